This design comes from an exercise in tuning for small area and a short achievable clock period on the open sky130 flow, not from production work. At most, simulation tests tie the RTL to the original design; equivalence was not proved. The runs stand in the order in which they began. Some may have run side by side, so a run need not build on the results above it, and the first need not be the original design. Not every run is shown, and edits may drop behaviour that the tests do not exercise. Only the layout flow was run in runs 9 and 26; the RTL was not checked for function there. Power figures rest on the tool's default switching activity, not on a simulated workload.

**run.sh**
```bash
#!/bin/bash
# synth_recipe.tcl (not shown) runs the flow's synth.tcl, then flattens the netlist and writes it again
# the make line also repeats each setting of config.mk as NAME=value (left out here)
make -C /OpenROAD-flow-scripts/flow DESIGN_CONFIG=/design/flow/config.mk WORK_HOME=/design/flow/orfs CLKGATE_MAP_FILE= SYNTH_SCRIPT=/design/flow/synth_recipe.tcl finish
```
**config.mk**
```make
export PLATFORM = sky130hd
export DESIGN_NAME = fcb
export DESIGN_NICKNAME = fcb
export VERILOG_FILES = /design/flow/design.v
export SDC_FILE = /design/flow/constraint.sdc
export NUM_CORES = 4
export LEC_CHECK = 0
export CAP_MARGIN = 20
export CORE_MARGIN = 2
export CORE_UTILIZATION = 40
export SLEW_MARGIN = 20
```
**constraint.sdc**
```tcl
create_clock -name core_clock -period 25.0 [get_ports {clk}]
set_input_delay 5.0000 -clock core_clock [delete_from_list [all_inputs] [get_ports {clk}]]
set_output_delay 5.0000 -clock core_clock [all_outputs]
set_load 0.01 [all_outputs]
```
**design.v**
```verilog
module fcb (
    input              clk,
    input              rst,
    input              rx_valid,
    input      [7:0]   rx_byte,
    output reg         dec_valid,
    output reg [2:0]   dec_evt,
    output reg [3:0]   dec_len,
    output reg [87:0]  dec_data,
    output reg [1:0]   s2c_kind,
    output reg [1:0]   s2c_host,
    output reg [10:0]  s2c_id,
    output reg [3:0]   s2c_dlc,
    input      [1:0]   cnt_sel,
    output     [15:0]  cnt_val,
    input              enc_valid,
    input      [3:0]   enc_len,
    input      [87:0]  enc_data,
    output             enc_ready,
    output reg         enc_refused,
    input              can_valid,
    input              can_ext,
    input      [28:0]  can_id,
    input      [3:0]   can_dlc,
    input      [63:0]  can_data,
    input      [31:0]  pt_mask,
    output             can_ready,
    output reg         c2s_valid,
    output reg [1:0]   c2s_res,
    output reg [2:0]   c2s_kind,
    output reg [23:0]  c2s_arg,
    output reg [3:0]   c2s_opc,
    output reg [4:0]   c2s_sid,
    output             tx_valid,
    output     [7:0]   tx_byte,
    input              tx_ready
);
    localparam RXCAP = 13;
    localparam CNT_MAX = 16'hFFFF;
    localparam EV_NONE     = 3'd0;
    localparam EV_IDLE     = 3'd1;
    localparam EV_DELIVER  = 3'd2;
    localparam EV_OVERFLOW = 3'd3;
    localparam EV_CHAIN    = 3'd4;
    localparam EV_SUM      = 3'd5;
    localparam EV_SHORT    = 3'd6;
    localparam S2C_CAN  = 2'd0;
    localparam S2C_HOST = 2'd1;
    localparam S2C_DROP = 2'd2;
    localparam C2S_DROP  = 2'd0;
    localparam C2S_LOCAL = 2'd1;
    localparam C2S_NOOP  = 2'd2;
    localparam C2S_FWD   = 2'd3;
    reg [7:0]  rx_buf [0:RXCAP-1];
    reg [3:0]  rx_len;
    reg [15:0] cnt_overflow;
    reg [15:0] cnt_checksum;
    reg [15:0] cnt_short;
    reg [15:0] cnt_unknown;
    reg         chk_bad_chain;
    reg [7:0]   chk_sum;
    reg [12:0]  reach;
    reg [12:0]  is_code;          
    reg [7:0]   blk [0:11];       
    reg         chain_end;
    integer     i, j;
    always @* begin
        reach = 13'd1;
        for (j = 1; j < RXCAP; j = j + 1)
            for (i = 0; i < j; i = i + 1)
                if (reach[i] && i < rx_len && {24'd0, rx_buf[i]} == j - i)
                    reach[j] = 1'b1;
        chain_end = 1'b0;
        for (i = 0; i < RXCAP; i = i + 1)
            if (reach[i] && i < rx_len && {28'd0, rx_len} == i + {24'd0, rx_buf[i]})
                chain_end = 1'b1;
        chk_bad_chain = !chain_end;
        is_code = 13'd0;
        for (j = 1; j < RXCAP; j = j + 1)
            is_code[j] = reach[j] && j < rx_len;
        chk_sum = 8'd0;
        for (j = 1; j < RXCAP; j = j + 1) begin
            blk[j-1] = is_code[j] ? 8'd0 : rx_buf[j];
            if (j < rx_len)
                chk_sum = chk_sum + blk[j-1];
        end
    end
    wire [3:0]  pl_len = rx_len - 4'd2;
    reg  [87:0] pl_data;
    always @* begin
        for (j = 0; j < 11; j = j + 1)
            pl_data[8*j +: 8] = (j < pl_len) ? blk[j] : 8'd0;
    end
    reg [1:0]  sp_kind;
    reg [1:0]  sp_host;
    wire [15:0] sp_id16 = {blk[0], blk[1]};
    wire [3:0]  sp_opc  = sp_id16[8:5];
    always @* begin
        sp_kind = S2C_DROP;
        sp_host = 2'd0;
        if (blk[0] == 8'hFF) begin
            case (blk[1])
                8'h01: begin sp_kind = S2C_HOST; sp_host = 2'd0; end
                8'h02: begin sp_kind = S2C_HOST; sp_host = 2'd1; end
                8'hFF: begin sp_kind = S2C_HOST; sp_host = 2'd2; end
                default: sp_kind = S2C_DROP;
            endcase
        end else if (sp_id16 > 16'h07FF) begin
            sp_kind = S2C_DROP;                        
        end else if (pl_len - 4'd2 > 4'd8) begin
            sp_kind = S2C_DROP;                        
        end else if (sp_id16[10:9] != 2'd0 || sp_opc == 4'd0 || sp_opc > 4'd4) begin
            sp_kind = S2C_DROP;                        
        end else begin
            sp_kind = S2C_CAN;
        end
    end
    wire rx_data  = rx_valid && (rx_byte != 8'd0);
    wire rx_delim = rx_valid && (rx_byte == 8'd0);
    reg [2:0] ev;
    always @* begin
        ev = EV_NONE;
        if (rx_data) begin
            ev = (rx_len == RXCAP) ? EV_OVERFLOW : EV_NONE;
        end else if (rx_delim) begin
            if (rx_len == 4'd0)
                ev = EV_IDLE;
            else if (chk_bad_chain)
                ev = EV_CHAIN;
            else if (chk_sum != 8'd0)
                ev = EV_SUM;
            else if (rx_len < 4'd5)
                ev = EV_SHORT;
            else
                ev = EV_DELIVER;
        end
    end
    always @(posedge clk) begin
        if (rx_data && rx_len != RXCAP)
            rx_buf[rx_len] <= rx_byte;
    end
    always @(posedge clk) begin
        if (rst) begin
            rx_len    <= 4'd0;
            dec_valid <= 1'b0;
        end else begin
            dec_valid <= rx_valid;
            if (rx_data && rx_len != RXCAP)
                rx_len <= rx_len + 4'd1;
            else if (rx_valid)
                rx_len <= 4'd0;
        end
    end
    always @(posedge clk) begin
        dec_evt  <= ev;
        dec_len  <= pl_len;
        dec_data <= pl_data;
        s2c_kind <= sp_kind;
        s2c_host <= sp_host;
        s2c_id   <= sp_id16[10:0];
        s2c_dlc  <= pl_len - 4'd2;
    end
    reg         enc_busy;
    assign enc_ready = !enc_busy;
    assign can_ready = !enc_busy && !enc_valid;
    wire can_take = can_valid && can_ready;
    wire enc_take = enc_valid && enc_ready;
    wire [4:0] ext_tag = can_id[28:24];
    wire [1:0] std_rsv = can_id[10:9];
    wire [3:0] std_opc = can_id[8:5];
    wire [4:0] std_sid = can_id[4:0];
    reg [1:0] cr_res;
    reg [2:0] cr_kind;
    always @* begin
        cr_res  = C2S_DROP;
        cr_kind = 3'd0;
        if (can_ext) begin
            cr_res = C2S_LOCAL;
            case (ext_tag)
                5'h1F: cr_kind = 3'd0;    
                5'h1E: cr_kind = 3'd1;    
                5'h1D: cr_kind = 3'd2;    
                5'h1C: cr_kind = 3'd3;    
                5'h1B: cr_kind = 3'd4;    
                5'h00: cr_kind = 3'd5;    
                5'h01: cr_kind = 3'd6;    
                default: cr_res = C2S_DROP;
            endcase
        end else if (std_rsv != 2'd0 || std_opc == 4'd0 || std_opc > 4'd4) begin
            cr_res = C2S_DROP;
        end else if (!pt_mask[std_sid] || std_sid == 5'd0) begin
            cr_res = C2S_NOOP;
        end else begin
            cr_res = C2S_FWD;
        end
    end
    always @(posedge clk) begin
        if (rst)
            c2s_valid <= 1'b0;
        else
            c2s_valid <= can_take;
    end
    always @(posedge clk) begin
        c2s_res  <= cr_res;
        c2s_kind <= cr_kind;
        c2s_arg  <= can_id[23:0];
        c2s_opc  <= std_opc;
        c2s_sid  <= std_sid;
    end
    wire inc_overflow = !rst && ev == EV_OVERFLOW;
    wire inc_checksum = !rst && (ev == EV_CHAIN || ev == EV_SUM);
    wire inc_short    = !rst && ev == EV_SHORT;
    wire unk_dec      = ev == EV_DELIVER && sp_kind == S2C_DROP;
    wire unk_can      = can_take && cr_res == C2S_DROP;
    wire [1:0] inc_unknown = rst ? 2'd0 : {1'b0, unk_dec} + {1'b0, unk_can};
    wire [16:0] unk_sum = {1'b0, cnt_unknown} + {15'd0, inc_unknown};
    always @(posedge clk) begin
        if (rst) begin
            cnt_overflow <= 16'd0;
            cnt_checksum <= 16'd0;
            cnt_short    <= 16'd0;
            cnt_unknown  <= 16'd0;
        end else begin
            if (inc_overflow && cnt_overflow != CNT_MAX)
                cnt_overflow <= cnt_overflow + 16'd1;
            if (inc_checksum && cnt_checksum != CNT_MAX)
                cnt_checksum <= cnt_checksum + 16'd1;
            if (inc_short && cnt_short != CNT_MAX)
                cnt_short <= cnt_short + 16'd1;
            cnt_unknown <= unk_sum[16] ? CNT_MAX : unk_sum[15:0];
        end
    end
    assign cnt_val = (cnt_sel == 2'd0) ? cnt_overflow :
                     (cnt_sel == 2'd1) ? cnt_checksum :
                     (cnt_sel == 2'd2) ? cnt_short    : cnt_unknown;
    reg [3:0]  ep_len;
    reg [87:0] ep_data;
    always @* begin
        if (enc_valid) begin
            ep_len  = enc_len;
            ep_data = enc_data;
        end else begin
            ep_len  = can_dlc + 4'd2;
            ep_data = {8'd0, can_data, can_id[7:0], 5'd0, can_id[10:8]};
        end
    end
    reg [7:0] eb [0:11];
    reg [7:0] e_sum;
    always @* begin
        e_sum = 8'd0;
        for (j = 0; j < 11; j = j + 1)
            if (j < ep_len)
                e_sum = e_sum + ep_data[8*j +: 8];
        for (j = 0; j < 12; j = j + 1) begin
            if (j < ep_len)
                eb[j] = ep_data[8*j +: 8];
            else if (j == {28'd0, ep_len})
                eb[j] = 8'd0 - e_sum;
            else
                eb[j] = 8'd0;
        end
    end
    reg [7:0] es [0:12];
    reg [3:0] e_m;
    reg [3:0] e_dist;
    reg       e_found;
    integer   k;
    always @* begin
        e_m = ep_len + 4'd1;
        for (j = 0; j < 13; j = j + 1) begin
            e_dist  = e_m + 4'd1 - j[3:0];
            e_found = 1'b0;
            for (k = j + 1; k < 13; k = k + 1) begin
                if (!e_found && k <= e_m && eb[k-1] == 8'd0) begin
                    e_dist  = k[3:0] - j[3:0];
                    e_found = 1'b1;
                end
            end
            if (j == 0 || eb[j-1] == 8'd0)
                es[j] = {4'd0, e_dist};
            else
                es[j] = eb[j-1];
        end
    end
    reg [7:0] frame [0:13];
    reg [3:0] frame_left;       
    wire start_frame = (enc_take && enc_len <= 4'd11) ||
                       (can_take && cr_res == C2S_FWD);
    assign tx_valid = enc_busy;
    assign tx_byte  = frame[0];
    always @(posedge clk) begin
        if (rst) begin
            enc_busy    <= 1'b0;
            enc_refused <= 1'b0;
            frame_left  <= 4'd0;
        end else begin
            enc_refused <= enc_take && enc_len > 4'd11;
            if (start_frame) begin
                enc_busy   <= 1'b1;
                frame_left <= ep_len + 4'd2;
            end else if (enc_busy && tx_ready) begin
                if (frame_left == 4'd0)
                    enc_busy <= 1'b0;
                frame_left <= frame_left - 4'd1;
            end
        end
    end
    always @(posedge clk) begin
        if (start_frame) begin
            for (j = 0; j < 14; j = j + 1) begin
                if (j < 13 && j <= {28'd0, ep_len} + 1)
                    frame[j] <= es[j];
                else
                    frame[j] <= 8'd0;
            end
        end else if (enc_busy && tx_ready) begin
            for (j = 0; j < 13; j = j + 1)
                frame[j] <= frame[j+1];
            frame[13] <= 8'd0;
        end
    end
endmodule
```
==> summary.txt, run 1 <==
Detail Route Antenna Nets - 0
Final worst-path cycle share - 0.908
Leak Pwr - 15.5 nW
Setup Skew - 27.5 ps
Gr usage total - 0.271
Mapped Cells - 3,679
Number of core rows - 103
Clock Path Buffers - 3
Final-stage net count - 4,517
Area added between synthesis and finish - 21.1%
Seq/Total Area, Yosys - 0.331
Reg-to-reg critical path endpoint - cnt_unknown[9]
Total clock sinks - 426
Crit path top cell by count - ha_1
Post-synthesis compound-gate area fraction - 0.201
Starting DRT DRC Count - 3,011
Fraction of layout cells with a size suffix above 1 - 0.0719
Sequential Area - 0.0106 mm^2
Startpoint Class - input port
Hold Crit Start - rx_buf[6][5]
WP data required - 25,340 ps
Cell Pwr Density - 104 mW/mm^2
Vias/cell - 5.85
Min-delay worst type - flip-flop to flip-flop
CTS-repair resized insts - 0
Crit path buf inv count - 5
Via Count - 30,000
Worst setup path endpoint - frame[1][3]
CP endpoint kind - flip-flop
Total gr overflow - 0
Die H - 287 um
Setup ws final - 2310 ps
Ports - 420
Seq cells post-synth - 426
Total negative setup slack - 0 ps
Slew HR - 0.241
Clock tree from TritonCTS - done
Max FO, Critical Path - 13
Crit path kind - input port to flip-flop
Synth unique cells - 109
YS warnings - 6
Vias in the first global route - 28,400
Final Hold Viols - 0
Die area - 0.0824 mm^2
Most used flip-flop cell after synthesis - dfxtp_1
Drt first pass iters - 6
Multiplexer area fraction after synthesis - 0.0614
Status - complete, no violations
Post-layout minimum cycle time - 22,690 ps
Fin. max-slew vios - 0
Syn Nets - 4,156
H-tree depth - 2
Worst-Margin Slew - 1120 ps
CP delay by family, top - compound AO/OA/AOI/OAI gates
Hold-fix buffers, CTS - 0
Worst flop-to-flop path startpoint - rx_len[1]
Largest net degree at the start of global routing - 90
Placed inst area - 0.0373 mm^2
Fmax - 0.0441 GHz
Adder-cell share of the synthesized area - 0.0984
Root buffer cell - clkbuf_16
Endpoints failing setup - 0
CP arrival - 23,030 ps
Placer Congestion - 0.974
Post-CTS Setup Inserts - 0
Detail Placement HPWL - 88,900 um
Reg clk slew, reported paths - 60 ps
Place WS - 2170 ps
Initial Util - 0.405
Total routed wirelength - 115,000 um
Fillers - 7,663
Core Area - 0.0791 mm^2
Clk latency of the worst-skew pair - 600 ps
CP Depth - 73
Critical Path Slowest Stage Cell - ha_1
FF-to-FF path depth - 73
Peak supply drop - 0.000177 V
Worst Hold Depth - 1
Final instance area - 0.0388 mm^2
Largest family of logic cells by synthesized area - simple AND/OR/NAND/NOR gates
Initial antenna violation count - 1
Residual DRC - 0
Async S/R FF share, synth - 0
EDFF count, synth - 208
RSZ-0062 raised after global routing - false
Delay of the slowest critical-path stage - 720 ps
First-pass GRT wire length - 173,000 um
Max-Cap Viols - 0
R2R setup slack - 6190 ps
Avg Cell Area, Syn - 8.72 um^2
Multi-input gate area - 0.0200 mm^2
CP Launch Point - can_dlc[1]
Post-synthesis xor/xnor area fraction - 0.0598
Chip Width - 287 um
IO Port Bufs - 418
Avg WL per Cell - 22.4 um
Simple-gate share of the synthesized area - 0.205
CTS Buf Count - 46
Synth Cell Area - 0.0321 mm^2
## Yosys cell counts (28+ instances only)
cell type / number / share of area
nand2_1: 360 / 0.042
nor2_1: 303 / 0.035
o21ai_0: 231 / 0.036
a21oi_1: 228 / 0.036
dfxtp_1: 218 / 0.14
ha_1: 217 / 0.085
edfxtp_1: 208 / 0.19
inv_1: 193 / 0.023
xnor2_1: 124 / 0.034
clkbuf_1: 121 / 0.014
and2_1: 115 / 0.022
nand3_1: 87 / 0.014
xor2_1: 82 / 0.022
and3_1: 80 / 0.016
mux2_2: 80 / 0.028
nor3_1: 79 / 0.012
nor2b_1: 69 / 0.013
a21o_1: 64 / 0.015
mux2i_1: 49 / 0.015
a31oi_1: 44 / 0.0086
a22o_1: 42 / 0.011
nor4_1: 39 / 0.0076
nand4_1: 34 / 0.0066
a211oi_1: 32 / 0.0075
o211ai_1: 29 / 0.0068
a22oi_1: 28 / 0.0066
nand2b_1: 28 / 0.0055
o21a_1: 28 / 0.0066
## registers in the layout, indices dropped and copies added (netlist names), 2 cells and up
signal / flops
frame: 104
rx_buf: 104
dec_data: 88
c2s_arg: 17
cnt_checksum: 16
cnt_overflow: 16
cnt_short: 16
cnt_unknown: 16
s2c_id: 11
c2s_sid: 4
frame_left: 4
rx_len: 4
s2c_dlc: 4
c2s_kind: 3
c2s_opc: 3
dec_evt: 3
dec_len: 3
c2s_res: 2
s2c_host: 2
s2c_kind: 2
## routing by layer
| metal | share of wire | global-route usage | routed length (um) |
|---|---|---|---|
| met3 | 0.070 | 0.0280 | 8000 |
| met1 | 0.42 | 0.365 | 48800 |
| met2 | 0.47 | 0.453 | 54100 |
| met4 | 0.034 | 0.0913 | 3950 |
| met5 | 0 | 0 | 0 |
## cell type report
class                           count  area share
Multi-Input combinational cell   2891       0.516
Timing Repair Buffer              476       0.119
Clock buffer                       59      0.0324
Antenna cell                        3    0.000193
Tap cell                         1050      0.0338
Inverter                          199      0.0192
Sequential cell                   426       0.273
Clock inverter                     26     0.00647
## placed cells by master, fill, tap and decap left out, types with 64 or more instances in the layout
| cell | instances |
|---|---|
| nand3_1 | 87 |
| a21oi_1 | 228 |
| a21o_1 | 64 |
| clkdlybuf4s50_1 | 415 |
| and2_1 | 115 |
| nand2_1 | 359 |
| edfxtp_1 | 208 |
| nor2_1 | 303 |
| nor2b_1 | 69 |
| ha_1 | 217 |
| xnor2_1 | 124 |
| mux2_2 | 80 |
| and3_1 | 80 |
| xor2_1 | 82 |
| o21ai_0 | 231 |
| dfxtp_1 | 217 |
| nor3_1 | 79 |
| inv_1 | 193 |
## worst reg2reg max path, delay by kind of cell (launching register included)
family                     cells  cell delay [ps]
AOI/OAI and AO/OA             23             4870
buffers and inverters          5              820
adders and majority gates     16             5510
and+or+nand+nor               20             5300
xor gates and xnor gates       7             1320
DFF                            1              330
muxes                          2              580
## how the worst min path moves through the flow
stage                       to  slack [ps]
6_report          dec_data[45]         510
5_1_grt            frame[0][5]         530
4_1_cts           dec_data[45]         510
3_5_place_dp      dec_data[45]         490
3_3_place_gp   cnt_overflow[8]         500
2_1_floorplan       s2c_dlc[0]         380
## power breakdown
group	internal [W]	switching (W)	leakage [nW]	total, W
Clock	0.000391	0.000298	0.732	0.000689
Combinational	0.000945	0.00162	11.0	0.00256
Sequential	0.000777	0.0000141	3.77	0.000791
## per-stage QoR
stage	hold slack [ps]	util	instances	power, W
final	508	0.491	5130	0.00404
after global routing	531	0.491	5127	0.00426
after CTS	508	0.491	5127	0.00399
after detailed placement	491	0.472	5042	0.00329
after global placement	500	0.472	5042	0.00328
after floorplan	384	-	3679	0.00246
## kinds of logic (layout without fill, tap and decap cells)
family	after synthesis	count (layout)
DFF	426	426
xor gates and xnor gates	211	211
AOI/OAI and AO/OA	971	971
muxes	155	155
and+or+nand+nor	1315	1315
adders and majority gates	239	239
other	0	3
buffers and inverters	362	760
==> run 2, diff against run 1 <==
==> design.v (replaced) <==
module fcb (
    input              clk,
    input              rst,
    input              rx_valid,
    input      [7:0]   rx_byte,
    output reg         dec_valid,
    output reg [2:0]   dec_evt,
    output     [3:0]   dec_len,
    output reg [87:0]  dec_data,
    output reg [1:0]   s2c_kind,
    output     [1:0]   s2c_host,
    output     [10:0]  s2c_id,
    output     [3:0]   s2c_dlc,
    input      [1:0]   cnt_sel,
    output     [15:0]  cnt_val,
    input              enc_valid,
    input      [3:0]   enc_len,
    input      [87:0]  enc_data,
    output             enc_ready,
    output reg         enc_refused,
    input              can_valid,
    input              can_ext,
    input      [28:0]  can_id,
    input      [3:0]   can_dlc,
    input      [63:0]  can_data,
    input      [31:0]  pt_mask,
    output             can_ready,
    output reg         c2s_valid,
    output reg [1:0]   c2s_res,
    output reg [2:0]   c2s_kind,
    output     [23:0]  c2s_arg,
    output     [3:0]   c2s_opc,
    output     [4:0]   c2s_sid,
    output             tx_valid,
    output reg [7:0]   tx_byte,
    input              tx_ready
);
    localparam CNT_MAX = 16'hFFFF;
    localparam EV_NONE     = 3'd0;
    localparam EV_IDLE     = 3'd1;
    localparam EV_DELIVER  = 3'd2;
    localparam EV_OVERFLOW = 3'd3;
    localparam EV_CHAIN    = 3'd4;
    localparam EV_SUM      = 3'd5;
    localparam EV_SHORT    = 3'd6;
    localparam S2C_CAN  = 2'd0;
    localparam S2C_HOST = 2'd1;
    localparam S2C_DROP = 2'd2;
    localparam C2S_DROP  = 2'd0;
    localparam C2S_LOCAL = 2'd1;
    localparam C2S_NOOP  = 2'd2;
    localparam C2S_FWD   = 2'd3;
    integer i, j, k, q;
    reg        rx_empty;
    reg [3:0]  rx_lm2;
    reg [3:0]  rx_dist;
    reg [7:0]  rx_sum;
    wire rx_zero  = (rx_byte == 8'd0);
    wire rx_data  = rx_valid && !rx_zero;
    wire rx_full  = !rx_empty && rx_lm2 == 4'd11;           
    wire rx_code  = rx_empty || rx_dist == 4'd0;            
    wire [7:0] rx_blk = rx_code ? 8'd0 : rx_byte;           
    wire [3:0] rx_slot = rx_lm2 + 4'd1;                    
    wire rx_short = rx_lm2 == 4'd15 || rx_lm2 <= 4'd2;      
    wire [7:0] p0 = dec_data[7:0];
    wire [7:0] p1 = dec_data[15:8];
    reg [1:0] sp_kind;
    always @* begin
        if (p0 == 8'hFF)
            sp_kind = (p1 == 8'h01 || p1 == 8'h02 || p1 == 8'hFF) ? S2C_HOST : S2C_DROP;
        else if (p0[7:3] == 5'd0 && p0[2:1] == 2'd0 && rx_lm2 <= 4'd10 &&
                 ({p0[0], p1[7:5]} != 4'd0) && ({p0[0], p1[7:5]} <= 4'd4))
            sp_kind = S2C_CAN;
        else
            sp_kind = S2C_DROP;
    end
    assign dec_len  = rx_lm2;
    assign s2c_host = {p1[7], ~p1[0]};
    assign s2c_id   = {p0[2:0], p1};
    assign s2c_dlc  = rx_lm2 - 4'd2;
    always @* s2c_kind = sp_kind;
    reg [2:0] ev;
    always @* begin
        if (!rx_zero)
            ev = rx_full ? EV_OVERFLOW : EV_NONE;
        else if (rx_empty)
            ev = EV_IDLE;
        else if (rx_dist != 4'd0)
            ev = EV_CHAIN;
        else if (rx_sum != 8'd0)
            ev = EV_SUM;
        else if (rx_short)
            ev = EV_SHORT;
        else
            ev = EV_DELIVER;
    end
    always @(posedge clk) begin
        if (rst) begin
            rx_empty  <= 1'b1;
            dec_valid <= 1'b0;
        end else begin
            dec_valid <= rx_valid;
            if (rx_valid) begin
                if (!rx_data || rx_full)
                    rx_empty <= 1'b1;
                else
                    rx_empty <= 1'b0;
            end
        end
    end
    always @(posedge clk) begin
        dec_evt <= ev;
        if (rx_data && !rx_full) begin
            rx_lm2  <= rx_empty ? 4'd15 : rx_lm2 + 4'd1;
            rx_dist <= !rx_code ? rx_dist - 4'd1 :
                       (rx_byte[7:4] != 4'd0) ? 4'd15 : rx_byte[3:0] - 4'd1;
            rx_sum  <= (rx_empty ? 8'd0 : rx_sum) + rx_blk;
            for (j = 0; j < 11; j = j + 1)
                if (!rx_empty && rx_slot == j)
                    dec_data[8*j +: 8] <= rx_blk;
        end
    end
    reg         enc_busy;
    assign enc_ready = !enc_busy;
    assign can_ready = !enc_busy && !enc_valid;
    assign tx_valid  = enc_busy;
    wire can_take = can_valid && can_ready;
    wire enc_take = enc_valid && enc_ready;
    wire [4:0] ext_tag = can_id[28:24];
    wire [3:0] std_opc = can_id[8:5];
    wire [4:0] std_sid = can_id[4:0];
    reg [1:0] cr_res;
    reg [2:0] cr_kind;
    always @* begin
        cr_res  = C2S_DROP;
        cr_kind = 3'd0;
        if (can_ext) begin
            cr_res = C2S_LOCAL;
            case (ext_tag)
                5'h1F: cr_kind = 3'd0;
                5'h1E: cr_kind = 3'd1;
                5'h1D: cr_kind = 3'd2;
                5'h1C: cr_kind = 3'd3;
                5'h1B: cr_kind = 3'd4;
                5'h00: cr_kind = 3'd5;
                5'h01: cr_kind = 3'd6;
                default: cr_res = C2S_DROP;
            endcase
        end else if (can_id[10:9] != 2'd0 || std_opc == 4'd0 || std_opc > 4'd4) begin
            cr_res = C2S_DROP;
        end else if (!pt_mask[std_sid] || std_sid == 5'd0) begin
            cr_res = C2S_NOOP;
        end else begin
            cr_res = C2S_FWD;
        end
    end
    always @(posedge clk) begin
        if (rst)
            c2s_valid <= 1'b0;
        else
            c2s_valid <= can_take;
        c2s_res  <= cr_res;
        c2s_kind <= cr_kind;
    end
    reg [15:0] cnt_overflow;
    reg [15:0] cnt_checksum;
    reg [15:0] cnt_short;
    reg [15:0] cnt_unknown;
    wire inc_overflow = rx_valid && ev == EV_OVERFLOW;
    wire inc_checksum = rx_valid && (ev == EV_CHAIN || ev == EV_SUM);
    wire inc_short    = rx_valid && ev == EV_SHORT;
    wire unk_dec      = rx_valid && ev == EV_DELIVER && sp_kind == S2C_DROP;
    wire unk_can      = can_take && cr_res == C2S_DROP;
    wire [16:0] unk_sum = {1'b0, cnt_unknown} + {15'd0, unk_dec & unk_can, unk_dec ^ unk_can};
    always @(posedge clk) begin
        if (rst) begin
            cnt_overflow <= 16'd0;
            cnt_checksum <= 16'd0;
            cnt_short    <= 16'd0;
            cnt_unknown  <= 16'd0;
        end else begin
            if (inc_overflow && cnt_overflow != CNT_MAX)
                cnt_overflow <= cnt_overflow + 16'd1;
            if (inc_checksum && cnt_checksum != CNT_MAX)
                cnt_checksum <= cnt_checksum + 16'd1;
            if (inc_short && cnt_short != CNT_MAX)
                cnt_short <= cnt_short + 16'd1;
            cnt_unknown <= unk_sum[16] ? CNT_MAX : unk_sum[15:0];
        end
    end
    assign cnt_val = (cnt_sel == 2'd0) ? cnt_overflow :
                     (cnt_sel == 2'd1) ? cnt_checksum :
                     (cnt_sel == 2'd2) ? cnt_short    : cnt_unknown;
    wire [3:0] src_len = enc_valid ? enc_len : can_dlc + 4'd2;
    reg  [87:0] src;
    always @* begin
        for (i = 0; i < 11; i = i + 1)
            src[8*i +: 8] = (i < src_len) ? enc_data[8*i +: 8] : 8'd0;
        if (!enc_valid) begin
            src[7:0]   = {can_ext ? can_id[15:11] : 5'd0, can_id[10:8]};
            src[15:8]  = can_id[7:0];
            src[23:16] = can_ext ? can_id[23:16] : (can_dlc != 4'd0) ? can_data[7:0] : 8'd0;
            for (i = 3; i < 10; i = i + 1)
                src[8*i +: 8] = (i < src_len) ? can_data[8*(i-2) +: 8] : 8'd0;
            src[87:80] = 8'd0;
        end
    end
    reg [7:0] src_sum;
    always @* begin
        src_sum = 8'd0;
        for (i = 0; i < 11; i = i + 1)
            src_sum = src_sum + src[8*i +: 8];
    end
    reg [7:0] pay [0:10];
    reg [7:0] e_csum;          
    reg       e_first;         
    reg [3:0] e_k;             
    assign c2s_arg = {pay[2], pay[0], pay[1]};
    assign c2s_opc = {pay[0][0], pay[1][7:5]};
    assign c2s_sid = pay[1][4:0];
    wire start_frame = (enc_take && enc_len <= 4'd11) ||
                       (can_take && cr_res == C2S_FWD);
    wire [7:0] e_x    = (e_k == 4'd0) ? e_csum : pay[0];
    wire       e_code = e_first || e_x == 8'd0;
    wire       e_csz  = e_csum == 8'd0;
    reg [3:0]  e_dist;
    reg [11:0] e_hit;
    always @* begin
        e_dist  = e_k + 4'd1 + {3'd0, e_first};
        for (k = 11; k >= 0; k = k - 1) begin
            e_hit[k] = (k == e_k) && e_csz;
            if (k < 11 && k < e_k && pay[k] == 8'd0)
                e_hit[k] = 1'b1;
            if ((k > 0 || e_first) && e_hit[k])
                e_dist = k + {3'd0, e_first};
        end
    end
    always @* begin
        if (e_k == 4'd15)
            tx_byte = 8'd0;
        else if (e_code)
            tx_byte = {4'd0, e_dist};
        else
            tx_byte = e_x;
    end
    always @(posedge clk) begin
        if (rst) begin
            enc_busy    <= 1'b0;
            enc_refused <= 1'b0;
        end else begin
            enc_refused <= enc_take && enc_len > 4'd11;
            if (!enc_busy)
                enc_busy <= start_frame;
            else if (tx_ready && !e_first && e_k == 4'd15)
                enc_busy <= 1'b0;
        end
    end
    always @(posedge clk) begin
        if (!enc_busy) begin
            for (q = 0; q < 11; q = q + 1)
                pay[q] <= src[8*q +: 8];
            e_csum  <= 8'd0 - src_sum;
            e_first <= 1'b1;
            e_k     <= src_len;
        end else if (tx_ready) begin
            e_first <= 1'b0;
            if (!e_first) begin
                e_k <= e_k - 4'd1;
                for (q = 0; q < 10; q = q + 1)
                    pay[q] <= pay[q+1];
            end
        end
    end
endmodule
==> run 2 against run 1 <==
Clock power shrank 34%; critical path type is now input port to output pin; largest cell class unchanged; clock-buffer cell count shrank 22; sequential power down 23%; still clean; clock skew fell by 11 ps.
==> summary.txt, run 2 <==
Core Area - 0.0407 mm^2 (was 0.0791 mm^2)
Top Registers - dec_data x88, pay x88 (was frame x104, rx_buf x104, dec_data x88)
Fin. max-slew vios - 0 (unchanged)
Synth Cell Area - 0.0165 mm^2 (was 0.0321 mm^2)
Total gr overflow - 0 (unchanged)
Worst Hold End - cnt_overflow[1] (was dec_data[45])
Multi-input gate area - 0.00799 mm^2 (was 0.0200 mm^2)
Most used flip-flop cell after synthesis - edfxtp_1 (was dfxtp_1)
Chip Width - 207 um (was 287 um)
Dpl cells - 2,382 (was 5,042)
Avg Cell Area, Syn - 11.0 um^2 (was 8.72 um^2)
H-tree depth - 1 (was 2)
Fillers - 3,650 (was 7,663)
Synth top area share - 0.371 (was 0.195)
Part of the power in combinational logic - 0.424 (was 0.634)
Synth unique cells - 76 (was 109)
Detail Placement HPWL - 42,400 um (was 88,900 um)
Starting DRT DRC Count - 957 (was 3,011)
FF-to-FF path depth - 17 (was 73)
CP endpoint kind - output pin (was flip-flop)
Reg clk slew, reported paths - 60 ps (about the same)
RSZ-0062 raised after global routing - false (unchanged)
Cell Pwr Density - 83.3 mW/mm^2 (was 104 mW/mm^2)
Gr usage total - 0.239 (was 0.271)
Hold-fix buffers, CTS - 0 (unchanged)
Worst Hold Depth - 2 (was 1)
Die H - 207 um (was 287 um)
Initial antenna violation count - 0 (was 1)
IO Port Bufs - 418 (unchanged)
Startpoint Class - input port (unchanged)
EDFF count, synth - 204 (was 208)
WP data required - 20,000 ps (was 25,340 ps)
Non-Filler Instances - 2,439 (was 5,130)
Clock Path Buffers - 3 (unchanged)
Syn Nets - 1,846 (was 4,156)
Clock share of power - 0.246 (was 0.170)
Die area - 0.0429 mm^2 (was 0.0824 mm^2)
Psw - 0.000651 W (was 0.00193 W)
Clock tree from TritonCTS - done (unchanged)
Seq/Total Area, Yosys - 0.466 (was 0.331)
Final instance area - 0.0221 mm^2 (was 0.0388 mm^2)
Area added between synthesis and finish - 33.7% (was 21.1%)
YS warnings - 2 (was 6)
Fmax - 0.0818 GHz (was 0.0441 GHz)
Crit path kind - input port to output pin (was input port to flip-flop)
Met3 usage - 0.0403 (was 0.0280)
Sequential Area - 0.00769 mm^2 (was 0.0106 mm^2)
Post-CTS Setup Inserts - 0 (unchanged)
Total clock sinks - 282 (was 426)
Leak Pwr - 8.44 nW (was 15.5 nW)
Max FO, Critical Path - 16 (was 13)
Clk latency of the worst-skew pair - 560 ps (was 600 ps)
Hold Crit Start - cnt_overflow[1] (was rx_buf[6][5])
Reg-to-reg critical path endpoint - cnt_unknown[8] (was cnt_unknown[9])
CTS-repair resized insts - 0 (unchanged)
GR Util met1 - 0.311 (was 0.365)
Residual DRC - 0 (unchanged)
Initial Util - 0.405 (about the same)
Placed inst area - 0.0210 mm^2 (was 0.0373 mm^2)
Status - complete, no violations (unchanged)
Synth cell count leaders - 204 x edfxtp_1, 128 x nand2_1, 124 x nor2_1, 116 x inv_1, 78 x dfxtp_1 (was 360 x nand2_1, 303 x nor2_1, 231 x o21ai_0, 228 x a21oi_1, 218 x dfxtp_1)
Top cells by area, synth - edfxtp_1 37%, dfxtp_1 9.5%, fa_1 7.0% (was edfxtp_1 19%, dfxtp_1 14%, ha_1 8.5%)
Min-delay worst type - flip-flop to flip-flop (unchanged)
Fraction of layout cells with a size suffix above 1 - 0.0823 (was 0.0719)
Max-Cap Viols - 0 (unchanged)
Synth area leader - edfxtp_1 (unchanged)
Most common cell after layout, fill and taps aside - clkdlybuf4s50_1 (unchanged)
Internal power - 0.00119 W (was 0.00211 W)
Setup Skew - 16.0 ps (was 27.5 ps)
Vias/cell - 5.34 (was 5.85)
Detail Route Antenna Nets - 0 (unchanged)
Ports - 420 (unchanged)
Number of core rows - 74 (was 103)
Final-stage net count - 2,229 (was 4,517)
Post-layout minimum cycle time - 12,220 ps (was 22,690 ps)
Count leader, synth - edfxtp_1 (was nand2_1)
Avg WL per Cell - 21.6 um (was 22.4 um)
Design Power - 0.00184 W (was 0.00404 W)
Total negative setup slack - 0 ps (unchanged)
First-pass GRT wire length - 78,900 um (was 173,000 um)
Via Count - 13,000 (was 30,000)
Endpoints failing setup - 0 (unchanged)
GR peak layer - met2 (unchanged)
Worst flop-to-flop path startpoint - rx_lm2[2] (was rx_len[1])
Most frequent cells in the layout - 416 x clkdlybuf4s50_1, 204 x edfxtp_1, 128 x nand2_1 (was 415 x clkdlybuf4s50_1, 359 x nand2_1, 303 x nor2_1)
Final Hold Viols - 0 (unchanged)
Sw frac - 0.354 (was 0.477)
Peak supply drop - 0.000123 V (was 0.000177 V)
Root buffer cell - clkbuf_16 (unchanged)
R2R setup slack - 19,610 ps (was 6190 ps)
Final worst-path cycle share - 0.489 (was 0.908)
Largest net degree at the start of global routing - 85 (was 90)
CTS Buf Count - 31 (was 46)
Placer Congestion - 0.927 (was 0.974)
Total routed wirelength - 52,700 um (was 115,000 um)
Met2 Track Usage GR - 0.417 (was 0.453)
Mapped Cells - 1,502 (was 3,679)
Ant diodes - 0 (was 3)
Drt first pass iters - 5 (was 6)
Async S/R FF share, synth - 0 (unchanged)
Seq cells post-synth - 282 (was 426)
Vias in the first global route - 12,900 (was 28,400)
Worst-Margin Slew - 1120 ps (about the same)
Slew HR - 0.245 (was 0.241)
CP arrival - 7220 ps (was 23,030 ps)
Seq pwr share - 0.330 (was 0.196)
Final core utilization - 0.542 (was 0.491)
==> run 2: cell types whose count changed after synthesis, moves of 140 or more <==
cell / delta
ha_1: -169
dfxtp_1: -140
nor2_1: -179
nand2_1: -232
a21oi_1: -158
o21ai_0: -182
==> run 2: cell type report <==
class                   count  share of cell area
clock buffers              37              0.0366
clock inverters            18             0.00828
inverters                 118              0.0201
multi-input cells        1020               0.362
flip-flops and latches    282               0.348
well taps                 532              0.0302
repair buffers            432               0.195
==> run 2: worst max-delay path by stage <==
stage                     slack [ps]  startpoint           to
after detailed placement       12750  cnt_sel[0]   cnt_val[1]
after CTS                      12750  cnt_sel[0]   cnt_val[1]
after global routing           12670  cnt_sel[1]  cnt_val[13]
after global placement         12780  cnt_sel[0]   cnt_val[1]
after floorplan                13660  cnt_sel[1]  cnt_val[13]
final                          12780  cnt_sel[0]   cnt_val[3]
==> run 2: cell families after synthesis <==
family | after synthesis | synth area share
and+or+nand+nor | 478 | 0.145
DFF | 282 | 0.466
AOI/OAI and AO/OA | 232 | 0.0917
buffers and inverters | 200 | 0.0511
muxes | 115 | 0.0912
adders and majority gates | 106 | 0.107
xor gates and xnor gates | 89 | 0.0489
==> run 2: power groups by stage <==
stage	logic, W	registers, W	clock network [W]
final	0.000780	0.000607	0.000452
after global routing	0.000855	0.000610	0.000478
after CTS	0.000791	0.000607	0.000458
after detailed placement	0.000787	0.000616	0
after global placement	0.000786	0.000616	0
after floorplan	0.000506	0.000605	0
==> run 2: worst max-delay path, cell delays in order <==
cell,delay (ps)
clkdlybuf4s50_1,1090
mux4_2,620
clkdlybuf4s50_1,510
==> run 2: per-stage QoR <==
step,setup WS [ps],hold slack [ps]
6_report,12780,496
5_1_grt,12670,531
4_1_cts,12750,500
3_5_place_dp,12750,490
3_3_place_gp,12780,477
2_1_floorplan,13660,463
==> run 2: layer usage <==
layer,share of wire,vias up
met1,0.42,6301
met4,0.022,0
li1,-,6129
met2,0.49,536
met3,0.068,68
met5,0,-
==> run 3, diff against run 2 <==
==> flow/run.sh (new file) <==
#!/bin/bash
set -uo pipefail
bash standard.sh "BUFFER_PORTS_ARGS=-buffer_cell sky130_fd_sc_hd__buf_1" finish > flow_standard.log 2>&1
==> standard.sh (new file) <==
#!/bin/bash
# synth_recipe.tcl (not shown) runs the flow's synth.tcl, then flattens the netlist and writes it again
# the make line also repeats each setting of config.mk as NAME=value (left out here)
make -C /OpenROAD-flow-scripts/flow DESIGN_CONFIG=/design/flow/config.mk WORK_HOME=/design/flow/orfs CLKGATE_MAP_FILE= SYNTH_SCRIPT=/design/flow/synth_recipe.tcl "${@:-finish}"
--- a/config.mk
+++ b/config.mk
@@ -10,2 +10,3 @@
 export CORE_UTILIZATION = 40
+export CTS_BUF_LIST = sky130_fd_sc_hd__clkbuf_4
 export SLEW_MARGIN = 20
removed: run.sh
==> run 3 against run 2 <==
Still clean on timing, DRC and antenna; clock skew up 62 ps; non-clock buffer count down 3; final cell count up 3.3%.
==> summary.txt, run 3 <==
CTS-repair resized insts - 0 (unchanged)
Setup ws final - 13,700 ps (was 12,780 ps)
Chip Width - 207 um (unchanged)
CTS Buf Count - 78 (was 31)
Synth top area share - 0.371 (unchanged)
Most frequent cells in the layout - 414 x buf_1, 204 x edfxtp_1, 128 x nand2_1 (was 416 x clkdlybuf4s50_1, 204 x edfxtp_1, 128 x nand2_1)
Fraction of layout cells with a size suffix above 1 - 0.114 (was 0.0823)
Detail Route Antenna Nets - 0 (unchanged)
Slew HR - 0.243 (was 0.245)
Seq/Total Area, Yosys - 0.466 (unchanged)
Die H - 207 um (unchanged)
Final Hold Viols - 0 (unchanged)
Largest family of logic cells by synthesized area - simple AND/OR/NAND/NOR gates (unchanged)
Root buffer cell - clkbuf_4 (was clkbuf_16)
Crit path top cell by count - fa_1 (was clkdlybuf4s50_1)
Final-stage net count - 2,273 (was 2,229)
Total clock sinks - 282 (unchanged)
Setup Skew - 77.9 ps (was 16.0 ps)
First-pass GRT wire length - 77,700 um (was 78,900 um)
Number of core rows - 74 (unchanged)
RSZ-0062 raised after global routing - false (unchanged)
Count leader, synth - edfxtp_1 (unchanged)
Cell Pwr Density - 90.5 mW/mm^2 (was 83.3 mW/mm^2)
Fin. max-slew vios - 0 (unchanged)
Crit path kind - input port to flip-flop (was input port to output pin)
Clock Path Buffers - 3 (unchanged)
Synth area leader - edfxtp_1 (unchanged)
Crit path buf inv count - 4 (was 2)
Residual DRC - 0 (unchanged)
Most used flip-flop cell after synthesis - edfxtp_1 (unchanged)
Initial Util - 0.405 (unchanged)
Max-Cap Viols - 0 (unchanged)
Async S/R FF share, synth - 0 (unchanged)
Crit path cell chain - clkbuf_4, inv_2, mux2_2, nor2_1, a21oi_1, a222oi_1, fa_1, fa_1, fa_1, fa_1, inv_1, fa_1, inv_1, ha_1, a21oi_1, o21bai_1, a21oi_1, xor2_1, xnor2_1, xnor2_1 (was clkdlybuf4s50_1, mux4_2, clkdlybuf4s50_1)
Total negative setup slack - 0 ps (unchanged)
Top Registers - dec_data x88, pay x88 (unchanged)
Delay of the slowest critical-path stage - 750 ps (was 1090 ps)
Endpoints failing setup - 0 (unchanged)
Simple-gate share of the synthesized area - 0.145 (unchanged)
Post-CTS Setup Inserts - 0 (unchanged)
CP delay by family, top - adder cells (was buffers and inverters)
R2R setup slack - 19,610 ps (about the same)
Avg Cell Area, Syn - 11.0 um^2 (unchanged)
Synth Cell Area - 0.0165 mm^2 (unchanged)
Vias in the first global route - 13,300 (was 12,900)
Final worst-path cycle share - 0.452 (was 0.489)
Total routed wirelength - 51,800 um (was 52,700 um)
Worst Hold End - cnt_overflow[1] (unchanged)
Initial antenna violation count - 2 (was 0)
IO Port Bufs - 418 (unchanged)
YS warnings - 2 (unchanged)
Reg-to-reg critical path endpoint - cnt_unknown[8] (unchanged)
Hold-fix buffers, CTS - 0 (unchanged)
Area added between synthesis and finish - 18.0% (was 33.7%)
Post-synthesis compound-gate area fraction - 0.0917 (unchanged)
Critical Path Slowest Stage Cell - a222oi_1 (was clkdlybuf4s50_1)
Adder-cell share of the synthesized area - 0.107 (unchanged)
Drt first pass iters - 5 (unchanged)
Post-synthesis xor/xnor area fraction - 0.0489 (unchanged)
CP endpoint kind - flip-flop (was output pin)
EDFF count, synth - 204 (unchanged)
Gr usage total - 0.238 (was 0.239)
CP Launch Point - enc_valid (was cnt_sel[0])
Clk latency of the worst-skew pair - 730 ps (was 560 ps)
Vias/cell - 5.36 (was 5.34)
Status - complete, no violations (unchanged)
Detail Placement HPWL - 40,700 um (was 42,400 um)
Top cells by area, synth - edfxtp_1 37%, dfxtp_1 9.5%, fa_1 7.0% (unchanged)
Worst flop-to-flop path startpoint - rx_lm2[2] (unchanged)
Clock tree from TritonCTS - done (unchanged)
Synth cell count leaders - 204 x edfxtp_1, 128 x nand2_1, 124 x nor2_1, 116 x inv_1, 78 x dfxtp_1 (unchanged)
Total gr overflow - 0 (unchanged)
Avg WL per Cell - 20.5 um (was 21.6 um)
Placer Congestion - 0.910 (was 0.927)
Mapped Cells - 1,502 (unchanged)
Seq cells post-synth - 282 (unchanged)
Multiplexer area fraction after synthesis - 0.0912 (unchanged)
Min-delay worst type - flip-flop to flip-flop (unchanged)
H-tree depth - 3 (was 1)
Place WS - 13,060 ps (was 12,750 ps)
Worst Hold Depth - 2 (unchanged)
Die area - 0.0429 mm^2 (unchanged)
Post-layout minimum cycle time - 11,300 ps (was 12,220 ps)
Fmax - 0.0885 GHz (was 0.0818 GHz)
Synth unique cells - 76 (unchanged)
WP data required - 25,520 ps (was 20,000 ps)
Leak Pwr - 7.43 nW (was 8.44 nW)
Max FO, Critical Path - 18 (was 16)
Most common cell after layout, fill and taps aside - buf_1 (was clkdlybuf4s50_1)
Largest net degree at the start of global routing - 85 (unchanged)
Worst-Margin Slew - 1130 ps (was 1120 ps)
Core Area - 0.0407 mm^2 (unchanged)
Startpoint Class - input port (unchanged)
Ports - 420 (unchanged)
Multi-input gate area - 0.00799 mm^2 (unchanged)
Peak supply drop - 0.000122 V (was 0.000123 V)
Syn Nets - 1,846 (unchanged)
Reg clk slew, reported paths - 70 ps (was 60 ps)
Via Count - 13,500 (was 13,000)
FF-to-FF path depth - 17 (unchanged)
Sequential Area - 0.00769 mm^2 (about the same)
Starting DRT DRC Count - 948 (was 957)
Fillers - 3,901 (was 3,650)
Hold Crit Start - cnt_overflow[1] (unchanged)
CP arrival - 11,820 ps (was 7220 ps)
[run 3: worst max-delay path by stage]
| stage | to | slack (ps) | cells past startpoint |
|---|---|---|---|
| global placement | e_csum[7] | 13130 | 20 |
| detailed placement | e_csum[7] | 13060 | 20 |
| floorplan | cnt_val[13] | 13660 | 3 |
| finish | e_csum[7] | 13700 | 20 |
| CTS | cnt_val[1] | 13380 | 3 |
| global route | e_csum[7] | 13440 | 20 |
[run 3: worst register-to-register path: stages (launching register included)]
cell and delay (ps):
edfxtp_1 490, inv_1 130, ha_1 200, nor2b_1 120
o21ai_0 480, nand2_1 100, nor2_1 110, nor2_1 80
nor4b_1 870, ha_1 270, ha_1 160, inv_1 60
fa_1 460, nor3_1 520, and3_1 320, nand4_1 570
o21a_1 300, nor2_1 70
[run 3: area by class of cell]
type                            count  share of cell area
Antenna cell                        1            0.000128
Clock buffer                      106              0.0409
Clock inverter                     32              0.0110
Inverter                          118              0.0227
Multi-Input combinational cell   1020               0.410
Sequential cell                   282               0.395
Tap cell                          532              0.0342
Timing Repair Buffer              429              0.0862
[run 3: where the power goes]
group | switching, W | internal (W) | leakage (nW)
combinational | 0.000412 | 0.000310 | 4.15
sequential | 0.0000302 | 0.000577 | 2.69
clock | 0.000205 | 0.000229 | 0.596
[run 3: cell families after synthesis]
| family | count (synthesis) |
|---|---|
| DFF | 282 |
| adders and majority gates | 106 |
| buffers and inverters | 200 |
| muxes | 115 |
| and+or+nand+nor | 478 |
| xor gates and xnor gates | 89 |
| AOI/OAI and AO/OA | 232 |
[run 3: through the flow]
| stage | util | instances | power, W | hold slack [ps] | instance area, um^2 |
|---|---|---|---|---|---|
| 3_3_place_gp | 0.452 | 2380 | 0.00133 | 484 | 18400 |
| 4_1_cts | 0.477 | 2518 | 0.00178 | 495 | 19400 |
| 6_report | 0.478 | 2520 | 0.00176 | 494 | 19500 |
| 3_5_place_dp | 0.452 | 2380 | 0.00134 | 486 | 18400 |
| 2_1_floorplan | - | 1502 | 0.00111 | 463 | 16500 |
| 5_1_grt | 0.478 | 2520 | 0.00188 | 544 | 19500 |
[run 3: metal layers]
metal,track usage,vias to the layer above,wire (um)
met5,0,-,0
met4,0.120,0,2380
met3,0.0534,130,4220
met2,0.389,671,24300
met1,0.297,6429,20800
li1,-,6285,-
==> run 4, diff against run 3 <==
--- a/design.v
+++ b/design.v
@@ -173,3 +173,25 @@
     wire unk_can      = can_take && cr_res == C2S_DROP;
-    wire [16:0] unk_sum = {1'b0, cnt_unknown} + {15'd0, unk_dec & unk_can, unk_dec ^ unk_can};
+    function [15:0] sat_inc(input [15:0] v, input en);
+        reg     c;
+        integer t;
+        begin
+            c = en && v != CNT_MAX;
+            for (t = 0; t < 16; t = t + 1) begin
+                sat_inc[t] = v[t] ^ c;
+                c = c & v[t];
+            end
+        end
+    endfunction
+    reg  [15:0] unk_next;
+    reg         unk_c;
+    integer     ub;
+    always @* begin
+        unk_next[0] = cnt_unknown[0] ^ unk_dec ^ unk_can;
+        unk_c = (cnt_unknown[0] & (unk_dec ^ unk_can)) | (unk_dec & unk_can);
+        for (ub = 1; ub < 16; ub = ub + 1) begin
+            unk_next[ub] = cnt_unknown[ub] ^ unk_c;
+            unk_c = unk_c & cnt_unknown[ub];
+        end
+        unk_next = unk_next | {16{unk_c}};
+    end
     always @(posedge clk) begin
@@ -181,9 +203,6 @@
         end else begin
-            if (inc_overflow && cnt_overflow != CNT_MAX)
-                cnt_overflow <= cnt_overflow + 16'd1;
-            if (inc_checksum && cnt_checksum != CNT_MAX)
-                cnt_checksum <= cnt_checksum + 16'd1;
-            if (inc_short && cnt_short != CNT_MAX)
-                cnt_short <= cnt_short + 16'd1;
-            cnt_unknown <= unk_sum[16] ? CNT_MAX : unk_sum[15:0];
+            cnt_overflow <= sat_inc(cnt_overflow, inc_overflow);
+            cnt_checksum <= sat_inc(cnt_checksum, inc_checksum);
+            cnt_short    <= sat_inc(cnt_short, inc_short);
+            cnt_unknown  <= unk_next;
         end
@@ -194,14 +213,18 @@
     wire [3:0] src_len = enc_valid ? enc_len : can_dlc + 4'd2;
+    reg  [10:0] m_enc;         
+    reg  [10:0] m_can;         
+    reg  [87:0] can_pl;        
     reg  [87:0] src;
     always @* begin
+        for (i = 0; i < 11; i = i + 1) begin
+            m_enc[i] = enc_valid && (enc_len > i);
+            m_can[i] = !enc_valid && ({1'b0, can_dlc} + 5'd2 > i);
+        end
+        m_can[2] = !enc_valid && (can_ext || can_dlc != 4'd0);
+        can_pl = {8'd0, can_data, can_id[7:0], can_ext ? can_id[15:11] : 5'd0, can_id[10:8]};
+        if (can_ext)
+            can_pl[23:16] = can_id[23:16];
         for (i = 0; i < 11; i = i + 1)
-            src[8*i +: 8] = (i < src_len) ? enc_data[8*i +: 8] : 8'd0;
-        if (!enc_valid) begin
-            src[7:0]   = {can_ext ? can_id[15:11] : 5'd0, can_id[10:8]};
-            src[15:8]  = can_id[7:0];
-            src[23:16] = can_ext ? can_id[23:16] : (can_dlc != 4'd0) ? can_data[7:0] : 8'd0;
-            for (i = 3; i < 10; i = i + 1)
-                src[8*i +: 8] = (i < src_len) ? can_data[8*(i-2) +: 8] : 8'd0;
-            src[87:80] = 8'd0;
-        end
+            src[8*i +: 8] = ({8{m_enc[i]}} & enc_data[8*i +: 8]) |
+                            ({8{m_can[i]}} & can_pl[8*i +: 8]);
     end
@@ -214,3 +237,3 @@
     reg [7:0] pay [0:10];
-    reg [7:0] e_csum;          
+    reg [7:0] e_psum;          
     reg       e_first;         
@@ -222,5 +245,5 @@
                        (can_take && cr_res == C2S_FWD);
-    wire [7:0] e_x    = (e_k == 4'd0) ? e_csum : pay[0];
+    wire [7:0] e_x    = (e_k == 4'd0) ? 8'd0 - e_psum : pay[0];
     wire       e_code = e_first || e_x == 8'd0;
-    wire       e_csz  = e_csum == 8'd0;
+    wire       e_csz  = e_psum == 8'd0;
     reg [3:0]  e_dist;
@@ -261,3 +284,3 @@
                 pay[q] <= src[8*q +: 8];
-            e_csum  <= 8'd0 - src_sum;
+            e_psum  <= src_sum;
             e_first <= 1'b1;
--- a/config.mk
+++ b/config.mk
@@ -10,3 +10,5 @@
 export CORE_UTILIZATION = 40
-export CTS_BUF_LIST = sky130_fd_sc_hd__clkbuf_4
+export CTS_BUF_LIST = sky130_fd_sc_hd__clkbuf_16
+export CTS_CLUSTER_DIAMETER = 50
+export CTS_CLUSTER_SIZE = 20
 export SLEW_MARGIN = 20
==> run 4 against run 3 <==
Still clean; flip-flop and latch count did not move; register-to-register slack got worse by 210 ps; die area fell by 2.3%; clock-buffer cell count fell by 76; worst hold slack got worse by 1.3 ps; setup slack got worse by 760 ps; design area fell by 1.8%; first-iteration DRC count fell by 9.8%; non-clock buffer count did not move; largest cell class is now flip-flops and latches; highest routed layer is now met5.
==> summary.txt, run 4 <==
Vias in the first global route - 11,900 (was 13,300)
Initial antenna violation count - 2 (unchanged)
Synth top area share - 0.380 (was 0.371)
EDFF count, synth - 204 (unchanged)
Ports - 420 (unchanged)
Worst flop-to-flop path startpoint - dec_data[10] (was rx_lm2[2])
Cell Pwr Density - 85.0 mW/mm^2 (was 90.5 mW/mm^2)
Total negative setup slack - 0 ps (unchanged)
Worst Hold Depth - 2 (unchanged)
Residual DRC - 0 (unchanged)
Final-stage net count - 2,121 (was 2,273)
Avg Cell Area, Syn - 12.0 um^2 (was 11.0 um^2)
Place WS - 12,430 ps (was 13,060 ps)
CP arrival - 12,380 ps (was 11,820 ps)
Synth Cell Area - 0.0161 mm^2 (was 0.0165 mm^2)
Synth cell count leaders - 204 x edfxtp_1, 110 x nor2_1, 97 x inv_1, 96 x ha_1, 78 x dfxtp_1 (was 204 x edfxtp_1, 128 x nand2_1, 124 x nor2_1, 116 x inv_1, 78 x dfxtp_1)
Post-CTS Setup Inserts - 0 (unchanged)
Synth area leader - edfxtp_1 (unchanged)
Mapped Cells - 1,341 (was 1,502)
Synth unique cells - 81 (was 76)
CP endpoint kind - flip-flop (unchanged)
Fin. max-slew vios - 0 (unchanged)
Final worst-path cycle share - 0.482 (was 0.452)
Clk latency of the worst-skew pair - 580 ps (was 730 ps)
Total clock sinks - 282 (unchanged)
Leak Pwr - 7.51 nW (was 7.43 nW)
Wl on met1 - 19,600 um (was 20,800 um)
WP data required - 25,320 ps (was 25,520 ps)
Detail Placement HPWL - 37,700 um (was 40,700 um)
Via Count - 12,100 (was 13,500)
Core Area - 0.0397 mm^2 (was 0.0407 mm^2)
Final instance area - 0.0191 mm^2 (was 0.0195 mm^2)
Largest net degree at the start of global routing - 88 (was 85)
Crit path top cell by count - fa_1 (unchanged)
Post-layout minimum cycle time - 12,060 ps (was 11,300 ps)
Gr usage total - 0.223 (was 0.238)
Avg WL per Cell - 20.9 um (was 20.5 um)
Crit path kind - input port to flip-flop (unchanged)
Crit path buf inv count - 4 (unchanged)
R2R setup slack - 19,400 ps (was 19,610 ps)
Die H - 205 um (was 207 um)
Syn Nets - 1,734 (was 1,846)
Fmax - 0.0829 GHz (was 0.0885 GHz)
Hold Crit Start - cnt_unknown[15] (was cnt_overflow[1])
Placed inst area - 0.0180 mm^2 (was 0.0184 mm^2)
Delay of the slowest critical-path stage - 790 ps (was 750 ps)
Top Registers - dec_data x88, pay x88 (unchanged)
Max FO, Critical Path - 10 (was 18)
Worst-Margin Slew - 992 ps (was 1130 ps)
Most common cell after layout, fill and taps aside - buf_1 (unchanged)
Status - complete, no violations (unchanged)
Chip Width - 205 um (was 207 um)
Reg-to-reg critical path endpoint - cnt_unknown[0] (was cnt_unknown[8])
Endpoints failing setup - 0 (unchanged)
Critical Path Slowest Stage Cell - nor2_1 (was a222oi_1)
Hold-fix buffers, CTS - 0 (unchanged)
Setup Skew - 13.7 ps (was 77.9 ps)
Top sig layer - met5 (was met4)
H-tree depth - 1 (was 3)
Most used flip-flop cell after synthesis - edfxtp_1 (unchanged)
Min Hold Slack - 493 ps (was 494 ps)
Slew HR - 0.337 (was 0.243)
Die area - 0.0419 mm^2 (was 0.0429 mm^2)
Most frequent cells in the layout - 417 x buf_1, 204 x edfxtp_1, 110 x nor2_1 (was 414 x buf_1, 204 x edfxtp_1, 128 x nand2_1)
CTS Buf Count - 29 (was 78)
Min-delay worst type - flip-flop to flip-flop (unchanged)
Crit path cell chain - buf_1, ha_1, nor2b_1, a21oi_2, nor2_1, o31a_1, a22oi_1, fa_1, inv_1, fa_1, fa_1, fa_1, inv_1, fa_1, inv_1, ha_1, a21o_1, a21oi_1, o21bai_1, a21oi_1, xor2_1, xnor3_1, xnor3_1 (was clkbuf_4, inv_2, mux2_2, nor2_1, a21oi_1, a222oi_1, fa_1, fa_1, fa_1, fa_1, inv_1, fa_1, inv_1, ha_1, a21oi_1, o21bai_1, a21oi_1, xor2_1, xnor2_1, xnor2_1)
CTS-repair resized insts - 0 (unchanged)
Final Hold Viols - 0 (unchanged)
Placer Congestion - 0.875 (was 0.910)
Startpoint Class - input port (unchanged)
Routed wl met3 - 2630 um (was 4220 um)
Fillers - 3,695 (was 3,901)
Clock tree from TritonCTS - done (unchanged)
CP delay by family, top - adder cells (unchanged)
Fraction of layout cells with a size suffix above 1 - 0.0881 (was 0.114)
First-pass GRT wire length - 70,000 um (was 77,700 um)
Clock Path Buffers - 3 (unchanged)
Number of core rows - 73 (was 74)
FF-to-FF path depth - 25 (was 17)
Reg clk slew, reported paths - 70 ps (about the same)
Starting DRT DRC Count - 855 (was 948)
Met2 wire length - 24,100 um (was 24,300 um)
Count leader, synth - edfxtp_1 (unchanged)
Top cells by area, synth - edfxtp_1 38%, dfxtp_1 9.7%, ha_1 7.5% (was edfxtp_1 37%, dfxtp_1 9.5%, fa_1 7.0%)
Setup ws final - 12,940 ps (was 13,700 ps)
Vias/cell - 5.32 (was 5.36)
Area added between synthesis and finish - 18.6% (was 18.0%)
IO Port Bufs - 418 (unchanged)
Total gr overflow - 0 (unchanged)
Async S/R FF share, synth - 0 (unchanged)
Peak supply drop - 0.0000820 V (was 0.000122 V)
Root buffer cell - clkbuf_16 (was clkbuf_4)
RSZ-0062 raised after global routing - false (unchanged)
Drt first pass iters - 7 (was 5)
Detail Route Antenna Nets - 0 (unchanged)
Max-Cap Viols - 0 (unchanged)
Total routed wirelength - 47,500 um (was 51,800 um)
Initial Util - 0.406 (was 0.405)
YS warnings - 2 (unchanged)
Seq/Total Area, Yosys - 0.477 (was 0.466)
Worst Hold End - cnt_unknown[15] (was cnt_overflow[1])
Seq cells post-synth - 282 (unchanged)
==> run 4: area by class of cell <==
type	count	area [um^2]	share of cell area
multi-input combinational	889	7680	0.402
sequential	282	7690	0.402
timing repair buffer	429	1670	0.0875
clock buffer	30	751	0.0393
clock inverter	22	297	0.0155
antenna	1	2.50	0.000131
inverter	97	367	0.0192
tap	525	657	0.0344
==> run 4: worst reg2reg max path: cells and delay by family, from the launching register on <==
| kind | cells | cell delay [ps] |
|---|---|---|
| adders and majority gates | 15 | 2970 |
| AOI/OAI and AO/OA | 3 | 390 |
| DFF | 1 | 430 |
| and+or+nand+nor | 7 | 1650 |
==> run 4: worst max-delay path by stage <==
stage,startpoint,to,slack (ps),cells past startpoint
CTS,can_dlc[1],e_psum[7],13040,23
global route,can_dlc[1],e_psum[7],12700,23
global placement,can_dlc[1],e_psum[7],12500,23
floorplan,cnt_sel[0],cnt_val[10],13470,3
finish,can_dlc[1],e_psum[7],12940,23
detailed placement,can_dlc[1],e_psum[7],12430,23
==> run 4: metrics by stage <==
stage                     total power (W)  cells  utilization
after global placement            0.00117   2221        0.454
after detailed placement          0.00117   2221        0.454
after global routing              0.00173   2275        0.481
after CTS                         0.00164   2273        0.480
after floorplan                   0.00103   1341            -
final                             0.00162   2275        0.481
==> run 4: cells by family after synthesis <==
kind of cell / after synthesis / synth area share
and+or+nand+nor: 358 / 0.118
DFF: 282 / 0.477
AOI/OAI and AO/OA: 248 / 0.109
buffers and inverters: 170 / 0.0470
adders and majority gates: 155 / 0.148
muxes: 83 / 0.0744
xor gates and xnor gates: 45 / 0.0270
==> run 4: power breakdown <==
group / total [W] / internal [W] / switching (W) / leakage (nW)
Clock: 0.000462 / 0.000239 / 0.000223 / 0.504
Sequential: 0.000602 / 0.000566 / 0.0000365 / 2.67
Combinational: 0.000560 / 0.000261 / 0.000299 / 4.33
==> run 4: layer usage <==
metal	up-vias	global-route usage
li1	5711	-
met5	-	0
met1	5851	0.274
met3	68	0.0326
met2	460	0.404
met4	2	0.0608
==> run 5, diff against run 4 <==
--- a/config.mk
+++ b/config.mk
@@ -10,5 +10,5 @@
 export CORE_UTILIZATION = 40
-export CTS_BUF_LIST = sky130_fd_sc_hd__clkbuf_16
-export CTS_CLUSTER_DIAMETER = 50
-export CTS_CLUSTER_SIZE = 20
+export CTS_BUF_LIST = sky130_fd_sc_hd__clkbuf_8
+export CTS_CLUSTER_DIAMETER = 60
+export CTS_CLUSTER_SIZE = 15
 export SLEW_MARGIN = 20
==> run 5 against run 4 <==
Design area down 2.3%; flip-flop and latch count unchanged; register-to-register slack about the same; highest routed layer unchanged; global-route usage about the same; critical path type unchanged; setup slack better by 79 ps; die area unchanged; via count grew 0.22%; routed wire length is essentially flat.
==> summary.txt, run 5 <==
Sequential Area - 0.00769 mm^2 (unchanged)
Fillers - 3,749 (was 3,695)
Area added between synthesis and finish - 15.8% (was 18.6%)
Clk latency of the worst-skew pair - 620 ps (was 580 ps)
CP arrival - 12,350 ps (was 12,380 ps)
Non-Filler Instances - 2,269 (was 2,275)
IO Port Bufs - 418 (unchanged)
Fmax - 0.0835 GHz (was 0.0829 GHz)
Cell Pwr Density - 79.3 mW/mm^2 (was 85.0 mW/mm^2)
Initial Util - 0.406 (unchanged)
Multi-input gate area - 0.00768 mm^2 (unchanged)
Largest net degree at the start of global routing - 88 (unchanged)
Root buffer cell - clkbuf_8 (was clkbuf_16)
Most used flip-flop cell after synthesis - edfxtp_1 (unchanged)
Clock Path Buffers - 3 (unchanged)
Number of core rows - 73 (unchanged)
Mapped Cells - 1,341 (unchanged)
YS warnings - 2 (unchanged)
Hold Crit Start - cnt_unknown[15] (unchanged)
Startpoint Class - input port (unchanged)
Top Registers - dec_data x88, pay x88 (unchanged)
Max-Cap Viols - 0 (unchanged)
Gr usage total - 0.222 (was 0.223)
Final-stage net count - 2,119 (was 2,121)
Detail Placement HPWL - 37,700 um (unchanged)
Total clock sinks - 282 (unchanged)
Reg-to-reg critical path endpoint - cnt_unknown[1] (was cnt_unknown[0])
Slew HR - 0.352 (was 0.337)
Synth unique cells - 81 (unchanged)
Die area - 0.0419 mm^2 (unchanged)
Setup Skew - 24.6 ps (was 13.7 ps)
Total gr overflow - 0 (unchanged)
Status - complete, no violations (unchanged)
Total routed wirelength - 47,500 um (about the same)
CTS Buf Count - 27 (was 29)
Syn Nets - 1,734 (unchanged)
Worst Hold Depth - 2 (unchanged)
Residual DRC - 0 (unchanged)
First-pass GRT wire length - 69,900 um (was 70,000 um)
Total negative setup slack - 0 ps (unchanged)
Seq cells post-synth - 282 (unchanged)
Post-CTS Setup Inserts - 0 (unchanged)
Placer Congestion - 0.875 (unchanged)
Clock tree from TritonCTS - done (unchanged)
Detail Route Antenna Nets - 0 (unchanged)
Crit path kind - input port to flip-flop (unchanged)
Final Hold Viols - 0 (unchanged)
Chip Width - 205 um (unchanged)
Avg WL per Cell - 20.9 um (about the same)
WP data required - 25,370 ps (was 25,320 ps)
CP endpoint kind - flip-flop (unchanged)
Min-delay worst type - flip-flop to flip-flop (unchanged)
Dpl cells - 2,221 (unchanged)
RSZ-0062 raised after global routing - false (unchanged)
Ports - 420 (unchanged)
EDFF count, synth - 204 (unchanged)
Synth area leader - edfxtp_1 (unchanged)
Post-layout minimum cycle time - 11,980 ps (was 12,060 ps)
Initial antenna violation count - 2 (unchanged)
Seq/Total Area, Yosys - 0.477 (unchanged)
Worst flop-to-flop path startpoint - dec_data[10] (unchanged)
Top cells by area, synth - edfxtp_1 38%, dfxtp_1 9.7%, ha_1 7.5% (unchanged)
Avg Cell Area, Syn - 12.0 um^2 (unchanged)
Fraction of layout cells with a size suffix above 1 - 0.0809 (was 0.0881)
Die H - 205 um (unchanged)
Reg clk slew, reported paths - 100 ps (was 70 ps)
Synth Cell Area - 0.0161 mm^2 (unchanged)
Most common cell after layout, fill and taps aside - buf_1 (unchanged)
Synth top area share - 0.380 (unchanged)
Hold-fix buffers, CTS - 0 (unchanged)
Leak Pwr - 7.31 nW (was 7.51 nW)
Worst Hold End - cnt_unknown[15] (unchanged)
Async S/R FF share, synth - 0 (unchanged)
CTS-repair resized insts - 0 (unchanged)
Worst-Margin Slew - 968 ps (was 992 ps)
H-tree depth - 1 (unchanged)
FF-to-FF path depth - 25 (unchanged)
Most frequent cells in the layout - 417 x buf_1, 204 x edfxtp_1, 110 x nor2_1 (unchanged)
Vias in the first global route - 11,800 (was 11,900)
Synth cell count leaders - 204 x edfxtp_1, 110 x nor2_1, 97 x inv_1, 96 x ha_1, 78 x dfxtp_1 (unchanged)
Endpoints failing setup - 0 (unchanged)
Final worst-path cycle share - 0.479 (was 0.482)
Vias/cell - 5.34 (was 5.32)
Count leader, synth - edfxtp_1 (unchanged)
R2R setup slack - 19,410 ps (was 19,400 ps)
Max FO, Critical Path - 10 (unchanged)
Core Area - 0.0397 mm^2 (unchanged)
Starting DRT DRC Count - 872 (was 855)
Fin. max-slew vios - 0 (unchanged)
Peak supply drop - 0.0000819 V (was 0.0000820 V)
Drt first pass iters - 6 (was 7)
Via Count - 12,100 (about the same)
[run 5: cell types whose count changed in the layout (fill, tap and decap cells not counted), sizes merged]
cell / previous run / this run
clkinvlp: 1 / 3
clkbuf: 31 / 28
inv: 111 / 103
clkinv: 7 / 6
bufinv: 0 / 4
[run 5: metrics by stage]
step	power, W	cell area (um^2)	setup WS (ps)	hold WS (ps)	utilization
floorplan	0.00103	16100	13470	443	-
global placement	0.00117	18000	12500	459	0.454
detailed placement	0.00117	18000	12430	473	0.454
CTS	0.00150	18600	13110	489	0.469
global route	0.00159	18700	12760	509	0.470
finish	0.00148	18700	13020	496	0.470
[run 5: layout make-up]
type	instances	share of cell area
Multi-Input combinational cell	889	0.412
Clock inverter	19	0.0123
Tap cell	525	0.0352
Timing Repair Buffer	429	0.0896
Antenna cell	1	0.000134
Inverter	97	0.0196
Clock buffer	27	0.0199
Sequential cell	282	0.412
[run 5: critical path, cell delays in order]
cell,delay (ps)
buf_1,430
ha_1,380
nor2b_1,240
a21oi_2,130
nor2_1,780
o31a_1,630
a22oi_1,270
fa_1,520
inv_1,50
fa_1,520
fa_1,440
fa_1,550
inv_1,60
fa_1,590
inv_1,60
ha_1,280
a21o_1,150
a21oi_1,240
o21bai_1,100
a21oi_1,180
xor2_1,190
xnor3_1,370
xnor3_1,190
[run 5: kinds of logic (layout without fill, tap and decap cells)]
group                      Yosys count  count (layout)  share of synthesized area
AOI/OAI and AO/OA                  248             248                      0.109
adders and majority gates          155             155                      0.148
xor gates and xnor gates            45              45                     0.0270
DFF                                282             282                      0.477
buffers and inverters              170             572                     0.0470
other                                0               1                          0
and+or+nand+nor                    358             358                      0.118
muxes                               83              83                     0.0744
[run 5: power breakdown]
part / internal [W] / total (W) / switching (W) / leakage, nW
clock network: 0.000147 / 0.000319 / 0.000172 / 0.306
registers: 0.000565 / 0.000602 / 0.0000362 / 2.67
logic: 0.000261 / 0.000560 / 0.000299 / 4.33
total: 0.000974 / 0.00148 / 0.000507 / 7.31
[run 5: layer usage]
layer  GRT usage  share of wire
met5           0        0.00027
met1       0.277           0.41
met3      0.0326          0.060
met4      0.0613          0.027
met2       0.400           0.50
[run 5: how the worst max path moves through the flow]
stage / start / to / slack, ps / cells past startpoint
6_report: can_dlc[1] / e_psum[7] / 13020 / 23
5_1_grt: can_dlc[1] / e_psum[7] / 12760 / 23
4_1_cts: can_dlc[1] / e_psum[7] / 13110 / 23
3_5_place_dp: can_dlc[1] / e_psum[7] / 12430 / 23
3_3_place_gp: can_dlc[1] / e_psum[7] / 12500 / 23
2_1_floorplan: cnt_sel[0] / cnt_val[10] / 13470 / 3
==> run 6, diff against run 5 <==
==> flow/run.sh (replaced) <==
#!/bin/bash
set -uo pipefail
bash standard.sh "BUFFER_PORTS_ARGS=-buffer_cell sky130_fd_sc_hd__buf_1" "CTS_ARGS=-sink_clustering_enable -repair_clock_nets -buf_list sky130_fd_sc_hd__clkbuf_8 -sink_clustering_size 15 -sink_clustering_max_diameter 60 -dont_use_dummy_load" finish > flow_standard.log 2>&1
==> run 6 against run 5 <==
Still clean; core utilization decreased by 0.58 points; design area decreased by 1.2%; sequential power about the same; routed wire length decreased by 0.25%; area after synthesis unchanged; clock skew increased by 39 ps; register-to-register slack got worse by 30 ps; first-iteration DRC count decreased by 13%; via count decreased by 0.45%; global-route usage about the same; largest cell class unchanged; largest power group unchanged.
==> summary.txt, run 6 <==
Status - complete, no violations (unchanged)
Final-stage net count - 2,119 (unchanged)
Clk latency of the worst-skew pair - 620 ps (about the same)
Post-layout minimum cycle time - 11,970 ps (was 11,980 ps)
Starting DRT DRC Count - 762 (was 872)
Chip Width - 205 um (unchanged)
Most common cell after layout, fill and taps aside - buf_1 (unchanged)
Total clock sinks - 282 (unchanged)
Top Registers - dec_data x88, pay x88 (unchanged)
Avg WL per Cell - 21.1 um (was 20.9 um)
Die area - 0.0419 mm^2 (unchanged)
CTS Buf Count - 27 (unchanged)
Synth top area share - 0.380 (unchanged)
Crit path kind - input port to flip-flop (unchanged)
Die H - 205 um (unchanged)
EDFF count, synth - 204 (unchanged)
Total gr overflow - 0 (unchanged)
Ports - 420 (unchanged)
WP data required - 25,350 ps (was 25,370 ps)
Seq/Total Area, Yosys - 0.477 (unchanged)
Worst-Margin Slew - 967 ps (was 968 ps)
Critical Path Slowest Stage Cell - nor2_1 (unchanged)
Final core utilization - 0.464 (was 0.470)
Clock Path Buffers - 3 (unchanged)
Largest net degree at the start of global routing - 88 (unchanged)
Vias/cell - 5.36 (was 5.34)
Detail Route Antenna Nets - 0 (unchanged)
Placer Congestion - 0.875 (unchanged)
Peak supply drop - 0.0000820 V (was 0.0000819 V)
Initial antenna violation count - 1 (was 2)
Final worst-path cycle share - 0.479 (about the same)
H-tree depth - 1 (unchanged)
Reg clk slew, reported paths - 100 ps (about the same)
Final Hold Viols - 0 (unchanged)
CTS-repair resized insts - 0 (unchanged)
Async S/R FF share, synth - 0 (unchanged)
Syn Nets - 1,734 (unchanged)
Endpoints failing setup - 0 (unchanged)
Total negative setup slack - 0 ps (unchanged)
Non-Filler Instances - 2,250 (was 2,269)
Min-delay worst type - flip-flop to flip-flop (unchanged)
Delay of the slowest critical-path stage - 770 ps (was 780 ps)
Leak Pwr - 7.20 nW (was 7.31 nW)
Slew HR - 0.353 (was 0.352)
CP endpoint kind - flip-flop (unchanged)
Gr usage total - 0.222 (about the same)
RSZ-0062 raised after global routing - false (unchanged)
Residual DRC - 0 (unchanged)
CP arrival - 12,330 ps (was 12,350 ps)
Detail Placement HPWL - 37,700 um (unchanged)
Avg Cell Area, Syn - 12.0 um^2 (unchanged)
Dpl cells - 2,221 (unchanged)
Synth cell count leaders - 204 x edfxtp_1, 110 x nor2_1, 97 x inv_1, 96 x ha_1, 78 x dfxtp_1 (unchanged)
Top cells by area, synth - edfxtp_1 38%, dfxtp_1 9.7%, ha_1 7.5% (unchanged)
IO Port Bufs - 418 (unchanged)
Fraction of layout cells with a size suffix above 1 - 0.0748 (was 0.0809)
Area added between synthesis and finish - 14.4% (was 15.8%)
Root buffer cell - clkbuf_8 (unchanged)
Vias in the first global route - 11,800 (about the same)
Initial Util - 0.406 (unchanged)
Fmax - 0.0835 GHz (about the same)
Most used flip-flop cell after synthesis - edfxtp_1 (unchanged)
CP delay by family, top - adder cells (unchanged)
Core Area - 0.0397 mm^2 (unchanged)
Drt first pass iters - 7 (was 6)
Synth area leader - edfxtp_1 (unchanged)
First-pass GRT wire length - 70,000 um (was 69,900 um)
YS warnings - 2 (unchanged)
Crit path buf inv count - 4 (unchanged)
Clock tree from TritonCTS - done (unchanged)
Via Count - 12,100 (about the same)
Max FO, Critical Path - 10 (unchanged)
Startpoint Class - input port (unchanged)
Seq cells post-synth - 282 (unchanged)
Synth unique cells - 81 (unchanged)
Crit path cell chain - buf_1, ha_1, nor2b_1, a21oi_2, nor2_1, o31a_1, a22oi_1, fa_1, inv_1, fa_1, fa_1, fa_1, inv_1, fa_1, inv_1, ha_1, a21o_1, a21oi_1, o21bai_1, a21oi_1, xor2_1, xnor3_1, xnor3_1 (unchanged)
Max-Cap Viols - 0 (unchanged)
Count leader, synth - edfxtp_1 (unchanged)
Synth Cell Area - 0.0161 mm^2 (unchanged)
Mapped Cells - 1,341 (unchanged)
Crit path top cell by count - fa_1 (unchanged)
Number of core rows - 73 (unchanged)
Most frequent cells in the layout - 417 x buf_1, 204 x edfxtp_1, 110 x nor2_1 (unchanged)
Cell Pwr Density - 76.4 mW/mm^2 (was 79.3 mW/mm^2)
Setup Skew - 63.6 ps (was 24.6 ps)
Hold-fix buffers, CTS - 0 (unchanged)
Post-CTS Setup Inserts - 0 (unchanged)
Fin. max-slew vios - 0 (unchanged)
Total routed wirelength - 47,400 um (was 47,500 um)
run 6: worst min-delay path, cell delays in order, from the launching register on:
cell and delay (ps):
dfxtp_1 340, nor2_1 80, nor2_1 40
run 6: where the power goes:
group	switching (W)	leakage, nW	internal [W]
Sequential	0.0000361	2.67	0.000566
Clock	0.000151	0.194	0.0000958
Combinational	0.000299	4.33	0.000261
Total	0.000486	7.20	0.000923
run 6: worst paths after layout:
| kind | depth (start not counted) | end | from | slack (ps) |
|---|---|---|---|---|
| worst max register to register | 25 | cnt_unknown[1] | dec_data[10] | 19380 |
| worst min register to register | 2 | cnt_unknown[15] | cnt_unknown[15] | 500 |
| worst min-delay path | 2 | cnt_unknown[15] | cnt_unknown[15] | 500 |
| worst max-delay path | 23 | e_psum[7] | can_dlc[1] | 13030 |
run 6: layer usage:
metal	up-vias	GRT usage	part of all wire
met3	48	0.0302	0.062
li1	5659	-	-
met2	512	0.404	0.51
met5	-	0	0
met4	0	0.0538	0.019
met1	5846	0.277	0.41
run 6: cells by family (layout without fill, tap and decap cells):
logic type,Yosys count,after routing,share of synthesized area
other,0,1,0
AO/OA/AOI/OAI,248,248,0.109
buffers and inverters,170,553,0.0470
multiplexers,83,83,0.0744
adder cells (fa/ha/maj),155,155,0.148
XOR/XNOR,45,45,0.0270
flip-flops,282,282,0.477
AND/OR/NAND/NOR,358,358,0.118
run 6: area by class of cell:
cell class                 instances  area [um^2]
sequential                       282         7690
inverter                          97          367
timing repair buffer             429         1670
multi-input combinational        889         7680
fill                            3764        21300
tap                              525          657
clock buffer                      27          372
antenna                            1         2.50
run 6: through the flow:
| step | setup WS [ps] | total power (W) | hold WS (ps) | area, um^2 |
|---|---|---|---|---|
| 2_1_floorplan | 13470 | 0.00103 | 443 | 16100 |
| 3_3_place_gp | 12500 | 0.00117 | 459 | 18000 |
| 3_5_place_dp | 12430 | 0.00117 | 473 | 18000 |
| 4_1_cts | 13080 | 0.00142 | 489 | 18400 |
| 5_1_grt | 12740 | 0.00151 | 509 | 18400 |
| 6_report | 13030 | 0.00141 | 495 | 18400 |
==> run 7, diff against run 6 <==
==> flow/run.sh (replaced) <==
#!/bin/bash
set -uo pipefail
bash standard.sh "BUFFER_PORTS_ARGS=-buffer_cell sky130_fd_sc_hd__buf_1" SETUP_SLACK_MARGIN=14 finish > flow_standard.log 2>&1
==> run 7 against run 6 <==
Fmax grew 9.0%; area after synthesis is the same; global-route usage shrank 0.13 points; non-clock buffer count grew 7; worst hold slack lost 1.6 ps; first-iteration DRC count grew 1.4%; final cell count grew 1.1%; synthesized cell count is the same; core utilization grew 1.1 points; sequential power is essentially flat; combinational power grew 1%; critical path type is now input port to output pin; largest power group unchanged.
==> summary.txt, run 7 <==
Cell Pwr Density - 77.7 mW/mm^2 (was 76.4 mW/mm^2)
Setup ws final - 14,020 ps (was 13,030 ps)
IO Port Bufs - 418 (unchanged)
Count leader, synth - edfxtp_1 (unchanged)
EDFF count, synth - 204 (unchanged)
Syn Nets - 1,734 (unchanged)
Die H - 205 um (unchanged)
Total clock sinks - 282 (unchanged)
Sw frac - 0.345 (about the same)
Starting DRT DRC Count - 773 (was 762)
Crit path kind - input port to output pin (was input port to flip-flop)
Synth top area share - 0.380 (unchanged)
Synth unique cells - 81 (unchanged)
Min-delay worst type - flip-flop to flip-flop (unchanged)
Ant diodes - 0 (was 1)
FF-to-FF path depth - 25 (unchanged)
Seq/Total Area, Yosys - 0.477 (unchanged)
Post-layout minimum cycle time - 10,980 ps (was 11,970 ps)
Max FO, Critical Path - 8 (was 10)
Endpoints failing setup - 0 (unchanged)
Clock share of power - 0.203 (was 0.175)
Non-Filler Instances - 2,274 (was 2,250)
WP data required - 20,000 ps (was 25,350 ps)
Async S/R FF share, synth - 0 (unchanged)
Worst Hold Depth - 2 (unchanged)
YS warnings - 2 (unchanged)
Area added between synthesis and finish - 17.0% (was 14.4%)
Hold-fix buffers, CTS - 0 (unchanged)
CP endpoint kind - output pin (was flip-flop)
Vias in the first global route - 12,100 (was 11,800)
Via Count - 12,000 (was 12,100)
Largest net degree at the start of global routing - 85 (was 88)
Top cells by area, synth - edfxtp_1 38%, dfxtp_1 9.7%, ha_1 7.5% (unchanged)
Gr usage total - 0.221 (was 0.222)
Fin. max-slew vios - 0 (unchanged)
Peak supply drop - 0.0000895 V (was 0.0000820 V)
Status - complete, no violations (unchanged)
Place WS - 12,530 ps (was 12,430 ps)
Seq pwr share - 0.410 (was 0.427)
Synth cell count leaders - 204 x edfxtp_1, 110 x nor2_1, 97 x inv_1, 96 x ha_1, 78 x dfxtp_1 (unchanged)
CTS Buf Count - 27 (unchanged)
Clk latency of the worst-skew pair - 610 ps (was 620 ps)
Seq cells post-synth - 282 (unchanged)
First-pass GRT wire length - 69,600 um (was 70,000 um)
Leak Pwr - 7.39 nW (was 7.20 nW)
CP arrival - 5980 ps (was 12,330 ps)
Most common cell after layout, fill and taps aside - buf_1 (unchanged)
Most frequent cells in the layout - 411 x buf_1, 204 x edfxtp_1, 107 x nor2_1 (was 417 x buf_1, 204 x edfxtp_1, 110 x nor2_1)
Final-stage net count - 2,126 (was 2,119)
Core Area - 0.0397 mm^2 (unchanged)
Final Hold Viols - 0 (unchanged)
Psw - 0.000505 W (was 0.000486 W)
RSZ-0062 raised after global routing - false (unchanged)
Die area - 0.0419 mm^2 (unchanged)
Fmax - 0.0911 GHz (was 0.0835 GHz)
Setup Skew - 35.6 ps (was 63.6 ps)
Max-Cap Viols - 0 (unchanged)
Reg clk slew, reported paths - 100 ps (about the same)
Synth area leader - edfxtp_1 (unchanged)
Root buffer cell - clkbuf_8 (unchanged)
Slew HR - 0.366 (was 0.353)
Final worst-path cycle share - 0.439 (was 0.479)
Ports - 420 (unchanged)
Detail Route Antenna Nets - 0 (unchanged)
Initial antenna violation count - 0 (was 1)
Mapped Cells - 1,341 (unchanged)
Synth Cell Area - 0.0161 mm^2 (unchanged)
Residual DRC - 0 (unchanged)
Part of the power in combinational logic - 0.388 (was 0.398)
Startpoint Class - input port (unchanged)
Total gr overflow - 0 (unchanged)
Drt first pass iters - 5 (was 7)
Detail Placement HPWL - 37,500 um (was 37,700 um)
Worst-Margin Slew - 946 ps (was 967 ps)
Avg Cell Area, Syn - 12.0 um^2 (unchanged)
Chip Width - 205 um (unchanged)
Clock tree from TritonCTS - done (unchanged)
Initial Util - 0.406 (unchanged)
Internal power - 0.000961 W (was 0.000923 W)
Clock Path Buffers - 3 (unchanged)
Number of core rows - 73 (unchanged)
Most used flip-flop cell after synthesis - edfxtp_1 (unchanged)
Final core utilization - 0.475 (was 0.464)
Top Registers - dec_data x88, pay x88 (unchanged)
Dpl cells - 2,221 (unchanged)
Total negative setup slack - 0 ps (unchanged)
Placed inst area - 0.0180 mm^2 (about the same)
Total routed wirelength - 46,700 um (was 47,400 um)
Vias/cell - 5.30 (was 5.36)
Final instance area - 0.0189 mm^2 (was 0.0184 mm^2)
Fraction of layout cells with a size suffix above 1 - 0.0995 (was 0.0748)
Avg WL per Cell - 20.5 um (was 21.1 um)
Placer Congestion - 0.910 (was 0.875)
H-tree depth - 1 (unchanged)
run 7: final cells by class:
class	count	area [um^2]
fill	3686	20900
multi-input combinational	889	7810
sequential	282	7690
timing repair buffer	436	1790
tap	525	657
clock buffer	28	385
inverter	97	367
clock inverter	17	166
run 7: final timing paths:
kind	start	end	slack [ps]
worst max register to register	dec_data[10]	cnt_unknown[5]	19370
worst min-delay path	cnt_unknown[15]	cnt_unknown[15]	490
worst max-delay path	cnt_sel[0]	cnt_val[2]	14020
worst min register to register	cnt_unknown[15]	cnt_unknown[15]	490
run 7: through the flow:
| step | hold slack, ps | total power (W) |
|---|---|---|
| after floorplan | 443 | 0.00103 |
| after global placement | 478 | 0.00117 |
| after detailed placement | 480 | 0.00117 |
| after CTS | 497 | 0.00148 |
| after global routing | 538 | 0.00158 |
| final | 494 | 0.00147 |
run 7: routing by layer:
layer | global-route usage | routed length [um]
met5 | 0 | 0
met4 | 0.0789 | 1510
met3 | 0.0285 | 2470
met2 | 0.397 | 23800
met1 | 0.270 | 18900
run 7: cell families (layout without fill, tap and decap cells):
kind of cell | Yosys count | after routing | synth area share
XOR/XNOR | 45 | 45 | 0.0270
flip-flops | 282 | 282 | 0.477
buffers and inverters | 170 | 578 | 0.0470
adder cells (fa/ha/maj) | 155 | 155 | 0.148
AND/OR/NAND/NOR | 358 | 358 | 0.118
AO/OA/AOI/OAI | 248 | 248 | 0.109
multiplexers | 83 | 83 | 0.0744
run 7: power groups by stage:
stage | Clock [W] | Sequential [W] | Combinational (W)
2_1_floorplan | 0 | 0.000599 | 0.000429
3_3_place_gp | 0 | 0.000611 | 0.000557
3_5_place_dp | 0 | 0.000612 | 0.000561
4_1_cts | 0.000307 | 0.000601 | 0.000568
5_1_grt | 0.000325 | 0.000606 | 0.000650
6_report | 0.000297 | 0.000601 | 0.000568
run 7: critical path: stages:
cell,delay [ps]
buf_4,130
buf_12,140
mux4_2,540
buf_1,160
run 7: what timing repair did:
item | 4_1_cts | 5_1_grt
setup buffers | 2 | 4
resized for setup | 19 | 19
hold endpoints to repair | 0 | 0
pin swaps | 1 | 6
cloned | 1 | 0
setup endpoints to repair | 17 | 2
==> run 8, diff against run 7 <==
==> flow/run.sh (replaced) <==
#!/bin/bash
# The standard layout (standard.sh), with three changes to how it is made:
#  * port buffers are the smallest buffer (buf_1) instead of the default pick;
#  * clock tree from clkbuf_8 with sink clusters of up to 15, no dummy loads;
#  * timing repair aims at 14 ns of setup slack, so it speeds up the paths
#    through the ports (the constraints and clock period are unchanged).
# ORFS writes each step's full log under orfs/logs; make's output is in
# flow_standard.log.
set -uo pipefail
bash standard.sh \
  "BUFFER_PORTS_ARGS=-buffer_cell sky130_fd_sc_hd__buf_1" \
  "CTS_ARGS=-sink_clustering_enable -repair_clock_nets -buf_list sky130_fd_sc_hd__clkbuf_8 -sink_clustering_size 15 -sink_clustering_max_diameter 60 -dont_use_dummy_load" \
  SETUP_SLACK_MARGIN=14 \
  finish > flow_standard.log 2>&1
==> run 8 against run 7 <==
Still clean; setup slack worse by 3.6 ps; via count hardly changed; die area stayed put; non-clock buffer count is 4 higher; global-route usage hardly changed.
==> summary.txt, run 8 <==
Status - complete, no violations (unchanged)
FF-to-FF path depth - 25 (unchanged)
Dpl cells - 2,221 (unchanged)
Clock tree from TritonCTS - done (unchanged)
Synth Cell Area - 0.0161 mm^2 (unchanged)
Placer Congestion - 0.910 (unchanged)
R2R setup slack - 19,370 ps (about the same)
Total negative setup slack - 0 ps (unchanged)
Setup Skew - 82.5 ps (was 35.6 ps)
Min-delay worst type - flip-flop to flip-flop (unchanged)
Slew HR - 0.378 (was 0.366)
Clk latency of the worst-skew pair - 610 ps (about the same)
Worst Hold End - cnt_unknown[15] (unchanged)
Fillers - 3,711 (was 3,686)
Largest net degree at the start of global routing - 85 (unchanged)
Clock Path Buffers - 3 (unchanged)
Final worst-path cycle share - 0.439 (about the same)
Avg WL per Cell - 20.6 um (was 20.5 um)
Hold Crit Start - cnt_unknown[15] (unchanged)
Synth unique cells - 81 (unchanged)
Fmax - 0.0911 GHz (about the same)
Drt first pass iters - 5 (unchanged)
Psw - 0.000487 W (was 0.000505 W)
Residual DRC - 0 (unchanged)
Internal power - 0.000934 W (was 0.000961 W)
Worst Hold Depth - 2 (unchanged)
First-pass GRT wire length - 69,400 um (was 69,600 um)
Avg Cell Area, Syn - 12.0 um^2 (unchanged)
Synth top area share - 0.380 (unchanged)
Starting DRT DRC Count - 674 (was 773)
Crit path buf inv count - 3 (unchanged)
Sequential Area - 0.00769 mm^2 (unchanged)
Crit path kind - input port to output pin (unchanged)
Fraction of layout cells with a size suffix above 1 - 0.0951 (was 0.0995)
YS warnings - 2 (unchanged)
H-tree depth - 1 (unchanged)
Root buffer cell - clkbuf_8 (unchanged)
CP endpoint kind - output pin (unchanged)
Worst flop-to-flop path startpoint - dec_data[10] (unchanged)
Chip Width - 205 um (unchanged)
Ant diodes - 0 (unchanged)
Sw frac - 0.343 (was 0.345)
Cell Pwr Density - 75.9 mW/mm^2 (was 77.7 mW/mm^2)
Ports - 420 (unchanged)
Final-stage net count - 2,130 (was 2,126)
Reg-to-reg critical path endpoint - cnt_unknown[0] (was cnt_unknown[5])
Synth cell count leaders - 204 x edfxtp_1, 110 x nor2_1, 97 x inv_1, 96 x ha_1, 78 x dfxtp_1 (unchanged)
Detail Placement HPWL - 37,500 um (unchanged)
Total clock sinks - 282 (unchanged)
Seq pwr share - 0.423 (was 0.410)
Clock share of power - 0.170 (was 0.203)
Die area - 0.0419 mm^2 (unchanged)
Max FO, Critical Path - 8 (unchanged)
Gr usage total - 0.220 (was 0.221)
Syn Nets - 1,734 (unchanged)
Most used flip-flop cell after synthesis - edfxtp_1 (unchanged)
Fin. max-slew vios - 0 (unchanged)
Mapped Cells - 1,341 (unchanged)
Final Hold Viols - 0 (unchanged)
Post-layout minimum cycle time - 10,980 ps (about the same)
Via Count - 12,000 (about the same)
Non-Filler Instances - 2,260 (was 2,274)
Vias in the first global route - 12,100 (about the same)
Most frequent cells in the layout - 411 x buf_1, 204 x edfxtp_1, 107 x nor2_1 (unchanged)
CTS Buf Count - 27 (unchanged)
CP delay by family, top - multiplexers (unchanged)
Die H - 205 um (unchanged)
Total routed wirelength - 46,600 um (was 46,700 um)
Endpoints failing setup - 0 (unchanged)
CP arrival - 5980 ps (about the same)
Synth area leader - edfxtp_1 (unchanged)
Most common cell after layout, fill and taps aside - buf_1 (unchanged)
RSZ-0062 raised after global routing - false (unchanged)
Critical Path Slowest Stage Cell - mux4_2 (unchanged)
Area added between synthesis and finish - 16.1% (was 17.0%)
Multi-input gate area - 0.00781 mm^2 (unchanged)
Startpoint Class - input port (unchanged)
Vias/cell - 5.33 (was 5.30)
Max-Cap Viols - 0 (unchanged)
Initial Util - 0.406 (unchanged)
Core Area - 0.0397 mm^2 (unchanged)
Initial antenna violation count - 0 (unchanged)
Total gr overflow - 0 (unchanged)
Part of the power in combinational logic - 0.407 (was 0.388)
Leak Pwr - 7.30 nW (was 7.39 nW)
WP data required - 20,000 ps (about the same)
Count leader, synth - edfxtp_1 (unchanged)
Top cells by area, synth - edfxtp_1 38%, dfxtp_1 9.7%, ha_1 7.5% (unchanged)
Seq/Total Area, Yosys - 0.477 (unchanged)
IO Port Bufs - 418 (unchanged)
Seq cells post-synth - 282 (unchanged)
Worst-Margin Slew - 928 ps (was 946 ps)
EDFF count, synth - 204 (unchanged)
Number of core rows - 73 (unchanged)
Peak supply drop - 0.0000891 V (was 0.0000895 V)
Reg clk slew, reported paths - 100 ps (about the same)
Delay of the slowest critical-path stage - 550 ps (was 540 ps)
Detail Route Antenna Nets - 0 (unchanged)
Crit path cell chain - buf_4, buf_12, mux4_2, buf_1 (unchanged)
Async S/R FF share, synth - 0 (unchanged)
Top Registers - dec_data x88, pay x88 (unchanged)
[run 8: power groups by stage]
| stage | clock [W] | sequential, W | combinational [W] |
|---|---|---|---|
| after floorplan | 0 | 0.000599 | 0.000429 |
| after global placement | 0 | 0.000611 | 0.000557 |
| after global routing | 0.000269 | 0.000606 | 0.000659 |
| after CTS | 0.000252 | 0.000601 | 0.000568 |
| final | 0.000242 | 0.000601 | 0.000578 |
| after detailed placement | 0 | 0.000612 | 0.000561 |
[run 8: logic make-up (layout without fill, tap and decap cells)]
group                    after synthesis  in the layout  synth area share
adder cells (fa/ha/maj)              155            155             0.148
AO/OA/AOI/OAI                        248            248             0.109
flip-flops                           282            282             0.477
buffers and inverters                170            564            0.0470
multiplexers                          83             83            0.0744
XOR/XNOR                              45             45            0.0270
AND/OR/NAND/NOR                      358            358             0.118
[run 8: metal layers]
metal / global-route usage / routed length [um]
met3: 0.0283 / 2580
met1: 0.269 / 18800
met4: 0.0802 / 1540
met2: 0.397 / 23700
met5: 0 / 0
[run 8: area by class of cell]
cell class / count / area share
clock buffers: 27 / 0.0199
inverters: 97 / 0.0198
multi-input cells: 889 / 0.417
flip-flops and latches: 282 / 0.411
well taps: 525 / 0.0351
repair buffers: 440 / 0.0972
[run 8: repair_timing]
action,CTS,global route
endpoints found under the hold margin,0,0
gates cloned,1,0
hold buffers,0,0
endpoints found under the setup margin,18,2
setup buffers,3,7
pin swaps,1,4
gates resized for setup,20,19
[run 8: metrics by stage]
stage | setup WS, ps | area, um^2 | power (W) | util | hold WS [ps]
2_1_floorplan | 14020 | 16100 | 0.00103 | - | 443
3_3_place_gp | 12580 | 18000 | 0.00117 | 0.454 | 478
3_5_place_dp | 12530 | 18000 | 0.00117 | 0.454 | 480
4_1_cts | 13970 | 18500 | 0.00142 | 0.467 | 496
5_1_grt | 14000 | 18700 | 0.00153 | 0.471 | 537
6_report | 14020 | 18700 | 0.00142 | 0.471 | 501
[run 8: tightest hold or removal path, stage by stage, from the launching register on]
cell and delay [ps]:
dfxtp_1 340, nor2_1 90, nor2_1 40
[run 8: worst max path at each step]
| stage | startpoint | end | slack (ps) | cells after the start |
|---|---|---|---|---|
| after floorplan | cnt_sel[1] | cnt_val[10] | 14020 | 3 |
| after global placement | can_dlc[1] | e_psum[7] | 12580 | 23 |
| after detailed placement | can_dlc[1] | e_psum[7] | 12530 | 23 |
| after CTS | enc_valid | e_psum[7] | 13970 | 23 |
| after global routing | can_dlc[1] | e_psum[7] | 14000 | 22 |
| final | cnt_sel[0] | cnt_val[3] | 14020 | 4 |
==> run 9, diff against run 8 <==
--- a/design.v
+++ b/design.v
@@ -81,2 +81,13 @@
     always @* s2c_kind = sp_kind;
+    function [7:0] add8(input [7:0] x, input [7:0] y);
+        reg     c;
+        integer t;
+        begin
+            c = 1'b0;
+            for (t = 0; t < 8; t = t + 1) begin
+                add8[t] = x[t] ^ y[t] ^ c;
+                c = (x[t] & y[t]) | (c & (x[t] ^ y[t]));
+            end
+        end
+    endfunction
     reg [2:0] ev;
@@ -116,3 +127,3 @@
                        (rx_byte[7:4] != 4'd0) ? 4'd15 : rx_byte[3:0] - 4'd1;
-            rx_sum  <= (rx_empty ? 8'd0 : rx_sum) + rx_blk;
+            rx_sum  <= add8(rx_empty ? 8'd0 : rx_sum, rx_blk);
             for (j = 0; j < 11; j = j + 1)
--- a/flow/run.sh
+++ b/flow/run.sh
@@ -12,3 +12,3 @@
   "CTS_ARGS=-sink_clustering_enable -repair_clock_nets -buf_list sky130_fd_sc_hd__clkbuf_8 -sink_clustering_size 15 -sink_clustering_max_diameter 60 -dont_use_dummy_load" \
-  SETUP_SLACK_MARGIN=14 \
+  SETUP_SLACK_MARGIN=14.3 \
   finish > flow_standard.log 2>&1
==> run 9 against run 8 <==
Still clean on timing, DRC and antenna; clock-buffer cell count increased by 4; clock power is 8% higher; sequential power about the same; routed wire length up 3.4%.
==> summary.txt, run 9 <==
Status - complete, no violations (unchanged)
Starting DRT DRC Count - 654 (was 674)
Core Area - 0.0389 mm^2 (was 0.0397 mm^2)
Initial antenna violation count - 0 (unchanged)
Final core utilization - 0.471 (about the same)
FF-to-FF path depth - 25 (unchanged)
Avg Cell Area, Syn - 12.2 um^2 (was 12.0 um^2)
YS warnings - 2 (unchanged)
Dpl cells - 2,169 (was 2,221)
Final worst-path cycle share - 0.436 (was 0.439)
Synth unique cells - 78 (was 81)
Post-CTS Setup Inserts - 0 (was 3)
Reg-to-reg critical path endpoint - cnt_unknown[5] (was cnt_unknown[0])
Syn Nets - 1,687 (was 1,734)
Min-delay worst type - flip-flop to flip-flop (unchanged)
Vias in the first global route - 11,600 (was 12,100)
Non-Filler Instances - 2,201 (was 2,260)
Synth cell count leaders - 204 x edfxtp_1, 108 x nor2_1, 90 x ha_1, 82 x inv_1, 78 x dfxtp_1 (was 204 x edfxtp_1, 110 x nor2_1, 97 x inv_1, 96 x ha_1, 78 x dfxtp_1)
Seq/Total Area, Yosys - 0.485 (was 0.477)
Delay of the slowest critical-path stage - 520 ps (was 550 ps)
H-tree depth - 1 (unchanged)
Worst-Margin Slew - 1120 ps (was 928 ps)
Most frequent cells in the layout - 398 x buf_1, 204 x edfxtp_1, 108 x nor2_1 (was 411 x buf_1, 204 x edfxtp_1, 107 x nor2_1)
Setup Skew - 49.3 ps (was 82.5 ps)
Ports - 420 (unchanged)
Fraction of layout cells with a size suffix above 1 - 0.0921 (was 0.0951)
R2R setup slack - 19,570 ps (was 19,370 ps)
Top cells by area, synth - edfxtp_1 39%, dfxtp_1 9.8%, fa_1 8.1% (was edfxtp_1 38%, dfxtp_1 9.7%, ha_1 7.5%)
Most used flip-flop cell after synthesis - edfxtp_1 (unchanged)
Chip Width - 203 um (was 205 um)
Gr usage total - 0.227 (was 0.220)
Initial Util - 0.407 (was 0.406)
Placed inst area - 0.0178 mm^2 (was 0.0180 mm^2)
Top Registers - dec_data x88, pay x88 (unchanged)
Number of core rows - 72 (was 73)
Peak supply drop - 0.0000562 V (was 0.0000891 V)
CP endpoint kind - output pin (unchanged)
Crit path cell chain - buf_8, buf_12, mux4_2, buf_6 (was buf_4, buf_12, mux4_2, buf_1)
Total routed wirelength - 48,200 um (was 46,600 um)
Synth area leader - edfxtp_1 (unchanged)
Drt first pass iters - 5 (unchanged)
Avg WL per Cell - 21.9 um (was 20.6 um)
Async S/R FF share, synth - 0 (unchanged)
Vias/cell - 5.35 (was 5.33)
Total gr overflow - 0 (unchanged)
RSZ-0062 raised after global routing - true (was false)
Die area - 0.0412 mm^2 (was 0.0419 mm^2)
Detail Route Antenna Nets - 0 (unchanged)
First-pass GRT wire length - 69,700 um (was 69,400 um)
Max-Cap Viols - 0 (unchanged)
CTS Buf Count - 31 (was 27)
Clk latency of the worst-skew pair - 610 ps (about the same)
Worst setup path endpoint - cnt_val[12] (was cnt_val[3])
EDFF count, synth - 204 (unchanged)
Fin. max-slew vios - 0 (unchanged)
Worst flop-to-flop path startpoint - dec_data[10] (unchanged)
Via Count - 11,800 (was 12,000)
Final instance area - 0.0183 mm^2 (was 0.0187 mm^2)
Residual DRC - 0 (unchanged)
Synth top area share - 0.386 (was 0.380)
Leak Pwr - 7.23 nW (was 7.30 nW)
Final Hold Viols - 0 (unchanged)
Endpoints failing setup - 0 (unchanged)
Max FO, Critical Path - 8 (unchanged)
IO Port Bufs - 418 (unchanged)
Critical Path Slowest Stage Cell - mux4_2 (unchanged)
Ant diodes - 0 (unchanged)
Die H - 203 um (was 205 um)
Seq cells post-synth - 282 (unchanged)
CP Launch Point - cnt_sel[0] (unchanged)
Cell Pwr Density - 76.4 mW/mm^2 (was 75.9 mW/mm^2)
Placer Congestion - 0.918 (was 0.910)
Clock tree from TritonCTS - done (unchanged)
Post-layout minimum cycle time - 10,900 ps (was 10,980 ps)
WP data required - 20,000 ps (about the same)
Min Hold Slack - 501 ps (about the same)
Startpoint Class - input port (unchanged)
Root buffer cell - clkbuf_8 (unchanged)
Detail Placement HPWL - 38,500 um (was 37,500 um)
Crit path kind - input port to output pin (unchanged)
Mapped Cells - 1,295 (was 1,341)
Area added between synthesis and finish - 15.6% (was 16.1%)
Reg clk slew, reported paths - 80 ps (was 100 ps)
Final-stage net count - 2,077 (was 2,130)
Largest net degree at the start of global routing - 85 (unchanged)
Total negative setup slack - 0 ps (unchanged)
Fmax - 0.0918 GHz (was 0.0911 GHz)
Clock Path Buffers - 3 (unchanged)
CP arrival - 5900 ps (was 5980 ps)
Most common cell after layout, fill and taps aside - buf_1 (unchanged)
Synth Cell Area - 0.0159 mm^2 (was 0.0161 mm^2)
Count leader, synth - edfxtp_1 (unchanged)
Total clock sinks - 282 (unchanged)
Slew HR - 0.251 (was 0.378)
==> run 9: cell types whose count changed in the layout (fill, tap and decap cells not counted), moves of 5 or more <==
cell and delta:
a21boi_0 -5, a22o_1 -5, buf_1 -13, buf_4 -13
clkbuf_2 +13, fa_1 +6, inv_1 -13, nand2_1 +6
o211ai_1 -5, o21bai_1 -7, o31ai_1 -6
==> run 9: timing repair <==
| item | 4_1_cts | 5_1_grt |
|---|---|---|
| gates resized for setup | 19 | 16 |
| pin swaps | 0 | 1 |
| hold buffers | 0 | 0 |
| hold endpoints to repair | 0 | 0 |
| setup endpoints to repair | 19 | 17 |
| gates cloned | 1 | 0 |
==> run 9: worst min path at each step <==
| stage | startpoint | cells past startpoint | end |
|---|---|---|---|
| 3_3_place_gp | cnt_unknown[15] | 2 | cnt_unknown[15] |
| 5_1_grt | cnt_unknown[15] | 2 | cnt_unknown[15] |
| 6_report | cnt_unknown[15] | 2 | cnt_unknown[15] |
| 2_1_floorplan | cnt_unknown[15] | 2 | cnt_unknown[15] |
| 4_1_cts | cnt_unknown[15] | 2 | cnt_unknown[15] |
| 3_5_place_dp | cnt_unknown[15] | 2 | cnt_unknown[15] |
==> run 9: layout make-up <==
class / instances / area [um^2]
inverters: 84 / 318
well taps: 518 / 648
repair buffers: 426 / 1710
multi-input cells: 860 / 7530
clock buffers: 31 / 427
fillers: 3682 / 20600
flip-flops and latches: 282 / 7690
==> run 9: metrics by stage <==
| step | total power, W | setup WS (ps) |
|---|---|---|
| 4_1_cts | 0.00142 | 14090 |
| 3_3_place_gp | 0.00114 | 13340 |
| 5_1_grt | 0.00150 | 14070 |
| 2_1_floorplan | 0.000995 | 14200 |
| 3_5_place_dp | 0.00115 | 13280 |
| 6_report | 0.00140 | 14100 |
==> run 9: logic make-up after synthesis <==
group | after synthesis | synth area share
compound gates | 221 | 0.0995
xor+xnor | 46 | 0.0263
fa+ha+maj | 154 | 0.152
buf+inv | 153 | 0.0423
flops | 282 | 0.485
mux | 82 | 0.0747
simple gates | 357 | 0.121
==> run 9: per-layer routing <==
layer	vias to the layer above	wire, um	global-route usage
met5	-	0	0
met4	0	1420	0.0751
met3	66	2910	0.0398
met2	403	24000	0.394
met1	5821	19900	0.287
li1	5494	-	-
==> run 9: where the power goes <==
| part | total (W) | internal [W] | switching (W) |
|---|---|---|---|
| combinational | 0.000539 | 0.000238 | 0.000301 |
| clock | 0.000261 | 0.000109 | 0.000152 |
| sequential | 0.000601 | 0.000566 | 0.0000344 |
==> run 9: critical path: cells and delay by family <==
family / cells / cell delay (ps)
buffers and inverters: 3 / 360
muxes: 1 / 520
==> run 10, diff against run 9 <==
--- a/design.v
+++ b/design.v
@@ -241,10 +241,10 @@
     end
-    reg [7:0] src_sum;
+    reg [7:0] src_csum;
     always @* begin
-        src_sum = 8'd0;
+        src_csum = 8'd11;
         for (i = 0; i < 11; i = i + 1)
-            src_sum = src_sum + src[8*i +: 8];
+            src_csum = src_csum + ~src[8*i +: 8];
     end
     reg [7:0] pay [0:10];
-    reg [7:0] e_psum;          
+    reg [7:0] e_csum;          
     reg       e_first;         
@@ -256,5 +256,5 @@
                        (can_take && cr_res == C2S_FWD);
-    wire [7:0] e_x    = (e_k == 4'd0) ? 8'd0 - e_psum : pay[0];
+    wire [7:0] e_x    = (e_k == 4'd0) ? e_csum : pay[0];
     wire       e_code = e_first || e_x == 8'd0;
-    wire       e_csz  = e_psum == 8'd0;
+    wire       e_csz  = e_csum == 8'd0;
     reg [3:0]  e_dist;
@@ -295,3 +295,3 @@
                 pay[q] <= src[8*q +: 8];
-            e_psum  <= src_sum;
+            e_csum  <= src_csum;
             e_first <= 1'b1;
--- a/flow/run.sh
+++ b/flow/run.sh
@@ -11,3 +11,3 @@
   "BUFFER_PORTS_ARGS=-buffer_cell sky130_fd_sc_hd__buf_1" \
-  "CTS_ARGS=-sink_clustering_enable -repair_clock_nets -buf_list sky130_fd_sc_hd__clkbuf_8 -sink_clustering_size 15 -sink_clustering_max_diameter 60 -dont_use_dummy_load" \
+  "CTS_ARGS=-sink_clustering_enable -repair_clock_nets -buf_list sky130_fd_sc_hd__clkbuf_16 -sink_clustering_size 30 -sink_clustering_max_diameter 80 -dont_use_dummy_load" \
   SETUP_SLACK_MARGIN=14.3 \
==> run 10 against run 9 <==
Synthesized cell count down 0.15%; clock power up 6%; area after synthesis up 1.3%; critical path type unchanged; final cell count up 0.14%; critical path depth unchanged.
==> summary.txt, run 10 <==
Clock share of power - 0.180 (was 0.186)
Status - complete, no violations (unchanged)
Reg clk slew, reported paths - 90 ps (was 80 ps)
Ports - 420 (unchanged)
Top cells by area, synth - edfxtp_1 38%, dfxtp_1 9.7%, fa_1 7.9% (was edfxtp_1 39%, dfxtp_1 9.8%, fa_1 8.1%)
Routed wl met3 - 2670 um (was 2910 um)
Part of the power in combinational logic - 0.426 (was 0.385)
Mapped Cells - 1,293 (was 1,295)
Initial antenna violation count - 0 (unchanged)
Count leader, synth - edfxtp_1 (unchanged)
Fin. max-slew vios - 0 (unchanged)
Total routed wirelength - 46,300 um (was 48,200 um)
Startpoint Class - input port (unchanged)
Wl on met1 - 20,000 um (was 19,900 um)
Leak Pwr - 7.42 nW (was 7.23 nW)
Clock Path Buffers - 3 (unchanged)
Detail Route Antenna Nets - 0 (unchanged)
Synth Cell Area - 0.0161 mm^2 (was 0.0159 mm^2)
Slew HR - 0.310 (was 0.251)
Clk latency of the worst-skew pair - 520 ps (was 610 ps)
Met2 wire length - 22,400 um (was 24,000 um)
Root buffer cell - clkbuf_16 (was clkbuf_8)
CTS Buf Count - 18 (was 31)
Synth top area share - 0.381 (was 0.386)
Vias in the first global route - 11,400 (was 11,600)
Chip Width - 204 um (was 203 um)
IO Port Bufs - 418 (unchanged)
Starting DRT DRC Count - 973 (was 654)
Place WS - 13,400 ps (was 13,280 ps)
Psw - 0.000524 W (was 0.000487 W)
Final worst-path cycle share - 0.436 (about the same)
CP endpoint kind - output pin (unchanged)
RSZ-0062 raised after global routing - true (unchanged)
First-pass GRT wire length - 68,300 um (was 69,700 um)
Largest net degree at the start of global routing - 92 (was 85)
Placer Congestion - 0.926 (was 0.918)
Drt first pass iters - 6 (was 5)
Multi-input gate area - 0.00773 mm^2 (was 0.00753 mm^2)
Crit path kind - input port to output pin (unchanged)
Total negative setup slack - 0 ps (unchanged)
Avg Cell Area, Syn - 12.4 um^2 (was 12.2 um^2)
Min-delay worst type - flip-flop to flip-flop (unchanged)
Placed inst area - 0.0180 mm^2 (was 0.0178 mm^2)
Number of core rows - 73 (was 72)
Seq pwr share - 0.394 (was 0.429)
Setup Skew - 48.5 ps (was 49.3 ps)
Post-layout minimum cycle time - 10,910 ps (was 10,900 ps)
Most common cell after layout, fill and taps aside - buf_1 (unchanged)
Most used flip-flop cell after synthesis - edfxtp_1 (unchanged)
Fraction of layout cells with a size suffix above 1 - 0.109 (was 0.0921)
Clock tree from TritonCTS - done (unchanged)
Vias/cell - 5.36 (was 5.35)
Residual DRC - 0 (unchanged)
Syn Nets - 1,690 (was 1,687)
Peak supply drop - 0.0000960 V (was 0.0000562 V)
Initial Util - 0.405 (was 0.407)
Endpoints failing setup - 0 (unchanged)
YS warnings - 2 (unchanged)
Seq cells post-synth - 282 (unchanged)
Setup ws final - 14,090 ps (was 14,100 ps)
Total clock sinks - 282 (unchanged)
Avg WL per Cell - 21.0 um (was 21.9 um)
Max-Cap Viols - 0 (unchanged)
Die H - 204 um (was 203 um)
Ant diodes - 0 (unchanged)
Min Hold Slack - 510 ps (was 501 ps)
Internal power - 0.00102 W (was 0.000913 W)
Final instance area - 0.0188 mm^2 (was 0.0183 mm^2)
Hold-fix buffers, CTS - 0 (unchanged)
H-tree depth - 1 (unchanged)
WP data required - 20,000 ps (about the same)
Async S/R FF share, synth - 0 (unchanged)
Total gr overflow - 0 (unchanged)
Detail Placement HPWL - 37,000 um (was 38,500 um)
EDFF count, synth - 204 (unchanged)
Synth cell count leaders - 204 x edfxtp_1, 105 x nor2_1, 97 x inv_1, 96 x ha_1, 78 x dfxtp_1 (was 204 x edfxtp_1, 108 x nor2_1, 90 x ha_1, 82 x inv_1, 78 x dfxtp_1)
Worst-Margin Slew - 1040 ps (was 1120 ps)
Core Area - 0.0396 mm^2 (was 0.0389 mm^2)
Seq/Total Area, Yosys - 0.479 (was 0.485)
Synth unique cells - 78 (unchanged)
Die area - 0.0418 mm^2 (was 0.0412 mm^2)
Area added between synthesis and finish - 16.8% (was 15.6%)
Sw frac - 0.341 (was 0.348)
Final-stage net count - 2,078 (was 2,077)
Most frequent cells in the layout - 397 x buf_1, 204 x edfxtp_1, 104 x nor2_1 (was 398 x buf_1, 204 x edfxtp_1, 108 x nor2_1)
Max FO, Critical Path - 8 (unchanged)
Synth area leader - edfxtp_1 (unchanged)
Gr usage total - 0.217 (was 0.227)
Sequential Area - 0.00769 mm^2 (unchanged)
Design Power - 0.00154 W (was 0.00140 W)
Final Hold Viols - 0 (unchanged)
Via Count - 11,800 (about the same)
Top sig layer - met4 (unchanged)
Fmax - 0.0916 GHz (was 0.0918 GHz)
Top Registers - dec_data x88, pay x88 (unchanged)
Fillers - 3,715 (was 3,682)
CP arrival - 5910 ps (was 5900 ps)
Cell Pwr Density - 82.1 mW/mm^2 (was 76.4 mW/mm^2)
==> run 10: cell count changes in the layout (fill, tap and decap cells not counted), sizes merged, moves of 14 or more <==
| cell | before | now |
|---|---|---|
| mux2 | 40 | 57 |
| a22o | 33 | 53 |
| clkbuf | 46 | 31 |
| buf | 411 | 426 |
| nand2 | 42 | 28 |
| inv | 83 | 97 |
==> run 10: final cells by class <==
type,instances,share of cell area
multi-input combinational,843,0.412
sequential,282,0.410
timing repair buffer,439,0.0991
tap,525,0.0350
clock buffer,18,0.0240
inverter,97,0.0195
==> run 10: routing by layer <==
metal	vias up	global-route usage
li1	5487	-
met1	5757	0.294
met2	492	0.368
met3	67	0.0247
met4	0	0.0580
met5	-	0
==> run 10: power groups by stage <==
stage | sequential (W) | combinational (W) | clock [W]
4_1_cts | 0.000607 | 0.000664 | 0.000285
2_1_floorplan | 0.000605 | 0.000488 | 0
6_report | 0.000607 | 0.000656 | 0.000277
3_3_place_gp | 0.000617 | 0.000643 | 0
3_5_place_dp | 0.000618 | 0.000647 | 0
5_1_grt | 0.000612 | 0.000750 | 0.000297
==> run 10: cell families after synthesis <==
family / share of synthesized area
AOI/OAI and AO/OA: 0.0979
muxes: 0.0869
buffers and inverters: 0.0468
and+or+nand+nor: 0.112
xor gates and xnor gates: 0.0244
adders and majority gates: 0.153
DFF: 0.479
==> run 10: critical path: stages <==
cell    delay [ps]
buf_12          90
buf_12         130
mux4_2         540
buf_6          140
==> run 10: metrics by stage <==
stage | utilization | instances
floorplan | - | 1293
CTS | 0.469 | 2195
detailed placement | 0.454 | 2175
global placement | 0.454 | 2175
finish | 0.473 | 2204
global route | 0.473 | 2204
==> run 10: final timing paths <==
kind	startpoint	to	slack, ps	cells after the start
worst max-delay path	cnt_sel[0]	cnt_val[8]	14090	4
worst min-delay path	cnt_unknown[15]	cnt_unknown[15]	510	2
worst max register to register	dec_data[10]	cnt_unknown[8]	19610	25
worst min register to register	cnt_unknown[15]	cnt_unknown[15]	510	2
==> run 10: what timing repair did <==
action,CTS,global route
setup buffers,1,8
gates resized for setup,38,26
pin swaps,4,2
cloned,1,1
endpoints found under the setup margin,18,17
==> run 11, diff against run 10 <==
--- a/flow/run.sh
+++ b/flow/run.sh
@@ -11,3 +11,3 @@
   "BUFFER_PORTS_ARGS=-buffer_cell sky130_fd_sc_hd__buf_1" \
-  "CTS_ARGS=-sink_clustering_enable -repair_clock_nets -buf_list sky130_fd_sc_hd__clkbuf_16 -sink_clustering_size 30 -sink_clustering_max_diameter 80 -dont_use_dummy_load" \
+  "CTS_ARGS=-sink_clustering_enable -repair_clock_nets -buf_list sky130_fd_sc_hd__clkbuf_8 -sink_clustering_size 20 -sink_clustering_max_diameter 60 -dont_use_dummy_load" \
   SETUP_SLACK_MARGIN=14.3 \
==> run 11 against run 10 <==
Register-to-register slack is essentially flat; clock power fell by 13%; final cell count increased by 0.32%; non-clock buffer count shrank 2; area after synthesis unchanged; critical path depth unchanged; power decreased by 2.8%; combinational power is 1% lower; clock-buffer cell count rose by 9; routed wire length grew 0.18%; clock skew is 6.1 ps lower; largest cell class is now flip-flops and latches; largest power group unchanged.
==> summary.txt, run 11 <==
Status - complete, no violations (unchanged)
Sequential Area - 0.00769 mm^2 (unchanged)
Synth Cell Area - 0.0161 mm^2 (unchanged)
Via Count - 11,700 (was 11,800)
Total gr overflow - 0 (unchanged)
Synth cell count leaders - 204 x edfxtp_1, 105 x nor2_1, 97 x inv_1, 96 x ha_1, 78 x dfxtp_1 (unchanged)
Avg WL per Cell - 21.0 um (about the same)
Core Area - 0.0396 mm^2 (unchanged)
Clock tree from TritonCTS - done (unchanged)
Slew HR - 0.303 (was 0.310)
Most frequent cells in the layout - 398 x buf_1, 204 x edfxtp_1, 104 x nor2_1 (was 397 x buf_1, 204 x edfxtp_1, 104 x nor2_1)
Post-layout minimum cycle time - 10,910 ps (about the same)
Hold-fix buffers, CTS - 0 (unchanged)
Final instance area - 0.0186 mm^2 (was 0.0188 mm^2)
Fraction of layout cells with a size suffix above 1 - 0.107 (was 0.109)
Most used flip-flop cell after synthesis - edfxtp_1 (unchanged)
Fillers - 3,734 (was 3,715)
Total routed wirelength - 46,300 um (about the same)
Max-Cap Viols - 0 (unchanged)
RSZ-0062 raised after global routing - true (unchanged)
Total negative setup slack - 0 ps (unchanged)
CP arrival - 5910 ps (about the same)
Cell Pwr Density - 80.4 mW/mm^2 (was 82.1 mW/mm^2)
Synth unique cells - 78 (unchanged)
CP endpoint kind - output pin (unchanged)
Count leader, synth - edfxtp_1 (unchanged)
Final-stage net count - 2,085 (was 2,078)
Peak supply drop - 0.000110 V (was 0.0000960 V)
Clock Path Buffers - 3 (unchanged)
EDFF count, synth - 204 (unchanged)
First-pass GRT wire length - 68,400 um (was 68,300 um)
Drt first pass iters - 5 (was 6)
IO Port Bufs - 418 (unchanged)
Design Power - 0.00150 W (was 0.00154 W)
Setup ws final - 14,090 ps (about the same)
Startpoint Class - input port (unchanged)
Final Hold Viols - 0 (unchanged)
Clk latency of the worst-skew pair - 580 ps (was 520 ps)
Total clock sinks - 282 (unchanged)
Synth top area share - 0.381 (unchanged)
Leak Pwr - 7.38 nW (was 7.42 nW)
WP data required - 20,000 ps (about the same)
Vias/cell - 5.31 (was 5.36)
Initial Util - 0.405 (unchanged)
Detail Placement HPWL - 37,000 um (unchanged)
Fin. max-slew vios - 0 (unchanged)
Fmax - 0.0917 GHz (was 0.0916 GHz)
Min-delay worst type - flip-flop to flip-flop (unchanged)
CTS Buf Count - 27 (was 18)
Area added between synthesis and finish - 15.9% (was 16.8%)
Setup Skew - 42.4 ps (was 48.5 ps)
Crit path kind - input port to output pin (unchanged)
Top cells by area, synth - edfxtp_1 38%, dfxtp_1 9.7%, fa_1 7.9% (unchanged)
Die H - 204 um (unchanged)
H-tree depth - 1 (unchanged)
Seq/Total Area, Yosys - 0.479 (unchanged)
Seq cells post-synth - 282 (unchanged)
Initial antenna violation count - 0 (unchanged)
Largest net degree at the start of global routing - 92 (unchanged)
Chip Width - 204 um (unchanged)
Worst-Margin Slew - 1050 ps (was 1040 ps)
Placed inst area - 0.0180 mm^2 (unchanged)
Top Registers - dec_data x88, pay x88 (unchanged)
Ports - 420 (unchanged)
Residual DRC - 0 (unchanged)
Root buffer cell - clkbuf_8 (was clkbuf_16)
Number of core rows - 73 (unchanged)
Synth area leader - edfxtp_1 (unchanged)
YS warnings - 2 (unchanged)
Syn Nets - 1,690 (unchanged)
Async S/R FF share, synth - 0 (unchanged)
Die area - 0.0418 mm^2 (unchanged)
Ant diodes - 0 (unchanged)
Endpoints failing setup - 0 (unchanged)
Gr usage total - 0.218 (was 0.217)
Reg clk slew, reported paths - 70 ps (was 90 ps)
Multi-input gate area - 0.00768 mm^2 (was 0.00773 mm^2)
Place WS - 13,400 ps (unchanged)
Mapped Cells - 1,293 (unchanged)
Detail Route Antenna Nets - 0 (unchanged)
Starting DRT DRC Count - 846 (was 973)
Final worst-path cycle share - 0.436 (about the same)
Avg Cell Area, Syn - 12.4 um^2 (unchanged)
Placer Congestion - 0.926 (unchanged)
Most common cell after layout, fill and taps aside - buf_1 (unchanged)
Vias in the first global route - 11,500 (was 11,400)
Max FO, Critical Path - 8 (unchanged)
==> run 11: cell counts after synthesis <==
Identical to the previous run, type by type.
==> run 11: cell families (layout without fill, tap and decap cells) <==
family,Yosys count,count (layout),share of synthesized area
AOI/OAI and AO/OA,207,207,0.0979
muxes,101,101,0.0869
adders and majority gates,159,159,0.153
xor gates and xnor gates,40,40,0.0244
and+or+nand+nor,336,336,0.112
DFF,282,282,0.479
buffers and inverters,168,561,0.0468
==> run 11: worst paths after layout <==
kind,cells after the start,from,slack (ps),endpoint
min reg2reg,2,cnt_unknown[15],500,cnt_unknown[15]
max,4,cnt_sel[0],14090,cnt_val[8]
min,2,cnt_unknown[15],500,cnt_unknown[15]
max reg2reg,25,dec_data[12],19600,cnt_unknown[8]
==> run 11: layout make-up <==
| class | count | area share |
|---|---|---|
| flip-flops and latches | 282 | 0.413 |
| multi-input cells | 843 | 0.413 |
| repair buffers | 437 | 0.0990 |
| well taps | 525 | 0.0353 |
| clock buffers | 27 | 0.0200 |
| inverters | 97 | 0.0197 |
==> run 11: critical path, cell delays in order <==
cell and delay [ps]:
buf_12 90, buf_12 130, mux4_2 540, buf_6 140
==> run 11: per-layer routing <==
layer	part of all wire	GRT usage	vias to the layer above
met5	0	0	-
met4	0.026	0.0611	0
met3	0.056	0.0268	68
met2	0.48	0.369	443
met1	0.44	0.294	5737
li1	-	-	5498
==> run 11: where the power goes <==
part,internal (W),leakage (nW),switching [W]
logic,0.000308,4.51,0.000339
clock network,0.0000957,0.194,0.000146
registers,0.000574,2.67,0.0000330
==> run 11: through the flow <==
stage | instances | hold slack [ps] | util
2_1_floorplan | 1293 | 443 | -
3_3_place_gp | 2175 | 474 | 0.454
3_5_place_dp | 2175 | 493 | 0.454
4_1_cts | 2203 | 505 | 0.466
5_1_grt | 2211 | 514 | 0.469
6_report | 2211 | 499 | 0.469
==> run 11: what timing repair did <==
action	CTS	global route
setup buffers	0	7
cloned	1	1
endpoints found under the hold margin	0	0
setup endpoints to repair	18	17
gates resized for setup	34	19
pin swaps	4	0
==> run 12, diff against run 11 <==
==> flow/run.sh (replaced) <==
#!/bin/bash
# The standard layout (standard.sh) with these changes to how it is made:
#  * after the standard synthesis, the logic between the flip-flops is mapped
#    again by ABC for area (flow/reabc.ys, flow/area.abc); the flip-flops,
#    their names and cells are kept as the standard synthesis made them;
#  * port buffers are the smallest buffer (buf_1);
#  * clock tree from clkbuf_8 with sink clusters of up to 15, no dummy loads;
#  * timing repair aims at 14.3 ns of setup slack, so that it speeds up the
#    paths through the ports (the constraints and clock period are unchanged).
# Logs: flow_synth.log, reabc.log, flow_standard.log here, and ORFS's own
# per-step logs under orfs/logs.
set -uo pipefail
W=$PWD
RES=$W/orfs/results/sky130hd/fcb/base
LIB=$FLOW_HOME/platforms/sky130hd/lib/sky130_fd_sc_hd__tt_025C_1v80.lib
OPTS=("BUFFER_PORTS_ARGS=-buffer_cell sky130_fd_sc_hd__buf_1"
      "CTS_ARGS=-sink_clustering_enable -repair_clock_nets -buf_list sky130_fd_sc_hd__clkbuf_8 -sink_clustering_size 15 -sink_clustering_max_diameter 60 -dont_use_dummy_load"
      "SETUP_SLACK_MARGIN=14.3")
bash standard.sh "${OPTS[@]}" $RES/1_2_yosys.v > flow_synth.log 2>&1
cp $RES/1_2_yosys.v $W/1_2_yosys_standard.v
sed -e "s#@LIB@#$LIB#g" -e "s#@IN@#$W/1_2_yosys_standard.v#" -e "s#@OUT@#$W/1_2_yosys_reabc.v#" \
    -e "s#@ABC@#$W/flow/area.abc#" flow/reabc.ys > reabc_run.ys
if yosys -s reabc_run.ys > reabc.log 2>&1 && [ -s $W/1_2_yosys_reabc.v ]; then
  cp $W/1_2_yosys_reabc.v $RES/1_2_yosys.v
fi
bash standard.sh "${OPTS[@]}" finish > flow_standard.log 2>&1
==> flow/area.abc (new file) <==
strash
&get -n
&fraig -x
&st
&dc2
&dch -f
&nf -R 1000 -a -p
&put
==> flow/reabc.ys (new file) <==
# Area re-mapping of the standard synthesis netlist: the flip-flops are kept
# as they are (same instances, names and cells); the logic between them is
# mapped again by ABC with an area-oriented script (flow/area.abc).
read_liberty -ignore_miss_func @LIB@
read_verilog @IN@
hierarchy -top fcb
setattr -mod -set blackbox 1 sky130_fd_sc_hd__*df* sky130_fd_sc_hd__*dl* sky130_fd_sc_hd__*sdf*
flatten
rename -hide w:*.*
opt_clean -purge
abc -liberty @LIB@ -dont_use sky130_fd_sc_hd__lpflow_bleeder_1 -dont_use sky130_fd_sc_hd__lpflow_clkbufkapwr_1 -dont_use sky130_fd_sc_hd__lpflow_clkbufkapwr_16 -dont_use sky130_fd_sc_hd__lpflow_clkbufkapwr_2 -dont_use sky130_fd_sc_hd__lpflow_clkbufkapwr_4 -dont_use sky130_fd_sc_hd__lpflow_clkbufkapwr_8 -dont_use sky130_fd_sc_hd__lpflow_clkinvkapwr_1 -dont_use sky130_fd_sc_hd__lpflow_clkinvkapwr_16 -dont_use sky130_fd_sc_hd__lpflow_clkinvkapwr_2 -dont_use sky130_fd_sc_hd__lpflow_clkinvkapwr_4 -dont_use sky130_fd_sc_hd__lpflow_clkinvkapwr_8 -dont_use sky130_fd_sc_hd__lpflow_decapkapwr_12 -dont_use sky130_fd_sc_hd__lpflow_decapkapwr_3 -dont_use sky130_fd_sc_hd__lpflow_decapkapwr_4 -dont_use sky130_fd_sc_hd__lpflow_decapkapwr_6 -dont_use sky130_fd_sc_hd__lpflow_decapkapwr_8 -dont_use sky130_fd_sc_hd__lpflow_inputiso0n_1 -dont_use sky130_fd_sc_hd__lpflow_inputiso0p_1 -dont_use sky130_fd_sc_hd__lpflow_inputiso1n_1 -dont_use sky130_fd_sc_hd__lpflow_inputiso1p_1 -dont_use sky130_fd_sc_hd__lpflow_inputisolatch_1 -dont_use sky130_fd_sc_hd__lpflow_isobufsrc_1 -dont_use sky130_fd_sc_hd__lpflow_isobufsrc_16 -dont_use sky130_fd_sc_hd__lpflow_isobufsrc_2 -dont_use sky130_fd_sc_hd__lpflow_isobufsrc_4 -dont_use sky130_fd_sc_hd__lpflow_isobufsrc_8 -dont_use sky130_fd_sc_hd__lpflow_isobufsrckapwr_16 -dont_use sky130_fd_sc_hd__lpflow_lsbuf_lh_hl_isowell_tap_1 -dont_use sky130_fd_sc_hd__lpflow_lsbuf_lh_hl_isowell_tap_2 -dont_use sky130_fd_sc_hd__lpflow_lsbuf_lh_hl_isowell_tap_4 -dont_use sky130_fd_sc_hd__lpflow_lsbuf_lh_isowell_4 -dont_use sky130_fd_sc_hd__lpflow_lsbuf_lh_isowell_tap_1 -dont_use sky130_fd_sc_hd__lpflow_lsbuf_lh_isowell_tap_2 -dont_use sky130_fd_sc_hd__lpflow_lsbuf_lh_isowell_tap_4 -dont_use sky130_fd_sc_hd__probe_p_8 -dont_use sky130_fd_sc_hd__probec_p_8  -script @ABC@
opt_clean -purge
hilomap -singleton -hicell sky130_fd_sc_hd__conb_1 HI -locell sky130_fd_sc_hd__conb_1 LO
insbuf -buf sky130_fd_sc_hd__buf_1 A X
rename -enumerate -pattern reabc_% w:$* c:$*
opt_clean -purge
tee -o reabc_stat.log stat -liberty @LIB@
write_verilog -noattr -nohex -nodec -noexpr @OUT@
==> run 12 against run 11 <==
Clock-buffer cell count increased by 3; final cell count increased by 10%; die area decreased by 6.1%; synthesized cell count increased by 15%; still clean; clock power increased by 6%.
==> summary.txt, run 12 <==
Vias in the first global route - 12,100 (was 11,500)
Cell Pwr Density - 75.6 mW/mm^2 (was 80.4 mW/mm^2)
Reg-to-reg critical path endpoint - cnt_unknown[8] (unchanged)
Avg Cell Area, Syn - 10.1 um^2 (was 12.4 um^2)
Fin. max-slew vios - 0 (unchanged)
Final Hold Viols - 0 (unchanged)
Ant diodes - 0 (unchanged)
Syn Nets - 1,727 (was 1,690)
Leak Pwr - 6.01 nW (was 7.38 nW)
Fmax - 0.0926 GHz (was 0.0917 GHz)
Setup Skew - 76.0 ps (was 42.4 ps)
Delay of the slowest critical-path stage - 540 ps (about the same)
R2R setup slack - 20,380 ps (was 19,600 ps)
Critical Path Slowest Stage Cell - mux4_2 (unchanged)
Worst Hold Depth - 1 (was 2)
RSZ-0062 raised after global routing - true (unchanged)
Sw frac - 0.343 (was 0.346)
Sequential Area - 0.00769 mm^2 (about the same)
Total routed wirelength - 46,600 um (was 46,300 um)
Place WS - 13,330 ps (was 13,400 ps)
YS warnings - 2 (unchanged)
Psw - 0.000464 W (was 0.000518 W)
Worst-Margin Slew - 1040 ps (was 1050 ps)
Synth Cell Area - 0.0151 mm^2 (was 0.0161 mm^2)
Core Area - 0.0374 mm^2 (was 0.0396 mm^2)
Top Registers - dec_data x88, pay x88 (unchanged)
CP arrival - 5800 ps (was 5910 ps)
Min-delay worst type - flip-flop to flip-flop (unchanged)
Max-Cap Viols - 0 (unchanged)
Clk latency of the worst-skew pair - 620 ps (was 580 ps)
Root buffer cell - clkbuf_8 (unchanged)
Detail Route Antenna Nets - 0 (unchanged)
CP endpoint kind - output pin (unchanged)
WP data required - 20,000 ps (about the same)
Multi-input gate area - 0.00722 mm^2 (was 0.00768 mm^2)
Worst Hold End - cnt_short[6] (was cnt_unknown[15])
Startpoint Class - input port (unchanged)
Endpoints failing setup - 0 (unchanged)
Clock share of power - 0.190 (was 0.161)
Total negative setup slack - 0 ps (unchanged)
First-pass GRT wire length - 68,800 um (was 68,400 um)
Hold-fix buffers, CTS - 0 (unchanged)
Initial antenna violation count - 0 (unchanged)
Area added between synthesis and finish - 18.8% (was 15.9%)
Vias/cell - 5.39 (was 5.31)
FF-to-FF path depth - 17 (was 25)
CTS Buf Count - 30 (was 27)
Detail Placement HPWL - 36,400 um (was 37,000 um)
Most frequent cells in the layout - 399 x buf_1, 204 x edfxtp_1, 198 x nand2_1 (was 398 x buf_1, 204 x edfxtp_1, 104 x nor2_1)
Reg clk slew, reported paths - 60 ps (was 70 ps)
Ports - 420 (unchanged)
Residual DRC - 0 (unchanged)
Largest net degree at the start of global routing - 89 (was 92)
Die H - 198 um (was 204 um)
Clock tree from TritonCTS - done (unchanged)
Design Power - 0.00135 W (was 0.00150 W)
Fillers - 3,583 (was 3,734)
Gr usage total - 0.230 (was 0.218)
Seq pwr share - 0.439 (was 0.406)
Drt first pass iters - 5 (unchanged)
Initial Util - 0.402 (was 0.405)
Max FO, Critical Path - 8 (unchanged)
Crit path kind - input port to output pin (unchanged)
Placer Congestion - 0.904 (was 0.926)
Total gr overflow - 0 (unchanged)
Final-stage net count - 2,172 (was 2,085)
Internal power - 0.000887 W (was 0.000978 W)
H-tree depth - 1 (unchanged)
Part of the power in combinational logic - 0.371 (was 0.433)
Worst flop-to-flop path startpoint - rx_lm2[1] (was dec_data[12])
Starting DRT DRC Count - 854 (was 846)
IO Port Bufs - 418 (unchanged)
Die area - 0.0392 mm^2 (was 0.0418 mm^2)
Setup ws final - 14,200 ps (was 14,090 ps)
Mapped Cells - 1,489 (was 1,293)
Post-layout minimum cycle time - 10,800 ps (was 10,910 ps)
Most common cell after layout, fill and taps aside - buf_1 (unchanged)
Crit path cell chain - buf_16, mux4_2, buf_6 (was buf_12, buf_12, mux4_2, buf_6)
Chip Width - 198 um (was 204 um)
Status - complete, no violations (unchanged)
Slew HR - 0.304 (was 0.303)
Via Count - 13,200 (was 11,700)
Clock Path Buffers - 3 (unchanged)
Fraction of layout cells with a size suffix above 1 - 0.0497 (was 0.107)
Final worst-path cycle share - 0.432 (was 0.436)
Peak supply drop - 0.0000694 V (was 0.000110 V)
Hold Crit Start - cnt_short[6] (was cnt_unknown[15])
Avg WL per Cell - 19.1 um (was 21.0 um)
Number of core rows - 71 (was 73)
Total clock sinks - 282 (unchanged)
run 12: critical path, delay by kind of cell:
kind     cells  cell delay [ps]
buf+inv      2              250
mux          1              540
run 12: metal layers:
metal	vias to the layer above	GRT usage	part of all wire
li1	6381	-	-
met1	6236	0.303	0.43
met2	473	0.403	0.49
met3	69	0.0266	0.060
met4	0	0.0599	0.022
met5	-	0	0
run 12: repair_timing:
action	CTS	global route
cloned	1	0
setup buffers	4	0
setup endpoints to repair	17	18
gates resized for setup	27	15
pin swaps	1	0
run 12: power groups by stage:
stage	sequential, W	clock [W]	combinational (W)
4_1_cts	0.000593	0.000266	0.000503
3_5_place_dp	0.000603	0	0.000500
6_report	0.000593	0.000257	0.000501
3_3_place_gp	0.000603	0	0.000494
2_1_floorplan	0.000598	0	0.000381
5_1_grt	0.000597	0.000282	0.000558
run 12: final cells by class:
type | count | share of cell area
clock buffer | 30 | 0.0231
inverter | 22 | 0.00462
multi-input combinational | 1162 | 0.404
sequential | 282 | 0.430
tap | 511 | 0.0358
timing repair buffer | 436 | 0.102
run 12: worst max-delay path by stage:
stage / start / end / slack (ps) / cells past startpoint
floorplan: cnt_sel[0] / cnt_val[0] / 14490 / 1
global placement: cnt_sel[0] / cnt_val[7] / 13340 / 3
detailed placement: cnt_sel[0] / cnt_val[7] / 13330 / 3
CTS: cnt_sel[0] / cnt_val[7] / 14180 / 3
global route: cnt_sel[0] / cnt_val[7] / 14180 / 3
finish: cnt_sel[0] / cnt_val[7] / 14200 / 3
run 12: stage by stage:
step | std cells | hold WS, ps | util | instance area (um^2)
3_5_place_dp | 2407 | 490 | 0.462 | 17300
4_1_cts | 2442 | 509 | 0.476 | 17800
5_1_grt | 2443 | 528 | 0.478 | 17900
2_1_floorplan | 1489 | 454 | - | 15100
6_report | 2443 | 510 | 0.478 | 17900
3_3_place_gp | 2407 | 486 | 0.462 | 17300
==> run 13, diff against run 12 <==
--- a/design.v
+++ b/design.v
@@ -264,5 +264,6 @@
         for (k = 11; k >= 0; k = k - 1) begin
-            e_hit[k] = (k == e_k) && e_csz;
-            if (k < 11 && k < e_k && pay[k] == 8'd0)
-                e_hit[k] = 1'b1;
+            if (k == e_k)
+                e_hit[k] = e_csz;
+            else
+                e_hit[k] = (k > 10) || (pay[k > 10 ? 0 : k] == 8'd0);
             if ((k > 0 || e_first) && e_hit[k])
@@ -304,2 +305,3 @@
                     pay[q] <= pay[q+1];
+                pay[10] <= 8'd0;
             end
==> flow/area.abc (replaced) <==
strash
&get -n
&fraig -x
&st
&deepsyn -T 120
&dch -f
&nf -R 1000 -a -p -E 2
&put
==> run 13 against run 12 <==
Register-to-register slack got worse by 250 ps; still clean; largest power group unchanged; highest routed layer unchanged; fmax about the same; core utilization grew 0.54 points; area after synthesis down 2.5%.
==> summary.txt, run 13 <==
Status - complete, no violations (unchanged)
Delay of the slowest critical-path stage - 290 ps (was 540 ps)
Root buffer cell - clkbuf_8 (unchanged)
Synth Cell Area - 0.0147 mm^2 (was 0.0151 mm^2)
Fmax - 0.0927 GHz (was 0.0926 GHz)
Place WS - 13,650 ps (was 13,330 ps)
Startpoint Class - input port (unchanged)
Final-stage net count - 2,108 (was 2,172)
Placer Congestion - 0.904 (about the same)
Vias/cell - 5.72 (was 5.39)
Avg WL per Cell - 21.3 um (was 19.1 um)
Gr usage total - 0.248 (was 0.230)
Die H - 196 um (was 198 um)
R2R setup slack - 20,130 ps (was 20,380 ps)
Worst-Margin Slew - 951 ps (was 1040 ps)
Chip Width - 196 um (was 198 um)
Detail Placement HPWL - 38,100 um (was 36,400 um)
Clock tree from TritonCTS - done (unchanged)
CTS Buf Count - 28 (was 30)
Worst Hold End - cnt_unknown[15] (was cnt_short[6])
FF-to-FF path depth - 15 (was 17)
Routed wl met3 - 3950 um (was 2790 um)
Final worst-path cycle share - 0.432 (about the same)
Fraction of layout cells with a size suffix above 1 - 0.0541 (was 0.0497)
Crit path cell chain - buf_12, or2_4, o22ai_1, nor2_1, buf_2 (was buf_16, mux4_2, buf_6)
Total gr overflow - 0 (unchanged)
RSZ-0062 raised after global routing - true (unchanged)
Residual DRC - 0 (unchanged)
Top sig layer - met4 (unchanged)
Ports - 420 (unchanged)
Clk latency of the worst-skew pair - 600 ps (was 620 ps)
Max FO, Critical Path - 7 (was 8)
Leak Pwr - 5.81 nW (was 6.01 nW)
Number of core rows - 70 (was 71)
Sequential Area - 0.00769 mm^2 (unchanged)
Fillers - 3,461 (was 3,583)
Ant diodes - 0 (unchanged)
First-pass GRT wire length - 72,600 um (was 68,800 um)
Cell Pwr Density - 82.1 mW/mm^2 (was 75.6 mW/mm^2)
Min-delay worst type - flip-flop to flip-flop (unchanged)
YS warnings - 2 (unchanged)
Max-Cap Viols - 0 (unchanged)
Drt first pass iters - 8 (was 5)
Total negative setup slack - 0 ps (unchanged)
Vias in the first global route - 12,200 (was 12,100)
Starting DRT DRC Count - 1,110 (was 854)
Core Area - 0.0363 mm^2 (was 0.0374 mm^2)
Total routed wirelength - 49,700 um (was 46,600 um)
Initial antenna violation count - 0 (unchanged)
Setup ws final - 14,210 ps (was 14,200 ps)
Most frequent cells in the layout - 400 x buf_1, 204 x edfxtp_1, 156 x nand2_1 (was 399 x buf_1, 204 x edfxtp_1, 198 x nand2_1)
CP Launch Point - cnt_sel[1] (was cnt_sel[0])
WP data required - 20,000 ps (about the same)
Hold Crit Start - cnt_unknown[15] (was cnt_short[6])
Total clock sinks - 282 (unchanged)
Top Registers - dec_data x88, pay x88 (unchanged)
Crit path kind - input port to output pin (unchanged)
Slew HR - 0.366 (was 0.304)
Via Count - 13,400 (was 13,200)
Peak supply drop - 0.000102 V (was 0.0000694 V)
Worst flop-to-flop path startpoint - rx_dist[3] (was rx_lm2[1])
Met2 wire length - 22,800 um (was 22,700 um)
Fin. max-slew vios - 0 (unchanged)
Post-layout minimum cycle time - 10,790 ps (was 10,800 ps)
Critical Path Slowest Stage Cell - or2_4 (was mux4_2)
CP arrival - 5790 ps (was 5800 ps)
Area added between synthesis and finish - 19.7% (was 18.8%)
Most common cell after layout, fill and taps aside - buf_1 (unchanged)
Multi-input gate area - 0.00707 mm^2 (was 0.00722 mm^2)
Mapped Cells - 1,425 (was 1,489)
H-tree depth - 1 (unchanged)
IO Port Bufs - 418 (unchanged)
Detail Route Antenna Nets - 0 (unchanged)
Endpoints failing setup - 0 (unchanged)
Setup Skew - 83.5 ps (was 76.0 ps)
Avg Cell Area, Syn - 10.3 um^2 (was 10.1 um^2)
CP endpoint kind - output pin (unchanged)
Wl on met1 - 21,900 um (was 20,000 um)
Reg-to-reg critical path endpoint - cnt_unknown[0] (was cnt_unknown[8])
Worst Hold Depth - 2 (was 1)
Final Hold Viols - 0 (unchanged)
Reg clk slew, reported paths - 90 ps (was 60 ps)
Clock Path Buffers - 3 (unchanged)
Die area - 0.0382 mm^2 (was 0.0392 mm^2)
Syn Nets - 1,663 (was 1,727)
Initial Util - 0.404 (was 0.402)
Largest net degree at the start of global routing - 119 (was 89)
## run 13: worst max path at each step
stage                             end  slack, ps
after floorplan            cnt_val[0]      14360
after global placement     cnt_val[9]      13680
after detailed placement   cnt_val[1]      13650
after CTS                  cnt_val[5]      14230
after global routing      cnt_val[13]      14190
final                     cnt_val[12]      14210
## run 13: metal layers
| layer | vias up | global-route usage |
|---|---|---|
| met5 | - | 0 |
| met4 | 0 | 0.0574 |
| met3 | 66 | 0.0358 |
| met2 | 632 | 0.404 |
| met1 | 6412 | 0.349 |
| li1 | 6252 | - |
## run 13: final cells by class
type / count / share of cell area
Sequential cell: 282 / 0.438
Multi-Input combinational cell: 1108 / 0.402
Timing Repair Buffer: 435 / 0.101
Tap cell: 468 / 0.0333
Clock buffer: 28 / 0.0219
Inverter: 15 / 0.00342
## run 13: repair_timing
item | 4_1_cts | 5_1_grt
pin swaps | 19 | 6
gates cloned | 4 | 0
setup buffers | 2 | 0
hold endpoints to repair | 0 | 0
hold buffers | 0 | 0
setup endpoints to repair | 17 | 18
resized for setup | 51 | 11
## run 13: power by group
group	internal, W	switching [W]	total, W
sequential	0.000571	0.0000302	0.000601
clock	0.0000992	0.000147	0.000246
combinational	0.000272	0.000323	0.000594
## run 13: through the flow
stage	hold WS, ps	cells	total power (W)	cell area [um^2]	utilization
2_1_floorplan	438	1425	0.00106	14700	-
3_3_place_gp	463	2301	0.00118	16900	0.464
3_5_place_dp	484	2301	0.00119	16900	0.464
4_1_cts	498	2335	0.00144	17500	0.481
5_1_grt	523	2336	0.00153	17600	0.483
6_report	494	2336	0.00144	17600	0.483
## run 13: worst max-delay path: cells and delay by family
family          cells  cell delay (ps)
compound gates      1              180
buf+inv             2              250
simple gates        2              350
==> run 14, diff against run 13 <==
--- a/flow/run.sh
+++ b/flow/run.sh
@@ -16,3 +16,3 @@
 OPTS=("BUFFER_PORTS_ARGS=-buffer_cell sky130_fd_sc_hd__buf_1"
-      "CTS_ARGS=-sink_clustering_enable -repair_clock_nets -buf_list sky130_fd_sc_hd__clkbuf_8 -sink_clustering_size 15 -sink_clustering_max_diameter 60 -dont_use_dummy_load"
+      "CTS_ARGS=-sink_clustering_enable -repair_clock_nets -buf_list sky130_fd_sc_hd__clkbuf_4 -sink_clustering_size 10 -sink_clustering_max_diameter 40 -dont_use_dummy_load"
       "SETUP_SLACK_MARGIN=14.3")
==> run 14 against run 13 <==
Routed wire length fell by 0.19%; combinational power barely moved; fmax barely moved; worst hold slack got worse by 4.6 ps; core utilization fell by 0.38 points; largest cell class unchanged; setup slack improved by 8.3 ps; via count barely moved; first-iteration DRC count rose by 1.4%; die area did not move; flip-flop and latch count did not move; critical path type unchanged.
==> summary.txt, run 14 <==
Status - complete, no violations (unchanged)
Min-delay worst type - flip-flop to flip-flop (unchanged)
Mapped Cells - 1,425 (unchanged)
Endpoints failing setup - 0 (unchanged)
CP Launch Point - cnt_sel[0] (was cnt_sel[1])
FF-to-FF path depth - 15 (unchanged)
CTS Buf Count - 42 (was 28)
Detail Route Antenna Nets - 0 (unchanged)
Most frequent cells in the layout - 404 x buf_1, 204 x edfxtp_1, 156 x nand2_1 (was 400 x buf_1, 204 x edfxtp_1, 156 x nand2_1)
Detail Placement HPWL - 38,100 um (unchanged)
Most common cell after layout, fill and taps aside - buf_1 (unchanged)
Total negative setup slack - 0 ps (unchanged)
Fmax - 0.0928 GHz (was 0.0927 GHz)
Design Power - 0.00142 W (was 0.00144 W)
Max-Cap Viols - 0 (unchanged)
CP endpoint kind - output pin (unchanged)
Post-layout minimum cycle time - 10,780 ps (was 10,790 ps)
Final worst-path cycle share - 0.431 (was 0.432)
Final-stage net count - 2,121 (was 2,108)
Leak Pwr - 5.77 nW (was 5.81 nW)
Residual DRC - 0 (unchanged)
Final Hold Viols - 0 (unchanged)
Total clock sinks - 282 (unchanged)
Die area - 0.0382 mm^2 (unchanged)
Number of core rows - 70 (unchanged)
IO Port Bufs - 418 (unchanged)
Placer Congestion - 0.904 (unchanged)
Clock tree from TritonCTS - done (unchanged)
Core Area - 0.0363 mm^2 (unchanged)
Vias in the first global route - 12,300 (was 12,200)
Max FO, Critical Path - 7 (unchanged)
Initial Util - 0.404 (unchanged)
RSZ-0062 raised after global routing - true (unchanged)
Reg clk slew, reported paths - 80 ps (was 90 ps)
Drt first pass iters - 8 (unchanged)
YS warnings - 2 (unchanged)
Die H - 196 um (unchanged)
CP arrival - 5780 ps (was 5790 ps)
Vias/cell - 5.69 (was 5.72)
Area added between synthesis and finish - 18.8% (was 19.7%)
Crit path cell chain - buf_12, or2_4, o22ai_1, nor2_1, clkbuf_2 (was buf_12, or2_4, o22ai_1, nor2_1, buf_2)
Slew HR - 0.372 (was 0.366)
Fillers - 3,486 (was 3,461)
Starting DRT DRC Count - 1,126 (was 1,110)
Fraction of layout cells with a size suffix above 1 - 0.0537 (was 0.0541)
Crit path kind - input port to output pin (unchanged)
R2R setup slack - 20,050 ps (was 20,130 ps)
Largest net degree at the start of global routing - 119 (unchanged)
Gr usage total - 0.249 (was 0.248)
Delay of the slowest critical-path stage - 300 ps (was 290 ps)
Clk latency of the worst-skew pair - 720 ps (was 600 ps)
Worst setup path endpoint - cnt_val[12] (unchanged)
Worst-Margin Slew - 941 ps (was 951 ps)
Worst flop-to-flop path startpoint - rx_dist[3] (unchanged)
Fin. max-slew vios - 0 (unchanged)
Chip Width - 196 um (unchanged)
Syn Nets - 1,663 (unchanged)
H-tree depth - 2 (was 1)
Avg WL per Cell - 21.1 um (was 21.3 um)
Clock Path Buffers - 3 (unchanged)
Total gr overflow - 0 (unchanged)
Cell Pwr Density - 81.4 mW/mm^2 (was 82.1 mW/mm^2)
Ports - 420 (unchanged)
Top Registers - dec_data x88, pay x88 (unchanged)
Root buffer cell - clkbuf_4 (was clkbuf_8)
Hold-fix buffers, CTS - 0 (unchanged)
Setup Skew - 86.5 ps (was 83.5 ps)
Reg-to-reg critical path endpoint - cnt_unknown[13] (was cnt_unknown[0])
Startpoint Class - input port (unchanged)
First-pass GRT wire length - 72,500 um (was 72,600 um)
Critical Path Slowest Stage Cell - or2_4 (unchanged)
Via Count - 13,400 (about the same)
Total routed wirelength - 49,600 um (was 49,700 um)
Initial antenna violation count - 1 (was 0)
Synth Cell Area - 0.0147 mm^2 (unchanged)
Avg Cell Area, Syn - 10.3 um^2 (unchanged)
Peak supply drop - 0.0000998 V (was 0.000102 V)
WP data required - 20,000 ps (about the same)
## run 14: changes by cell type in the layout (fill, tap and decap cells not counted), sizes merged
cell / delta
clkbuf: +20
buf: -7
diode: +1
## run 14: worst min-delay path by stage
| stage | cells after the start | from | slack (ps) | endpoint |
|---|---|---|---|---|
| after floorplan | 2 | cnt_unknown[15] | 440 | cnt_unknown[15] |
| after global placement | 2 | cnt_unknown[15] | 460 | cnt_unknown[15] |
| after detailed placement | 2 | cnt_unknown[15] | 480 | cnt_unknown[15] |
| after CTS | 2 | cnt_unknown[15] | 500 | cnt_unknown[15] |
| after global routing | 2 | cnt_unknown[15] | 520 | cnt_unknown[15] |
| final | 2 | cnt_unknown[15] | 490 | cnt_unknown[15] |
## run 14: repair_timing
item,in CTS,in global routing
pin swaps,4,1
gates cloned,4,1
endpoints found under the setup margin,17,17
gates resized for setup,32,11
setup buffers,0,0
## run 14: layout make-up
class                           instances  area [um^2]  share of cell area
Antenna cell                            1         2.50            0.000144
Clock buffer                           42          315              0.0181
Inverter                               15         60.1             0.00345
Multi-Input combinational cell       1108         7000               0.401
Sequential cell                       282         7690               0.441
Tap cell                              468          586              0.0336
Timing Repair Buffer                  434         1780               0.102
## run 14: layer usage
metal,share of wire,vias to the layer above,global-route usage
li1,-,6307,-
met1,0.44,6364,0.348
met2,0.45,629,0.398
met3,0.077,74,0.0420
met4,0.024,0,0.0701
met5,0,-,0
## run 14: power by group
group	internal [W]	switching, W
Sequential	0.000571	0.0000304
Combinational	0.000271	0.000321
Clock	0.0000771	0.000150
Total	0.000919	0.000501
## run 14: stage by stage
| step | std cells | hold slack (ps) | worst slack [ps] | util | instance area (um^2) |
|---|---|---|---|---|---|
| after floorplan | 1425 | 438 | 14360 | - | 14700 |
| after global placement | 2301 | 463 | 13680 | 0.464 | 16900 |
| after detailed placement | 2301 | 484 | 13650 | 0.464 | 16900 |
| after CTS | 2347 | 495 | 14240 | 0.477 | 17300 |
| after global routing | 2350 | 520 | 14200 | 0.480 | 17400 |
| final | 2350 | 490 | 14220 | 0.480 | 17400 |
## run 14: critical path: cells and delay by family
family / cells / cell delay [ps]
simple gates: 2 / 370
buf+inv: 2 / 240
compound gates: 1 / 160
==> run 15, diff against run 14 <==
--- a/flow/run.sh
+++ b/flow/run.sh
@@ -17,3 +17,3 @@
       "CTS_ARGS=-sink_clustering_enable -repair_clock_nets -buf_list sky130_fd_sc_hd__clkbuf_4 -sink_clustering_size 10 -sink_clustering_max_diameter 40 -dont_use_dummy_load"
-      "SETUP_SLACK_MARGIN=14.3")
+      "SETUP_SLACK_MARGIN=14.6")
 bash standard.sh "${OPTS[@]}" $RES/1_2_yosys.v > flow_synth.log 2>&1
==> run 15 against run 14 <==
Sequential share of layout area down 0.28 points; via count is 0.79% higher; routed wire length increased by 1.1%; setup slack worse by 64 ps; synthesized cell count stayed put; largest power group unchanged; critical endpoint is now cnt_val[11]; sequential power about the same; final cell count is 0.34% higher; highest routed layer unchanged; core utilization rose by 0.31 points.
==> summary.txt, run 15 <==
Status - complete, no violations (unchanged)
Drt first pass iters - 6 (was 8)
Die H - 196 um (unchanged)
Most frequent cells in the layout - 398 x buf_1, 204 x edfxtp_1, 156 x nand2_1 (was 404 x buf_1, 204 x edfxtp_1, 156 x nand2_1)
Final instance area - 0.0175 mm^2 (was 0.0174 mm^2)
YS warnings - 2 (unchanged)
Design Power - 0.00143 W (was 0.00142 W)
CP endpoint kind - output pin (unchanged)
Fmax - 0.0922 GHz (was 0.0928 GHz)
CTS Buf Count - 47 (was 42)
Leak Pwr - 5.84 nW (was 5.77 nW)
Chip Width - 196 um (unchanged)
Endpoints failing setup - 0 (unchanged)
Place WS - 13,870 ps (was 13,650 ps)
Clk latency of the worst-skew pair - 690 ps (was 720 ps)
Vias in the first global route - 12,500 (was 12,300)
Avg Cell Area, Syn - 10.3 um^2 (unchanged)
Avg WL per Cell - 21.3 um (was 21.1 um)
Critical Path Slowest Stage Cell - or2_4 (unchanged)
Total negative setup slack - 0 ps (unchanged)
Post-layout minimum cycle time - 10,850 ps (was 10,780 ps)
Min-delay worst type - flip-flop to flip-flop (unchanged)
Met2 wire length - 22,700 um (was 22,500 um)
Delay of the slowest critical-path stage - 300 ps (about the same)
Core Area - 0.0363 mm^2 (unchanged)
WP data required - 20,000 ps (about the same)
Max-Cap Viols - 0 (unchanged)
Crit path buf inv count - 2 (unchanged)
First-pass GRT wire length - 73,000 um (was 72,500 um)
Initial antenna violation count - 3 (was 1)
Starting DRT DRC Count - 1,130 (was 1,126)
Root buffer cell - clkbuf_4 (unchanged)
Total routed wirelength - 50,200 um (was 49,600 um)
Fillers - 3,501 (was 3,486)
Multi-input gate area - 0.00705 mm^2 (was 0.00700 mm^2)
Vias/cell - 5.72 (was 5.69)
Clock tree from TritonCTS - done (unchanged)
Slew HR - 0.275 (was 0.372)
Peak supply drop - 0.0000781 V (was 0.0000998 V)
Ports - 420 (unchanged)
Wl on met1 - 22,400 um (was 22,100 um)
Sequential Area - 0.00769 mm^2 (unchanged)
Gr usage total - 0.250 (was 0.249)
Final Hold Viols - 0 (unchanged)
Crit path kind - input port to output pin (unchanged)
Largest net degree at the start of global routing - 116 (was 119)
Mapped Cells - 1,425 (unchanged)
Dpl cells - 2,299 (was 2,301)
Clock Path Buffers - 3 (unchanged)
Detail Route Antenna Nets - 0 (unchanged)
Hold-fix buffers, CTS - 0 (unchanged)
Synth Cell Area - 0.0147 mm^2 (unchanged)
Fin. max-slew vios - 0 (unchanged)
Placed inst area - 0.0169 mm^2 (about the same)
Area added between synthesis and finish - 19.5% (was 18.8%)
CP delay by family, top - simple AND/OR/NAND/NOR gates (unchanged)
Reg clk slew, reported paths - 90 ps (was 80 ps)
Number of core rows - 70 (unchanged)
Crit path cell chain - buf_12, or2_4, o22ai_1, nor2_1, clkbuf_2 (unchanged)
Final worst-path cycle share - 0.434 (was 0.431)
Worst-Margin Slew - 1080 ps (was 941 ps)
Cell Pwr Density - 81.5 mW/mm^2 (was 81.4 mW/mm^2)
Via Count - 13,500 (was 13,400)
Most common cell after layout, fill and taps aside - buf_1 (unchanged)
Max FO, Critical Path - 7 (unchanged)
Initial Util - 0.404 (unchanged)
H-tree depth - 2 (unchanged)
Top Registers - dec_data x88, pay x88 (unchanged)
Die area - 0.0382 mm^2 (unchanged)
Total gr overflow - 0 (unchanged)
Detail Placement HPWL - 38,000 um (was 38,100 um)
Top sig layer - met4 (unchanged)
IO Port Bufs - 418 (unchanged)
RSZ-0062 raised after global routing - true (unchanged)
Routed wl met3 - 3830 um (was 3840 um)
CP arrival - 5850 ps (was 5780 ps)
Total clock sinks - 282 (unchanged)
Fraction of layout cells with a size suffix above 1 - 0.0641 (was 0.0537)
Residual DRC - 0 (unchanged)
Final-stage net count - 2,127 (was 2,121)
Startpoint Class - input port (unchanged)
Non-Filler Instances - 2,358 (was 2,350)
Placer Congestion - 0.904 (about the same)
Setup ws final - 14,150 ps (was 14,220 ps)
Setup Skew - 95.9 ps (was 86.5 ps)
Syn Nets - 1,663 (unchanged)
-- run 15: cell type report --
type / instances / area share
Tap cell: 468 / 0.0334
Clock buffer: 47 / 0.0201
Multi-Input combinational cell: 1108 / 0.402
Sequential cell: 282 / 0.438
Antenna cell: 3 / 0.000428
Inverter: 15 / 0.00342
Timing Repair Buffer: 435 / 0.102
-- run 15: where the power goes --
part | switching (W) | internal (W) | total [W]
registers | 0.0000305 | 0.000571 | 0.000602
logic | 0.000316 | 0.000272 | 0.000588
clock network | 0.000155 | 0.0000859 | 0.000241
-- run 15: worst paths after layout --
path / start / to / slack, ps / cells after the start
worst min-delay path: pay[4][4] / pay[3][4] / 500 / 2
worst max-delay path: cnt_sel[0] / cnt_val[11] / 14150 / 5
worst min register to register: pay[4][4] / pay[3][4] / 500 / 2
worst max register to register: rx_dist[1] / cnt_unknown[0] / 20110 / 15
-- run 15: timing repair --
item,4_1_cts,5_1_grt
pin swaps,9,7
gates resized for setup,27,29
setup endpoints to repair,17,19
setup buffers,4,0
gates cloned,2,3
-- run 15: per-stage QoR --
step,utilization,hold slack (ps)
6_report,0.483,496
5_1_grt,0.483,518
4_1_cts,0.478,476
3_5_place_dp,0.464,481
3_3_place_gp,0.464,469
2_1_floorplan,-,438
-- run 15: worst reg2reg max path, delay by kind of cell (launching register included) --
| family | cells | cell delay [ps] |
|---|---|---|
| DFF | 1 | 440 |
| AOI/OAI and AO/OA | 2 | 700 |
| and+or+nand+nor | 13 | 3680 |
-- run 15: layer usage --
layer / up-vias / GRT usage
li1: 6311 / -
met1: 6466 / 0.354
met2: 620 / 0.401
met3: 83 / 0.0333
met4: 0 / 0.0741
met5: - / 0
==> run 16, diff against run 15 <==
--- a/flow/run.sh
+++ b/flow/run.sh
@@ -17,3 +17,3 @@
       "CTS_ARGS=-sink_clustering_enable -repair_clock_nets -buf_list sky130_fd_sc_hd__clkbuf_4 -sink_clustering_size 10 -sink_clustering_max_diameter 40 -dont_use_dummy_load"
-      "SETUP_SLACK_MARGIN=14.6")
+      "SETUP_SLACK_MARGIN=14.45")
 bash standard.sh "${OPTS[@]}" $RES/1_2_yosys.v > flow_synth.log 2>&1
==> run 16 against run 15 <==
Area after synthesis stayed put; critical path type unchanged; via count up 0.55%; fmax grew 0.57%; still clean; power grew 0.20%; clock power about the same; flip-flop and latch count did not move; final cell count grew 0.25%.
==> summary.txt, run 16 <==
Status - complete, no violations (unchanged)
Placer Congestion - 0.888 (was 0.904)
Syn Nets - 1,663 (unchanged)
Fmax - 0.0927 GHz (was 0.0922 GHz)
Min-delay worst type - flip-flop to flip-flop (unchanged)
First-pass GRT wire length - 72,800 um (was 73,000 um)
Startpoint Class - input port (unchanged)
Setup Skew - 132 ps (was 95.9 ps)
Most frequent cells in the layout - 401 x buf_1, 204 x edfxtp_1, 156 x nand2_1 (was 398 x buf_1, 204 x edfxtp_1, 156 x nand2_1)
YS warnings - 2 (unchanged)
Fraction of layout cells with a size suffix above 1 - 0.0649 (was 0.0641)
Gr usage total - 0.250 (about the same)
Area added between synthesis and finish - 20.0% (was 19.5%)
Crit path buf inv count - 2 (unchanged)
Vias in the first global route - 12,400 (was 12,500)
Endpoints failing setup - 0 (unchanged)
Initial antenna violation count - 2 (was 3)
Clk latency of the worst-skew pair - 750 ps (was 690 ps)
IO Port Bufs - 418 (unchanged)
Total gr overflow - 0 (unchanged)
Delay of the slowest critical-path stage - 300 ps (about the same)
Clock Path Buffers - 3 (unchanged)
Crit path kind - input port to output pin (unchanged)
Root buffer cell - clkbuf_4 (unchanged)
Detail Placement HPWL - 38,100 um (was 38,000 um)
Die area - 0.0382 mm^2 (unchanged)
Min Hold Slack - 505 ps (was 496 ps)
Total clock sinks - 282 (unchanged)
Max-Cap Viols - 0 (unchanged)
Detail Route Antenna Nets - 0 (unchanged)
Crit path cell chain - buf_12, or2_4, o22ai_1, nor2_1, buf_1 (was buf_12, or2_4, o22ai_1, nor2_1, clkbuf_2)
Avg Cell Area, Syn - 10.3 um^2 (unchanged)
Avg WL per Cell - 21.2 um (was 21.3 um)
RSZ-0062 raised after global routing - true (unchanged)
Die H - 196 um (unchanged)
Synth Cell Area - 0.0147 mm^2 (unchanged)
WP data required - 20,000 ps (about the same)
CTS Buf Count - 47 (unchanged)
Final worst-path cycle share - 0.431 (was 0.434)
Post-layout minimum cycle time - 10,780 ps (was 10,850 ps)
Drt first pass iters - 6 (unchanged)
CP arrival - 5780 ps (was 5850 ps)
Leak Pwr - 5.87 nW (was 5.84 nW)
Met2 Track Usage GR - 0.392 (was 0.401)
Hold-fix buffers, CTS - 0 (unchanged)
Final Hold Viols - 0 (unchanged)
Chip Width - 196 um (unchanged)
Total negative setup slack - 0 ps (unchanged)
Reg clk slew, reported paths - 90 ps (about the same)
Cell Pwr Density - 81.4 mW/mm^2 (was 81.5 mW/mm^2)
Ports - 420 (unchanged)
Worst-Margin Slew - 997 ps (was 1080 ps)
Vias/cell - 5.73 (was 5.72)
Residual DRC - 0 (unchanged)
Clock tree from TritonCTS - done (unchanged)
Max FO, Critical Path - 7 (unchanged)
Peak supply drop - 0.0000851 V (was 0.0000781 V)
Most common cell after layout, fill and taps aside - buf_1 (unchanged)
Total routed wirelength - 50,000 um (was 50,200 um)
Final-stage net count - 2,134 (was 2,127)
Slew HR - 0.330 (was 0.275)
Largest net degree at the start of global routing - 91 (was 116)
Initial Util - 0.404 (unchanged)
Core Area - 0.0363 mm^2 (unchanged)
CP delay by family, top - simple AND/OR/NAND/NOR gates (unchanged)
CP endpoint kind - output pin (unchanged)
Fin. max-slew vios - 0 (unchanged)
Via Count - 13,600 (was 13,500)
Number of core rows - 70 (unchanged)
Starting DRT DRC Count - 1,173 (was 1,130)
Critical Path Slowest Stage Cell - or2_4 (unchanged)
GR peak layer - met2 (unchanged)
GR Util met1 - 0.355 (was 0.354)
Top Registers - dec_data x88, pay x88 (unchanged)
Mapped Cells - 1,425 (unchanged)
H-tree depth - 2 (unchanged)
Met3 usage - 0.0413 (was 0.0333)
-- run 16: layout make-up --
class | count | area, um^2
diodes | 2 | 5.00
clock buffers | 47 | 353
fillers | 3468 | 18700
inverters | 15 | 60.1
multi-input cells | 1108 | 7040
flip-flops and latches | 282 | 7690
well taps | 468 | 586
repair buffers | 442 | 1870
-- run 16: through the flow --
step	utilization	instances	power, W	worst slack [ps]	area [um^2]
after detailed placement	0.464	2303	0.00119	13880	16900
after global placement	0.464	2303	0.00118	13890	16900
after global routing	0.484	2364	0.00152	14190	17600
after floorplan	-	1425	0.00106	14480	14700
after CTS	0.479	2354	0.00144	14230	17400
final	0.484	2364	0.00143	14220	17600
-- run 16: worst paths after layout --
check	slack, ps	to	cells after the start	start
min reg2reg	500	cnt_overflow[8]	1	cnt_overflow[8]
min	500	cnt_overflow[8]	1	cnt_overflow[8]
max reg2reg	20070	cnt_unknown[0]	17	rx_lm2[1]
max	14220	cnt_val[8]	5	cnt_sel[0]
-- run 16: layer usage --
layer / share of wire / wire, um
met5: 0 / 0
met4: 0.023 / 1150
met3: 0.081 / 4060
met2: 0.46 / 22800
met1: 0.44 / 22000
-- run 16: report_power, final --
| group | total, W | switching, W | internal [W] |
|---|---|---|---|
| combinational | 0.000595 | 0.000322 | 0.000273 |
| clock | 0.000239 | 0.000154 | 0.0000855 |
| sequential | 0.000599 | 0.0000278 | 0.000571 |
| total | 0.00143 | 0.000503 | 0.000930 |
-- run 16: what timing repair did --
action | CTS | global route
setup endpoints to repair | 17 | 18
setup buffers | 0 | 7
gates resized for setup | 30 | 30
pin swaps | 2 | 4
gates cloned | 4 | 1
==> run 17, diff against run 16 <==
--- a/flow/run.sh
+++ b/flow/run.sh
@@ -6,3 +6,3 @@
 #  * port buffers are the smallest buffer (buf_1);
-#  * clock tree from clkbuf_8 with sink clusters of up to 15, no dummy loads;
+#  * clock tree from clkbuf_4 with sink clusters of up to 10, no dummy loads;
 #  * timing repair aims at 14.3 ns of setup slack, so that it speeds up the
@@ -17,3 +17,3 @@
       "CTS_ARGS=-sink_clustering_enable -repair_clock_nets -buf_list sky130_fd_sc_hd__clkbuf_4 -sink_clustering_size 10 -sink_clustering_max_diameter 40 -dont_use_dummy_load"
-      "SETUP_SLACK_MARGIN=14.45")
+      "SETUP_SLACK_MARGIN=14.3")
 bash standard.sh "${OPTS[@]}" $RES/1_2_yosys.v > flow_synth.log 2>&1
==> flow/area.abc (replaced) <==
strash
&get -n
&fraig -x
&st
&deepsyn -T 120
&dch -f
&nf -R 1000 -a -p -E 2 -C 32 -A 4 -F 8
&put
--- a/flow/reabc.ys
+++ b/flow/reabc.ys
@@ -1,2 +1,3 @@
-# Area re-mapping of the standard synthesis netlist: the flip-flops are kept
+# Area re-mapping of the standard synthesis netlist: the flip-flops (and the
+# full adders that synthesis extracted) are kept
 # as they are (same instances, names and cells); the logic between them is
@@ -6,3 +7,3 @@
 hierarchy -top fcb
-setattr -mod -set blackbox 1 sky130_fd_sc_hd__*df* sky130_fd_sc_hd__*dl* sky130_fd_sc_hd__*sdf*
+setattr -mod -set blackbox 1 sky130_fd_sc_hd__*df* sky130_fd_sc_hd__*dl* sky130_fd_sc_hd__*sdf* sky130_fd_sc_hd__fa_*
 flatten
==> run 17 against run 16 <==
Still clean; critical path depth did not move; clock skew decreased by 8.8 ps; critical path type unchanged; die area is 0.67% lower; register-to-register slack gained 350 ps; setup slack got worse by 220 ps; final cell count is 3.8% lower; via count down 6.9%; clock power decreased by 3%; global-route usage shrank 1.4 points; fmax decreased by 2.0%; highest routed layer is now met5.
==> summary.txt, run 17 <==
CTS Buf Count - 44 (was 47)
Mapped Cells - 1,352 (was 1,425)
Reg clk slew, reported paths - 70 ps (was 90 ps)
Initial antenna violation count - 3 (was 2)
Setup Skew - 123 ps (was 132 ps)
Vias/cell - 5.55 (was 5.73)
Drt first pass iters - 8 (was 6)
Critical Path Slowest Stage Cell - a222oi_1 (was or2_4)
Place WS - 13,560 ps (was 13,880 ps)
First-pass GRT wire length - 69,200 um (was 72,800 um)
Final worst-path cycle share - 0.440 (was 0.431)
Number of core rows - 69 (was 70)
Via Count - 12,600 (was 13,600)
Clk latency of the worst-skew pair - 680 ps (was 750 ps)
Clock Path Buffers - 3 (unchanged)
Fraction of layout cells with a size suffix above 1 - 0.0547 (was 0.0649)
Final Hold Viols - 0 (unchanged)
Synth Cell Area - 0.0146 mm^2 (was 0.0147 mm^2)
Post-layout minimum cycle time - 11,010 ps (was 10,780 ps)
Die H - 195 um (was 196 um)
Most common cell after layout, fill and taps aside - buf_1 (unchanged)
Avg Cell Area, Syn - 10.8 um^2 (was 10.3 um^2)
Gr usage total - 0.236 (was 0.250)
Die area - 0.0380 mm^2 (was 0.0382 mm^2)
Final-stage net count - 2,113 (was 2,134)
Residual DRC - 0 (unchanged)
Fillers - 3,418 (was 3,468)
Chip Width - 195 um (was 196 um)
Crit path cell chain - buf_12, and2_4, a222oi_1, nand2_1, buf_2 (was buf_12, or2_4, o22ai_1, nor2_1, buf_1)
WP data required - 20,000 ps (about the same)
Initial Util - 0.408 (was 0.404)
Worst-Margin Slew - 1130 ps (was 997 ps)
Crit path kind - input port to output pin (unchanged)
Endpoints failing setup - 0 (unchanged)
Setup ws final - 13,990 ps (was 14,220 ps)
Ports - 420 (unchanged)
Cell Pwr Density - 84.4 mW/mm^2 (was 81.4 mW/mm^2)
Total gr overflow - 0 (unchanged)
Worst flop-to-flop path startpoint - rx_dist[1] (was rx_lm2[1])
CP delay by family, top - compound AO/OA/AOI/OAI gates (was simple AND/OR/NAND/NOR gates)
Dpl cells - 2,217 (was 2,303)
Placer Congestion - 0.893 (was 0.888)
Worst setup path endpoint - cnt_val[12] (was cnt_val[8])
Status - complete, no violations (unchanged)
Delay of the slowest critical-path stage - 460 ps (was 300 ps)
Top Registers - dec_data x88, pay x88 (unchanged)
CP arrival - 6010 ps (was 5780 ps)
RSZ-0062 raised after global routing - true (unchanged)
Non-Filler Instances - 2,273 (was 2,364)
Reg-to-reg critical path endpoint - rx_sum[7] (was cnt_unknown[0])
YS warnings - 2 (unchanged)
Leak Pwr - 6.11 nW (was 5.87 nW)
Total clock sinks - 282 (unchanged)
Total routed wirelength - 45,700 um (was 50,000 um)
CP Launch Point - cnt_sel[1] (was cnt_sel[0])
Clock tree from TritonCTS - done (unchanged)
Fmax - 0.0908 GHz (was 0.0927 GHz)
Peak supply drop - 0.000113 V (was 0.0000851 V)
Slew HR - 0.249 (was 0.330)
Largest net degree at the start of global routing - 85 (was 91)
Detail Placement HPWL - 35,400 um (was 38,100 um)
Fin. max-slew vios - 0 (unchanged)
Max FO, Critical Path - 7 (unchanged)
IO Port Bufs - 418 (unchanged)
Most frequent cells in the layout - 404 x buf_1, 234 x nand2_1, 204 x edfxtp_1 (was 401 x buf_1, 204 x edfxtp_1, 156 x nand2_1)
Area added between synthesis and finish - 18.6% (was 20.0%)
Root buffer cell - clkbuf_4 (unchanged)
Core Area - 0.0357 mm^2 (was 0.0363 mm^2)
Vias in the first global route - 12,100 (was 12,400)
Syn Nets - 1,653 (was 1,663)
CP Depth - 5 (unchanged)
FF-to-FF path depth - 13 (was 17)
CP endpoint kind - output pin (unchanged)
Avg WL per Cell - 20.1 um (was 21.2 um)
Detail Route Antenna Nets - 0 (unchanged)
Hold-fix buffers, CTS - 0 (unchanged)
Starting DRT DRC Count - 999 (was 1,173)
H-tree depth - 2 (unchanged)
Min-delay worst type - flip-flop to flip-flop (unchanged)
Max-Cap Viols - 0 (unchanged)
Total negative setup slack - 0 ps (unchanged)
Startpoint Class - input port (unchanged)
Crit path buf inv count - 2 (unchanged)
R2R setup slack - 20,420 ps (was 20,070 ps)
[run 17: tightest hold or removal path: cells and delay by family (launching register included)]
family        cells  cell delay, ps
simple gates      2             120
flops             1             350
[run 17: repair_timing]
action | CTS | global route
setup buffers | 4 | 4
cloned | 2 | 0
pin swaps | 19 | 15
resized for setup | 26 | 16
endpoints found under the setup margin | 18 | 19
[run 17: metal layers]
| metal | vias up | share of wire | track usage |
|---|---|---|---|
| met5 | - | 0.00020 | 0 |
| met4 | 2 | 0.023 | 0.0636 |
| met3 | 72 | 0.084 | 0.0451 |
| met2 | 614 | 0.47 | 0.390 |
| met1 | 6020 | 0.42 | 0.318 |
| li1 | 5917 | - | - |
[run 17: power by group]
| part | switching, W | internal (W) |
|---|---|---|
| combinational | 0.000356 | 0.000273 |
| clock | 0.000151 | 0.0000806 |
| sequential | 0.0000280 | 0.000570 |
[run 17: final cells by class]
type / instances / area (um^2) / share of cell area
antenna: 2 / 5.00 / 0.000290
tap: 461 / 577 / 0.0334
inverter: 65 / 256 / 0.0148
clock buffer: 44 / 330 / 0.0191
multi-input combinational: 984 / 6680 / 0.386
sequential: 282 / 7690 / 0.445
timing repair buffer: 435 / 1750 / 0.101
[run 17: worst min-delay path by stage]
stage / start / endpoint / cells after the start
after floorplan: cnt_unknown[15] / cnt_unknown[15] / 2
after global placement: cnt_unknown[15] / cnt_unknown[15] / 2
after detailed placement: cnt_unknown[15] / cnt_unknown[15] / 2
after CTS: pay[9][0] / pay[8][0] / 2
after global routing: pay[9][0] / pay[8][0] / 2
final: pay[9][0] / pay[8][0] / 2
[run 17: per-stage QoR]
step,area [um^2],util,hold slack (ps),total power (W)
2_1_floorplan,14600,-,440,0.00104
3_3_place_gp,16700,0.468,468,0.00120
3_5_place_dp,16700,0.468,476,0.00122
4_1_cts,17200,0.481,474,0.00145
5_1_grt,17300,0.484,539,0.00156
6_report,17300,0.484,475,0.00146
==> run 18, diff against run 17 <==
--- a/config.mk
+++ b/config.mk
@@ -9,3 +9,3 @@
 export CORE_MARGIN = 2
-export CORE_UTILIZATION = 40
+export CORE_UTILIZATION = 60
 export CTS_BUF_LIST = sky130_fd_sc_hd__clkbuf_8
==> run 18 against run 17 <==
Register-to-register slack lost 110 ps; first-iteration DRC count grew 75%; core utilization grew 23 points; clock power shrank 5%; fmax shrank 0.22%; critical path type unchanged; area after synthesis is the same; power shrank 2.9%; sequential power is essentially flat; critical path depth is the same; critical endpoint is now cnt_val[6].
==> summary.txt, run 18 <==
Reg clk slew, reported paths - 100 ps (was 70 ps)
Max FO, Critical Path - 7 (unchanged)
Mapped Cells - 1,352 (unchanged)
Final-stage net count - 2,119 (was 2,113)
Fraction of layout cells with a size suffix above 1 - 0.0600 (was 0.0547)
Final instance area - 0.0172 mm^2 (was 0.0173 mm^2)
Ports - 420 (unchanged)
R2R setup slack - 20,310 ps (was 20,420 ps)
Starting DRT DRC Count - 1,749 (was 999)
Final Hold Viols - 0 (unchanged)
Max-Cap Viols - 0 (unchanged)
Avg WL per Cell - 21.1 um (was 20.1 um)
Crit path kind - input port to output pin (unchanged)
Core Area - 0.0241 mm^2 (was 0.0357 mm^2)
Cell Pwr Density - 82.4 mW/mm^2 (was 84.4 mW/mm^2)
Startpoint Class - input port (unchanged)
Endpoints failing setup - 0 (unchanged)
Worst-Margin Slew - 1030 ps (was 1130 ps)
Peak supply drop - 0.0000992 V (was 0.000113 V)
Total clock sinks - 282 (unchanged)
Worst Hold End - pay[3][4] (was pay[8][0])
Setup ws final - 13,970 ps (was 13,990 ps)
Initial antenna violation count - 1 (was 3)
Total routed wirelength - 45,200 um (was 45,700 um)
H-tree depth - 2 (unchanged)
FF-to-FF path depth - 15 (was 13)
Vias/cell - 6.10 (was 5.55)
Chip Width - 160 um (was 195 um)
Clk latency of the worst-skew pair - 690 ps (was 680 ps)
Via Count - 13,100 (was 12,600)
Area added between synthesis and finish - 17.9% (was 18.6%)
Drt first pass iters - 9 (was 8)
YS warnings - 2 (unchanged)
Gr usage total - 0.349 (was 0.236)
Synth Cell Area - 0.0146 mm^2 (unchanged)
Leak Pwr - 6.16 nW (was 6.11 nW)
Min Hold Slack - 503 ps (was 475 ps)
RSZ-0062 raised after global routing - true (unchanged)
Slew HR - 0.316 (was 0.249)
WP data required - 20,000 ps (about the same)
Most common cell after layout, fill and taps aside - buf_1 (unchanged)
Min-delay worst type - flip-flop to flip-flop (unchanged)
Clock tree from TritonCTS - done (unchanged)
Place WS - 13,650 ps (was 13,560 ps)
Status - complete, no violations (unchanged)
CP endpoint kind - output pin (unchanged)
CTS Buf Count - 41 (was 44)
Final worst-path cycle share - 0.441 (was 0.440)
Reg-to-reg critical path endpoint - cnt_unknown[13] (was rx_sum[7])
Setup Skew - 74.7 ps (was 123 ps)
Total gr overflow - 0 (unchanged)
Clock Path Buffers - 3 (unchanged)
Avg Cell Area, Syn - 10.8 um^2 (unchanged)
Hold Crit Start - pay[4][4] (was pay[9][0])
First-pass GRT wire length - 68,400 um (was 69,200 um)
Residual DRC - 0 (unchanged)
Post-layout minimum cycle time - 11,030 ps (was 11,010 ps)
Number of core rows - 57 (was 69)
CP arrival - 6030 ps (was 6010 ps)
Worst Hold Depth - 2 (unchanged)
Largest net degree at the start of global routing - 81 (was 85)
Placed inst area - 0.0166 mm^2 (was 0.0167 mm^2)
Detail Placement HPWL - 34,100 um (was 35,400 um)
Initial Util - 0.605 (was 0.408)
Total negative setup slack - 0 ps (unchanged)
Most frequent cells in the layout - 400 x buf_1, 234 x nand2_1, 204 x edfxtp_1 (was 404 x buf_1, 234 x nand2_1, 204 x edfxtp_1)
Fmax - 0.0906 GHz (was 0.0908 GHz)
Detail Route Antenna Nets - 0 (unchanged)
Worst flop-to-flop path startpoint - rx_dist[1] (unchanged)
Vias in the first global route - 12,300 (was 12,100)
Root buffer cell - clkbuf_4 (unchanged)
Die H - 160 um (was 195 um)
Fin. max-slew vios - 0 (unchanged)
Top Registers - dec_data x88, pay x88 (unchanged)
IO Port Bufs - 418 (unchanged)
Fillers - 1,909 (was 3,418)
Syn Nets - 1,653 (unchanged)
Hold-fix buffers, CTS - 0 (unchanged)
Die area - 0.0256 mm^2 (was 0.0380 mm^2)
Placer Congestion - 0.912 (was 0.893)
-- run 18: cell types whose count changed in the layout (fill, tap and decap cells not counted), sizes merged --
cell,delta
nor2b,+1
buf,+5
nor2,+1
diode,-1
clkbuf,-1
-- run 18: critical path, stage by stage --
cell and delay (ps):
buf_12 110, and2_4 180, a222oi_1 500, nand2_1 90
buf_2 160
-- run 18: metal layers --
metal / track usage / vias to the layer above / wire [um]
met5: 0 / - / 0
met4: 0.130 / 0 / 1850
met3: 0.0634 / 131 / 4660
met2: 0.556 / 810 / 20900
met1: 0.485 / 6193 / 17700
li1: - / 5921 / -
-- run 18: final cells by class --
class | instances | area (um^2) | share of cell area
antenna | 1 | 2.50 | 0.000146
inverter | 65 | 256 | 0.0149
sequential | 282 | 7690 | 0.448
timing repair buffer | 442 | 1810 | 0.106
multi-input combinational | 986 | 6710 | 0.390
clock buffer | 41 | 308 | 0.0179
tap | 324 | 405 | 0.0236
-- run 18: how the worst max path moves through the flow --
stage               startpoint          to  slack [ps]
CTS                 cnt_sel[1]  cnt_val[6]       14010
floorplan             tx_ready      e_k[0]       12860
global placement     enc_valid   e_csum[7]       13670
global route        cnt_sel[1]  cnt_val[9]       13930
finish              cnt_sel[1]  cnt_val[6]       13970
detailed placement   enc_valid   e_csum[7]       13650
-- run 18: per-stage QoR --
stage	cells	total power (W)	util
final	2141	0.00142	0.713
after CTS	2137	0.00141	0.710
after global placement	2081	0.00118	0.688
after floorplan	1352	0.00104	-
after detailed placement	2081	0.00119	0.688
after global routing	2141	0.00152	0.713
-- run 18: where the power goes --
| group | total, W | switching, W | internal [W] | leakage (nW) |
|---|---|---|---|---|
| clock | 0.000220 | 0.000145 | 0.0000752 | 0.189 |
| combinational | 0.000596 | 0.000333 | 0.000263 | 3.33 |
| sequential | 0.000599 | 0.0000300 | 0.000569 | 2.65 |
| total | 0.00142 | 0.000509 | 0.000908 | 6.16 |
-- run 18: repair_timing --
| action | 4_1_cts | 5_1_grt |
|---|---|---|
| endpoints found under the setup margin | 16 | 20 |
| gates resized for setup | 36 | 16 |
| gates cloned | 4 | 0 |
| pin swaps | 17 | 15 |
| setup buffers | 11 | 2 |
==> run 19, diff against run 18 <==
--- a/flow/run.sh
+++ b/flow/run.sh
@@ -4,3 +4,4 @@
 #    again by ABC for area (flow/reabc.ys, flow/area.abc); the flip-flops,
-#    their names and cells are kept as the standard synthesis made them;
+#    their names and cells are kept as the standard synthesis made them, and
+#    so are its full adders and the cnt_val multiplexers;
 #  * port buffers are the smallest buffer (buf_1);
@@ -22,3 +23,4 @@
     -e "s#@ABC@#$W/flow/area.abc#" flow/reabc.ys > reabc_run.ys
-if yosys -s reabc_run.ys > reabc.log 2>&1 && [ -s $W/1_2_yosys_reabc.v ]; then
+if yosys -s reabc_run.ys > reabc.log 2>&1 && [ -s $W/1_2_yosys_reabc.v ] &&
+   [ "$(grep -c '^module' $W/1_2_yosys_reabc.v)" = 1 ]; then
   cp $W/1_2_yosys_reabc.v $RES/1_2_yosys.v
--- a/flow/reabc.ys
+++ b/flow/reabc.ys
@@ -8,3 +8,7 @@
 setattr -mod -set blackbox 1 sky130_fd_sc_hd__*df* sky130_fd_sc_hd__*dl* sky130_fd_sc_hd__*sdf* sky130_fd_sc_hd__fa_*
+# the 4:1 muxes of cnt_val (a path from input to output port) stay as the
+# standard synthesis mapped them
+setattr -set keep_hierarchy 1 w:cnt_val %ci1 c:* %i
 flatten
+setattr -mod -set blackbox 1 sky130_fd_sc_hd__mux4_2
 rename -hide w:*.*
--- a/config.mk
+++ b/config.mk
@@ -9,3 +9,3 @@
 export CORE_MARGIN = 2
-export CORE_UTILIZATION = 60
+export CORE_UTILIZATION = 40
 export CTS_BUF_LIST = sky130_fd_sc_hd__clkbuf_8
==> run 19 against run 18 <==
Sequential power about the same; die area increased by 48%; clock skew increased by 58 ps; clock power increased by 7%; fmax increased by 1.2%; worst hold slack got worse by 24 ps; combinational power decreased by 3%; global-route usage decreased by 10 points; setup slack improved by 130 ps; critical path type unchanged.
==> summary.txt, run 19 <==
Most common cell after layout, fill and taps aside - buf_1 (unchanged)
Most frequent cells in the layout - 401 x buf_1, 216 x nand2_1, 204 x edfxtp_1 (was 400 x buf_1, 234 x nand2_1, 204 x edfxtp_1)
Residual DRC - 0 (unchanged)
Status - complete, no violations (unchanged)
CP endpoint kind - output pin (unchanged)
Synth Cell Area - 0.0146 mm^2 (about the same)
Core Area - 0.0357 mm^2 (was 0.0241 mm^2)
Post-layout minimum cycle time - 10,900 ps (was 11,030 ps)
YS warnings - 2 (unchanged)
Final core utilization - 0.480 (was 0.713)
Setup Skew - 133 ps (was 74.7 ps)
Total clock sinks - 282 (unchanged)
Detail Route Antenna Nets - 0 (unchanged)
Worst-Margin Slew - 990 ps (was 1030 ps)
Starting DRT DRC Count - 1,048 (was 1,749)
Drt first pass iters - 8 (was 9)
Clock tree from TritonCTS - done (unchanged)
Mapped Cells - 1,307 (was 1,352)
Post-CTS Setup Inserts - 0 (was 11)
Die H - 195 um (was 160 um)
Total routed wirelength - 47,300 um (was 45,200 um)
Max-Cap Viols - 0 (unchanged)
First-pass GRT wire length - 71,500 um (was 68,400 um)
Total negative setup slack - 0 ps (unchanged)
H-tree depth - 2 (unchanged)
Clk latency of the worst-skew pair - 720 ps (was 690 ps)
Reg clk slew, reported paths - 90 ps (was 100 ps)
Crit path kind - input port to output pin (unchanged)
Peak supply drop - 0.0000849 V (was 0.0000992 V)
Placer Congestion - 0.917 (was 0.912)
Vias/cell - 5.54 (was 6.10)
Gr usage total - 0.247 (was 0.349)
Fraction of layout cells with a size suffix above 1 - 0.0552 (was 0.0600)
Number of core rows - 69 (was 57)
Initial Util - 0.407 (was 0.605)
Max FO, Critical Path - 8 (was 7)
IO Port Bufs - 418 (unchanged)
Hold-fix buffers, CTS - 0 (unchanged)
Startpoint Class - input port (unchanged)
CP arrival - 5900 ps (was 6030 ps)
Leak Pwr - 6.02 nW (was 6.16 nW)
Cell Pwr Density - 82.6 mW/mm^2 (was 82.4 mW/mm^2)
Fin. max-slew vios - 0 (unchanged)
Avg WL per Cell - 21.3 um (was 21.1 um)
Syn Nets - 1,608 (was 1,653)
Die area - 0.0379 mm^2 (was 0.0256 mm^2)
Delay of the slowest critical-path stage - 530 ps (was 500 ps)
RSZ-0062 raised after global routing - true (unchanged)
Critical Path Slowest Stage Cell - mux4_2 (was a222oi_1)
Via Count - 12,300 (was 13,100)
Min-delay worst type - flip-flop to flip-flop (unchanged)
CTS Buf Count - 45 (was 41)
Total gr overflow - 0 (unchanged)
Slew HR - 0.340 (was 0.316)
Chip Width - 195 um (was 160 um)
Final-stage net count - 2,061 (was 2,119)
Fmax - 0.0918 GHz (was 0.0906 GHz)
Endpoints failing setup - 0 (unchanged)
Root buffer cell - clkbuf_4 (unchanged)
Top Registers - dec_data x88, pay x88 (unchanged)
Final Hold Viols - 0 (unchanged)
Crit path cell chain - buf_8, buf_12, mux4_2, buf_6 (was buf_12, and2_4, a222oi_1, nand2_1, buf_2)
Largest net degree at the start of global routing - 71 (was 81)
Vias in the first global route - 11,800 (was 12,300)
Initial antenna violation count - 4 (was 1)
WP data required - 20,000 ps (about the same)
Detail Placement HPWL - 37,300 um (was 34,100 um)
Area added between synthesis and finish - 17.9% (about the same)
Final worst-path cycle share - 0.436 (was 0.441)
Clock Path Buffers - 3 (unchanged)
Ports - 420 (unchanged)
Avg Cell Area, Syn - 11.1 um^2 (was 10.8 um^2)
-- run 19: layer usage --
metal	wire length, um	up-vias	global-route usage	part of all wire
met4	770	2	0.0526	0.016
met5	13	-	0	0.00027
met2	22800	520	0.416	0.48
li1	-	5741	-	-
met1	20400	5974	0.339	0.43
met3	3300	61	0.0382	0.070
-- run 19: path summary, 6_finish.rpt --
| kind | startpoint | depth (start not counted) | endpoint | slack (ps) |
|---|---|---|---|---|
| hold reg to reg | cnt_unknown[15] | 2 | cnt_unknown[15] | 480 |
| setup reg to reg | rx_dist[0] | 16 | cnt_unknown[13] | 19930 |
| setup / recovery | cnt_sel[0] | 4 | cnt_val[4] | 14100 |
| hold / removal | cnt_unknown[15] | 2 | cnt_unknown[15] | 480 |
-- run 19: final cells by class --
type | count | area, um^2
antenna | 2 | 5.00
clock buffer | 45 | 338
fill | 3394 | 18600
inverter | 64 | 253
multi-input combinational | 938 | 6580
sequential | 282 | 7690
tap | 461 | 577
timing repair buffer | 429 | 1730
-- run 19: repair_timing --
item	in CTS	in global routing
gates cloned	1	0
endpoints found under the hold margin	0	0
endpoints found under the setup margin	17	17
resized for setup	18	12
-- run 19: where the power goes --
group	internal, W	leakage, nW	switching (W)
sequential	0.000571	2.64	0.0000305
clock	0.0000821	0.207	0.000154
combinational	0.000253	3.17	0.000327
total	0.000906	6.02	0.000511
-- run 19: worst max-delay path, delay by kind of cell --
kind | cells | cell delay, ps
mux | 1 | 530
buf+inv | 3 | 360
-- run 19: stage by stage --
stage                     area (um^2)  hold slack [ps]  std cells  power [W]  setup slack [ps]
after CTS                       17100              479       2219    0.00143             14080
after detailed placement        16700              465       2173    0.00119             13730
after floorplan                 14600              438       1307    0.00103             12860
after global placement          16700              460       2173    0.00118             13740
final                           17200              480       2221    0.00142             14100
after global routing            17200              491       2221    0.00152             14070
==> run 20, diff against run 19 <==
--- a/flow/run.sh
+++ b/flow/run.sh
@@ -5,3 +5,4 @@
 #    their names and cells are kept as the standard synthesis made them, and
-#    so are its full adders and the cnt_val multiplexers;
+#    so are its full adders; the cnt_val multiplexers are rebuilt as a shared
+#    select decode and a two-level AND-OR (flow/cntmux.v);
 #  * port buffers are the smallest buffer (buf_1);
@@ -22,3 +23,3 @@
 sed -e "s#@LIB@#$LIB#g" -e "s#@IN@#$W/1_2_yosys_standard.v#" -e "s#@OUT@#$W/1_2_yosys_reabc.v#" \
-    -e "s#@ABC@#$W/flow/area.abc#" flow/reabc.ys > reabc_run.ys
+    -e "s#@ABC@#$W/flow/area.abc#" -e "s#@CNTMUX@#$W/flow/cntmux.v#" flow/reabc.ys > reabc_run.ys
 if yosys -s reabc_run.ys > reabc.log 2>&1 && [ -s $W/1_2_yosys_reabc.v ] &&
==> flow/cntmux.v (new file) <==
// Replacement for the 4:1 multiplexers that drive cnt_val: a decode of the
// select (shared by all bits once identical cells are merged) and a two-level
// AND-OR, shorter from the select inputs than the mux4 cell.
module sky130_fd_sc_hd__mux4_2 (A0, A1, A2, A3, S0, S1, X);
  input A0, A1, A2, A3, S0, S1;
  output X;
  wire s0, s1, s2, s3, y0, y1;
  sky130_fd_sc_hd__nor2_1  d0 (.A(S0), .B(S1), .Y(s0));
  sky130_fd_sc_hd__nor2b_1 d1 (.A(S1), .B_N(S0), .Y(s1));
  sky130_fd_sc_hd__nor2b_1 d2 (.A(S0), .B_N(S1), .Y(s2));
  sky130_fd_sc_hd__and2_1  d3 (.A(S0), .B(S1), .X(s3));
  sky130_fd_sc_hd__a22oi_1 g0 (.A1(s0), .A2(A0), .B1(s1), .B2(A1), .Y(y0));
  sky130_fd_sc_hd__a22oi_1 g1 (.A1(s2), .A2(A2), .B1(s3), .B2(A3), .Y(y1));
  sky130_fd_sc_hd__nand2_1 g2 (.A(y0), .B(y1), .Y(X));
endmodule
--- a/flow/reabc.ys
+++ b/flow/reabc.ys
@@ -8,4 +8,4 @@
 setattr -mod -set blackbox 1 sky130_fd_sc_hd__*df* sky130_fd_sc_hd__*dl* sky130_fd_sc_hd__*sdf* sky130_fd_sc_hd__fa_*
-# the 4:1 muxes of cnt_val (a path from input to output port) stay as the
-# standard synthesis mapped them
+# the 4:1 muxes of cnt_val (a path from input to output port) are kept out
+# of ABC
 setattr -set keep_hierarchy 1 w:cnt_val %ci1 c:* %i
@@ -17,2 +17,10 @@
 opt_clean -purge
+# cnt_val: the kept 4:1 muxes become a shared select decode and a two-level
+# AND-OR per bit (flow/cntmux.v), faster from cnt_sel than the mux4 cell
+read_liberty -lib -ignore_redef -ignore_miss_func @LIB@
+techmap -map @CNTMUX@ w:cnt_val %ci1 c:* %i
+setattr -unset keep_hierarchy c:*
+opt_merge -share_all
+rename -hide w:*.* c:*.*
+opt_clean -purge
 hilomap -singleton -hicell sky130_fd_sc_hd__conb_1 HI -locell sky130_fd_sc_hd__conb_1 LO
==> run 20 against run 19 <==
Power is 0.91% higher; clock power is 3% higher; critical path depth is 2 higher; critical endpoint is now cnt_val[8]; largest power group unchanged.
==> summary.txt, run 20 <==
WP data required - 20,000 ps (about the same)
Fin. max-slew vios - 0 (unchanged)
Sw frac - 0.363 (was 0.361)
Mapped Cells - 1,343 (was 1,307)
Crit path kind - input port to output pin (unchanged)
Peak supply drop - 0.0000923 V (was 0.0000849 V)
CP delay by family, top - buffers and inverters (was multiplexers)
Endpoints failing setup - 0 (unchanged)
Hold-fix buffers, CTS - 0 (unchanged)
Min-delay worst type - flip-flop to flip-flop (unchanged)
Final worst-path cycle share - 0.433 (was 0.436)
Clock tree from TritonCTS - done (unchanged)
Detail Route Antenna Nets - 0 (unchanged)
Ports - 420 (unchanged)
Total routed wirelength - 47,900 um (was 47,300 um)
Total negative setup slack - 0 ps (unchanged)
Psw - 0.000519 W (was 0.000511 W)
Residual DRC - 0 (unchanged)
Starting DRT DRC Count - 957 (was 1,048)
Vias in the first global route - 12,100 (was 11,800)
Fraction of layout cells with a size suffix above 1 - 0.0636 (was 0.0552)
Fmax - 0.0924 GHz (was 0.0918 GHz)
Reg clk slew, reported paths - 90 ps (about the same)
Synth Cell Area - 0.0145 mm^2 (was 0.0146 mm^2)
Avg WL per Cell - 21.1 um (was 21.3 um)
Internal power - 0.000912 W (was 0.000906 W)
Final Hold Viols - 0 (unchanged)
Die area - 0.0378 mm^2 (was 0.0379 mm^2)
Final core utilization - 0.487 (was 0.480)
First-pass GRT wire length - 71,700 um (was 71,500 um)
Slew HR - 0.259 (was 0.340)
Syn Nets - 1,644 (was 1,608)
CP endpoint kind - output pin (unchanged)
Area added between synthesis and finish - 19.7% (was 17.9%)
Core Area - 0.0357 mm^2 (about the same)
Root buffer cell - clkbuf_4 (unchanged)
Delay of the slowest critical-path stage - 180 ps (was 530 ps)
Min Hold Slack - 498 ps (was 480 ps)
Detail Placement HPWL - 37,300 um (about the same)
Gr usage total - 0.249 (was 0.247)
Critical Path Slowest Stage Cell - a22oi_2 (was mux4_2)
Status - complete, no violations (unchanged)
Seq pwr share - 0.419 (was 0.424)
Number of core rows - 69 (unchanged)
Leak Pwr - 6.17 nW (was 6.02 nW)
Part of the power in combinational logic - 0.410 (about the same)
H-tree depth - 2 (unchanged)
Crit path buf inv count - 3 (unchanged)
Clk latency of the worst-skew pair - 740 ps (was 720 ps)
IO Port Bufs - 418 (unchanged)
Max FO, Critical Path - 8 (unchanged)
YS warnings - 2 (unchanged)
Cell Pwr Density - 82.3 mW/mm^2 (was 82.6 mW/mm^2)
Max-Cap Viols - 0 (unchanged)
Total clock sinks - 282 (unchanged)
Most common cell after layout, fill and taps aside - buf_1 (unchanged)
R2R setup slack - 20,060 ps (was 19,930 ps)
Startpoint Class - input port (unchanged)
Final-stage net count - 2,110 (was 2,061)
Top Registers - dec_data x88, pay x88 (unchanged)
Clock share of power - 0.170 (was 0.166)
CP arrival - 5830 ps (was 5900 ps)
Placed inst area - 0.0167 mm^2 (about the same)
Total gr overflow - 0 (unchanged)
Initial antenna violation count - 3 (was 4)
Via Count - 12,500 (was 12,300)
Placer Congestion - 0.888 (was 0.917)
Initial Util - 0.407 (about the same)
Crit path top cell by count - buf_12
Most frequent cells in the layout - 399 x buf_1, 232 x nand2_1, 204 x edfxtp_1 (was 401 x buf_1, 216 x nand2_1, 204 x edfxtp_1)
Avg Cell Area, Syn - 10.8 um^2 (was 11.1 um^2)
Vias/cell - 5.52 (was 5.54)
Clock Path Buffers - 3 (unchanged)
Drt first pass iters - 7 (was 8)
CTS Buf Count - 48 (was 45)
Setup Skew - 106 ps (was 133 ps)
RSZ-0062 raised after global routing - true (unchanged)
Final instance area - 0.0174 mm^2 (was 0.0172 mm^2)
Post-layout minimum cycle time - 10,830 ps (was 10,900 ps)
Crit path cell chain - buf_12, nor2b_4, buf_12, a22oi_2, nand2_1, buf_2 (was buf_8, buf_12, mux4_2, buf_6)
Largest net degree at the start of global routing - 70 (was 71)
Die H - 195 um (about the same)
Chip Width - 195 um (about the same)
Worst-Margin Slew - 1110 ps (was 990 ps)
==> run 20: final cells by class <==
cell class              instances  area [um^2]
well taps                     461          577
flip-flops and latches        282         7690
fillers                      3432        18300
clock buffers                  48          360
repair buffers                438         1840
inverters                      64          253
diodes                          3         7.51
multi-input cells             975         6650
==> run 20: worst paths after layout <==
kind | startpoint | to | depth (start not counted)
worst max-delay path | cnt_sel[1] | cnt_val[8] | 6
worst min-delay path | pay[7][1] | pay[6][1] | 2
worst max register to register | rx_dist[1] | cnt_unknown[13] | 16
worst min register to register | pay[7][1] | pay[6][1] | 2
==> run 20: worst register-to-register path: stages, from the launching register on <==
cell      delay (ps)
edfxtp_1         420
or3_1            410
nor2_1           150
and3_1           240
nor3b_1          360
nand2_1          150
and3b_1          280
fa_1             260
nand4_1          190
nor2b_1          280
nand3_1          180
nor2b_1          330
nand4_1          220
nor2b_1          270
and3_1           260
nand3_1          420
a211oi_1         360
==> run 20: routing by layer <==
layer | part of all wire | up-vias | GRT usage
li1 | - | 5907 | -
met1 | 0.42 | 5995 | 0.324
met2 | 0.47 | 533 | 0.417
met3 | 0.074 | 90 | 0.0460
met4 | 0.034 | 0 | 0.0892
met5 | 0 | - | 0
==> run 20: repair_timing <==
action	in CTS	in global routing
pin swaps	8	3
gates resized for setup	43	6
setup endpoints to repair	17	17
cloned	2	0
setup buffers	5	3
==> run 20: stage by stage <==
| stage | std cells | power [W] | setup slack (ps) |
|---|---|---|---|
| 4_1_cts | 2264 | 0.00144 | 14160 |
| 6_report | 2271 | 0.00143 | 14170 |
| 5_1_grt | 2271 | 0.00153 | 14140 |
| 3_3_place_gp | 2209 | 0.00118 | 13730 |
| 2_1_floorplan | 1343 | 0.00103 | 12860 |
| 3_5_place_dp | 2209 | 0.00119 | 13710 |
==> run 20: power groups by stage <==
| stage | sequential, W | clock (W) | combinational [W] |
|---|---|---|---|
| after CTS | 0.000600 | 0.000251 | 0.000588 |
| final | 0.000600 | 0.000244 | 0.000587 |
| after global placement | 0.000609 | 0 | 0.000572 |
| after floorplan | 0.000606 | 0 | 0.000421 |
| after detailed placement | 0.000610 | 0 | 0.000582 |
| after global routing | 0.000604 | 0.000267 | 0.000664 |
==> run 21, diff against run 20 <==
--- a/design.v
+++ b/design.v
@@ -128,7 +128,13 @@
             rx_sum  <= add8(rx_empty ? 8'd0 : rx_sum, rx_blk);
-            for (j = 0; j < 11; j = j + 1)
-                if (!rx_empty && rx_slot == j)
-                    dec_data[8*j +: 8] <= rx_blk;
         end
     end
+    reg [10:0] dd_we;
+    always @* begin
+        for (j = 0; j < 11; j = j + 1)
+            dd_we[j] = rx_data && !rx_full && !rx_empty && rx_slot == j;
+    end
+    always @(posedge clk) begin
+        for (j = 0; j < 11; j = j + 1)
+            dec_data[8*j +: 8] <= ({8{dd_we[j]}} & rx_blk) | ({8{!dd_we[j]}} & dec_data[8*j +: 8]);
+    end
     reg         enc_busy;
@@ -292,6 +298,13 @@
     end
+    wire       pay_ld = !enc_busy;
+    wire       pay_sh = enc_busy && tx_ready && !e_first;
+    wire       pay_hd = enc_busy && !(tx_ready && !e_first);
+    always @(posedge clk) begin
+        for (q = 0; q < 11; q = q + 1)
+            pay[q] <= ({8{pay_ld}} & src[8*q +: 8]) |
+                      ({8{pay_sh}} & (q < 10 ? pay[q < 10 ? q + 1 : 0] : 8'd0)) |
+                      ({8{pay_hd}} & pay[q]);
+    end
     always @(posedge clk) begin
         if (!enc_busy) begin
-            for (q = 0; q < 11; q = q + 1)
-                pay[q] <= src[8*q +: 8];
             e_csum  <= src_csum;
@@ -303,5 +316,2 @@
                 e_k <= e_k - 4'd1;
-                for (q = 0; q < 10; q = q + 1)
-                    pay[q] <= pay[q+1];
-                pay[10] <= 8'd0;
             end
--- a/flow/run.sh
+++ b/flow/run.sh
@@ -5,4 +5,3 @@
 #    their names and cells are kept as the standard synthesis made them, and
-#    so are its full adders; the cnt_val multiplexers are rebuilt as a shared
-#    select decode and a two-level AND-OR (flow/cntmux.v);
+#    so are its full adders and the cnt_val multiplexers;
 #  * port buffers are the smallest buffer (buf_1);
@@ -23,3 +22,3 @@
 sed -e "s#@LIB@#$LIB#g" -e "s#@IN@#$W/1_2_yosys_standard.v#" -e "s#@OUT@#$W/1_2_yosys_reabc.v#" \
-    -e "s#@ABC@#$W/flow/area.abc#" -e "s#@CNTMUX@#$W/flow/cntmux.v#" flow/reabc.ys > reabc_run.ys
+    -e "s#@ABC@#$W/flow/area.abc#" flow/reabc.ys > reabc_run.ys
 if yosys -s reabc_run.ys > reabc.log 2>&1 && [ -s $W/1_2_yosys_reabc.v ] &&
--- a/flow/reabc.ys
+++ b/flow/reabc.ys
@@ -8,4 +8,4 @@
 setattr -mod -set blackbox 1 sky130_fd_sc_hd__*df* sky130_fd_sc_hd__*dl* sky130_fd_sc_hd__*sdf* sky130_fd_sc_hd__fa_*
-# the 4:1 muxes of cnt_val (a path from input to output port) are kept out
-# of ABC
+# the 4:1 muxes of cnt_val (a path from input to output port) stay as the
+# standard synthesis mapped them
 setattr -set keep_hierarchy 1 w:cnt_val %ci1 c:* %i
@@ -17,10 +17,2 @@
 opt_clean -purge
-# cnt_val: the kept 4:1 muxes become a shared select decode and a two-level
-# AND-OR per bit (flow/cntmux.v), faster from cnt_sel than the mux4 cell
-read_liberty -lib -ignore_redef -ignore_miss_func @LIB@
-techmap -map @CNTMUX@ w:cnt_val %ci1 c:* %i
-setattr -unset keep_hierarchy c:*
-opt_merge -share_all
-rename -hide w:*.* c:*.*
-opt_clean -purge
 hilomap -singleton -hicell sky130_fd_sc_hd__conb_1 HI -locell sky130_fd_sc_hd__conb_1 LO
removed: flow/cntmux.v
==> run 21 against run 20 <==
Still clean on timing, DRC and antenna; synthesized cell count decreased by 4.5%; routed wire length decreased by 5.0%; design area decreased by 4.5%; critical path depth decreased by 2; worst hold slack got worse by 13 ps; critical path type unchanged; critical endpoint is now cnt_val[4]; highest routed layer is now met5.
==> summary.txt, run 21 <==
Sequential Area - 0.00681 mm^2 (was 0.00769 mm^2)
Final instance area - 0.0166 mm^2 (was 0.0174 mm^2)
Total negative setup slack - 0 ps (unchanged)
Met2 wire length - 21,100 um (was 22,600 um)
IO Port Bufs - 418 (unchanged)
CTS Buf Count - 44 (was 48)
Initial antenna violation count - 3 (unchanged)
Via Count - 12,500 (about the same)
Area added between synthesis and finish - 19.0% (was 19.7%)
Total gr overflow - 0 (unchanged)
CP arrival - 5900 ps (was 5830 ps)
Avg WL per Cell - 20.7 um (was 21.1 um)
Crit path top cell by count - buf_12 (unchanged)
Die area - 0.0364 mm^2 (was 0.0378 mm^2)
Avg Cell Area, Syn - 10.9 um^2 (was 10.8 um^2)
Gr usage total - 0.244 (was 0.249)
Detail Route Antenna Nets - 0 (unchanged)
Starting DRT DRC Count - 993 (was 957)
Final Hold Viols - 0 (unchanged)
Reg-to-reg critical path endpoint - cnt_unknown[12] (was cnt_unknown[13])
Ports - 420 (unchanged)
Root buffer cell - clkbuf_4 (unchanged)
Endpoints failing setup - 0 (unchanged)
Core Area - 0.0345 mm^2 (was 0.0357 mm^2)
Vias/cell - 5.68 (was 5.52)
Dpl cells - 2,145 (was 2,209)
YS warnings - 2 (unchanged)
First-pass GRT wire length - 67,600 um (was 71,700 um)
FF-to-FF path depth - 15 (was 16)
Clock Path Buffers - 3 (unchanged)
Clock tree from TritonCTS - done (unchanged)
Largest net degree at the start of global routing - 75 (was 70)
Hold-fix buffers, CTS - 0 (unchanged)
Fillers - 3,352 (was 3,432)
Leak Pwr - 5.58 nW (was 6.17 nW)
Initial Util - 0.405 (was 0.407)
Worst-Margin Slew - 1090 ps (was 1110 ps)
Number of core rows - 68 (was 69)
Crit path cell chain - buf_12, buf_12, mux4_2, buf_6 (was buf_12, nor2b_4, buf_12, a22oi_2, nand2_1, buf_2)
Crit path kind - input port to output pin (unchanged)
Setup Skew - 79.5 ps (was 106 ps)
CP endpoint kind - output pin (unchanged)
Part of the power in combinational logic - 0.431 (was 0.410)
Syn Nets - 1,583 (was 1,644)
RSZ-0062 raised after global routing - true (unchanged)
Peak supply drop - 0.0000921 V (was 0.0000923 V)
Most common cell after layout, fill and taps aside - buf_1 (unchanged)
Startpoint Class - input port (unchanged)
Min Hold Slack - 485 ps (was 498 ps)
Synth Cell Area - 0.0139 mm^2 (was 0.0145 mm^2)
Seq pwr share - 0.408 (was 0.419)
Final core utilization - 0.482 (was 0.487)
Clock share of power - 0.162 (was 0.170)
Residual DRC - 0 (unchanged)
Psw - 0.000521 W (was 0.000519 W)
Mapped Cells - 1,282 (was 1,343)
Total clock sinks - 282 (unchanged)
Critical Path Slowest Stage Cell - mux4_2 (was a22oi_2)
Total routed wirelength - 45,500 um (was 47,900 um)
Final worst-path cycle share - 0.436 (was 0.433)
Most frequent cells in the layout - 398 x buf_1, 165 x dfxtp_1, 116 x edfxtp_1 (was 399 x buf_1, 232 x nand2_1, 204 x edfxtp_1)
Non-Filler Instances - 2,194 (was 2,271)
Worst Hold End - cnt_short[15] (was pay[6][1])
Status - complete, no violations (unchanged)
Max FO, Critical Path - 8 (unchanged)
Hold Crit Start - cnt_short[15] (was pay[7][1])
Detail Placement HPWL - 35,200 um (was 37,300 um)
Worst Hold Depth - 2 (unchanged)
Routed wl met3 - 3460 um (was 3530 um)
Internal power - 0.000899 W (was 0.000912 W)
Post-layout minimum cycle time - 10,900 ps (was 10,830 ps)
Cell Pwr Density - 85.6 mW/mm^2 (was 82.3 mW/mm^2)
Delay of the slowest critical-path stage - 540 ps (was 180 ps)
Fin. max-slew vios - 0 (unchanged)
Fraction of layout cells with a size suffix above 1 - 0.0639 (was 0.0636)
Vias in the first global route - 11,700 (was 12,100)
Placer Congestion - 0.919 (was 0.888)
R2R setup slack - 20,400 ps (was 20,060 ps)
Max-Cap Viols - 0 (unchanged)
Slew HR - 0.268 (was 0.259)
H-tree depth - 2 (unchanged)
Min-delay worst type - flip-flop to flip-flop (unchanged)
Drt first pass iters - 6 (was 7)
Multi-input gate area - 0.00688 mm^2 (was 0.00665 mm^2)
Sw frac - 0.367 (was 0.363)
Fmax - 0.0917 GHz (was 0.0924 GHz)
WP data required - 20,000 ps (about the same)
Clk latency of the worst-skew pair - 670 ps (was 740 ps)
Die H - 191 um (was 195 um)
Final-stage net count - 2,039 (was 2,110)
Top sig layer - met5 (was met4)
Chip Width - 191 um (was 195 um)
Reg clk slew, reported paths - 90 ps (about the same)
Placed inst area - 0.0161 mm^2 (was 0.0167 mm^2)
Wl on met1 - 19,800 um (was 20,100 um)
[run 21: worst max-delay path: cells and delay by family]
kind | cells | cell delay, ps
multiplexers | 1 | 540
buffers and inverters | 3 | 360
[run 21: metrics by stage]
stage               setup WS, ps  power (W)
floorplan                  14360    0.00103
global placement           12960    0.00119
detailed placement         12880    0.00120
CTS                        14070    0.00143
global route               14080    0.00152
finish                     14100    0.00142
[run 21: layout make-up]
class / instances / share of cell area
multi-input cells: 917 / 0.414
well taps: 455 / 0.0343
clock buffers: 44 / 0.0199
inverters: 59 / 0.0134
diodes: 3 / 0.000452
flip-flops and latches: 282 / 0.410
repair buffers: 434 / 0.107
[run 21: per-layer routing]
| metal | track usage | vias up |
|---|---|---|
| met1 | 0.337 | 6014 |
| met3 | 0.0412 | 72 |
| met5 | 0 | - |
| met4 | 0.0686 | 2 |
| met2 | 0.395 | 558 |
| li1 | - | 5823 |
[run 21: how the worst max path moves through the flow]
| stage | from | end | slack, ps | cells past startpoint |
|---|---|---|---|---|
| 4_1_cts | cnt_sel[0] | cnt_val[4] | 14070 | 4 |
| 2_1_floorplan | can_dlc[2] | e_csum[7] | 14360 | 19 |
| 6_report | cnt_sel[0] | cnt_val[4] | 14100 | 4 |
| 3_5_place_dp | enc_valid | e_csum[7] | 12880 | 19 |
| 5_1_grt | cnt_sel[0] | cnt_val[4] | 14080 | 4 |
| 3_3_place_gp | enc_valid | e_csum[7] | 12960 | 18 |
[run 21: what timing repair did]
action / CTS / global route
endpoints found under the setup margin: 19 / 17
setup buffers: 0 / 1
pin swaps: 0 / 1
gates resized for setup: 21 / 27
cloned: 1 / 0
[run 21: power by group through the flow]
stage / Clock (W) / Sequential [W] / Combinational [W]
after floorplan: 0 / 0.000578 / 0.000450
after global placement: 0 / 0.000588 / 0.000597
after detailed placement: 0 / 0.000589 / 0.000610
after CTS: 0.000238 / 0.000578 / 0.000613
after global routing: 0.000258 / 0.000583 / 0.000684
final: 0.000229 / 0.000579 / 0.000612
==> run 22, diff against run 21 <==
--- a/flow/run.sh
+++ b/flow/run.sh
@@ -5,3 +5,4 @@
 #    their names and cells are kept as the standard synthesis made them, and
-#    so are its full adders and the cnt_val multiplexers;
+#    so are its full adders; the cnt_val multiplexers are rebuilt as a shared
+#    select decode and a two-level AND-OR (flow/cntmux.v);
 #  * port buffers are the smallest buffer (buf_1);
@@ -18,3 +19,3 @@
       "CTS_ARGS=-sink_clustering_enable -repair_clock_nets -buf_list sky130_fd_sc_hd__clkbuf_4 -sink_clustering_size 10 -sink_clustering_max_diameter 40 -dont_use_dummy_load"
-      "SETUP_SLACK_MARGIN=14.3")
+      "SETUP_SLACK_MARGIN=14.15")
 bash standard.sh "${OPTS[@]}" $RES/1_2_yosys.v > flow_synth.log 2>&1
@@ -22,3 +23,3 @@
 sed -e "s#@LIB@#$LIB#g" -e "s#@IN@#$W/1_2_yosys_standard.v#" -e "s#@OUT@#$W/1_2_yosys_reabc.v#" \
-    -e "s#@ABC@#$W/flow/area.abc#" flow/reabc.ys > reabc_run.ys
+    -e "s#@ABC@#$W/flow/area.abc#" -e "s#@CNTMUX@#$W/flow/cntmux.v#" flow/reabc.ys > reabc_run.ys
 if yosys -s reabc_run.ys > reabc.log 2>&1 && [ -s $W/1_2_yosys_reabc.v ] &&
==> flow/cntmux.v (new file) <==
// Replacement for the 4:1 multiplexers that drive cnt_val: a decode of the
// select (shared by all bits once identical cells are merged) and a two-level
// AND-OR, shorter from the select inputs than the mux4 cell.
module sky130_fd_sc_hd__mux4_2 (A0, A1, A2, A3, S0, S1, X);
  input A0, A1, A2, A3, S0, S1;
  output X;
  wire s0, s1, s2, s3, y0, y1;
  sky130_fd_sc_hd__nor2_1  d0 (.A(S0), .B(S1), .Y(s0));
  sky130_fd_sc_hd__nor2b_1 d1 (.A(S1), .B_N(S0), .Y(s1));
  sky130_fd_sc_hd__nor2b_1 d2 (.A(S0), .B_N(S1), .Y(s2));
  sky130_fd_sc_hd__and2_1  d3 (.A(S0), .B(S1), .X(s3));
  sky130_fd_sc_hd__a22oi_1 g0 (.A1(s0), .A2(A0), .B1(s1), .B2(A1), .Y(y0));
  sky130_fd_sc_hd__a22oi_1 g1 (.A1(s2), .A2(A2), .B1(s3), .B2(A3), .Y(y1));
  sky130_fd_sc_hd__nand2_1 g2 (.A(y0), .B(y1), .Y(X));
endmodule
--- a/flow/reabc.ys
+++ b/flow/reabc.ys
@@ -8,4 +8,4 @@
 setattr -mod -set blackbox 1 sky130_fd_sc_hd__*df* sky130_fd_sc_hd__*dl* sky130_fd_sc_hd__*sdf* sky130_fd_sc_hd__fa_*
-# the 4:1 muxes of cnt_val (a path from input to output port) stay as the
-# standard synthesis mapped them
+# the 4:1 muxes of cnt_val (a path from input to output port) are kept out
+# of ABC
 setattr -set keep_hierarchy 1 w:cnt_val %ci1 c:* %i
@@ -17,2 +17,10 @@
 opt_clean -purge
+# cnt_val: the kept 4:1 muxes become a shared select decode and a two-level
+# AND-OR per bit (flow/cntmux.v), faster from cnt_sel than the mux4 cell
+read_liberty -lib -ignore_redef -ignore_miss_func @LIB@
+techmap -map @CNTMUX@ w:cnt_val %ci1 c:* %i
+setattr -unset keep_hierarchy c:*
+opt_merge -share_all
+rename -hide w:*.* c:*.*
+opt_clean -purge
 hilomap -singleton -hicell sky130_fd_sc_hd__conb_1 HI -locell sky130_fd_sc_hd__conb_1 LO
==> run 22 against run 21 <==
Still clean on timing, DRC and antenna; clock-buffer cell count down 2; first-iteration DRC count increased by 5.2%; sequential power is essentially flat; global-route usage rose by 1.1 points; combinational power decreased by 4.2%; via count grew 2.0%; core utilization is 0.48 points higher; clock power hardly changed; critical path depth is 2 higher; design area rose by 0.74%; critical endpoint is now cnt_val[0].
==> summary.txt, run 22 <==
Die area - 0.0363 mm^2 (was 0.0364 mm^2)
Area added between synthesis and finish - 20.2% (was 19.0%)
Hold Crit Start - pay[10][4] (was cnt_short[15])
Fmax - 0.0918 GHz (was 0.0917 GHz)
Most common cell after layout, fill and taps aside - buf_1 (unchanged)
Worst-Margin Slew - 989 ps (was 1090 ps)
Clock tree from TritonCTS - done (unchanged)
Detail Route Antenna Nets - 0 (unchanged)
Leak Pwr - 5.66 nW (was 5.58 nW)
Total negative setup slack - 0 ps (unchanged)
Final-stage net count - 2,081 (was 2,039)
Root buffer cell - clkbuf_4 (unchanged)
Total routed wirelength - 47,100 um (was 45,500 um)
Most frequent cells in the layout - 400 x buf_1, 165 x dfxtp_1, 116 x edfxtp_1 (was 398 x buf_1, 165 x dfxtp_1, 116 x edfxtp_1)
RSZ-0062 raised after global routing - true (unchanged)
Max FO, Critical Path - 8 (unchanged)
Core Area - 0.0344 mm^2 (was 0.0345 mm^2)
Placer Congestion - 0.941 (was 0.919)
Chip Width - 190 um (was 191 um)
Fraction of layout cells with a size suffix above 1 - 0.0703 (was 0.0639)
Syn Nets - 1,619 (was 1,583)
Clk latency of the worst-skew pair - 700 ps (was 670 ps)
Endpoints failing setup - 0 (unchanged)
Vias/cell - 5.69 (was 5.68)
Gr usage total - 0.255 (was 0.244)
Slew HR - 0.335 (was 0.268)
Clock Path Buffers - 3 (unchanged)
Starting DRT DRC Count - 1,045 (was 993)
Final Hold Viols - 0 (unchanged)
Vias in the first global route - 12,000 (was 11,700)
Mapped Cells - 1,318 (was 1,282)
Crit path kind - input port to output pin (unchanged)
Avg WL per Cell - 21.1 um (was 20.7 um)
Die H - 190 um (was 191 um)
Number of core rows - 68 (unchanged)
Min Hold Slack - 490 ps (was 485 ps)
Max-Cap Viols - 0 (unchanged)
Fin. max-slew vios - 0 (unchanged)
Initial Util - 0.405 (about the same)
Setup Skew - 70.7 ps (was 79.5 ps)
Ports - 420 (unchanged)
Cell Pwr Density - 83.3 mW/mm^2 (was 85.6 mW/mm^2)
Startpoint Class - input port (unchanged)
Reg-to-reg critical path endpoint - cnt_unknown[2] (was cnt_unknown[12])
Peak supply drop - 0.0000988 V (was 0.0000921 V)
CP arrival - 5890 ps (was 5900 ps)
Placed inst area - 0.0161 mm^2 (about the same)
Synth Cell Area - 0.0139 mm^2 (about the same)
Largest net degree at the start of global routing - 75 (unchanged)
Status - complete, no violations (unchanged)
Final instance area - 0.0167 mm^2 (was 0.0166 mm^2)
IO Port Bufs - 418 (unchanged)
YS warnings - 2 (unchanged)
First-pass GRT wire length - 70,400 um (was 67,600 um)
FF-to-FF path depth - 17 (was 15)
WP data required - 20,000 ps (about the same)
Post-layout minimum cycle time - 10,890 ps (was 10,900 ps)
Total gr overflow - 0 (unchanged)
R2R setup slack - 20,660 ps (was 20,400 ps)
Fillers - 3,340 (was 3,352)
Worst setup path endpoint - cnt_val[0] (was cnt_val[4])
Min-delay worst type - flip-flop to flip-flop (unchanged)
CP Launch Point - cnt_sel[1] (was cnt_sel[0])
Final worst-path cycle share - 0.435 (was 0.436)
Reg clk slew, reported paths - 50 ps (was 90 ps)
H-tree depth - 2 (unchanged)
Detail Placement HPWL - 36,400 um (was 35,200 um)
Residual DRC - 0 (unchanged)
Via Count - 12,700 (was 12,500)
CP endpoint kind - output pin (unchanged)
Avg Cell Area, Syn - 10.6 um^2 (was 10.9 um^2)
Initial antenna violation count - 2 (was 3)
Total clock sinks - 282 (unchanged)
Drt first pass iters - 6 (unchanged)
CTS Buf Count - 42 (was 44)
run 22: metrics by stage:
| stage | std cells | utilization | power (W) | setup slack (ps) |
|---|---|---|---|---|
| finish | 2234 | 0.486 | 0.00139 | 14110 |
| global route | 2234 | 0.486 | 0.00150 | 14100 |
| CTS | 2232 | 0.482 | 0.00140 | 14090 |
| detailed placement | 2186 | 0.469 | 0.00117 | 12840 |
| global placement | 2186 | 0.469 | 0.00116 | 12890 |
| floorplan | 1318 | - | 0.00103 | 14150 |
run 22: layer usage:
metal / track usage / vias to the layer above / share of wire
li1: - / 5950 / -
met1: 0.327 / 6102 / 0.41
met2: 0.443 / 572 / 0.49
met3: 0.0396 / 88 / 0.067
met4: 0.0802 / 2 / 0.029
met5: 0 / - / 0.00028
run 22: worst min path at each step:
stage                         end  slack [ps]  depth (start not counted)
floorplan           cnt_short[15]         440                          2
global placement       pay[10][2]         470                          2
detailed placement     pay[10][1]         480                          2
CTS                    pay[10][6]         500                          2
global route           pay[10][7]         520                          2
finish                 pay[10][4]         490                          2
run 22: area by class of cell:
cell class / count / area [um^2] / area share
well taps: 455 / 569 / 0.0341
inverters: 59 / 223 / 0.0133
flip-flops and latches: 282 / 6810 / 0.407
diodes: 1 / 2.50 / 0.000150
clock buffers: 42 / 315 / 0.0189
multi-input cells: 953 / 6950 / 0.416
repair buffers: 442 / 1850 / 0.111
run 22: worst max-delay path, stage by stage:
cell and delay [ps]:
buf_8 110, nor2b_4 140, buf_12 140, a22oi_1 220, nand2_1 130, clkbuf_2 140
run 22: repair_timing:
item                       CTS  global route
setup endpoints to repair   19            17
pin swaps                    6             6
gates resized for setup     26            43
gates cloned                 0             1
setup buffers                4             0
hold buffers                 0             0
run 22: power by group:
group	total (W)	internal (W)	switching (W)
Combinational	0.000586	0.000274	0.000312
Clock	0.000226	0.0000771	0.000149
Sequential	0.000581	0.000543	0.0000374
Total	0.00139	0.000894	0.000498
==> run 23, diff against run 22 <==
--- a/flow/run.sh
+++ b/flow/run.sh
@@ -5,4 +5,3 @@
 #    their names and cells are kept as the standard synthesis made them, and
-#    so are its full adders; the cnt_val multiplexers are rebuilt as a shared
-#    select decode and a two-level AND-OR (flow/cntmux.v);
+#    so are its full adders and the cnt_val multiplexers;
 #  * port buffers are the smallest buffer (buf_1);
@@ -19,3 +18,3 @@
       "CTS_ARGS=-sink_clustering_enable -repair_clock_nets -buf_list sky130_fd_sc_hd__clkbuf_4 -sink_clustering_size 10 -sink_clustering_max_diameter 40 -dont_use_dummy_load"
-      "SETUP_SLACK_MARGIN=14.15")
+      "SETUP_SLACK_MARGIN=13.9")
 bash standard.sh "${OPTS[@]}" $RES/1_2_yosys.v > flow_synth.log 2>&1
@@ -23,3 +22,3 @@
 sed -e "s#@LIB@#$LIB#g" -e "s#@IN@#$W/1_2_yosys_standard.v#" -e "s#@OUT@#$W/1_2_yosys_reabc.v#" \
-    -e "s#@ABC@#$W/flow/area.abc#" -e "s#@CNTMUX@#$W/flow/cntmux.v#" flow/reabc.ys > reabc_run.ys
+    -e "s#@ABC@#$W/flow/area.abc#" flow/reabc.ys > reabc_run.ys
 if yosys -s reabc_run.ys > reabc.log 2>&1 && [ -s $W/1_2_yosys_reabc.v ] &&
--- a/flow/reabc.ys
+++ b/flow/reabc.ys
@@ -8,4 +8,4 @@
 setattr -mod -set blackbox 1 sky130_fd_sc_hd__*df* sky130_fd_sc_hd__*dl* sky130_fd_sc_hd__*sdf* sky130_fd_sc_hd__fa_*
-# the 4:1 muxes of cnt_val (a path from input to output port) are kept out
-# of ABC
+# the 4:1 muxes of cnt_val (a path from input to output port) stay as the
+# standard synthesis mapped them
 setattr -set keep_hierarchy 1 w:cnt_val %ci1 c:* %i
@@ -17,10 +17,2 @@
 opt_clean -purge
-# cnt_val: the kept 4:1 muxes become a shared select decode and a two-level
-# AND-OR per bit (flow/cntmux.v), faster from cnt_sel than the mux4 cell
-read_liberty -lib -ignore_redef -ignore_miss_func @LIB@
-techmap -map @CNTMUX@ w:cnt_val %ci1 c:* %i
-setattr -unset keep_hierarchy c:*
-opt_merge -share_all
-rename -hide w:*.* c:*.*
-opt_clean -purge
 hilomap -singleton -hicell sky130_fd_sc_hd__conb_1 HI -locell sky130_fd_sc_hd__conb_1 LO
removed: flow/cntmux.v
==> run 23 against run 22 <==
First-iteration DRC count rose by 7.5%; sequential power barely moved; area after synthesis rose by 0.27%; sequential share of layout area is 0.54 points higher; clock-buffer cell count grew 2; combinational power rose by 2%; register-to-register slack got worse by 520 ps; via count decreased by 1.6%; flip-flop and latch count stayed put; fmax decreased by 1.3%; synthesized cell count is 2.7% lower.
==> summary.txt, run 23 <==
Vias/cell - 5.70 (was 5.69)
Detail Placement HPWL - 34,700 um (was 36,400 um)
Worst-Margin Slew - 1030 ps (was 989 ps)
WP data required - 20,000 ps (about the same)
Die area - 0.0364 mm^2 (was 0.0363 mm^2)
Fraction of layout cells with a size suffix above 1 - 0.0524 (was 0.0703)
H-tree depth - 2 (unchanged)
YS warnings - 2 (unchanged)
Total routed wirelength - 44,700 um (was 47,100 um)
Leak Pwr - 5.49 nW (was 5.66 nW)
Root buffer cell - clkbuf_4 (unchanged)
Crit path kind - input port to output pin (unchanged)
Most common cell after layout, fill and taps aside - buf_1 (unchanged)
Ports - 420 (unchanged)
Endpoints failing setup - 0 (unchanged)
Clk latency of the worst-skew pair - 680 ps (was 700 ps)
Most frequent cells in the layout - 415 x buf_1, 165 x dfxtp_1, 116 x edfxtp_1 (was 400 x buf_1, 165 x dfxtp_1, 116 x edfxtp_1)
First-pass GRT wire length - 66,400 um (was 70,400 um)
Synth Cell Area - 0.0139 mm^2 (about the same)
Detail Route Antenna Nets - 0 (unchanged)
Placer Congestion - 0.967 (was 0.941)
Die H - 191 um (was 190 um)
Drt first pass iters - 6 (unchanged)
Status - complete, no violations (unchanged)
Fmax - 0.0906 GHz (was 0.0918 GHz)
Peak supply drop - 0.0000837 V (was 0.0000988 V)
Startpoint Class - input port (unchanged)
Via Count - 12,500 (was 12,700)
Initial antenna violation count - 5 (was 2)
Avg Cell Area, Syn - 10.9 um^2 (was 10.6 um^2)
Placed inst area - 0.0161 mm^2 (about the same)
Reg clk slew, reported paths - 100 ps (was 50 ps)
Largest net degree at the start of global routing - 75 (unchanged)
Total clock sinks - 282 (unchanged)
Initial Util - 0.405 (about the same)
Area added between synthesis and finish - 18.3% (was 20.2%)
Setup Skew - 71.4 ps (was 70.7 ps)
Avg WL per Cell - 20.4 um (was 21.1 um)
Final instance area - 0.0165 mm^2 (was 0.0167 mm^2)
Hold-fix buffers, CTS - 0 (unchanged)
Final worst-path cycle share - 0.441 (was 0.435)
Total gr overflow - 0 (unchanged)
Min-delay worst type - flip-flop to flip-flop (unchanged)
Final-stage net count - 2,039 (was 2,081)
Total negative setup slack - 0 ps (unchanged)
CP endpoint kind - output pin (unchanged)
Starting DRT DRC Count - 1,123 (was 1,045)
Final Hold Viols - 0 (unchanged)
Clock tree from TritonCTS - done (unchanged)
Cell Pwr Density - 85.0 mW/mm^2 (was 83.3 mW/mm^2)
Clock Path Buffers - 3 (unchanged)
Chip Width - 191 um (was 190 um)
Vias in the first global route - 11,600 (was 12,000)
Syn Nets - 1,583 (was 1,619)
Core Area - 0.0345 mm^2 (was 0.0344 mm^2)
CTS Buf Count - 44 (was 42)
Number of core rows - 68 (unchanged)
Gr usage total - 0.239 (was 0.255)
Design Power - 0.00140 W (was 0.00139 W)
IO Port Bufs - 418 (unchanged)
CP arrival - 6030 ps (was 5890 ps)
Residual DRC - 0 (unchanged)
Mapped Cells - 1,282 (was 1,318)
Fin. max-slew vios - 0 (unchanged)
RSZ-0062 raised after global routing - false (was true)
Max FO, Critical Path - 16 (was 8)
Post-layout minimum cycle time - 11,030 ps (was 10,890 ps)
Max-Cap Viols - 0 (unchanged)
Slew HR - 0.306 (was 0.335)
==> run 23: cell count changes in the layout (fill, tap and decap cells not counted), sizes merged <==
| cell | delta |
|---|---|
| nand2 | -16 |
| a22oi | -32 |
| clkinvlp | +1 |
| buf | +3 |
| clkbuf | -10 |
| inv | -1 |
| diode | +3 |
| nor2b | -2 |
| nor2 | -1 |
| clkdlybuf4s15 | +1 |
| and2 | -1 |
| mux4 | +16 |
==> run 23: final timing paths <==
path,from,endpoint,cells past startpoint,slack [ps]
worst min register to register,cnt_short[15],cnt_short[15],2,480
worst max-delay path,cnt_sel[0],cnt_val[0],4,13970
worst max register to register,enc_busy,cnt_unknown[12],14,20140
worst min-delay path,cnt_short[15],cnt_short[15],2,480
==> run 23: what timing repair did <==
| item | in CTS | in global routing |
|---|---|---|
| endpoints found under the hold margin | 0 | 0 |
| setup buffers | 0 | 1 |
| pin swaps | 0 | 1 |
| endpoints found under the setup margin | 18 | 2 |
| gates resized for setup | 6 | 9 |
==> run 23: stage by stage <==
stage          cells  setup WS (ps)   util  hold WS (ps)
2_1_floorplan   1282          14110      -           438
3_3_place_gp    2146          12910  0.467           466
3_5_place_dp    2146          12820  0.467           472
4_1_cts         2190          13890  0.477           486
5_1_grt         2193          13910  0.479           515
6_report        2195          13970  0.479           483
==> run 23: layout make-up <==
class / instances / area [um^2]
multi-input cells: 917 / 6850
flip-flops and latches: 282 / 6810
repair buffers: 434 / 1710
clock buffers: 44 / 330
inverters: 59 / 225
fillers: 3286 / 18000
well taps: 455 / 569
diodes: 4 / 10.0
==> run 23: per-layer routing <==
| layer | up-vias | global-route usage | share of wire | routed length, um |
|---|---|---|---|---|
| met3 | 96 | 0.0425 | 0.077 | 3450 |
| met2 | 605 | 0.386 | 0.46 | 20500 |
| li1 | 5839 | - | - | - |
| met1 | 5974 | 0.322 | 0.43 | 19300 |
| met5 | - | 0 | 0.00027 | 12 |
| met4 | 2 | 0.0862 | 0.032 | 1420 |
==> run 23: report_power, final <==
group | switching, W | internal, W
registers | 0.0000353 | 0.000543
logic | 0.000324 | 0.000274
clock network | 0.000146 | 0.0000806
==> run 23: critical path, stage by stage <==
cell,delay [ps]
buf_1,100
buf_8,210
mux4_2,560
buf_1,150
==> run 24, diff against run 23 <==
--- a/flow/run.sh
+++ b/flow/run.sh
@@ -18,3 +18,3 @@
       "CTS_ARGS=-sink_clustering_enable -repair_clock_nets -buf_list sky130_fd_sc_hd__clkbuf_4 -sink_clustering_size 10 -sink_clustering_max_diameter 40 -dont_use_dummy_load"
-      "SETUP_SLACK_MARGIN=13.9")
+      "SETUP_SLACK_MARGIN=14.1")
 bash standard.sh "${OPTS[@]}" $RES/1_2_yosys.v > flow_synth.log 2>&1
==> run 24 against run 23 <==
Worst hold slack about the same; sequential power about the same; synthesized cell count unchanged; via count about the same; core utilization increased by 0.23 points; largest cell class unchanged.
==> summary.txt, run 24 <==
Status - complete, no violations (unchanged)
Max FO, Critical Path - 8 (was 16)
Drt first pass iters - 9 (was 6)
Chip Width - 191 um (unchanged)
Final worst-path cycle share - 0.437 (was 0.441)
Gr usage total - 0.240 (was 0.239)
Fraction of layout cells with a size suffix above 1 - 0.0599 (was 0.0524)
Placer Congestion - 0.967 (unchanged)
Avg WL per Cell - 20.4 um (about the same)
Clock tree from TritonCTS - done (unchanged)
Detail Route Antenna Nets - 0 (unchanged)
Reg clk slew, reported paths - 100 ps (about the same)
Die H - 191 um (unchanged)
CTS Buf Count - 44 (unchanged)
Total negative setup slack - 0 ps (unchanged)
Final core utilization - 0.481 (was 0.479)
Via Count - 12,500 (about the same)
H-tree depth - 2 (unchanged)
Total clock sinks - 282 (unchanged)
Final instance area - 0.0166 mm^2 (was 0.0165 mm^2)
IO Port Bufs - 418 (unchanged)
Total gr overflow - 0 (unchanged)
Routed wl met3 - 3490 um (was 3450 um)
RSZ-0062 raised after global routing - true (was false)
Top sig layer - met5 (unchanged)
Clock Path Buffers - 3 (unchanged)
Die area - 0.0364 mm^2 (unchanged)
Post-layout minimum cycle time - 10,910 ps (was 11,030 ps)
Root buffer cell - clkbuf_4 (unchanged)
Worst-Margin Slew - 1090 ps (was 1030 ps)
Total routed wirelength - 44,800 um (was 44,700 um)
Vias/cell - 5.71 (was 5.70)
Max-Cap Viols - 0 (unchanged)
Number of core rows - 68 (unchanged)
Core Area - 0.0345 mm^2 (unchanged)
Hold-fix buffers, CTS - 0 (unchanged)
Largest net degree at the start of global routing - 75 (unchanged)
Syn Nets - 1,583 (unchanged)
Placed inst area - 0.0161 mm^2 (unchanged)
Detail Placement HPWL - 34,700 um (unchanged)
Crit path kind - input port to output pin (unchanged)
CP endpoint kind - output pin (unchanged)
First-pass GRT wire length - 66,600 um (was 66,400 um)
Initial Util - 0.405 (unchanged)
WP data required - 20,000 ps (about the same)
Residual DRC - 0 (unchanged)
YS warnings - 2 (unchanged)
Min-delay worst type - flip-flop to flip-flop (unchanged)
Clk latency of the worst-skew pair - 680 ps (about the same)
Met2 wire length - 20,500 um (about the same)
Synth Cell Area - 0.0139 mm^2 (unchanged)
Ports - 420 (unchanged)
Final-stage net count - 2,040 (was 2,039)
Vias in the first global route - 11,600 (about the same)
Startpoint Class - input port (unchanged)
Fin. max-slew vios - 0 (unchanged)
Endpoints failing setup - 0 (unchanged)
Mapped Cells - 1,282 (unchanged)
Setup Skew - 72.9 ps (was 71.4 ps)
Slew HR - 0.263 (was 0.306)
Area added between synthesis and finish - 18.9% (was 18.3%)
Leak Pwr - 5.55 nW (was 5.49 nW)
Peak supply drop - 0.0000837 V (about the same)
Starting DRT DRC Count - 1,037 (was 1,123)
Avg Cell Area, Syn - 10.9 um^2 (unchanged)
Cell Pwr Density - 84.7 mW/mm^2 (was 85.0 mW/mm^2)
CP arrival - 5910 ps (was 6030 ps)
Final Hold Viols - 0 (unchanged)
Most common cell after layout, fill and taps aside - buf_1 (unchanged)
Wl on met1 - 19,400 um (was 19,300 um)
Fmax - 0.0916 GHz (was 0.0906 GHz)
Initial antenna violation count - 4 (was 5)
Most frequent cells in the layout - 406 x buf_1, 165 x dfxtp_1, 116 x edfxtp_1 (was 415 x buf_1, 165 x dfxtp_1, 116 x edfxtp_1)
run 24: per-stage QoR:
stage / worst slack [ps] / power [W] / cells / hold slack [ps]
2_1_floorplan: 14110 / 0.00103 / 1282 / 438
3_3_place_gp: 12910 / 0.00117 / 2146 / 466
3_5_place_dp: 12820 / 0.00118 / 2146 / 472
4_1_cts: 14070 / 0.00141 / 2191 / 486
5_1_grt: 14030 / 0.00150 / 2193 / 515
6_report: 14090 / 0.00140 / 2195 / 483
run 24: critical path, cell delays in order:
cell	delay, ps
buf_8	90
buf_12	130
mux4_2	540
clkbuf_2	150
run 24: layout make-up:
cell class | count | area [um^2]
antenna | 3 | 7.51
clock buffer | 44 | 330
fill | 3284 | 17900
inverter | 59 | 225
multi-input combinational | 917 | 6870
sequential | 282 | 6810
tap | 455 | 569
timing repair buffer | 435 | 1770
run 24: power breakdown:
part / internal [W] / switching [W] / total (W)
Clock: 0.0000806 / 0.000146 / 0.000227
Sequential: 0.000543 / 0.0000352 / 0.000578
Combinational: 0.000275 / 0.000324 / 0.000599
Total: 0.000899 / 0.000505 / 0.00140
run 24: final timing paths:
kind                                     from  depth (start not counted)  slack (ps)               to
worst max-delay path               cnt_sel[0]                          4       14090       cnt_val[3]
worst min-delay path            cnt_short[15]                          2         480    cnt_short[15]
worst max register to register       enc_busy                         14       20350  cnt_unknown[12]
worst min register to register  cnt_short[15]                          2         480    cnt_short[15]
run 24: what timing repair did:
action,CTS,global route
cloned,1,0
setup endpoints to repair,19,11
gates resized for setup,24,15
pin swaps,0,1
setup buffers,0,1
run 24: per-layer routing:
metal | GRT usage | vias up
met5 | 0 | -
met4 | 0.0826 | 2
met3 | 0.0412 | 91
met2 | 0.388 | 610
met1 | 0.325 | 5976
li1 | - | 5844
==> run 25, diff against run 24 <==
--- a/flow/run.sh
+++ b/flow/run.sh
@@ -5,6 +5,7 @@
 #    their names and cells are kept as the standard synthesis made them, and
-#    so are its full adders and the cnt_val multiplexers;
+#    so are its full adders and the cnt_val multiplexers (from cnt_sel to
+#    cnt_val, a path through the ports that the area mapping would slow down);
 #  * port buffers are the smallest buffer (buf_1);
 #  * clock tree from clkbuf_4 with sink clusters of up to 10, no dummy loads;
-#  * timing repair aims at 14.3 ns of setup slack, so that it speeds up the
+#  * timing repair aims at 14.1 ns of setup slack, so that it speeds up the
 #    paths through the ports (the constraints and clock period are unchanged).
--- a/flow/reabc.ys
+++ b/flow/reabc.ys
@@ -1,5 +1,5 @@
-# Area re-mapping of the standard synthesis netlist: the flip-flops (and the
-# full adders that synthesis extracted) are kept
-# as they are (same instances, names and cells); the logic between them is
-# mapped again by ABC with an area-oriented script (flow/area.abc).
+# Area re-mapping of the standard synthesis netlist: the flip-flops, the full
+# adders that synthesis extracted and the cnt_val multiplexers are kept as they
+# are (same instances, names and cells); the rest of the logic between the
+# flip-flops is mapped again by ABC with an area-oriented script (flow/area.abc).
 read_liberty -ignore_miss_func @LIB@
--- a/config.mk
+++ b/config.mk
@@ -10,5 +10,2 @@
 export CORE_UTILIZATION = 40
-export CTS_BUF_LIST = sky130_fd_sc_hd__clkbuf_8
-export CTS_CLUSTER_DIAMETER = 60
-export CTS_CLUSTER_SIZE = 15
 export SLEW_MARGIN = 20
==> run 25 against run 24 <==
Core utilization is the same; power did not move; fmax stayed put; clock skew is the same; synthesized cell count unchanged; clock power is essentially flat; flip-flop and latch count unchanged; critical endpoint unchanged; largest cell class unchanged; largest power group unchanged.
==> summary.txt, run 25 <==
RSZ-0062 raised after global routing - true (unchanged)
Sw frac - 0.360 (unchanged)
Fin. max-slew vios - 0 (unchanged)
Initial antenna violation count - 4 (unchanged)
Leak Pwr - 5.55 nW (unchanged)
Syn Nets - 1,583 (unchanged)
Worst-Margin Slew - 1090 ps (unchanged)
Total routed wirelength - 44,800 um (unchanged)
Clock share of power - 0.161 (about the same)
Final-stage net count - 2,040 (unchanged)
Dpl cells - 2,146 (unchanged)
Peak supply drop - 0.0000837 V (unchanged)
Clock Path Buffers - 3 (unchanged)
Avg Cell Area, Syn - 10.9 um^2 (unchanged)
Chip Width - 191 um (unchanged)
Post-layout minimum cycle time - 10,910 ps (unchanged)
Part of the power in combinational logic - 0.427 (about the same)
H-tree depth - 2 (unchanged)
Detail Route Antenna Nets - 0 (unchanged)
R2R setup slack - 20,350 ps (about the same)
Non-Filler Instances - 2,195 (unchanged)
Total gr overflow - 0 (unchanged)
Slew HR - 0.263 (unchanged)
Largest net degree at the start of global routing - 75 (unchanged)
Avg WL per Cell - 20.4 um (unchanged)
Via Count - 12,500 (unchanged)
Min-delay worst type - flip-flop to flip-flop (unchanged)
Root buffer cell - clkbuf_4 (unchanged)
Vias/cell - 5.71 (unchanged)
Placer Congestion - 0.967 (unchanged)
Max-Cap Viols - 0 (unchanged)
Fraction of layout cells with a size suffix above 1 - 0.0599 (unchanged)
Delay of the slowest critical-path stage - 540 ps (about the same)
Drt first pass iters - 9 (unchanged)
Clock tree from TritonCTS - done (unchanged)
Min Hold Slack - 483 ps (unchanged)
Total clock sinks - 282 (unchanged)
WP data required - 20,000 ps (about the same)
CP endpoint kind - output pin (unchanged)
CP arrival - 5910 ps (about the same)
Internal power - 0.000899 W (unchanged)
Setup Skew - 72.9 ps (unchanged)
Total negative setup slack - 0 ps (unchanged)
Initial Util - 0.405 (unchanged)
Number of core rows - 68 (unchanged)
Die H - 191 um (unchanged)
Max FO, Critical Path - 8 (unchanged)
Core Area - 0.0345 mm^2 (unchanged)
Psw - 0.000505 W (unchanged)
Fillers - 3,284 (unchanged)
Critical Path Slowest Stage Cell - mux4_2 (unchanged)
Mapped Cells - 1,282 (unchanged)
Synth Cell Area - 0.0139 mm^2 (unchanged)
Most common cell after layout, fill and taps aside - buf_1 (unchanged)
Residual DRC - 0 (unchanged)
Clk latency of the worst-skew pair - 680 ps (about the same)
Endpoints failing setup - 0 (unchanged)
Crit path cell chain - buf_8, buf_12, mux4_2, clkbuf_2 (unchanged)
Status - complete, no violations (unchanged)
Area added between synthesis and finish - 18.9% (unchanged)
Crit path kind - input port to output pin (unchanged)
Die area - 0.0364 mm^2 (unchanged)
IO Port Bufs - 418 (unchanged)
Reg clk slew, reported paths - 100 ps (about the same)
Vias in the first global route - 11,600 (unchanged)
Ports - 420 (unchanged)
Seq pwr share - 0.412 (about the same)
YS warnings - 2 (unchanged)
Startpoint Class - input port (unchanged)
Final Hold Viols - 0 (unchanged)
Hold-fix buffers, CTS - 0 (unchanged)
Detail Placement HPWL - 34,700 um (unchanged)
CTS Buf Count - 44 (unchanged)
Fmax - 0.0916 GHz (unchanged)
Cell Pwr Density - 84.7 mW/mm^2 (unchanged)
Starting DRT DRC Count - 1,037 (unchanged)
Gr usage total - 0.240 (unchanged)
First-pass GRT wire length - 66,600 um (unchanged)
Final worst-path cycle share - 0.437 (unchanged)
Most frequent cells in the layout - 406 x buf_1, 165 x dfxtp_1, 116 x edfxtp_1 (unchanged)
==> run 25: cell type report <==
cell class / instances / area [um^2] / area share
tap: 455 / 569 / 0.0343
inverter: 59 / 225 / 0.0136
clock buffer: 44 / 330 / 0.0199
multi-input combinational: 917 / 6870 / 0.414
sequential: 282 / 6810 / 0.411
timing repair buffer: 435 / 1770 / 0.107
antenna: 3 / 7.51 / 0.000453
==> run 25: power groups by stage <==
| stage | clock [W] | combinational [W] | sequential, W |
|---|---|---|---|
| after detailed placement | 0 | 0.000596 | 0.000588 |
| after CTS | 0.000236 | 0.000599 | 0.000578 |
| after global routing | 0.000254 | 0.000670 | 0.000582 |
| after floorplan | 0 | 0.000447 | 0.000578 |
| after global placement | 0 | 0.000585 | 0.000588 |
| final | 0.000227 | 0.000599 | 0.000578 |
==> run 25: per-layer routing <==
metal / wire length (um) / up-vias / GRT usage
li1: - / 5844 / -
met1: 19400 / 5976 / 0.325
met2: 20500 / 610 / 0.388
met3: 3490 / 91 / 0.0412
met4: 1270 / 2 / 0.0826
met5: 12 / - / 0
==> run 25: worst paths after layout <==
check	startpoint	endpoint	cells after the start
max	cnt_sel[0]	cnt_val[3]	4
max reg2reg	enc_busy	cnt_unknown[12]	14
min	cnt_short[15]	cnt_short[15]	2
min reg2reg	cnt_short[15]	cnt_short[15]	2
==> run 25: what timing repair did <==
item,in CTS,in global routing
resized for setup,24,15
gates cloned,1,0
endpoints found under the hold margin,0,0
setup endpoints to repair,19,11
setup buffers,0,1
pin swaps,0,1
==> run 25: metrics by stage <==
stage               setup WS [ps]  utilization  total power [W]  area, um^2
global placement            12910        0.467          0.00117       16100
detailed placement          12820        0.467          0.00118       16100
global route                14030        0.481          0.00150       16600
floorplan                   14110            -          0.00103       13900
CTS                         14070        0.479          0.00141       16500
finish                      14090        0.481          0.00140       16600
==> run 25: critical path, delay by kind of cell <==
kind | cells | cell delay [ps]
buffers and inverters | 3 | 370
multiplexers | 1 | 540
==> run 26, diff against run 25 <==
--- a/design.v
+++ b/design.v
@@ -247,8 +247,160 @@
     end
-    reg [7:0] src_csum;
-    always @* begin
-        src_csum = 8'd11;
-        for (i = 0; i < 11; i = i + 1)
-            src_csum = src_csum + ~src[8*i +: 8];
-    end
+    wire [7:0] src_csum;
+    wire cs_s0 = ~src[0] ^ ~src[8] ^ ~src[16];
+    wire cs_c0 = (~src[0] & ~src[8]) | (~src[16] & (~src[0] ^ ~src[8]));
+    wire cs_s1 = ~src[24] ^ ~src[32] ^ ~src[40];
+    wire cs_c1 = (~src[24] & ~src[32]) | (~src[40] & (~src[24] ^ ~src[32]));
+    wire cs_s2 = ~src[48] ^ ~src[56] ^ ~src[64];
+    wire cs_c2 = (~src[48] & ~src[56]) | (~src[64] & (~src[48] ^ ~src[56]));
+    wire cs_s3 = ~src[72] ^ ~src[80] ^ 1'b1;
+    wire cs_c3 = (~src[72] & ~src[80]) | (1'b1 & (~src[72] ^ ~src[80]));
+    wire cs_s4 = cs_s0 ^ cs_s1 ^ cs_s2;
+    wire cs_c4 = (cs_s0 & cs_s1) | (cs_s2 & (cs_s0 ^ cs_s1));
+    wire cs_s5 = cs_s3 ^ cs_s4;
+    wire cs_c5 = cs_s3 & cs_s4;
+    assign src_csum[0] = cs_s5;
+    wire cs_s6 = ~src[1] ^ ~src[9] ^ ~src[17];
+    wire cs_c6 = (~src[1] & ~src[9]) | (~src[17] & (~src[1] ^ ~src[9]));
+    wire cs_s7 = ~src[25] ^ ~src[33] ^ ~src[41];
+    wire cs_c7 = (~src[25] & ~src[33]) | (~src[41] & (~src[25] ^ ~src[33]));
+    wire cs_s8 = ~src[49] ^ ~src[57] ^ ~src[65];
+    wire cs_c8 = (~src[49] & ~src[57]) | (~src[65] & (~src[49] ^ ~src[57]));
+    wire cs_s9 = ~src[73] ^ ~src[81] ^ 1'b1;
+    wire cs_c9 = (~src[73] & ~src[81]) | (1'b1 & (~src[73] ^ ~src[81]));
+    wire cs_s10 = cs_c0 ^ cs_c1 ^ cs_c2;
+    wire cs_c10 = (cs_c0 & cs_c1) | (cs_c2 & (cs_c0 ^ cs_c1));
+    wire cs_s11 = cs_c3 ^ cs_c4 ^ cs_c5;
+    wire cs_c11 = (cs_c3 & cs_c4) | (cs_c5 & (cs_c3 ^ cs_c4));
+    wire cs_s12 = cs_s6 ^ cs_s7 ^ cs_s8;
+    wire cs_c12 = (cs_s6 & cs_s7) | (cs_s8 & (cs_s6 ^ cs_s7));
+    wire cs_s13 = cs_s9 ^ cs_s10 ^ cs_s11;
+    wire cs_c13 = (cs_s9 & cs_s10) | (cs_s11 & (cs_s9 ^ cs_s10));
+    wire cs_s14 = cs_s12 ^ cs_s13;
+    wire cs_c14 = cs_s12 & cs_s13;
+    assign src_csum[1] = cs_s14;
+    wire cs_s15 = ~src[2] ^ ~src[10] ^ ~src[18];
+    wire cs_c15 = (~src[2] & ~src[10]) | (~src[18] & (~src[2] ^ ~src[10]));
+    wire cs_s16 = ~src[26] ^ ~src[34] ^ ~src[42];
+    wire cs_c16 = (~src[26] & ~src[34]) | (~src[42] & (~src[26] ^ ~src[34]));
+    wire cs_s17 = ~src[50] ^ ~src[58] ^ ~src[66];
+    wire cs_c17 = (~src[50] & ~src[58]) | (~src[66] & (~src[50] ^ ~src[58]));
+    wire cs_s18 = ~src[74] ^ ~src[82] ^ cs_c6;
+    wire cs_c18 = (~src[74] & ~src[82]) | (cs_c6 & (~src[74] ^ ~src[82]));
+    wire cs_s19 = cs_c7 ^ cs_c8 ^ cs_c9;
+    wire cs_c19 = (cs_c7 & cs_c8) | (cs_c9 & (cs_c7 ^ cs_c8));
+    wire cs_s20 = cs_c10 ^ cs_c11 ^ cs_c12;
+    wire cs_c20 = (cs_c10 & cs_c11) | (cs_c12 & (cs_c10 ^ cs_c11));
+    wire cs_s21 = cs_c13 ^ cs_c14 ^ cs_s15;
+    wire cs_c21 = (cs_c13 & cs_c14) | (cs_s15 & (cs_c13 ^ cs_c14));
+    wire cs_s22 = cs_s16 ^ cs_s17 ^ cs_s18;
+    wire cs_c22 = (cs_s16 & cs_s17) | (cs_s18 & (cs_s16 ^ cs_s17));
+    wire cs_s23 = cs_s19 ^ cs_s20 ^ cs_s21;
+    wire cs_c23 = (cs_s19 & cs_s20) | (cs_s21 & (cs_s19 ^ cs_s20));
+    wire cs_s24 = cs_s22 ^ cs_s23;
+    wire cs_c24 = cs_s22 & cs_s23;
+    assign src_csum[2] = cs_s24;
+    wire cs_s25 = ~src[3] ^ ~src[11] ^ ~src[19];
+    wire cs_c25 = (~src[3] & ~src[11]) | (~src[19] & (~src[3] ^ ~src[11]));
+    wire cs_s26 = ~src[27] ^ ~src[35] ^ ~src[43];
+    wire cs_c26 = (~src[27] & ~src[35]) | (~src[43] & (~src[27] ^ ~src[35]));
+    wire cs_s27 = ~src[51] ^ ~src[59] ^ ~src[67];
+    wire cs_c27 = (~src[51] & ~src[59]) | (~src[67] & (~src[51] ^ ~src[59]));
+    wire cs_s28 = ~src[75] ^ ~src[83] ^ 1'b1;
+    wire cs_c28 = (~src[75] & ~src[83]) | (1'b1 & (~src[75] ^ ~src[83]));
+    wire cs_s29 = cs_c15 ^ cs_c16 ^ cs_c17;
+    wire cs_c29 = (cs_c15 & cs_c16) | (cs_c17 & (cs_c15 ^ cs_c16));
+    wire cs_s30 = cs_c18 ^ cs_c19 ^ cs_c20;
+    wire cs_c30 = (cs_c18 & cs_c19) | (cs_c20 & (cs_c18 ^ cs_c19));
+    wire cs_s31 = cs_c21 ^ cs_c22 ^ cs_c23;
+    wire cs_c31 = (cs_c21 & cs_c22) | (cs_c23 & (cs_c21 ^ cs_c22));
+    wire cs_s32 = cs_c24 ^ cs_s25 ^ cs_s26;
+    wire cs_c32 = (cs_c24 & cs_s25) | (cs_s26 & (cs_c24 ^ cs_s25));
+    wire cs_s33 = cs_s27 ^ cs_s28 ^ cs_s29;
+    wire cs_c33 = (cs_s27 & cs_s28) | (cs_s29 & (cs_s27 ^ cs_s28));
+    wire cs_s34 = cs_s30 ^ cs_s31 ^ cs_s32;
+    wire cs_c34 = (cs_s30 & cs_s31) | (cs_s32 & (cs_s30 ^ cs_s31));
+    wire cs_s35 = cs_s33 ^ cs_s34;
+    wire cs_c35 = cs_s33 & cs_s34;
+    assign src_csum[3] = cs_s35;
+    wire cs_s36 = ~src[4] ^ ~src[12] ^ ~src[20];
+    wire cs_c36 = (~src[4] & ~src[12]) | (~src[20] & (~src[4] ^ ~src[12]));
+    wire cs_s37 = ~src[28] ^ ~src[36] ^ ~src[44];
+    wire cs_c37 = (~src[28] & ~src[36]) | (~src[44] & (~src[28] ^ ~src[36]));
+    wire cs_s38 = ~src[52] ^ ~src[60] ^ ~src[68];
+    wire cs_c38 = (~src[52] & ~src[60]) | (~src[68] & (~src[52] ^ ~src[60]));
+    wire cs_s39 = ~src[76] ^ ~src[84] ^ cs_c25;
+    wire cs_c39 = (~src[76] & ~src[84]) | (cs_c25 & (~src[76] ^ ~src[84]));
+    wire cs_s40 = cs_c26 ^ cs_c27 ^ cs_c28;
+    wire cs_c40 = (cs_c26 & cs_c27) | (cs_c28 & (cs_c26 ^ cs_c27));
+    wire cs_s41 = cs_c29 ^ cs_c30 ^ cs_c31;
+    wire cs_c41 = (cs_c29 & cs_c30) | (cs_c31 & (cs_c29 ^ cs_c30));
+    wire cs_s42 = cs_c32 ^ cs_c33 ^ cs_c34;
+    wire cs_c42 = (cs_c32 & cs_c33) | (cs_c34 & (cs_c32 ^ cs_c33));
+    wire cs_s43 = cs_c35 ^ cs_s36 ^ cs_s37;
+    wire cs_c43 = (cs_c35 & cs_s36) | (cs_s37 & (cs_c35 ^ cs_s36));
+    wire cs_s44 = cs_s38 ^ cs_s39 ^ cs_s40;
+    wire cs_c44 = (cs_s38 & cs_s39) | (cs_s40 & (cs_s38 ^ cs_s39));
+    wire cs_s45 = cs_s41 ^ cs_s42 ^ cs_s43;
+    wire cs_c45 = (cs_s41 & cs_s42) | (cs_s43 & (cs_s41 ^ cs_s42));
+    wire cs_s46 = cs_s44 ^ cs_s45;
+    wire cs_c46 = cs_s44 & cs_s45;
+    assign src_csum[4] = cs_s46;
+    wire cs_s47 = ~src[5] ^ ~src[13] ^ ~src[21];
+    wire cs_c47 = (~src[5] & ~src[13]) | (~src[21] & (~src[5] ^ ~src[13]));
+    wire cs_s48 = ~src[29] ^ ~src[37] ^ ~src[45];
+    wire cs_c48 = (~src[29] & ~src[37]) | (~src[45] & (~src[29] ^ ~src[37]));
+    wire cs_s49 = ~src[53] ^ ~src[61] ^ ~src[69];
+    wire cs_c49 = (~src[53] & ~src[61]) | (~src[69] & (~src[53] ^ ~src[61]));
+    wire cs_s50 = ~src[77] ^ ~src[85] ^ cs_c36;
+    wire cs_c50 = (~src[77] & ~src[85]) | (cs_c36 & (~src[77] ^ ~src[85]));
+    wire cs_s51 = cs_c37 ^ cs_c38 ^ cs_c39;
+    wire cs_c51 = (cs_c37 & cs_c38) | (cs_c39 & (cs_c37 ^ cs_c38));
+    wire cs_s52 = cs_c40 ^ cs_c41 ^ cs_c42;
+    wire cs_c52 = (cs_c40 & cs_c41) | (cs_c42 & (cs_c40 ^ cs_c41));
+    wire cs_s53 = cs_c43 ^ cs_c44 ^ cs_c45;
+    wire cs_c53 = (cs_c43 & cs_c44) | (cs_c45 & (cs_c43 ^ cs_c44));
+    wire cs_s54 = cs_c46 ^ cs_s47 ^ cs_s48;
+    wire cs_c54 = (cs_c46 & cs_s47) | (cs_s48 & (cs_c46 ^ cs_s47));
+    wire cs_s55 = cs_s49 ^ cs_s50 ^ cs_s51;
+    wire cs_c55 = (cs_s49 & cs_s50) | (cs_s51 & (cs_s49 ^ cs_s50));
+    wire cs_s56 = cs_s52 ^ cs_s53 ^ cs_s54;
+    wire cs_c56 = (cs_s52 & cs_s53) | (cs_s54 & (cs_s52 ^ cs_s53));
+    wire cs_s57 = cs_s55 ^ cs_s56;
+    wire cs_c57 = cs_s55 & cs_s56;
+    assign src_csum[5] = cs_s57;
+    wire cs_s58 = ~src[6] ^ ~src[14] ^ ~src[22];
+    wire cs_c58 = (~src[6] & ~src[14]) | (~src[22] & (~src[6] ^ ~src[14]));
+    wire cs_s59 = ~src[30] ^ ~src[38] ^ ~src[46];
+    wire cs_c59 = (~src[30] & ~src[38]) | (~src[46] & (~src[30] ^ ~src[38]));
+    wire cs_s60 = ~src[54] ^ ~src[62] ^ ~src[70];
+    wire cs_c60 = (~src[54] & ~src[62]) | (~src[70] & (~src[54] ^ ~src[62]));
+    wire cs_s61 = ~src[78] ^ ~src[86] ^ cs_c47;
+    wire cs_c61 = (~src[78] & ~src[86]) | (cs_c47 & (~src[78] ^ ~src[86]));
+    wire cs_s62 = cs_c48 ^ cs_c49 ^ cs_c50;
+    wire cs_c62 = (cs_c48 & cs_c49) | (cs_c50 & (cs_c48 ^ cs_c49));
+    wire cs_s63 = cs_c51 ^ cs_c52 ^ cs_c53;
+    wire cs_c63 = (cs_c51 & cs_c52) | (cs_c53 & (cs_c51 ^ cs_c52));
+    wire cs_s64 = cs_c54 ^ cs_c55 ^ cs_c56;
+    wire cs_c64 = (cs_c54 & cs_c55) | (cs_c56 & (cs_c54 ^ cs_c55));
+    wire cs_s65 = cs_c57 ^ cs_s58 ^ cs_s59;
+    wire cs_c65 = (cs_c57 & cs_s58) | (cs_s59 & (cs_c57 ^ cs_s58));
+    wire cs_s66 = cs_s60 ^ cs_s61 ^ cs_s62;
+    wire cs_c66 = (cs_s60 & cs_s61) | (cs_s62 & (cs_s60 ^ cs_s61));
+    wire cs_s67 = cs_s63 ^ cs_s64 ^ cs_s65;
+    wire cs_c67 = (cs_s63 & cs_s64) | (cs_s65 & (cs_s63 ^ cs_s64));
+    wire cs_s68 = cs_s66 ^ cs_s67;
+    wire cs_c68 = cs_s66 & cs_s67;
+    assign src_csum[6] = cs_s68;
+    wire cs_s69 = ~src[7] ^ ~src[15] ^ ~src[23];
+    wire cs_s70 = ~src[31] ^ ~src[39] ^ ~src[47];
+    wire cs_s71 = ~src[55] ^ ~src[63] ^ ~src[71];
+    wire cs_s72 = ~src[79] ^ ~src[87] ^ cs_c58;
+    wire cs_s73 = cs_c59 ^ cs_c60 ^ cs_c61;
+    wire cs_s74 = cs_c62 ^ cs_c63 ^ cs_c64;
+    wire cs_s75 = cs_c65 ^ cs_c66 ^ cs_c67;
+    wire cs_s76 = cs_c68 ^ cs_s69 ^ cs_s70;
+    wire cs_s77 = cs_s71 ^ cs_s72 ^ cs_s73;
+    wire cs_s78 = cs_s74 ^ cs_s75 ^ cs_s76;
+    wire cs_s79 = cs_s77 ^ cs_s78;
+    assign src_csum[7] = cs_s79;
     reg [7:0] pay [0:10];
==> run 26 against run 25 <==
Still clean on timing, DRC and antenna; die area fell by 1.0%; non-clock buffer count rose by 11; clock-buffer cell count did not move; global-route usage rose by 2.0 points; sequential power rose by 5.2%; core utilization rose by 0.47 points; flip-flop and latch count did not move; worst hold slack improved by 2.5 ps.
==> summary.txt, run 26 <==
FF-to-FF path depth - 16 (was 14)
Final Hold Viols - 0 (unchanged)
Fin. max-slew vios - 0 (unchanged)
Critical Path Slowest Stage Cell - fa_2 (was mux4_2)
Mapped Cells - 1,269 (was 1,282)
Clock tree from TritonCTS - done (unchanged)
Clk latency of the worst-skew pair - 660 ps (was 680 ps)
Crit path top cell by count - fa_1
Die H - 190 um (was 191 um)
Clock Path Buffers - 3 (unchanged)
CP Depth - 36 (was 4)
Residual DRC - 0 (unchanged)
Ports - 420 (unchanged)
Peak supply drop - 0.000349 V (was 0.0000837 V)
Synth Cell Area - 0.0138 mm^2 (was 0.0139 mm^2)
Most frequent cells in the layout - 403 x buf_1, 165 x dfxtp_1, 145 x a22oi_1 (was 406 x buf_1, 165 x dfxtp_1, 116 x edfxtp_1)
Cell Pwr Density - 128 mW/mm^2 (was 84.7 mW/mm^2)
CP arrival - 15,160 ps (was 5910 ps)
Startpoint Class - input port (unchanged)
Vias/cell - 5.69 (was 5.71)
Total gr overflow - 0 (unchanged)
Vias in the first global route - 12,000 (was 11,600)
Chip Width - 190 um (was 191 um)
Reg-to-reg critical path endpoint - cnt_unknown[9] (was cnt_unknown[12])
YS warnings - 2 (unchanged)
CP Launch Point - can_dlc[3] (was cnt_sel[0])
Total routed wirelength - 47,800 um (was 44,800 um)
Drt first pass iters - 5 (was 9)
Fillers - 3,321 (was 3,284)
Place WS - 8250 ps (was 12,820 ps)
Syn Nets - 1,573 (was 1,583)
Total clock sinks - 282 (unchanged)
Avg Cell Area, Syn - 10.9 um^2 (about the same)
Final instance area - 0.0167 mm^2 (was 0.0166 mm^2)
Min Hold Slack - 486 ps (was 483 ps)
Fmax - 0.0677 GHz (was 0.0916 GHz)
Initial antenna violation count - 1 (was 4)
Crit path kind - input port to flip-flop (was input port to output pin)
Detail Placement HPWL - 37,300 um (was 34,700 um)
Delay of the slowest critical-path stage - 600 ps (was 540 ps)
Final core utilization - 0.486 (was 0.481)
Area added between synthesis and finish - 20.7% (was 18.9%)
Root buffer cell - clkbuf_4 (unchanged)
First-pass GRT wire length - 70,400 um (was 66,600 um)
Starting DRT DRC Count - 1,076 (was 1,037)
Setup Skew - 90.6 ps (was 72.9 ps)
Max-Cap Viols - 0 (unchanged)
CP endpoint kind - flip-flop (was output pin)
Leak Pwr - 5.60 nW (was 5.55 nW)
Endpoints failing setup - 0 (unchanged)
H-tree depth - 2 (unchanged)
Placer Congestion - 0.943 (was 0.967)
Placed inst area - 0.0160 mm^2 (was 0.0161 mm^2)
Number of core rows - 68 (unchanged)
Largest net degree at the start of global routing - 90 (was 75)
Status - complete, no violations (unchanged)
Worst setup path endpoint - e_csum[7] (was cnt_val[3])
Die area - 0.0360 mm^2 (was 0.0364 mm^2)
R2R setup slack - 20,360 ps (was 20,350 ps)
Crit path buf inv count - 4 (was 3)
Detail Route Antenna Nets - 0 (unchanged)
Initial Util - 0.403 (was 0.405)
Via Count - 12,500 (about the same)
Most common cell after layout, fill and taps aside - buf_1 (unchanged)
Gr usage total - 0.260 (was 0.240)
IO Port Bufs - 418 (unchanged)
WP data required - 25,390 ps (was 20,000 ps)
Final-stage net count - 2,042 (was 2,040)
Fraction of layout cells with a size suffix above 1 - 0.0766 (was 0.0599)
RSZ-0062 raised after global routing - true (unchanged)
Worst-Margin Slew - 996 ps (was 1090 ps)
Core Area - 0.0343 mm^2 (was 0.0345 mm^2)
Total negative setup slack - 0 ps (unchanged)
Final worst-path cycle share - 0.591 (was 0.437)
CP delay by family, top - adder cells (was multiplexers)
Slew HR - 0.336 (was 0.263)
Avg WL per Cell - 21.8 um (was 20.4 um)
Setup ws final - 10,230 ps (was 14,090 ps)
Hold Crit Start - pay[10][4] (was cnt_short[15])
CTS Buf Count - 44 (unchanged)
Min-delay worst type - flip-flop to flip-flop (unchanged)
Reg clk slew, reported paths - 110 ps (was 100 ps)
Max FO, Critical Path - 3 (was 8)
Post-layout minimum cycle time - 14,770 ps (was 10,910 ps)
## run 26: power by group
part	switching [W]	internal [W]
Sequential	0.0000348	0.000573
Clock	0.000150	0.0000805
Combinational	0.000618	0.000675
Total	0.000803	0.00133
## run 26: area by class of cell
cell class              instances  area [um^2]  share of cell area
well taps                     455          569              0.0342
repair buffers                446         1880               0.113
clock buffers                  44          330              0.0198
multi-input cells             904         6820               0.409
inverters                      60          241              0.0145
diodes                          2         5.00            0.000300
flip-flops and latches        282         6810               0.409
## run 26: tightest hold or removal path, stage by stage (launching register included)
cell	delay, ps
dfxtp_1	330
nand2_1	50
o21ai_0	60
## run 26: timing repair
item | CTS | global route
hold buffers | 0 | 0
setup buffers | 13 | 4
gates resized for setup | 36 | 19
pin swaps | 17 | 3
endpoints found under the setup margin | 22 | 16
gates cloned | 1 | 0
## run 26: worst min path at each step
stage                     cells past startpoint             to
after CTS                                     2     pay[10][4]
after global routing                          2  cnt_short[15]
after global placement                        2  cnt_short[15]
final                                         2     pay[10][4]
after detailed placement                      2     pay[10][4]
after floorplan                               2  cnt_short[15]
## run 26: stage by stage
stage	power, W	instances
after detailed placement	0.00170	2129
after floorplan	0.00145	1269
final	0.00213	2193
after global placement	0.00169	2129
after global routing	0.00230	2192
after CTS	0.00208	2187
## run 26: layer usage
layer / routed length [um] / GRT usage
met5: 0 / 0
met4: 1920 / 0.107
met3: 3260 / 0.0413
met2: 23300 / 0.447
met1: 19300 / 0.326
==> run 27, diff against run 26 <==
--- a/design.v
+++ b/design.v
@@ -256,151 +256,131 @@
     wire cs_c3 = (~src[72] & ~src[80]) | (1'b1 & (~src[72] ^ ~src[80]));
-    wire cs_s4 = cs_s0 ^ cs_s1 ^ cs_s2;
-    wire cs_c4 = (cs_s0 & cs_s1) | (cs_s2 & (cs_s0 ^ cs_s1));
-    wire cs_s5 = cs_s3 ^ cs_s4;
-    wire cs_c5 = cs_s3 & cs_s4;
-    assign src_csum[0] = cs_s5;
-    wire cs_s6 = ~src[1] ^ ~src[9] ^ ~src[17];
-    wire cs_c6 = (~src[1] & ~src[9]) | (~src[17] & (~src[1] ^ ~src[9]));
-    wire cs_s7 = ~src[25] ^ ~src[33] ^ ~src[41];
-    wire cs_c7 = (~src[25] & ~src[33]) | (~src[41] & (~src[25] ^ ~src[33]));
-    wire cs_s8 = ~src[49] ^ ~src[57] ^ ~src[65];
-    wire cs_c8 = (~src[49] & ~src[57]) | (~src[65] & (~src[49] ^ ~src[57]));
-    wire cs_s9 = ~src[73] ^ ~src[81] ^ 1'b1;
-    wire cs_c9 = (~src[73] & ~src[81]) | (1'b1 & (~src[73] ^ ~src[81]));
-    wire cs_s10 = cs_c0 ^ cs_c1 ^ cs_c2;
-    wire cs_c10 = (cs_c0 & cs_c1) | (cs_c2 & (cs_c0 ^ cs_c1));
-    wire cs_s11 = cs_c3 ^ cs_c4 ^ cs_c5;
-    wire cs_c11 = (cs_c3 & cs_c4) | (cs_c5 & (cs_c3 ^ cs_c4));
-    wire cs_s12 = cs_s6 ^ cs_s7 ^ cs_s8;
-    wire cs_c12 = (cs_s6 & cs_s7) | (cs_s8 & (cs_s6 ^ cs_s7));
-    wire cs_s13 = cs_s9 ^ cs_s10 ^ cs_s11;
-    wire cs_c13 = (cs_s9 & cs_s10) | (cs_s11 & (cs_s9 ^ cs_s10));
-    wire cs_s14 = cs_s12 ^ cs_s13;
-    wire cs_c14 = cs_s12 & cs_s13;
-    assign src_csum[1] = cs_s14;
-    wire cs_s15 = ~src[2] ^ ~src[10] ^ ~src[18];
-    wire cs_c15 = (~src[2] & ~src[10]) | (~src[18] & (~src[2] ^ ~src[10]));
-    wire cs_s16 = ~src[26] ^ ~src[34] ^ ~src[42];
-    wire cs_c16 = (~src[26] & ~src[34]) | (~src[42] & (~src[26] ^ ~src[34]));
-    wire cs_s17 = ~src[50] ^ ~src[58] ^ ~src[66];
-    wire cs_c17 = (~src[50] & ~src[58]) | (~src[66] & (~src[50] ^ ~src[58]));
-    wire cs_s18 = ~src[74] ^ ~src[82] ^ cs_c6;
-    wire cs_c18 = (~src[74] & ~src[82]) | (cs_c6 & (~src[74] ^ ~src[82]));
-    wire cs_s19 = cs_c7 ^ cs_c8 ^ cs_c9;
-    wire cs_c19 = (cs_c7 & cs_c8) | (cs_c9 & (cs_c7 ^ cs_c8));
-    wire cs_s20 = cs_c10 ^ cs_c11 ^ cs_c12;
-    wire cs_c20 = (cs_c10 & cs_c11) | (cs_c12 & (cs_c10 ^ cs_c11));
-    wire cs_s21 = cs_c13 ^ cs_c14 ^ cs_s15;
-    wire cs_c21 = (cs_c13 & cs_c14) | (cs_s15 & (cs_c13 ^ cs_c14));
-    wire cs_s22 = cs_s16 ^ cs_s17 ^ cs_s18;
-    wire cs_c22 = (cs_s16 & cs_s17) | (cs_s18 & (cs_s16 ^ cs_s17));
-    wire cs_s23 = cs_s19 ^ cs_s20 ^ cs_s21;
-    wire cs_c23 = (cs_s19 & cs_s20) | (cs_s21 & (cs_s19 ^ cs_s20));
-    wire cs_s24 = cs_s22 ^ cs_s23;
-    wire cs_c24 = cs_s22 & cs_s23;
-    assign src_csum[2] = cs_s24;
-    wire cs_s25 = ~src[3] ^ ~src[11] ^ ~src[19];
-    wire cs_c25 = (~src[3] & ~src[11]) | (~src[19] & (~src[3] ^ ~src[11]));
-    wire cs_s26 = ~src[27] ^ ~src[35] ^ ~src[43];
-    wire cs_c26 = (~src[27] & ~src[35]) | (~src[43] & (~src[27] ^ ~src[35]));
-    wire cs_s27 = ~src[51] ^ ~src[59] ^ ~src[67];
-    wire cs_c27 = (~src[51] & ~src[59]) | (~src[67] & (~src[51] ^ ~src[59]));
-    wire cs_s28 = ~src[75] ^ ~src[83] ^ 1'b1;
-    wire cs_c28 = (~src[75] & ~src[83]) | (1'b1 & (~src[75] ^ ~src[83]));
-    wire cs_s29 = cs_c15 ^ cs_c16 ^ cs_c17;
-    wire cs_c29 = (cs_c15 & cs_c16) | (cs_c17 & (cs_c15 ^ cs_c16));
-    wire cs_s30 = cs_c18 ^ cs_c19 ^ cs_c20;
-    wire cs_c30 = (cs_c18 & cs_c19) | (cs_c20 & (cs_c18 ^ cs_c19));
-    wire cs_s31 = cs_c21 ^ cs_c22 ^ cs_c23;
-    wire cs_c31 = (cs_c21 & cs_c22) | (cs_c23 & (cs_c21 ^ cs_c22));
-    wire cs_s32 = cs_c24 ^ cs_s25 ^ cs_s26;
-    wire cs_c32 = (cs_c24 & cs_s25) | (cs_s26 & (cs_c24 ^ cs_s25));
-    wire cs_s33 = cs_s27 ^ cs_s28 ^ cs_s29;
-    wire cs_c33 = (cs_s27 & cs_s28) | (cs_s29 & (cs_s27 ^ cs_s28));
-    wire cs_s34 = cs_s30 ^ cs_s31 ^ cs_s32;
-    wire cs_c34 = (cs_s30 & cs_s31) | (cs_s32 & (cs_s30 ^ cs_s31));
-    wire cs_s35 = cs_s33 ^ cs_s34;
-    wire cs_c35 = cs_s33 & cs_s34;
-    assign src_csum[3] = cs_s35;
-    wire cs_s36 = ~src[4] ^ ~src[12] ^ ~src[20];
-    wire cs_c36 = (~src[4] & ~src[12]) | (~src[20] & (~src[4] ^ ~src[12]));
-    wire cs_s37 = ~src[28] ^ ~src[36] ^ ~src[44];
-    wire cs_c37 = (~src[28] & ~src[36]) | (~src[44] & (~src[28] ^ ~src[36]));
-    wire cs_s38 = ~src[52] ^ ~src[60] ^ ~src[68];
-    wire cs_c38 = (~src[52] & ~src[60]) | (~src[68] & (~src[52] ^ ~src[60]));
-    wire cs_s39 = ~src[76] ^ ~src[84] ^ cs_c25;
-    wire cs_c39 = (~src[76] & ~src[84]) | (cs_c25 & (~src[76] ^ ~src[84]));
-    wire cs_s40 = cs_c26 ^ cs_c27 ^ cs_c28;
-    wire cs_c40 = (cs_c26 & cs_c27) | (cs_c28 & (cs_c26 ^ cs_c27));
-    wire cs_s41 = cs_c29 ^ cs_c30 ^ cs_c31;
-    wire cs_c41 = (cs_c29 & cs_c30) | (cs_c31 & (cs_c29 ^ cs_c30));
-    wire cs_s42 = cs_c32 ^ cs_c33 ^ cs_c34;
-    wire cs_c42 = (cs_c32 & cs_c33) | (cs_c34 & (cs_c32 ^ cs_c33));
-    wire cs_s43 = cs_c35 ^ cs_s36 ^ cs_s37;
-    wire cs_c43 = (cs_c35 & cs_s36) | (cs_s37 & (cs_c35 ^ cs_s36));
-    wire cs_s44 = cs_s38 ^ cs_s39 ^ cs_s40;
-    wire cs_c44 = (cs_s38 & cs_s39) | (cs_s40 & (cs_s38 ^ cs_s39));
-    wire cs_s45 = cs_s41 ^ cs_s42 ^ cs_s43;
-    wire cs_c45 = (cs_s41 & cs_s42) | (cs_s43 & (cs_s41 ^ cs_s42));
-    wire cs_s46 = cs_s44 ^ cs_s45;
-    wire cs_c46 = cs_s44 & cs_s45;
-    assign src_csum[4] = cs_s46;
-    wire cs_s47 = ~src[5] ^ ~src[13] ^ ~src[21];
-    wire cs_c47 = (~src[5] & ~src[13]) | (~src[21] & (~src[5] ^ ~src[13]));
-    wire cs_s48 = ~src[29] ^ ~src[37] ^ ~src[45];
-    wire cs_c48 = (~src[29] & ~src[37]) | (~src[45] & (~src[29] ^ ~src[37]));
-    wire cs_s49 = ~src[53] ^ ~src[61] ^ ~src[69];
-    wire cs_c49 = (~src[53] & ~src[61]) | (~src[69] & (~src[53] ^ ~src[61]));
-    wire cs_s50 = ~src[77] ^ ~src[85] ^ cs_c36;
-    wire cs_c50 = (~src[77] & ~src[85]) | (cs_c36 & (~src[77] ^ ~src[85]));
-    wire cs_s51 = cs_c37 ^ cs_c38 ^ cs_c39;
-    wire cs_c51 = (cs_c37 & cs_c38) | (cs_c39 & (cs_c37 ^ cs_c38));
-    wire cs_s52 = cs_c40 ^ cs_c41 ^ cs_c42;
-    wire cs_c52 = (cs_c40 & cs_c41) | (cs_c42 & (cs_c40 ^ cs_c41));
-    wire cs_s53 = cs_c43 ^ cs_c44 ^ cs_c45;
-    wire cs_c53 = (cs_c43 & cs_c44) | (cs_c45 & (cs_c43 ^ cs_c44));
-    wire cs_s54 = cs_c46 ^ cs_s47 ^ cs_s48;
-    wire cs_c54 = (cs_c46 & cs_s47) | (cs_s48 & (cs_c46 ^ cs_s47));
-    wire cs_s55 = cs_s49 ^ cs_s50 ^ cs_s51;
-    wire cs_c55 = (cs_s49 & cs_s50) | (cs_s51 & (cs_s49 ^ cs_s50));
-    wire cs_s56 = cs_s52 ^ cs_s53 ^ cs_s54;
-    wire cs_c56 = (cs_s52 & cs_s53) | (cs_s54 & (cs_s52 ^ cs_s53));
-    wire cs_s57 = cs_s55 ^ cs_s56;
-    wire cs_c57 = cs_s55 & cs_s56;
-    assign src_csum[5] = cs_s57;
-    wire cs_s58 = ~src[6] ^ ~src[14] ^ ~src[22];
-    wire cs_c58 = (~src[6] & ~src[14]) | (~src[22] & (~src[6] ^ ~src[14]));
-    wire cs_s59 = ~src[30] ^ ~src[38] ^ ~src[46];
-    wire cs_c59 = (~src[30] & ~src[38]) | (~src[46] & (~src[30] ^ ~src[38]));
-    wire cs_s60 = ~src[54] ^ ~src[62] ^ ~src[70];
-    wire cs_c60 = (~src[54] & ~src[62]) | (~src[70] & (~src[54] ^ ~src[62]));
-    wire cs_s61 = ~src[78] ^ ~src[86] ^ cs_c47;
-    wire cs_c61 = (~src[78] & ~src[86]) | (cs_c47 & (~src[78] ^ ~src[86]));
-    wire cs_s62 = cs_c48 ^ cs_c49 ^ cs_c50;
-    wire cs_c62 = (cs_c48 & cs_c49) | (cs_c50 & (cs_c48 ^ cs_c49));
-    wire cs_s63 = cs_c51 ^ cs_c52 ^ cs_c53;
-    wire cs_c63 = (cs_c51 & cs_c52) | (cs_c53 & (cs_c51 ^ cs_c52));
-    wire cs_s64 = cs_c54 ^ cs_c55 ^ cs_c56;
-    wire cs_c64 = (cs_c54 & cs_c55) | (cs_c56 & (cs_c54 ^ cs_c55));
-    wire cs_s65 = cs_c57 ^ cs_s58 ^ cs_s59;
-    wire cs_c65 = (cs_c57 & cs_s58) | (cs_s59 & (cs_c57 ^ cs_s58));
-    wire cs_s66 = cs_s60 ^ cs_s61 ^ cs_s62;
-    wire cs_c66 = (cs_s60 & cs_s61) | (cs_s62 & (cs_s60 ^ cs_s61));
-    wire cs_s67 = cs_s63 ^ cs_s64 ^ cs_s65;
-    wire cs_c67 = (cs_s63 & cs_s64) | (cs_s65 & (cs_s63 ^ cs_s64));
-    wire cs_s68 = cs_s66 ^ cs_s67;
-    wire cs_c68 = cs_s66 & cs_s67;
-    assign src_csum[6] = cs_s68;
-    wire cs_s69 = ~src[7] ^ ~src[15] ^ ~src[23];
-    wire cs_s70 = ~src[31] ^ ~src[39] ^ ~src[47];
-    wire cs_s71 = ~src[55] ^ ~src[63] ^ ~src[71];
-    wire cs_s72 = ~src[79] ^ ~src[87] ^ cs_c58;
-    wire cs_s73 = cs_c59 ^ cs_c60 ^ cs_c61;
-    wire cs_s74 = cs_c62 ^ cs_c63 ^ cs_c64;
-    wire cs_s75 = cs_c65 ^ cs_c66 ^ cs_c67;
-    wire cs_s76 = cs_c68 ^ cs_s69 ^ cs_s70;
-    wire cs_s77 = cs_s71 ^ cs_s72 ^ cs_s73;
-    wire cs_s78 = cs_s74 ^ cs_s75 ^ cs_s76;
-    wire cs_s79 = cs_s77 ^ cs_s78;
-    assign src_csum[7] = cs_s79;
+    wire cs_s4 = ~src[1] ^ ~src[9] ^ ~src[17];
+    wire cs_c4 = (~src[1] & ~src[9]) | (~src[17] & (~src[1] ^ ~src[9]));
+    wire cs_s5 = ~src[25] ^ ~src[33] ^ ~src[41];
+    wire cs_c5 = (~src[25] & ~src[33]) | (~src[41] & (~src[25] ^ ~src[33]));
+    wire cs_s6 = ~src[49] ^ ~src[57] ^ ~src[65];
+    wire cs_c6 = (~src[49] & ~src[57]) | (~src[65] & (~src[49] ^ ~src[57]));
+    wire cs_s7 = ~src[73] ^ ~src[81] ^ 1'b1;
+    wire cs_c7 = (~src[73] & ~src[81]) | (1'b1 & (~src[73] ^ ~src[81]));
+    wire cs_s8 = ~src[2] ^ ~src[10] ^ ~src[18];
+    wire cs_c8 = (~src[2] & ~src[10]) | (~src[18] & (~src[2] ^ ~src[10]));
+    wire cs_s9 = ~src[26] ^ ~src[34] ^ ~src[42];
+    wire cs_c9 = (~src[26] & ~src[34]) | (~src[42] & (~src[26] ^ ~src[34]));
+    wire cs_s10 = ~src[50] ^ ~src[58] ^ ~src[66];
+    wire cs_c10 = (~src[50] & ~src[58]) | (~src[66] & (~src[50] ^ ~src[58]));
+    wire cs_s11 = ~src[3] ^ ~src[11] ^ ~src[19];
+    wire cs_c11 = (~src[3] & ~src[11]) | (~src[19] & (~src[3] ^ ~src[11]));
+    wire cs_s12 = ~src[27] ^ ~src[35] ^ ~src[43];
+    wire cs_c12 = (~src[27] & ~src[35]) | (~src[43] & (~src[27] ^ ~src[35]));
+    wire cs_s13 = ~src[51] ^ ~src[59] ^ ~src[67];
+    wire cs_c13 = (~src[51] & ~src[59]) | (~src[67] & (~src[51] ^ ~src[59]));
+    wire cs_s14 = ~src[75] ^ ~src[83] ^ 1'b1;
+    wire cs_c14 = (~src[75] & ~src[83]) | (1'b1 & (~src[75] ^ ~src[83]));
+    wire cs_s15 = ~src[4] ^ ~src[12] ^ ~src[20];
+    wire cs_c15 = (~src[4] & ~src[12]) | (~src[20] & (~src[4] ^ ~src[12]));
+    wire cs_s16 = ~src[28] ^ ~src[36] ^ ~src[44];
+    wire cs_c16 = (~src[28] & ~src[36]) | (~src[44] & (~src[28] ^ ~src[36]));
+    wire cs_s17 = ~src[52] ^ ~src[60] ^ ~src[68];
+    wire cs_c17 = (~src[52] & ~src[60]) | (~src[68] & (~src[52] ^ ~src[60]));
+    wire cs_s18 = ~src[5] ^ ~src[13] ^ ~src[21];
+    wire cs_c18 = (~src[5] & ~src[13]) | (~src[21] & (~src[5] ^ ~src[13]));
+    wire cs_s19 = ~src[29] ^ ~src[37] ^ ~src[45];
+    wire cs_c19 = (~src[29] & ~src[37]) | (~src[45] & (~src[29] ^ ~src[37]));
+    wire cs_s20 = ~src[53] ^ ~src[61] ^ ~src[69];
+    wire cs_c20 = (~src[53] & ~src[61]) | (~src[69] & (~src[53] ^ ~src[61]));
+    wire cs_s21 = ~src[6] ^ ~src[14] ^ ~src[22];
+    wire cs_c21 = (~src[6] & ~src[14]) | (~src[22] & (~src[6] ^ ~src[14]));
+    wire cs_s22 = ~src[30] ^ ~src[38] ^ ~src[46];
+    wire cs_c22 = (~src[30] & ~src[38]) | (~src[46] & (~src[30] ^ ~src[38]));
+    wire cs_s23 = ~src[54] ^ ~src[62] ^ ~src[70];
+    wire cs_c23 = (~src[54] & ~src[62]) | (~src[70] & (~src[54] ^ ~src[62]));
+    wire cs_s24 = ~src[7] ^ ~src[15] ^ ~src[23];
+    wire cs_s25 = ~src[31] ^ ~src[39] ^ ~src[47];
+    wire cs_s26 = ~src[55] ^ ~src[63] ^ ~src[71];
+    wire cs_s27 = cs_s0 ^ cs_s1 ^ cs_s2;
+    wire cs_c27 = (cs_s0 & cs_s1) | (cs_s2 & (cs_s0 ^ cs_s1));
+    wire cs_s28 = cs_c0 ^ cs_c1 ^ cs_c2;
+    wire cs_c28 = (cs_c0 & cs_c1) | (cs_c2 & (cs_c0 ^ cs_c1));
+    wire cs_s29 = cs_c3 ^ cs_s4 ^ cs_s5;
+    wire cs_c29 = (cs_c3 & cs_s4) | (cs_s5 & (cs_c3 ^ cs_s4));
+    wire cs_s30 = cs_c4 ^ cs_c5 ^ cs_c6;
+    wire cs_c30 = (cs_c4 & cs_c5) | (cs_c6 & (cs_c4 ^ cs_c5));
+    wire cs_s31 = cs_c7 ^ cs_s8 ^ cs_s9;
+    wire cs_c31 = (cs_c7 & cs_s8) | (cs_s9 & (cs_c7 ^ cs_s8));
+    wire cs_s32 = cs_s10 ^ ~src[74] ^ ~src[82];
+    wire cs_c32 = (cs_s10 & ~src[74]) | (~src[82] & (cs_s10 ^ ~src[74]));
+    wire cs_s33 = cs_c8 ^ cs_c9 ^ cs_c10;
+    wire cs_c33 = (cs_c8 & cs_c9) | (cs_c10 & (cs_c8 ^ cs_c9));
+    wire cs_s34 = cs_s11 ^ cs_s12 ^ cs_s13;
+    wire cs_c34 = (cs_s11 & cs_s12) | (cs_s13 & (cs_s11 ^ cs_s12));
+    wire cs_s35 = cs_c11 ^ cs_c12 ^ cs_c13;
+    wire cs_c35 = (cs_c11 & cs_c12) | (cs_c13 & (cs_c11 ^ cs_c12));
+    wire cs_s36 = cs_c14 ^ cs_s15 ^ cs_s16;
+    wire cs_c36 = (cs_c14 & cs_s15) | (cs_s16 & (cs_c14 ^ cs_s15));
+    wire cs_s37 = cs_s17 ^ ~src[76] ^ ~src[84];
+    wire cs_c37 = (cs_s17 & ~src[76]) | (~src[84] & (cs_s17 ^ ~src[76]));
+    wire cs_s38 = cs_c15 ^ cs_c16 ^ cs_c17;
+    wire cs_c38 = (cs_c15 & cs_c16) | (cs_c17 & (cs_c15 ^ cs_c16));
+    wire cs_s39 = cs_s18 ^ cs_s19 ^ cs_s20;
+    wire cs_c39 = (cs_s18 & cs_s19) | (cs_s20 & (cs_s18 ^ cs_s19));
+    wire cs_s40 = cs_c18 ^ cs_c19 ^ cs_c20;
+    wire cs_c40 = (cs_c18 & cs_c19) | (cs_c20 & (cs_c18 ^ cs_c19));
+    wire cs_s41 = cs_s21 ^ cs_s22 ^ cs_s23;
+    wire cs_c41 = (cs_s21 & cs_s22) | (cs_s23 & (cs_s21 ^ cs_s22));
+    wire cs_s42 = cs_c21 ^ cs_c22 ^ cs_c23;
+    wire cs_s43 = cs_s24 ^ cs_s25 ^ cs_s26;
+    wire cs_s44 = cs_c27 ^ cs_s28 ^ cs_s29;
+    wire cs_c44 = (cs_c27 & cs_s28) | (cs_s29 & (cs_c27 ^ cs_s28));
+    wire cs_s45 = cs_c28 ^ cs_c29 ^ cs_s30;
+    wire cs_c45 = (cs_c28 & cs_c29) | (cs_s30 & (cs_c28 ^ cs_c29));
+    wire cs_s46 = cs_c30 ^ cs_c31 ^ cs_c32;
+    wire cs_c46 = (cs_c30 & cs_c31) | (cs_c32 & (cs_c30 ^ cs_c31));
+    wire cs_s47 = cs_s33 ^ cs_s34 ^ cs_s14;
+    wire cs_c47 = (cs_s33 & cs_s34) | (cs_s14 & (cs_s33 ^ cs_s34));
+    wire cs_s48 = cs_c33 ^ cs_c34 ^ cs_s35;
+    wire cs_c48 = (cs_c33 & cs_c34) | (cs_s35 & (cs_c33 ^ cs_c34));
+    wire cs_s49 = cs_c35 ^ cs_c36 ^ cs_c37;
+    wire cs_c49 = (cs_c35 & cs_c36) | (cs_c37 & (cs_c35 ^ cs_c36));
+    wire cs_s50 = cs_s38 ^ cs_s39 ^ ~src[77];
+    wire cs_c50 = (cs_s38 & cs_s39) | (~src[77] & (cs_s38 ^ cs_s39));
+    wire cs_s51 = cs_c38 ^ cs_c39 ^ cs_s40;
+    wire cs_c51 = (cs_c38 & cs_c39) | (cs_s40 & (cs_c38 ^ cs_c39));
+    wire cs_s52 = cs_s41 ^ ~src[78] ^ ~src[86];
+    wire cs_c52 = (cs_s41 & ~src[78]) | (~src[86] & (cs_s41 ^ ~src[78]));
+    wire cs_s53 = cs_c40 ^ cs_c41 ^ cs_s42;
+    wire cs_s54 = cs_s43 ^ ~src[79] ^ ~src[87];
+    wire cs_s55 = cs_s44 ^ cs_s6 ^ cs_s7;
+    wire cs_c55 = (cs_s44 & cs_s6) | (cs_s7 & (cs_s44 ^ cs_s6));
+    wire cs_s56 = cs_c44 ^ cs_s45 ^ cs_s31;
+    wire cs_c56 = (cs_c44 & cs_s45) | (cs_s31 & (cs_c44 ^ cs_s45));
+    wire cs_s57 = cs_c45 ^ cs_s46 ^ cs_s47;
+    wire cs_c57 = (cs_c45 & cs_s46) | (cs_s47 & (cs_c45 ^ cs_s46));
+    wire cs_s58 = cs_c46 ^ cs_c47 ^ cs_s48;
+    wire cs_c58 = (cs_c46 & cs_c47) | (cs_s48 & (cs_c46 ^ cs_c47));
+    wire cs_s59 = cs_c48 ^ cs_s49 ^ cs_s50;
+    wire cs_c59 = (cs_c48 & cs_s49) | (cs_s50 & (cs_c48 ^ cs_s49));
+    wire cs_s60 = cs_c49 ^ cs_c50 ^ cs_s51;
+    wire cs_c60 = (cs_c49 & cs_c50) | (cs_s51 & (cs_c49 ^ cs_c50));
+    wire cs_s61 = cs_c51 ^ cs_c52 ^ cs_s53;
+    wire cs_s62 = cs_c55 ^ cs_s56 ^ cs_s32;
+    wire cs_c62 = (cs_c55 & cs_s56) | (cs_s32 & (cs_c55 ^ cs_s56));
+    wire cs_s63 = cs_c57 ^ cs_s58 ^ cs_s36;
+    wire cs_c63 = (cs_c57 & cs_s58) | (cs_s36 & (cs_c57 ^ cs_s58));
+    wire cs_s64 = cs_c58 ^ cs_s59 ^ ~src[85];
+    wire cs_c64 = (cs_c58 & cs_s59) | (~src[85] & (cs_c58 ^ cs_s59));
+    wire cs_s65 = cs_c59 ^ cs_s60 ^ cs_s52;
+    wire cs_c65 = (cs_c59 & cs_s60) | (cs_s52 & (cs_c59 ^ cs_s60));
+    wire cs_s66 = cs_c60 ^ cs_s61 ^ cs_s54;
+    wire cs_s67 = cs_c62 ^ cs_c56 ^ cs_s57;
+    wire cs_c67 = (cs_c62 & cs_c56) | (cs_s57 & (cs_c62 ^ cs_c56));
+    wire cs_s68 = cs_c67 ^ cs_s63 ^ cs_s37;
+    wire cs_c68 = (cs_c67 & cs_s63) | (cs_s37 & (cs_c67 ^ cs_s63));
+    wire cs_s69 = cs_c68 ^ cs_c63 ^ cs_s64;
+    wire cs_c69 = (cs_c68 & cs_c63) | (cs_s64 & (cs_c68 ^ cs_c63));
+    wire cs_s70 = cs_c69 ^ cs_c64 ^ cs_s65;
+    wire cs_c70 = (cs_c69 & cs_c64) | (cs_s65 & (cs_c69 ^ cs_c64));
+    wire cs_s71 = cs_c70 ^ cs_c65 ^ cs_s66;
+    wire [7:0] cs_ra = {cs_s71, cs_s70, cs_s69, cs_s68, cs_s67, cs_s62, cs_s55, cs_s27};
+    wire [7:0] cs_rb = {1'b0, 1'b0, 1'b0, 1'b0, 1'b0, 1'b0, 1'b0, cs_s3};
+    assign src_csum = cs_ra + cs_rb;
     reg [7:0] pay [0:10];
==> run 27 against run 26 <==
Critical path type unchanged; synthesized cell count is essentially flat; routed wire length grew 0.54%; worst hold slack lost 4.0 ps; flip-flop and latch count is the same; largest cell class is now flip-flops and latches; first-iteration DRC count shrank 7.0%; critical endpoint unchanged.
==> summary.txt, run 27 <==
Clock Path Buffers - 3 (unchanged)
Final Hold Viols - 0 (unchanged)
Avg Cell Area, Syn - 10.9 um^2 (about the same)
Mapped Cells - 1,268 (was 1,269)
Hold-fix buffers, CTS - 0 (unchanged)
Crit path kind - input port to flip-flop (unchanged)
Detail Route Antenna Nets - 0 (unchanged)
Vias in the first global route - 11,900 (was 12,000)
WP data required - 25,310 ps (was 25,390 ps)
Reg clk slew, reported paths - 100 ps (was 110 ps)
Wl on met1 - 18,900 um (was 19,300 um)
Internal power - 0.000886 W (was 0.00133 W)
CTS Buf Count - 42 (was 44)
Psw - 0.000505 W (was 0.000803 W)
Part of the power in combinational logic - 0.428 (was 0.607)
Dpl cells - 2,131 (was 2,129)
Most frequent cells in the layout - 399 x buf_1, 165 x dfxtp_1, 125 x a22oi_1 (was 403 x buf_1, 165 x dfxtp_1, 145 x a22oi_1)
Detail Placement HPWL - 37,200 um (was 37,300 um)
Seq pwr share - 0.409 (was 0.285)
Via Count - 12,500 (about the same)
CP endpoint kind - flip-flop (unchanged)
RSZ-0062 raised after global routing - true (unchanged)
Worst-Margin Slew - 1080 ps (was 996 ps)
Residual DRC - 0 (unchanged)
Fraction of layout cells with a size suffix above 1 - 0.0798 (was 0.0766)
Largest net degree at the start of global routing - 77 (was 90)
Max FO, Critical Path - 8 (was 3)
Total clock sinks - 282 (unchanged)
Fmax - 0.0899 GHz (was 0.0677 GHz)
Area added between synthesis and finish - 20.6% (was 20.7%)
Design Power - 0.00139 W (was 0.00213 W)
Critical Path Slowest Stage Cell - fa_1 (was fa_2)
Die H - 190 um (about the same)
Clock share of power - 0.163 (was 0.108)
CP arrival - 11,430 ps (was 15,160 ps)
Most common cell after layout, fill and taps aside - buf_1 (unchanged)
Die area - 0.0360 mm^2 (about the same)
Endpoints failing setup - 0 (unchanged)
Syn Nets - 1,572 (was 1,573)
Startpoint Class - input port (unchanged)
IO Port Bufs - 418 (unchanged)
Gr usage total - 0.258 (was 0.260)
Clock tree from TritonCTS - done (unchanged)
Synth Cell Area - 0.0138 mm^2 (about the same)
Placer Congestion - 0.922 (was 0.943)
Delay of the slowest critical-path stage - 580 ps (was 600 ps)
Sw frac - 0.363 (was 0.377)
Total gr overflow - 0 (unchanged)
Initial Util - 0.402 (was 0.403)
Final-stage net count - 2,035 (was 2,042)
Drt first pass iters - 7 (was 5)
Met2 wire length - 24,400 um (was 23,300 um)
Setup Skew - 114 ps (was 90.6 ps)
Status - complete, no violations (unchanged)
Fin. max-slew vios - 0 (unchanged)
Cell Pwr Density - 83.6 mW/mm^2 (was 128 mW/mm^2)
Total routed wirelength - 48,000 um (was 47,800 um)
Ports - 420 (unchanged)
Crit path buf inv count - 7 (was 4)
First-pass GRT wire length - 69,900 um (was 70,400 um)
Leak Pwr - 5.63 nW (was 5.60 nW)
Clk latency of the worst-skew pair - 680 ps (was 660 ps)
Starting DRT DRC Count - 1,001 (was 1,076)
Avg WL per Cell - 22.0 um (was 21.8 um)
Top sig layer - met4 (unchanged)
Root buffer cell - clkbuf_4 (unchanged)
CP delay by family, top - adder cells (unchanged)
Placed inst area - 0.0160 mm^2 (about the same)
H-tree depth - 2 (unchanged)
Initial antenna violation count - 1 (unchanged)
Post-layout minimum cycle time - 11,120 ps (was 14,770 ps)
Routed wl met3 - 3390 um (was 3260 um)
Slew HR - 0.273 (was 0.336)
Chip Width - 190 um (about the same)
Min-delay worst type - flip-flop to flip-flop (unchanged)
Total negative setup slack - 0 ps (unchanged)
YS warnings - 2 (unchanged)
Max-Cap Viols - 0 (unchanged)
Non-Filler Instances - 2,185 (was 2,193)
Final instance area - 0.0166 mm^2 (was 0.0167 mm^2)
Final worst-path cycle share - 0.445 (was 0.591)
Peak supply drop - 0.000110 V (was 0.000349 V)
Core Area - 0.0343 mm^2 (unchanged)
Number of core rows - 68 (unchanged)
Vias/cell - 5.71 (was 5.69)
==> run 27: layer usage <==
| layer | track usage | up-vias |
|---|---|---|
| met5 | 0 | - |
| met4 | 0.0802 | 0 |
| met3 | 0.0338 | 88 |
| met2 | 0.463 | 569 |
| met1 | 0.322 | 6085 |
| li1 | - | 5736 |
==> run 27: worst register-to-register path: cells and delay by family, from the launching register on <==
| kind | cells | cell delay, ps |
|---|---|---|
| xor gates and xnor gates | 1 | 130 |
| adders and majority gates | 6 | 2140 |
| buffers and inverters | 1 | 90 |
| DFF | 1 | 450 |
| and+or+nand+nor | 4 | 1510 |
==> run 27: per-stage QoR <==
step                      worst slack (ps)  utilization  hold WS, ps
after floorplan                      13950            -          438
after global routing                 13710        0.485          506
after detailed placement             12220        0.468          464
final                                13880        0.485          482
after CTS                            13930        0.483          480
after global placement               12280        0.468          458
==> run 27: layout make-up <==
type | count | area [um^2]
antenna | 1 | 2.50
timing repair buffer | 441 | 1870
fill | 3294 | 17700
tap | 455 | 569
inverter | 72 | 284
multi-input combinational | 892 | 6790
clock buffer | 42 | 315
sequential | 282 | 6810
==> run 27: worst paths after layout <==
check / startpoint / endpoint / slack [ps] / depth (start not counted)
max: enc_valid / e_csum[7] / 13880 / 25
min: cnt_unknown[15] / cnt_unknown[15] / 480 / 2
max reg2reg: rx_dist[1] / rx_sum[7] / 20390 / 12
min reg2reg: cnt_unknown[15] / cnt_unknown[15] / 480 / 2
==> run 27: repair_timing <==
action,in CTS,in global routing
pin swaps,14,3
cloned,1,0
gates resized for setup,43,13
setup buffers,9,0
endpoints found under the setup margin,18,14
==> run 27: power groups by stage <==
stage               clock [W]  sequential, W  combinational [W]
finish               0.000227       0.000569           0.000595
global route         0.000250       0.000572           0.000658
CTS                  0.000234       0.000568           0.000603
detailed placement          0       0.000578           0.000587
global placement            0       0.000578           0.000573
floorplan                   0       0.000569           0.000426

==> port drivers added, routing unchanged <==
Ports are ideal in the flow. The routed layouts listed here were re-timed in OpenROAD.
Step 1: set_driving_cell puts a clkbuf_16 on clk and a buf_2 on each other input, an assumption about the parent block.
Step 2, shift: input delay + t, output delay - t, t = (earliest + latest rising clock arrival at the registers) / 2. This alone moves slack from input paths to output paths.
Slacks: ideal ports / drivers / drivers and shift; pairs: ideal ports / drivers.
run | shift t [ns] | slack for setup (ns) | latest minus earliest clock arrival (ns)
run 1 | 0.635 | 2.308 / 2.329 / 1.694 | 0.028 / 0.028
run 2 | 0.611 | 12.778 / 12.745 / 12.745 | 0.021 / 0.020
run 3 | 0.752 | 13.700 / 13.708 / 12.983 | 0.095 / 0.095
run 4 | 0.624 | 12.944 / 12.970 / 12.346 | 0.016 / 0.016
run 5 | 0.661 | 13.022 / 13.046 / 12.385 | 0.027 / 0.027
run 6 | 0.635 | 13.028 / 13.049 / 12.415 | 0.064 / 0.063
run 7 | 0.647 | 14.021 / 13.996 / 13.545 | 0.036 / 0.036
run 8 | 0.617 | 14.017 / 13.993 / 13.577 | 0.083 / 0.082
run 9 | 0.643 | 14.102 / 14.045 / 13.766 | 0.055 / 0.055
run 10 | 0.547 | 14.088 / 14.019 / 13.754 | 0.064 / 0.064
run 11 | 0.617 | 14.091 / 14.023 / 13.627 | 0.066 / 0.065
run 12 | 0.623 | 14.200 / 14.006 / 13.977 | 0.109 / 0.109
run 13 | 0.614 | 14.210 / 14.101 / 14.010 | 0.084 / 0.084
run 14 | 0.724 | 14.219 / 14.101 / 14.022 | 0.091 / 0.090
run 15 | 0.695 | 14.154 / 14.079 / 14.079 | 0.117 / 0.117
run 16 | 0.730 | 14.215 / 14.108 / 14.046 | 0.135 / 0.136
run 17 | 0.669 | 13.991 / 13.944 / 13.871 | 0.124 / 0.123
run 18 | 0.682 | 13.967 / 13.906 / 13.796 | 0.092 / 0.092
run 19 | 0.692 | 14.101 / 14.048 / 14.048 | 0.152 / 0.151
run 20 | 0.739 | 14.172 / 14.125 / 14.097 | 0.122 / 0.122
run 21 | 0.683 | 14.095 / 14.034 / 13.592 | 0.088 / 0.088
run 22 | 0.711 | 14.113 / 14.074 / 13.745 | 0.074 / 0.073
run 23 | 0.690 | 13.966 / 13.938 / 13.458 | 0.073 / 0.073
run 24 | 0.686 | 14.085 / 14.028 / 13.585 | 0.076 / 0.076
run 25 | 0.686 | 14.085 / 14.028 / 13.585 | 0.076 / 0.076
run 26 | 0.673 | 10.226 / 10.206 / 9.533 | 0.104 / 0.104
run 27 | 0.678 | 13.882 / 13.903 / 13.225 | 0.116 / 0.117
After both steps every run listed still meets setup and hold. The setup slack of run 3, which loses most, moves by +0.008 ns with the drivers and by -0.717 ns with both steps.
